Background: an optimization exercise with open tools, aiming at small area, a short achievable clock period and few clock cycles. Do not read the settings as production practice. RTL that was checked went through simulation tests only; none was proved equivalent to the original. Order is by start time. A run may have started before the one above it ended, and the first run may already hold edits. Not every run is shown, and edits may drop behaviour that the tests do not exercise. Only the layout flow was run in runs 2, 12, 13, 16 to 18, 20 and 26; the RTL was not checked for function there. Power is estimated from default activity; no workload was simulated.

## design/flow/config.mk

```make
export PLATFORM = sky130hd
export DESIGN_NAME = kb_report_encoder
export DESIGN_NICKNAME = kb_report_encoder
export VERILOG_FILES = /design/flow/design.v
export SDC_FILE = /design/flow/constraint.sdc
export NUM_CORES = 4
export LEC_CHECK = 0
export CAP_MARGIN = 20
export CORE_MARGIN = 2
export CORE_UTILIZATION = 40
export SLEW_MARGIN = 20
```

## design/flow/constraint.sdc

```tcl
create_clock -name core_clock -period 5.0 [get_ports {clk}]
set_input_delay 1.0000 -clock core_clock [delete_from_list [all_inputs] [get_ports {clk}]]
set_output_delay 1.0000 -clock core_clock [all_outputs]
set_load 0.01 [all_outputs]
```

## design/flow/design.v

```verilog
module kb_keymap (
    input  wire       layer,
    input  wire [6:0] idx,
    output reg  [7:0] code
);
    always @(*) begin
        case ({layer, idx})
            {1'b0, 7'd0}: code = 8'h29;
            {1'b0, 7'd1}: code = 8'h35;
            {1'b0, 7'd2}: code = 8'h2B;
            {1'b0, 7'd3}: code = 8'h39;
            {1'b0, 7'd4}: code = 8'hE1;
            {1'b0, 7'd5}: code = 8'hE0;
            {1'b0, 7'd6}: code = 8'h3A;
            {1'b0, 7'd7}: code = 8'h1E;
            {1'b0, 7'd8}: code = 8'h14;
            {1'b0, 7'd9}: code = 8'h04;
            {1'b0, 7'd10}: code = 8'h1D;
            {1'b0, 7'd11}: code = 8'hE3;
            {1'b0, 7'd12}: code = 8'h3B;
            {1'b0, 7'd13}: code = 8'h1F;
            {1'b0, 7'd14}: code = 8'h1A;
            {1'b0, 7'd15}: code = 8'h16;
            {1'b0, 7'd16}: code = 8'h1B;
            {1'b0, 7'd17}: code = 8'hE2;
            {1'b0, 7'd18}: code = 8'h3C;
            {1'b0, 7'd19}: code = 8'h20;
            {1'b0, 7'd20}: code = 8'h08;
            {1'b0, 7'd21}: code = 8'h07;
            {1'b0, 7'd22}: code = 8'h06;
            {1'b0, 7'd24}: code = 8'h3D;
            {1'b0, 7'd25}: code = 8'h21;
            {1'b0, 7'd26}: code = 8'h15;
            {1'b0, 7'd27}: code = 8'h09;
            {1'b0, 7'd28}: code = 8'h19;
            {1'b0, 7'd30}: code = 8'h3E;
            {1'b0, 7'd31}: code = 8'h22;
            {1'b0, 7'd32}: code = 8'h17;
            {1'b0, 7'd33}: code = 8'h0A;
            {1'b0, 7'd34}: code = 8'h05;
            {1'b0, 7'd35}: code = 8'h2C;
            {1'b0, 7'd36}: code = 8'h3F;
            {1'b0, 7'd37}: code = 8'h23;
            {1'b0, 7'd38}: code = 8'h1C;
            {1'b0, 7'd39}: code = 8'h0B;
            {1'b0, 7'd40}: code = 8'h11;
            {1'b0, 7'd42}: code = 8'h40;
            {1'b0, 7'd43}: code = 8'h24;
            {1'b0, 7'd44}: code = 8'h18;
            {1'b0, 7'd45}: code = 8'h0D;
            {1'b0, 7'd46}: code = 8'h10;
            {1'b0, 7'd48}: code = 8'h41;
            {1'b0, 7'd49}: code = 8'h25;
            {1'b0, 7'd50}: code = 8'h0C;
            {1'b0, 7'd51}: code = 8'h0E;
            {1'b0, 7'd52}: code = 8'h36;
            {1'b0, 7'd54}: code = 8'h42;
            {1'b0, 7'd55}: code = 8'h26;
            {1'b0, 7'd56}: code = 8'h12;
            {1'b0, 7'd57}: code = 8'h0F;
            {1'b0, 7'd58}: code = 8'h37;
            {1'b0, 7'd59}: code = 8'hE6;
            {1'b0, 7'd60}: code = 8'h43;
            {1'b0, 7'd61}: code = 8'h27;
            {1'b0, 7'd62}: code = 8'h13;
            {1'b0, 7'd63}: code = 8'h33;
            {1'b0, 7'd64}: code = 8'h38;
            {1'b0, 7'd65}: code = 8'hE7;
            {1'b0, 7'd66}: code = 8'h44;
            {1'b0, 7'd67}: code = 8'h2D;
            {1'b0, 7'd68}: code = 8'h2F;
            {1'b0, 7'd69}: code = 8'h34;
            {1'b0, 7'd71}: code = 8'hE4;
            {1'b0, 7'd72}: code = 8'h45;
            {1'b0, 7'd73}: code = 8'h2E;
            {1'b0, 7'd74}: code = 8'h30;
            {1'b0, 7'd77}: code = 8'h50;
            {1'b0, 7'd78}: code = 8'h46;
            {1'b0, 7'd79}: code = 8'h2A;
            {1'b0, 7'd80}: code = 8'h31;
            {1'b0, 7'd81}: code = 8'h28;
            {1'b0, 7'd82}: code = 8'hE5;
            {1'b0, 7'd83}: code = 8'h51;
            {1'b0, 7'd84}: code = 8'h4C;
            {1'b0, 7'd85}: code = 8'h49;
            {1'b0, 7'd88}: code = 8'h52;
            {1'b0, 7'd89}: code = 8'h4F;
            {1'b0, 7'd90}: code = 8'h4A;
            {1'b0, 7'd91}: code = 8'h4B;
            {1'b0, 7'd92}: code = 8'h4E;
            {1'b0, 7'd93}: code = 8'h4D;
            {1'b1, 7'd0}: code = 8'h01;
            {1'b1, 7'd1}: code = 8'h35;
            {1'b1, 7'd2}: code = 8'h2B;
            {1'b1, 7'd3}: code = 8'h39;
            {1'b1, 7'd4}: code = 8'hE5;
            {1'b1, 7'd5}: code = 8'hE0;
            {1'b1, 7'd6}: code = 8'h7F;
            {1'b1, 7'd7}: code = 8'h1E;
            {1'b1, 7'd8}: code = 8'h14;
            {1'b1, 7'd9}: code = 8'h03;
            {1'b1, 7'd10}: code = 8'h1D;
            {1'b1, 7'd11}: code = 8'hE3;
            {1'b1, 7'd12}: code = 8'h80;
            {1'b1, 7'd13}: code = 8'h1F;
            {1'b1, 7'd14}: code = 8'h1A;
            {1'b1, 7'd15}: code = 8'h16;
            {1'b1, 7'd16}: code = 8'h1B;
            {1'b1, 7'd17}: code = 8'hE2;
            {1'b1, 7'd18}: code = 8'h81;
            {1'b1, 7'd19}: code = 8'h20;
            {1'b1, 7'd20}: code = 8'h08;
            {1'b1, 7'd21}: code = 8'h07;
            {1'b1, 7'd24}: code = 8'h74;
            {1'b1, 7'd25}: code = 8'h21;
            {1'b1, 7'd26}: code = 8'h15;
            {1'b1, 7'd27}: code = 8'h09;
            {1'b1, 7'd28}: code = 8'h19;
            {1'b1, 7'd30}: code = 8'h75;
            {1'b1, 7'd31}: code = 8'h22;
            {1'b1, 7'd32}: code = 8'h17;
            {1'b1, 7'd33}: code = 8'h0A;
            {1'b1, 7'd34}: code = 8'h05;
            {1'b1, 7'd36}: code = 8'h76;
            {1'b1, 7'd37}: code = 8'h23;
            {1'b1, 7'd38}: code = 8'h1C;
            {1'b1, 7'd39}: code = 8'h0B;
            {1'b1, 7'd40}: code = 8'h11;
            {1'b1, 7'd42}: code = 8'h77;
            {1'b1, 7'd43}: code = 8'h24;
            {1'b1, 7'd44}: code = 8'h18;
            {1'b1, 7'd45}: code = 8'h0D;
            {1'b1, 7'd46}: code = 8'h10;
            {1'b1, 7'd48}: code = 8'h78;
            {1'b1, 7'd49}: code = 8'h25;
            {1'b1, 7'd50}: code = 8'h0C;
            {1'b1, 7'd51}: code = 8'h0E;
            {1'b1, 7'd52}: code = 8'h36;
            {1'b1, 7'd54}: code = 8'h79;
            {1'b1, 7'd55}: code = 8'h26;
            {1'b1, 7'd56}: code = 8'h12;
            {1'b1, 7'd57}: code = 8'h0F;
            {1'b1, 7'd58}: code = 8'h37;
            {1'b1, 7'd59}: code = 8'hE6;
            {1'b1, 7'd60}: code = 8'h7A;
            {1'b1, 7'd61}: code = 8'h27;
            {1'b1, 7'd62}: code = 8'h13;
            {1'b1, 7'd63}: code = 8'h33;
            {1'b1, 7'd64}: code = 8'h38;
            {1'b1, 7'd65}: code = 8'hE7;
            {1'b1, 7'd66}: code = 8'h7B;
            {1'b1, 7'd67}: code = 8'h2D;
            {1'b1, 7'd68}: code = 8'h2F;
            {1'b1, 7'd69}: code = 8'h34;
            {1'b1, 7'd71}: code = 8'hE4;
            {1'b1, 7'd72}: code = 8'h7C;
            {1'b1, 7'd73}: code = 8'h2E;
            {1'b1, 7'd74}: code = 8'h30;
            {1'b1, 7'd77}: code = 8'h4A;
            {1'b1, 7'd78}: code = 8'h48;
            {1'b1, 7'd79}: code = 8'h2A;
            {1'b1, 7'd80}: code = 8'h31;
            {1'b1, 7'd81}: code = 8'h28;
            {1'b1, 7'd82}: code = 8'hE5;
            {1'b1, 7'd83}: code = 8'h4E;
            {1'b1, 7'd84}: code = 8'h47;
            {1'b1, 7'd85}: code = 8'h49;
            {1'b1, 7'd88}: code = 8'h4B;
            {1'b1, 7'd89}: code = 8'h4D;
            {1'b1, 7'd90}: code = 8'h02;
            {1'b1, 7'd91}: code = 8'h4B;
            {1'b1, 7'd92}: code = 8'h4E;
            {1'b1, 7'd93}: code = 8'h4D;
            default: code = 8'h00;
        endcase
    end
endmodule
module kb_report_encoder (
    input  wire        clk,
    input  wire        rst,
    input  wire        start,
    input  wire [95:0] deb,
    output wire        ready,
    output reg         done,
    output reg  [63:0] report,
    output reg         changed
);
    wire L = deb[95];
    reg        busy;
    reg  [2:0] ph;
    reg  [19:1] pst;     
    reg  [3:1] qst;     
    reg        valid, diffa, diffb;
    wire p0 = ~busy;
    wire active = busy | start;
    wire n0 = (deb[0] & ~L);
    wire n1 = deb[1];
    wire n2 = deb[2];
    wire n3 = deb[3];
    wire n4 = deb[6];
    wire n5 = deb[7];
    wire n6 = deb[8];
    wire n7 = (deb[9] & ~L);
    wire n8 = deb[10];
    wire n9 = deb[12];
    wire n10 = deb[13];
    wire n11 = deb[14];
    wire n12 = deb[15];
    wire n13 = deb[16];
    wire n14 = deb[18];
    wire n15 = deb[19];
    wire n16 = deb[20];
    wire n17 = deb[21];
    wire n18 = (deb[22] & ~L);
    wire n19 = deb[24];
    wire n20 = deb[25];
    wire n21 = deb[26];
    wire n22 = deb[27];
    wire n23 = deb[28];
    wire n24 = deb[30];
    wire n25 = deb[31];
    wire n26 = deb[32];
    wire n27 = deb[33];
    wire n28 = deb[34];
    wire n29 = (deb[35] & ~L);
    wire n30 = deb[36];
    wire n31 = deb[37];
    wire n32 = deb[38];
    wire n33 = deb[39];
    wire n34 = deb[40];
    wire n35 = deb[42];
    wire n36 = deb[43];
    wire n37 = deb[44];
    wire n38 = deb[45];
    wire n39 = deb[46];
    wire n40 = deb[48];
    wire n41 = deb[49];
    wire n42 = deb[50];
    wire n43 = deb[51];
    wire n44 = deb[52];
    wire n45 = deb[54];
    wire n46 = deb[55];
    wire n47 = deb[56];
    wire n48 = deb[57];
    wire n49 = deb[58];
    wire n50 = deb[60];
    wire n51 = deb[61];
    wire n52 = deb[62];
    wire n53 = deb[63];
    wire n54 = deb[64];
    wire n55 = deb[66];
    wire n56 = deb[67];
    wire n57 = deb[68];
    wire n58 = deb[69];
    wire n59 = deb[72];
    wire n60 = deb[73];
    wire n61 = deb[74];
    wire n62 = deb[77];
    wire n63 = deb[78];
    wire n64 = deb[79];
    wire n65 = deb[80];
    wire n66 = deb[81];
    wire n67 = deb[83];
    wire n68 = deb[84];
    wire n69 = deb[85];
    wire n70 = deb[88];
    wire n71 = deb[89];
    wire n72 = (deb[90] & ~L);
    wire n73 = deb[91];
    wire n74 = deb[92];
    wire n75 = deb[93];
    wire m0 = n0 & p0;
    wire m1 = n1 & (p0 | (pst[1] & qst[1]));
    wire m2 = n2 & (p0 | (pst[1] & qst[2]));
    wire m3 = n3 & (p0 | (pst[1] & qst[3]));
    wire a0 = m0 | m1 | m2 | m3;
    wire m4 = n4 & (p0 | pst[1]);
    wire m5 = n5 & ((p0 | pst[1]) | (pst[2] & qst[1]));
    wire m6 = n6 & ((p0 | pst[1]) | (pst[2] & qst[2]));
    wire m7 = n7 & ((p0 | pst[1]) | (pst[2] & qst[3]));
    wire a1 = m4 | m5 | m6 | m7;
    wire m8 = n8 & (p0 | pst[2]);
    wire m9 = n9 & ((p0 | pst[2]) | (pst[3] & qst[1]));
    wire m10 = n10 & ((p0 | pst[2]) | (pst[3] & qst[2]));
    wire m11 = n11 & ((p0 | pst[2]) | (pst[3] & qst[3]));
    wire a2 = m8 | m9 | m10 | m11;
    wire m12 = n12 & (p0 | pst[3]);
    wire m13 = n13 & ((p0 | pst[3]) | (pst[4] & qst[1]));
    wire m14 = n14 & ((p0 | pst[3]) | (pst[4] & qst[2]));
    wire m15 = n15 & ((p0 | pst[3]) | (pst[4] & qst[3]));
    wire a3 = m12 | m13 | m14 | m15;
    wire m16 = n16 & (p0 | pst[4]);
    wire m17 = n17 & ((p0 | pst[4]) | (pst[5] & qst[1]));
    wire m18 = n18 & ((p0 | pst[4]) | (pst[5] & qst[2]));
    wire m19 = n19 & ((p0 | pst[4]) | (pst[5] & qst[3]));
    wire a4 = m16 | m17 | m18 | m19;
    wire m20 = n20 & (p0 | pst[5]);
    wire m21 = n21 & ((p0 | pst[5]) | (pst[6] & qst[1]));
    wire m22 = n22 & ((p0 | pst[5]) | (pst[6] & qst[2]));
    wire m23 = n23 & ((p0 | pst[5]) | (pst[6] & qst[3]));
    wire a5 = m20 | m21 | m22 | m23;
    wire m24 = n24 & (p0 | pst[6]);
    wire m25 = n25 & ((p0 | pst[6]) | (pst[7] & qst[1]));
    wire m26 = n26 & ((p0 | pst[6]) | (pst[7] & qst[2]));
    wire m27 = n27 & ((p0 | pst[6]) | (pst[7] & qst[3]));
    wire a6 = m24 | m25 | m26 | m27;
    wire m28 = n28 & (p0 | pst[7]);
    wire m29 = n29 & ((p0 | pst[7]) | (pst[8] & qst[1]));
    wire m30 = n30 & ((p0 | pst[7]) | (pst[8] & qst[2]));
    wire m31 = n31 & ((p0 | pst[7]) | (pst[8] & qst[3]));
    wire a7 = m28 | m29 | m30 | m31;
    wire m32 = n32 & (p0 | pst[8]);
    wire m33 = n33 & ((p0 | pst[8]) | (pst[9] & qst[1]));
    wire m34 = n34 & ((p0 | pst[8]) | (pst[9] & qst[2]));
    wire m35 = n35 & ((p0 | pst[8]) | (pst[9] & qst[3]));
    wire a8 = m32 | m33 | m34 | m35;
    wire m36 = n36 & (p0 | pst[9]);
    wire m37 = n37 & ((p0 | pst[9]) | (pst[10] & qst[1]));
    wire m38 = n38 & ((p0 | pst[9]) | (pst[10] & qst[2]));
    wire m39 = n39 & ((p0 | pst[9]) | (pst[10] & qst[3]));
    wire a9 = m36 | m37 | m38 | m39;
    wire m40 = n40 & (p0 | pst[10]);
    wire m41 = n41 & ((p0 | pst[10]) | (pst[11] & qst[1]));
    wire m42 = n42 & ((p0 | pst[10]) | (pst[11] & qst[2]));
    wire m43 = n43 & ((p0 | pst[10]) | (pst[11] & qst[3]));
    wire a10 = m40 | m41 | m42 | m43;
    wire m44 = n44 & (p0 | pst[11]);
    wire m45 = n45 & ((p0 | pst[11]) | (pst[12] & qst[1]));
    wire m46 = n46 & ((p0 | pst[11]) | (pst[12] & qst[2]));
    wire m47 = n47 & ((p0 | pst[11]) | (pst[12] & qst[3]));
    wire a11 = m44 | m45 | m46 | m47;
    wire m48 = n48 & (p0 | pst[12]);
    wire m49 = n49 & ((p0 | pst[12]) | (pst[13] & qst[1]));
    wire m50 = n50 & ((p0 | pst[12]) | (pst[13] & qst[2]));
    wire m51 = n51 & ((p0 | pst[12]) | (pst[13] & qst[3]));
    wire a12 = m48 | m49 | m50 | m51;
    wire m52 = n52 & (p0 | pst[13]);
    wire m53 = n53 & ((p0 | pst[13]) | (pst[14] & qst[1]));
    wire m54 = n54 & ((p0 | pst[13]) | (pst[14] & qst[2]));
    wire m55 = n55 & ((p0 | pst[13]) | (pst[14] & qst[3]));
    wire a13 = m52 | m53 | m54 | m55;
    wire m56 = n56 & (p0 | pst[14]);
    wire m57 = n57 & ((p0 | pst[14]) | (pst[15] & qst[1]));
    wire m58 = n58 & ((p0 | pst[14]) | (pst[15] & qst[2]));
    wire m59 = n59 & ((p0 | pst[14]) | (pst[15] & qst[3]));
    wire a14 = m56 | m57 | m58 | m59;
    wire m60 = n60 & (p0 | pst[15]);
    wire m61 = n61 & ((p0 | pst[15]) | (pst[16] & qst[1]));
    wire m62 = n62 & ((p0 | pst[15]) | (pst[16] & qst[2]));
    wire m63 = n63 & ((p0 | pst[15]) | (pst[16] & qst[3]));
    wire a15 = m60 | m61 | m62 | m63;
    wire m64 = n64 & (p0 | pst[16]);
    wire m65 = n65 & ((p0 | pst[16]) | (pst[17] & qst[1]));
    wire m66 = n66 & ((p0 | pst[16]) | (pst[17] & qst[2]));
    wire m67 = n67 & ((p0 | pst[16]) | (pst[17] & qst[3]));
    wire a16 = m64 | m65 | m66 | m67;
    wire m68 = n68 & (p0 | pst[17]);
    wire m69 = n69 & ((p0 | pst[17]) | (pst[18] & qst[1]));
    wire m70 = n70 & ((p0 | pst[17]) | (pst[18] & qst[2]));
    wire m71 = n71 & ((p0 | pst[17]) | (pst[18] & qst[3]));
    wire a17 = m68 | m69 | m70 | m71;
    wire m72 = n72 & (p0 | pst[18]);
    wire m73 = n73 & ((p0 | pst[18]) | (1'b1 & qst[1]));
    wire m74 = n74 & ((p0 | pst[18]) | (1'b1 & qst[2]));
    wire m75 = n75 & ((p0 | pst[18]) | (1'b1 & qst[3]));
    wire a18 = m72 | m73 | m74 | m75;
    wire [18:0] ai = {a18,a17,a16,a15,a14,a13,a12,a11,a10,a9,a8,a7,a6,a5,a4,a3,a2,a1,a0};
    reg  [18:0] pin;   
    integer s_, d_;
    always @(*) begin
        pin = ai;
        for (d_ = 1; d_ < 19; d_ = d_ * 2)
            for (s_ = 18; s_ >= 0; s_ = s_ - 1)
                if ((s_ / d_) % 2 == 1) pin[s_] = pin[s_] | pin[(s_ / d_) * d_ - 1];
    end
    wire [19:0] P = {pin, 1'b0};   
    wire any = P[19];
    wire r0 = a0 & ~P[0];
    wire r1 = a1 & ~P[1];
    wire r2 = a2 & ~P[2];
    wire r3 = a3 & ~P[3];
    wire r4 = a4 & ~P[4];
    wire r5 = a5 & ~P[5];
    wire r6 = a6 & ~P[6];
    wire r7 = a7 & ~P[7];
    wire r8 = a8 & ~P[8];
    wire r9 = a9 & ~P[9];
    wire r10 = a10 & ~P[10];
    wire r11 = a11 & ~P[11];
    wire r12 = a12 & ~P[12];
    wire r13 = a13 & ~P[13];
    wire r14 = a14 & ~P[14];
    wire r15 = a15 & ~P[15];
    wire r16 = a16 & ~P[16];
    wire r17 = a17 & ~P[17];
    wire r18 = a18 & ~P[18];
    wire M0 = (r0 & m0) | (r1 & m4) | (r2 & m8) | (r3 & m12) | (r4 & m16) | (r5 & m20) | (r6 & m24) | (r7 & m28) | (r8 & m32) | (r9 & m36) | (r10 & m40) | (r11 & m44) | (r12 & m48) | (r13 & m52) | (r14 & m56) | (r15 & m60) | (r16 & m64) | (r17 & m68) | (r18 & m72);
    wire M1 = (r0 & m1) | (r1 & m5) | (r2 & m9) | (r3 & m13) | (r4 & m17) | (r5 & m21) | (r6 & m25) | (r7 & m29) | (r8 & m33) | (r9 & m37) | (r10 & m41) | (r11 & m45) | (r12 & m49) | (r13 & m53) | (r14 & m57) | (r15 & m61) | (r16 & m65) | (r17 & m69) | (r18 & m73);
    wire M2 = (r0 & m2) | (r1 & m6) | (r2 & m10) | (r3 & m14) | (r4 & m18) | (r5 & m22) | (r6 & m26) | (r7 & m30) | (r8 & m34) | (r9 & m38) | (r10 & m42) | (r11 & m46) | (r12 & m50) | (r13 & m54) | (r14 & m58) | (r15 & m62) | (r16 & m66) | (r17 & m70) | (r18 & m74);
    wire M3 = (r0 & m3) | (r1 & m7) | (r2 & m11) | (r3 & m15) | (r4 & m19) | (r5 & m23) | (r6 & m27) | (r7 & m31) | (r8 & m35) | (r9 & m39) | (r10 & m43) | (r11 & m47) | (r12 & m51) | (r13 & m55) | (r14 & m59) | (r15 & m63) | (r16 & m67) | (r17 & m71) | (r18 & m75);
    wire z0 = ~M0;
    wire z1 = z0 & ~M1;
    wire z2 = z1 & ~M2;
    wire f_0 = (~z0);
    wire f_012 = (~z2);
    wire f_02 = (~z0) | (z1 & ~z2);
    wire f_1 = (z0 & ~z1);
    wire f_12 = (z0 & ~z2);
    wire f_13 = (z0 & ~z1) | (z2);
    wire f_2 = (z1 & ~z2);
    wire f_023 = (~z0) | (z1);
    wire f_03 = (~z0) | (z2);
    wire f_123 = (z0);
    wire f_01 = (~z1);
    wire f_013 = (~z1) | (z2);
    wire f_23 = (z1);
    wire f_3 = (z2);
    wire [7:0] code;
    assign code[0] = (r0 & 1'b1) | (r1 & ((L & f_0))) | (r2 & ((~L & f_012) | (L & f_02))) | (r3 & ((~L & f_1) | (L & f_12))) | (r4 & ((~L & f_13) | (L & f_1))) | (r5 & 1'b1) | (r6 & ((~L & f_2) | (L & f_02))) | (r7 & ((~L & f_023) | (L & f_03))) | (r8 & ((~L & f_12) | (L & f_123))) | (r9 & f_2) | (r10 & ((~L & f_01) | (L & f_1))) | (r11 & ((L & f_1))) | (r12 & ((~L & 1'b1) | (L & f_013))) | (r13 & ((~L & f_01) | (L & f_013))) | (r14 & ((~L & f_013) | (L & f_01))) | (r16 & ((~L & f_13) | (L & f_1))) | (r17 & ((~L & f_13) | (L & 1'b1))) | (r18 & f_13);
    assign code[1] = (r0 & f_2) | (r1 & f_01) | (r2 & ((~L & f_123) | (L & f_23))) | (r3 & f_01) | (r4 & f_12) | (r6 & ((~L & 1'b1) | (L & f_123))) | (r7 & f_23) | (r8 & ((~L & f_1) | (L & f_13))) | (r10 & f_3) | (r11 & ((~L & 1'b1) | (L & f_023))) | (r12 & 1'b1) | (r13 & ((~L & f_01) | (L & f_013))) | (r14 & f_1) | (r15 & ((~L & f_03) | (L & f_02))) | (r16 & ((~L & f_0) | (L & f_03))) | (r17 & ((~L & f_23) | (L & f_02))) | (r18 & f_012);
    assign code[2] = (r0 & f_1) | (r1 & ((~L & f_123) | (L & 1'b1))) | (r2 & f_02) | (r3 & ((~L & f_02) | (L & f_0))) | (r4 & f_123) | (r5 & f_1) | (r6 & f_02) | (r7 & f_012) | (r8 & ((~L & f_0) | (L & f_03))) | (r9 & f_02) | (r10 & f_123) | (r11 & f_02) | (r12 & f_013) | (r13 & ((~L & f_3))) | (r14 & 1'b1) | (r15 & ((~L & f_03) | (L & f_0))) | (r16 & ((L & f_3))) | (r17 & f_03) | (r18 & f_23);
    assign code[3] = (r0 & f_023) | (r1 & f_01) | (r2 & ((~L & 1'b1) | (L & f_023))) | (r3 & ((~L & f_12) | (L & f_1))) | (r4 & ((~L & f_03) | (L & f_0))) | (r5 & f_23) | (r6 & ((~L & f_03) | (L & f_3))) | (r7 & ((~L & f_12) | (L & f_1))) | (r8 & f_01) | (r9 & f_12) | (r10 & ((~L & f_23) | (L & f_023))) | (r11 & ((L & f_1))) | (r12 & ((~L & f_0) | (L & f_02))) | (r13 & ((~L & f_2) | (L & f_23))) | (r14 & ((~L & f_01) | (L & f_013))) | (r15 & ((~L & f_0) | (L & f_023))) | (r16 & ((~L & f_02) | (L & f_023))) | (r17 & ((~L & f_013) | (L & f_123))) | (r18 & 1'b1);
    assign code[4] = (r0 & f_13) | (r1 & f_012) | (r2 & ((~L & 1'b1) | (L & f_023))) | (r3 & ((~L & f_012) | (L & f_01))) | (r4 & f_3) | (r5 & f_13) | (r6 & f_02) | (r7 & f_2) | (r8 & ((~L & f_02) | (L & f_023))) | (r9 & f_13) | (r10 & ((L & f_0))) | (r11 & ((~L & f_03) | (L & f_013))) | (r12 & ((~L & f_1) | (L & f_12))) | (r13 & ((~L & f_012) | (L & 1'b1))) | (r14 & ((~L & f_2) | (L & f_23))) | (r15 & ((~L & f_12) | (L & f_1))) | (r16 & ((~L & f_13) | (L & f_1))) | (r17 & ((~L & f_2)));
    assign code[5] = (r0 & 1'b1) | (r1 & f_0) | (r2 & ((~L & f_1))) | (r3 & ((~L & f_23) | (L & f_3))) | (r4 & f_3) | (r5 & f_0) | (r6 & f_01) | (r7 & f_123) | (r8 & ((L & f_3))) | (r9 & f_0) | (r10 & ((~L & f_1) | (L & f_01))) | (r11 & ((~L & f_02) | (L & f_012))) | (r12 & ((~L & f_13) | (L & f_123))) | (r13 & ((~L & f_12) | (L & f_123))) | (r14 & ((~L & f_012) | (L & 1'b1))) | (r15 & f_01) | (r16 & f_012);
    assign code[6] = (r1 & ((L & f_0))) | (r4 & ((L & f_3))) | (r6 & ((L & f_0))) | (r7 & ((L & f_2))) | (r8 & f_3) | (r10 & f_0) | (r11 & f_1) | (r12 & f_2) | (r13 & f_3) | (r14 & f_3) | (r15 & f_23) | (r16 & f_3) | (r17 & 1'b1) | (r18 & 1'b1);
    assign code[7] = (r2 & ((L & f_1))) | (r3 & ((L & f_2)));
    wire more = ((M0 & (M1 | M2 | M3)) | (M1 & (M2 | M3)) | (M2 & M3)) | (a1 & P[1]) | (a2 & P[2]) | (a3 & P[3]) | (a4 & P[4]) | (a5 & P[5]) | (a6 & P[6]) | (a7 & P[7]) | (a8 & P[8]) | (a9 & P[9]) | (a10 & P[10]) | (a11 & P[11]) | (a12 & P[12]) | (a13 & P[13]) | (a14 & P[14]) | (a15 & P[15]) | (a16 & P[16]) | (a17 & P[17]) | (a18 & P[18]);
    wire [7:0] mods = ({8{deb[4]}} & (L ? 8'h20 : 8'h02)) | ({8{deb[5]}} & 8'h01) | ({8{deb[11]}} & 8'h08) | ({8{deb[17]}} & 8'h04) | ({8{deb[59]}} & 8'h40) | ({8{deb[65]}} & 8'h80) | ({8{deb[71]}} & 8'h10) | ({8{deb[82]}} & 8'h20);
    wire any9 = deb[10] | deb[12] | deb[13] | deb[14] | deb[15] | deb[16] | deb[18] | deb[19] | deb[20] | deb[21] | deb[24] | deb[25] | deb[26] | deb[27] | deb[28] | deb[30] | deb[31] | deb[32] | deb[33] | deb[34] | deb[36] | deb[37] | deb[38] | deb[39] | deb[40] | deb[42] | deb[43] | deb[44] | deb[45] | deb[46] | deb[48] | deb[49] | deb[50] | deb[51] | deb[52] | deb[54] | deb[55] | deb[56] | deb[57] | deb[58] | deb[60] | deb[61] | deb[62] | deb[63] | deb[64] | deb[66] | deb[67] | deb[68] | deb[69] | deb[72] | deb[73] | deb[74] | deb[77] | deb[78] | deb[79] | deb[80] | deb[81] | deb[83] | deb[84] | deb[85] | deb[88] | deb[89] | deb[91] | deb[92] | deb[93];
    wire any90 = deb[91] | deb[92] | deb[93];
    wire sent = L & (deb[0] | deb[9] | deb[90]);
    wire [7:0] sbyte = deb[90] ? (any90 ? 8'h01 : 8'h02) :
                       deb[9]  ? (any9  ? 8'h01 : 8'h03) : 8'h01;
    wire [2:0] phe = p0 ? 3'd0 : ph;
    wire ovf    = more & (phe == 3'd5);
    wire fill   = (p0 & sent) | ovf;
    wire [7:0] fb = ovf ? 8'h01 : sbyte;
    wire finish = fill | ~more;
    wire [7:0] old [0:5];
    reg  [5:0] en;
    reg  [7:0] d [0:5];
    integer s;
    always @(*) begin
        for (s = 0; s < 6; s = s + 1) begin
            en[s] = fill | (phe == s) | (finish & (phe < s));
            d[s]  = fill ? fb : ((phe == s) ? code : 8'h00);
        end
    end
    genvar gs;
    generate for (gs = 0; gs < 6; gs = gs + 1) begin : G_OLD
        assign old[gs] = report[16 + 8*gs +: 8];
    end endgenerate
    wire dmods = (mods != report[7:0]);
    reg  [7:0] old_ph;    
    reg  dfill, dzero, old_not01;
    always @(*) begin
        old_ph = 8'h00; dfill = 1'b0; dzero = 1'b0; old_not01 = 1'b0;
        for (s = 0; s < 6; s = s + 1) begin
            old_ph    = old_ph | ({8{phe == s}} & old[s]);
            dfill     = dfill | (old[s] != fb);
            dzero     = dzero | ((phe < s) & (old[s] != 8'h00));
            old_not01 = old_not01 | ((phe == s) & (old[s] != 8'h01));
        end
    end
    wire dslots = fill ? dfill : ((code != old_ph) | (finish & dzero));
    wire dnow = (p0 & dmods) | dslots;
    wire nz   = (mods != 8'h00) | sent | any;
    wire chg_fin = ovf ? (diffb | old_not01) :
                   p0  ? (valid ? dnow : nz) : (diffa | dnow);
    assign ready = ~busy;
    always @(posedge clk) begin
        if (rst) begin
            busy  <= 1'b0;
            done  <= 1'b0;
            valid <= 1'b0;
        end else begin
            done <= active & finish;
            busy <= active & ~finish;
            if (active & p0) valid <= 1'b1;
        end
        ph  <= phe + 3'd1;
        pst <= P[19:1];
        qst <= {~z2, ~z1, ~z0};
        if (active) begin
            if (p0) report[7:0] <= mods;
            for (s = 0; s < 6; s = s + 1)
                if (en[s]) report[16 + 8*s +: 8] <= d[s];
            report[15:8] <= 8'h00;
            changed <= chg_fin;
            diffa <= p0 ? (valid ? dnow : 1'b1) : (diffa | dnow);
            diffb <= p0 ? (valid ? (dmods | old_not01) : 1'b1) : (diffb | old_not01);
        end
    end
endmodule
```

## design/flow/run.sh

```bash
#!/bin/bash
# synth_recipe.tcl (not shown) runs the flow's synth.tcl, then flattens the netlist and writes it again
# the make line also repeats each setting of config.mk as NAME=value (left out here)
make -C /OpenROAD-flow-scripts/flow DESIGN_CONFIG=/design/flow/config.mk WORK_HOME=/design/flow/orfs CLKGATE_MAP_FILE= SYNTH_SCRIPT=/design/flow/synth_recipe.tcl finish
```

==> results of run 1 <==
logic make-up (layout without fill, tap and decap cells):
family          Yosys count  in the layout
compound gates          343            343
other cells               1              8
flops                    86             86
simple gates            514            514
buf+inv                  87            480
xor+xnor                 16             16
fa+ha+maj                 7              7
mux                       1              1
how the worst max path moves through the flow:
stage / endpoint
after global routing: changed
after detailed placement: changed
after global placement: diffa
final: changed
after CTS: changed
after floorplan: report[40]
cells in the mapped netlist, types with 24 or more instances:
cell type,count,area [um2]
edfxtp_1,59,1770
dfxtp_1,27,541
a21oi_1,82,410
nor4_1,32,200
nand2_1,131,492
and2_1,28,175
nor3_1,31,155
o21ai_0,66,330
nand3_1,46,230
clkbuf_1,24,90.1
nor2_1,110,413
power breakdown:
| part | leakage (nW) | switching [mW] | internal, mW | total [mW] |
|---|---|---|---|---|
| clock network | 0.144 | 0.330 | 0.354 | 0.683 |
| logic | 3.95 | 0.434 | 0.410 | 0.844 |
| registers | 0.787 | 0.0522 | 0.808 | 0.860 |
worst min-delay path: stages, from the launching register on:
cell and delay, ns:
dfxtp_1 0.33, nor2_1 0.11, nor2_1 0.05
layout by cell type (no fill, tap or decap), types with 27 or more instances in the layout:
cell,n
o21ai_0,65
a21oi_1,78
nor3_1,30
nor4_1,30
edfxtp_1,59
clkdlybuf4s50_1,144
buf_4,285
dfxtp_1,27
nand2_1,130
nand3_1,46
nor2_1,109
and2_1,28
through the flow:
stage          hold slack, ns  total power [mW]  TNS [ns]  setup WS, ns   util
5_1_grt                 0.560              2.48         0      0.000547  0.623
3_3_place_gp            0.482              1.68    -29.70        -0.565  0.600
4_1_cts                 0.529              2.37         0        0.0498  0.616
6_report                0.525              2.39         0         0.143  0.623
3_5_place_dp            0.516              1.68    -33.55        -0.591  0.600
2_1_floorplan           0.463              1.24         0         0.391      -
area by class of cell:
type | instances | share of cell area
Multi-Input combinational cell | 889 | 0.447
Sequential cell | 86 | 0.190
Clock inverter | 7 | 0.00616
Tap cell | 265 | 0.0272
Clock buffer | 9 | 0.0185
Timing Repair Buffer | 437 | 0.303
Inverter | 27 | 0.00862
timing repair:
item / in CTS / in global routing
setup buffers: 1 / 2
gates resized for setup: 9 / 26
endpoints found under the setup margin: 32 / 86
pin swaps: 2 / 11
registers in the layout (all words and copies together), names as in the netlist:
signal	flops
report	56
pst	18
ph	3
qst	3
busy	1
changed	1
diffa	1
diffb	1
done	1
valid	1
metal layers:
metal | wire [um] | part of all wire | up-vias
li1 | - | - | 4801
met1 | 14800 | 0.41 | 4912
met2 | 16900 | 0.46 | 622
met3 | 3240 | 0.089 | 104
met4 | 1550 | 0.042 | 0
met5 | 0 | 0 | -
==> impl_metrics.csv, run 1 <==
group,metric,value,unit
outcome,status,"complete, no violations",
worst_setup_path,crit_path_end_kind,"flop",
finish,final_nets,1554,
placed_design,port_buffers,146,
power,vdd_drop_max,201,uV
synth,synth_compound_area_frac,0.294,
worst_setup_path,reg2regPathDepth,20,
synth,synth.yosys.seq_area_share,0.288,
placed_design,dpl_cell_area,11700,um2
finish,drive_gt1_frac,0.254,
detailed_routing,wirelength,36400,um
detailed_routing,ant_nets,0,
placed_design,dp_cells,1701,
detailed_routing,dr.pass1.iters,5,
placed_design,dp_hpwl,29800,um
worst_setup_path,path_cells,"clkdlybuf4s50_1 > and3_1 > o22ai_1 > and3_1 > buf_4 > buf_4 > a32oi_1 > a21oi_1 > o21ai_0 > nand4_1 > a2111oi_0 > a21oi_1 > buf_4 > buf_4 > nor2_4 > nand4_1 > a211oi_2 > and4_4 > a21oi_1",
global_routing,grtUsageMet2,0.556,
sta,final.period_utilization,0.971,
clock_tree,clk_pin_slew,0.07,ns
hold_path,worstHoldStart,"valid",
power,leakage,4.88,nW
sta,rsz0062_at_grt,"false",
global_routing,antenna_found_initial,0,
sta,relSlewSlack,0.503,
die,rows,51,
synth,synth-edff-count,59,
worst_setup_path,criticalPathCategory,"primary input to flop",
sta,fin_skew,0.0168,ns
worst_setup_path,crit_top_cell,"buf_4",
clock_tree,cts_sinks,86,
hold_path,worstHoldPathType,"flop to flop",
detailed_routing,wl_per_cell,21.2,um
worst_setup_path,crit_required,5.09,ns
clock_tree,htreeDepth,3,
sta,setup_viol,0,
die,die-width,146,um
clock_tree,holdBufCountCts,0,
global_routing,grtUsageMet1,0.429,
clock_tree,cts_buffers,9,
worst_setup_path,path_max_fanout,7,
synth,synth-seq-cells,86,
worst_setup_path,cp-start-kind,"primary input",
job,max_cap_viol_count,0,
detailed_routing,drt-initial-drc-count,1308,
synth,syn-instance-count,1055,
worst_setup_path,reg2reg_to,"changed",
die,die_area,21300,um2
clock_tree,clk_root_buffer_cell,"clkbuf_16",
sta,post-route-min-period,4.86,ns
worst_setup_path,reg2reg_slack,0.43,ns
sta,slew_viol_final,0,
global_routing,gr-total-overflow,0,
global_routing,grt_pass1_wl,55400,um
global_routing,grtUsageTotal,0.333,
die,placeableCoreArea,19600,um2
worst_setup_path,cp.arrival,4.95,ns
sta,tightest_slew,0.745,ns
synth,ys.flop_type,"edfxtp_1",
finish,diodes,0,
worst_setup_path,slowest_delay,0.47,ns
worst_setup_path,r2r_start,"qst[1]",
synth,ys_types,102,
finish,stdcell_area,12200,um2
worst_setup_path,crit_slowest_cell,"clkdlybuf4s50_1",
die,die_h,146,um
detailed_routing,num_vias,10439,
global_routing,grt_pass1_vias,9809,
global_routing,grt.busiest_layer,"met2",
worst_setup_path,worst-path-buf-inv,5,
synth,synthArstFlopShare,0,
synth,synth_area_per_cell,7.62,um2
hold_path,worstHoldEndpoint,"valid",
synth,synth_xor_area_frac,0.0174,
global_routing,grt_max_degree,32,
finish,register_area,2310,um2
die,initial_core_util,0.410,
hold_path,holdPathStages,2,
detailed_routing,viasPerCell,6.07,
synth,synth_mux_area_frac,0.00124,
synth,synth_adder_area_share,0.0104,
synth,yosys.area_share.simple,0.337,
power,powerDensity,196,nW/um2
clock_tree,cts_max_path_buffers,2,
sta,timing_hold_violations_final,0,
finish,syn2layout_area_growth,51.7,%
die,io_pins,166,
worst_setup_path,path_delay_family,"compound AO/OA/AOI/OAI gates",
clock_tree,cts_tree,"built",
synth,yosysWarnings,2,
detailed_routing,drc,0,
clock_tree,clock_latency,0.36,ns
placed_design,gp_congestion,1.04,
worst_setup_path,worstSetupPathDepth,19,
finish,fillers,1849,
sta,fmax,0.206,GHz
finish,multiInputGateArea,5450,um2
global_routing,met3_usage,0.0545,
worst_setup_path,worstSetupStartpoint,"deb[51]",
finish,fin_cells,1720,
synth,synth_comb_area_leader,"simple AND/OR/NAND/NOR gates",
synth,syn-cell-area,8040,um2
Testbench counts, summed over its fixed seeds: cycles 5,590.
==> run 2, diff against run 1 <==
--- a/design/flow/design.v
+++ b/design/flow/design.v
@@ -270,99 +270,80 @@
     wire n74 = deb[92];
     wire n75 = deb[93];
-    wire m0 = n0 & p0;
-    wire m1 = n1 & (p0 | (pst[1] & qst[1]));
-    wire m2 = n2 & (p0 | (pst[1] & qst[2]));
-    wire m3 = n3 & (p0 | (pst[1] & qst[3]));
-    wire a0 = m0 | m1 | m2 | m3;
-    wire m4 = n4 & (p0 | pst[1]);
-    wire m5 = n5 & ((p0 | pst[1]) | (pst[2] & qst[1]));
-    wire m6 = n6 & ((p0 | pst[1]) | (pst[2] & qst[2]));
-    wire m7 = n7 & ((p0 | pst[1]) | (pst[2] & qst[3]));
-    wire a1 = m4 | m5 | m6 | m7;
-    wire m8 = n8 & (p0 | pst[2]);
-    wire m9 = n9 & ((p0 | pst[2]) | (pst[3] & qst[1]));
-    wire m10 = n10 & ((p0 | pst[2]) | (pst[3] & qst[2]));
-    wire m11 = n11 & ((p0 | pst[2]) | (pst[3] & qst[3]));
-    wire a2 = m8 | m9 | m10 | m11;
-    wire m12 = n12 & (p0 | pst[3]);
-    wire m13 = n13 & ((p0 | pst[3]) | (pst[4] & qst[1]));
-    wire m14 = n14 & ((p0 | pst[3]) | (pst[4] & qst[2]));
-    wire m15 = n15 & ((p0 | pst[3]) | (pst[4] & qst[3]));
-    wire a3 = m12 | m13 | m14 | m15;
-    wire m16 = n16 & (p0 | pst[4]);
-    wire m17 = n17 & ((p0 | pst[4]) | (pst[5] & qst[1]));
-    wire m18 = n18 & ((p0 | pst[4]) | (pst[5] & qst[2]));
-    wire m19 = n19 & ((p0 | pst[4]) | (pst[5] & qst[3]));
-    wire a4 = m16 | m17 | m18 | m19;
-    wire m20 = n20 & (p0 | pst[5]);
-    wire m21 = n21 & ((p0 | pst[5]) | (pst[6] & qst[1]));
-    wire m22 = n22 & ((p0 | pst[5]) | (pst[6] & qst[2]));
-    wire m23 = n23 & ((p0 | pst[5]) | (pst[6] & qst[3]));
-    wire a5 = m20 | m21 | m22 | m23;
-    wire m24 = n24 & (p0 | pst[6]);
-    wire m25 = n25 & ((p0 | pst[6]) | (pst[7] & qst[1]));
-    wire m26 = n26 & ((p0 | pst[6]) | (pst[7] & qst[2]));
-    wire m27 = n27 & ((p0 | pst[6]) | (pst[7] & qst[3]));
-    wire a6 = m24 | m25 | m26 | m27;
-    wire m28 = n28 & (p0 | pst[7]);
-    wire m29 = n29 & ((p0 | pst[7]) | (pst[8] & qst[1]));
-    wire m30 = n30 & ((p0 | pst[7]) | (pst[8] & qst[2]));
-    wire m31 = n31 & ((p0 | pst[7]) | (pst[8] & qst[3]));
-    wire a7 = m28 | m29 | m30 | m31;
-    wire m32 = n32 & (p0 | pst[8]);
-    wire m33 = n33 & ((p0 | pst[8]) | (pst[9] & qst[1]));
-    wire m34 = n34 & ((p0 | pst[8]) | (pst[9] & qst[2]));
-    wire m35 = n35 & ((p0 | pst[8]) | (pst[9] & qst[3]));
-    wire a8 = m32 | m33 | m34 | m35;
-    wire m36 = n36 & (p0 | pst[9]);
-    wire m37 = n37 & ((p0 | pst[9]) | (pst[10] & qst[1]));
-    wire m38 = n38 & ((p0 | pst[9]) | (pst[10] & qst[2]));
-    wire m39 = n39 & ((p0 | pst[9]) | (pst[10] & qst[3]));
-    wire a9 = m36 | m37 | m38 | m39;
-    wire m40 = n40 & (p0 | pst[10]);
-    wire m41 = n41 & ((p0 | pst[10]) | (pst[11] & qst[1]));
-    wire m42 = n42 & ((p0 | pst[10]) | (pst[11] & qst[2]));
-    wire m43 = n43 & ((p0 | pst[10]) | (pst[11] & qst[3]));
-    wire a10 = m40 | m41 | m42 | m43;
-    wire m44 = n44 & (p0 | pst[11]);
-    wire m45 = n45 & ((p0 | pst[11]) | (pst[12] & qst[1]));
-    wire m46 = n46 & ((p0 | pst[11]) | (pst[12] & qst[2]));
-    wire m47 = n47 & ((p0 | pst[11]) | (pst[12] & qst[3]));
-    wire a11 = m44 | m45 | m46 | m47;
-    wire m48 = n48 & (p0 | pst[12]);
-    wire m49 = n49 & ((p0 | pst[12]) | (pst[13] & qst[1]));
-    wire m50 = n50 & ((p0 | pst[12]) | (pst[13] & qst[2]));
-    wire m51 = n51 & ((p0 | pst[12]) | (pst[13] & qst[3]));
-    wire a12 = m48 | m49 | m50 | m51;
-    wire m52 = n52 & (p0 | pst[13]);
-    wire m53 = n53 & ((p0 | pst[13]) | (pst[14] & qst[1]));
-    wire m54 = n54 & ((p0 | pst[13]) | (pst[14] & qst[2]));
-    wire m55 = n55 & ((p0 | pst[13]) | (pst[14] & qst[3]));
-    wire a13 = m52 | m53 | m54 | m55;
-    wire m56 = n56 & (p0 | pst[14]);
-    wire m57 = n57 & ((p0 | pst[14]) | (pst[15] & qst[1]));
-    wire m58 = n58 & ((p0 | pst[14]) | (pst[15] & qst[2]));
-    wire m59 = n59 & ((p0 | pst[14]) | (pst[15] & qst[3]));
-    wire a14 = m56 | m57 | m58 | m59;
-    wire m60 = n60 & (p0 | pst[15]);
-    wire m61 = n61 & ((p0 | pst[15]) | (pst[16] & qst[1]));
-    wire m62 = n62 & ((p0 | pst[15]) | (pst[16] & qst[2]));
-    wire m63 = n63 & ((p0 | pst[15]) | (pst[16] & qst[3]));
-    wire a15 = m60 | m61 | m62 | m63;
-    wire m64 = n64 & (p0 | pst[16]);
-    wire m65 = n65 & ((p0 | pst[16]) | (pst[17] & qst[1]));
-    wire m66 = n66 & ((p0 | pst[16]) | (pst[17] & qst[2]));
-    wire m67 = n67 & ((p0 | pst[16]) | (pst[17] & qst[3]));
-    wire a16 = m64 | m65 | m66 | m67;
-    wire m68 = n68 & (p0 | pst[17]);
-    wire m69 = n69 & ((p0 | pst[17]) | (pst[18] & qst[1]));
-    wire m70 = n70 & ((p0 | pst[17]) | (pst[18] & qst[2]));
-    wire m71 = n71 & ((p0 | pst[17]) | (pst[18] & qst[3]));
-    wire a17 = m68 | m69 | m70 | m71;
-    wire m72 = n72 & (p0 | pst[18]);
-    wire m73 = n73 & ((p0 | pst[18]) | (1'b1 & qst[1]));
-    wire m74 = n74 & ((p0 | pst[18]) | (1'b1 & qst[2]));
-    wire m75 = n75 & ((p0 | pst[18]) | (1'b1 & qst[3]));
-    wire a18 = m72 | m73 | m74 | m75;
+    wire gt0 = p0;
+    wire araw0 = n0 | n1 | n2 | n3;
+    wire apart0 = (n1 & qst[1]) | (n2 & qst[2]) | (n3 & qst[3]);
+    wire a0 = (gt0 & araw0) | (pst[1] & apart0);
+    wire gt1 = (p0 | pst[1]);
+    wire araw1 = n4 | n5 | n6 | n7;
+    wire apart1 = (n5 & qst[1]) | (n6 & qst[2]) | (n7 & qst[3]);
+    wire a1 = (gt1 & araw1) | (pst[2] & apart1);
+    wire gt2 = (p0 | pst[2]);
+    wire araw2 = n8 | n9 | n10 | n11;
+    wire apart2 = (n9 & qst[1]) | (n10 & qst[2]) | (n11 & qst[3]);
+    wire a2 = (gt2 & araw2) | (pst[3] & apart2);
+    wire gt3 = (p0 | pst[3]);
+    wire araw3 = n12 | n13 | n14 | n15;
+    wire apart3 = (n13 & qst[1]) | (n14 & qst[2]) | (n15 & qst[3]);
+    wire a3 = (gt3 & araw3) | (pst[4] & apart3);
+    wire gt4 = (p0 | pst[4]);
+    wire araw4 = n16 | n17 | n18 | n19;
+    wire apart4 = (n17 & qst[1]) | (n18 & qst[2]) | (n19 & qst[3]);
+    wire a4 = (gt4 & araw4) | (pst[5] & apart4);
+    wire gt5 = (p0 | pst[5]);
+    wire araw5 = n20 | n21 | n22 | n23;
+    wire apart5 = (n21 & qst[1]) | (n22 & qst[2]) | (n23 & qst[3]);
+    wire a5 = (gt5 & araw5) | (pst[6] & apart5);
+    wire gt6 = (p0 | pst[6]);
+    wire araw6 = n24 | n25 | n26 | n27;
+    wire apart6 = (n25 & qst[1]) | (n26 & qst[2]) | (n27 & qst[3]);
+    wire a6 = (gt6 & araw6) | (pst[7] & apart6);
+    wire gt7 = (p0 | pst[7]);
+    wire araw7 = n28 | n29 | n30 | n31;
+    wire apart7 = (n29 & qst[1]) | (n30 & qst[2]) | (n31 & qst[3]);
+    wire a7 = (gt7 & araw7) | (pst[8] & apart7);
+    wire gt8 = (p0 | pst[8]);
+    wire araw8 = n32 | n33 | n34 | n35;
+    wire apart8 = (n33 & qst[1]) | (n34 & qst[2]) | (n35 & qst[3]);
+    wire a8 = (gt8 & araw8) | (pst[9] & apart8);
+    wire gt9 = (p0 | pst[9]);
+    wire araw9 = n36 | n37 | n38 | n39;
+    wire apart9 = (n37 & qst[1]) | (n38 & qst[2]) | (n39 & qst[3]);
+    wire a9 = (gt9 & araw9) | (pst[10] & apart9);
+    wire gt10 = (p0 | pst[10]);
+    wire araw10 = n40 | n41 | n42 | n43;
+    wire apart10 = (n41 & qst[1]) | (n42 & qst[2]) | (n43 & qst[3]);
+    wire a10 = (gt10 & araw10) | (pst[11] & apart10);
+    wire gt11 = (p0 | pst[11]);
+    wire araw11 = n44 | n45 | n46 | n47;
+    wire apart11 = (n45 & qst[1]) | (n46 & qst[2]) | (n47 & qst[3]);
+    wire a11 = (gt11 & araw11) | (pst[12] & apart11);
+    wire gt12 = (p0 | pst[12]);
+    wire araw12 = n48 | n49 | n50 | n51;
+    wire apart12 = (n49 & qst[1]) | (n50 & qst[2]) | (n51 & qst[3]);
+    wire a12 = (gt12 & araw12) | (pst[13] & apart12);
+    wire gt13 = (p0 | pst[13]);
+    wire araw13 = n52 | n53 | n54 | n55;
+    wire apart13 = (n53 & qst[1]) | (n54 & qst[2]) | (n55 & qst[3]);
+    wire a13 = (gt13 & araw13) | (pst[14] & apart13);
+    wire gt14 = (p0 | pst[14]);
+    wire araw14 = n56 | n57 | n58 | n59;
+    wire apart14 = (n57 & qst[1]) | (n58 & qst[2]) | (n59 & qst[3]);
+    wire a14 = (gt14 & araw14) | (pst[15] & apart14);
+    wire gt15 = (p0 | pst[15]);
+    wire araw15 = n60 | n61 | n62 | n63;
+    wire apart15 = (n61 & qst[1]) | (n62 & qst[2]) | (n63 & qst[3]);
+    wire a15 = (gt15 & araw15) | (pst[16] & apart15);
+    wire gt16 = (p0 | pst[16]);
+    wire araw16 = n64 | n65 | n66 | n67;
+    wire apart16 = (n65 & qst[1]) | (n66 & qst[2]) | (n67 & qst[3]);
+    wire a16 = (gt16 & araw16) | (pst[17] & apart16);
+    wire gt17 = (p0 | pst[17]);
+    wire araw17 = n68 | n69 | n70 | n71;
+    wire apart17 = (n69 & qst[1]) | (n70 & qst[2]) | (n71 & qst[3]);
+    wire a17 = (gt17 & araw17) | (pst[18] & apart17);
+    wire gt18 = (p0 | pst[18]);
+    wire araw18 = n72 | n73 | n74 | n75;
+    wire apart18 = (n73 & qst[1]) | (n74 & qst[2]) | (n75 & qst[3]);
+    wire a18 = (gt18 & araw18) | (1'b1 & apart18);
     wire [18:0] ai = {a18,a17,a16,a15,a14,a13,a12,a11,a10,a9,a8,a7,a6,a5,a4,a3,a2,a1,a0};
     reg  [18:0] pin;   
@@ -395,8 +376,13 @@
     wire r17 = a17 & ~P[17];
     wire r18 = a18 & ~P[18];
-    wire M0 = (r0 & m0) | (r1 & m4) | (r2 & m8) | (r3 & m12) | (r4 & m16) | (r5 & m20) | (r6 & m24) | (r7 & m28) | (r8 & m32) | (r9 & m36) | (r10 & m40) | (r11 & m44) | (r12 & m48) | (r13 & m52) | (r14 & m56) | (r15 & m60) | (r16 & m64) | (r17 & m68) | (r18 & m72);
-    wire M1 = (r0 & m1) | (r1 & m5) | (r2 & m9) | (r3 & m13) | (r4 & m17) | (r5 & m21) | (r6 & m25) | (r7 & m29) | (r8 & m33) | (r9 & m37) | (r10 & m41) | (r11 & m45) | (r12 & m49) | (r13 & m53) | (r14 & m57) | (r15 & m61) | (r16 & m65) | (r17 & m69) | (r18 & m73);
-    wire M2 = (r0 & m2) | (r1 & m6) | (r2 & m10) | (r3 & m14) | (r4 & m18) | (r5 & m22) | (r6 & m26) | (r7 & m30) | (r8 & m34) | (r9 & m38) | (r10 & m42) | (r11 & m46) | (r12 & m50) | (r13 & m54) | (r14 & m58) | (r15 & m62) | (r16 & m66) | (r17 & m70) | (r18 & m74);
-    wire M3 = (r0 & m3) | (r1 & m7) | (r2 & m11) | (r3 & m15) | (r4 & m19) | (r5 & m23) | (r6 & m27) | (r7 & m31) | (r8 & m35) | (r9 & m39) | (r10 & m43) | (r11 & m47) | (r12 & m51) | (r13 & m55) | (r14 & m59) | (r15 & m63) | (r16 & m67) | (r17 & m71) | (r18 & m75);
+    wire selgt = (r0 & gt0) | (r1 & gt1) | (r2 & gt2) | (r3 & gt3) | (r4 & gt4) | (r5 & gt5) | (r6 & gt6) | (r7 & gt7) | (r8 & gt8) | (r9 & gt9) | (r10 & gt10) | (r11 & gt11) | (r12 & gt12) | (r13 & gt13) | (r14 & gt14) | (r15 & gt15) | (r16 & gt16) | (r17 & gt17) | (r18 & gt18);
+    wire Mr0 = (r0 & n0) | (r1 & n4) | (r2 & n8) | (r3 & n12) | (r4 & n16) | (r5 & n20) | (r6 & n24) | (r7 & n28) | (r8 & n32) | (r9 & n36) | (r10 & n40) | (r11 & n44) | (r12 & n48) | (r13 & n52) | (r14 & n56) | (r15 & n60) | (r16 & n64) | (r17 & n68) | (r18 & n72);
+    wire M0 = Mr0 & selgt;
+    wire Mr1 = (r0 & n1) | (r1 & n5) | (r2 & n9) | (r3 & n13) | (r4 & n17) | (r5 & n21) | (r6 & n25) | (r7 & n29) | (r8 & n33) | (r9 & n37) | (r10 & n41) | (r11 & n45) | (r12 & n49) | (r13 & n53) | (r14 & n57) | (r15 & n61) | (r16 & n65) | (r17 & n69) | (r18 & n73);
+    wire M1 = Mr1 & (selgt | qst[1]);
+    wire Mr2 = (r0 & n2) | (r1 & n6) | (r2 & n10) | (r3 & n14) | (r4 & n18) | (r5 & n22) | (r6 & n26) | (r7 & n30) | (r8 & n34) | (r9 & n38) | (r10 & n42) | (r11 & n46) | (r12 & n50) | (r13 & n54) | (r14 & n58) | (r15 & n62) | (r16 & n66) | (r17 & n70) | (r18 & n74);
+    wire M2 = Mr2 & (selgt | qst[2]);
+    wire Mr3 = (r0 & n3) | (r1 & n7) | (r2 & n11) | (r3 & n15) | (r4 & n19) | (r5 & n23) | (r6 & n27) | (r7 & n31) | (r8 & n35) | (r9 & n39) | (r10 & n43) | (r11 & n47) | (r12 & n51) | (r13 & n55) | (r14 & n59) | (r15 & n63) | (r16 & n67) | (r17 & n71) | (r18 & n75);
+    wire M3 = Mr3 & (selgt | qst[3]);
     wire z0 = ~M0;
     wire z1 = z0 & ~M1;
--- a/design/flow/config.mk
+++ b/design/flow/config.mk
@@ -6,6 +6,8 @@
 export NUM_CORES = 4
 export LEC_CHECK = 0
+export ABC_AREA = 1
 export CAP_MARGIN = 20
 export CORE_MARGIN = 2
-export CORE_UTILIZATION = 40
+export CORE_UTILIZATION = 55
+export GPL_TIMING_DRIVEN = 0
 export SLEW_MARGIN = 20
==> run 2 against run 1 <==
Against the previous run: now fails the layout checks on negative setup slack; final area is 13% lower; register-to-register slack got worse by 0.15 ns; clock skew shrank 0.00077 ns; first-iteration DRC count is 34% higher; die area is 31% lower; worst hold slack gained 0.0066 ns; maximum frequency fell by 4.5%; critical path type unchanged; cell count down 7.2%; critical endpoint unchanged.
==> impl_metrics.csv, run 2 <==
group,metric,value,unit
die,die_area,14700,um2
synth,synth_adder_area_share,0.00830,
sta,fmax,0.197,GHz
detailed_routing,wl_per_cell,20.1,um
placed_design,dp_hpwl,22700,um
die,die_h,121,um
hold_path,worstHoldEndpoint,"valid",
power,seq_power_share,0.350,
finish,stdcell_area,10600,um2
placed_design,dp_cells,1514,
synth,ys_types,51,
synth,synthArstFlopShare,0,
power,power,2.47,mW
finish,fin_cells,1596,
synth,synth_comb_area_leader,"simple AND/OR/NAND/NOR gates",
synth,syn-instance-count,1186,
synth,synth.top_cell.area_share,0.235,
clock_tree,clock_latency,0.37,ns
worst_setup_path,crit_required,5.11,ns
worst_setup_path,crit_path_end_kind,"flop",
power,leakage,5.06,nW
synth,synth_mux_area_frac,0,
sta,setup_viol,1,
synth,synth_area_per_cell,6.36,um2
die,io_pins,166,
finish,layout_commonest_cell,"nand2_1",
global_routing,grt_max_degree,19,
worst_setup_path,worst-path-buf-inv,3,
die,die-width,121,um
worst_setup_path,reg2reg_to,"changed",
synth,synthTopCellsByArea,"edfxtp_1 23%, nand2_1 18%, nor2_1 8.6%, inv_1 7.4%, dfxtp_1 7.2%",
power,pwr-share-clk,0.291,
placed_design,port_buffers,145,
power,combPwrFrac,0.359,
sta,tightest_slew,0.969,ns
detailed_routing,num_vias,9902,
detailed_routing,drt-initial-drc-count,1758,
sta,post-route-min-period,5.09,ns
power,vdd_drop_max,229,uV
hold_path,worstHoldStart,"valid",
hold_path,holdPathStages,2,
placed_design,dpl_cell_area,9240,um2
outcome,status,"finished with violations",
finish,final_cell_mix,"347 x nand2_1, 140 x inv_1, 138 x nor2_1",
worst_setup_path,worstSetupStartpoint,"deb[2]",
detailed_routing,dr.pass1.iters,15,
worst_setup_path,cp-start-kind,"primary input",
die,placeableCoreArea,13300,um2
power,powerDensity,233,nW/um2
detailed_routing,ant_nets,0,
power,p_switching,0.948,mW
die,rows,42,
global_routing,antenna_found_initial,0,
worst_setup_path,r2r_start,"qst[1]",
synth,yosys.area_share.simple,0.477,
worst_setup_path,path_delay_family,"simple AND/OR/NAND/NOR gates",
worst_setup_path,criticalPathCategory,"primary input to flop",
worst_setup_path,path_max_fanout,8,
sta,fin_skew,0.0161,ns
detailed_routing,viasPerCell,6.20,
power,p_sw_frac,0.384,
global_routing,grt_pass1_vias,8749,
die,initial_core_util,0.567,
sta,final.period_utilization,1.02,
synth,ys.flop_type,"edfxtp_1",
global_routing,gr-total-overflow,0,
synth,ys_top_cells_by_count,"370 x nand2_1, 173 x nor2_1, 149 x inv_1",
job,max_cap_viol_count,0,
global_routing,grtUsageTotal,0.409,
detailed_routing,drc,0,
synth,yosysMostFrequentCell,"nand2_1",
synth,syn-cell-area,7540,um2
global_routing,grt_pass1_wl,46100,um
clock_tree,cts_tree,"built",
worst_setup_path,cp.arrival,5.19,ns
worst_setup_path,slowest_delay,0.43,ns
finish,regMostFlops,"report",
clock_tree,clk_root_buffer_cell,"clkbuf_16",
clock_tree,cts_max_path_buffers,2,
sta,setup_ws,-0.0859,ns
synth,synth.yosys.seq_area_share,0.307,
finish,syn2layout_area_growth,40.6,%
synth,yosysWarnings,2,
clock_tree,htreeDepth,3,
placed_design,gp_congestion,1.08,
clock_tree,cts_buffers,9,
synth,synth-edff-count,59,
worst_setup_path,reg2regPathDepth,31,
worst_setup_path,crit_top_cell,"nand2_1",
synth,synth-seq-cells,86,
synth,synth_top_area_cell,"edfxtp_1",
clock_tree,holdBufCountCts,0,
power,internal-power,1.52,mW
outcome,violations,"negative setup slack",
hold_path,worstHoldPathType,"flop to flop",
synth,synth_xor_area_frac,0.00929,
sta,relSlewSlack,0.351,
finish,largest_reg_flops,56,
clock_tree,clk_pin_slew,0.06,ns
worst_setup_path,reg2reg_slack,0.28,ns
finish,top_regs,"report (56), pst (18)",
detailed_routing,wirelength,32100,um
finish,drive_gt1_frac,0.185,
sta,slew_viol_final,0,
sta,timing_hold_violations_final,0,
sta,rsz0062_at_grt,"true",
finish,final_nets,1519,
synth,synth_compound_area_frac,0.0891,
clock_tree,cts_sinks,86,
worst_setup_path,crit_slowest_cell,"clkdlybuf4s50_1",
finish,diodes,0,
[run 2: changes by cell type after synthesis, moves of 28 or more]
cell / delta
nand3_1: +55
and2_1: -28
nand2_1: +239
a21oi_1: -53
nor2_1: +63
inv_1: +129
o21ai_0: -36
[run 2: cells by family after synthesis]
family	Yosys count
AOI/OAI and AO/OA	109
xor gates and xnor gates	8
adders and majority gates	5
buffers and inverters	192
DFF	86
other	1
and+or+nand+nor	785
[run 2: how the worst max path moves through the flow]
| stage | slack [ns] | endpoint | cells past startpoint |
|---|---|---|---|
| after detailed placement | -0.69 | report[53] | 23 |
| after global routing | -0.32 | changed | 34 |
| final | -0.09 | changed | 32 |
| after floorplan | 0.68 | changed | 32 |
| after CTS | 0.003 | report[21] | 29 |
| after global placement | -0.63 | changed | 30 |
[run 2: power groups by stage]
stage / combinational, mW / clock, mW / sequential (mW)
6_report: 0.886 / 0.717 / 0.862
2_1_floorplan: 0.388 / 0 / 0.880
3_3_place_gp: 0.702 / 0 / 0.874
3_5_place_dp: 0.711 / 0 / 0.874
4_1_cts: 0.743 / 0.712 / 0.859
5_1_grt: 0.933 / 0.737 / 0.865
[run 2: what timing repair did]
item | 4_1_cts | 5_1_grt
gates cloned | 0 | 2
pin swaps | 12 | 51
setup endpoints to repair | 78 | 91
resized for setup | 36 | 115
hold endpoints to repair | 0 | 0
setup buffers | 18 | 46
[run 2: cell type report]
cell class	instances	area (um2)
tap	176	220
multi-input combinational	915	4870
fill	963	2700
inverter	165	636
timing repair buffer	211	2030
sequential	86	2310
clock buffer	9	225
buffer	27	225
clock inverter	7	75.1
[run 2: routing by layer]
metal | vias up | global-route usage | wire length [um]
met5 | - | 0 | 0
met3 | 206 | 0.135 | 5640
met4 | 0 | 0.109 | 1540
met2 | 978 | 0.616 | 13400
met1 | 4390 | 0.563 | 11600
li1 | 4328 | - | -
[run 2: per-stage QoR]
stage / util / setup TNS, ns / hold WS, ns / worst slack (ns)
after floorplan: - / 0 / 0.468 / 0.676
after global placement: 0.695 / -39.15 / 0.504 / -0.630
after detailed placement: 0.695 / -45.87 / 0.521 / -0.687
after CTS: 0.738 / 0 / 0.533 / 0.00297
after global routing: 0.797 / -2.83 / 0.567 / -0.321
final: 0.797 / -0.0859 / 0.532 / -0.0859
[run 2: tightest hold or removal path, cell delays in order, from the launching register on]
cell and delay (ns):
dfxtp_1 0.34, nor2_1 0.11, nor2_1 0.05
==> run 3, diff against run 2 <==
--- a/design/flow/design.v
+++ b/design/flow/design.v
@@ -184,5 +184,5 @@
     output reg         done,
     output reg  [63:0] report,
-    output reg         changed
+    output wire        changed
 );
     wire L = deb[95];
@@ -449,9 +449,13 @@
         end
     end
-    wire dslots = fill ? dfill : ((code != old_ph) | (finish & dzero));
-    wire dnow = (p0 & dmods) | dslots;
+    reg  [7:0] xr;
+    reg        chg_r;
+    wire xdiff = |xr;
+    wire cmpen = ~fill & ~(p0 & ~valid);
+    wire enow = (p0 & dmods) | (fill ? dfill : (finish & dzero));
     wire nz   = (mods != 8'h00) | sent | any;
     wire chg_fin = ovf ? (diffb | old_not01) :
-                   p0  ? (valid ? dnow : nz) : (diffa | dnow);
+                   p0  ? (valid ? enow : nz) : (diffa | xdiff | enow);
+    assign changed = chg_r | xdiff;
     assign ready = ~busy;
     always @(posedge clk) begin
@@ -468,4 +472,5 @@
         pst <= P[19:1];
         qst <= {~z2, ~z1, ~z0};
+        xr  <= (active & cmpen) ? (code ^ old_ph) : 8'h00;
         if (active) begin
             if (p0) report[7:0] <= mods;
@@ -473,6 +478,6 @@
                 if (en[s]) report[16 + 8*s +: 8] <= d[s];
             report[15:8] <= 8'h00;
-            changed <= chg_fin;
-            diffa <= p0 ? (valid ? dnow : 1'b1) : (diffa | dnow);
+            chg_r <= chg_fin;
+            diffa <= p0 ? (valid ? enow : 1'b1) : (diffa | xdiff | enow);
             diffb <= p0 ? (valid ? (dmods | old_not01) : 1'b1) : (diffb | old_not01);
         end
--- a/design/flow/config.mk
+++ b/design/flow/config.mk
@@ -10,4 +10,3 @@
 export CORE_MARGIN = 2
 export CORE_UTILIZATION = 55
-export GPL_TIMING_DRIVEN = 0
 export SLEW_MARGIN = 20
==> run 3 against run 2 <==
Against the previous run: now clean on timing, DRC and antenna; clock power fell by 3%; global-route usage is 3.1 points lower; count of clock-buffer cells in the layout unchanged; worst hold slack worse by 0.0043 ns; largest power group is now sequential cells; core utilization is 3.2 points lower; non-clock buffer count rose by 14; sequential share of layout area rose by 2.5 points; flip-flop and latch count up 8; critical path depth is 6 lower; combinational power is 14% lower; routed wire length decreased by 13%; die area barely moved.
==> impl_metrics.csv, run 3 <==
group,metric,value,unit
sta,rsz0062_at_grt,"false",
placed_design,dp_hpwl,22000,um
synth,ys.flop_type,"edfxtp_1",
clock_tree,htreeDepth,3,
sta,timing_hold_violations_final,0,
synth,yosysWarnings,2,
worst_setup_path,r2r_start,"qst[1]",
outcome,status,"complete, no violations",
placed_design,port_buffers,146,
die,die-width,121,um
synth,ys_types,66,
die,io_pins,166,
finish,drive_gt1_frac,0.165,
finish,register_area,2470,um2
finish,regMostFlops,"report",
global_routing,grtUsageTotal,0.378,
power,leakage,4.65,nW
worst_setup_path,worstSetupStartpoint,"deb[9]",
synth,syn-instance-count,1090,
detailed_routing,drt-initial-drc-count,1192,
finish,diodes,0,
finish,top_regs,"report (56), pst (18), xr (8)",
detailed_routing,ant_nets,0,
finish,final_nets,1436,
worst_setup_path,cp.arrival,4.77,ns
die,die_area,14700,um2
detailed_routing,num_vias,8968,
clock_tree,cts_max_path_buffers,2,
worst_setup_path,path_max_fanout,6,
die,rows,42,
worst_setup_path,criticalPathCategory,"primary input to flop",
detailed_routing,viasPerCell,5.93,
synth,synth.top_cell.area_share,0.235,
sta,post-route-min-period,4.67,ns
finish,syn2layout_area_growth,34.9,%
finish,layout_commonest_cell,"nand2_1",
synth,synth_area_per_cell,6.92,um2
die,initial_core_util,0.567,
sta,fmax,0.214,GHz
finish,largest_reg_flops,56,
synth,yosysMostFrequentCell,"nand2_1",
clock_tree,clock_latency,0.36,ns
global_routing,grt_pass1_vias,8333,
finish,fillers,1042,
global_routing,gr-total-overflow,0,
synth,synth_top_area_cell,"edfxtp_1",
synth,syn-cell-area,7540,um2
synth,synth-edff-count,59,
detailed_routing,wl_per_cell,18.5,um
sta,timing.setup.tns,0,ns
synth,ys_top_cells_by_count,"320 x nand2_1, 160 x nor2_1, 98 x inv_1",
sta,relSlewSlack,0.398,
detailed_routing,dr.pass1.iters,6,
worst_setup_path,reg2reg_slack,0.61,ns
synth,synth.yosys.seq_area_share,0.328,
synth,synth-seq-cells,94,
global_routing,antenna_found_initial,0,
finish,final_cell_mix,"320 x nand2_1, 159 x nor2_1, 145 x clkdlybuf4s50_1",
finish,fin_cells,1513,
worst_setup_path,crit_path_end_kind,"flop",
sta,final.period_utilization,0.935,
detailed_routing,drc,0,
clock_tree,holdBufCountCts,0,
clock_tree,cts_sinks,94,
power,power,2.40,mW
detailed_routing,wirelength,28000,um
worst_setup_path,cp-start-kind,"primary input",
clock_tree,clk_pin_slew,0.07,ns
sta,fin_skew,0.0124,ns
power,vdd_drop_max,169,uV
global_routing,grt_max_degree,31,
clock_tree,clk_root_buffer_cell,"clkbuf_16",
finish,finish.utilization,0.765,
placed_design,gp_congestion,1.10,
sta,tightest_slew,0.900,ns
synth,synthTopCellsByArea,"edfxtp_1 23%, nand2_1 16%, dfxtp_1 9.3%, nor2_1 8.0%, inv_1 4.9%",
finish,multiInputGateArea,4400,um2
global_routing,grt_pass1_wl,42900,um
job,max_cap_viol_count,0,
power,powerDensity,236,nW/um2
hold_path,worstHoldStart,"ph[0]",
die,die_h,121,um
sta,slew_viol_final,0,
worst_setup_path,crit_required,5.10,ns
placed_design,dp_cells,1494,
die,placeableCoreArea,13300,um2
hold_path,worstHoldPathType,"flop to flop",
clock_tree,cts_tree,"built",
clock_tree,cts_buffers,9,
synth,synthArstFlopShare,0,
sta,setup_viol,0,
-- run 3: critical path, cell delays in order --
cell and delay [ns]:
clkdlybuf4s50_1 0.57, nand2_1 0.10, nand3b_1 0.10, nand2_1 0.06
nand2_2 0.12, nor2_8 0.06, buf_4 0.14, nand3_1 0.08
nor2_1 0.05, nor2_1 0.14, nand3_1 0.13, nor2_1 0.12
nand4_1 0.11, nor2_2 0.24, nand3_2 0.11, nand2_2 0.15
buf_4 0.18, nand3_4 0.11, nor2_2 0.13, inv_2 0.08
nand2_1 0.12, o21ai_1 0.08, nor4_2 0.27, buf_4 0.19
and2_2 0.24, nor2_1 0.06
-- run 3: final cells by class --
type	count	share of cell area
multi-input cells	850	0.433
flip-flops and latches	94	0.243
repair buffers	252	0.227
inverters	125	0.0473
clock buffers	9	0.0221
well taps	176	0.0216
clock inverters	7	0.00627
-- run 3: worst paths after layout --
path	endpoint	cells past startpoint
min reg2reg	ph[0]	1
max	report[52]	26
min	ph[0]	1
max reg2reg	report[52]	25
-- run 3: logic make-up (layout without fill, tap and decap cells) --
kind of cell,count (synthesis),after routing,share of synthesized area
AOI/OAI and AO/OA,143,143,0.119
xor gates and xnor gates,9,9,0.0104
adders and majority gates,5,5,0.00829
buffers and inverters,153,393,0.0929
DFF,94,94,0.328
other,1,8,0.000497
and+or+nand+nor,685,685,0.442
-- run 3: power by group --
part | switching, mW | internal, mW
logic | 0.434 | 0.324
clock network | 0.348 | 0.351
registers | 0.0559 | 0.887
total | 0.838 | 1.56
-- run 3: per-stage QoR --
stage	setup slack, ns	instance area, um2	hold WS [ns]
after floorplan	0.547	7570	0.450
after global placement	-0.110	9860	0.495
after detailed placement	-0.179	9860	0.517
after CTS	0.164	10100	0.534
after global routing	0.0577	10200	0.567
final	0.327	10200	0.527
-- run 3: metal layers --
layer | vias to the layer above | share of wire | GRT usage
met5 | - | 0 | 0
met4 | 0 | 0.026 | 0.106
met3 | 92 | 0.14 | 0.0794
met2 | 694 | 0.45 | 0.600
met1 | 4053 | 0.39 | 0.522
li1 | 4129 | - | -
-- run 3: what timing repair did --
action                                  in CTS  in global routing
endpoints found under the setup margin       0                 61
resized for setup                            0                  3
setup buffers                                0                  3
Testbench counts for the RTL of run 3, summed over its fixed seeds: cycles 5,590.
==> run 4, diff against run 3 <==
--- a/design/flow/design.v
+++ b/design/flow/design.v
@@ -271,84 +271,425 @@
     wire n75 = deb[93];
     wire gt0 = p0;
-    wire araw0 = n0 | n1 | n2 | n3;
-    wire apart0 = (n1 & qst[1]) | (n2 & qst[2]) | (n3 & qst[3]);
-    wire a0 = (gt0 & araw0) | (pst[1] & apart0);
+    wire m0 = n0 & gt0;
+    wire m1 = n1 & (gt0 | (pst[1] & qst[1]));
+    wire m2 = n2 & (gt0 | (pst[1] & qst[2]));
+    wire m3 = n3 & (gt0 | (pst[1] & qst[3]));
+    wire a0 = m0 | m1 | m2 | m3;
+    wire d0 = (m0 & m1) | (m0 & m2) | (m0 & m3) | (m1 & m2) | (m1 & m3) | (m2 & m3);
+    wire h0 = m0;
+    wire h1 = ~m0 & m1;
+    wire h2 = ~m0 & ~m1 & m2;
+    wire h3 = ~m0 & ~m1 & ~m2 & m3;
+    wire af0_1 = m0;
+    wire af0_2 = m0 | m1;
+    wire af0_3 = m0 | m1 | m2;
+    wire lc0_0 = h0 | h1 | h2 | h3;
+    wire lc0_1 = h2;
+    wire lc0_2 = h1;
+    wire lc0_3 = h0 | h2 | h3;
+    wire lc0_4 = h1 | h3;
+    wire lc0_5 = h0 | h1 | h2 | h3;
+    wire lc0_6 = 1'b0;
+    wire lc0_7 = 1'b0;
     wire gt1 = (p0 | pst[1]);
-    wire araw1 = n4 | n5 | n6 | n7;
-    wire apart1 = (n5 & qst[1]) | (n6 & qst[2]) | (n7 & qst[3]);
-    wire a1 = (gt1 & araw1) | (pst[2] & apart1);
+    wire m4 = n4 & gt1;
+    wire m5 = n5 & (gt1 | (pst[2] & qst[1]));
+    wire m6 = n6 & (gt1 | (pst[2] & qst[2]));
+    wire m7 = n7 & (gt1 | (pst[2] & qst[3]));
+    wire a1 = m4 | m5 | m6 | m7;
+    wire d1 = (m4 & m5) | (m4 & m6) | (m4 & m7) | (m5 & m6) | (m5 & m7) | (m6 & m7);
+    wire h4 = m4;
+    wire h5 = ~m4 & m5;
+    wire h6 = ~m4 & ~m5 & m6;
+    wire h7 = ~m4 & ~m5 & ~m6 & m7;
+    wire af1_1 = m4;
+    wire af1_2 = m4 | m5;
+    wire af1_3 = m4 | m5 | m6;
+    wire lc1_0 = (L & (h4));
+    wire lc1_1 = h4 | h5;
+    wire lc1_2 = h5 | h6 | h7 | (L & (h4));
+    wire lc1_3 = h4 | h5;
+    wire lc1_4 = h4 | h5 | h6;
+    wire lc1_5 = h4;
+    wire lc1_6 = (L & (h4));
+    wire lc1_7 = 1'b0;
     wire gt2 = (p0 | pst[2]);
-    wire araw2 = n8 | n9 | n10 | n11;
-    wire apart2 = (n9 & qst[1]) | (n10 & qst[2]) | (n11 & qst[3]);
-    wire a2 = (gt2 & araw2) | (pst[3] & apart2);
+    wire m8 = n8 & gt2;
+    wire m9 = n9 & (gt2 | (pst[3] & qst[1]));
+    wire m10 = n10 & (gt2 | (pst[3] & qst[2]));
+    wire m11 = n11 & (gt2 | (pst[3] & qst[3]));
+    wire a2 = m8 | m9 | m10 | m11;
+    wire d2 = (m8 & m9) | (m8 & m10) | (m8 & m11) | (m9 & m10) | (m9 & m11) | (m10 & m11);
+    wire h8 = m8;
+    wire h9 = ~m8 & m9;
+    wire h10 = ~m8 & ~m9 & m10;
+    wire h11 = ~m8 & ~m9 & ~m10 & m11;
+    wire af2_1 = m8;
+    wire af2_2 = m8 | m9;
+    wire af2_3 = m8 | m9 | m10;
+    wire lc2_0 = h8 | h10 | (~L & (h9));
+    wire lc2_1 = h10 | h11 | (~L & (h9));
+    wire lc2_2 = h8 | h10;
+    wire lc2_3 = h8 | h10 | h11 | (~L & (h9));
+    wire lc2_4 = h8 | h10 | h11 | (~L & (h9));
+    wire lc2_5 = (~L & (h9));
+    wire lc2_6 = 1'b0;
+    wire lc2_7 = (L & (h9));
     wire gt3 = (p0 | pst[3]);
-    wire araw3 = n12 | n13 | n14 | n15;
-    wire apart3 = (n13 & qst[1]) | (n14 & qst[2]) | (n15 & qst[3]);
-    wire a3 = (gt3 & araw3) | (pst[4] & apart3);
+    wire m12 = n12 & gt3;
+    wire m13 = n13 & (gt3 | (pst[4] & qst[1]));
+    wire m14 = n14 & (gt3 | (pst[4] & qst[2]));
+    wire m15 = n15 & (gt3 | (pst[4] & qst[3]));
+    wire a3 = m12 | m13 | m14 | m15;
+    wire d3 = (m12 & m13) | (m12 & m14) | (m12 & m15) | (m13 & m14) | (m13 & m15) | (m14 & m15);
+    wire h12 = m12;
+    wire h13 = ~m12 & m13;
+    wire h14 = ~m12 & ~m13 & m14;
+    wire h15 = ~m12 & ~m13 & ~m14 & m15;
+    wire af3_1 = m12;
+    wire af3_2 = m12 | m13;
+    wire af3_3 = m12 | m13 | m14;
+    wire lc3_0 = h13 | (L & (h14));
+    wire lc3_1 = h12 | h13;
+    wire lc3_2 = h12 | (~L & (h14));
+    wire lc3_3 = h13 | (~L & (h14));
+    wire lc3_4 = h12 | h13 | (~L & (h14));
+    wire lc3_5 = h15 | (~L & (h14));
+    wire lc3_6 = 1'b0;
+    wire lc3_7 = (L & (h14));
     wire gt4 = (p0 | pst[4]);
-    wire araw4 = n16 | n17 | n18 | n19;
-    wire apart4 = (n17 & qst[1]) | (n18 & qst[2]) | (n19 & qst[3]);
-    wire a4 = (gt4 & araw4) | (pst[5] & apart4);
+    wire m16 = n16 & gt4;
+    wire m17 = n17 & (gt4 | (pst[5] & qst[1]));
+    wire m18 = n18 & (gt4 | (pst[5] & qst[2]));
+    wire m19 = n19 & (gt4 | (pst[5] & qst[3]));
+    wire a4 = m16 | m17 | m18 | m19;
+    wire d4 = (m16 & m17) | (m16 & m18) | (m16 & m19) | (m17 & m18) | (m17 & m19) | (m18 & m19);
+    wire h16 = m16;
+    wire h17 = ~m16 & m17;
+    wire h18 = ~m16 & ~m17 & m18;
+    wire h19 = ~m16 & ~m17 & ~m18 & m19;
+    wire af4_1 = m16;
+    wire af4_2 = m16 | m17;
+    wire af4_3 = m16 | m17 | m18;
+    wire lc4_0 = h17 | (~L & (h19));
+    wire lc4_1 = h17 | h18;
+    wire lc4_2 = h17 | h18 | h19;
+    wire lc4_3 = h16 | (~L & (h19));
+    wire lc4_4 = h19;
+    wire lc4_5 = h19;
+    wire lc4_6 = (L & (h19));
+    wire lc4_7 = 1'b0;
     wire gt5 = (p0 | pst[5]);
-    wire araw5 = n20 | n21 | n22 | n23;
-    wire apart5 = (n21 & qst[1]) | (n22 & qst[2]) | (n23 & qst[3]);
-    wire a5 = (gt5 & araw5) | (pst[6] & apart5);
+    wire m20 = n20 & gt5;
+    wire m21 = n21 & (gt5 | (pst[6] & qst[1]));
+    wire m22 = n22 & (gt5 | (pst[6] & qst[2]));
+    wire m23 = n23 & (gt5 | (pst[6] & qst[3]));
+    wire a5 = m20 | m21 | m22 | m23;
+    wire d5 = (m20 & m21) | (m20 & m22) | (m20 & m23) | (m21 & m22) | (m21 & m23) | (m22 & m23);
+    wire h20 = m20;
+    wire h21 = ~m20 & m21;
+    wire h22 = ~m20 & ~m21 & m22;
+    wire h23 = ~m20 & ~m21 & ~m22 & m23;
+    wire af5_1 = m20;
+    wire af5_2 = m20 | m21;
+    wire af5_3 = m20 | m21 | m22;
+    wire lc5_0 = h20 | h21 | h22 | h23;
+    wire lc5_1 = 1'b0;
+    wire lc5_2 = h21;
+    wire lc5_3 = h22 | h23;
+    wire lc5_4 = h21 | h23;
+    wire lc5_5 = h20;
+    wire lc5_6 = 1'b0;
+    wire lc5_7 = 1'b0;
     wire gt6 = (p0 | pst[6]);
-    wire araw6 = n24 | n25 | n26 | n27;
-    wire apart6 = (n25 & qst[1]) | (n26 & qst[2]) | (n27 & qst[3]);
-    wire a6 = (gt6 & araw6) | (pst[7] & apart6);
+    wire m24 = n24 & gt6;
+    wire m25 = n25 & (gt6 | (pst[7] & qst[1]));
+    wire m26 = n26 & (gt6 | (pst[7] & qst[2]));
+    wire m27 = n27 & (gt6 | (pst[7] & qst[3]));
+    wire a6 = m24 | m25 | m26 | m27;
+    wire d6 = (m24 & m25) | (m24 & m26) | (m24 & m27) | (m25 & m26) | (m25 & m27) | (m26 & m27);
+    wire h24 = m24;
+    wire h25 = ~m24 & m25;
+    wire h26 = ~m24 & ~m25 & m26;
+    wire h27 = ~m24 & ~m25 & ~m26 & m27;
+    wire af6_1 = m24;
+    wire af6_2 = m24 | m25;
+    wire af6_3 = m24 | m25 | m26;
+    wire lc6_0 = h26 | (L & (h24));
+    wire lc6_1 = h25 | h26 | h27 | (~L & (h24));
+    wire lc6_2 = h24 | h26;
+    wire lc6_3 = h27 | (~L & (h24));
+    wire lc6_4 = h24 | h26;
+    wire lc6_5 = h24 | h25;
+    wire lc6_6 = (L & (h24));
+    wire lc6_7 = 1'b0;
     wire gt7 = (p0 | pst[7]);
-    wire araw7 = n28 | n29 | n30 | n31;
-    wire apart7 = (n29 & qst[1]) | (n30 & qst[2]) | (n31 & qst[3]);
-    wire a7 = (gt7 & araw7) | (pst[8] & apart7);
+    wire m28 = n28 & gt7;
+    wire m29 = n29 & (gt7 | (pst[8] & qst[1]));
+    wire m30 = n30 & (gt7 | (pst[8] & qst[2]));
+    wire m31 = n31 & (gt7 | (pst[8] & qst[3]));
+    wire a7 = m28 | m29 | m30 | m31;
+    wire d7 = (m28 & m29) | (m28 & m30) | (m28 & m31) | (m29 & m30) | (m29 & m31) | (m30 & m31);
+    wire h28 = m28;
+    wire h29 = ~m28 & m29;
+    wire h30 = ~m28 & ~m29 & m30;
+    wire h31 = ~m28 & ~m29 & ~m30 & m31;
+    wire af7_1 = m28;
+    wire af7_2 = m28 | m29;
+    wire af7_3 = m28 | m29 | m30;
+    wire lc7_0 = h28 | h31 | (~L & (h30));
+    wire lc7_1 = h30 | h31;
+    wire lc7_2 = h28 | h29 | h30;
+    wire lc7_3 = h29 | (~L & (h30));
+    wire lc7_4 = h30;
+    wire lc7_5 = h29 | h30 | h31;
+    wire lc7_6 = (L & (h30));
+    wire lc7_7 = 1'b0;
     wire gt8 = (p0 | pst[8]);
-    wire araw8 = n32 | n33 | n34 | n35;
-    wire apart8 = (n33 & qst[1]) | (n34 & qst[2]) | (n35 & qst[3]);
-    wire a8 = (gt8 & araw8) | (pst[9] & apart8);
+    wire m32 = n32 & gt8;
+    wire m33 = n33 & (gt8 | (pst[9] & qst[1]));
+    wire m34 = n34 & (gt8 | (pst[9] & qst[2]));
+    wire m35 = n35 & (gt8 | (pst[9] & qst[3]));
+    wire a8 = m32 | m33 | m34 | m35;
+    wire d8 = (m32 & m33) | (m32 & m34) | (m32 & m35) | (m33 & m34) | (m33 & m35) | (m34 & m35);
+    wire h32 = m32;
+    wire h33 = ~m32 & m33;
+    wire h34 = ~m32 & ~m33 & m34;
+    wire h35 = ~m32 & ~m33 & ~m34 & m35;
+    wire af8_1 = m32;
+    wire af8_2 = m32 | m33;
+    wire af8_3 = m32 | m33 | m34;
+    wire lc8_0 = h33 | h34 | (L & (h35));
+    wire lc8_1 = h33 | (L & (h35));
+    wire lc8_2 = h32 | (L & (h35));
+    wire lc8_3 = h32 | h33;
+    wire lc8_4 = h32 | h34 | (L & (h35));
+    wire lc8_5 = (L & (h35));
+    wire lc8_6 = h35;
+    wire lc8_7 = 1'b0;
     wire gt9 = (p0 | pst[9]);
-    wire araw9 = n36 | n37 | n38 | n39;
-    wire apart9 = (n37 & qst[1]) | (n38 & qst[2]) | (n39 & qst[3]);
-    wire a9 = (gt9 & araw9) | (pst[10] & apart9);
+    wire m36 = n36 & gt9;
+    wire m37 = n37 & (gt9 | (pst[10] & qst[1]));
+    wire m38 = n38 & (gt9 | (pst[10] & qst[2]));
+    wire m39 = n39 & (gt9 | (pst[10] & qst[3]));
+    wire a9 = m36 | m37 | m38 | m39;
+    wire d9 = (m36 & m37) | (m36 & m38) | (m36 & m39) | (m37 & m38) | (m37 & m39) | (m38 & m39);
+    wire h36 = m36;
+    wire h37 = ~m36 & m37;
+    wire h38 = ~m36 & ~m37 & m38;
+    wire h39 = ~m36 & ~m37 & ~m38 & m39;
+    wire af9_1 = m36;
+    wire af9_2 = m36 | m37;
+    wire af9_3 = m36 | m37 | m38;
+    wire lc9_0 = h38;
+    wire lc9_1 = 1'b0;
+    wire lc9_2 = h36 | h38;
+    wire lc9_3 = h37 | h38;
+    wire lc9_4 = h37 | h39;
+    wire lc9_5 = h36;
+    wire lc9_6 = 1'b0;
+    wire lc9_7 = 1'b0;
     wire gt10 = (p0 | pst[10]);
-    wire araw10 = n40 | n41 | n42 | n43;
-    wire apart10 = (n41 & qst[1]) | (n42 & qst[2]) | (n43 & qst[3]);
-    wire a10 = (gt10 & araw10) | (pst[11] & apart10);
+    wire m40 = n40 & gt10;
+    wire m41 = n41 & (gt10 | (pst[11] & qst[1]));
+    wire m42 = n42 & (gt10 | (pst[11] & qst[2]));
+    wire m43 = n43 & (gt10 | (pst[11] & qst[3]));
+    wire a10 = m40 | m41 | m42 | m43;
+    wire d10 = (m40 & m41) | (m40 & m42) | (m40 & m43) | (m41 & m42) | (m41 & m43) | (m42 & m43);
+    wire h40 = m40;
+    wire h41 = ~m40 & m41;
+    wire h42 = ~m40 & ~m41 & m42;
+    wire h43 = ~m40 & ~m41 & ~m42 & m43;
+    wire af10_1 = m40;
+    wire af10_2 = m40 | m41;
+    wire af10_3 = m40 | m41 | m42;
+    wire lc10_0 = h41 | (~L & (h40));
+    wire lc10_1 = h43;
+    wire lc10_2 = h41 | h42 | h43;
+    wire lc10_3 = h42 | h43 | (L & (h40));
+    wire lc10_4 = (L & (h40));
+    wire lc10_5 = h41 | (L & (h40));
+    wire lc10_6 = h40;
+    wire lc10_7 = 1'b0;
     wire gt11 = (p0 | pst[11]);
-    wire araw11 = n44 | n45 | n46 | n47;
-    wire apart11 = (n45 & qst[1]) | (n46 & qst[2]) | (n47 & qst[3]);
-    wire a11 = (gt11 & araw11) | (pst[12] & apart11);
+    wire m44 = n44 & gt11;
+    wire m45 = n45 & (gt11 | (pst[12] & qst[1]));
+    wire m46 = n46 & (gt11 | (pst[12] & qst[2]));
+    wire m47 = n47 & (gt11 | (pst[12] & qst[3]));
+    wire a11 = m44 | m45 | m46 | m47;
+    wire d11 = (m44 & m45) | (m44 & m46) | (m44 & m47) | (m45 & m46) | (m45 & m47) | (m46 & m47);
+    wire h44 = m44;
+    wire h45 = ~m44 & m45;
+    wire h46 = ~m44 & ~m45 & m46;
+    wire h47 = ~m44 & ~m45 & ~m46 & m47;
+    wire af11_1 = m44;
+    wire af11_2 = m44 | m45;
+    wire af11_3 = m44 | m45 | m46;
+    wire lc11_0 = (L & (h45));
+    wire lc11_1 = h44 | h46 | h47 | (~L & (h45));
+    wire lc11_2 = h44 | h46;
+    wire lc11_3 = (L & (h45));
+    wire lc11_4 = h44 | h47 | (L & (h45));
+    wire lc11_5 = h44 | h46 | (L & (h45));
+    wire lc11_6 = h45;
+    wire lc11_7 = 1'b0;
     wire gt12 = (p0 | pst[12]);
-    wire araw12 = n48 | n49 | n50 | n51;
-    wire apart12 = (n49 & qst[1]) | (n50 & qst[2]) | (n51 & qst[3]);
-    wire a12 = (gt12 & araw12) | (pst[13] & apart12);
+    wire m48 = n48 & gt12;
+    wire m49 = n49 & (gt12 | (pst[13] & qst[1]));
+    wire m50 = n50 & (gt12 | (pst[13] & qst[2]));
+    wire m51 = n51 & (gt12 | (pst[13] & qst[3]));
+    wire a12 = m48 | m49 | m50 | m51;
+    wire d12 = (m48 & m49) | (m48 & m50) | (m48 & m51) | (m49 & m50) | (m49 & m51) | (m50 & m51);
+    wire h48 = m48;
+    wire h49 = ~m48 & m49;
+    wire h50 = ~m48 & ~m49 & m50;
+    wire h51 = ~m48 & ~m49 & ~m50 & m51;
+    wire af12_1 = m48;
+    wire af12_2 = m48 | m49;
+    wire af12_3 = m48 | m49 | m50;
+    wire lc12_0 = h48 | h49 | h51 | (~L & (h50));
+    wire lc12_1 = h48 | h49 | h50 | h51;
+    wire lc12_2 = h48 | h49 | h51;
+    wire lc12_3 = h48 | (L & (h50));
+    wire lc12_4 = h49 | (L & (h50));
+    wire lc12_5 = h49 | h51 | (L & (h50));
+    wire lc12_6 = h50;
+    wire lc12_7 = 1'b0;
     wire gt13 = (p0 | pst[13]);
-    wire araw13 = n52 | n53 | n54 | n55;
-    wire apart13 = (n53 & qst[1]) | (n54 & qst[2]) | (n55 & qst[3]);
-    wire a13 = (gt13 & araw13) | (pst[14] & apart13);
+    wire m52 = n52 & gt13;
+    wire m53 = n53 & (gt13 | (pst[14] & qst[1]));
+    wire m54 = n54 & (gt13 | (pst[14] & qst[2]));
+    wire m55 = n55 & (gt13 | (pst[14] & qst[3]));
+    wire a13 = m52 | m53 | m54 | m55;
+    wire d13 = (m52 & m53) | (m52 & m54) | (m52 & m55) | (m53 & m54) | (m53 & m55) | (m54 & m55);
+    wire h52 = m52;
+    wire h53 = ~m52 & m53;
+    wire h54 = ~m52 & ~m53 & m54;
+    wire h55 = ~m52 & ~m53 & ~m54 & m55;
+    wire af13_1 = m52;
+    wire af13_2 = m52 | m53;
+    wire af13_3 = m52 | m53 | m54;
+    wire lc13_0 = h52 | h53 | (L & (h55));
+    wire lc13_1 = h52 | h53 | (L & (h55));
+    wire lc13_2 = (~L & (h55));
+    wire lc13_3 = h54 | (L & (h55));
+    wire lc13_4 = h52 | h53 | h54 | (L & (h55));
+    wire lc13_5 = h53 | h54 | (L & (h55));
+    wire lc13_6 = h55;
+    wire lc13_7 = 1'b0;
     wire gt14 = (p0 | pst[14]);
-    wire araw14 = n56 | n57 | n58 | n59;
-    wire apart14 = (n57 & qst[1]) | (n58 & qst[2]) | (n59 & qst[3]);
-    wire a14 = (gt14 & araw14) | (pst[15] & apart14);
+    wire m56 = n56 & gt14;
+    wire m57 = n57 & (gt14 | (pst[15] & qst[1]));
+    wire m58 = n58 & (gt14 | (pst[15] & qst[2]));
+    wire m59 = n59 & (gt14 | (pst[15] & qst[3]));
+    wire a14 = m56 | m57 | m58 | m59;
+    wire d14 = (m56 & m57) | (m56 & m58) | (m56 & m59) | (m57 & m58) | (m57 & m59) | (m58 & m59);
+    wire h56 = m56;
+    wire h57 = ~m56 & m57;
+    wire h58 = ~m56 & ~m57 & m58;
+    wire h59 = ~m56 & ~m57 & ~m58 & m59;
+    wire af14_1 = m56;
+    wire af14_2 = m56 | m57;
+    wire af14_3 = m56 | m57 | m58;
+    wire lc14_0 = h56 | h57 | (~L & (h59));
+    wire lc14_1 = h57;
+    wire lc14_2 = h56 | h57 | h58 | h59;
+    wire lc14_3 = h56 | h57 | (L & (h59));
+    wire lc14_4 = h58 | (L & (h59));
+    wire lc14_5 = h56 | h57 | h58 | (L & (h59));
+    wire lc14_6 = h59;
+    wire lc14_7 = 1'b0;
     wire gt15 = (p0 | pst[15]);
-    wire araw15 = n60 | n61 | n62 | n63;
-    wire apart15 = (n61 & qst[1]) | (n62 & qst[2]) | (n63 & qst[3]);
-    wire a15 = (gt15 & araw15) | (pst[16] & apart15);
+    wire m60 = n60 & gt15;
+    wire m61 = n61 & (gt15 | (pst[16] & qst[1]));
+    wire m62 = n62 & (gt15 | (pst[16] & qst[2]));
+    wire m63 = n63 & (gt15 | (pst[16] & qst[3]));
+    wire a15 = m60 | m61 | m62 | m63;
+    wire d15 = (m60 & m61) | (m60 & m62) | (m60 & m63) | (m61 & m62) | (m61 & m63) | (m62 & m63);
+    wire h60 = m60;
+    wire h61 = ~m60 & m61;
+    wire h62 = ~m60 & ~m61 & m62;
+    wire h63 = ~m60 & ~m61 & ~m62 & m63;
+    wire af15_1 = m60;
+    wire af15_2 = m60 | m61;
+    wire af15_3 = m60 | m61 | m62;
+    wire lc15_0 = 1'b0;
+    wire lc15_1 = h60 | (~L & (h63)) | (L & (h62));
+    wire lc15_2 = h60 | (~L & (h63));
+    wire lc15_3 = h60 | (L & (h62 | h63));
+    wire lc15_4 = h61 | (~L & (h62));
+    wire lc15_5 = h60 | h61;
+    wire lc15_6 = h62 | h63;
+    wire lc15_7 = 1'b0;
     wire gt16 = (p0 | pst[16]);
-    wire araw16 = n64 | n65 | n66 | n67;
-    wire apart16 = (n65 & qst[1]) | (n66 & qst[2]) | (n67 & qst[3]);
-    wire a16 = (gt16 & araw16) | (pst[17] & apart16);
+    wire m64 = n64 & gt16;
+    wire m65 = n65 & (gt16 | (pst[17] & qst[1]));
+    wire m66 = n66 & (gt16 | (pst[17] & qst[2]));
+    wire m67 = n67 & (gt16 | (pst[17] & qst[3]));
+    wire a16 = m64 | m65 | m66 | m67;
+    wire d16 = (m64 & m65) | (m64 & m66) | (m64 & m67) | (m65 & m66) | (m65 & m67) | (m66 & m67);
+    wire h64 = m64;
+    wire h65 = ~m64 & m65;
+    wire h66 = ~m64 & ~m65 & m66;
+    wire h67 = ~m64 & ~m65 & ~m66 & m67;
+    wire af16_1 = m64;
+    wire af16_2 = m64 | m65;
+    wire af16_3 = m64 | m65 | m66;
+    wire lc16_0 = h65 | (~L & (h67));
+    wire lc16_1 = h64 | (L & (h67));
+    wire lc16_2 = (L & (h67));
+    wire lc16_3 = h64 | h66 | (L & (h67));
+    wire lc16_4 = h65 | (~L & (h67));
+    wire lc16_5 = h64 | h65 | h66;
+    wire lc16_6 = h67;
+    wire lc16_7 = 1'b0;
     wire gt17 = (p0 | pst[17]);
-    wire araw17 = n68 | n69 | n70 | n71;
-    wire apart17 = (n69 & qst[1]) | (n70 & qst[2]) | (n71 & qst[3]);
-    wire a17 = (gt17 & araw17) | (pst[18] & apart17);
+    wire m68 = n68 & gt17;
+    wire m69 = n69 & (gt17 | (pst[18] & qst[1]));
+    wire m70 = n70 & (gt17 | (pst[18] & qst[2]));
+    wire m71 = n71 & (gt17 | (pst[18] & qst[3]));
+    wire a17 = m68 | m69 | m70 | m71;
+    wire d17 = (m68 & m69) | (m68 & m70) | (m68 & m71) | (m69 & m70) | (m69 & m71) | (m70 & m71);
+    wire h68 = m68;
+    wire h69 = ~m68 & m69;
+    wire h70 = ~m68 & ~m69 & m70;
+    wire h71 = ~m68 & ~m69 & ~m70 & m71;
+    wire af17_1 = m68;
+    wire af17_2 = m68 | m69;
+    wire af17_3 = m68 | m69 | m70;
+    wire lc17_0 = h69 | h71 | (L & (h68 | h70));
+    wire lc17_1 = h70 | (~L & (h71)) | (L & (h68));
+    wire lc17_2 = h68 | h71;
+    wire lc17_3 = h69 | h71 | (~L & (h68)) | (L & (h70));
+    wire lc17_4 = (~L & (h70));
+    wire lc17_5 = 1'b0;
+    wire lc17_6 = h68 | h69 | h70 | h71;
+    wire lc17_7 = 1'b0;
     wire gt18 = (p0 | pst[18]);
-    wire araw18 = n72 | n73 | n74 | n75;
-    wire apart18 = (n73 & qst[1]) | (n74 & qst[2]) | (n75 & qst[3]);
-    wire a18 = (gt18 & araw18) | (1'b1 & apart18);
-    wire [18:0] ai = {a18,a17,a16,a15,a14,a13,a12,a11,a10,a9,a8,a7,a6,a5,a4,a3,a2,a1,a0};
+    wire m72 = n72 & gt18;
+    wire m73 = n73 & (gt18 | (1'b1 & qst[1]));
+    wire m74 = n74 & (gt18 | (1'b1 & qst[2]));
+    wire m75 = n75 & (gt18 | (1'b1 & qst[3]));
+    wire a18 = m72 | m73 | m74 | m75;
+    wire d18 = (m72 & m73) | (m72 & m74) | (m72 & m75) | (m73 & m74) | (m73 & m75) | (m74 & m75);
+    wire h72 = m72;
+    wire h73 = ~m72 & m73;
+    wire h74 = ~m72 & ~m73 & m74;
+    wire h75 = ~m72 & ~m73 & ~m74 & m75;
+    wire af18_1 = m72;
+    wire af18_2 = m72 | m73;
+    wire af18_3 = m72 | m73 | m74;
+    wire lc18_0 = h73 | h75;
+    wire lc18_1 = h72 | h73 | h74;
+    wire lc18_2 = h74 | h75;
+    wire lc18_3 = h72 | h73 | h74 | h75;
+    wire lc18_4 = 1'b0;
+    wire lc18_5 = 1'b0;
+    wire lc18_6 = h72 | h73 | h74 | h75;
+    wire lc18_7 = 1'b0;
     reg  [18:0] pin;   
     integer s_, d_;
     always @(*) begin
-        pin = ai;
+        pin = {a18,a17,a16,a15,a14,a13,a12,a11,a10,a9,a8,a7,a6,a5,a4,a3,a2,a1,a0};
         for (d_ = 1; d_ < 19; d_ = d_ * 2)
             for (s_ = 18; s_ >= 0; s_ = s_ - 1)
@@ -376,40 +717,53 @@
     wire r17 = a17 & ~P[17];
     wire r18 = a18 & ~P[18];
-    wire selgt = (r0 & gt0) | (r1 & gt1) | (r2 & gt2) | (r3 & gt3) | (r4 & gt4) | (r5 & gt5) | (r6 & gt6) | (r7 & gt7) | (r8 & gt8) | (r9 & gt9) | (r10 & gt10) | (r11 & gt11) | (r12 & gt12) | (r13 & gt13) | (r14 & gt14) | (r15 & gt15) | (r16 & gt16) | (r17 & gt17) | (r18 & gt18);
-    wire Mr0 = (r0 & n0) | (r1 & n4) | (r2 & n8) | (r3 & n12) | (r4 & n16) | (r5 & n20) | (r6 & n24) | (r7 & n28) | (r8 & n32) | (r9 & n36) | (r10 & n40) | (r11 & n44) | (r12 & n48) | (r13 & n52) | (r14 & n56) | (r15 & n60) | (r16 & n64) | (r17 & n68) | (r18 & n72);
-    wire M0 = Mr0 & selgt;
-    wire Mr1 = (r0 & n1) | (r1 & n5) | (r2 & n9) | (r3 & n13) | (r4 & n17) | (r5 & n21) | (r6 & n25) | (r7 & n29) | (r8 & n33) | (r9 & n37) | (r10 & n41) | (r11 & n45) | (r12 & n49) | (r13 & n53) | (r14 & n57) | (r15 & n61) | (r16 & n65) | (r17 & n69) | (r18 & n73);
-    wire M1 = Mr1 & (selgt | qst[1]);
-    wire Mr2 = (r0 & n2) | (r1 & n6) | (r2 & n10) | (r3 & n14) | (r4 & n18) | (r5 & n22) | (r6 & n26) | (r7 & n30) | (r8 & n34) | (r9 & n38) | (r10 & n42) | (r11 & n46) | (r12 & n50) | (r13 & n54) | (r14 & n58) | (r15 & n62) | (r16 & n66) | (r17 & n70) | (r18 & n74);
-    wire M2 = Mr2 & (selgt | qst[2]);
-    wire Mr3 = (r0 & n3) | (r1 & n7) | (r2 & n11) | (r3 & n15) | (r4 & n19) | (r5 & n23) | (r6 & n27) | (r7 & n31) | (r8 & n35) | (r9 & n39) | (r10 & n43) | (r11 & n47) | (r12 & n51) | (r13 & n55) | (r14 & n59) | (r15 & n63) | (r16 & n67) | (r17 & n71) | (r18 & n75);
-    wire M3 = Mr3 & (selgt | qst[3]);
-    wire z0 = ~M0;
-    wire z1 = z0 & ~M1;
-    wire z2 = z1 & ~M2;
-    wire f_0 = (~z0);
-    wire f_012 = (~z2);
-    wire f_02 = (~z0) | (z1 & ~z2);
-    wire f_1 = (z0 & ~z1);
-    wire f_12 = (z0 & ~z2);
-    wire f_13 = (z0 & ~z1) | (z2);
-    wire f_2 = (z1 & ~z2);
-    wire f_023 = (~z0) | (z1);
-    wire f_03 = (~z0) | (z2);
-    wire f_123 = (z0);
-    wire f_01 = (~z1);
-    wire f_013 = (~z1) | (z2);
-    wire f_23 = (z1);
-    wire f_3 = (z2);
     wire [7:0] code;
-    assign code[0] = (r0 & 1'b1) | (r1 & ((L & f_0))) | (r2 & ((~L & f_012) | (L & f_02))) | (r3 & ((~L & f_1) | (L & f_12))) | (r4 & ((~L & f_13) | (L & f_1))) | (r5 & 1'b1) | (r6 & ((~L & f_2) | (L & f_02))) | (r7 & ((~L & f_023) | (L & f_03))) | (r8 & ((~L & f_12) | (L & f_123))) | (r9 & f_2) | (r10 & ((~L & f_01) | (L & f_1))) | (r11 & ((L & f_1))) | (r12 & ((~L & 1'b1) | (L & f_013))) | (r13 & ((~L & f_01) | (L & f_013))) | (r14 & ((~L & f_013) | (L & f_01))) | (r16 & ((~L & f_13) | (L & f_1))) | (r17 & ((~L & f_13) | (L & 1'b1))) | (r18 & f_13);
-    assign code[1] = (r0 & f_2) | (r1 & f_01) | (r2 & ((~L & f_123) | (L & f_23))) | (r3 & f_01) | (r4 & f_12) | (r6 & ((~L & 1'b1) | (L & f_123))) | (r7 & f_23) | (r8 & ((~L & f_1) | (L & f_13))) | (r10 & f_3) | (r11 & ((~L & 1'b1) | (L & f_023))) | (r12 & 1'b1) | (r13 & ((~L & f_01) | (L & f_013))) | (r14 & f_1) | (r15 & ((~L & f_03) | (L & f_02))) | (r16 & ((~L & f_0) | (L & f_03))) | (r17 & ((~L & f_23) | (L & f_02))) | (r18 & f_012);
-    assign code[2] = (r0 & f_1) | (r1 & ((~L & f_123) | (L & 1'b1))) | (r2 & f_02) | (r3 & ((~L & f_02) | (L & f_0))) | (r4 & f_123) | (r5 & f_1) | (r6 & f_02) | (r7 & f_012) | (r8 & ((~L & f_0) | (L & f_03))) | (r9 & f_02) | (r10 & f_123) | (r11 & f_02) | (r12 & f_013) | (r13 & ((~L & f_3))) | (r14 & 1'b1) | (r15 & ((~L & f_03) | (L & f_0))) | (r16 & ((L & f_3))) | (r17 & f_03) | (r18 & f_23);
-    assign code[3] = (r0 & f_023) | (r1 & f_01) | (r2 & ((~L & 1'b1) | (L & f_023))) | (r3 & ((~L & f_12) | (L & f_1))) | (r4 & ((~L & f_03) | (L & f_0))) | (r5 & f_23) | (r6 & ((~L & f_03) | (L & f_3))) | (r7 & ((~L & f_12) | (L & f_1))) | (r8 & f_01) | (r9 & f_12) | (r10 & ((~L & f_23) | (L & f_023))) | (r11 & ((L & f_1))) | (r12 & ((~L & f_0) | (L & f_02))) | (r13 & ((~L & f_2) | (L & f_23))) | (r14 & ((~L & f_01) | (L & f_013))) | (r15 & ((~L & f_0) | (L & f_023))) | (r16 & ((~L & f_02) | (L & f_023))) | (r17 & ((~L & f_013) | (L & f_123))) | (r18 & 1'b1);
-    assign code[4] = (r0 & f_13) | (r1 & f_012) | (r2 & ((~L & 1'b1) | (L & f_023))) | (r3 & ((~L & f_012) | (L & f_01))) | (r4 & f_3) | (r5 & f_13) | (r6 & f_02) | (r7 & f_2) | (r8 & ((~L & f_02) | (L & f_023))) | (r9 & f_13) | (r10 & ((L & f_0))) | (r11 & ((~L & f_03) | (L & f_013))) | (r12 & ((~L & f_1) | (L & f_12))) | (r13 & ((~L & f_012) | (L & 1'b1))) | (r14 & ((~L & f_2) | (L & f_23))) | (r15 & ((~L & f_12) | (L & f_1))) | (r16 & ((~L & f_13) | (L & f_1))) | (r17 & ((~L & f_2)));
-    assign code[5] = (r0 & 1'b1) | (r1 & f_0) | (r2 & ((~L & f_1))) | (r3 & ((~L & f_23) | (L & f_3))) | (r4 & f_3) | (r5 & f_0) | (r6 & f_01) | (r7 & f_123) | (r8 & ((L & f_3))) | (r9 & f_0) | (r10 & ((~L & f_1) | (L & f_01))) | (r11 & ((~L & f_02) | (L & f_012))) | (r12 & ((~L & f_13) | (L & f_123))) | (r13 & ((~L & f_12) | (L & f_123))) | (r14 & ((~L & f_012) | (L & 1'b1))) | (r15 & f_01) | (r16 & f_012);
-    assign code[6] = (r1 & ((L & f_0))) | (r4 & ((L & f_3))) | (r6 & ((L & f_0))) | (r7 & ((L & f_2))) | (r8 & f_3) | (r10 & f_0) | (r11 & f_1) | (r12 & f_2) | (r13 & f_3) | (r14 & f_3) | (r15 & f_23) | (r16 & f_3) | (r17 & 1'b1) | (r18 & 1'b1);
-    assign code[7] = (r2 & ((L & f_1))) | (r3 & ((L & f_2)));
-    wire more = ((M0 & (M1 | M2 | M3)) | (M1 & (M2 | M3)) | (M2 & M3)) | (a1 & P[1]) | (a2 & P[2]) | (a3 & P[3]) | (a4 & P[4]) | (a5 & P[5]) | (a6 & P[6]) | (a7 & P[7]) | (a8 & P[8]) | (a9 & P[9]) | (a10 & P[10]) | (a11 & P[11]) | (a12 & P[12]) | (a13 & P[13]) | (a14 & P[14]) | (a15 & P[15]) | (a16 & P[16]) | (a17 & P[17]) | (a18 & P[18]);
+    assign code[0] = (r0 & lc0_0) | (r1 & lc1_0) | (r2 & lc2_0) | (r3 & lc3_0) | (r4 & lc4_0) | (r5 & lc5_0) | (r6 & lc6_0) | (r7 & lc7_0) | (r8 & lc8_0) | (r9 & lc9_0) | (r10 & lc10_0) | (r11 & lc11_0) | (r12 & lc12_0) | (r13 & lc13_0) | (r14 & lc14_0) | (r15 & lc15_0) | (r16 & lc16_0) | (r17 & lc17_0) | (r18 & lc18_0);
+    assign code[1] = (r0 & lc0_1) | (r1 & lc1_1) | (r2 & lc2_1) | (r3 & lc3_1) | (r4 & lc4_1) | (r5 & lc5_1) | (r6 & lc6_1) | (r7 & lc7_1) | (r8 & lc8_1) | (r9 & lc9_1) | (r10 & lc10_1) | (r11 & lc11_1) | (r12 & lc12_1) | (r13 & lc13_1) | (r14 & lc14_1) | (r15 & lc15_1) | (r16 & lc16_1) | (r17 & lc17_1) | (r18 & lc18_1);
+    assign code[2] = (r0 & lc0_2) | (r1 & lc1_2) | (r2 & lc2_2) | (r3 & lc3_2) | (r4 & lc4_2) | (r5 & lc5_2) | (r6 & lc6_2) | (r7 & lc7_2) | (r8 & lc8_2) | (r9 & lc9_2) | (r10 & lc10_2) | (r11 & lc11_2) | (r12 & lc12_2) | (r13 & lc13_2) | (r14 & lc14_2) | (r15 & lc15_2) | (r16 & lc16_2) | (r17 & lc17_2) | (r18 & lc18_2);
+    assign code[3] = (r0 & lc0_3) | (r1 & lc1_3) | (r2 & lc2_3) | (r3 & lc3_3) | (r4 & lc4_3) | (r5 & lc5_3) | (r6 & lc6_3) | (r7 & lc7_3) | (r8 & lc8_3) | (r9 & lc9_3) | (r10 & lc10_3) | (r11 & lc11_3) | (r12 & lc12_3) | (r13 & lc13_3) | (r14 & lc14_3) | (r15 & lc15_3) | (r16 & lc16_3) | (r17 & lc17_3) | (r18 & lc18_3);
+    assign code[4] = (r0 & lc0_4) | (r1 & lc1_4) | (r2 & lc2_4) | (r3 & lc3_4) | (r4 & lc4_4) | (r5 & lc5_4) | (r6 & lc6_4) | (r7 & lc7_4) | (r8 & lc8_4) | (r9 & lc9_4) | (r10 & lc10_4) | (r11 & lc11_4) | (r12 & lc12_4) | (r13 & lc13_4) | (r14 & lc14_4) | (r15 & lc15_4) | (r16 & lc16_4) | (r17 & lc17_4) | (r18 & lc18_4);
+    assign code[5] = (r0 & lc0_5) | (r1 & lc1_5) | (r2 & lc2_5) | (r3 & lc3_5) | (r4 & lc4_5) | (r5 & lc5_5) | (r6 & lc6_5) | (r7 & lc7_5) | (r8 & lc8_5) | (r9 & lc9_5) | (r10 & lc10_5) | (r11 & lc11_5) | (r12 & lc12_5) | (r13 & lc13_5) | (r14 & lc14_5) | (r15 & lc15_5) | (r16 & lc16_5) | (r17 & lc17_5) | (r18 & lc18_5);
+    assign code[6] = (r0 & lc0_6) | (r1 & lc1_6) | (r2 & lc2_6) | (r3 & lc3_6) | (r4 & lc4_6) | (r5 & lc5_6) | (r6 & lc6_6) | (r7 & lc7_6) | (r8 & lc8_6) | (r9 & lc9_6) | (r10 & lc10_6) | (r11 & lc11_6) | (r12 & lc12_6) | (r13 & lc13_6) | (r14 & lc14_6) | (r15 & lc15_6) | (r16 & lc16_6) | (r17 & lc17_6) | (r18 & lc18_6);
+    assign code[7] = (r0 & lc0_7) | (r1 & lc1_7) | (r2 & lc2_7) | (r3 & lc3_7) | (r4 & lc4_7) | (r5 & lc5_7) | (r6 & lc6_7) | (r7 & lc7_7) | (r8 & lc8_7) | (r9 & lc9_7) | (r10 & lc10_7) | (r11 & lc11_7) | (r12 & lc12_7) | (r13 & lc13_7) | (r14 & lc14_7) | (r15 & lc15_7) | (r16 & lc16_7) | (r17 & lc17_7) | (r18 & lc18_7);
+    wire qn1 = (r0 & af0_1) | (r1 & af1_1) | (r2 & af2_1) | (r3 & af3_1) | (r4 & af4_1) | (r5 & af5_1) | (r6 & af6_1) | (r7 & af7_1) | (r8 & af8_1) | (r9 & af9_1) | (r10 & af10_1) | (r11 & af11_1) | (r12 & af12_1) | (r13 & af13_1) | (r14 & af14_1) | (r15 & af15_1) | (r16 & af16_1) | (r17 & af17_1) | (r18 & af18_1);
+    wire qn2 = (r0 & af0_2) | (r1 & af1_2) | (r2 & af2_2) | (r3 & af3_2) | (r4 & af4_2) | (r5 & af5_2) | (r6 & af6_2) | (r7 & af7_2) | (r8 & af8_2) | (r9 & af9_2) | (r10 & af10_2) | (r11 & af11_2) | (r12 & af12_2) | (r13 & af13_2) | (r14 & af14_2) | (r15 & af15_2) | (r16 & af16_2) | (r17 & af17_2) | (r18 & af18_2);
+    wire qn3 = (r0 & af0_3) | (r1 & af1_3) | (r2 & af2_3) | (r3 & af3_3) | (r4 & af4_3) | (r5 & af5_3) | (r6 & af6_3) | (r7 & af7_3) | (r8 & af8_3) | (r9 & af9_3) | (r10 & af10_3) | (r11 & af11_3) | (r12 & af12_3) | (r13 & af13_3) | (r14 & af14_3) | (r15 & af15_3) | (r16 & af16_3) | (r17 & af17_3) | (r18 & af18_3);
+    wire tb1_1 = a0 | a1;
+    wire tb2_1 = (a0 & a1);
+    wire tb1_2 = a2 | a3;
+    wire tb2_2 = (a2 & a3);
+    wire tb1_3 = a4 | a5;
+    wire tb2_3 = (a4 & a5);
+    wire tb1_4 = a6 | a7;
+    wire tb2_4 = (a6 & a7);
+    wire tb1_5 = a8 | a9;
+    wire tb2_5 = (a8 & a9);
+    wire tb1_6 = a10 | a11;
+    wire tb2_6 = (a10 & a11);
+    wire tb1_7 = a12 | a13;
+    wire tb2_7 = (a12 & a13);
+    wire tb1_8 = a14 | a15;
+    wire tb2_8 = (a14 & a15);
+    wire tb1_9 = a16 | a17;
+    wire tb2_9 = (a16 & a17);
+    wire tb1_10 = tb1_1 | tb1_2;
+    wire tb2_10 = (tb1_1 & tb1_2) | tb2_1 | tb2_2;
+    wire tb1_11 = tb1_3 | tb1_4;
+    wire tb2_11 = (tb1_3 & tb1_4) | tb2_3 | tb2_4;
+    wire tb1_12 = tb1_5 | tb1_6;
+    wire tb2_12 = (tb1_5 & tb1_6) | tb2_5 | tb2_6;
+    wire tb1_13 = tb1_7 | tb1_8;
+    wire tb2_13 = (tb1_7 & tb1_8) | tb2_7 | tb2_8;
+    wire tb1_14 = tb1_9 | a18;
+    wire tb2_14 = (tb1_9 & a18) | tb2_9;
+    wire tb1_15 = tb1_10 | tb1_11;
+    wire tb2_15 = (tb1_10 & tb1_11) | tb2_10 | tb2_11;
+    wire tb1_16 = tb1_12 | tb1_13;
+    wire tb2_16 = (tb1_12 & tb1_13) | tb2_12 | tb2_13;
+    wire tb1_17 = tb1_15 | tb1_16;
+    wire tb2_17 = (tb1_15 & tb1_16) | tb2_15 | tb2_16;
+    wire tb1_18 = tb1_17 | tb1_14;
+    wire tb2_18 = (tb1_17 & tb1_14) | tb2_17 | tb2_14;
+    wire more = tb2_18 | d0 | d1 | d2 | d3 | d4 | d5 | d6 | d7 | d8 | d9 | d10 | d11 | d12 | d13 | d14 | d15 | d16 | d17 | d18;
     wire [7:0] mods = ({8{deb[4]}} & (L ? 8'h20 : 8'h02)) | ({8{deb[5]}} & 8'h01) | ({8{deb[11]}} & 8'h08) | ({8{deb[17]}} & 8'h04) | ({8{deb[59]}} & 8'h40) | ({8{deb[65]}} & 8'h80) | ({8{deb[71]}} & 8'h10) | ({8{deb[82]}} & 8'h20);
     wire any9 = deb[10] | deb[12] | deb[13] | deb[14] | deb[15] | deb[16] | deb[18] | deb[19] | deb[20] | deb[21] | deb[24] | deb[25] | deb[26] | deb[27] | deb[28] | deb[30] | deb[31] | deb[32] | deb[33] | deb[34] | deb[36] | deb[37] | deb[38] | deb[39] | deb[40] | deb[42] | deb[43] | deb[44] | deb[45] | deb[46] | deb[48] | deb[49] | deb[50] | deb[51] | deb[52] | deb[54] | deb[55] | deb[56] | deb[57] | deb[58] | deb[60] | deb[61] | deb[62] | deb[63] | deb[64] | deb[66] | deb[67] | deb[68] | deb[69] | deb[72] | deb[73] | deb[74] | deb[77] | deb[78] | deb[79] | deb[80] | deb[81] | deb[83] | deb[84] | deb[85] | deb[88] | deb[89] | deb[91] | deb[92] | deb[93];
@@ -471,5 +825,5 @@
         ph  <= phe + 3'd1;
         pst <= P[19:1];
-        qst <= {~z2, ~z1, ~z0};
+        qst <= {qn3,qn2,qn1};
         xr  <= (active & cmpen) ? (code ^ old_ph) : 8'h00;
         if (active) begin
==> run 4 against run 3 <==
Against the previous run: still clean on timing, DRC and antenna; area after synthesis grew 14%; cell count is 17% higher; via count grew 13%; combinational power fell by 19%; global-route usage rose by 1.2 points; synthesized cell count rose by 28%; worst setup slack better by 0.24 ns; non-clock buffer count decreased by 94; maximum frequency rose by 5.3%; worst hold slack worse by 0.011 ns; die area grew 13%; clock power grew 1%; critical endpoint is now report[37]; highest routed layer unchanged.
==> impl_metrics.csv, run 4 <==
group,metric,value,unit
worst_setup_path,reg2reg_slack,0.99,ns
global_routing,grt_pass1_vias,9432,
detailed_routing,num_vias,10147,
worst_setup_path,critPathCapture,"report[37]",
clock_tree,cts_buffers,9,
finish,top_regs,"report (56), pst (18), xr (8)",
global_routing,gr-total-overflow,0,
synth,synth.yosys.seq_area_share,0.288,
sta,setup_viol,0,
worst_setup_path,criticalPathCategory,"primary input to flop",
worst_setup_path,path_delay_family,"simple AND/OR/NAND/NOR gates",
synth,syn-cell-area,8600,um2
worst_setup_path,worstSetupStartpoint,"deb[95]",
finish,fin_cells,1765,
synth,synth-seq-cells,94,
finish,layout_commonest_cell,"nand2_1",
global_routing,antenna_found_initial,0,
placed_design,gp_congestion,1.10,
finish,drive_gt1_frac,0.0804,
clock_tree,htreeDepth,3,
detailed_routing,wl_per_cell,18.4,um
clock_tree,clk_pin_slew,0.07,ns
die,rows,45,
global_routing,grt_pass1_wl,49300,um
detailed_routing,viasPerCell,5.75,
worst_setup_path,r2r_start,"qst[2]",
synth,synthArstFlopShare,0,
synth,synth.top_cell.area_share,0.206,
synth,synth_top_area_cell,"edfxtp_1",
die,die_h,129,um
clock_tree,cts_max_path_buffers,2,
sta,hold_ws,0.516,ns
detailed_routing,ant_nets,0,
detailed_routing,dr.pass1.iters,6,
worst_setup_path,path_cells,"clkdlybuf4s50_1 > inv_1 > nand2_1 > inv_1 > nand2_1 > nand2_1 > nor2_1 > nand2_2 > nor2_2 > nand2_4 > nor2_8 > nor2_2 > nor2_2 > nand2_2 > nand2_1 > a21oi_1 > a21oi_1",
placed_design,dp_cells,1749,
worst_setup_path,reg2reg_to,"report[37]",
detailed_routing,drc,0,
die,initial_core_util,0.563,
sta,fmax,0.225,GHz
finish,finish.utilization,0.692,
placed_design,dp_hpwl,26400,um
worst_setup_path,reg2regPathDepth,16,
worst_setup_path,path_max_fanout,8,
sta,timing_hold_violations_final,0,
worst_setup_path,worstSetupPathDepth,17,
synth,ys_types,58,
synth,synth_area_per_cell,6.14,um2
power,powerDensity,213,nW/um2
worst_setup_path,cp-start-kind,"primary input",
global_routing,grt_max_degree,27,
hold_path,worstHoldPathType,"flop to flop",
clock_tree,clk_root_buffer_cell,"clkbuf_16",
die,placeableCoreArea,15300,um2
sta,fin_skew,0.0185,ns
synth,synthTopCellsByArea,"edfxtp_1 21%, nand2_1 19%, nor2_1 10%, inv_1 8.5%, dfxtp_1 8.2%",
synth,ys_top_cells_by_count,"433 x nand2_1, 229 x nor2_1, 194 x inv_1",
clock_tree,cts_sinks,94,
placed_design,port_buffers,146,
worst_setup_path,crit_top_cell,"nand2_1",
outcome,status,"complete, no violations",
die,io_pins,166,
clock_tree,holdBufCountCts,0,
synth,synth-edff-count,59,
clock_tree,cts_tree,"built",
worst_setup_path,slowest_delay,0.86,ns
sta,final.period_utilization,0.887,
detailed_routing,wirelength,32500,um
worst_setup_path,crit_slowest_cell,"a21oi_1",
power,vdd_drop_max,187,uV
finish,largest_reg_flops,56,
worst_setup_path,crit_required,4.98,ns
synth,yosysMostFrequentCell,"nand2_1",
worst_setup_path,worst-path-buf-inv,3,
power,power,2.25,mW
synth,ys.flop_type,"edfxtp_1",
worst_setup_path,cp.arrival,4.42,ns
detailed_routing,drt-initial-drc-count,1147,
sta,tightest_slew,1.11,ns
finish,final_nets,1652,
sta,timing.setup.tns,0,ns
clock_tree,post_cts_buffers,0,
finish,fillers,1424,
job,max_cap_viol_count,0,
worst_setup_path,crit_path_end_kind,"flop",
finish,regMostFlops,"report",
finish,diodes,0,
sta,rsz0062_at_grt,"false",
clock_tree,clock_latency,0.37,ns
synth,yosysWarnings,2,
hold_path,worstHoldStart,"ph[0]",
die,die_area,16600,um2
sta,slew_viol_final,0,
finish,final_cell_mix,"433 x nand2_1, 229 x nor2_1, 194 x inv_1",
synth,syn-instance-count,1399,
power,leakage,5.05,nW
sta,relSlewSlack,0.260,
global_routing,grtUsageTotal,0.391,
die,die-width,129,um
finish,syn2layout_area_growth,22.8,%
sta,post-route-min-period,4.44,ns
clock_tree,cts_resized,0,
-- run 4: cell types whose count changed after synthesis, moves of 6 or more --
| cell | change |
|---|---|
| nand3_1 | -6 |
| nor2_2 | +21 |
| or2_1 | -8 |
| nor4_1 | +12 |
| nor3_1 | +33 |
| inv_2 | -8 |
| a21oi_1 | +8 |
| nor2_1 | +69 |
| nand4_1 | -11 |
| nand2_1 | +113 |
| inv_1 | +96 |
-- run 4: report_power, final --
part | internal (mW) | leakage, nW | switching (mW)
Clock | 0.350 | 0.141 | 0.357
Sequential | 0.880 | 0.860 | 0.0485
Combinational | 0.237 | 4.05 | 0.376
Total | 1.47 | 5.05 | 0.781
-- run 4: worst min-delay path by stage --
stage,endpoint,cells after the start
after floorplan,ph[0],1
after global placement,ph[0],1
after detailed placement,ph[0],1
after CTS,ph[0],1
after global routing,ph[0],1
final,ph[0],1
-- run 4: kinds of logic after synthesis --
kind of cell               count (synthesis)  synth area share
buffers and inverters                    235             0.113
other                                      1          0.000436
AOI/OAI and AO/OA                        163             0.120
DFF                                       94             0.288
and+or+nand+nor                          891             0.462
adders and majority gates                  4           0.00582
xor gates and xnor gates                  11            0.0112
-- run 4: stage by stage --
stage	setup WS, ns	area [um2]
final	0.563	10600
after global routing	0.353	10600
after CTS	0.667	10500
after detailed placement	0.306	10300
after global placement	0.323	10300
after floorplan	1.23	8620
-- run 4: layout make-up --
type                    count  area [um2]  area share
multi-input cells        1077        5180       0.491
clock inverters             7        66.3     0.00628
repair buffers            158        1550       0.147
inverters                 209         790      0.0748
clock buffers               9         225      0.0213
flip-flops and latches     94        2470       0.234
well taps                 211         264      0.0250
-- run 4: metal layers --
metal | vias to the layer above | routed length [um] | global-route usage
met1 | 4575 | 12500 | 0.515
met3 | 87 | 4520 | 0.120
met5 | - | 0 | 0
met4 | 0 | 1100 | 0.146
met2 | 666 | 14300 | 0.607
li1 | 4819 | - | -
Testbench counts for the RTL of run 4, summed over its fixed seeds: cycles 5,590.
==> run 5, diff against run 4 <==
==> design/flow/design.v: back to that of run 3 <==
--- a/design/flow/config.mk
+++ b/design/flow/config.mk
@@ -7,6 +7,6 @@
 export LEC_CHECK = 0
 export ABC_AREA = 1
-export CAP_MARGIN = 20
+export CAP_MARGIN = 5
 export CORE_MARGIN = 2
 export CORE_UTILIZATION = 55
-export SLEW_MARGIN = 20
+export SLEW_MARGIN = 5
==> run 5 against run 4 <==
Against the previous run: die area is 12% lower; global-route usage shrank 1.2 points; final area is 3.6% lower; routed wire length decreased by 14%; worst hold slack improved by 0.011 ns; via count is 12% lower; cell count down 14%; total power increased by 6.7%; core utilization rose by 7.4 points; clock power shrank 1%; combinational power rose by 24%; area after synthesis is 12% lower; critical path type unchanged; critical endpoint is now report[52]; largest cell class unchanged; largest power group unchanged.
==> impl_metrics.csv, run 5 <==
group,metric,value,unit
finish,largest_reg_flops,56,
synth,syn-instance-count,1090,
power,leakage,4.65,nW
placed_design,dp_hpwl,22000,um
detailed_routing,ant_nets,0,
finish,drive_gt1_frac,0.165,
detailed_routing,wirelength,28000,um
global_routing,grt_pass1_vias,8333,
worst_setup_path,cp.arrival,4.77,ns
power,p_switching,0.838,mW
clock_tree,cts_max_path_buffers,2,
synth,ys.flop_type,"edfxtp_1",
worst_setup_path,cp-start-kind,"primary input",
worst_setup_path,criticalPathCategory,"primary input to flop",
power,powerDensity,236,nW/um2
synth,synth.top_cell.area_share,0.235,
placed_design,dpl_cell_area,9860,um2
global_routing,grt_max_degree,31,
synth,synth_top_area_cell,"edfxtp_1",
die,initial_core_util,0.567,
outcome,status,"complete, no violations",
placed_design,port_buffers,146,
die,io_pins,166,
worst_setup_path,worstSetupStartpoint,"deb[9]",
finish,regMostFlops,"report",
sta,final.period_utilization,0.935,
placed_design,gp_congestion,1.10,
clock_tree,clk_root_buffer_cell,"clkbuf_16",
worst_setup_path,path_max_fanout,6,
power,pwr-share-clk,0.291,
worst_setup_path,crit_path_end_kind,"flop",
synth,synthTopCellsByArea,"edfxtp_1 23%, nand2_1 16%, dfxtp_1 9.3%, nor2_1 8.0%, inv_1 4.9%",
power,internal-power,1.56,mW
finish,top_regs,"report (56), pst (18), xr (8)",
sta,setup_viol,0,
global_routing,gr-total-overflow,0,
detailed_routing,dr.pass1.iters,6,
die,placeableCoreArea,13300,um2
die,die_area,14700,um2
synth,ys_types,66,
finish,diodes,0,
detailed_routing,drc,0,
finish,stdcell_area,10200,um2
finish,layout_commonest_cell,"nand2_1",
sta,fin_skew,0.0124,ns
power,p_sw_frac,0.349,
synth,synth_area_per_cell,6.92,um2
synth,yosysMostFrequentCell,"nand2_1",
die,die-width,121,um
detailed_routing,viasPerCell,5.93,
finish,finish.utilization,0.765,
global_routing,antenna_found_initial,0,
clock_tree,cts_sinks,94,
sta,fmax,0.214,GHz
power,seq_power_share,0.393,
power,combPwrFrac,0.316,
detailed_routing,num_vias,8968,
detailed_routing,wl_per_cell,18.5,um
synth,syn-cell-area,7540,um2
sta,timing_hold_violations_final,0,
sta,relSlewSlack,0.398,
global_routing,grtUsageTotal,0.378,
die,die_h,121,um
synth,ys_top_cells_by_count,"320 x nand2_1, 160 x nor2_1, 98 x inv_1",
synth,synth.yosys.seq_area_share,0.328,
clock_tree,clock_latency,0.36,ns
clock_tree,htreeDepth,3,
sta,post-route-min-period,4.67,ns
hold_path,worstHoldStart,"ph[0]",
synth,yosysWarnings,2,
power,vdd_drop_max,169,uV
sta,tightest_slew,0.900,ns
worst_setup_path,crit_required,5.10,ns
detailed_routing,drt-initial-drc-count,1192,
synth,synth-edff-count,59,
finish,final_cell_mix,"320 x nand2_1, 159 x nor2_1, 145 x clkdlybuf4s50_1",
sta,rsz0062_at_grt,"false",
global_routing,grt_pass1_wl,42900,um
clock_tree,holdBufCountCts,0,
synth,synth-seq-cells,94,
worst_setup_path,r2r_start,"qst[1]",
hold_path,worstHoldPathType,"flop to flop",
finish,syn2layout_area_growth,34.9,%
job,max_cap_viol_count,0,
clock_tree,cts_buffers,9,
sta,slew_viol_final,0,
clock_tree,clk_pin_slew,0.07,ns
clock_tree,cts_tree,"built",
sta,timing.setup.tns,0,ns
finish,final_nets,1436,
die,rows,42,
synth,synthArstFlopShare,0,
run 5: path summary, 6_finish.rpt:
path                      to  slack (ns)  depth (start not counted)
hold reg to reg        ph[0]        0.53                          1
setup / recovery  report[52]        0.33                         26
hold / removal         ph[0]        0.53                          1
setup reg to reg  report[52]        0.61                         25
run 5: what timing repair did:
item                       CTS  global route
setup endpoints to repair    0            61
resized for setup            0             3
setup buffers                0             3
run 5: layout make-up:
class | count | area, um2
multi-input cells | 850 | 4400
repair buffers | 252 | 2310
inverters | 125 | 482
flip-flops and latches | 94 | 2470
fillers | 1042 | 3120
well taps | 176 | 220
clock inverters | 7 | 63.8
clock buffers | 9 | 225
run 5: through the flow:
| step | hold WS, ns | setup WS (ns) | std cells | total power, mW |
|---|---|---|---|---|
| after detailed placement | 0.517 | -0.179 | 1494 | 1.69 |
| after floorplan | 0.450 | 0.547 | 1097 | 1.33 |
| after CTS | 0.534 | 0.164 | 1510 | 2.37 |
| final | 0.527 | 0.327 | 1513 | 2.40 |
| after global routing | 0.567 | 0.0577 | 1513 | 2.49 |
| after global placement | 0.495 | -0.110 | 1494 | 1.68 |
run 5: cell families (layout without fill, tap and decap cells):
logic type                 after synthesis  in the layout  share of synthesized area
other                                    1              8                   0.000497
DFF                                     94             94                      0.328
xor gates and xnor gates                 9              9                     0.0104
AOI/OAI and AO/OA                      143            143                      0.119
and+or+nand+nor                        685            685                      0.442
adders and majority gates                5              5                    0.00829
buffers and inverters                  153            393                     0.0929
run 5: critical path, stage by stage:
cell and delay, ns:
clkdlybuf4s50_1 0.57, nand2_1 0.10, nand3b_1 0.10, nand2_1 0.06, nand2_2 0.12, nor2_8 0.06
buf_4 0.14, nand3_1 0.08, nor2_1 0.05, nor2_1 0.14, nand3_1 0.13, nor2_1 0.12
nand4_1 0.11, nor2_2 0.24, nand3_2 0.11, nand2_2 0.15, buf_4 0.18, nand3_4 0.11
nor2_2 0.13, inv_2 0.08, nand2_1 0.12, o21ai_1 0.08, nor4_2 0.27, buf_4 0.19
and2_2 0.24, nor2_1 0.06
run 5: power groups by stage:
stage / clock network, mW / registers, mW / logic (mW)
2_1_floorplan: 0 / 0.954 / 0.375
3_3_place_gp: 0 / 0.954 / 0.723
3_5_place_dp: 0 / 0.957 / 0.733
4_1_cts: 0.693 / 0.940 / 0.739
5_1_grt: 0.731 / 0.947 / 0.809
6_report: 0.699 / 0.943 / 0.758
run 5: routing by layer:
| metal | global-route usage | share of wire |
|---|---|---|
| met5 | 0 | 0 |
| met4 | 0.106 | 0.026 |
| met3 | 0.0794 | 0.14 |
| met2 | 0.600 | 0.45 |
| met1 | 0.522 | 0.39 |
Testbench counts for the RTL of run 5, summed over its fixed seeds: cycles 5,590.
==> run 6, diff against run 5 <==
==> design/flow/flow/run.sh (new file) <==
#!/bin/bash
# The standard layout (standard.sh), with every input and output port still
# buffered, but with a plain buffer cell (buf_1) instead of the resizer's
# default choice (a delay buffer, clkdlybuf4s50_1).
set -euo pipefail
export BUFFER_PORTS_ARGS="-buffer_cell sky130_fd_sc_hd__buf_1"
bash standard.sh > standard_flow.log 2>&1
==> design/flow/standard.sh (new file) <==
#!/bin/bash
# synth_recipe.tcl (not shown) runs the flow's synth.tcl, then flattens the netlist and writes it again
# the make line also repeats each setting of config.mk as NAME=value (left out here)
make -C /OpenROAD-flow-scripts/flow DESIGN_CONFIG=/design/flow/config.mk WORK_HOME=/design/flow/orfs CLKGATE_MAP_FILE= SYNTH_SCRIPT=/design/flow/synth_recipe.tcl "${@:-finish}"
--- a/design/flow/config.mk
+++ b/design/flow/config.mk
@@ -7,6 +7,6 @@
 export LEC_CHECK = 0
 export ABC_AREA = 1
-export CAP_MARGIN = 5
+export CAP_MARGIN = 20
 export CORE_MARGIN = 2
 export CORE_UTILIZATION = 55
-export SLEW_MARGIN = 5
+export SLEW_MARGIN = 20
removed: design/flow/run.sh
==> run 6 against run 5 <==
Against the previous run: still clean; count of clock-buffer cells in the layout unchanged; final area decreased by 13%; synthesized cell count stayed put; global-route usage down 1.3 points; non-clock buffer count fell by 48; register-to-register slack got worse by 0.12 ns; cell count fell by 3.2%; routed wire length is 5.8% lower; largest cell class unchanged.
==> impl_metrics.csv, run 6 <==
group,metric,value,unit
worst_setup_path,slowest_delay,0.37,ns
outcome,status,"complete, no violations",
placed_design,dp_cells,1449,
synth,synth_mux_area_frac,0,
job,max_cap_viol_count,0,
hold_path,worstHoldPathType,"flop to flop",
sta,tightest_slew,0.955,ns
worst_setup_path,worstSetupPathDepth,28,
detailed_routing,dr.pass1.iters,6,
synth,synth_xor_area_frac,0.0104,
clock_tree,clk_pin_slew,0.07,ns
synth,yosysMostFrequentCell,"nand2_1",
clock_tree,post_cts_buffers,0,
sta,fin_skew,0.00955,ns
power,seq_power_share,0.419,
worst_setup_path,reg2reg_slack,0.49,ns
placed_design,gp_congestion,1.09,
clock_tree,htreeDepth,3,
synth,syn-cell-area,7540,um2
worst_setup_path,critPathCapture,"report[20]",
clock_tree,cts_max_path_buffers,2,
placed_design,port_buffers,146,
sta,final.period_utilization,0.940,
detailed_routing,drc,0,
synth,ys.flop_type,"edfxtp_1",
power,pwr-share-clk,0.310,
synth,ys_types,66,
detailed_routing,ant_nets,0,
finish,diodes,0,
worst_setup_path,criticalPathCategory,"primary input to flop",
finish,fin_cells,1465,
detailed_routing,viasPerCell,5.84,
synth,synth_top_area_cell,"edfxtp_1",
clock_tree,cts_buffers,9,
sta,rsz0062_at_grt,"false",
synth,synth-edff-count,59,
worst_setup_path,crit_required,5.10,ns
synth,synthTopCellsByArea,"edfxtp_1 23%, nand2_1 16%, dfxtp_1 9.3%, nor2_1 8.0%, inv_1 4.9%",
clock_tree,cts_sinks,94,
die,die_area,14700,um2
global_routing,grtUsageTotal,0.365,
clock_tree,cts_tree,"built",
sta,slew_viol_final,0,
finish,syn2layout_area_growth,17.4,%
die,die_h,121,um
synth,ys_top_cells_by_count,"320 x nand2_1, 160 x nor2_1, 98 x inv_1",
synth,synth.top_cell.area_share,0.235,
die,placeableCoreArea,13300,um2
worst_setup_path,cp-start-kind,"primary input",
clock_tree,clk_root_buffer_cell,"clkbuf_16",
power,leakage,4.00,nW
synth,synth-seq-cells,94,
clock_tree,holdBufCountCts,0,
power,power,2.25,mW
synth,synth_compound_area_frac,0.119,
die,rows,42,
detailed_routing,drt-met1-wl,11300,um
finish,final_cell_mix,"320 x nand2_1, 160 x nor2_1, 146 x buf_1",
sta,fmax,0.213,GHz
finish,fillers,1247,
detailed_routing,num_vias,8558,
sta,timing_hold_violations_final,0,
finish,top_regs,"report (56), pst (18), xr (8)",
placed_design,dp_hpwl,21200,um
finish,drive_gt1_frac,0.132,
detailed_routing,wl_met3,2990,um
detailed_routing,routed.top_layer,"met4",
synth,syn-instance-count,1090,
global_routing,antenna_found_initial,0,
clock_tree,cts_resized,0,
worst_setup_path,reg2regPathDepth,26,
detailed_routing,drt-initial-drc-count,1189,
power,p_switching,0.817,mW
sta,timing.setup.tns,0,ns
global_routing,grt_pass1_vias,7941,
worst_setup_path,worstSetupStartpoint,"deb[95]",
worst_setup_path,reg2reg_to,"report[20]",
sta,post-route-min-period,4.70,ns
global_routing,gr-total-overflow,0,
clock_tree,clock_latency,0.36,ns
synth,synth.yosys.seq_area_share,0.328,
detailed_routing,wirelength,26300,um
die,initial_core_util,0.567,
worst_setup_path,path_delay_family,"simple AND/OR/NAND/NOR gates",
worst_setup_path,crit_top_cell,"nand2_2",
finish,layout_commonest_cell,"nand2_1",
finish,regMostFlops,"report",
power,powerDensity,253,nW/um2
synth,synth_comb_area_leader,"simple AND/OR/NAND/NOR gates",
sta,setup_viol,0,
detailed_routing,wl_met2,11200,um
power,internal-power,1.43,mW
finish,largest_reg_flops,56,
synth,yosys.area_share.simple,0.442,
synth,synth_adder_area_share,0.00829,
power,p_sw_frac,0.364,
global_routing,grt_pass1_wl,41400,um
power,combPwrFrac,0.271,
synth,yosysWarnings,2,
detailed_routing,wl_per_cell,18.0,um
die,io_pins,166,
worst_setup_path,crit_path_end_kind,"flop",
worst_setup_path,cp.arrival,4.79,ns
worst_setup_path,crit_slowest_cell,"and2_1",
synth,synth_area_per_cell,6.92,um2
sta,relSlewSlack,0.361,
global_routing,grt_max_degree,22,
finish,final_nets,1388,
die,die-width,121,um
worst_setup_path,worst-path-buf-inv,5,
worst_setup_path,path_max_fanout,9,
power,vdd_drop_max,266,uV
worst_setup_path,r2r_start,"qst[1]",
synth,synthArstFlopShare,0,
==> run 6: cell counts after synthesis <==
Identical to the previous run, type by type.
==> run 6: logic make-up after synthesis <==
family / count (synthesis)
simple gates: 685
xor+xnor: 9
fa+ha+maj: 5
compound gates: 143
other cells: 1
buf+inv: 153
flops: 94
==> run 6: metrics by stage <==
stage               worst slack, ns  instance area (um2)  utilization  hold WS, ns
finish                        0.302                 8860        0.666        0.498
global route                 0.0117                 8860        0.666        0.525
CTS                           0.417                 8860        0.666        0.500
detailed placement           0.0608                 8570        0.644        0.483
global placement              0.107                 8570        0.644        0.489
floorplan                     0.547                 7570            -        0.450
==> run 6: worst min path at each step <==
| stage | start | endpoint | cells past startpoint |
|---|---|---|---|
| 6_report | ph[0] | ph[0] | 1 |
| 3_5_place_dp | ph[0] | ph[0] | 1 |
| 2_1_floorplan | ph[0] | ph[0] | 1 |
| 4_1_cts | ph[0] | ph[0] | 1 |
| 5_1_grt | ph[0] | ph[0] | 1 |
| 3_3_place_gp | ph[0] | ph[0] | 1 |
==> run 6: power by group through the flow <==
| stage | combinational (mW) | sequential, mW | clock (mW) |
|---|---|---|---|
| after CTS | 0.595 | 0.939 | 0.699 |
| final | 0.609 | 0.940 | 0.696 |
| after global placement | 0.586 | 0.954 | 0 |
| after global routing | 0.665 | 0.945 | 0.726 |
| after detailed placement | 0.592 | 0.956 | 0 |
| after floorplan | 0.375 | 0.954 | 0 |
==> run 6: area by class of cell <==
| type | instances | area (um2) | area share |
|---|---|---|---|
| Multi-Input combinational cell | 850 | 4400 | 0.496 |
| Inverter | 125 | 482 | 0.0544 |
| Tap cell | 176 | 220 | 0.0249 |
| Clock inverter | 7 | 67.6 | 0.00762 |
| Sequential cell | 94 | 2470 | 0.279 |
| Timing Repair Buffer | 204 | 996 | 0.112 |
| Clock buffer | 9 | 225 | 0.0254 |
==> run 6: routing by layer <==
metal | GRT usage | vias to the layer above
met5 | 0 | -
met4 | 0.116 | 0
met3 | 0.0672 | 95
met2 | 0.552 | 566
met1 | 0.526 | 3884
li1 | - | 4013
==> run 7, diff against run 6 <==
==> design/flow/design.v: back to that of run 4 <==
==> run 7 against run 6 <==
Against the previous run: first-iteration DRC count fell by 1.0%; total power fell by 3.7%; flip-flop and latch count did not move; critical path type is now flop to flop; largest power group unchanged.
==> impl_metrics.csv, run 7 <==
group,metric,value,unit
outcome,status,"complete, no violations",
finish,final_cell_mix,"433 x nand2_1, 229 x nor2_1, 194 x inv_1",
detailed_routing,num_vias,10145,
detailed_routing,routed.top_layer,"met4",
clock_tree,htreeDepth,3,
finish,regMostFlops,"report",
synth,syn-cell-area,8600,um2
synth,synth-edff-count,59,
detailed_routing,ant_nets,0,
detailed_routing,drc,0,
placed_design,dp_cells,1747,
synth,synth_top_area_cell,"edfxtp_1",
detailed_routing,drt-initial-drc-count,1177,
power,leakage,4.65,nW
worst_setup_path,cp.arrival,3.99,ns
global_routing,grtUsageTotal,0.384,
finish,drive_gt1_frac,0.0786,
finish,finish.utilization,0.630,
sta,tightest_slew,1.07,ns
die,rows,45,
clock_tree,clk_pin_slew,0.08,ns
detailed_routing,wl_met3,3660,um
clock_tree,clock_latency,0.36,ns
clock_tree,holdBufCountCts,0,
placed_design,port_buffers,146,
finish,final_nets,1650,
synth,synth_area_per_cell,6.14,um2
clock_tree,cts_buffers,9,
sta,slew_viol_final,0,
worst_setup_path,cp-start-kind,"flop",
clock_tree,cts_sinks,94,
die,placeableCoreArea,15300,um2
placed_design,gp_congestion,1.03,
global_routing,grt_max_degree,27,
clock_tree,cts_max_path_buffers,2,
sta,setup_viol,0,
detailed_routing,viasPerCell,5.75,
placed_design,dpl_cell_area,9330,um2
sta,final.period_utilization,0.801,
finish,syn2layout_area_growth,11.9,%
synth,yosysWarnings,2,
finish,fin_cells,1763,
synth,yosysMostFrequentCell,"nand2_1",
sta,timing_hold_violations_final,0,
sta,timing.setup.tns,0,ns
clock_tree,post_cts_buffers,0,
global_routing,gr-total-overflow,0,
sta,setup_ws,0.994,ns
detailed_routing,wl_met2,14100,um
sta,fin_skew,0.0115,ns
placed_design,dp_hpwl,26200,um
sta,relSlewSlack,0.284,
detailed_routing,dr.pass1.iters,5,
worst_setup_path,criticalPathCategory,"flop to flop",
sta,post-route-min-period,4.01,ns
synth,synth.top_cell.area_share,0.206,
synth,syn-instance-count,1399,
placed_design,place_ws,0.776,ns
global_routing,grt_pass1_wl,48300,um
die,die-width,129,um
detailed_routing,wirelength,32400,um
synth,synthTopCellsByArea,"edfxtp_1 21%, nand2_1 19%, nor2_1 10%, inv_1 8.5%, dfxtp_1 8.2%",
clock_tree,cts_tree,"built",
global_routing,antenna_found_initial,0,
finish,top_regs,"report (56), pst (18), xr (8)",
finish,layout_commonest_cell,"nand2_1",
hold_path,worstHoldPathType,"flop to flop",
synth,synthArstFlopShare,0,
detailed_routing,wl_per_cell,18.4,um
job,max_cap_viol_count,0,
power,powerDensity,225,nW/um2
finish,largest_reg_flops,56,
worst_setup_path,crit_path_end_kind,"flop",
synth,synth.yosys.seq_area_share,0.288,
synth,ys_top_cells_by_count,"433 x nand2_1, 229 x nor2_1, 194 x inv_1",
detailed_routing,drt-met1-wl,13800,um
power,vdd_drop_max,188,uV
global_routing,grt_pass1_vias,8982,
sta,rsz0062_at_grt,"false",
clock_tree,clk_root_buffer_cell,"clkbuf_16",
die,initial_core_util,0.563,
worst_setup_path,path_max_fanout,26,
die,die_area,16600,um2
synth,synth-seq-cells,94,
sta,fmax,0.250,GHz
clock_tree,cts_resized,0,
synth,ys_types,58,
worst_setup_path,crit_required,4.99,ns
finish,diodes,0,
die,io_pins,166,
die,die_h,129,um
finish,stdcell_area,9620,um2
synth,ys.flop_type,"edfxtp_1",
[run 7: path summary, 6_finish.rpt]
kind	start	to	slack (ns)	cells past startpoint
worst min-delay path	ph[0]	ph[0]	0.51	1
worst max-delay path	busy	report[45]	0.99	17
worst max register to register	busy	report[45]	0.99	17
worst min register to register	ph[0]	ph[0]	0.51	1
[run 7: through the flow]
step | hold WS (ns) | total power, mW
global route | 0.544 | 2.24
global placement | 0.488 | 1.44
floorplan | 0.453 | 1.26
CTS | 0.505 | 2.14
detailed placement | 0.488 | 1.45
finish | 0.507 | 2.16
[run 7: power breakdown]
group	internal [mW]	switching [mW]	total (mW)	leakage [nW]
combinational	0.147	0.376	0.523	3.64
clock	0.351	0.358	0.709	0.145
sequential	0.880	0.0491	0.929	0.860
[run 7: critical path, cell delays in order (launching register included)]
cell and delay (ns):
dfxtp_1 0.40, buf_4 0.37, nand2_1 0.13, nand2_1 0.21, nand2_1 0.17, nor2_1 0.22
nand2_1 0.15, nor2_1 0.22, nand2_2 0.11, nand2_1 0.08, nand2_1 0.06, inv_1 0.06
nand2_1 0.05, nor2_1 0.14, nand2_2 0.15, nand2_1 0.17, a21oi_1 0.09, a21oi_1 0.83
[run 7: metal layers]
metal / up-vias / track usage
li1: 4807 / -
met1: 4633 / 0.538
met2: 625 / 0.599
met3: 80 / 0.0768
met4: 0 / 0.125
met5: - / 0
[run 7: area by class of cell]
| class | instances | area, um2 |
|---|---|---|
| inverters | 209 | 790 |
| fillers | 1573 | 5640 |
| flip-flops and latches | 94 | 2470 |
| clock inverters | 7 | 62.6 |
| clock buffers | 9 | 225 |
| repair buffers | 156 | 623 |
| well taps | 211 | 264 |
| multi-input cells | 1077 | 5180 |
[run 7: logic make-up (layout without fill, tap and decap cells)]
| group | count (synthesis) | after routing | synth area share |
|---|---|---|---|
| and+or+nand+nor | 891 | 891 | 0.462 |
| xor gates and xnor gates | 11 | 11 | 0.0112 |
| AOI/OAI and AO/OA | 163 | 163 | 0.120 |
| other | 1 | 8 | 0.000436 |
| adders and majority gates | 4 | 4 | 0.00582 |
| buffers and inverters | 235 | 381 | 0.113 |
| DFF | 94 | 94 | 0.288 |
Testbench counts for the RTL of run 7, summed over its fixed seeds: cycles 5,590.
==> run 8, diff against run 7 <==
--- a/design/flow/config.mk
+++ b/design/flow/config.mk
@@ -10,3 +10,4 @@
 export CORE_MARGIN = 2
 export CORE_UTILIZATION = 55
+export SETUP_SLACK_MARGIN = 0.8
 export SLEW_MARGIN = 20
==> run 8 against run 7 <==
Against the previous run: routed wire length unchanged; die area is the same; maximum frequency is the same; highest routed layer unchanged; still clean; core utilization unchanged; worst hold slack unchanged.
==> impl_metrics.csv, run 8 <==
group,metric,value,unit
outcome,status,"complete, no violations",
die,die-width,129,um
sta,relSlewSlack,0.284,
placed_design,port_buffers,146,
sta,timing.setup.tns,0,ns
sta,rsz0062_at_grt,"false",
synth,ys_top_cells_by_count,"433 x nand2_1, 229 x nor2_1, 194 x inv_1",
synth,synthTopCellsByArea,"edfxtp_1 21%, nand2_1 19%, nor2_1 10%, inv_1 8.5%, dfxtp_1 8.2%",
worst_setup_path,crit_slowest_cell,"a21oi_1",
clock_tree,cts_tree,"built",
job,max_cap_viol_count,0,
die,io_pins,166,
detailed_routing,viasPerCell,5.75,
hold_path,worstHoldEndpoint,"ph[0]",
worst_setup_path,path_cells,"buf_4 > nand2_1 > nand2_1 > nand2_1 > nor2_1 > nand2_1 > nor2_1 > nand2_2 > nand2_1 > nand2_1 > inv_1 > nand2_1 > nor2_1 > nand2_2 > nand2_1 > a21oi_1 > a21oi_1",
clock_tree,cts_resized,0,
power,vdd_drop_max,188,uV
finish,top_regs,"report (56), pst (18), xr (8)",
synth,yosysWarnings,2,
sta,setup_viol,0,
clock_tree,clock_latency,0.36,ns
sta,slew_viol_final,0,
sta,post-route-min-period,4.01,ns
synth,synth.yosys.seq_area_share,0.288,
sta,final.period_utilization,0.801,
synth,synth_top_area_cell,"edfxtp_1",
clock_tree,cts_max_path_buffers,2,
clock_tree,post_cts_buffers,0,
worst_setup_path,crit_path_end_kind,"flop",
clock_tree,cts_sinks,94,
synth,yosysMostFrequentCell,"nand2_1",
finish,diodes,0,
worst_setup_path,slowest_delay,0.83,ns
detailed_routing,ant_nets,0,
worst_setup_path,path_max_fanout,26,
global_routing,grt_pass1_wl,48300,um
finish,final_cell_mix,"433 x nand2_1, 229 x nor2_1, 194 x inv_1",
placed_design,dp_hpwl,26200,um
hold_path,worstHoldPathType,"flop to flop",
sta,fmax,0.250,GHz
synth,syn-instance-count,1399,
synth,synth-edff-count,59,
detailed_routing,num_vias,10145,
global_routing,gr-total-overflow,0,
worst_setup_path,reg2reg_to,"report[45]",
worst_setup_path,crit_required,4.99,ns
die,initial_core_util,0.563,
worst_setup_path,r2r_start,"busy",
global_routing,antenna_found_initial,0,
global_routing,grt_pass1_vias,8982,
worst_setup_path,crit_top_cell,"nand2_1",
worst_setup_path,cp.arrival,3.99,ns
worst_setup_path,cp-start-kind,"flop",
die,placeableCoreArea,15300,um2
synth,synthArstFlopShare,0,
sta,tightest_slew,1.07,ns
finish,final_nets,1650,
sta,timing_hold_violations_final,0,
synth,syn-cell-area,8600,um2
detailed_routing,drc,0,
finish,largest_reg_flops,56,
die,die_h,129,um
finish,finish.utilization,0.630,
synth,synth.top_cell.area_share,0.206,
detailed_routing,wirelength,32400,um
finish,drive_gt1_frac,0.0786,
clock_tree,holdBufCountCts,0,
synth,ys.flop_type,"edfxtp_1",
synth,ys_types,58,
global_routing,grt_max_degree,27,
placed_design,gp_congestion,1.03,
hold_path,holdPathStages,1,
worst_setup_path,reg2regPathDepth,17,
detailed_routing,dr.pass1.iters,5,
clock_tree,clk_pin_slew,0.08,ns
finish,layout_commonest_cell,"nand2_1",
hold_path,worstHoldStart,"ph[0]",
global_routing,grtUsageTotal,0.384,
die,die_area,16600,um2
power,powerDensity,225,nW/um2
finish,syn2layout_area_growth,11.9,%
detailed_routing,drt-initial-drc-count,1177,
power,leakage,4.65,nW
clock_tree,clk_root_buffer_cell,"clkbuf_16",
detailed_routing,wl_per_cell,18.4,um
finish,regMostFlops,"report",
clock_tree,cts_buffers,9,
synth,synth_area_per_cell,6.14,um2
synth,synth-seq-cells,94,
clock_tree,htreeDepth,3,
worst_setup_path,reg2reg_slack,0.99,ns
sta,fin_skew,0.0115,ns
worst_setup_path,criticalPathCategory,"flop to flop",
die,rows,45,
-- run 8: final cells by class --
class	instances	area, um2
fillers	1573	5640
multi-input cells	1077	5180
flip-flops and latches	94	2470
inverters	209	790
repair buffers	156	623
well taps	211	264
clock buffers	9	225
clock inverters	7	62.6
-- run 8: kinds of logic after synthesis --
logic type	count (synthesis)	share of synthesized area
AO/OA/AOI/OAI	163	0.120
XOR/XNOR	11	0.0112
adder cells (fa/ha/maj)	4	0.00582
buffers and inverters	235	0.113
flip-flops	94	0.288
other	1	0.000436
AND/OR/NAND/NOR	891	0.462
-- run 8: worst max-delay path by stage --
| stage | from | endpoint | slack [ns] | cells after the start |
|---|---|---|---|---|
| finish | busy | report[45] | 0.99 | 17 |
| global route | busy | report[53] | 0.83 | 19 |
| CTS | busy | report[43] | 1.11 | 17 |
| detailed placement | deb[95] | report[44] | 0.78 | 16 |
| global placement | deb[95] | report[36] | 0.82 | 16 |
| floorplan | deb[95] | report[56] | 1.23 | 16 |
-- run 8: where the power goes --
part / total, mW / switching, mW / internal, mW / leakage, nW
Combinational: 0.523 / 0.376 / 0.147 / 3.64
Sequential: 0.929 / 0.0491 / 0.880 / 0.860
Clock: 0.709 / 0.358 / 0.351 / 0.145
Total: 2.16 / 0.783 / 1.38 / 4.65
-- run 8: worst max-delay path, delay by kind of cell, from the launching register on --
kind                   cells  cell delay, ns
buffers and inverters      2            0.43
AND/OR/NAND/NOR           13            1.86
flip-flops                 1            0.40
AO/OA/AOI/OAI              2            0.92
-- run 8: per-stage QoR --
step / worst slack [ns] / std cells / power (mW) / hold WS [ns] / cell area [um2]
finish: 0.994 / 1763 / 2.16 / 0.507 / 9620
global route: 0.834 / 1763 / 2.24 / 0.544 / 9620
CTS: 1.11 / 1763 / 2.14 / 0.505 / 9620
detailed placement: 0.776 / 1747 / 1.45 / 0.488 / 9330
global placement: 0.824 / 1747 / 1.44 / 0.488 / 9330
floorplan: 1.23 / 1406 / 1.26 / 0.453 / 8620
-- run 8: layer usage --
| metal | global-route usage | share of wire | vias up |
|---|---|---|---|
| met4 | 0.125 | 0.028 | 0 |
| met5 | 0 | 0 | - |
| li1 | - | - | 4807 |
| met2 | 0.599 | 0.43 | 625 |
| met3 | 0.0768 | 0.11 | 80 |
| met1 | 0.538 | 0.42 | 4633 |
==> run 9, diff against run 8 <==
==> design/flow/flow/run.sh (replaced) <==
#!/bin/bash
# The standard layout (standard.sh), with two changes in how it is made:
#  - every input and output port is still buffered, but with a plain buffer
#    cell (buf_1) instead of the resizer's default choice (a delay buffer);
#  - synthesis maps the logic with flow/abc_area.script, an area-oriented ABC
#    script (dc2; dch -f; map -a), in place of ORFS's abc_area.script. The
#    rest of synthesis (synth_recipe.tcl, its registers and names) is unchanged.
set -euo pipefail
here=$(pwd)
rm -rf "$here/scripts_copy"
cp -r "$FLOW_HOME/scripts" "$here/scripts_copy"
cp "$here/flow/abc_area.script" "$here/scripts_copy/abc_area.script"
export SCRIPTS_DIR="$here/scripts_copy"
export BUFFER_PORTS_ARGS="-buffer_cell sky130_fd_sc_hd__buf_1"
bash standard.sh > standard_flow.log 2>&1
==> design/flow/flow/abc_area.script (new file) <==
strash
dc2
dch -f
map -a
topo
stime -c
buffer -c
upsize -c
dnsize -c
--- a/design/flow/config.mk
+++ b/design/flow/config.mk
@@ -10,4 +10,3 @@
 export CORE_MARGIN = 2
 export CORE_UTILIZATION = 55
-export SETUP_SLACK_MARGIN = 0.8
 export SLEW_MARGIN = 20
==> run 9 against run 8 <==
Against the previous run: flip-flop and latch count unchanged; die area down 7.7%; first-iteration DRC count up 29%; combinational power down 2%; routed wire length up 5.0%; final area down 5.4%; total power about the same; synthesized cell count down 16%; largest cell class unchanged; clock power up 1%; area after synthesis down 8.0%; count of clock-buffer cells in the layout unchanged; sequential power about the same; critical endpoint is now report[35].
==> impl_metrics.csv, run 9 <==
group,metric,value,unit
outcome,status,"complete, no violations",
die,rows,43,
synth,synthArstFlopShare,0,
worst_setup_path,crit_required,5.10,ns
die,initial_core_util,0.565,
clock_tree,clock_latency,0.38,ns
synth,synth_area_per_cell,6.73,um2
clock_tree,cts_max_path_buffers,2,
global_routing,gr-total-overflow,0,
job,max_cap_viol_count,0,
synth,synthTopCellsByArea,"edfxtp_1 22%, nor2_1 10%, inv_1 9.9%, dfxtp_1 8.9%, nand2_1 6.7%",
synth,synth.yosys.seq_area_share,0.313,
finish,diodes,0,
placed_design,gp_congestion,1.15,
worst_setup_path,r2r_start,"qst[3]",
detailed_routing,drt-initial-drc-count,1517,
die,die-width,124,um
synth,yosysMostFrequentCell,"nor2_1",
clock_tree,cts_tree,"built",
power,pwr-share-clk,0.333,
finish,largest_reg_flops,56,
finish,register_area,2470,um2
sta,timing.setup.tns,0,ns
power,p_switching,0.779,mW
detailed_routing,viasPerCell,6.36,
clock_tree,holdBufCountCts,0,
global_routing,grt_pass1_vias,8569,
global_routing,grt_max_degree,22,
global_routing,grtUsageTotal,0.440,
sta,final.period_utilization,0.936,
finish,final_cell_mix,"219 x nor2_1, 209 x inv_1, 146 x buf_1",
worst_setup_path,criticalPathCategory,"flop to flop",
sta,timing_hold_violations_final,0,
finish,layout_commonest_cell,"nor2_1",
synth,ys_top_cells_by_count,"219 x nor2_1, 209 x inv_1, 141 x nand2_1",
synth,synth-edff-count,59,
finish,syn2layout_area_growth,15.0,%
clock_tree,post_cts_buffers,0,
sta,post-route-min-period,4.68,ns
sta,fmax,0.214,GHz
hold_path,worstHoldPathType,"flop to flop",
clock_tree,cts_buffers,9,
die,die_h,124,um
hold_path,worstHoldStart,"valid",
sta,hold_ws,0.502,ns
finish,top_regs,"report (56), pst (18), xr (8)",
clock_tree,cts_sinks,94,
sta,fin_skew,0.0166,ns
finish,fillers,1301,
power,leakage,3.84,nW
clock_tree,clk_root_buffer_cell,"clkbuf_16",
synth,ys.flop_type,"edfxtp_1",
power,vdd_drop_max,200,uV
worst_setup_path,worstSetupStartpoint,"qst[3]",
power,powerDensity,237,nW/um2
detailed_routing,dr.pass1.iters,8,
worst_setup_path,crit_path_end_kind,"flop",
synth,syn-instance-count,1176,
die,io_pins,166,
worst_setup_path,cp-start-kind,"flop",
finish,drive_gt1_frac,0.0931,
sta,rsz0062_at_grt,"false",
finish,regMostFlops,"report",
power,combPwrFrac,0.237,
synth,ys_types,63,
detailed_routing,num_vias,9750,
sta,slew_viol_final,0,
detailed_routing,wirelength,34000,um
placed_design,port_buffers,146,
detailed_routing,ant_nets,0,
synth,synth_top_area_cell,"edfxtp_1",
synth,syn-cell-area,7910,um2
sta,relSlewSlack,0.308,
synth,synth-seq-cells,94,
worst_setup_path,cp.arrival,4.78,ns
detailed_routing,drc,0,
clock_tree,cts_resized,0,
worst_setup_path,path_max_fanout,18,
global_routing,antenna_found_initial,1,
clock_tree,htreeDepth,3,
power,internal-power,1.38,mW
power,seq_power_share,0.430,
clock_tree,clk_pin_slew,0.09,ns
die,placeableCoreArea,14000,um2
sta,tightest_slew,1.04,ns
die,die_area,15400,um2
finish,multiInputGateArea,4430,um2
finish,final_nets,1451,
global_routing,grt_pass1_wl,48800,um
power,p_sw_frac,0.361,
sta,setup_viol,0,
synth,synth.top_cell.area_share,0.224,
synth,yosysWarnings,2,
detailed_routing,wl_per_cell,22.2,um
placed_design,dp_hpwl,27900,um
==> run 9: cell types whose count changed after synthesis, sizes merged, moves of 7 or more <==
cell     delta
nand2     -309
a21oi      +47
inv        +30
nor2       -23
a22oi      +16
nand3      -15
o22ai      +14
a2111oi    +10
a21boi      +8
xor2        -7
==> run 9: cell families (layout without fill, tap and decap cells) <==
group	Yosys count	in the layout	synth area share
other cells	1	8	0.000474
simple gates	541	541	0.317
buf+inv	259	429	0.131
xor+xnor	4	4	0.00443
compound gates	273	273	0.228
flops	94	94	0.313
fa+ha+maj	4	4	0.00633
==> run 9: power by group through the flow <==
| stage | registers (mW) | logic, mW | clock network, mW |
|---|---|---|---|
| after floorplan | 0.943 | 0.287 | 0 |
| after global placement | 0.942 | 0.483 | 0 |
| after detailed placement | 0.944 | 0.488 | 0 |
| after CTS | 0.926 | 0.491 | 0.717 |
| after global routing | 0.933 | 0.549 | 0.731 |
| final | 0.930 | 0.512 | 0.719 |
==> run 9: routing by layer <==
metal  up-vias  global-route usage  share of wire
li1       4338                   -              -
met1      4452               0.610           0.39
met2       848               0.653           0.42
met3       110               0.139           0.16
met4         2               0.143          0.034
met5         -                   0        0.00035
==> run 9: final timing paths <==
path,slack (ns),cells past startpoint,endpoint
hold / removal,0.50,2,valid
hold reg to reg,0.50,2,valid
setup / recovery,0.32,20,report[35]
setup reg to reg,0.32,20,report[35]
==> run 9: through the flow <==
step	power [mW]	worst slack, ns	utilization	area, um2	instances
detailed placement	1.43	0.308	0.628	8790	1517
global route	2.21	0.230	0.650	9100	1533
finish	2.16	0.318	0.650	9100	1533
CTS	2.13	0.597	0.650	9100	1533
global placement	1.42	0.380	0.628	8790	1517
floorplan	1.23	1.11	-	7940	1183
==> run 9: layout make-up <==
cell class	instances	area share
Sequential cell	94	0.272
Clock buffer	9	0.0248
Tap cell	180	0.0248
Timing Repair Buffer	174	0.0834
Clock inverter	7	0.00880
Multi-Input combinational cell	830	0.487
Inverter	239	0.0997
==> run 9: worst max-delay path, stage by stage, from the launching register on <==
cell,delay [ns]
dfxtp_1,1.01
inv_1,0.25
a21oi_1,0.19
inv_1,0.07
nor2_1,0.08
inv_1,0.05
nand2_1,0.13
nor2_1,0.12
inv_2,0.12
nor2_2,0.06
nand2_2,0.11
nor2_1,0.12
inv_1,0.09
nor2_1,0.07
inv_2,0.12
nor2_1,0.11
a311oi_1,0.47
nand4_1,0.22
a2111o_1,0.43
a2111oi_4,0.46
nor2_1,0.09
==> run 10, diff against run 9 <==
==> design/flow/flow/run.sh (replaced) <==
#!/bin/bash
# The standard layout (standard.sh), with every input and output port still
# buffered, but with a plain buffer cell (buf_1) instead of the resizer's
# default choice (a delay buffer, clkdlybuf4s50_1).
set -euo pipefail
export BUFFER_PORTS_ARGS="-buffer_cell sky130_fd_sc_hd__buf_1"
bash standard.sh > standard_flow.log 2>&1
--- a/design/flow/config.mk
+++ b/design/flow/config.mk
@@ -10,3 +10,4 @@
 export CORE_MARGIN = 2
 export CORE_UTILIZATION = 55
+export SETUP_SLACK_MARGIN = 2.3
 export SLEW_MARGIN = 20
removed: design/flow/flow/abc_area.script
==> run 10 against run 9 <==
Against the previous run: register-to-register slack gained 1.5 ns; sequential power grew 1%; worst setup slack improved by 1.5 ns; first-iteration DRC count fell by 0.73%; clock skew increased by 0.0016 ns; still clean.
==> impl_metrics.csv, run 10 <==
group,metric,value,unit
synth,synthTopCellsByArea,"edfxtp_1 21%, nand2_1 19%, nor2_1 10%, inv_1 8.5%, dfxtp_1 8.2%",
sta,fmax,0.313,GHz
finish,drive_gt1_frac,0.284,
die,die_area,16600,um2
clock_tree,htreeDepth,3,
detailed_routing,dr.pass1.iters,6,
placed_design,dp_cells,1744,
clock_tree,cts_sinks,94,
clock_tree,clock_latency,0.37,ns
sta,post-route-min-period,3.19,ns
worst_setup_path,crit_required,5.20,ns
die,die-width,129,um
synth,ys_top_cells_by_count,"433 x nand2_1, 229 x nor2_1, 194 x inv_1",
synth,synthArstFlopShare,0,
synth,yosysWarnings,2,
worst_setup_path,path_max_fanout,7,
sta,slew_viol_final,0,
worst_setup_path,slowest_delay,0.31,ns
worst_setup_path,cp-start-kind,"primary input",
clock_tree,clk_pin_slew,0.08,ns
synth,synth_top_area_cell,"edfxtp_1",
sta,setup_viol,0,
finish,regMostFlops,"report",
clock_tree,holdBufCountCts,0,
worst_setup_path,path_cells,"buf_8 > buf_8 > inv_12 > nand2_4 > inv_2 > nand2_2 > nand2_4 > nor2_4 > nand2_4 > buf_6 > nand2_1 > nand2_1 > nor2_1 > nand3_1 > nor2_2 > nand2_4 > a21boi_4 > inv_6 > buf_12 > nor2_4 > inv_4 > o21ai_2",
detailed_routing,ant_nets,0,
global_routing,grt_max_degree,26,
finish,final_nets,1763,
finish,stdcell_area,12100,um2
clock_tree,clk_root_buffer_cell,"clkbuf_16",
sta,relSlewSlack,0.542,
power,vdd_drop_max,180,uV
synth,syn-cell-area,8600,um2
die,io_pins,166,
worst_setup_path,path_delay_family,"simple AND/OR/NAND/NOR gates",
worst_setup_path,worst-path-buf-inv,8,
finish,layout_commonest_cell,"nand2_1",
global_routing,antenna_found_initial,0,
die,rows,45,
detailed_routing,viasPerCell,5.98,
clock_tree,cts_tree,"built",
synth,synth-edff-count,59,
worst_setup_path,crit_slowest_cell,"a21boi_4",
finish,diodes,0,
worst_setup_path,cp.arrival,3.40,ns
synth,ys_types,58,
placed_design,port_buffers,146,
finish,top_regs,"report (56), pst (18), xr (8)",
synth,syn-instance-count,1399,
global_routing,grt_pass1_vias,9493,
sta,timing.setup.tns,0,ns
sta,final.period_utilization,0.639,
power,powerDensity,196,nW/um2
placed_design,dpl_cell_area,9520,um2
finish,syn2layout_area_growth,40.7,%
worst_setup_path,crit_top_cell,"nand2_4",
power,leakage,5.58,nW
die,initial_core_util,0.563,
clock_tree,cts_max_path_buffers,2,
synth,synth.top_cell.area_share,0.206,
job,max_cap_viol_count,0,
die,placeableCoreArea,15300,um2
detailed_routing,num_vias,11213,
worst_setup_path,crit_path_end_kind,"flop",
synth,synth.yosys.seq_area_share,0.288,
sta,rsz0062_at_grt,"true",
sta,timing_hold_violations_final,0,
global_routing,grt_pass1_wl,51600,um
global_routing,grtUsageTotal,0.411,
finish,fin_cells,1876,
finish,final_cell_mix,"342 x nand2_1, 181 x nor2_1, 171 x inv_1",
die,die_h,129,um
synth,synth-seq-cells,94,
placed_design,dp_hpwl,26300,um
sta,tightest_slew,0.684,ns
placed_design,gp_congestion,1.02,
worst_setup_path,criticalPathCategory,"primary input to flop",
detailed_routing,wl_per_cell,20.0,um
synth,yosysMostFrequentCell,"nand2_1",
outcome,status,"complete, no violations",
detailed_routing,wirelength,37500,um
synth,ys.flop_type,"edfxtp_1",
detailed_routing,drc,0,
finish,largest_reg_flops,56,
detailed_routing,drt-initial-drc-count,1506,
sta,fin_skew,0.0182,ns
power,power,2.37,mW
global_routing,gr-total-overflow,0,
hold_path,worstHoldPathType,"flop to flop",
synth,synth_area_per_cell,6.14,um2
clock_tree,cts_buffers,9,
-- run 10: cell types whose count changed in the layout (fill, tap and decap cells not counted), moves of 23 or more --
cell     delta
a21oi_1    -52
buf_4      +67
inv_1      -38
nand2_1   +201
nand2_2    +77
nand2_4    +28
nor2_1     -38
nor2_4     +47
o21ai_0    -23
-- run 10: metrics by stage --
| stage | util | hold WS [ns] | setup WS, ns |
|---|---|---|---|
| 2_1_floorplan | - | 0.453 | 1.77 |
| 3_3_place_gp | 0.624 | 0.491 | 0.987 |
| 3_5_place_dp | 0.624 | 0.497 | 0.966 |
| 4_1_cts | 0.708 | 0.534 | 1.92 |
| 5_1_grt | 0.792 | 0.584 | 1.74 |
| 6_report | 0.792 | 0.546 | 1.81 |
-- run 10: where the power goes --
| group | switching (mW) | total (mW) | internal (mW) | leakage (nW) |
|---|---|---|---|---|
| clock | 0.358 | 0.706 | 0.349 | 0.133 |
| sequential | 0.0590 | 0.939 | 0.880 | 0.861 |
| combinational | 0.474 | 0.723 | 0.249 | 4.58 |
| total | 0.891 | 2.37 | 1.48 | 5.58 |
-- run 10: cell families (layout without fill, tap and decap cells) --
| kind of cell | after synthesis | count (layout) | synth area share |
|---|---|---|---|
| and+or+nand+nor | 891 | 891 | 0.462 |
| buffers and inverters | 235 | 494 | 0.113 |
| AOI/OAI and AO/OA | 163 | 163 | 0.120 |
| DFF | 94 | 94 | 0.288 |
| xor gates and xnor gates | 11 | 11 | 0.0112 |
| adders and majority gates | 4 | 4 | 0.00582 |
| other | 1 | 8 | 0.000436 |
-- run 10: cell type report --
class                           instances  area [um2]
Multi-Input combinational cell       1077        6520
Clock inverter                          6        55.1
Timing Repair Buffer                  265        1640
Sequential cell                        94        2490
Tap cell                              211         264
Fill cell                            1136        3170
Clock buffer                           10         229
Inverter                              209         863
Timing Repair inverter                  4        37.5
-- run 10: path summary, 6_finish.rpt --
check	start	endpoint	slack [ns]	cells after the start
setup / recovery	deb[95]	report[49]	1.81	22
hold / removal	ph[0]	ph[0]	0.55	1
setup reg to reg	busy	report[49]	1.82	22
hold reg to reg	ph[0]	ph[0]	0.55	1
-- run 10: timing repair --
action / CTS / global route
setup buffers: 45 / 67
gates cloned: 2 / 2
pin swaps: 60 / 55
resized for setup: 161 / 192
endpoints found under the setup margin: 121 / 109
-- run 10: routing by layer --
metal,wire (um),vias to the layer above,share of wire,GRT usage
met2,16400,940,0.44,0.632
met1,13500,5039,0.36,0.557
met4,2020,0,0.054,0.160
met3,5540,182,0.15,0.105
met5,0,-,0,0
li1,-,5052,-,-
-- run 10: worst reg2reg max path, stage by stage, from the launching register on --
cell	delay [ns]
dfxtp_4	0.40
buf_12	0.15
buf_12	0.11
inv_8	0.08
nor2_4	0.11
nand2_2	0.07
nand2_4	0.08
nand2_4	0.07
nor2_4	0.14
nand2_4	0.10
buf_6	0.14
nand2_1	0.06
nand2_1	0.05
nor2_1	0.13
nand3_1	0.11
nor2_2	0.16
nand2_4	0.12
a21boi_4	0.31
inv_6	0.11
buf_12	0.14
nor2_4	0.11
inv_4	0.08
o21ai_2	0.19
==> run 11, diff against run 10 <==
--- a/design/flow/config.mk
+++ b/design/flow/config.mk
@@ -10,4 +10,4 @@
 export CORE_MARGIN = 2
 export CORE_UTILIZATION = 55
-export SETUP_SLACK_MARGIN = 2.3
+export SETUP_SLACK_MARGIN = 1.6
 export SLEW_MARGIN = 20
==> run 11 against run 10 <==
Against the previous run: still clean; area after synthesis did not move; cell count fell by 4.7%; final area fell by 14%; clock power rose by 7.5%; synthesized cell count did not move; first-iteration DRC count fell by 16%; flip-flop and latch count did not move; total power fell by 3.8%; via count fell by 7.4%; critical path type is now flop to flop; largest cell class unchanged.
==> impl_metrics.csv, run 11 <==
group,metric,value,unit
finish,final_nets,1674,
sta,final.period_utilization,0.682,
synth,yosysWarnings,2,
clock_tree,htreeDepth,3,
synth,syn-instance-count,1399,
die,placeableCoreArea,15300,um2
synth,synth_mux_area_frac,0,
worst_setup_path,path_cells,"inv_8 > nor2_2 > nor2_1 > inv_1 > nand2_1 > nor2_1 > nand2_2 > nor2_4 > nand2_8 > buf_4 > nor2_1 > inv_1 > nand2_1 > nor3b_1 > inv_1 > nor3_1 > nand3_1 > nor3_4 > buf_12 > nor2_1",
die,io_pins,166,
synth,synth_comb_area_leader,"simple AND/OR/NAND/NOR gates",
sta,timing.setup.tns,0,ns
synth,synth-seq-cells,94,
synth,yosysMostFrequentCell,"nand2_1",
finish,final_cell_mix,"416 x nand2_1, 208 x nor2_1, 188 x inv_1",
synth,synth_xor_area_frac,0.0112,
finish,regMostFlops,"report",
hold_path,worstHoldPathType,"flop to flop",
finish,fin_cells,1787,
detailed_routing,num_vias,10387,
die,die_h,129,um
detailed_routing,wl_per_cell,18.9,um
detailed_routing,ant_nets,0,
synth,synthTopCellsByArea,"edfxtp_1 21%, nand2_1 19%, nor2_1 10%, inv_1 8.5%, dfxtp_1 8.2%",
synth,synth_compound_area_frac,0.120,
placed_design,port_buffers,146,
power,powerDensity,220,nW/um2
finish,top_regs,"report (56), pst (18), xr (8)",
job,max_cap_viol_count,0,
sta,post-route-min-period,3.41,ns
sta,relSlewSlack,0.435,
sta,slew_viol_final,0,
detailed_routing,viasPerCell,5.81,
worst_setup_path,path_delay_family,"simple AND/OR/NAND/NOR gates",
clock_tree,clock_latency,0.36,ns
worst_setup_path,cp-start-kind,"flop",
synth,synth_top_area_cell,"edfxtp_1",
die,die-width,129,um
detailed_routing,dr.pass1.iters,6,
placed_design,dp_cells,1747,
clock_tree,cts_tree,"built",
detailed_routing,drt-initial-drc-count,1269,
synth,synth_area_per_cell,6.14,um2
die,initial_core_util,0.563,
synth,synth.yosys.seq_area_share,0.288,
global_routing,grt_max_degree,27,
global_routing,grt_pass1_vias,9362,
worst_setup_path,crit_path_end_kind,"flop",
sta,setup_viol,0,
die,die_area,16600,um2
sta,tightest_slew,0.826,ns
synth,synth.top_cell.area_share,0.206,
finish,syn2layout_area_growth,20.6,%
synth,ys_top_cells_by_count,"433 x nand2_1, 229 x nor2_1, 194 x inv_1",
worst_setup_path,worst-path-buf-inv,6,
placed_design,gp_congestion,1.05,
sta,rsz0062_at_grt,"true",
worst_setup_path,criticalPathCategory,"flop to flop",
synth,synth_adder_area_share,0.00582,
sta,timing_hold_violations_final,0,
placed_design,dp_hpwl,26200,um
worst_setup_path,crit_required,5.11,ns
outcome,status,"complete, no violations",
die,rows,45,
global_routing,grt_pass1_wl,50100,um
clock_tree,cts_buffers,9,
finish,largest_reg_flops,56,
worst_setup_path,crit_top_cell,"nor2_1",
clock_tree,holdBufCountCts,0,
synth,synth-edff-count,59,
detailed_routing,drc,0,
sta,fmax,0.293,GHz
synth,syn-cell-area,8600,um2
synth,ys.flop_type,"edfxtp_1",
finish,diodes,0,
finish,drive_gt1_frac,0.138,
sta,hold_ws,0.514,ns
sta,fin_skew,0.0141,ns
clock_tree,clk_pin_slew,0.08,ns
power,leakage,4.88,nW
worst_setup_path,path_max_fanout,25,
worst_setup_path,crit_slowest_cell,"dfxtp_4",
clock_tree,cts_max_path_buffers,2,
synth,ys_types,58,
worst_setup_path,slowest_delay,0.37,ns
clock_tree,cts_sinks,94,
global_routing,antenna_found_initial,0,
synth,synthArstFlopShare,0,
finish,layout_commonest_cell,"nand2_1",
power,vdd_drop_max,173,uV
global_routing,gr-total-overflow,0,
detailed_routing,wirelength,33700,um
worst_setup_path,cp.arrival,3.52,ns
global_routing,grtUsageTotal,0.399,
clock_tree,clk_root_buffer_cell,"clkbuf_16",
synth,yosys.area_share.simple,0.462,
[run 11: cell families (layout without fill, tap and decap cells)]
logic type / count (synthesis) / after routing
fa+ha+maj: 4 / 4
xor+xnor: 11 / 11
other cells: 1 / 8
flops: 94 / 94
buf+inv: 235 / 405
simple gates: 891 / 891
compound gates: 163 / 163
[run 11: layout make-up]
cell class / count / area (um2)
Clock inverter: 7 / 87.6
Fill cell: 1460 / 4900
Timing Repair Buffer: 180 / 923
Inverter: 209 / 801
Clock buffer: 9 / 225
Multi-Input combinational cell: 1077 / 5580
Sequential cell: 94 / 2480
Tap cell: 211 / 264
[run 11: power breakdown]
part / switching [mW] / leakage, nW / total (mW) / internal (mW)
sequential: 0.0523 / 0.860 / 0.932 / 0.880
combinational: 0.402 / 3.88 / 0.588 / 0.186
clock: 0.358 / 0.148 / 0.759 / 0.401
total: 0.812 / 4.88 / 2.28 / 1.47
[run 11: repair_timing]
action | in CTS | in global routing
pin swaps | 8 | 24
cloned | 1 | 0
gates resized for setup | 39 | 79
setup buffers | 6 | 17
hold endpoints to repair | 0 | 0
setup endpoints to repair | 95 | 104
[run 11: metrics by stage]
step                power [mW]  area (um2)  setup WS (ns)  utilization
global route              2.36       10400           1.55        0.679
finish                    2.28       10400           1.59        0.679
global placement          1.45        9370          0.958        0.614
CTS                       2.22        9930           1.56        0.651
floorplan                 1.26        8660           1.63            -
detailed placement        1.45        9370          0.901        0.614
[run 11: path summary, 6_finish.rpt]
kind | slack, ns | startpoint | end | depth (start not counted)
worst max-delay path | 1.59 | busy | report[28] | 20
worst min-delay path | 0.51 | ph[0] | ph[0] | 1
worst max register to register | 1.59 | busy | report[28] | 20
worst min register to register | 0.51 | ph[0] | ph[0] | 1
[run 11: metal layers]
layer  up-vias  wire [um]  GRT usage
met5         -          0          0
met4         0       2190      0.220
met3       151       3200     0.0619
met2       640      15700      0.668
met1      4725      12600      0.496
li1       4871          -          -
==> run 12, diff against run 11 <==
--- a/design/flow/design.v
+++ b/design/flow/design.v
@@ -189,9 +189,10 @@
     reg        busy;
     reg  [2:0] ph;
-    reg  [19:1] pst;     
+    reg  [18:0] gtr;     
     reg  [3:1] qst;     
     reg        valid, diffa, diffb;
     wire p0 = ~busy;
     wire active = busy | start;
+    wire cont;          
     wire n0 = (deb[0] & ~L);
     wire n1 = deb[1];
@@ -270,9 +271,9 @@
     wire n74 = deb[92];
     wire n75 = deb[93];
-    wire gt0 = p0;
+    wire gt0 = gtr[0];
     wire m0 = n0 & gt0;
-    wire m1 = n1 & (gt0 | (pst[1] & qst[1]));
-    wire m2 = n2 & (gt0 | (pst[1] & qst[2]));
-    wire m3 = n3 & (gt0 | (pst[1] & qst[3]));
+    wire m1 = n1 & (gt0 | (gtr[1] & qst[1]));
+    wire m2 = n2 & (gt0 | (gtr[1] & qst[2]));
+    wire m3 = n3 & (gt0 | (gtr[1] & qst[3]));
     wire a0 = m0 | m1 | m2 | m3;
     wire d0 = (m0 & m1) | (m0 & m2) | (m0 & m3) | (m1 & m2) | (m1 & m3) | (m2 & m3);
@@ -292,9 +293,9 @@
     wire lc0_6 = 1'b0;
     wire lc0_7 = 1'b0;
-    wire gt1 = (p0 | pst[1]);
+    wire gt1 = gtr[1];
     wire m4 = n4 & gt1;
-    wire m5 = n5 & (gt1 | (pst[2] & qst[1]));
-    wire m6 = n6 & (gt1 | (pst[2] & qst[2]));
-    wire m7 = n7 & (gt1 | (pst[2] & qst[3]));
+    wire m5 = n5 & (gt1 | (gtr[2] & qst[1]));
+    wire m6 = n6 & (gt1 | (gtr[2] & qst[2]));
+    wire m7 = n7 & (gt1 | (gtr[2] & qst[3]));
     wire a1 = m4 | m5 | m6 | m7;
     wire d1 = (m4 & m5) | (m4 & m6) | (m4 & m7) | (m5 & m6) | (m5 & m7) | (m6 & m7);
@@ -314,9 +315,9 @@
     wire lc1_6 = (L & (h4));
     wire lc1_7 = 1'b0;
-    wire gt2 = (p0 | pst[2]);
+    wire gt2 = gtr[2];
     wire m8 = n8 & gt2;
-    wire m9 = n9 & (gt2 | (pst[3] & qst[1]));
-    wire m10 = n10 & (gt2 | (pst[3] & qst[2]));
-    wire m11 = n11 & (gt2 | (pst[3] & qst[3]));
+    wire m9 = n9 & (gt2 | (gtr[3] & qst[1]));
+    wire m10 = n10 & (gt2 | (gtr[3] & qst[2]));
+    wire m11 = n11 & (gt2 | (gtr[3] & qst[3]));
     wire a2 = m8 | m9 | m10 | m11;
     wire d2 = (m8 & m9) | (m8 & m10) | (m8 & m11) | (m9 & m10) | (m9 & m11) | (m10 & m11);
@@ -336,9 +337,9 @@
     wire lc2_6 = 1'b0;
     wire lc2_7 = (L & (h9));
-    wire gt3 = (p0 | pst[3]);
+    wire gt3 = gtr[3];
     wire m12 = n12 & gt3;
-    wire m13 = n13 & (gt3 | (pst[4] & qst[1]));
-    wire m14 = n14 & (gt3 | (pst[4] & qst[2]));
-    wire m15 = n15 & (gt3 | (pst[4] & qst[3]));
+    wire m13 = n13 & (gt3 | (gtr[4] & qst[1]));
+    wire m14 = n14 & (gt3 | (gtr[4] & qst[2]));
+    wire m15 = n15 & (gt3 | (gtr[4] & qst[3]));
     wire a3 = m12 | m13 | m14 | m15;
     wire d3 = (m12 & m13) | (m12 & m14) | (m12 & m15) | (m13 & m14) | (m13 & m15) | (m14 & m15);
@@ -358,9 +359,9 @@
     wire lc3_6 = 1'b0;
     wire lc3_7 = (L & (h14));
-    wire gt4 = (p0 | pst[4]);
+    wire gt4 = gtr[4];
     wire m16 = n16 & gt4;
-    wire m17 = n17 & (gt4 | (pst[5] & qst[1]));
-    wire m18 = n18 & (gt4 | (pst[5] & qst[2]));
-    wire m19 = n19 & (gt4 | (pst[5] & qst[3]));
+    wire m17 = n17 & (gt4 | (gtr[5] & qst[1]));
+    wire m18 = n18 & (gt4 | (gtr[5] & qst[2]));
+    wire m19 = n19 & (gt4 | (gtr[5] & qst[3]));
     wire a4 = m16 | m17 | m18 | m19;
     wire d4 = (m16 & m17) | (m16 & m18) | (m16 & m19) | (m17 & m18) | (m17 & m19) | (m18 & m19);
@@ -380,9 +381,9 @@
     wire lc4_6 = (L & (h19));
     wire lc4_7 = 1'b0;
-    wire gt5 = (p0 | pst[5]);
+    wire gt5 = gtr[5];
     wire m20 = n20 & gt5;
-    wire m21 = n21 & (gt5 | (pst[6] & qst[1]));
-    wire m22 = n22 & (gt5 | (pst[6] & qst[2]));
-    wire m23 = n23 & (gt5 | (pst[6] & qst[3]));
+    wire m21 = n21 & (gt5 | (gtr[6] & qst[1]));
+    wire m22 = n22 & (gt5 | (gtr[6] & qst[2]));
+    wire m23 = n23 & (gt5 | (gtr[6] & qst[3]));
     wire a5 = m20 | m21 | m22 | m23;
     wire d5 = (m20 & m21) | (m20 & m22) | (m20 & m23) | (m21 & m22) | (m21 & m23) | (m22 & m23);
@@ -402,9 +403,9 @@
     wire lc5_6 = 1'b0;
     wire lc5_7 = 1'b0;
-    wire gt6 = (p0 | pst[6]);
+    wire gt6 = gtr[6];
     wire m24 = n24 & gt6;
-    wire m25 = n25 & (gt6 | (pst[7] & qst[1]));
-    wire m26 = n26 & (gt6 | (pst[7] & qst[2]));
-    wire m27 = n27 & (gt6 | (pst[7] & qst[3]));
+    wire m25 = n25 & (gt6 | (gtr[7] & qst[1]));
+    wire m26 = n26 & (gt6 | (gtr[7] & qst[2]));
+    wire m27 = n27 & (gt6 | (gtr[7] & qst[3]));
     wire a6 = m24 | m25 | m26 | m27;
     wire d6 = (m24 & m25) | (m24 & m26) | (m24 & m27) | (m25 & m26) | (m25 & m27) | (m26 & m27);
@@ -424,9 +425,9 @@
     wire lc6_6 = (L & (h24));
     wire lc6_7 = 1'b0;
-    wire gt7 = (p0 | pst[7]);
+    wire gt7 = gtr[7];
     wire m28 = n28 & gt7;
-    wire m29 = n29 & (gt7 | (pst[8] & qst[1]));
-    wire m30 = n30 & (gt7 | (pst[8] & qst[2]));
-    wire m31 = n31 & (gt7 | (pst[8] & qst[3]));
+    wire m29 = n29 & (gt7 | (gtr[8] & qst[1]));
+    wire m30 = n30 & (gt7 | (gtr[8] & qst[2]));
+    wire m31 = n31 & (gt7 | (gtr[8] & qst[3]));
     wire a7 = m28 | m29 | m30 | m31;
     wire d7 = (m28 & m29) | (m28 & m30) | (m28 & m31) | (m29 & m30) | (m29 & m31) | (m30 & m31);
@@ -446,9 +447,9 @@
     wire lc7_6 = (L & (h30));
     wire lc7_7 = 1'b0;
-    wire gt8 = (p0 | pst[8]);
+    wire gt8 = gtr[8];
     wire m32 = n32 & gt8;
-    wire m33 = n33 & (gt8 | (pst[9] & qst[1]));
-    wire m34 = n34 & (gt8 | (pst[9] & qst[2]));
-    wire m35 = n35 & (gt8 | (pst[9] & qst[3]));
+    wire m33 = n33 & (gt8 | (gtr[9] & qst[1]));
+    wire m34 = n34 & (gt8 | (gtr[9] & qst[2]));
+    wire m35 = n35 & (gt8 | (gtr[9] & qst[3]));
     wire a8 = m32 | m33 | m34 | m35;
     wire d8 = (m32 & m33) | (m32 & m34) | (m32 & m35) | (m33 & m34) | (m33 & m35) | (m34 & m35);
@@ -468,9 +469,9 @@
     wire lc8_6 = h35;
     wire lc8_7 = 1'b0;
-    wire gt9 = (p0 | pst[9]);
+    wire gt9 = gtr[9];
     wire m36 = n36 & gt9;
-    wire m37 = n37 & (gt9 | (pst[10] & qst[1]));
-    wire m38 = n38 & (gt9 | (pst[10] & qst[2]));
-    wire m39 = n39 & (gt9 | (pst[10] & qst[3]));
+    wire m37 = n37 & (gt9 | (gtr[10] & qst[1]));
+    wire m38 = n38 & (gt9 | (gtr[10] & qst[2]));
+    wire m39 = n39 & (gt9 | (gtr[10] & qst[3]));
     wire a9 = m36 | m37 | m38 | m39;
     wire d9 = (m36 & m37) | (m36 & m38) | (m36 & m39) | (m37 & m38) | (m37 & m39) | (m38 & m39);
@@ -490,9 +491,9 @@
     wire lc9_6 = 1'b0;
     wire lc9_7 = 1'b0;
-    wire gt10 = (p0 | pst[10]);
+    wire gt10 = gtr[10];
     wire m40 = n40 & gt10;
-    wire m41 = n41 & (gt10 | (pst[11] & qst[1]));
-    wire m42 = n42 & (gt10 | (pst[11] & qst[2]));
-    wire m43 = n43 & (gt10 | (pst[11] & qst[3]));
+    wire m41 = n41 & (gt10 | (gtr[11] & qst[1]));
+    wire m42 = n42 & (gt10 | (gtr[11] & qst[2]));
+    wire m43 = n43 & (gt10 | (gtr[11] & qst[3]));
     wire a10 = m40 | m41 | m42 | m43;
     wire d10 = (m40 & m41) | (m40 & m42) | (m40 & m43) | (m41 & m42) | (m41 & m43) | (m42 & m43);
@@ -512,9 +513,9 @@
     wire lc10_6 = h40;
     wire lc10_7 = 1'b0;
-    wire gt11 = (p0 | pst[11]);
+    wire gt11 = gtr[11];
     wire m44 = n44 & gt11;
-    wire m45 = n45 & (gt11 | (pst[12] & qst[1]));
-    wire m46 = n46 & (gt11 | (pst[12] & qst[2]));
-    wire m47 = n47 & (gt11 | (pst[12] & qst[3]));
+    wire m45 = n45 & (gt11 | (gtr[12] & qst[1]));
+    wire m46 = n46 & (gt11 | (gtr[12] & qst[2]));
+    wire m47 = n47 & (gt11 | (gtr[12] & qst[3]));
     wire a11 = m44 | m45 | m46 | m47;
     wire d11 = (m44 & m45) | (m44 & m46) | (m44 & m47) | (m45 & m46) | (m45 & m47) | (m46 & m47);
@@ -534,9 +535,9 @@
     wire lc11_6 = h45;
     wire lc11_7 = 1'b0;
-    wire gt12 = (p0 | pst[12]);
+    wire gt12 = gtr[12];
     wire m48 = n48 & gt12;
-    wire m49 = n49 & (gt12 | (pst[13] & qst[1]));
-    wire m50 = n50 & (gt12 | (pst[13] & qst[2]));
-    wire m51 = n51 & (gt12 | (pst[13] & qst[3]));
+    wire m49 = n49 & (gt12 | (gtr[13] & qst[1]));
+    wire m50 = n50 & (gt12 | (gtr[13] & qst[2]));
+    wire m51 = n51 & (gt12 | (gtr[13] & qst[3]));
     wire a12 = m48 | m49 | m50 | m51;
     wire d12 = (m48 & m49) | (m48 & m50) | (m48 & m51) | (m49 & m50) | (m49 & m51) | (m50 & m51);
@@ -556,9 +557,9 @@
     wire lc12_6 = h50;
     wire lc12_7 = 1'b0;
-    wire gt13 = (p0 | pst[13]);
+    wire gt13 = gtr[13];
     wire m52 = n52 & gt13;
-    wire m53 = n53 & (gt13 | (pst[14] & qst[1]));
-    wire m54 = n54 & (gt13 | (pst[14] & qst[2]));
-    wire m55 = n55 & (gt13 | (pst[14] & qst[3]));
+    wire m53 = n53 & (gt13 | (gtr[14] & qst[1]));
+    wire m54 = n54 & (gt13 | (gtr[14] & qst[2]));
+    wire m55 = n55 & (gt13 | (gtr[14] & qst[3]));
     wire a13 = m52 | m53 | m54 | m55;
     wire d13 = (m52 & m53) | (m52 & m54) | (m52 & m55) | (m53 & m54) | (m53 & m55) | (m54 & m55);
@@ -578,9 +579,9 @@
     wire lc13_6 = h55;
     wire lc13_7 = 1'b0;
-    wire gt14 = (p0 | pst[14]);
+    wire gt14 = gtr[14];
     wire m56 = n56 & gt14;
-    wire m57 = n57 & (gt14 | (pst[15] & qst[1]));
-    wire m58 = n58 & (gt14 | (pst[15] & qst[2]));
-    wire m59 = n59 & (gt14 | (pst[15] & qst[3]));
+    wire m57 = n57 & (gt14 | (gtr[15] & qst[1]));
+    wire m58 = n58 & (gt14 | (gtr[15] & qst[2]));
+    wire m59 = n59 & (gt14 | (gtr[15] & qst[3]));
     wire a14 = m56 | m57 | m58 | m59;
     wire d14 = (m56 & m57) | (m56 & m58) | (m56 & m59) | (m57 & m58) | (m57 & m59) | (m58 & m59);
@@ -600,9 +601,9 @@
     wire lc14_6 = h59;
     wire lc14_7 = 1'b0;
-    wire gt15 = (p0 | pst[15]);
+    wire gt15 = gtr[15];
     wire m60 = n60 & gt15;
-    wire m61 = n61 & (gt15 | (pst[16] & qst[1]));
-    wire m62 = n62 & (gt15 | (pst[16] & qst[2]));
-    wire m63 = n63 & (gt15 | (pst[16] & qst[3]));
+    wire m61 = n61 & (gt15 | (gtr[16] & qst[1]));
+    wire m62 = n62 & (gt15 | (gtr[16] & qst[2]));
+    wire m63 = n63 & (gt15 | (gtr[16] & qst[3]));
     wire a15 = m60 | m61 | m62 | m63;
     wire d15 = (m60 & m61) | (m60 & m62) | (m60 & m63) | (m61 & m62) | (m61 & m63) | (m62 & m63);
@@ -622,9 +623,9 @@
     wire lc15_6 = h62 | h63;
     wire lc15_7 = 1'b0;
-    wire gt16 = (p0 | pst[16]);
+    wire gt16 = gtr[16];
     wire m64 = n64 & gt16;
-    wire m65 = n65 & (gt16 | (pst[17] & qst[1]));
-    wire m66 = n66 & (gt16 | (pst[17] & qst[2]));
-    wire m67 = n67 & (gt16 | (pst[17] & qst[3]));
+    wire m65 = n65 & (gt16 | (gtr[17] & qst[1]));
+    wire m66 = n66 & (gt16 | (gtr[17] & qst[2]));
+    wire m67 = n67 & (gt16 | (gtr[17] & qst[3]));
     wire a16 = m64 | m65 | m66 | m67;
     wire d16 = (m64 & m65) | (m64 & m66) | (m64 & m67) | (m65 & m66) | (m65 & m67) | (m66 & m67);
@@ -644,9 +645,9 @@
     wire lc16_6 = h67;
     wire lc16_7 = 1'b0;
-    wire gt17 = (p0 | pst[17]);
+    wire gt17 = gtr[17];
     wire m68 = n68 & gt17;
-    wire m69 = n69 & (gt17 | (pst[18] & qst[1]));
-    wire m70 = n70 & (gt17 | (pst[18] & qst[2]));
-    wire m71 = n71 & (gt17 | (pst[18] & qst[3]));
+    wire m69 = n69 & (gt17 | (gtr[18] & qst[1]));
+    wire m70 = n70 & (gt17 | (gtr[18] & qst[2]));
+    wire m71 = n71 & (gt17 | (gtr[18] & qst[3]));
     wire a17 = m68 | m69 | m70 | m71;
     wire d17 = (m68 & m69) | (m68 & m70) | (m68 & m71) | (m69 & m70) | (m69 & m71) | (m70 & m71);
@@ -666,5 +667,5 @@
     wire lc17_6 = h68 | h69 | h70 | h71;
     wire lc17_7 = 1'b0;
-    wire gt18 = (p0 | pst[18]);
+    wire gt18 = gtr[18];
     wire m72 = n72 & gt18;
     wire m73 = n73 & (gt18 | (1'b1 & qst[1]));
@@ -772,9 +773,10 @@
     wire [7:0] sbyte = deb[90] ? (any90 ? 8'h01 : 8'h02) :
                        deb[9]  ? (any9  ? 8'h01 : 8'h03) : 8'h01;
-    wire [2:0] phe = p0 ? 3'd0 : ph;
+    wire [2:0] phe = ph;    
     wire ovf    = more & (phe == 3'd5);
     wire fill   = (p0 & sent) | ovf;
     wire [7:0] fb = ovf ? 8'h01 : sbyte;
     wire finish = fill | ~more;
+    assign cont = active & ~finish;
     wire [7:0] old [0:5];
     reg  [5:0] en;
@@ -823,6 +825,6 @@
             if (active & p0) valid <= 1'b1;
         end
-        ph  <= phe + 3'd1;
-        pst <= P[19:1];
+        ph  <= (rst | ~cont) ? 3'd0 : phe + 3'd1;
+        gtr <= (rst | ~cont) ? {19{1'b1}} : P[18:0];
         qst <= {qn3,qn2,qn1};
         xr  <= (active & cmpen) ? (code ^ old_ph) : 8'h00;
==> run 12 against run 11 <==
Against the previous run: core utilization is 2.6 points lower; worst setup slack better by 0.11 ns; combinational power down 4.9%.
==> impl_metrics.csv, run 12 <==
group,metric,value,unit
global_routing,gr-total-overflow,0,
synth,synthTopCellsByArea,"edfxtp_1 20%, nand2_1 18%, nor2_1 9.1%, inv_1 8.6%, dfxtp_1 8.3%",
sta,rsz0062_at_grt,"false",
die,die_h,130,um
detailed_routing,drc,0,
detailed_routing,num_vias,9888,
worst_setup_path,criticalPathCategory,"primary input to flop",
clock_tree,clk_pin_slew,0.08,ns
worst_setup_path,crit_slowest_cell,"nor3_1",
hold_path,holdPathStages,2,
synth,synth_top_area_cell,"edfxtp_1",
detailed_routing,ant_nets,0,
die,io_pins,166,
placed_design,dp_hpwl,25200,um
finish,final_nets,1663,
detailed_routing,wirelength,31600,um
die,initial_core_util,0.555,
synth,ys_types,58,
finish,fin_cells,1781,
sta,setup_viol,0,
power,combPwrFrac,0.250,
power,internal-power,1.43,mW
sta,fmax,0.303,GHz
power,powerDensity,218,nW/um2
worst_setup_path,path_max_fanout,9,
synth,yosysWarnings,2,
power,p_switching,0.808,mW
finish,top_regs,"report (56), gtr (19), xr (8)",
detailed_routing,wl_per_cell,17.7,um
die,die_area,16900,um2
synth,synth.top_cell.area_share,0.203,
job,max_cap_viol_count,0,
hold_path,worstHoldPathType,"flop to flop",
finish,drive_gt1_frac,0.127,
global_routing,grt_pass1_wl,47200,um
sta,final.period_utilization,0.661,
finish,diodes,0,
worst_setup_path,crit_path_end_kind,"flop",
worst_setup_path,slowest_delay,0.36,ns
detailed_routing,viasPerCell,5.55,
outcome,status,"complete, no violations",
synth,synth-edff-count,59,
placed_design,dp_cells,1743,
global_routing,grt_pass1_vias,8853,
placed_design,gp_congestion,1.03,
sta,fin_skew,0.00921,ns
clock_tree,cts_max_path_buffers,2,
synth,ys_top_cells_by_count,"421 x nand2_1, 212 x nor2_1, 199 x inv_1",
synth,synth_area_per_cell,6.27,um2
sta,tightest_slew,1.10,ns
clock_tree,htreeDepth,3,
clock_tree,cts_buffers,9,
worst_setup_path,reg2regPathDepth,17,
die,rows,46,
worst_setup_path,reg2reg_slack,1.76,ns
global_routing,grtUsageMet1,0.458,
synth,synth.yosys.seq_area_share,0.286,
synth,yosysMostFrequentCell,"nand2_1",
synth,syn-cell-area,8730,um2
worst_setup_path,cp.arrival,3.42,ns
synth,synth-seq-cells,95,
power,seq_power_share,0.421,
clock_tree,cts_sinks,95,
power,p_sw_frac,0.361,
die,die-width,130,um
finish,final_cell_mix,"414 x nand2_1, 202 x nor2_1, 196 x inv_1",
synth,syn-instance-count,1392,
sta,timing.setup.tns,0,ns
worst_setup_path,path_cells,"buf_6 > clkinvlp_4 > buf_6 > buf_4 > nand2_1 > nand2_1 > o21ai_1 > nand3_1 > a21oi_1 > o311ai_0 > nor3_1 > nand4_1 > nor2_4 > buf_12 > nor2_1",
die,placeableCoreArea,15700,um2
finish,regMostFlops,"report",
detailed_routing,dr.pass1.iters,7,
synth,ys.flop_type,"edfxtp_1",
synth,synthArstFlopShare,0,
power,leakage,5.02,nW
sta,slew_viol_final,0,
finish,syn2layout_area_growth,17.6,%
finish,largest_reg_flops,56,
detailed_routing,drt-initial-drc-count,1095,
clock_tree,clk_root_buffer_cell,"clkbuf_16",
worst_setup_path,worst-path-buf-inv,5,
global_routing,grtUsageMet2,0.650,
sta,timing_hold_violations_final,0,
finish,layout_commonest_cell,"nand2_1",
power,vdd_drop_max,163,uV
worst_setup_path,cp-start-kind,"primary input",
placed_design,port_buffers,146,
global_routing,antenna_found_initial,1,
global_routing,grtUsageTotal,0.371,
clock_tree,cts_tree,"built",
power,pwr-share-clk,0.329,
worst_setup_path,worstSetupPathDepth,15,
global_routing,grt_max_degree,21,
worst_setup_path,path_delay_family,"simple AND/OR/NAND/NOR gates",
worst_setup_path,crit_required,5.12,ns
sta,relSlewSlack,0.266,
global_routing,met3_usage,0.0484,
global_routing,grt.busiest_layer,"met2",
sta,post-route-min-period,3.30,ns
clock_tree,clock_latency,0.36,ns
## run 12: cell types whose count changed after synthesis, sizes merged, moves of 3 or more
cell and change:
nor2 -27, o22ai -3, nand4 +5, o31ai -4, o2111ai -4, a21boi -4, nand3 +12, nor3 -7
nand2 +22
## run 12: layer usage
layer  up-vias  share of wire  routed length, um
li1       4830              -                  -
met1      4434           0.39              12500
met2       527           0.48              15100
met3        95          0.081               2550
met4         2          0.047               1480
met5         -        0.00041                 13
## run 12: what timing repair did
action,4_1_cts,5_1_grt
pin swaps,11,23
resized for setup,29,41
gates cloned,1,0
hold buffers,0,0
setup buffers,13,8
setup endpoints to repair,112,107
## run 12: tightest hold or removal path, cell delays in order, from the launching register on
cell and delay [ns]:
dfxtp_1 0.35, nor2_1 0.11, nor2_1 0.04
## run 12: logic make-up (layout without fill, tap and decap cells)
group,after synthesis,after routing,share of synthesized area
compound gates,149,149,0.105
fa+ha+maj,4,4,0.00573
flops,95,95,0.286
buf+inv,234,400,0.111
simple gates,899,899,0.482
other cells,1,8,0.000430
xor+xnor,10,10,0.0100
## run 12: path summary, 6_finish.rpt
check | startpoint | end
worst max-delay path | deb[95] | report[60]
worst min-delay path | valid | valid
worst max register to register | qst[1] | report[27]
worst min register to register | valid | valid
## run 12: stage by stage
stage / worst slack, ns / cell area (um2) / power (mW) / util / hold WS, ns
final: 1.70 / 10300 / 2.24 / 0.653 / 0.541
after global placement: 0.831 / 9450 / 1.45 / 0.602 / 0.499
after global routing: 1.59 / 10300 / 2.32 / 0.653 / 0.595
after floorplan: 1.64 / 8770 / 1.28 / - / 0.467
after CTS: 1.61 / 10000 / 2.21 / 0.639 / 0.535
after detailed placement: 0.723 / 9450 / 1.45 / 0.602 / 0.521
## run 12: power by group through the flow
stage	logic, mW	registers [mW]	clock network, mW
detailed placement	0.495	0.957	0
finish	0.559	0.943	0.737
CTS	0.534	0.940	0.735
floorplan	0.326	0.953	0
global placement	0.490	0.957	0
global route	0.614	0.948	0.763
## run 12: area by class of cell
cell class              count  area (um2)
well taps                 216         270
fillers                  1519        5450
multi-input cells        1070        5530
clock buffers               9         225
clock inverters             7        81.3
repair buffers            174         850
inverters                 210         800
flip-flops and latches     95        2500
==> run 13, diff against run 12 <==
==> design/flow/flow/run.sh (replaced) <==
#!/bin/bash
# The standard layout (standard.sh), with every input and output port still
# buffered, but with a plain buffer cell (buf_1) instead of the resizer's
# default choice (a delay buffer, clkdlybuf4s50_1). After the timing repair
# at global route, gates off the critical paths are downsized (RECOVER_POWER).
set -euo pipefail
export RECOVER_POWER=100
export BUFFER_PORTS_ARGS="-buffer_cell sky130_fd_sc_hd__buf_1"
bash standard.sh > standard_flow.log 2>&1
==> run 13 against run 12 <==
Against the previous run: sequential share of layout area rose by 0.33 points; core utilization fell by 0.88 points; critical path depth rose by 4; maximum frequency fell by 18%; non-clock buffer count did not move; routed wire length rose by 0.32%; largest cell class unchanged; worst hold slack improved by 0.0010 ns.
==> impl_metrics.csv, run 13 <==
group,metric,value,unit
placed_design,dpl_cell_area,9450,um2
power,p_switching,0.805,mW
die,placeableCoreArea,15700,um2
global_routing,gr-total-overflow,0,
power,internal-power,1.42,mW
outcome,status,"complete, no violations",
finish,regMostFlops,"report",
synth,synth-edff-count,59,
sta,fin_skew,0.00738,ns
global_routing,grt_max_degree,21,
global_routing,grt_pass1_wl,47200,um
finish,syn2layout_area_growth,16.0,%
synth,synth_mux_area_frac,0,
sta,setup_ws,0.958,ns
synth,yosysMostFrequentCell,"nand2_1",
synth,synth_top_area_cell,"edfxtp_1",
die,die_h,130,um
clock_tree,clk_pin_slew,0.08,ns
synth,syn-cell-area,8730,um2
sta,post-route-min-period,4.04,ns
detailed_routing,wirelength,31700,um
placed_design,dp_hpwl,25200,um
hold_path,worstHoldPathType,"flop to flop",
worst_setup_path,cp.arrival,4.26,ns
synth,ys_top_cells_by_count,"421 x nand2_1, 212 x nor2_1, 199 x inv_1",
worst_setup_path,cp-start-kind,"primary input",
global_routing,antenna_found_initial,1,
synth,synth.yosys.seq_area_share,0.286,
sta,tightest_slew,1.23,ns
detailed_routing,dr.pass1.iters,5,
clock_tree,holdBufCountCts,0,
sta,fmax,0.247,GHz
worst_setup_path,criticalPathCategory,"primary input to flop",
power,powerDensity,220,nW/um2
placed_design,port_buffers,146,
placed_design,place_ws,0.723,ns
sta,timing_hold_violations_final,0,
synth,synth_compound_area_frac,0.105,
detailed_routing,drc,0,
synth,yosys.area_share.simple,0.482,
sta,relSlewSlack,0.176,
clock_tree,cts_sinks,95,
global_routing,grtUsageTotal,0.371,
synth,synth.top_cell.area_share,0.203,
synth,synth_comb_area_leader,"simple AND/OR/NAND/NOR gates",
power,combPwrFrac,0.246,
placed_design,gp_congestion,1.03,
finish,drive_gt1_frac,0.113,
die,die-width,130,um
finish,final_cell_mix,"418 x nand2_1, 210 x nor2_1, 199 x inv_1",
power,power,2.23,mW
synth,synthArstFlopShare,0,
sta,slew_viol_final,0,
die,die_area,16900,um2
synth,synth_adder_area_share,0.00573,
worst_setup_path,crit_required,5.21,ns
finish,top_regs,"report (56), gtr (19), xr (8)",
clock_tree,clk_root_buffer_cell,"clkbuf_16",
synth,ys.flop_type,"edfxtp_1",
finish,diodes,0,
clock_tree,clock_latency,0.36,ns
synth,synthTopCellsByArea,"edfxtp_1 20%, nand2_1 18%, nor2_1 9.1%, inv_1 8.6%, dfxtp_1 8.3%",
die,io_pins,166,
synth,ys_types,58,
sta,timing.setup.tns,0,ns
synth,yosysWarnings,2,
synth,synth-seq-cells,95,
detailed_routing,drt-initial-drc-count,1070,
finish,stdcell_area,10100,um2
power,seq_power_share,0.423,
die,initial_core_util,0.555,
power,leakage,4.96,nW
clock_tree,cts_max_path_buffers,2,
global_routing,grt_pass1_vias,8853,
worst_setup_path,r2r_start,"qst[1]",
power,vdd_drop_max,162,uV
finish,layout_commonest_cell,"nand2_1",
power,pwr-share-clk,0.331,
clock_tree,cts_buffers,9,
synth,synth_xor_area_frac,0.0100,
detailed_routing,wl_per_cell,17.8,um
worst_setup_path,worstSetupStartpoint,"deb[95]",
synth,syn-instance-count,1392,
synth,synth_area_per_cell,6.27,um2
sta,rsz0062_at_grt,"false",
worst_setup_path,crit_path_end_kind,"flop",
detailed_routing,num_vias,9951,
worst_setup_path,path_max_fanout,9,
job,max_cap_viol_count,0,
sta,final.period_utilization,0.808,
detailed_routing,viasPerCell,5.59,
die,rows,46,
clock_tree,cts_tree,"built",
hold_path,worstHoldStart,"valid",
power,p_sw_frac,0.361,
detailed_routing,ant_nets,0,
finish,largest_reg_flops,56,
sta,setup_viol,0,
finish,final_nets,1663,
clock_tree,htreeDepth,3,
## run 13: cell count changes in the layout (fill, tap and decap cells not counted), moves of 2 or more
| cell | delta |
|---|---|
| nor2_1 | +8 |
| nor2_4 | -5 |
| nand2_1 | +4 |
| nand2_4 | -4 |
| inv_1 | +3 |
| inv_2 | -3 |
| nor2_2 | -3 |
| clkinvlp_2 | +2 |
| o21ai_0 | +2 |
| o21ai_1 | -2 |
## run 13: critical path, stage by stage
cell	delay [ns]
buf_6	0.10
clkbuf_1	0.43
nor2_2	0.09
nand2_1	0.12
nand2_2	0.08
nor2_4	0.16
nand2_4	0.11
nor2_8	0.20
nand2_8	0.11
nor2_1	0.38
nand2_4	0.11
nor2_1	0.28
nand2_2	0.15
nor2_1	0.20
o21ai_1	0.12
nor3b_2	0.17
nand3_1	0.19
inv_2	0.11
o21ai_1	0.14
## run 13: layout make-up
cell class	instances	area, um2
Inverter	210	796
Sequential cell	95	2500
Tap cell	216	270
Clock buffer	9	225
Fill cell	1546	5590
Timing Repair Buffer	174	833
Multi-Input combinational cell	1070	5410
Clock inverter	7	81.3
## run 13: metal layers
layer / vias up / track usage / part of all wire
met3: 75 / 0.0484 / 0.076
met5: - / 0 / 0.00041
li1: 4836 / - / -
met4: 2 / 0.162 / 0.042
met2: 503 / 0.650 / 0.48
met1: 4535 / 0.458 / 0.40
## run 13: cell families (layout without fill, tap and decap cells)
family | count (synthesis) | in the layout
compound gates | 149 | 149
xor+xnor | 10 | 10
fa+ha+maj | 4 | 4
buf+inv | 234 | 400
flops | 95 | 95
other cells | 1 | 8
simple gates | 899 | 899
## run 13: path summary, 6_finish.rpt
path | end | slack, ns | cells past startpoint
setup / recovery | report[17] | 0.96 | 19
hold / removal | valid | 0.54 | 2
setup reg to reg | gtr[15] | 1.28 | 22
hold reg to reg | valid | 0.54 | 2
## run 13: per-stage QoR
step	cells	utilization	hold WS, ns
final	1781	0.644	0.542
after CTS	1773	0.639	0.535
after global routing	1781	0.644	0.595
after global placement	1743	0.602	0.499
after detailed placement	1743	0.602	0.521
after floorplan	1399	-	0.467
## run 13: power by group through the flow
stage               Sequential, mW  Combinational (mW)  Clock (mW)
finish                       0.943               0.548       0.739
global route                 0.948               0.602       0.763
CTS                          0.940               0.534       0.735
detailed placement           0.957               0.495           0
global placement             0.957               0.490           0
floorplan                    0.953               0.326           0
## run 13: repair_timing
action                     4_1_cts  5_1_grt
pin swaps                       11       23
gates resized for setup         29       41
setup buffers                   13        8
setup endpoints to repair      112      107
cloned                           1        0
==> run 14, diff against run 13 <==
==> design/flow/design.v (replaced) <==
module kb_keymap (
    input  wire       layer,
    input  wire [6:0] idx,
    output reg  [7:0] code
);
    always @(*) begin
        case ({layer, idx})
            {1'b0, 7'd0}: code = 8'h29;
            {1'b0, 7'd1}: code = 8'h35;
            {1'b0, 7'd2}: code = 8'h2B;
            {1'b0, 7'd3}: code = 8'h39;
            {1'b0, 7'd4}: code = 8'hE1;
            {1'b0, 7'd5}: code = 8'hE0;
            {1'b0, 7'd6}: code = 8'h3A;
            {1'b0, 7'd7}: code = 8'h1E;
            {1'b0, 7'd8}: code = 8'h14;
            {1'b0, 7'd9}: code = 8'h04;
            {1'b0, 7'd10}: code = 8'h1D;
            {1'b0, 7'd11}: code = 8'hE3;
            {1'b0, 7'd12}: code = 8'h3B;
            {1'b0, 7'd13}: code = 8'h1F;
            {1'b0, 7'd14}: code = 8'h1A;
            {1'b0, 7'd15}: code = 8'h16;
            {1'b0, 7'd16}: code = 8'h1B;
            {1'b0, 7'd17}: code = 8'hE2;
            {1'b0, 7'd18}: code = 8'h3C;
            {1'b0, 7'd19}: code = 8'h20;
            {1'b0, 7'd20}: code = 8'h08;
            {1'b0, 7'd21}: code = 8'h07;
            {1'b0, 7'd22}: code = 8'h06;
            {1'b0, 7'd24}: code = 8'h3D;
            {1'b0, 7'd25}: code = 8'h21;
            {1'b0, 7'd26}: code = 8'h15;
            {1'b0, 7'd27}: code = 8'h09;
            {1'b0, 7'd28}: code = 8'h19;
            {1'b0, 7'd30}: code = 8'h3E;
            {1'b0, 7'd31}: code = 8'h22;
            {1'b0, 7'd32}: code = 8'h17;
            {1'b0, 7'd33}: code = 8'h0A;
            {1'b0, 7'd34}: code = 8'h05;
            {1'b0, 7'd35}: code = 8'h2C;
            {1'b0, 7'd36}: code = 8'h3F;
            {1'b0, 7'd37}: code = 8'h23;
            {1'b0, 7'd38}: code = 8'h1C;
            {1'b0, 7'd39}: code = 8'h0B;
            {1'b0, 7'd40}: code = 8'h11;
            {1'b0, 7'd42}: code = 8'h40;
            {1'b0, 7'd43}: code = 8'h24;
            {1'b0, 7'd44}: code = 8'h18;
            {1'b0, 7'd45}: code = 8'h0D;
            {1'b0, 7'd46}: code = 8'h10;
            {1'b0, 7'd48}: code = 8'h41;
            {1'b0, 7'd49}: code = 8'h25;
            {1'b0, 7'd50}: code = 8'h0C;
            {1'b0, 7'd51}: code = 8'h0E;
            {1'b0, 7'd52}: code = 8'h36;
            {1'b0, 7'd54}: code = 8'h42;
            {1'b0, 7'd55}: code = 8'h26;
            {1'b0, 7'd56}: code = 8'h12;
            {1'b0, 7'd57}: code = 8'h0F;
            {1'b0, 7'd58}: code = 8'h37;
            {1'b0, 7'd59}: code = 8'hE6;
            {1'b0, 7'd60}: code = 8'h43;
            {1'b0, 7'd61}: code = 8'h27;
            {1'b0, 7'd62}: code = 8'h13;
            {1'b0, 7'd63}: code = 8'h33;
            {1'b0, 7'd64}: code = 8'h38;
            {1'b0, 7'd65}: code = 8'hE7;
            {1'b0, 7'd66}: code = 8'h44;
            {1'b0, 7'd67}: code = 8'h2D;
            {1'b0, 7'd68}: code = 8'h2F;
            {1'b0, 7'd69}: code = 8'h34;
            {1'b0, 7'd71}: code = 8'hE4;
            {1'b0, 7'd72}: code = 8'h45;
            {1'b0, 7'd73}: code = 8'h2E;
            {1'b0, 7'd74}: code = 8'h30;
            {1'b0, 7'd77}: code = 8'h50;
            {1'b0, 7'd78}: code = 8'h46;
            {1'b0, 7'd79}: code = 8'h2A;
            {1'b0, 7'd80}: code = 8'h31;
            {1'b0, 7'd81}: code = 8'h28;
            {1'b0, 7'd82}: code = 8'hE5;
            {1'b0, 7'd83}: code = 8'h51;
            {1'b0, 7'd84}: code = 8'h4C;
            {1'b0, 7'd85}: code = 8'h49;
            {1'b0, 7'd88}: code = 8'h52;
            {1'b0, 7'd89}: code = 8'h4F;
            {1'b0, 7'd90}: code = 8'h4A;
            {1'b0, 7'd91}: code = 8'h4B;
            {1'b0, 7'd92}: code = 8'h4E;
            {1'b0, 7'd93}: code = 8'h4D;
            {1'b1, 7'd0}: code = 8'h01;
            {1'b1, 7'd1}: code = 8'h35;
            {1'b1, 7'd2}: code = 8'h2B;
            {1'b1, 7'd3}: code = 8'h39;
            {1'b1, 7'd4}: code = 8'hE5;
            {1'b1, 7'd5}: code = 8'hE0;
            {1'b1, 7'd6}: code = 8'h7F;
            {1'b1, 7'd7}: code = 8'h1E;
            {1'b1, 7'd8}: code = 8'h14;
            {1'b1, 7'd9}: code = 8'h03;
            {1'b1, 7'd10}: code = 8'h1D;
            {1'b1, 7'd11}: code = 8'hE3;
            {1'b1, 7'd12}: code = 8'h80;
            {1'b1, 7'd13}: code = 8'h1F;
            {1'b1, 7'd14}: code = 8'h1A;
            {1'b1, 7'd15}: code = 8'h16;
            {1'b1, 7'd16}: code = 8'h1B;
            {1'b1, 7'd17}: code = 8'hE2;
            {1'b1, 7'd18}: code = 8'h81;
            {1'b1, 7'd19}: code = 8'h20;
            {1'b1, 7'd20}: code = 8'h08;
            {1'b1, 7'd21}: code = 8'h07;
            {1'b1, 7'd24}: code = 8'h74;
            {1'b1, 7'd25}: code = 8'h21;
            {1'b1, 7'd26}: code = 8'h15;
            {1'b1, 7'd27}: code = 8'h09;
            {1'b1, 7'd28}: code = 8'h19;
            {1'b1, 7'd30}: code = 8'h75;
            {1'b1, 7'd31}: code = 8'h22;
            {1'b1, 7'd32}: code = 8'h17;
            {1'b1, 7'd33}: code = 8'h0A;
            {1'b1, 7'd34}: code = 8'h05;
            {1'b1, 7'd36}: code = 8'h76;
            {1'b1, 7'd37}: code = 8'h23;
            {1'b1, 7'd38}: code = 8'h1C;
            {1'b1, 7'd39}: code = 8'h0B;
            {1'b1, 7'd40}: code = 8'h11;
            {1'b1, 7'd42}: code = 8'h77;
            {1'b1, 7'd43}: code = 8'h24;
            {1'b1, 7'd44}: code = 8'h18;
            {1'b1, 7'd45}: code = 8'h0D;
            {1'b1, 7'd46}: code = 8'h10;
            {1'b1, 7'd48}: code = 8'h78;
            {1'b1, 7'd49}: code = 8'h25;
            {1'b1, 7'd50}: code = 8'h0C;
            {1'b1, 7'd51}: code = 8'h0E;
            {1'b1, 7'd52}: code = 8'h36;
            {1'b1, 7'd54}: code = 8'h79;
            {1'b1, 7'd55}: code = 8'h26;
            {1'b1, 7'd56}: code = 8'h12;
            {1'b1, 7'd57}: code = 8'h0F;
            {1'b1, 7'd58}: code = 8'h37;
            {1'b1, 7'd59}: code = 8'hE6;
            {1'b1, 7'd60}: code = 8'h7A;
            {1'b1, 7'd61}: code = 8'h27;
            {1'b1, 7'd62}: code = 8'h13;
            {1'b1, 7'd63}: code = 8'h33;
            {1'b1, 7'd64}: code = 8'h38;
            {1'b1, 7'd65}: code = 8'hE7;
            {1'b1, 7'd66}: code = 8'h7B;
            {1'b1, 7'd67}: code = 8'h2D;
            {1'b1, 7'd68}: code = 8'h2F;
            {1'b1, 7'd69}: code = 8'h34;
            {1'b1, 7'd71}: code = 8'hE4;
            {1'b1, 7'd72}: code = 8'h7C;
            {1'b1, 7'd73}: code = 8'h2E;
            {1'b1, 7'd74}: code = 8'h30;
            {1'b1, 7'd77}: code = 8'h4A;
            {1'b1, 7'd78}: code = 8'h48;
            {1'b1, 7'd79}: code = 8'h2A;
            {1'b1, 7'd80}: code = 8'h31;
            {1'b1, 7'd81}: code = 8'h28;
            {1'b1, 7'd82}: code = 8'hE5;
            {1'b1, 7'd83}: code = 8'h4E;
            {1'b1, 7'd84}: code = 8'h47;
            {1'b1, 7'd85}: code = 8'h49;
            {1'b1, 7'd88}: code = 8'h4B;
            {1'b1, 7'd89}: code = 8'h4D;
            {1'b1, 7'd90}: code = 8'h02;
            {1'b1, 7'd91}: code = 8'h4B;
            {1'b1, 7'd92}: code = 8'h4E;
            {1'b1, 7'd93}: code = 8'h4D;
            default: code = 8'h00;
        endcase
    end
endmodule
module kb_report_encoder (
    input  wire        clk,
    input  wire        rst,
    input  wire        start,
    input  wire [95:0] deb,
    output wire        ready,
    output reg         done,
    output reg  [63:0] report,
    output wire        changed
);
    wire L = deb[95];
    reg        busy;
    reg  [2:0] ph;
    reg  [12:0] gtr;     
    reg  [5:1] qst;     
    reg        valid, diffa, diffb;
    wire p0 = ~busy;
    wire active = busy | start;
    wire cont;          
    wire n0 = (deb[0] & ~L);
    wire n1 = deb[1];
    wire n2 = deb[2];
    wire n3 = deb[3];
    wire n4 = deb[6];
    wire n5 = deb[7];
    wire n6 = deb[8];
    wire n7 = (deb[9] & ~L);
    wire n8 = deb[10];
    wire n9 = deb[12];
    wire n10 = deb[13];
    wire n11 = deb[14];
    wire n12 = deb[15];
    wire n13 = deb[16];
    wire n14 = deb[18];
    wire n15 = deb[19];
    wire n16 = deb[20];
    wire n17 = deb[21];
    wire n18 = (deb[22] & ~L);
    wire n19 = deb[24];
    wire n20 = deb[25];
    wire n21 = deb[26];
    wire n22 = deb[27];
    wire n23 = deb[28];
    wire n24 = deb[30];
    wire n25 = deb[31];
    wire n26 = deb[32];
    wire n27 = deb[33];
    wire n28 = deb[34];
    wire n29 = (deb[35] & ~L);
    wire n30 = deb[36];
    wire n31 = deb[37];
    wire n32 = deb[38];
    wire n33 = deb[39];
    wire n34 = deb[40];
    wire n35 = deb[42];
    wire n36 = deb[43];
    wire n37 = deb[44];
    wire n38 = deb[45];
    wire n39 = deb[46];
    wire n40 = deb[48];
    wire n41 = deb[49];
    wire n42 = deb[50];
    wire n43 = deb[51];
    wire n44 = deb[52];
    wire n45 = deb[54];
    wire n46 = deb[55];
    wire n47 = deb[56];
    wire n48 = deb[57];
    wire n49 = deb[58];
    wire n50 = deb[60];
    wire n51 = deb[61];
    wire n52 = deb[62];
    wire n53 = deb[63];
    wire n54 = deb[64];
    wire n55 = deb[66];
    wire n56 = deb[67];
    wire n57 = deb[68];
    wire n58 = deb[69];
    wire n59 = deb[72];
    wire n60 = deb[73];
    wire n61 = deb[74];
    wire n62 = deb[77];
    wire n63 = deb[78];
    wire n64 = deb[79];
    wire n65 = deb[80];
    wire n66 = deb[81];
    wire n67 = deb[83];
    wire n68 = deb[84];
    wire n69 = deb[85];
    wire n70 = deb[88];
    wire n71 = deb[89];
    wire n72 = (deb[90] & ~L);
    wire n73 = deb[91];
    wire n74 = deb[92];
    wire n75 = deb[93];
    wire n76 = 1'b0;
    wire n77 = 1'b0;
    wire gt0 = gtr[0];
    wire m0 = n0 & gt0;
    wire m1 = n1 & (gt0 | (gtr[1] & qst[1]));
    wire m2 = n2 & (gt0 | (gtr[1] & qst[2]));
    wire m3 = n3 & (gt0 | (gtr[1] & qst[3]));
    wire m4 = n4 & (gt0 | (gtr[1] & qst[4]));
    wire m5 = n5 & (gt0 | (gtr[1] & qst[5]));
    wire a0 = m0 | m1 | m2 | m3 | m4 | m5;
    wire d0 = (m0 & m1) | (m0 & m2) | (m0 & m3) | (m0 & m4) | (m0 & m5) | (m1 & m2) | (m1 & m3) | (m1 & m4) | (m1 & m5) | (m2 & m3) | (m2 & m4) | (m2 & m5) | (m3 & m4) | (m3 & m5) | (m4 & m5);
    wire h0 = m0;
    wire h1 = ~m0 & m1;
    wire h2 = ~m0 & ~m1 & m2;
    wire h3 = ~m0 & ~m1 & ~m2 & m3;
    wire h4 = ~m0 & ~m1 & ~m2 & ~m3 & m4;
    wire h5 = ~m0 & ~m1 & ~m2 & ~m3 & ~m4 & m5;
    wire af0_1 = m0;
    wire af0_2 = m0 | m1;
    wire af0_3 = m0 | m1 | m2;
    wire af0_4 = m0 | m1 | m2 | m3;
    wire af0_5 = m0 | m1 | m2 | m3 | m4;
    wire lc0_0 = h0 | h1 | h2 | h3 | (L & (h4));
    wire lc0_1 = h2 | h4 | h5;
    wire lc0_2 = h1 | h5 | (L & (h4));
    wire lc0_3 = h0 | h2 | h3 | h4 | h5;
    wire lc0_4 = h1 | h3 | h4 | h5;
    wire lc0_5 = h0 | h1 | h2 | h3 | h4;
    wire lc0_6 = (L & (h4));
    wire lc0_7 = 1'b0;
    wire gt1 = gtr[1];
    wire m6 = n6 & gt1;
    wire m7 = n7 & (gt1 | (gtr[2] & qst[1]));
    wire m8 = n8 & (gt1 | (gtr[2] & qst[2]));
    wire m9 = n9 & (gt1 | (gtr[2] & qst[3]));
    wire m10 = n10 & (gt1 | (gtr[2] & qst[4]));
    wire m11 = n11 & (gt1 | (gtr[2] & qst[5]));
    wire a1 = m6 | m7 | m8 | m9 | m10 | m11;
    wire d1 = (m6 & m7) | (m6 & m8) | (m6 & m9) | (m6 & m10) | (m6 & m11) | (m7 & m8) | (m7 & m9) | (m7 & m10) | (m7 & m11) | (m8 & m9) | (m8 & m10) | (m8 & m11) | (m9 & m10) | (m9 & m11) | (m10 & m11);
    wire h6 = m6;
    wire h7 = ~m6 & m7;
    wire h8 = ~m6 & ~m7 & m8;
    wire h9 = ~m6 & ~m7 & ~m8 & m9;
    wire h10 = ~m6 & ~m7 & ~m8 & ~m9 & m10;
    wire h11 = ~m6 & ~m7 & ~m8 & ~m9 & ~m10 & m11;
    wire af1_1 = m6;
    wire af1_2 = m6 | m7;
    wire af1_3 = m6 | m7 | m8;
    wire af1_4 = m6 | m7 | m8 | m9;
    wire af1_5 = m6 | m7 | m8 | m9 | m10;
    wire lc1_0 = h8 | h10 | (~L & (h9));
    wire lc1_1 = h10 | h11 | (~L & (h9));
    wire lc1_2 = h6 | h7 | h8 | h10;
    wire lc1_3 = h8 | h10 | h11 | (~L & (h9));
    wire lc1_4 = h6 | h8 | h10 | h11 | (~L & (h9));
    wire lc1_5 = (~L & (h9));
    wire lc1_6 = 1'b0;
    wire lc1_7 = (L & (h9));
    wire gt2 = gtr[2];
    wire m12 = n12 & gt2;
    wire m13 = n13 & (gt2 | (gtr[3] & qst[1]));
    wire m14 = n14 & (gt2 | (gtr[3] & qst[2]));
    wire m15 = n15 & (gt2 | (gtr[3] & qst[3]));
    wire m16 = n16 & (gt2 | (gtr[3] & qst[4]));
    wire m17 = n17 & (gt2 | (gtr[3] & qst[5]));
    wire a2 = m12 | m13 | m14 | m15 | m16 | m17;
    wire d2 = (m12 & m13) | (m12 & m14) | (m12 & m15) | (m12 & m16) | (m12 & m17) | (m13 & m14) | (m13 & m15) | (m13 & m16) | (m13 & m17) | (m14 & m15) | (m14 & m16) | (m14 & m17) | (m15 & m16) | (m15 & m17) | (m16 & m17);
    wire h12 = m12;
    wire h13 = ~m12 & m13;
    wire h14 = ~m12 & ~m13 & m14;
    wire h15 = ~m12 & ~m13 & ~m14 & m15;
    wire h16 = ~m12 & ~m13 & ~m14 & ~m15 & m16;
    wire h17 = ~m12 & ~m13 & ~m14 & ~m15 & ~m16 & m17;
    wire af2_1 = m12;
    wire af2_2 = m12 | m13;
    wire af2_3 = m12 | m13 | m14;
    wire af2_4 = m12 | m13 | m14 | m15;
    wire af2_5 = m12 | m13 | m14 | m15 | m16;
    wire lc2_0 = h13 | h17 | (L & (h14));
    wire lc2_1 = h12 | h13 | h17;
    wire lc2_2 = h12 | h17 | (~L & (h14));
    wire lc2_3 = h13 | h16 | (~L & (h14));
    wire lc2_4 = h12 | h13 | (~L & (h14));
    wire lc2_5 = h15 | (~L & (h14));
    wire lc2_6 = 1'b0;
    wire lc2_7 = (L & (h14));
    wire gt3 = gtr[3];
    wire m18 = n18 & gt3;
    wire m19 = n19 & (gt3 | (gtr[4] & qst[1]));
    wire m20 = n20 & (gt3 | (gtr[4] & qst[2]));
    wire m21 = n21 & (gt3 | (gtr[4] & qst[3]));
    wire m22 = n22 & (gt3 | (gtr[4] & qst[4]));
    wire m23 = n23 & (gt3 | (gtr[4] & qst[5]));
    wire a3 = m18 | m19 | m20 | m21 | m22 | m23;
    wire d3 = (m18 & m19) | (m18 & m20) | (m18 & m21) | (m18 & m22) | (m18 & m23) | (m19 & m20) | (m19 & m21) | (m19 & m22) | (m19 & m23) | (m20 & m21) | (m20 & m22) | (m20 & m23) | (m21 & m22) | (m21 & m23) | (m22 & m23);
    wire h18 = m18;
    wire h19 = ~m18 & m19;
    wire h20 = ~m18 & ~m19 & m20;
    wire h21 = ~m18 & ~m19 & ~m20 & m21;
    wire h22 = ~m18 & ~m19 & ~m20 & ~m21 & m22;
    wire h23 = ~m18 & ~m19 & ~m20 & ~m21 & ~m22 & m23;
    wire af3_1 = m18;
    wire af3_2 = m18 | m19;
    wire af3_3 = m18 | m19 | m20;
    wire af3_4 = m18 | m19 | m20 | m21;
    wire af3_5 = m18 | m19 | m20 | m21 | m22;
    wire lc3_0 = h20 | h21 | h22 | h23 | (~L & (h19));
    wire lc3_1 = h18;
    wire lc3_2 = h18 | h19 | h21;
    wire lc3_3 = h22 | h23 | (~L & (h19));
    wire lc3_4 = h19 | h21 | h23;
    wire lc3_5 = h19 | h20;
    wire lc3_6 = (L & (h19));
    wire lc3_7 = 1'b0;
    wire gt4 = gtr[4];
    wire m24 = n24 & gt4;
    wire m25 = n25 & (gt4 | (gtr[5] & qst[1]));
    wire m26 = n26 & (gt4 | (gtr[5] & qst[2]));
    wire m27 = n27 & (gt4 | (gtr[5] & qst[3]));
    wire m28 = n28 & (gt4 | (gtr[5] & qst[4]));
    wire m29 = n29 & (gt4 | (gtr[5] & qst[5]));
    wire a4 = m24 | m25 | m26 | m27 | m28 | m29;
    wire d4 = (m24 & m25) | (m24 & m26) | (m24 & m27) | (m24 & m28) | (m24 & m29) | (m25 & m26) | (m25 & m27) | (m25 & m28) | (m25 & m29) | (m26 & m27) | (m26 & m28) | (m26 & m29) | (m27 & m28) | (m27 & m29) | (m28 & m29);
    wire h24 = m24;
    wire h25 = ~m24 & m25;
    wire h26 = ~m24 & ~m25 & m26;
    wire h27 = ~m24 & ~m25 & ~m26 & m27;
    wire h28 = ~m24 & ~m25 & ~m26 & ~m27 & m28;
    wire h29 = ~m24 & ~m25 & ~m26 & ~m27 & ~m28 & m29;
    wire af4_1 = m24;
    wire af4_2 = m24 | m25;
    wire af4_3 = m24 | m25 | m26;
    wire af4_4 = m24 | m25 | m26 | m27;
    wire af4_5 = m24 | m25 | m26 | m27 | m28;
    wire lc4_0 = h26 | h28 | (L & (h24));
    wire lc4_1 = h25 | h26 | h27 | (~L & (h24));
    wire lc4_2 = h24 | h26 | h28 | h29;
    wire lc4_3 = h27 | h29 | (~L & (h24));
    wire lc4_4 = h24 | h26;
    wire lc4_5 = h24 | h25 | h29;
    wire lc4_6 = (L & (h24));
    wire lc4_7 = 1'b0;
    wire gt5 = gtr[5];
    wire m30 = n30 & gt5;
    wire m31 = n31 & (gt5 | (gtr[6] & qst[1]));
    wire m32 = n32 & (gt5 | (gtr[6] & qst[2]));
    wire m33 = n33 & (gt5 | (gtr[6] & qst[3]));
    wire m34 = n34 & (gt5 | (gtr[6] & qst[4]));
    wire m35 = n35 & (gt5 | (gtr[6] & qst[5]));
    wire a5 = m30 | m31 | m32 | m33 | m34 | m35;
    wire d5 = (m30 & m31) | (m30 & m32) | (m30 & m33) | (m30 & m34) | (m30 & m35) | (m31 & m32) | (m31 & m33) | (m31 & m34) | (m31 & m35) | (m32 & m33) | (m32 & m34) | (m32 & m35) | (m33 & m34) | (m33 & m35) | (m34 & m35);
    wire h30 = m30;
    wire h31 = ~m30 & m31;
    wire h32 = ~m30 & ~m31 & m32;
    wire h33 = ~m30 & ~m31 & ~m32 & m33;
    wire h34 = ~m30 & ~m31 & ~m32 & ~m33 & m34;
    wire h35 = ~m30 & ~m31 & ~m32 & ~m33 & ~m34 & m35;
    wire af5_1 = m30;
    wire af5_2 = m30 | m31;
    wire af5_3 = m30 | m31 | m32;
    wire af5_4 = m30 | m31 | m32 | m33;
    wire af5_5 = m30 | m31 | m32 | m33 | m34;
    wire lc5_0 = h31 | h33 | h34 | (~L & (h30)) | (L & (h35));
    wire lc5_1 = h30 | h31 | h33 | (L & (h35));
    wire lc5_2 = h30 | h32 | (L & (h35));
    wire lc5_3 = h32 | h33 | (~L & (h30));
    wire lc5_4 = h30 | h32 | h34 | (L & (h35));
    wire lc5_5 = h30 | h31 | (L & (h35));
    wire lc5_6 = h35 | (L & (h30));
    wire lc5_7 = 1'b0;
    wire gt6 = gtr[6];
    wire m36 = n36 & gt6;
    wire m37 = n37 & (gt6 | (gtr[7] & qst[1]));
    wire m38 = n38 & (gt6 | (gtr[7] & qst[2]));
    wire m39 = n39 & (gt6 | (gtr[7] & qst[3]));
    wire m40 = n40 & (gt6 | (gtr[7] & qst[4]));
    wire m41 = n41 & (gt6 | (gtr[7] & qst[5]));
    wire a6 = m36 | m37 | m38 | m39 | m40 | m41;
    wire d6 = (m36 & m37) | (m36 & m38) | (m36 & m39) | (m36 & m40) | (m36 & m41) | (m37 & m38) | (m37 & m39) | (m37 & m40) | (m37 & m41) | (m38 & m39) | (m38 & m40) | (m38 & m41) | (m39 & m40) | (m39 & m41) | (m40 & m41);
    wire h36 = m36;
    wire h37 = ~m36 & m37;
    wire h38 = ~m36 & ~m37 & m38;
    wire h39 = ~m36 & ~m37 & ~m38 & m39;
    wire h40 = ~m36 & ~m37 & ~m38 & ~m39 & m40;
    wire h41 = ~m36 & ~m37 & ~m38 & ~m39 & ~m40 & m41;
    wire af6_1 = m36;
    wire af6_2 = m36 | m37;
    wire af6_3 = m36 | m37 | m38;
    wire af6_4 = m36 | m37 | m38 | m39;
    wire af6_5 = m36 | m37 | m38 | m39 | m40;
    wire lc6_0 = h38 | h41 | (~L & (h40));
    wire lc6_1 = 1'b0;
    wire lc6_2 = h36 | h38 | h41;
    wire lc6_3 = h37 | h38 | (L & (h40));
    wire lc6_4 = h37 | h39 | (L & (h40));
    wire lc6_5 = h36 | h41 | (L & (h40));
    wire lc6_6 = h40;
    wire lc6_7 = 1'b0;
    wire gt7 = gtr[7];
    wire m42 = n42 & gt7;
    wire m43 = n43 & (gt7 | (gtr[8] & qst[1]));
    wire m44 = n44 & (gt7 | (gtr[8] & qst[2]));
    wire m45 = n45 & (gt7 | (gtr[8] & qst[3]));
    wire m46 = n46 & (gt7 | (gtr[8] & qst[4]));
    wire m47 = n47 & (gt7 | (gtr[8] & qst[5]));
    wire a7 = m42 | m43 | m44 | m45 | m46 | m47;
    wire d7 = (m42 & m43) | (m42 & m44) | (m42 & m45) | (m42 & m46) | (m42 & m47) | (m43 & m44) | (m43 & m45) | (m43 & m46) | (m43 & m47) | (m44 & m45) | (m44 & m46) | (m44 & m47) | (m45 & m46) | (m45 & m47) | (m46 & m47);
    wire h42 = m42;
    wire h43 = ~m42 & m43;
    wire h44 = ~m42 & ~m43 & m44;
    wire h45 = ~m42 & ~m43 & ~m44 & m45;
    wire h46 = ~m42 & ~m43 & ~m44 & ~m45 & m46;
    wire h47 = ~m42 & ~m43 & ~m44 & ~m45 & ~m46 & m47;
    wire af7_1 = m42;
    wire af7_2 = m42 | m43;
    wire af7_3 = m42 | m43 | m44;
    wire af7_4 = m42 | m43 | m44 | m45;
    wire af7_5 = m42 | m43 | m44 | m45 | m46;
    wire lc7_0 = (L & (h45));
    wire lc7_1 = h43 | h44 | h46 | h47 | (~L & (h45));
    wire lc7_2 = h42 | h43 | h44 | h46;
    wire lc7_3 = h42 | h43 | (L & (h45));
    wire lc7_4 = h44 | h47 | (L & (h45));
    wire lc7_5 = h44 | h46 | (L & (h45));
    wire lc7_6 = h45;
    wire lc7_7 = 1'b0;
    wire gt8 = gtr[8];
    wire m48 = n48 & gt8;
    wire m49 = n49 & (gt8 | (gtr[9] & qst[1]));
    wire m50 = n50 & (gt8 | (gtr[9] & qst[2]));
    wire m51 = n51 & (gt8 | (gtr[9] & qst[3]));
    wire m52 = n52 & (gt8 | (gtr[9] & qst[4]));
    wire m53 = n53 & (gt8 | (gtr[9] & qst[5]));
    wire a8 = m48 | m49 | m50 | m51 | m52 | m53;
    wire d8 = (m48 & m49) | (m48 & m50) | (m48 & m51) | (m48 & m52) | (m48 & m53) | (m49 & m50) | (m49 & m51) | (m49 & m52) | (m49 & m53) | (m50 & m51) | (m50 & m52) | (m50 & m53) | (m51 & m52) | (m51 & m53) | (m52 & m53);
    wire h48 = m48;
    wire h49 = ~m48 & m49;
    wire h50 = ~m48 & ~m49 & m50;
    wire h51 = ~m48 & ~m49 & ~m50 & m51;
    wire h52 = ~m48 & ~m49 & ~m50 & ~m51 & m52;
    wire h53 = ~m48 & ~m49 & ~m50 & ~m51 & ~m52 & m53;
    wire af8_1 = m48;
    wire af8_2 = m48 | m49;
    wire af8_3 = m48 | m49 | m50;
    wire af8_4 = m48 | m49 | m50 | m51;
    wire af8_5 = m48 | m49 | m50 | m51 | m52;
    wire lc8_0 = h48 | h49 | h51 | h52 | h53 | (~L & (h50));
    wire lc8_1 = h48 | h49 | h50 | h51 | h52 | h53;
    wire lc8_2 = h48 | h49 | h51;
    wire lc8_3 = h48 | (L & (h50));
    wire lc8_4 = h49 | h52 | h53 | (L & (h50));
    wire lc8_5 = h49 | h51 | h53 | (L & (h50));
    wire lc8_6 = h50;
    wire lc8_7 = 1'b0;
    wire gt9 = gtr[9];
    wire m54 = n54 & gt9;
    wire m55 = n55 & (gt9 | (gtr[10] & qst[1]));
    wire m56 = n56 & (gt9 | (gtr[10] & qst[2]));
    wire m57 = n57 & (gt9 | (gtr[10] & qst[3]));
    wire m58 = n58 & (gt9 | (gtr[10] & qst[4]));
    wire m59 = n59 & (gt9 | (gtr[10] & qst[5]));
    wire a9 = m54 | m55 | m56 | m57 | m58 | m59;
    wire d9 = (m54 & m55) | (m54 & m56) | (m54 & m57) | (m54 & m58) | (m54 & m59) | (m55 & m56) | (m55 & m57) | (m55 & m58) | (m55 & m59) | (m56 & m57) | (m56 & m58) | (m56 & m59) | (m57 & m58) | (m57 & m59) | (m58 & m59);
    wire h54 = m54;
    wire h55 = ~m54 & m55;
    wire h56 = ~m54 & ~m55 & m56;
    wire h57 = ~m54 & ~m55 & ~m56 & m57;
    wire h58 = ~m54 & ~m55 & ~m56 & ~m57 & m58;
    wire h59 = ~m54 & ~m55 & ~m56 & ~m57 & ~m58 & m59;
    wire af9_1 = m54;
    wire af9_2 = m54 | m55;
    wire af9_3 = m54 | m55 | m56;
    wire af9_4 = m54 | m55 | m56 | m57;
    wire af9_5 = m54 | m55 | m56 | m57 | m58;
    wire lc9_0 = h56 | h57 | (~L & (h59)) | (L & (h55));
    wire lc9_1 = h57 | (L & (h55));
    wire lc9_2 = h56 | h57 | h58 | h59 | (~L & (h55));
    wire lc9_3 = h54 | h56 | h57 | (L & (h55 | h59));
    wire lc9_4 = h54 | h58 | (L & (h55 | h59));
    wire lc9_5 = h54 | h56 | h57 | h58 | (L & (h55 | h59));
    wire lc9_6 = h55 | h59;
    wire lc9_7 = 1'b0;
    wire gt10 = gtr[10];
    wire m60 = n60 & gt10;
    wire m61 = n61 & (gt10 | (gtr[11] & qst[1]));
    wire m62 = n62 & (gt10 | (gtr[11] & qst[2]));
    wire m63 = n63 & (gt10 | (gtr[11] & qst[3]));
    wire m64 = n64 & (gt10 | (gtr[11] & qst[4]));
    wire m65 = n65 & (gt10 | (gtr[11] & qst[5]));
    wire a10 = m60 | m61 | m62 | m63 | m64 | m65;
    wire d10 = (m60 & m61) | (m60 & m62) | (m60 & m63) | (m60 & m64) | (m60 & m65) | (m61 & m62) | (m61 & m63) | (m61 & m64) | (m61 & m65) | (m62 & m63) | (m62 & m64) | (m62 & m65) | (m63 & m64) | (m63 & m65) | (m64 & m65);
    wire h60 = m60;
    wire h61 = ~m60 & m61;
    wire h62 = ~m60 & ~m61 & m62;
    wire h63 = ~m60 & ~m61 & ~m62 & m63;
    wire h64 = ~m60 & ~m61 & ~m62 & ~m63 & m64;
    wire h65 = ~m60 & ~m61 & ~m62 & ~m63 & ~m64 & m65;
    wire af10_1 = m60;
    wire af10_2 = m60 | m61;
    wire af10_3 = m60 | m61 | m62;
    wire af10_4 = m60 | m61 | m62 | m63;
    wire af10_5 = m60 | m61 | m62 | m63 | m64;
    wire lc10_0 = h65;
    wire lc10_1 = h60 | h64 | (~L & (h63)) | (L & (h62));
    wire lc10_2 = h60 | (~L & (h63));
    wire lc10_3 = h60 | h64 | (L & (h62 | h63));
    wire lc10_4 = h61 | h65 | (~L & (h62));
    wire lc10_5 = h60 | h61 | h64 | h65;
    wire lc10_6 = h62 | h63;
    wire lc10_7 = 1'b0;
    wire gt11 = gtr[11];
    wire m66 = n66 & gt11;
    wire m67 = n67 & (gt11 | (gtr[12] & qst[1]));
    wire m68 = n68 & (gt11 | (gtr[12] & qst[2]));
    wire m69 = n69 & (gt11 | (gtr[12] & qst[3]));
    wire m70 = n70 & (gt11 | (gtr[12] & qst[4]));
    wire m71 = n71 & (gt11 | (gtr[12] & qst[5]));
    wire a11 = m66 | m67 | m68 | m69 | m70 | m71;
    wire d11 = (m66 & m67) | (m66 & m68) | (m66 & m69) | (m66 & m70) | (m66 & m71) | (m67 & m68) | (m67 & m69) | (m67 & m70) | (m67 & m71) | (m68 & m69) | (m68 & m70) | (m68 & m71) | (m69 & m70) | (m69 & m71) | (m70 & m71);
    wire h66 = m66;
    wire h67 = ~m66 & m67;
    wire h68 = ~m66 & ~m67 & m68;
    wire h69 = ~m66 & ~m67 & ~m68 & m69;
    wire h70 = ~m66 & ~m67 & ~m68 & ~m69 & m70;
    wire h71 = ~m66 & ~m67 & ~m68 & ~m69 & ~m70 & m71;
    wire af11_1 = m66;
    wire af11_2 = m66 | m67;
    wire af11_3 = m66 | m67 | m68;
    wire af11_4 = m66 | m67 | m68 | m69;
    wire af11_5 = m66 | m67 | m68 | m69 | m70;
    wire lc11_0 = h69 | h71 | (~L & (h67)) | (L & (h68 | h70));
    wire lc11_1 = h70 | (~L & (h71)) | (L & (h67 | h68));
    wire lc11_2 = h68 | h71 | (L & (h67));
    wire lc11_3 = h66 | h69 | h71 | (~L & (h68)) | (L & (h67 | h70));
    wire lc11_4 = (~L & (h67 | h70));
    wire lc11_5 = h66;
    wire lc11_6 = h67 | h68 | h69 | h70 | h71;
    wire lc11_7 = 1'b0;
    wire gt12 = gtr[12];
    wire m72 = n72 & gt12;
    wire m73 = n73 & (gt12 | (1'b1 & qst[1]));
    wire m74 = n74 & (gt12 | (1'b1 & qst[2]));
    wire m75 = n75 & (gt12 | (1'b1 & qst[3]));
    wire m76 = n76 & (gt12 | (1'b1 & qst[4]));
    wire m77 = n77 & (gt12 | (1'b1 & qst[5]));
    wire a12 = m72 | m73 | m74 | m75 | m76 | m77;
    wire d12 = (m72 & m73) | (m72 & m74) | (m72 & m75) | (m72 & m76) | (m72 & m77) | (m73 & m74) | (m73 & m75) | (m73 & m76) | (m73 & m77) | (m74 & m75) | (m74 & m76) | (m74 & m77) | (m75 & m76) | (m75 & m77) | (m76 & m77);
    wire h72 = m72;
    wire h73 = ~m72 & m73;
    wire h74 = ~m72 & ~m73 & m74;
    wire h75 = ~m72 & ~m73 & ~m74 & m75;
    wire h76 = ~m72 & ~m73 & ~m74 & ~m75 & m76;
    wire h77 = ~m72 & ~m73 & ~m74 & ~m75 & ~m76 & m77;
    wire af12_1 = m72;
    wire af12_2 = m72 | m73;
    wire af12_3 = m72 | m73 | m74;
    wire af12_4 = m72 | m73 | m74 | m75;
    wire af12_5 = m72 | m73 | m74 | m75 | m76;
    wire lc12_0 = h73 | h75;
    wire lc12_1 = h72 | h73 | h74;
    wire lc12_2 = h74 | h75;
    wire lc12_3 = h72 | h73 | h74 | h75;
    wire lc12_4 = 1'b0;
    wire lc12_5 = 1'b0;
    wire lc12_6 = h72 | h73 | h74 | h75;
    wire lc12_7 = 1'b0;
    reg  [12:0] pin;   
    integer s_, d_;
    always @(*) begin
        pin = {a12,a11,a10,a9,a8,a7,a6,a5,a4,a3,a2,a1,a0};
        for (d_ = 1; d_ < 13; d_ = d_ * 2)
            for (s_ = 12; s_ >= 0; s_ = s_ - 1)
                if ((s_ / d_) % 2 == 1) pin[s_] = pin[s_] | pin[(s_ / d_) * d_ - 1];
    end
    wire [13:0] P = {pin, 1'b0};   
    wire any = P[13];
    wire r0 = a0 & ~P[0];
    wire r1 = a1 & ~P[1];
    wire r2 = a2 & ~P[2];
    wire r3 = a3 & ~P[3];
    wire r4 = a4 & ~P[4];
    wire r5 = a5 & ~P[5];
    wire r6 = a6 & ~P[6];
    wire r7 = a7 & ~P[7];
    wire r8 = a8 & ~P[8];
    wire r9 = a9 & ~P[9];
    wire r10 = a10 & ~P[10];
    wire r11 = a11 & ~P[11];
    wire r12 = a12 & ~P[12];
    wire [7:0] code;
    assign code[0] = (r0 & lc0_0) | (r1 & lc1_0) | (r2 & lc2_0) | (r3 & lc3_0) | (r4 & lc4_0) | (r5 & lc5_0) | (r6 & lc6_0) | (r7 & lc7_0) | (r8 & lc8_0) | (r9 & lc9_0) | (r10 & lc10_0) | (r11 & lc11_0) | (r12 & lc12_0);
    assign code[1] = (r0 & lc0_1) | (r1 & lc1_1) | (r2 & lc2_1) | (r3 & lc3_1) | (r4 & lc4_1) | (r5 & lc5_1) | (r6 & lc6_1) | (r7 & lc7_1) | (r8 & lc8_1) | (r9 & lc9_1) | (r10 & lc10_1) | (r11 & lc11_1) | (r12 & lc12_1);
    assign code[2] = (r0 & lc0_2) | (r1 & lc1_2) | (r2 & lc2_2) | (r3 & lc3_2) | (r4 & lc4_2) | (r5 & lc5_2) | (r6 & lc6_2) | (r7 & lc7_2) | (r8 & lc8_2) | (r9 & lc9_2) | (r10 & lc10_2) | (r11 & lc11_2) | (r12 & lc12_2);
    assign code[3] = (r0 & lc0_3) | (r1 & lc1_3) | (r2 & lc2_3) | (r3 & lc3_3) | (r4 & lc4_3) | (r5 & lc5_3) | (r6 & lc6_3) | (r7 & lc7_3) | (r8 & lc8_3) | (r9 & lc9_3) | (r10 & lc10_3) | (r11 & lc11_3) | (r12 & lc12_3);
    assign code[4] = (r0 & lc0_4) | (r1 & lc1_4) | (r2 & lc2_4) | (r3 & lc3_4) | (r4 & lc4_4) | (r5 & lc5_4) | (r6 & lc6_4) | (r7 & lc7_4) | (r8 & lc8_4) | (r9 & lc9_4) | (r10 & lc10_4) | (r11 & lc11_4) | (r12 & lc12_4);
    assign code[5] = (r0 & lc0_5) | (r1 & lc1_5) | (r2 & lc2_5) | (r3 & lc3_5) | (r4 & lc4_5) | (r5 & lc5_5) | (r6 & lc6_5) | (r7 & lc7_5) | (r8 & lc8_5) | (r9 & lc9_5) | (r10 & lc10_5) | (r11 & lc11_5) | (r12 & lc12_5);
    assign code[6] = (r0 & lc0_6) | (r1 & lc1_6) | (r2 & lc2_6) | (r3 & lc3_6) | (r4 & lc4_6) | (r5 & lc5_6) | (r6 & lc6_6) | (r7 & lc7_6) | (r8 & lc8_6) | (r9 & lc9_6) | (r10 & lc10_6) | (r11 & lc11_6) | (r12 & lc12_6);
    assign code[7] = (r0 & lc0_7) | (r1 & lc1_7) | (r2 & lc2_7) | (r3 & lc3_7) | (r4 & lc4_7) | (r5 & lc5_7) | (r6 & lc6_7) | (r7 & lc7_7) | (r8 & lc8_7) | (r9 & lc9_7) | (r10 & lc10_7) | (r11 & lc11_7) | (r12 & lc12_7);
    wire qn1 = (r0 & af0_1) | (r1 & af1_1) | (r2 & af2_1) | (r3 & af3_1) | (r4 & af4_1) | (r5 & af5_1) | (r6 & af6_1) | (r7 & af7_1) | (r8 & af8_1) | (r9 & af9_1) | (r10 & af10_1) | (r11 & af11_1) | (r12 & af12_1);
    wire qn2 = (r0 & af0_2) | (r1 & af1_2) | (r2 & af2_2) | (r3 & af3_2) | (r4 & af4_2) | (r5 & af5_2) | (r6 & af6_2) | (r7 & af7_2) | (r8 & af8_2) | (r9 & af9_2) | (r10 & af10_2) | (r11 & af11_2) | (r12 & af12_2);
    wire qn3 = (r0 & af0_3) | (r1 & af1_3) | (r2 & af2_3) | (r3 & af3_3) | (r4 & af4_3) | (r5 & af5_3) | (r6 & af6_3) | (r7 & af7_3) | (r8 & af8_3) | (r9 & af9_3) | (r10 & af10_3) | (r11 & af11_3) | (r12 & af12_3);
    wire qn4 = (r0 & af0_4) | (r1 & af1_4) | (r2 & af2_4) | (r3 & af3_4) | (r4 & af4_4) | (r5 & af5_4) | (r6 & af6_4) | (r7 & af7_4) | (r8 & af8_4) | (r9 & af9_4) | (r10 & af10_4) | (r11 & af11_4) | (r12 & af12_4);
    wire qn5 = (r0 & af0_5) | (r1 & af1_5) | (r2 & af2_5) | (r3 & af3_5) | (r4 & af4_5) | (r5 & af5_5) | (r6 & af6_5) | (r7 & af7_5) | (r8 & af8_5) | (r9 & af9_5) | (r10 & af10_5) | (r11 & af11_5) | (r12 & af12_5);
    wire tb1_1 = a0 | a1;
    wire tb2_1 = (a0 & a1);
    wire tb1_2 = a2 | a3;
    wire tb2_2 = (a2 & a3);
    wire tb1_3 = a4 | a5;
    wire tb2_3 = (a4 & a5);
    wire tb1_4 = a6 | a7;
    wire tb2_4 = (a6 & a7);
    wire tb1_5 = a8 | a9;
    wire tb2_5 = (a8 & a9);
    wire tb1_6 = a10 | a11;
    wire tb2_6 = (a10 & a11);
    wire tb1_7 = tb1_1 | tb1_2;
    wire tb2_7 = (tb1_1 & tb1_2) | tb2_1 | tb2_2;
    wire tb1_8 = tb1_3 | tb1_4;
    wire tb2_8 = (tb1_3 & tb1_4) | tb2_3 | tb2_4;
    wire tb1_9 = tb1_5 | tb1_6;
    wire tb2_9 = (tb1_5 & tb1_6) | tb2_5 | tb2_6;
    wire tb1_10 = tb1_7 | tb1_8;
    wire tb2_10 = (tb1_7 & tb1_8) | tb2_7 | tb2_8;
    wire tb1_11 = tb1_9 | a12;
    wire tb2_11 = (tb1_9 & a12) | tb2_9;
    wire tb1_12 = tb1_10 | tb1_11;
    wire tb2_12 = (tb1_10 & tb1_11) | tb2_10 | tb2_11;
    wire more = tb2_12 | d0 | d1 | d2 | d3 | d4 | d5 | d6 | d7 | d8 | d9 | d10 | d11 | d12;
    wire [7:0] mods = ({8{deb[4]}} & (L ? 8'h20 : 8'h02)) | ({8{deb[5]}} & 8'h01) | ({8{deb[11]}} & 8'h08) | ({8{deb[17]}} & 8'h04) | ({8{deb[59]}} & 8'h40) | ({8{deb[65]}} & 8'h80) | ({8{deb[71]}} & 8'h10) | ({8{deb[82]}} & 8'h20);
    wire any9 = deb[10] | deb[12] | deb[13] | deb[14] | deb[15] | deb[16] | deb[18] | deb[19] | deb[20] | deb[21] | deb[24] | deb[25] | deb[26] | deb[27] | deb[28] | deb[30] | deb[31] | deb[32] | deb[33] | deb[34] | deb[36] | deb[37] | deb[38] | deb[39] | deb[40] | deb[42] | deb[43] | deb[44] | deb[45] | deb[46] | deb[48] | deb[49] | deb[50] | deb[51] | deb[52] | deb[54] | deb[55] | deb[56] | deb[57] | deb[58] | deb[60] | deb[61] | deb[62] | deb[63] | deb[64] | deb[66] | deb[67] | deb[68] | deb[69] | deb[72] | deb[73] | deb[74] | deb[77] | deb[78] | deb[79] | deb[80] | deb[81] | deb[83] | deb[84] | deb[85] | deb[88] | deb[89] | deb[91] | deb[92] | deb[93];
    wire any90 = deb[91] | deb[92] | deb[93];
    wire sent = L & (deb[0] | deb[9] | deb[90]);
    wire [7:0] sbyte = deb[90] ? (any90 ? 8'h01 : 8'h02) :
                       deb[9]  ? (any9  ? 8'h01 : 8'h03) : 8'h01;
    wire [2:0] phe = ph;    
    wire ovf    = more & (phe == 3'd5);
    wire fill   = (p0 & sent) | ovf;
    wire [7:0] fb = ovf ? 8'h01 : sbyte;
    wire finish = fill | ~more;
    assign cont = active & ~finish;
    wire [7:0] old [0:5];
    reg  [5:0] en;
    reg  [7:0] d [0:5];
    integer s;
    always @(*) begin
        for (s = 0; s < 6; s = s + 1) begin
            en[s] = fill | (phe == s) | (finish & (phe < s));
            d[s]  = fill ? fb : ((phe == s) ? code : 8'h00);
        end
    end
    genvar gs;
    generate for (gs = 0; gs < 6; gs = gs + 1) begin : G_OLD
        assign old[gs] = report[16 + 8*gs +: 8];
    end endgenerate
    wire dmods = (mods != report[7:0]);
    reg  [7:0] old_ph;    
    reg  dfill, dzero, old_not01;
    always @(*) begin
        old_ph = 8'h00; dfill = 1'b0; dzero = 1'b0; old_not01 = 1'b0;
        for (s = 0; s < 6; s = s + 1) begin
            old_ph    = old_ph | ({8{phe == s}} & old[s]);
            dfill     = dfill | (old[s] != fb);
            dzero     = dzero | ((phe < s) & (old[s] != 8'h00));
            old_not01 = old_not01 | ((phe == s) & (old[s] != 8'h01));
        end
    end
    reg  [1:0] xr;
    wire [7:0] xc = code ^ old_ph;
    reg        chg_r;
    wire xdiff = |xr;
    wire cmpen = ~fill & ~(p0 & ~valid);
    wire enow = (p0 & dmods) | (fill ? dfill : (finish & dzero));
    wire nz   = (mods != 8'h00) | sent | any;
    wire chg_fin = ovf ? (diffb | old_not01) :
                   p0  ? (valid ? enow : nz) : (diffa | xdiff | enow);
    assign changed = chg_r | xdiff;
    assign ready = ~busy;
    always @(posedge clk) begin
        if (rst) begin
            busy  <= 1'b0;
            done  <= 1'b0;
            valid <= 1'b0;
        end else begin
            done <= active & finish;
            busy <= active & ~finish;
            if (active & p0) valid <= 1'b1;
        end
        ph  <= (rst | ~cont) ? 3'd0 : phe + 3'd1;
        gtr <= (rst | ~cont) ? {13{1'b1}} : P[12:0];
        qst <= {qn5,qn4,qn3,qn2,qn1};
        xr  <= (active & cmpen) ? {|xc[7:4], |xc[3:0]} : 2'b00;
        if (active) begin
            if (p0) report[7:0] <= mods;
            for (s = 0; s < 6; s = s + 1)
                if (en[s]) report[16 + 8*s +: 8] <= d[s];
            report[15:8] <= 8'h00;
            chg_r <= chg_fin;
            diffa <= p0 ? (valid ? enow : 1'b1) : (diffa | xdiff | enow);
            diffb <= p0 ? (valid ? (dmods | old_not01) : 1'b1) : (diffb | old_not01);
        end
    end
endmodule
==> design/flow/flow/run.sh (replaced) <==
#!/bin/bash
# The standard layout (standard.sh), with every input and output port still
# buffered, but with a plain buffer cell (buf_1) instead of the resizer's
# default choice (a delay buffer, clkdlybuf4s50_1).
set -euo pipefail
export BUFFER_PORTS_ARGS="-buffer_cell sky130_fd_sc_hd__buf_1"
bash standard.sh > standard_flow.log 2>&1
==> run 14 against run 13 <==
Against the previous run: worst setup slack improved by 0.68 ns; cell count fell by 2.0%; critical path depth did not move; synthesized cell count fell by 0.22%; core utilization rose by 2.4 points; global-route usage rose by 0.77 points; maximum frequency rose by 20%; sequential share of layout area fell by 1.0 points; total power fell by 5.5%; combinational power fell by 4%; non-clock buffer count fell by 3; register-to-register slack improved by 0.43 ns; highest routed layer is now met4.
==> impl_metrics.csv, run 14 <==
group,metric,value,unit
global_routing,grt_pass1_wl,47300,um
worst_setup_path,worstSetupStartpoint,"deb[9]",
power,powerDensity,217,nW/um2
clock_tree,cts_buffers,9,
detailed_routing,wirelength,31400,um
power,combPwrFrac,0.251,
worst_setup_path,path_max_fanout,8,
power,p_switching,0.737,mW
detailed_routing,drt-initial-drc-count,1675,
placed_design,gp_congestion,1.08,
power,leakage,4.64,nW
global_routing,gr-total-overflow,0,
die,placeableCoreArea,14500,um2
sta,tightest_slew,1.09,ns
placed_design,port_buffers,146,
die,die_h,126,um
detailed_routing,viasPerCell,5.93,
die,io_pins,166,
hold_path,worstHoldStart,"valid",
finish,final_cell_mix,"445 x nand2_1, 209 x nor2_1, 151 x inv_1",
worst_setup_path,criticalPathCategory,"primary input to flop",
detailed_routing,drt-met1-wl,12800,um
power,vdd_drop_max,238,uV
detailed_routing,ant_nets,0,
global_routing,grtUsageTotal,0.379,
clock_tree,holdBufCountCts,0,
sta,fmax,0.298,GHz
die,die_area,15900,um2
sta,post-route-min-period,3.36,ns
finish,drive_gt1_frac,0.111,
synth,synth_area_per_cell,5.91,um2
finish,diodes,0,
synth,syn-instance-count,1389,
clock_tree,htreeDepth,3,
die,rows,44,
synth,synth_top_area_cell,"edfxtp_1",
synth,synth-edff-count,59,
finish,syn2layout_area_growth,18.2,%
die,die-width,126,um
synth,synthTopCellsByArea,"edfxtp_1 22%, nand2_1 21%, nor2_1 10%, inv_1 7.1%, dfxtp_1 6.3%",
power,seq_power_share,0.411,
outcome,status,"complete, no violations",
global_routing,antenna_found_initial,0,
finish,largest_reg_flops,56,
hold_path,holdPathStages,2,
synth,ys.flop_type,"edfxtp_1",
worst_setup_path,cp.arrival,3.42,ns
detailed_routing,num_vias,10355,
global_routing,grt_max_degree,21,
power,pwr-share-clk,0.338,
sta,slew_viol_final,0,
finish,fin_cells,1746,
synth,ys_top_cells_by_count,"463 x nand2_1, 223 x nor2_1, 156 x inv_1",
synth,synth.yosys.seq_area_share,0.279,
detailed_routing,wl_met3,4280,um
synth,syn-cell-area,8210,um2
finish,fillers,1365,
sta,relSlewSlack,0.273,
sta,final.period_utilization,0.672,
power,p_sw_frac,0.350,
synth,synth-seq-cells,85,
synth,yosysWarnings,2,
clock_tree,cts_sinks,85,
die,initial_core_util,0.565,
clock_tree,clk_root_buffer_cell,"clkbuf_16",
detailed_routing,drc,0,
placed_design,dp_hpwl,24500,um
clock_tree,clock_latency,0.35,ns
synth,ys_types,58,
finish,final_nets,1660,
detailed_routing,wl_met2,13400,um
worst_setup_path,path_delay_family,"simple AND/OR/NAND/NOR gates",
global_routing,grt_pass1_vias,9001,
detailed_routing,routed.top_layer,"met4",
clock_tree,cts_max_path_buffers,2,
finish,regMostFlops,"report",
worst_setup_path,reg2regPathDepth,20,
worst_setup_path,reg2reg_slack,1.71,ns
sta,timing_hold_violations_final,0,
synth,synthArstFlopShare,0,
detailed_routing,dr.pass1.iters,8,
power,internal-power,1.37,mW
sta,setup_viol,0,
sta,fin_skew,0.0136,ns
worst_setup_path,r2r_start,"qst[3]",
worst_setup_path,worst-path-buf-inv,4,
placed_design,dp_cells,1711,
worst_setup_path,crit_required,5.06,ns
detailed_routing,wl_per_cell,18.0,um
finish,layout_commonest_cell,"nand2_1",
clock_tree,cts_tree,"built",
hold_path,worstHoldPathType,"flop to flop",
sta,timing.setup.tns,0,ns
synth,synth.top_cell.area_share,0.216,
worst_setup_path,path_cells,"buf_1 > inv_1 > nor2_1 > nand2_1 > nand2_2 > nor2_4 > nand2_2 > nor2_4 > nand2_4 > nor2_4 > nor2_1 > nor2_2 > nand2_4 > nand2_4 > clkinvlp_4 > nor3_4 > a21oi_2 > a21oi_4 > buf_12",
job,max_cap_viol_count,0,
sta,rsz0062_at_grt,"true",
hold_path,worstHoldEndpoint,"valid",
clock_tree,clk_pin_slew,0.06,ns
finish,top_regs,"report (56), gtr (13), qst (5)",
synth,yosysMostFrequentCell,"nand2_1",
worst_setup_path,crit_path_end_kind,"flop",
worst_setup_path,cp-start-kind,"primary input",
worst_setup_path,reg2reg_to,"gtr[12]",
worst_setup_path,slowest_delay,0.24,ns
worst_setup_path,crit_slowest_cell,"nor3_4",
## run 14: repair_timing
item | 4_1_cts | 5_1_grt
setup buffers | 6 | 13
gates resized for setup | 16 | 66
gates cloned | 0 | 0
pin swaps | 4 | 14
setup endpoints to repair | 84 | 87
## run 14: power by group through the flow
stage                     clock [mW]  combinational, mW  sequential [mW]
after floorplan                    0              0.303            0.868
after global placement             0              0.467            0.877
after detailed placement           0              0.471            0.878
after CTS                      0.716              0.491            0.863
after global routing           0.738              0.580            0.869
final                          0.712              0.528            0.867
## run 14: worst max path at each step
stage | end | cells after the start | slack, ns
floorplan | report[24] | 17 | 1.68
CTS | report[29] | 18 | 1.62
detailed placement | report[27] | 17 | 0.74
global route | report[25] | 19 | 1.50
global placement | report[29] | 17 | 0.78
finish | report[26] | 19 | 1.64
## run 14: tightest hold or removal path, cell delays in order (launching register included)
cell,delay (ns)
dfxtp_1,0.34
nor2_1,0.11
nor2_1,0.04
## run 14: cell families after synthesis
kind of cell             count (synthesis)  synth area share
AND/OR/NAND/NOR                        896             0.466
buffers and inverters                  209             0.101
AO/OA/AOI/OAI                          184             0.136
flip-flops                              85             0.279
XOR/XNOR                                10            0.0107
adder cells (fa/ha/maj)                  4           0.00610
other                                    1          0.000457
## run 14: layout make-up
cell class,count,area (um2),share of cell area
well taps,184,230,0.0237
flip-flops and latches,85,2300,0.237
repair buffers,171,768,0.0792
multi-input cells,1102,5390,0.556
inverters,188,709,0.0731
clock buffers,9,225,0.0232
clock inverters,7,80.1,0.00825
## run 14: layer usage
layer | vias to the layer above | GRT usage
met5 | - | 0
met4 | 0 | 0.101
met3 | 72 | 0.0837
met2 | 700 | 0.580
met1 | 4713 | 0.542
li1 | 4870 | -
## run 14: stage by stage
step / hold WS, ns / setup slack (ns) / instance area [um2] / utilization / power, mW
after floorplan: 0.467 / 1.68 / 8250 / - / 1.17
after global placement: 0.511 / 0.776 / 8950 / 0.616 / 1.34
after detailed placement: 0.530 / 0.738 / 8950 / 0.616 / 1.35
after CTS: 0.540 / 1.62 / 9370 / 0.645 / 2.07
after global routing: 0.556 / 1.50 / 9710 / 0.668 / 2.19
final: 0.534 / 1.64 / 9710 / 0.668 / 2.11
Testbench counts for the RTL of run 14, summed over its fixed seeds: cycles 5,590.
==> run 15, diff against run 14 <==
--- a/design/flow/config.mk
+++ b/design/flow/config.mk
@@ -10,4 +10,4 @@
 export CORE_MARGIN = 2
 export CORE_UTILIZATION = 55
-export SETUP_SLACK_MARGIN = 1.6
+export SETUP_SLACK_MARGIN = 1.9
 export SLEW_MARGIN = 20
==> run 15 against run 14 <==
Against the previous run: still clean; flip-flop and latch count is the same; global-route usage grew 3.0 points; die area is the same; maximum frequency grew 3.3%; combinational power grew 9.8%; total power is essentially flat; largest power group unchanged.
==> impl_metrics.csv, run 15 <==
group,metric,value,unit
global_routing,grt_max_degree,20,
die,initial_core_util,0.565,
global_routing,grt_pass1_vias,9679,
sta,fmax,0.308,GHz
sta,slew_viol_final,0,
detailed_routing,ant_nets,0,
sta,final.period_utilization,0.650,
worst_setup_path,crit_slowest_cell,"buf_4",
outcome,status,"complete, no violations",
detailed_routing,viasPerCell,5.95,
clock_tree,cts_sinks,85,
hold_path,worstHoldPathType,"flop to flop",
detailed_routing,drt-initial-drc-count,1320,
job,max_cap_viol_count,0,
finish,finish.utilization,0.711,
finish,layout_commonest_cell,"nand2_1",
finish,fin_cells,1776,
finish,final_cell_mix,"426 x nand2_1, 199 x nor2_1, 145 x buf_1",
synth,ys.flop_type,"edfxtp_1",
clock_tree,cts_tree,"built",
synth,yosysMostFrequentCell,"nand2_1",
worst_setup_path,cp.arrival,3.45,ns
finish,final_nets,1690,
synth,synth_area_per_cell,5.91,um2
sta,timing.setup.tns,0,ns
clock_tree,clock_latency,0.36,ns
worst_setup_path,crit_required,5.20,ns
synth,ys_top_cells_by_count,"463 x nand2_1, 223 x nor2_1, 156 x inv_1",
sta,hold_ws,0.567,ns
detailed_routing,wl_per_cell,18.8,um
clock_tree,holdBufCountCts,0,
synth,synthArstFlopShare,0,
die,die_h,126,um
synth,synth.yosys.seq_area_share,0.279,
clock_tree,cts_max_path_buffers,2,
power,powerDensity,204,nW/um2
clock_tree,cts_buffers,9,
sta,timing_hold_violations_final,0,
placed_design,dp_hpwl,25500,um
finish,regMostFlops,"report",
worst_setup_path,crit_top_cell,"nor2_4",
finish,top_regs,"report (56), gtr (13), qst (5)",
finish,fillers,1325,
detailed_routing,num_vias,10576,
die,die_area,15900,um2
global_routing,antenna_found_initial,0,
placed_design,port_buffers,146,
worst_setup_path,path_max_fanout,8,
global_routing,gr-total-overflow,0,
synth,synth_top_area_cell,"edfxtp_1",
clock_tree,htreeDepth,3,
sta,setup_viol,0,
clock_tree,clk_root_buffer_cell,"clkbuf_16",
worst_setup_path,crit_path_end_kind,"flop",
synth,synthTopCellsByArea,"edfxtp_1 22%, nand2_1 21%, nor2_1 10%, inv_1 7.1%, dfxtp_1 6.3%",
die,die-width,126,um
sta,tightest_slew,0.995,ns
die,placeableCoreArea,14500,um2
sta,relSlewSlack,0.330,
placed_design,dp_cells,1710,
detailed_routing,wirelength,33400,um
clock_tree,clk_pin_slew,0.06,ns
worst_setup_path,cp-start-kind,"primary input",
placed_design,gp_congestion,1.03,
synth,syn-instance-count,1389,
synth,yosysWarnings,2,
synth,synth.top_cell.area_share,0.216,
sta,post-route-min-period,3.25,ns
global_routing,grt_pass1_wl,50800,um
worst_setup_path,slowest_delay,0.22,ns
sta,fin_skew,0.0113,ns
finish,diodes,0,
die,io_pins,166,
synth,ys_types,58,
synth,synth-edff-count,59,
finish,drive_gt1_frac,0.164,
power,power,2.11,mW
finish,largest_reg_flops,56,
power,leakage,4.91,nW
finish,syn2layout_area_growth,25.9,%
synth,synth-seq-cells,85,
detailed_routing,drc,0,
sta,rsz0062_at_grt,"true",
die,rows,44,
worst_setup_path,path_cells,"buf_1 > buf_6 > nor2_4 > nand2_2 > nand2_2 > nor2_4 > nand2_4 > nor2_4 > nand2_4 > nor2_4 > nor2_1 > nor2_2 > nand2_4 > buf_4 > a21boi_4 > buf_4 > nand2_2 > o21ai_1",
detailed_routing,dr.pass1.iters,9,
power,vdd_drop_max,243,uV
synth,syn-cell-area,8210,um2
global_routing,grtUsageTotal,0.409,
worst_setup_path,criticalPathCategory,"primary input to flop",
## run 15: cell counts after synthesis
Identical to the previous run, type by type.
## run 15: path summary, 6_finish.rpt
kind            from          to  slack (ns)  cells past startpoint
max          deb[95]  report[41]        1.75                     18
min            valid       valid        0.57                      2
max reg2reg   qst[4]  report[41]        1.92                     18
min reg2reg    valid       valid        0.57                      2
## run 15: metrics by stage
stage          area (um2)  worst slack, ns
2_1_floorplan        8320             1.84
4_1_cts              9890             1.82
6_report            10300             1.75
3_5_place_dp         9010             1.01
5_1_grt             10300             1.65
3_3_place_gp         9010             1.06
## run 15: per-layer routing
metal / wire, um / vias to the layer above / track usage
met1: 13300 / 4826 / 0.571
met5: 0 / - / 0
li1: - / 4938 / -
met4: 1230 / 0 / 0.133
met3: 4410 / 102 / 0.0964
met2: 14400 / 710 / 0.626
## run 15: critical path, delay by kind of cell
family          cells  cell delay (ns)
buf+inv             4             0.64
compound gates      2             0.40
simple gates       12             1.39
## run 15: report_power, final
part / switching [mW] / internal (mW) / leakage (nW)
Sequential: 0.0623 / 0.806 / 0.787
Clock: 0.316 / 0.345 / 0.140
Combinational: 0.388 / 0.191 / 3.98
## run 15: logic make-up (layout without fill, tap and decap cells)
logic type      Yosys count  in the layout  synth area share
compound gates          184            184             0.136
xor+xnor                 10             10            0.0107
fa+ha+maj                 4              4           0.00610
buf+inv                 209            405             0.101
flops                    85             85             0.279
other cells               1              8          0.000457
simple gates            896            896             0.466
## run 15: area by class of cell
cell class | instances | area (um2) | area share
Sequential cell | 85 | 2310 | 0.223
Multi-Input combinational cell | 1102 | 5710 | 0.552
Clock inverter | 7 | 57.6 | 0.00557
Clock buffer | 9 | 225 | 0.0218
Inverter | 188 | 743 | 0.0719
Tap cell | 184 | 230 | 0.0223
Timing Repair Buffer | 201 | 1060 | 0.103
## run 15: repair_timing
item / CTS / global route
pin swaps: 28 / 29
endpoints found under the setup margin: 108 / 118
gates resized for setup: 81 / 89
setup buffers: 33 / 17
gates cloned: 0 / 0
==> run 16, diff against run 15 <==
--- a/design/flow/design.v
+++ b/design/flow/design.v
@@ -674,29 +674,49 @@
     wire qn4 = (r0 & af0_4) | (r1 & af1_4) | (r2 & af2_4) | (r3 & af3_4) | (r4 & af4_4) | (r5 & af5_4) | (r6 & af6_4) | (r7 & af7_4) | (r8 & af8_4) | (r9 & af9_4) | (r10 & af10_4) | (r11 & af11_4) | (r12 & af12_4);
     wire qn5 = (r0 & af0_5) | (r1 & af1_5) | (r2 & af2_5) | (r3 & af3_5) | (r4 & af4_5) | (r5 & af5_5) | (r6 & af6_5) | (r7 & af7_5) | (r8 & af8_5) | (r9 & af9_5) | (r10 & af10_5) | (r11 & af11_5) | (r12 & af12_5);
-    wire tb1_1 = a0 | a1;
-    wire tb2_1 = (a0 & a1);
-    wire tb1_2 = a2 | a3;
-    wire tb2_2 = (a2 & a3);
-    wire tb1_3 = a4 | a5;
-    wire tb2_3 = (a4 & a5);
-    wire tb1_4 = a6 | a7;
-    wire tb2_4 = (a6 & a7);
-    wire tb1_5 = a8 | a9;
-    wire tb2_5 = (a8 & a9);
-    wire tb1_6 = a10 | a11;
-    wire tb2_6 = (a10 & a11);
-    wire tb1_7 = tb1_1 | tb1_2;
-    wire tb2_7 = (tb1_1 & tb1_2) | tb2_1 | tb2_2;
-    wire tb1_8 = tb1_3 | tb1_4;
-    wire tb2_8 = (tb1_3 & tb1_4) | tb2_3 | tb2_4;
-    wire tb1_9 = tb1_5 | tb1_6;
-    wire tb2_9 = (tb1_5 & tb1_6) | tb2_5 | tb2_6;
-    wire tb1_10 = tb1_7 | tb1_8;
-    wire tb2_10 = (tb1_7 & tb1_8) | tb2_7 | tb2_8;
-    wire tb1_11 = tb1_9 | a12;
-    wire tb2_11 = (tb1_9 & a12) | tb2_9;
-    wire tb1_12 = tb1_10 | tb1_11;
-    wire tb2_12 = (tb1_10 & tb1_11) | tb2_10 | tb2_11;
-    wire more = tb2_12 | d0 | d1 | d2 | d3 | d4 | d5 | d6 | d7 | d8 | d9 | d10 | d11 | d12;
+    wire tc1_1 = a0 | a1;
+    wire tc1_2 = (a0 & a1);
+    wire tc2_1 = a2 | a3;
+    wire tc2_2 = (a2 & a3);
+    wire tc3_1 = a4 | a5;
+    wire tc3_2 = (a4 & a5);
+    wire tc4_1 = a6 | a7;
+    wire tc4_2 = (a6 & a7);
+    wire tc5_1 = a8 | a9;
+    wire tc5_2 = (a8 & a9);
+    wire tc6_1 = a10 | a11;
+    wire tc6_2 = (a10 & a11);
+    wire tc7_1 = tc1_1 | tc2_1;
+    wire tc7_2 = tc1_2 | tc2_2 | (tc1_1 & tc2_1);
+    wire tc7_3 = (tc1_1 & tc2_2) | (tc1_2 & tc2_1);
+    wire tc7_4 = (tc1_2 & tc2_2);
+    wire tc8_1 = tc3_1 | tc4_1;
+    wire tc8_2 = tc3_2 | tc4_2 | (tc3_1 & tc4_1);
+    wire tc8_3 = (tc3_1 & tc4_2) | (tc3_2 & tc4_1);
+    wire tc8_4 = (tc3_2 & tc4_2);
+    wire tc9_1 = tc5_1 | tc6_1;
+    wire tc9_2 = tc5_2 | tc6_2 | (tc5_1 & tc6_1);
+    wire tc9_3 = (tc5_1 & tc6_2) | (tc5_2 & tc6_1);
+    wire tc9_4 = (tc5_2 & tc6_2);
+    wire tc10_1 = tc7_1 | tc8_1;
+    wire tc10_2 = tc7_2 | tc8_2 | (tc7_1 & tc8_1);
+    wire tc10_3 = tc7_3 | tc8_3 | (tc7_1 & tc8_2) | (tc7_2 & tc8_1);
+    wire tc10_4 = tc7_4 | tc8_4 | (tc7_1 & tc8_3) | (tc7_2 & tc8_2) | (tc7_3 & tc8_1);
+    wire tc10_5 = (tc7_1 & tc8_4) | (tc7_2 & tc8_3) | (tc7_3 & tc8_2) | (tc7_4 & tc8_1);
+    wire tc10_6 = (tc7_2 & tc8_4) | (tc7_3 & tc8_3) | (tc7_4 & tc8_2);
+    wire tc10_7 = (tc7_3 & tc8_4) | (tc7_4 & tc8_3);
+    wire tc11_1 = tc9_1 | a12;
+    wire tc11_2 = tc9_2 | (tc9_1 & a12);
+    wire tc11_3 = tc9_3 | (tc9_2 & a12);
+    wire tc11_4 = tc9_4 | (tc9_3 & a12);
+    wire tc11_5 = (tc9_4 & a12);
+    wire tc12_1 = tc10_1 | tc11_1;
+    wire tc12_2 = tc10_2 | tc11_2 | (tc10_1 & tc11_1);
+    wire tc12_3 = tc10_3 | tc11_3 | (tc10_1 & tc11_2) | (tc10_2 & tc11_1);
+    wire tc12_4 = tc10_4 | tc11_4 | (tc10_1 & tc11_3) | (tc10_2 & tc11_2) | (tc10_3 & tc11_1);
+    wire tc12_5 = tc10_5 | tc11_5 | (tc10_1 & tc11_4) | (tc10_2 & tc11_3) | (tc10_3 & tc11_2) | (tc10_4 & tc11_1);
+    wire tc12_6 = tc10_6 | (tc10_1 & tc11_5) | (tc10_2 & tc11_4) | (tc10_3 & tc11_3) | (tc10_4 & tc11_2) | (tc10_5 & tc11_1);
+    wire tc12_7 = tc10_7 | (tc10_2 & tc11_5) | (tc10_3 & tc11_4) | (tc10_4 & tc11_3) | (tc10_5 & tc11_2) | (tc10_6 & tc11_1);
+    wire more = tc12_2 | d0 | d1 | d2 | d3 | d4 | d5 | d6 | d7 | d8 | d9 | d10 | d11 | d12;
+    wire early = ((ph == 3'd0) & tc12_7) | ((ph == 3'd1) & tc12_6) | ((ph == 3'd2) & tc12_5) | ((ph == 3'd3) & tc12_4) | ((ph == 3'd4) & tc12_3);
     wire [7:0] mods = ({8{deb[4]}} & (L ? 8'h20 : 8'h02)) | ({8{deb[5]}} & 8'h01) | ({8{deb[11]}} & 8'h08) | ({8{deb[17]}} & 8'h04) | ({8{deb[59]}} & 8'h40) | ({8{deb[65]}} & 8'h80) | ({8{deb[71]}} & 8'h10) | ({8{deb[82]}} & 8'h20);
     wire any9 = deb[10] | deb[12] | deb[13] | deb[14] | deb[15] | deb[16] | deb[18] | deb[19] | deb[20] | deb[21] | deb[24] | deb[25] | deb[26] | deb[27] | deb[28] | deb[30] | deb[31] | deb[32] | deb[33] | deb[34] | deb[36] | deb[37] | deb[38] | deb[39] | deb[40] | deb[42] | deb[43] | deb[44] | deb[45] | deb[46] | deb[48] | deb[49] | deb[50] | deb[51] | deb[52] | deb[54] | deb[55] | deb[56] | deb[57] | deb[58] | deb[60] | deb[61] | deb[62] | deb[63] | deb[64] | deb[66] | deb[67] | deb[68] | deb[69] | deb[72] | deb[73] | deb[74] | deb[77] | deb[78] | deb[79] | deb[80] | deb[81] | deb[83] | deb[84] | deb[85] | deb[88] | deb[89] | deb[91] | deb[92] | deb[93];
@@ -706,7 +726,7 @@
                        deb[9]  ? (any9  ? 8'h01 : 8'h03) : 8'h01;
     wire [2:0] phe = ph;    
-    wire ovf    = more & (phe == 3'd5);
+    wire ovf    = (more & (phe == 3'd5)) | (~sent & early);
     wire fill   = (p0 & sent) | ovf;
-    wire [7:0] fb = ovf ? 8'h01 : sbyte;
+    wire [7:0] fb = (p0 & sent) ? sbyte : 8'h01;
     wire finish = fill | ~more;
     assign cont = active & ~finish;
@@ -732,5 +752,5 @@
         for (s = 0; s < 6; s = s + 1) begin
             old_ph    = old_ph | ({8{phe == s}} & old[s]);
-            dfill     = dfill | (old[s] != fb);
+            dfill     = dfill | ((phe <= s) & (old[s] != fb));
             dzero     = dzero | ((phe < s) & (old[s] != 8'h00));
             old_not01 = old_not01 | ((phe == s) & (old[s] != 8'h01));
@@ -742,7 +762,7 @@
     wire xdiff = |xr;
     wire cmpen = ~fill & ~(p0 & ~valid);
-    wire enow = (p0 & dmods) | (fill ? dfill : (finish & dzero));
+    wire enow = (p0 & dmods) | (finish & dzero);
     wire nz   = (mods != 8'h00) | sent | any;
-    wire chg_fin = ovf ? (diffb | old_not01) :
+    wire chg_fin = fill ? ((p0 ? (valid ? dmods : 1'b1) : diffb) | dfill) :
                    p0  ? (valid ? enow : nz) : (diffa | xdiff | enow);
     assign changed = chg_r | xdiff;
--- a/design/flow/config.mk
+++ b/design/flow/config.mk
@@ -10,4 +10,4 @@
 export CORE_MARGIN = 2
 export CORE_UTILIZATION = 55
-export SETUP_SLACK_MARGIN = 1.9
+export SETUP_SLACK_MARGIN = 1.6
 export SLEW_MARGIN = 20
==> run 16 against run 15 <==
Against the previous run: still clean; via count up 7.1%; synthesized cell count grew 4.1%; count of clock-buffer cells in the layout unchanged; clock skew rose by 0.0034 ns; routed wire length increased by 12%; clock power up 5.6%; core utilization about the same; largest power group unchanged; highest routed layer unchanged.
==> impl_metrics.csv, run 16 <==
group,metric,value,unit
outcome,status,"complete, no violations",
synth,syn-instance-count,1446,
clock_tree,cts_max_path_buffers,2,
die,die_area,16900,um2
global_routing,grtUsageMet1,0.569,
synth,synthTopCellsByArea,"edfxtp_1 20%, nand2_1 19%, nor2_1 9.7%, inv_1 7.5%, dfxtp_1 6.0%",
worst_setup_path,path_max_fanout,7,
sta,setup_ws,1.54,ns
synth,yosysWarnings,2,
detailed_routing,drc,0,
global_routing,grt_pass1_wl,53700,um
worst_setup_path,path_cells,"buf_12 > inv_8 > nand3_4 > nand2_4 > nor2_4 > nand3_4 > nor2_4 > nand2_4 > nor2_8 > buf_4 > nand2_1 > nor2_4 > nand2_2 > a21oi_1 > nor4_1 > nand2_1 > or2_0 > nand3_1 > nor2_1 > nor2_1",
power,powerDensity,189,nW/um2
detailed_routing,drt-initial-drc-count,1466,
die,placeableCoreArea,15700,um2
clock_tree,clk_pin_slew,0.07,ns
worst_setup_path,cp.arrival,3.69,ns
finish,top_regs,"report (56), gtr (13), qst (5)",
finish,syn2layout_area_growth,28.2,%
global_routing,grt_max_degree,21,
worst_setup_path,criticalPathCategory,"primary input to flop",
finish,final_cell_mix,"388 x nand2_1, 205 x nor2_1, 162 x inv_1",
global_routing,gr-total-overflow,0,
finish,diodes,0,
die,die_h,130,um
detailed_routing,wirelength,37200,um
worst_setup_path,crit_top_cell,"nor2_4",
worst_setup_path,worstSetupPathDepth,20,
global_routing,grtUsageTotal,0.420,
finish,fillers,1373,
finish,register_area,2300,um2
placed_design,gp_congestion,1.07,
detailed_routing,viasPerCell,6.03,
global_routing,grtUsageMet2,0.642,
synth,synth_area_per_cell,6.03,um2
worst_setup_path,crit_slowest_cell,"nor2_1",
die,io_pins,166,
power,leakage,5.32,nW
worst_setup_path,cp-start-kind,"primary input",
global_routing,grt_pass1_vias,9870,
detailed_routing,dr.pass1.iters,8,
detailed_routing,ant_nets,0,
sta,post-route-min-period,3.46,ns
power,pwr-share-clk,0.330,
sta,final.period_utilization,0.691,
clock_tree,htreeDepth,3,
power,p_switching,0.777,mW
detailed_routing,wl_per_cell,19.8,um
global_routing,grt.busiest_layer,"met2",
global_routing,antenna_found_initial,0,
synth,syn-cell-area,8720,um2
power,internal-power,1.33,mW
sta,fmax,0.289,GHz
power,combPwrFrac,0.269,
global_routing,met3_usage,0.108,
finish,layout_commonest_cell,"nand2_1",
worst_setup_path,path_delay_family,"simple AND/OR/NAND/NOR gates",
sta,fin_skew,0.0147,ns
detailed_routing,num_vias,11324,
sta,timing_hold_violations_final,0,
synth,synth-edff-count,59,
placed_design,dp_hpwl,27900,um
sta,tightest_slew,1.08,ns
clock_tree,cts_buffers,9,
finish,drive_gt1_frac,0.204,
placed_design,port_buffers,146,
die,rows,46,
finish,regMostFlops,"report",
clock_tree,cts_sinks,85,
sta,rsz0062_at_grt,"true",
synth,yosysMostFrequentCell,"nand2_1",
synth,ys_types,59,
worst_setup_path,reg2regPathDepth,16,
synth,synth-seq-cells,85,
synth,synth_top_area_cell,"edfxtp_1",
hold_path,holdPathStages,1,
die,die-width,130,um
hold_path,worstHoldPathType,"flop to flop",
worst_setup_path,worst-path-buf-inv,3,
sta,slew_viol_final,0,
synth,ys.flop_type,"edfxtp_1",
synth,synth.yosys.seq_area_share,0.263,
sta,relSlewSlack,0.276,
synth,synthArstFlopShare,0,
clock_tree,clk_root_buffer_cell,"clkbuf_16",
finish,multiInputGateArea,6290,um2
synth,ys_top_cells_by_count,"438 x nand2_1, 226 x nor2_1, 175 x inv_1",
sta,timing.setup.tns,0,ns
power,p_sw_frac,0.368,
sta,setup_viol,0,
job,max_cap_viol_count,0,
finish,largest_reg_flops,56,
placed_design,place_ws,0.693,ns
die,initial_core_util,0.555,
worst_setup_path,crit_path_end_kind,"flop",
clock_tree,clock_latency,0.36,ns
clock_tree,cts_tree,"built",
power,vdd_drop_max,190,uV
worst_setup_path,slowest_delay,0.24,ns
power,seq_power_share,0.401,
worst_setup_path,crit_required,5.24,ns
finish,final_nets,1760,
synth,synth.top_cell.area_share,0.203,
run 16: changes by cell type in the layout (fill, tap and decap cells not counted), moves of 16 or more:
cell     before  now
nand2_1     426  388
nand3_1      69   51
o21ai_0      51   72
inv_1       144  162
buf_4        45   61
run 16: what timing repair did:
action	4_1_cts	5_1_grt
setup buffers	31	32
pin swaps	38	60
setup endpoints to repair	114	112
gates resized for setup	91	145
cloned	1	1
hold buffers	0	0
run 16: cell type report:
type,instances,area share
timing repair buffer,215,0.105
clock inverter,7,0.00672
clock buffer,9,0.0202
inverter,214,0.0752
multi-input combinational,1132,0.562
tap,216,0.0242
sequential,85,0.206
run 16: metrics by stage:
stage               utilization  total power [mW]  instance area, um2  hold slack (ns)  instances
finish                    0.711              2.11               11200            0.499       1878
global route              0.711              2.18               11200            0.510       1878
CTS                       0.659              2.02               10400            0.495       1845
detailed placement        0.601              1.30                9450            0.477       1797
global placement          0.601              1.30                9450            0.451       1797
floorplan                     -              1.13                8740            0.433       1453
run 16: path summary, 6_finish.rpt:
| kind | end | startpoint | slack [ns] |
|---|---|---|---|
| worst min register to register | ph[0] | ph[0] | 0.50 |
| worst max register to register | report[25] | qst[5] | 1.65 |
| worst max-delay path | xr[1] | deb[95] | 1.54 |
| worst min-delay path | ph[0] | ph[0] | 0.50 |
run 16: cell families (layout without fill, tap and decap cells):
family / after synthesis / after routing / synth area share
flip-flops: 85 / 85 / 0.263
AO/OA/AOI/OAI: 221 / 221 / 0.154
other: 1 / 8 / 0.000430
adder cells (fa/ha/maj): 4 / 4 / 0.00574
buffers and inverters: 236 / 445 / 0.110
AND/OR/NAND/NOR: 886 / 886 / 0.454
XOR/XNOR: 13 / 13 / 0.0131
run 16: power groups by stage:
stage               sequential [mW]  clock (mW)  combinational, mW
CTS                           0.843       0.694              0.487
global placement              0.857           0              0.439
detailed placement            0.858           0              0.443
global route                  0.849       0.721              0.610
finish                        0.847       0.697              0.567
floorplan                     0.853           0              0.281
run 16: routing by layer:
layer / routed length [um] / part of all wire / vias up
met5: 0 / 0 / -
met4: 1560 / 0.042 / 0
met3: 4890 / 0.13 / 141
met2: 16200 / 0.44 / 867
met1: 14500 / 0.39 / 5161
li1: - / - / 5155
==> run 17, diff against run 16 <==
--- a/design/flow/config.mk
+++ b/design/flow/config.mk
@@ -9,5 +9,5 @@
 export CAP_MARGIN = 20
 export CORE_MARGIN = 2
-export CORE_UTILIZATION = 55
+export CORE_UTILIZATION = 65
 export SETUP_SLACK_MARGIN = 1.6
 export SLEW_MARGIN = 20
==> run 17 against run 16 <==
Against the previous run: still clean; routed wire length decreased by 2.6%; total power shrank 1.9%; via count grew 2.9%; maximum frequency down 2.0%; flip-flop and latch count unchanged; worst hold slack worse by 0.0025 ns; sequential share of layout area up 0.96 points; clock power fell by 2%.
==> impl_metrics.csv, run 17 <==
group,metric,value,unit
worst_setup_path,cp-start-kind,"primary input",
global_routing,grt_pass1_wl,51900,um
outcome,status,"complete, no violations",
detailed_routing,drt-met1-wl,12700,um
finish,final_nets,1740,
worst_setup_path,crit_slowest_cell,"xor2_1",
synth,synth-seq-cells,85,
sta,fin_skew,0.0110,ns
worst_setup_path,cp.arrival,3.78,ns
job,max_cap_viol_count,0,
worst_setup_path,criticalPathCategory,"primary input to flop",
sta,fmax,0.284,GHz
die,die_h,120,um
hold_path,worstHoldStart,"valid",
synth,synth.yosys.seq_area_share,0.263,
sta,post-route-min-period,3.53,ns
sta,setup_viol,0,
hold_path,holdPathStages,2,
detailed_routing,drt-initial-drc-count,2007,
sta,final.period_utilization,0.705,
die,die-width,120,um
worst_setup_path,crit_required,5.26,ns
placed_design,dp_cells,1756,
finish,regMostFlops,"report",
power,pwr-share-clk,0.331,
global_routing,gr-total-overflow,0,
finish,syn2layout_area_growth,22.7,%
sta,rsz0062_at_grt,"true",
global_routing,grt_pass1_vias,10045,
die,placeableCoreArea,13200,um2
power,seq_power_share,0.410,
synth,ys.flop_type,"edfxtp_1",
sta,tightest_slew,1.10,ns
synth,ys_top_cells_by_count,"438 x nand2_1, 226 x nor2_1, 175 x inv_1",
worst_setup_path,reg2reg_to,"xr[0]",
power,internal-power,1.31,mW
placed_design,dp_hpwl,26700,um
power,p_switching,0.764,mW
placed_design,port_buffers,146,
global_routing,grt_max_degree,20,
hold_path,worstHoldPathType,"flop to flop",
synth,syn-cell-area,8720,um2
detailed_routing,dr.pass1.iters,10,
detailed_routing,wl_met2,15500,um
worst_setup_path,crit_path_end_kind,"flop",
worst_setup_path,r2r_start,"qst[1]",
synth,synth.top_cell.area_share,0.203,
die,io_pins,166,
worst_setup_path,worst-path-buf-inv,4,
power,vdd_drop_max,253,uV
synth,yosysMostFrequentCell,"nand2_1",
detailed_routing,ant_nets,0,
sta,timing.setup.tns,0,ns
finish,drive_gt1_frac,0.182,
power,power,2.07,mW
die,rows,42,
clock_tree,clock_latency,0.36,ns
finish,fin_cells,1819,
clock_tree,htreeDepth,3,
clock_tree,cts_max_path_buffers,2,
synth,synth-edff-count,59,
detailed_routing,wl_met3,5990,um
sta,slew_viol_final,0,
die,die_area,14400,um2
worst_setup_path,path_cells,"buf_1 > inv_2 > nor2_4 > nand2_4 > nand2_4 > nor2_4 > nand3_4 > nor2_4 > nand2_4 > nor2_8 > buf_4 > nand2_1 > nor2_4 > inv_2 > nor2_1 > nor3_1 > nand3_1 > xor2_1 > nand3_1 > nor2_2 > nor2_1",
synth,synthTopCellsByArea,"edfxtp_1 20%, nand2_1 19%, nor2_1 9.7%, inv_1 7.5%, dfxtp_1 6.0%",
finish,final_cell_mix,"408 x nand2_1, 196 x nor2_1, 166 x inv_1",
worst_setup_path,crit_top_cell,"nor2_4",
detailed_routing,drc,0,
worst_setup_path,reg2regPathDepth,20,
worst_setup_path,reg2reg_slack,1.63,ns
worst_setup_path,path_delay_family,"simple AND/OR/NAND/NOR gates",
synth,synth_top_area_cell,"edfxtp_1",
hold_path,worstHoldEndpoint,"valid",
power,powerDensity,194,nW/um2
finish,finish.utilization,0.811,
power,leakage,5.11,nW
clock_tree,clk_root_buffer_cell,"clkbuf_16",
detailed_routing,wirelength,36200,um
global_routing,grtUsageTotal,0.469,
synth,syn-instance-count,1446,
sta,timing_hold_violations_final,0,
detailed_routing,routed.top_layer,"met4",
detailed_routing,viasPerCell,6.40,
clock_tree,cts_buffers,9,
finish,largest_reg_flops,56,
power,combPwrFrac,0.259,
finish,fillers,957,
clock_tree,cts_tree,"built",
worst_setup_path,slowest_delay,0.26,ns
worst_setup_path,worstSetupStartpoint,"deb[9]",
synth,synthArstFlopShare,0,
detailed_routing,num_vias,11648,
power,p_sw_frac,0.369,
detailed_routing,wl_per_cell,19.9,um
worst_setup_path,path_max_fanout,7,
sta,relSlewSlack,0.262,
die,initial_core_util,0.661,
global_routing,antenna_found_initial,1,
clock_tree,cts_sinks,85,
finish,top_regs,"report (56), gtr (13), qst (5)",
synth,yosysWarnings,2,
placed_design,gp_congestion,1.12,
synth,synth_area_per_cell,6.03,um2
synth,ys_types,59,
clock_tree,clk_pin_slew,0.07,ns
finish,layout_commonest_cell,"nand2_1",
[run 17: cell counts after synthesis]
Identical to the previous run, type by type.
[run 17: timing repair]
action	in CTS	in global routing
hold endpoints to repair	0	0
hold buffers	0	0
setup buffers	9	36
resized for setup	36	157
setup endpoints to repair	111	113
pin swaps	9	47
gates cloned	0	1
[run 17: per-layer routing]
metal,vias to the layer above,track usage
met4,0,0.199
li1,5114,-
met5,-,0
met1,5199,0.621
met3,228,0.130
met2,1107,0.723
[run 17: metrics by stage]
step | cell area [um2] | setup slack, ns | hold WS, ns
finish | 10700 | 1.47 | 0.496
global route | 10700 | 1.39 | 0.525
CTS | 9870 | 1.57 | 0.477
detailed placement | 9390 | 0.835 | 0.463
global placement | 9390 | 0.901 | 0.451
floorplan | 8740 | 1.71 | 0.433
[run 17: cell type report]
type | count | area, um2 | share of cell area
inverters | 214 | 831 | 0.0777
repair buffers | 194 | 945 | 0.0884
multi-input cells | 1133 | 6100 | 0.570
diodes | 1 | 2.50 | 0.000234
flip-flops and latches | 85 | 2310 | 0.216
clock buffers | 9 | 225 | 0.0211
well taps | 176 | 220 | 0.0206
clock inverters | 7 | 63.8 | 0.00597
[run 17: logic make-up (layout without fill, tap and decap cells)]
family	count (synthesis)	in the layout	synth area share
AOI/OAI and AO/OA	221	221	0.154
xor gates and xnor gates	13	13	0.0131
adders and majority gates	4	4	0.00574
buffers and inverters	236	424	0.110
DFF	85	85	0.263
other	1	9	0.000430
and+or+nand+nor	886	887	0.454
[run 17: worst max-delay path by stage]
| stage | cells past startpoint | end | slack [ns] |
|---|---|---|---|
| after floorplan | 22 | report[24] | 1.71 |
| after global placement | 22 | report[54] | 0.90 |
| after detailed placement | 17 | xr[1] | 0.83 |
| after CTS | 20 | report[63] | 1.57 |
| after global routing | 21 | xr[0] | 1.39 |
| final | 21 | xr[0] | 1.47 |
[run 17: power groups by stage]
stage	Sequential, mW	Clock (mW)	Combinational [mW]
after floorplan	0.853	0	0.281
after global placement	0.857	0	0.427
after detailed placement	0.859	0	0.437
after CTS	0.845	0.673	0.453
after global routing	0.851	0.700	0.571
final	0.850	0.685	0.536
[run 17: worst reg2reg max path, stage by stage, from the launching register on]
cell	delay [ns]
dfxtp_4	0.45
nand2_1	0.12
nand2_1	0.10
nand2_4	0.11
nand2_4	0.07
nor2_4	0.17
nand3_4	0.13
nor2_4	0.19
nand2_4	0.13
nor2_8	0.25
buf_4	0.16
nand2_1	0.09
nor2_4	0.22
inv_2	0.08
nor2_1	0.11
nor3_1	0.07
nand3_1	0.17
xor2_1	0.26
nand3_1	0.17
nor2_2	0.18
nor2_1	0.05
==> run 18, diff against run 17 <==
--- a/design/flow/config.mk
+++ b/design/flow/config.mk
@@ -9,5 +9,7 @@
 export CAP_MARGIN = 20
 export CORE_MARGIN = 2
-export CORE_UTILIZATION = 65
+export CORE_UTILIZATION = 55
+export CTS_BUF_LIST = sky130_fd_sc_hd__clkbuf_4 sky130_fd_sc_hd__clkbuf_8
+export CTS_CLUSTER_SIZE = 30
 export SETUP_SLACK_MARGIN = 1.6
 export SLEW_MARGIN = 20
==> run 18 against run 17 <==
Against the previous run: still clean on timing, DRC and antenna; synthesized cell count unchanged; maximum frequency grew 0.95%; non-clock buffer count grew 17; flip-flop and latch count did not move; cell count up 3.1%; register-to-register slack worse by 0.03 ns.
==> impl_metrics.csv, run 18 <==
group,metric,value,unit
worst_setup_path,criticalPathCategory,"primary input to flop",
detailed_routing,drt-initial-drc-count,1267,
worst_setup_path,cp.arrival,3.59,ns
synth,ys.flop_type,"edfxtp_1",
synth,yosysWarnings,2,
clock_tree,cts_max_path_buffers,2,
global_routing,gr-total-overflow,0,
worst_setup_path,path_max_fanout,8,
global_routing,antenna_found_initial,1,
worst_setup_path,crit_required,5.09,ns
clock_tree,clk_root_buffer_cell,"clkbuf_8",
clock_tree,clk_pin_slew,0.10,ns
power,powerDensity,176,nW/um2
finish,syn2layout_area_growth,24.2,%
detailed_routing,num_vias,11108,
clock_tree,htreeDepth,3,
detailed_routing,wirelength,36000,um
detailed_routing,wl_per_cell,19.2,um
sta,relSlewSlack,0.366,
synth,synth_top_area_cell,"edfxtp_1",
placed_design,dp_hpwl,27900,um
die,io_pins,166,
detailed_routing,viasPerCell,5.92,
outcome,status,"complete, no violations",
synth,syn-instance-count,1446,
sta,timing_hold_violations_final,0,
detailed_routing,ant_nets,0,
finish,largest_reg_flops,56,
die,die_area,16900,um2
sta,final.period_utilization,0.699,
hold_path,worstHoldPathType,"flop to flop",
synth,synth-seq-cells,85,
synth,synthArstFlopShare,0,
sta,slew_viol_final,0,
placed_design,gp_congestion,1.07,
synth,ys_types,59,
detailed_routing,drc,0,
detailed_routing,dr.pass1.iters,6,
sta,rsz0062_at_grt,"true",
job,max_cap_viol_count,0,
worst_setup_path,crit_path_end_kind,"flop",
power,leakage,5.27,nW
sta,fmax,0.286,GHz
synth,ys_top_cells_by_count,"438 x nand2_1, 226 x nor2_1, 175 x inv_1",
synth,synth.top_cell.area_share,0.203,
finish,layout_commonest_cell,"nand2_1",
finish,regMostFlops,"report",
finish,fillers,1466,
sta,post-route-min-period,3.49,ns
die,rows,46,
sta,setup_ws,1.51,ns
die,initial_core_util,0.555,
sta,setup_viol,0,
sta,timing.setup.tns,0,ns
synth,yosysMostFrequentCell,"nand2_1",
clock_tree,cts_tree,"built",
global_routing,grtUsageTotal,0.413,
global_routing,grt_max_degree,21,
sta,fin_skew,0.0285,ns
finish,drive_gt1_frac,0.188,
clock_tree,clock_latency,0.41,ns
power,vdd_drop_max,254,uV
finish,final_nets,1756,
synth,syn-cell-area,8720,um2
placed_design,place_ws,0.693,ns
global_routing,grt_pass1_vias,9590,
global_routing,grt_pass1_wl,52600,um
die,die-width,130,um
finish,final_cell_mix,"392 x nand2_1, 211 x nor2_1, 162 x inv_1",
clock_tree,cts_buffers,9,
finish,top_regs,"report (56), gtr (13), qst (5)",
synth,synthTopCellsByArea,"edfxtp_1 20%, nand2_1 19%, nor2_1 9.7%, inv_1 7.5%, dfxtp_1 6.0%",
clock_tree,holdBufCountCts,0,
synth,synth.yosys.seq_area_share,0.263,
clock_tree,cts_sinks,85,
placed_design,port_buffers,146,
worst_setup_path,cp-start-kind,"primary input",
sta,tightest_slew,0.947,ns
synth,synth-edff-count,59,
synth,synth_area_per_cell,6.03,um2
die,placeableCoreArea,15700,um2
die,die_h,130,um
==> run 18: cell counts after synthesis <==
Identical to the previous run, type by type.
==> run 18: critical path: stages <==
cell        delay (ns)
buf_1             0.08
inv_2             0.09
nor2_4            0.05
nand2_4           0.09
nand2_4           0.07
nor2_4            0.16
buf_4             0.14
buf_4             0.10
o21ai_0           0.13
nor4_1            0.27
nand3_1           0.22
nor3_2            0.22
nand2_4           0.11
a21oi_4           0.24
nand2_8           0.11
inv_8             0.07
o211ai_1          0.07
nand2_1           0.13
clkinvlp_4        0.23
==> run 18: cell families (layout without fill, tap and decap cells) <==
| family | after synthesis | after routing | share of synthesized area |
|---|---|---|---|
| AO/OA/AOI/OAI | 221 | 221 | 0.154 |
| XOR/XNOR | 13 | 13 | 0.0131 |
| adder cells (fa/ha/maj) | 4 | 4 | 0.00574 |
| buffers and inverters | 236 | 441 | 0.110 |
| flip-flops | 85 | 85 | 0.263 |
| other | 1 | 9 | 0.000430 |
| AND/OR/NAND/NOR | 886 | 886 | 0.454 |
==> run 18: area by class of cell <==
cell class | instances | area [um2] | share of cell area
Clock buffer | 9 | 124 | 0.0114
Inverter | 214 | 836 | 0.0772
Multi-Input combinational cell | 1132 | 6110 | 0.564
Clock inverter | 7 | 75.1 | 0.00694
Timing Repair Buffer | 211 | 1100 | 0.102
Antenna cell | 1 | 2.50 | 0.000231
Sequential cell | 85 | 2300 | 0.213
Tap cell | 216 | 270 | 0.0250
==> run 18: worst paths after layout <==
check,endpoint,slack (ns),start,cells past startpoint
max,report[25],1.51,deb[9],19
max reg2reg,report[25],1.60,qst[5],18
min,valid,0.50,valid,2
min reg2reg,valid,0.50,valid,2
==> run 18: where the power goes <==
part / switching (mW) / leakage, nW / total (mW) / internal [mW]
clock: 0.321 / 0.0986 / 0.519 / 0.198
sequential: 0.0489 / 0.791 / 0.845 / 0.796
combinational: 0.368 / 4.38 / 0.538 / 0.170
total: 0.738 / 5.27 / 1.90 / 1.16
==> run 18: routing by layer <==
layer | GRT usage | vias to the layer above | share of wire
li1 | - | 5134 | -
met1 | 0.578 | 5066 | 0.39
met2 | 0.631 | 798 | 0.43
met3 | 0.0935 | 110 | 0.13
met4 | 0.138 | 0 | 0.040
met5 | 0 | - | 0
==> run 18: repair_timing <==
action                                  in CTS  in global routing
setup buffers                               20                 40
gates cloned                                 1                  0
pin swaps                                   19                 56
endpoints found under the setup margin     113                112
gates resized for setup                     60                129
==> run 18: stage by stage <==
stage	power, mW	utilization	std cells	hold WS (ns)	cell area (um2)
2_1_floorplan	1.13	-	1453	0.433	8740
3_3_place_gp	1.30	0.601	1797	0.451	9450
3_5_place_dp	1.30	0.601	1797	0.477	9450
4_1_cts	1.84	0.640	1834	0.501	10100
5_1_grt	1.97	0.689	1874	0.517	10800
6_report	1.90	0.689	1875	0.502	10800
==> run 19, diff against run 18 <==
==> design/flow/design.v: back to that of run 14 <==
--- a/design/flow/config.mk
+++ b/design/flow/config.mk
@@ -11,5 +11,4 @@
 export CORE_UTILIZATION = 55
 export CTS_BUF_LIST = sky130_fd_sc_hd__clkbuf_4 sky130_fd_sc_hd__clkbuf_8
-export CTS_CLUSTER_SIZE = 30
 export SETUP_SLACK_MARGIN = 1.6
 export SLEW_MARGIN = 20
==> run 19 against run 18 <==
Against the previous run: clock skew shrank 0.0095 ns; flip-flop and latch count is the same; register-to-register slack gained 0.09 ns; area after synthesis shrank 5.8%; cell count shrank 7.0%; still clean; largest cell class unchanged; combinational power shrank 3%; core utilization shrank 3.4 points; worst setup slack gained 0.076 ns; sequential share of layout area grew 2.9 points.
==> impl_metrics.csv, run 19 <==
group,metric,value,unit
outcome,status,"complete, no violations",
detailed_routing,viasPerCell,5.92,
clock_tree,clk_root_buffer_cell,"clkbuf_8",
sta,timing.setup.tns,0,ns
detailed_routing,dr.pass1.iters,7,
finish,final_nets,1658,
sta,fin_skew,0.0190,ns
hold_path,worstHoldEndpoint,"valid",
synth,ys_top_cells_by_count,"463 x nand2_1, 223 x nor2_1, 156 x inv_1",
synth,synth_comb_area_leader,"simple AND/OR/NAND/NOR gates",
clock_tree,holdBufCountCts,0,
hold_path,worstHoldStart,"valid",
finish,layout_commonest_cell,"nand2_1",
clock_tree,cts_buffers,9,
placed_design,dpl_cell_area,8950,um2
detailed_routing,wirelength,31100,um
placed_design,dp_hpwl,24500,um
worst_setup_path,reg2reg_to,"report[29]",
worst_setup_path,reg2reg_slack,1.69,ns
synth,synth_area_per_cell,5.91,um2
sta,slew_viol_final,0,
synth,yosysMostFrequentCell,"nand2_1",
sta,setup_viol,0,
die,initial_core_util,0.565,
synth,synth.yosys.seq_area_share,0.279,
finish,drive_gt1_frac,0.100,
synth,synth-edff-count,59,
synth,ys.flop_type,"edfxtp_1",
sta,post-route-min-period,3.42,ns
clock_tree,cts_max_path_buffers,2,
synth,synth_xor_area_frac,0.0107,
global_routing,grt_max_degree,21,
synth,syn-cell-area,8210,um2
worst_setup_path,crit_path_end_kind,"flop",
sta,final.period_utilization,0.683,
die,die_h,126,um
synth,synthTopCellsByArea,"edfxtp_1 22%, nand2_1 21%, nor2_1 10%, inv_1 7.1%, dfxtp_1 6.3%",
finish,stdcell_area,9510,um2
finish,fillers,1388,
clock_tree,cts_tree,"built",
worst_setup_path,crit_required,5.29,ns
worst_setup_path,r2r_start,"qst[1]",
finish,top_regs,"report (56), gtr (13), qst (5)",
placed_design,dp_cells,1711,
sta,fmax,0.293,GHz
job,max_cap_viol_count,0,
die,die_area,15900,um2
clock_tree,clk_pin_slew,0.11,ns
sta,hold_ws,0.540,ns
synth,synthArstFlopShare,0,
power,vdd_drop_max,220,uV
global_routing,grt_pass1_wl,47000,um
power,powerDensity,202,nW/um2
worst_setup_path,criticalPathCategory,"primary input to flop",
synth,yosysWarnings,2,
clock_tree,htreeDepth,3,
sta,relSlewSlack,0.266,
synth,synth.top_cell.area_share,0.216,
power,leakage,4.58,nW
detailed_routing,wl_per_cell,17.9,um
worst_setup_path,reg2regPathDepth,18,
finish,register_area,2300,um2
global_routing,grtUsageTotal,0.377,
finish,regMostFlops,"report",
finish,final_cell_mix,"454 x nand2_1, 210 x nor2_1, 153 x inv_1",
placed_design,port_buffers,146,
sta,rsz0062_at_grt,"true",
synth,syn-instance-count,1389,
global_routing,grt_pass1_vias,8954,
die,placeableCoreArea,14500,um2
hold_path,holdPathStages,2,
finish,multiInputGateArea,5320,um2
detailed_routing,ant_nets,0,
die,io_pins,166,
sta,tightest_slew,1.10,ns
finish,syn2layout_area_growth,15.9,%
hold_path,worstHoldPathType,"flop to flop",
detailed_routing,num_vias,10322,
worst_setup_path,cp.arrival,3.70,ns
finish,largest_reg_flops,56,
die,rows,44,
placed_design,place_ws,0.738,ns
synth,ys_types,58,
detailed_routing,drc,0,
synth,synth_mux_area_frac,0,
global_routing,antenna_found_initial,0,
synth,synth_top_area_cell,"edfxtp_1",
worst_setup_path,path_max_fanout,7,
sta,setup_ws,1.58,ns
worst_setup_path,cp-start-kind,"primary input",
clock_tree,cts_sinks,85,
clock_tree,clock_latency,0.39,ns
die,die-width,126,um
detailed_routing,drt-initial-drc-count,1501,
synth,yosys.area_share.simple,0.466,
finish,diodes,0,
synth,synth_compound_area_frac,0.136,
finish,fin_cells,1744,
synth,synth-seq-cells,85,
placed_design,gp_congestion,1.08,
synth,synth_adder_area_share,0.00610,
sta,timing_hold_violations_final,0,
global_routing,gr-total-overflow,0,
-- run 19: cell types whose count changed in the layout (fill, tap and decap cells not counted), moves of 9 or more --
cell / previous run / this run
nand2_4: 28 / 5
nand2_1: 392 / 454
buf_4: 60 / 21
nand2_2: 54 / 22
inv_2: 43 / 33
nand3_4: 15 / 0
o21ai_0: 72 / 55
inv_1: 162 / 153
nand3_1: 50 / 78
-- run 19: report_power, final --
group	leakage, nW	internal (mW)	switching [mW]
registers	0.786	0.806	0.0593
logic	3.69	0.164	0.358
clock network	0.103	0.239	0.296
-- run 19: cell type report --
class | instances | area share
Sequential cell | 85 | 0.242
Tap cell | 184 | 0.0242
Clock inverter | 7 | 0.00842
Clock buffer | 9 | 0.0130
Inverter | 188 | 0.0742
Multi-Input combinational cell | 1102 | 0.560
Timing Repair Buffer | 169 | 0.0788
-- run 19: through the flow --
step / power [mW] / utilization
6_report: 1.92 / 0.655
4_1_cts: 1.89 / 0.638
3_5_place_dp: 1.35 / 0.616
5_1_grt: 2.00 / 0.655
2_1_floorplan: 1.17 / -
3_3_place_gp: 1.34 / 0.616
-- run 19: worst max-delay path by stage --
stage,startpoint,end,slack (ns),depth (start not counted)
finish,deb[9],xr[1],1.58,21
floorplan,deb[9],report[24],1.68,17
global placement,deb[95],report[29],0.78,17
CTS,deb[95],xr[1],1.62,18
detailed placement,deb[95],report[27],0.74,17
global route,deb[95],report[25],1.46,18
-- run 19: cells by family after synthesis --
kind of cell,after synthesis
simple gates,896
compound gates,184
other cells,1
xor+xnor,10
fa+ha+maj,4
buf+inv,209
flops,85
-- run 19: what timing repair did --
| action | CTS | global route |
|---|---|---|
| endpoints found under the setup margin | 64 | 68 |
| gates resized for setup | 14 | 46 |
| pin swaps | 4 | 11 |
| setup buffers | 6 | 11 |
-- run 19: critical path: stages --
cell and delay [ns]:
buf_1 0.14, inv_1 0.07, nor2_1 0.12, nand2_1 0.08
nand2_1 0.15, nor2_4 0.07, nand2_2 0.12, nor2_4 0.06
buf_4 0.13, nand2_1 0.11, inv_1 0.09, nand2_1 0.09
inv_1 0.11, a21oi_1 0.34, nand3_1 0.18, a21oi_1 0.15
nand3_1 0.15, a21oi_1 0.16, nand3_1 0.08, nor2_1 0.21
nor2_1 0.06
-- run 19: metal layers --
layer	vias up	part of all wire	track usage
li1	4862	-	-
met1	4677	0.41	0.543
met2	696	0.42	0.570
met3	87	0.13	0.0799
met4	0	0.032	0.116
met5	-	0	0
Testbench counts for the RTL of run 19, summed over its fixed seeds: cycles 5,590.
==> run 20, diff against run 19 <==
--- a/design/flow/design.v
+++ b/design/flow/design.v
@@ -674,29 +674,49 @@
     wire qn4 = (r0 & af0_4) | (r1 & af1_4) | (r2 & af2_4) | (r3 & af3_4) | (r4 & af4_4) | (r5 & af5_4) | (r6 & af6_4) | (r7 & af7_4) | (r8 & af8_4) | (r9 & af9_4) | (r10 & af10_4) | (r11 & af11_4) | (r12 & af12_4);
     wire qn5 = (r0 & af0_5) | (r1 & af1_5) | (r2 & af2_5) | (r3 & af3_5) | (r4 & af4_5) | (r5 & af5_5) | (r6 & af6_5) | (r7 & af7_5) | (r8 & af8_5) | (r9 & af9_5) | (r10 & af10_5) | (r11 & af11_5) | (r12 & af12_5);
-    wire tb1_1 = a0 | a1;
-    wire tb2_1 = (a0 & a1);
-    wire tb1_2 = a2 | a3;
-    wire tb2_2 = (a2 & a3);
-    wire tb1_3 = a4 | a5;
-    wire tb2_3 = (a4 & a5);
-    wire tb1_4 = a6 | a7;
-    wire tb2_4 = (a6 & a7);
-    wire tb1_5 = a8 | a9;
-    wire tb2_5 = (a8 & a9);
-    wire tb1_6 = a10 | a11;
-    wire tb2_6 = (a10 & a11);
-    wire tb1_7 = tb1_1 | tb1_2;
-    wire tb2_7 = (tb1_1 & tb1_2) | tb2_1 | tb2_2;
-    wire tb1_8 = tb1_3 | tb1_4;
-    wire tb2_8 = (tb1_3 & tb1_4) | tb2_3 | tb2_4;
-    wire tb1_9 = tb1_5 | tb1_6;
-    wire tb2_9 = (tb1_5 & tb1_6) | tb2_5 | tb2_6;
-    wire tb1_10 = tb1_7 | tb1_8;
-    wire tb2_10 = (tb1_7 & tb1_8) | tb2_7 | tb2_8;
-    wire tb1_11 = tb1_9 | a12;
-    wire tb2_11 = (tb1_9 & a12) | tb2_9;
-    wire tb1_12 = tb1_10 | tb1_11;
-    wire tb2_12 = (tb1_10 & tb1_11) | tb2_10 | tb2_11;
-    wire more = tb2_12 | d0 | d1 | d2 | d3 | d4 | d5 | d6 | d7 | d8 | d9 | d10 | d11 | d12;
+    wire tc1_1 = a0 | a1;
+    wire tc1_2 = (a0 & a1);
+    wire tc2_1 = a2 | a3;
+    wire tc2_2 = (a2 & a3);
+    wire tc3_1 = a4 | a5;
+    wire tc3_2 = (a4 & a5);
+    wire tc4_1 = a6 | a7;
+    wire tc4_2 = (a6 & a7);
+    wire tc5_1 = a8 | a9;
+    wire tc5_2 = (a8 & a9);
+    wire tc6_1 = a10 | a11;
+    wire tc6_2 = (a10 & a11);
+    wire tc7_1 = tc1_1 | tc2_1;
+    wire tc7_2 = tc1_2 | tc2_2 | (tc1_1 & tc2_1);
+    wire tc7_3 = (tc1_1 & tc2_2) | (tc1_2 & tc2_1);
+    wire tc7_4 = (tc1_2 & tc2_2);
+    wire tc8_1 = tc3_1 | tc4_1;
+    wire tc8_2 = tc3_2 | tc4_2 | (tc3_1 & tc4_1);
+    wire tc8_3 = (tc3_1 & tc4_2) | (tc3_2 & tc4_1);
+    wire tc8_4 = (tc3_2 & tc4_2);
+    wire tc9_1 = tc5_1 | tc6_1;
+    wire tc9_2 = tc5_2 | tc6_2 | (tc5_1 & tc6_1);
+    wire tc9_3 = (tc5_1 & tc6_2) | (tc5_2 & tc6_1);
+    wire tc9_4 = (tc5_2 & tc6_2);
+    wire tc10_1 = tc7_1 | tc8_1;
+    wire tc10_2 = tc7_2 | tc8_2 | (tc7_1 & tc8_1);
+    wire tc10_3 = tc7_3 | tc8_3 | (tc7_1 & tc8_2) | (tc7_2 & tc8_1);
+    wire tc10_4 = tc7_4 | tc8_4 | (tc7_1 & tc8_3) | (tc7_2 & tc8_2) | (tc7_3 & tc8_1);
+    wire tc10_5 = (tc7_1 & tc8_4) | (tc7_2 & tc8_3) | (tc7_3 & tc8_2) | (tc7_4 & tc8_1);
+    wire tc10_6 = (tc7_2 & tc8_4) | (tc7_3 & tc8_3) | (tc7_4 & tc8_2);
+    wire tc10_7 = (tc7_3 & tc8_4) | (tc7_4 & tc8_3);
+    wire tc11_1 = tc9_1 | a12;
+    wire tc11_2 = tc9_2 | (tc9_1 & a12);
+    wire tc11_3 = tc9_3 | (tc9_2 & a12);
+    wire tc11_4 = tc9_4 | (tc9_3 & a12);
+    wire tc11_5 = (tc9_4 & a12);
+    wire tc12_1 = tc10_1 | tc11_1;
+    wire tc12_2 = tc10_2 | tc11_2 | (tc10_1 & tc11_1);
+    wire tc12_3 = tc10_3 | tc11_3 | (tc10_1 & tc11_2) | (tc10_2 & tc11_1);
+    wire tc12_4 = tc10_4 | tc11_4 | (tc10_1 & tc11_3) | (tc10_2 & tc11_2) | (tc10_3 & tc11_1);
+    wire tc12_5 = tc10_5 | tc11_5 | (tc10_1 & tc11_4) | (tc10_2 & tc11_3) | (tc10_3 & tc11_2) | (tc10_4 & tc11_1);
+    wire tc12_6 = tc10_6 | (tc10_1 & tc11_5) | (tc10_2 & tc11_4) | (tc10_3 & tc11_3) | (tc10_4 & tc11_2) | (tc10_5 & tc11_1);
+    wire tc12_7 = tc10_7 | (tc10_2 & tc11_5) | (tc10_3 & tc11_4) | (tc10_4 & tc11_3) | (tc10_5 & tc11_2) | (tc10_6 & tc11_1);
+    wire more = tc12_2 | d0 | d1 | d2 | d3 | d4 | d5 | d6 | d7 | d8 | d9 | d10 | d11 | d12;
+    wire early = ((ph == 3'd0) & tc12_7) | ((ph == 3'd1) & tc12_6) | ((ph == 3'd2) & tc12_5) | ((ph == 3'd3) & tc12_4) | ((ph == 3'd4) & tc12_3);
     wire [7:0] mods = ({8{deb[4]}} & (L ? 8'h20 : 8'h02)) | ({8{deb[5]}} & 8'h01) | ({8{deb[11]}} & 8'h08) | ({8{deb[17]}} & 8'h04) | ({8{deb[59]}} & 8'h40) | ({8{deb[65]}} & 8'h80) | ({8{deb[71]}} & 8'h10) | ({8{deb[82]}} & 8'h20);
     wire any9 = deb[10] | deb[12] | deb[13] | deb[14] | deb[15] | deb[16] | deb[18] | deb[19] | deb[20] | deb[21] | deb[24] | deb[25] | deb[26] | deb[27] | deb[28] | deb[30] | deb[31] | deb[32] | deb[33] | deb[34] | deb[36] | deb[37] | deb[38] | deb[39] | deb[40] | deb[42] | deb[43] | deb[44] | deb[45] | deb[46] | deb[48] | deb[49] | deb[50] | deb[51] | deb[52] | deb[54] | deb[55] | deb[56] | deb[57] | deb[58] | deb[60] | deb[61] | deb[62] | deb[63] | deb[64] | deb[66] | deb[67] | deb[68] | deb[69] | deb[72] | deb[73] | deb[74] | deb[77] | deb[78] | deb[79] | deb[80] | deb[81] | deb[83] | deb[84] | deb[85] | deb[88] | deb[89] | deb[91] | deb[92] | deb[93];
@@ -706,7 +726,8 @@
                        deb[9]  ? (any9  ? 8'h01 : 8'h03) : 8'h01;
     wire [2:0] phe = ph;    
-    wire ovf    = more & (phe == 3'd5);
+    reg  earlyq;
+    wire ovf    = (more & (phe == 3'd5)) | (busy & earlyq);
     wire fill   = (p0 & sent) | ovf;
-    wire [7:0] fb = ovf ? 8'h01 : sbyte;
+    wire [7:0] fb = (p0 & sent) ? sbyte : 8'h01;
     wire finish = fill | ~more;
     assign cont = active & ~finish;
@@ -732,5 +753,5 @@
         for (s = 0; s < 6; s = s + 1) begin
             old_ph    = old_ph | ({8{phe == s}} & old[s]);
-            dfill     = dfill | (old[s] != fb);
+            dfill     = dfill | ((phe <= s) & (old[s] != fb));
             dzero     = dzero | ((phe < s) & (old[s] != 8'h00));
             old_not01 = old_not01 | ((phe == s) & (old[s] != 8'h01));
@@ -742,7 +763,7 @@
     wire xdiff = |xr;
     wire cmpen = ~fill & ~(p0 & ~valid);
-    wire enow = (p0 & dmods) | (fill ? dfill : (finish & dzero));
+    wire enow = (p0 & dmods) | (finish & dzero);
     wire nz   = (mods != 8'h00) | sent | any;
-    wire chg_fin = ovf ? (diffb | old_not01) :
+    wire chg_fin = fill ? ((p0 ? (valid ? dmods : 1'b1) : diffb) | dfill) :
                    p0  ? (valid ? enow : nz) : (diffa | xdiff | enow);
     assign changed = chg_r | xdiff;
@@ -761,4 +782,5 @@
         gtr <= (rst | ~cont) ? {13{1'b1}} : P[12:0];
         qst <= {qn5,qn4,qn3,qn2,qn1};
+        earlyq <= early;
         xr  <= (active & cmpen) ? {|xc[7:4], |xc[3:0]} : 2'b00;
         if (active) begin
--- a/design/flow/config.mk
+++ b/design/flow/config.mk
@@ -10,5 +10,4 @@
 export CORE_MARGIN = 2
 export CORE_UTILIZATION = 55
-export CTS_BUF_LIST = sky130_fd_sc_hd__clkbuf_4 sky130_fd_sc_hd__clkbuf_8
 export SETUP_SLACK_MARGIN = 1.6
 export SLEW_MARGIN = 20
==> run 20 against run 19 <==
Against the previous run: die area grew 14%; clock power grew 33%; synthesized cell count up 13%; via count increased by 13%; critical path type unchanged; critical endpoint is now report[56]; largest power group unchanged.
==> impl_metrics.csv, run 20 <==
group,metric,value,unit
job,max_cap_viol_count,0,
synth,syn-instance-count,1576,
clock_tree,cts_sinks,86,
die,die_area,18100,um2
power,leakage,5.51,nW
finish,fin_cells,1969,
worst_setup_path,cp.arrival,3.54,ns
worst_setup_path,crit_required,5.20,ns
synth,synth-seq-cells,86,
detailed_routing,wl_per_cell,19.0,um
finish,top_regs,"report (56), gtr (13), qst (5)",
die,die-width,135,um
worst_setup_path,reg2regPathDepth,16,
finish,fillers,1607,
placed_design,dp_cells,1929,
synth,ys_top_cells_by_count,"486 x nand2_1, 233 x nor2_1, 199 x inv_1",
clock_tree,clock_latency,0.36,ns
synth,synth_top_area_cell,"nand2_1",
synth,yosysMostFrequentCell,"nand2_1",
worst_setup_path,crit_path_end_kind,"flop",
synth,syn-cell-area,9390,um2
clock_tree,clk_pin_slew,0.08,ns
worst_setup_path,reg2reg_slack,1.75,ns
synth,synthTopCellsByArea,"nand2_1 19%, edfxtp_1 19%, nor2_1 9.3%, inv_1 8.0%, nand3_1 7.1%",
worst_setup_path,worstSetupStartpoint,"deb[95]",
worst_setup_path,r2r_start,"qst[1]",
finish,final_nets,1847,
finish,finish.utilization,0.653,
sta,slew_viol_final,0,
sta,rsz0062_at_grt,"true",
finish,final_cell_mix,"479 x nand2_1, 220 x nor2_1, 197 x inv_1",
die,placeableCoreArea,16600,um2
clock_tree,clk_root_buffer_cell,"clkbuf_16",
sta,tightest_slew,1.16,ns
finish,layout_commonest_cell,"nand2_1",
finish,drive_gt1_frac,0.128,
synth,ys_types,56,
hold_path,worstHoldPathType,"flop to flop",
synth,synth.top_cell.area_share,0.194,
power,power,2.23,mW
global_routing,antenna_found_initial,0,
clock_tree,holdBufCountCts,0,
detailed_routing,wirelength,37500,um
detailed_routing,viasPerCell,5.93,
worst_setup_path,path_max_fanout,17,
global_routing,grt_pass1_vias,10536,
worst_setup_path,critPathCapture,"report[56]",
die,io_pins,166,
finish,syn2layout_area_growth,15.7,%
synth,synth_area_per_cell,5.96,um2
die,initial_core_util,0.564,
detailed_routing,dr.pass1.iters,6,
power,powerDensity,205,nW/um2
sta,fmax,0.299,GHz
sta,final.period_utilization,0.669,
sta,timing.setup.tns,0,ns
finish,diodes,0,
synth,yosysWarnings,2,
placed_design,port_buffers,146,
sta,setup_ws,1.66,ns
placed_design,dp_hpwl,29700,um
sta,setup_viol,0,
clock_tree,cts_tree,"built",
worst_setup_path,cp-start-kind,"primary input",
finish,regMostFlops,"report",
detailed_routing,num_vias,11678,
sta,relSlewSlack,0.223,
worst_setup_path,reg2reg_to,"report[26]",
clock_tree,cts_buffers,9,
sta,post-route-min-period,3.34,ns
placed_design,gp_congestion,1.09,
die,rows,47,
placed_design,place_ws,0.714,ns
power,vdd_drop_max,180,uV
finish,largest_reg_flops,56,
detailed_routing,drt-initial-drc-count,1466,
sta,fin_skew,0.00903,ns
clock_tree,cts_max_path_buffers,2,
die,die_h,135,um
clock_tree,htreeDepth,3,
synth,ys.flop_type,"edfxtp_1",
synth,synth-edff-count,59,
sta,timing_hold_violations_final,0,
detailed_routing,ant_nets,0,
worst_setup_path,criticalPathCategory,"primary input to flop",
global_routing,grt_pass1_wl,56200,um
outcome,status,"complete, no violations",
global_routing,gr-total-overflow,0,
synth,synthArstFlopShare,0,
global_routing,grtUsageTotal,0.408,
synth,synth.yosys.seq_area_share,0.246,
detailed_routing,drc,0,
global_routing,grt_max_degree,20,
run 20: worst min path at each step:
stage	startpoint	to	slack, ns	depth (start not counted)
after detailed placement	ph[0]	ph[0]	0.47	1
after floorplan	ph[0]	ph[0]	0.45	1
after CTS	ph[0]	ph[0]	0.49	1
after global placement	ph[0]	ph[0]	0.46	1
after global routing	valid	valid	0.53	2
final	ph[0]	ph[0]	0.50	1
run 20: layout make-up:
type	instances	area, um2	area share
clock buffers	9	225	0.0207
repair buffers	180	860	0.0791
flip-flops and latches	86	2320	0.213
well taps	220	275	0.0253
multi-input cells	1235	6240	0.574
clock inverters	7	77.6	0.00714
inverters	232	873	0.0803
run 20: worst max-delay path: stages:
cell,delay (ns)
buf_2,0.14
inv_2,0.09
buf_4,0.19
nand3_2,0.11
nand2_2,0.11
nor2_4,0.13
nand3_4,0.14
nor2_8,0.17
nand2_4,0.11
nor2_4,0.25
buf_12,0.19
nand3_1,0.13
nor2_1,0.23
nor2_2,0.10
nand3_1,0.11
inv_1,0.11
o21ai_0,0.21
run 20: repair_timing:
item | 4_1_cts | 5_1_grt
setup endpoints to repair | 102 | 110
resized for setup | 20 | 43
pin swaps | 6 | 11
setup buffers | 10 | 14
run 20: metrics by stage:
step	hold slack [ns]	cell area [um2]
CTS	0.493	10600
global route	0.533	10900
detailed placement	0.474	10100
finish	0.502	10900
floorplan	0.445	9430
global placement	0.464	10100
run 20: cells by family (layout without fill, tap and decap cells):
family	count (synthesis)	count (layout)	synth area share
and+or+nand+nor	1038	1038	0.513
buffers and inverters	262	428	0.114
AOI/OAI and AO/OA	176	176	0.112
DFF	86	86	0.246
xor gates and xnor gates	9	9	0.00839
adders and majority gates	4	4	0.00533
other	1	8	0.000399
run 20: report_power, final:
part | internal, mW | switching [mW] | leakage, nW | total, mW
Combinational | 0.191 | 0.431 | 4.57 | 0.622
Clock | 0.354 | 0.358 | 0.144 | 0.713
Sequential | 0.827 | 0.0663 | 0.800 | 0.893
run 20: layer usage:
metal | global-route usage | wire [um]
met1 | 0.560 | 15100
met3 | 0.0852 | 4730
met2 | 0.621 | 16000
met5 | 0 | 0
met4 | 0.178 | 1670
==> run 21, diff against run 20 <==
==> design/flow/design.v: back to that of run 14 <==
--- a/design/flow/config.mk
+++ b/design/flow/config.mk
@@ -10,4 +10,4 @@
 export CORE_MARGIN = 2
 export CORE_UTILIZATION = 55
-export SETUP_SLACK_MARGIN = 1.6
+export SETUP_SLACK_MARGIN = 1.35
 export SLEW_MARGIN = 20
==> run 21 against run 20 <==
Against the previous run: die area shrank 12%; critical path type unchanged; sequential share of layout area grew 3.2 points; largest power group unchanged; core utilization shrank 0.90 points; area after synthesis shrank 13%; still clean.
==> impl_metrics.csv, run 21 <==
group,metric,value,unit
synth,ys_top_cells_by_count,"463 x nand2_1, 223 x nor2_1, 156 x inv_1",
synth,synth.yosys.seq_area_share,0.279,
die,die_area,15900,um2
synth,synth-edff-count,59,
outcome,status,"complete, no violations",
sta,hold_ws,0.538,ns
synth,synth_top_area_cell,"edfxtp_1",
sta,fmax,0.284,GHz
sta,post-route-min-period,3.52,ns
clock_tree,cts_tree,"built",
synth,ys_types,58,
worst_setup_path,worstSetupStartpoint,"deb[95]",
power,pwr-share-clk,0.339,
worst_setup_path,crit_slowest_cell,"nor2_4",
finish,fillers,1517,
global_routing,gr-total-overflow,0,
finish,drive_gt1_frac,0.0767,
power,vdd_drop_max,148,uV
clock_tree,cts_sinks,85,
clock_tree,clk_pin_slew,0.06,ns
sta,slew_viol_final,0,
hold_path,worstHoldStart,"ph[0]",
finish,syn2layout_area_growth,14.0,%
sta,final.period_utilization,0.704,
synth,ys.flop_type,"edfxtp_1",
global_routing,grt_max_degree,22,
worst_setup_path,criticalPathCategory,"primary input to flop",
finish,fin_cells,1735,
power,p_sw_frac,0.348,
power,powerDensity,221,nW/um2
power,p_switching,0.721,mW
detailed_routing,dr.pass1.iters,7,
clock_tree,htreeDepth,3,
finish,largest_reg_flops,56,
worst_setup_path,slowest_delay,0.23,ns
sta,setup_viol,0,
placed_design,dp_cells,1715,
clock_tree,cts_max_path_buffers,2,
finish,final_nets,1649,
worst_setup_path,cp.arrival,3.57,ns
synth,syn-cell-area,8210,um2
power,seq_power_share,0.419,
synth,synthArstFlopShare,0,
global_routing,grt_pass1_wl,47300,um
detailed_routing,wirelength,31200,um
worst_setup_path,path_delay_family,"simple AND/OR/NAND/NOR gates",
finish,regMostFlops,"report",
global_routing,grt_pass1_vias,8988,
clock_tree,cts_buffers,9,
placed_design,dp_hpwl,24600,um
detailed_routing,viasPerCell,5.87,
die,die_h,126,um
placed_design,port_buffers,146,
power,power,2.07,mW
power,leakage,4.54,nW
sta,rsz0062_at_grt,"false",
power,combPwrFrac,0.243,
global_routing,antenna_found_initial,0,
sta,relSlewSlack,0.399,
synth,synth.top_cell.area_share,0.216,
worst_setup_path,path_max_fanout,8,
power,internal-power,1.35,mW
sta,timing_hold_violations_final,0,
worst_setup_path,path_cells,"buf_2 > inv_2 > nand3_1 > nand2_2 > nor2_4 > nand2_2 > nor2_4 > nand2_4 > nor2_4 > nor2_1 > nor2_2 > nand2_4 > nand2_4 > inv_1 > nor3_2 > a21oi_1 > a21oi_1 > buf_4",
clock_tree,clk_root_buffer_cell,"clkbuf_16",
synth,synth_area_per_cell,5.91,um2
sta,fin_skew,0.0140,ns
synth,yosysMostFrequentCell,"nand2_1",
worst_setup_path,r2r_start,"qst[1]",
worst_setup_path,crit_path_end_kind,"flop",
finish,register_area,2300,um2
detailed_routing,ant_nets,0,
clock_tree,clock_latency,0.36,ns
worst_setup_path,crit_required,5.05,ns
finish,stdcell_area,9360,um2
placed_design,gp_congestion,1.06,
detailed_routing,drc,0,
die,io_pins,166,
hold_path,worstHoldPathType,"flop to flop",
finish,multiInputGateArea,5170,um2
placed_design,dpl_cell_area,8960,um2
die,placeableCoreArea,14500,um2
detailed_routing,drt-initial-drc-count,1253,
clock_tree,holdBufCountCts,0,
finish,top_regs,"report (56), gtr (13), qst (5)",
synth,yosysWarnings,2,
worst_setup_path,cp-start-kind,"primary input",
sta,tightest_slew,0.894,ns
detailed_routing,num_vias,10178,
synth,synth-seq-cells,85,
synth,synthTopCellsByArea,"edfxtp_1 22%, nand2_1 21%, nor2_1 10%, inv_1 7.1%, dfxtp_1 6.3%",
worst_setup_path,worst-path-buf-inv,4,
global_routing,grtUsageTotal,0.383,
detailed_routing,wl_per_cell,18.0,um
synth,syn-instance-count,1389,
finish,layout_commonest_cell,"nand2_1",
finish,diodes,0,
die,rows,44,
sta,timing.setup.tns,0,ns
die,die-width,126,um
finish,final_cell_mix,"462 x nand2_1, 220 x nor2_1, 154 x inv_1",
die,initial_core_util,0.565,
job,max_cap_viol_count,0,
run 21: cell count changes after synthesis, moves of 17 or more:
cell	before	now
inv_1	199	156
nand2_1	486	463
nand2_2	37	17
nand3_1	133	81
nand4_1	38	17
nor3_1	15	32
run 21: power groups by stage:
stage	Combinational [mW]	Clock (mW)	Sequential, mW
2_1_floorplan	0.301	0	0.868
5_1_grt	0.552	0.731	0.868
6_report	0.503	0.701	0.867
3_5_place_dp	0.476	0	0.878
3_3_place_gp	0.471	0	0.877
4_1_cts	0.482	0.704	0.862
run 21: layer usage:
layer / wire length, um / part of all wire / vias to the layer above / GRT usage
met2: 13000 / 0.42 / 707 / 0.574
met3: 4380 / 0.14 / 97 / 0.0879
li1: - / - / 4858 / -
met5: 0 / 0 / - / 0
met1: 12700 / 0.41 / 4516 / 0.547
met4: 1120 / 0.036 / 0 / 0.125
run 21: worst paths after layout:
kind / end / slack, ns / cells after the start
worst max-delay path: report[25] / 1.48 / 18
worst min register to register: ph[0] / 0.54 / 1
worst min-delay path: ph[0] / 0.54 / 1
worst max register to register: xr[1] / 1.61 / 20
run 21: area by class of cell:
type / instances / share of cell area
Clock buffer: 9 / 0.0241
Clock inverter: 7 / 0.00775
Inverter: 188 / 0.0754
Multi-Input combinational cell: 1102 / 0.552
Sequential cell: 85 / 0.245
Tap cell: 184 / 0.0246
Timing Repair Buffer: 160 / 0.0703
run 21: through the flow:
stage,worst slack (ns),util
finish,1.48,0.644
global route,1.30,0.644
CTS,1.39,0.637
detailed placement,0.927,0.617
global placement,0.937,0.617
floorplan,1.54,-
run 21: timing repair:
action	CTS	global route
cloned	0	0
setup buffers	0	4
endpoints found under the setup margin	25	82
resized for setup	2	21
pin swaps	0	5
run 21: cell families after synthesis:
| kind of cell | synth area share |
|---|---|
| AND/OR/NAND/NOR | 0.466 |
| buffers and inverters | 0.101 |
| AO/OA/AOI/OAI | 0.136 |
| flip-flops | 0.279 |
| XOR/XNOR | 0.0107 |
| adder cells (fa/ha/maj) | 0.00610 |
| other | 0.000457 |
Testbench counts for the RTL of run 21, summed over its fixed seeds: cycles 5,590.
==> run 22, diff against run 21 <==
==> design/flow/flow/run.sh (replaced) <==
#!/bin/bash
# The standard layout (standard.sh), with two changes in how it is made:
#  - every input and output port is still buffered, but with a plain buffer
#    cell (buf_1) instead of the resizer's default choice (a delay buffer);
#  - synthesis maps the logic with flow/abc_area.script, an area-oriented ABC
#    script (dc2; dch -f; map -a), in place of ORFS's abc_area.script. The
#    rest of synthesis (synth_recipe.tcl, its registers and names) is unchanged.
set -euo pipefail
here=$(pwd)
rm -rf "$here/scripts_copy"
cp -r "$FLOW_HOME/scripts" "$here/scripts_copy"
cp "$here/flow/abc_area.script" "$here/scripts_copy/abc_area.script"
export SCRIPTS_DIR="$here/scripts_copy"
export BUFFER_PORTS_ARGS="-buffer_cell sky130_fd_sc_hd__buf_1"
bash standard.sh > standard_flow.log 2>&1
==> design/flow/flow/abc_area.script (new file) <==
strash
dc2
dch -f
map -a
topo
stime -c
buffer -c
upsize -c
dnsize -c
--- a/design/flow/config.mk
+++ b/design/flow/config.mk
@@ -10,4 +10,4 @@
 export CORE_MARGIN = 2
 export CORE_UTILIZATION = 55
-export SETUP_SLACK_MARGIN = 1.35
+export SETUP_SLACK_MARGIN = 1.6
 export SLEW_MARGIN = 20
==> run 22 against run 21 <==
Against the previous run: critical path type is now flop to flop; sequential share of layout area shrank 3.3 points; maximum frequency shrank 25%; cell count shrank 5.7%; critical path depth grew 8; flip-flop and latch count is the same; clock skew grew 0.00097 ns; combinational power grew 32%; global-route usage grew 12 points.
==> impl_metrics.csv, run 22 <==
group,metric,value,unit
finish,drive_gt1_frac,0.262,
job,max_cap_viol_count,0,
finish,syn2layout_area_growth,41.4,%
sta,fmax,0.214,GHz
synth,ys_types,58,
die,die_h,122,um
sta,final.period_utilization,0.933,
finish,fillers,936,
detailed_routing,num_vias,11298,
synth,synth.top_cell.area_share,0.230,
detailed_routing,dr.pass1.iters,8,
power,power,2.25,mW
synth,synth_area_per_cell,6.47,um2
synth,synthArstFlopShare,0,
global_routing,grt_pass1_vias,9831,
sta,setup_viol,0,
sta,tightest_slew,1.15,ns
placed_design,gp_congestion,1.07,
worst_setup_path,cp.arrival,4.77,ns
finish,regMostFlops,"report",
detailed_routing,drt-initial-drc-count,2068,
die,placeableCoreArea,13800,um2
die,io_pins,166,
clock_tree,htreeDepth,3,
sta,slew_viol_final,0,
detailed_routing,ant_nets,0,
finish,largest_reg_flops,56,
synth,synth_adder_area_share,0.00651,
die,initial_core_util,0.558,
clock_tree,clk_pin_slew,0.08,ns
worst_setup_path,path_max_fanout,12,
clock_tree,cts_buffers,9,
synth,synth_comb_area_leader,"simple AND/OR/NAND/NOR gates",
worst_setup_path,worst-path-buf-inv,11,
worst_setup_path,crit_path_end_kind,"flop",
finish,final_cell_mix,"181 x inv_1, 154 x nand2_1, 149 x nor2_1",
synth,synth_xor_area_frac,0.0137,
synth,yosys.area_share.simple,0.303,
synth,syn-instance-count,1188,
outcome,status,"complete, no violations",
die,die_area,14900,um2
synth,syn-cell-area,7690,um2
die,die-width,122,um
hold_path,worstHoldPathType,"flop to flop",
detailed_routing,drc,0,
global_routing,grt_max_degree,21,
detailed_routing,wirelength,41400,um
clock_tree,clk_root_buffer_cell,"clkbuf_16",
detailed_routing,viasPerCell,6.91,
power,powerDensity,207,nW/um2
finish,final_nets,1551,
clock_tree,clock_latency,0.37,ns
finish,finish.utilization,0.789,
placed_design,port_buffers,146,
worst_setup_path,path_delay_family,"compound AO/OA/AOI/OAI gates",
finish,stdcell_area,10900,um2
sta,timing.setup.tns,0,ns
worst_setup_path,crit_required,5.10,ns
synth,synth-edff-count,59,
global_routing,grt_pass1_wl,55300,um
worst_setup_path,cp-start-kind,"flop",
clock_tree,cts_tree,"built",
sta,fin_skew,0.0150,ns
finish,top_regs,"report (56), gtr (13), qst (5)",
global_routing,antenna_found_initial,1,
synth,synth_top_area_cell,"edfxtp_1",
sta,hold_ws,0.547,ns
die,rows,43,
power,leakage,4.50,nW
placed_design,dpl_cell_area,8680,um2
worst_setup_path,slowest_delay,0.65,ns
sta,relSlewSlack,0.230,
synth,synth_compound_area_frac,0.244,
synth,yosysWarnings,2,
sta,post-route-min-period,4.67,ns
power,vdd_drop_max,177,uV
worst_setup_path,criticalPathCategory,"flop to flop",
placed_design,dp_hpwl,25900,um
global_routing,gr-total-overflow,0,
sta,rsz0062_at_grt,"true",
finish,layout_commonest_cell,"inv_1",
synth,synth-seq-cells,85,
sta,timing_hold_violations_final,0,
clock_tree,cts_max_path_buffers,2,
synth,ys.flop_type,"edfxtp_1",
global_routing,grtUsageTotal,0.501,
synth,ys_top_cells_by_count,"220 x nor2_1, 198 x inv_1, 167 x nand2_1",
clock_tree,cts_sinks,85,
worst_setup_path,crit_top_cell,"buf_4",
synth,synthTopCellsByArea,"edfxtp_1 23%, nor2_1 11%, inv_1 9.7%, nand2_1 8.2%, dfxtp_1 6.8%",
synth,synth_mux_area_frac,0,
detailed_routing,wl_per_cell,25.3,um
synth,yosysMostFrequentCell,"nor2_1",
worst_setup_path,crit_slowest_cell,"dfxtp_2",
synth,synth.yosys.seq_area_share,0.298,
[run 22: area by class of cell]
class,count,area [um2],area share
multi-input cells,850,5410,0.498
flip-flops and latches,85,2310,0.212
clock inverters,7,47.5,0.00437
repair buffers,275,1730,0.159
well taps,180,225,0.0207
diodes,3,7.51,0.000690
clock buffers,9,225,0.0207
inverters,227,916,0.0842
[run 22: per-layer routing]
| metal | part of all wire | global-route usage | vias up |
|---|---|---|---|
| met5 | 0.0015 | 0.0208 | - |
| met4 | 0.11 | 0.402 | 6 |
| met3 | 0.15 | 0.151 | 427 |
| met2 | 0.42 | 0.782 | 1255 |
| met1 | 0.32 | 0.564 | 5026 |
| li1 | - | - | 4584 |
[run 22: repair_timing]
action	in CTS	in global routing
setup endpoints to repair	122	120
hold buffers	0	0
pin swaps	66	22
setup buffers	70	30
hold endpoints to repair	0	0
cloned	1	0
gates resized for setup	199	91
[run 22: cells by family after synthesis]
family	Yosys count
adders and majority gates	4
AOI/OAI and AO/OA	300
other	1
and+or+nand+nor	525
DFF	85
buffers and inverters	261
xor gates and xnor gates	12
[run 22: path summary, 6_finish.rpt]
check | start | endpoint | slack, ns | cells after the start
min reg2reg | ph[0] | ph[0] | 0.55 | 1
max | qst[4] | chg_r | 0.33 | 26
max reg2reg | qst[4] | chg_r | 0.33 | 26
min | ph[0] | ph[0] | 0.55 | 1
[run 22: where the power goes]
group / switching (mW) / leakage [nW] / internal, mW / total, mW
sequential: 0.0773 / 0.779 / 0.807 / 0.884
clock: 0.359 / 0.136 / 0.341 / 0.700
combinational: 0.439 / 3.58 / 0.225 / 0.664
[run 22: through the flow]
stage | setup WS, ns | instances
3_3_place_gp | 0.116 | 1514
6_report | 0.334 | 1636
4_1_cts | 0.858 | 1601
3_5_place_dp | 0.0361 | 1514
2_1_floorplan | 0.921 | 1195
5_1_grt | 0.280 | 1634
==> run 23, diff against run 22 <==
==> design/flow/flow/run.sh (replaced) <==
#!/bin/bash
# The standard layout (standard.sh), with every input and output port still
# buffered, but with a plain buffer cell (buf_1) instead of the resizer's
# default choice (a delay buffer, clkdlybuf4s50_1).
set -euo pipefail
export BUFFER_PORTS_ARGS="-buffer_cell sky130_fd_sc_hd__buf_1"
bash standard.sh > standard_flow.log 2>&1
--- a/design/flow/config.mk
+++ b/design/flow/config.mk
@@ -10,4 +10,5 @@
 export CORE_MARGIN = 2
 export CORE_UTILIZATION = 55
+export PLACE_DENSITY = 0.8
 export SETUP_SLACK_MARGIN = 1.6
 export SLEW_MARGIN = 20
removed: design/flow/flow/abc_area.script
==> run 23 against run 22 <==
Against the previous run: worst setup slack improved by 1.4 ns; highest routed layer is now met4; count of clock-buffer cells in the layout unchanged; sequential power decreased by 2%; clock power decreased by 5.3%; worst hold slack got worse by 0.018 ns.
==> impl_metrics.csv, run 23 <==
group,metric,value,unit
global_routing,antenna_found_initial,0,
die,rows,44,
placed_design,port_buffers,146,
sta,slew_viol_final,0,
worst_setup_path,crit_path_end_kind,"flop",
worst_setup_path,path_max_fanout,8,
synth,ys_top_cells_by_count,"463 x nand2_1, 223 x nor2_1, 156 x inv_1",
clock_tree,cts_buffers,9,
worst_setup_path,criticalPathCategory,"primary input to flop",
clock_tree,cts_tree,"built",
power,p_sw_frac,0.361,
hold_path,worstHoldEndpoint,"valid",
placed_design,place_ws,0.680,ns
sta,timing.setup.tns,0,ns
worst_setup_path,reg2reg_slack,1.81,ns
hold_path,holdPathStages,2,
synth,yosysMostFrequentCell,"nand2_1",
clock_tree,clock_latency,0.37,ns
detailed_routing,num_vias,10232,
hold_path,worstHoldPathType,"flop to flop",
sta,fin_skew,0.0150,ns
power,combPwrFrac,0.257,
synth,synthTopCellsByArea,"edfxtp_1 22%, nand2_1 21%, nor2_1 10%, inv_1 7.1%, dfxtp_1 6.3%",
clock_tree,htreeDepth,3,
synth,synth.yosys.seq_area_share,0.279,
finish,regMostFlops,"report",
die,placeableCoreArea,14500,um2
sta,tightest_slew,1.09,ns
sta,setup_ws,1.72,ns
detailed_routing,viasPerCell,5.86,
finish,register_area,2300,um2
worst_setup_path,crit_slowest_cell,"nor2_4",
finish,syn2layout_area_growth,18.0,%
synth,synth_top_area_cell,"edfxtp_1",
power,seq_power_share,0.421,
worst_setup_path,path_cells,"clkbuf_4 > inv_4 > nand3_2 > nand2_2 > nor2_4 > nand2_2 > nor2_4 > nand2_4 > a21oi_2 > nand2_1 > nor2_2 > nand2_4 > nand2_4 > inv_1 > nor3_4 > nor2_1 > a21oi_4 > buf_12",
worst_setup_path,path_delay_family,"simple AND/OR/NAND/NOR gates",
power,vdd_drop_max,159,uV
sta,relSlewSlack,0.265,
power,powerDensity,213,nW/um2
hold_path,worstHoldStart,"valid",
sta,post-route-min-period,3.28,ns
global_routing,grt_pass1_vias,9053,
global_routing,met3_usage,0.0841,
sta,rsz0062_at_grt,"true",
synth,ys_types,58,
global_routing,grtUsageMet1,0.566,
global_routing,grt.busiest_layer,"met2",
worst_setup_path,crit_top_cell,"nand2_4",
finish,final_nets,1661,
synth,synth.top_cell.area_share,0.216,
power,power,2.06,mW
sta,fmax,0.305,GHz
clock_tree,clk_root_buffer_cell,"clkbuf_16",
detailed_routing,drc,0,
synth,synth_area_per_cell,5.91,um2
synth,synthArstFlopShare,0,
detailed_routing,drt-initial-drc-count,1343,
power,p_switching,0.744,mW
global_routing,grtUsageTotal,0.393,
finish,layout_commonest_cell,"nand2_1",
finish,diodes,0,
finish,multiInputGateArea,5370,um2
global_routing,gr-total-overflow,0,
worst_setup_path,worst-path-buf-inv,4,
worst_setup_path,slowest_delay,0.19,ns
worst_setup_path,cp.arrival,3.35,ns
clock_tree,holdBufCountCts,0,
clock_tree,cts_sinks,85,
finish,largest_reg_flops,56,
detailed_routing,wirelength,32000,um
finish,fillers,1387,
synth,synth-edff-count,59,
die,io_pins,166,
worst_setup_path,crit_required,5.07,ns
outcome,status,"complete, no violations",
die,die-width,126,um
worst_setup_path,cp-start-kind,"primary input",
die,die_area,15900,um2
detailed_routing,wl_per_cell,18.3,um
synth,synth-seq-cells,85,
finish,final_cell_mix,"449 x nand2_1, 215 x nor2_1, 150 x inv_1",
detailed_routing,ant_nets,0,
synth,ys.flop_type,"edfxtp_1",
finish,finish.utilization,0.666,
clock_tree,clk_pin_slew,0.06,ns
power,pwr-share-clk,0.322,
die,initial_core_util,0.565,
sta,setup_viol,0,
synth,syn-cell-area,8210,um2
worst_setup_path,reg2regPathDepth,21,
placed_design,dp_hpwl,25400,um
global_routing,grt_max_degree,23,
global_routing,grt_pass1_wl,48700,um
global_routing,grtUsageMet2,0.596,
power,internal-power,1.32,mW
finish,drive_gt1_frac,0.110,
detailed_routing,dr.pass1.iters,6,
die,die_h,126,um
synth,syn-instance-count,1389,
job,max_cap_viol_count,0,
power,leakage,4.62,nW
worst_setup_path,r2r_start,"qst[2]",
placed_design,gp_congestion,1.04,
worst_setup_path,reg2reg_to,"gtr[11]",
sta,timing_hold_violations_final,0,
synth,yosysWarnings,2,
finish,top_regs,"report (56), gtr (13), qst (5)",
clock_tree,cts_max_path_buffers,2,
sta,final.period_utilization,0.656,
==> run 23: cell types whose count changed in the layout (fill, tap and decap cells not counted), sizes merged, moves of 7 or more <==
cell,delta
a21oi,-57
a22oi,-22
a31oi,-10
buf,-103
inv,-38
nand2,+311
nand3,+60
nand3b,+7
nand4,-7
nor3,+12
nor4,-10
o22ai,-8
==> run 23: cell families after synthesis <==
kind of cell               Yosys count  share of synthesized area
DFF                                 85                      0.279
adders and majority gates            4                    0.00610
AOI/OAI and AO/OA                  184                      0.136
buffers and inverters              209                      0.101
other                                1                   0.000457
and+or+nand+nor                    896                      0.466
xor gates and xnor gates            10                     0.0107
==> run 23: how the worst max path moves through the flow <==
stage	startpoint	cells after the start	to	slack, ns
final	deb[95]	18	report[33]	1.72
after global routing	deb[95]	25	chg_r	1.57
after CTS	deb[95]	19	report[33]	1.60
after detailed placement	deb[95]	18	report[28]	0.68
after global placement	deb[95]	18	report[28]	0.71
after floorplan	deb[9]	17	report[24]	1.68
==> run 23: area by class of cell <==
class | count | area share
Clock buffer | 9 | 0.0233
Clock inverter | 7 | 0.00568
Inverter | 188 | 0.0734
Multi-Input combinational cell | 1102 | 0.555
Sequential cell | 85 | 0.237
Tap cell | 184 | 0.0238
Timing Repair Buffer | 172 | 0.0818
==> run 23: repair_timing <==
item / 4_1_cts / 5_1_grt
setup endpoints to repair: 99 / 100
hold endpoints to repair: 0 / 0
pin swaps: 8 / 12
setup buffers: 7 / 10
resized for setup: 30 / 52
==> run 23: power groups by stage <==
| stage | Clock [mW] | Combinational, mW | Sequential, mW |
|---|---|---|---|
| final | 0.663 | 0.530 | 0.867 |
| after global routing | 0.692 | 0.577 | 0.870 |
| after CTS | 0.665 | 0.500 | 0.863 |
| after detailed placement | 0 | 0.477 | 0.878 |
| after global placement | 0 | 0.471 | 0.877 |
| after floorplan | 0 | 0.303 | 0.868 |
==> run 23: layer usage <==
layer	vias to the layer above	part of all wire	routed length, um
met3	86	0.13	4260
met5	-	0	0
met2	653	0.42	13500
met1	4614	0.41	13100
li1	4879	-	-
met4	0	0.036	1150
==> run 23: tightest hold or removal path, cell delays in order (launching register included) <==
cell	delay, ns
dfxtp_1	0.34
nor2_1	0.11
nor2_1	0.04
==> run 23: stage by stage <==
| stage | instances | hold slack (ns) | cell area, um2 |
|---|---|---|---|
| after floorplan | 1396 | 0.467 | 8250 |
| after global placement | 1713 | 0.511 | 8960 |
| after detailed placement | 1713 | 0.523 | 8960 |
| after CTS | 1736 | 0.533 | 9420 |
| after global routing | 1747 | 0.550 | 9680 |
| final | 1747 | 0.529 | 9680 |
==> run 24, diff against run 23 <==
--- a/design/flow/config.mk
+++ b/design/flow/config.mk
@@ -10,5 +10,5 @@
 export CORE_MARGIN = 2
 export CORE_UTILIZATION = 55
-export PLACE_DENSITY = 0.8
+export PLACE_DENSITY = 0.9
 export SETUP_SLACK_MARGIN = 1.6
 export SLEW_MARGIN = 20
==> run 24 against run 23 <==
Against the previous run: cell count rose by 0.17%; core utilization increased by 0.65 points; count of clock-buffer cells in the layout is the same; critical endpoint is now xr[1]; total power increased by 2.3%; sequential share of layout area shrank 0.23 points; largest cell class unchanged; maximum frequency down 2.1%.
==> impl_metrics.csv, run 24 <==
group,metric,value,unit
outcome,status,"complete, no violations",
clock_tree,cts_max_path_buffers,2,
detailed_routing,dr.pass1.iters,6,
die,io_pins,166,
detailed_routing,viasPerCell,6.09,
synth,ys_top_cells_by_count,"463 x nand2_1, 223 x nor2_1, 156 x inv_1",
synth,yosysWarnings,2,
die,die_area,15900,um2
power,power,2.11,mW
synth,synth_top_area_cell,"edfxtp_1",
global_routing,grtUsageTotal,0.406,
die,initial_core_util,0.565,
finish,final_cell_mix,"450 x nand2_1, 211 x nor2_1, 147 x inv_1",
synth,synth_area_per_cell,5.91,um2
finish,drive_gt1_frac,0.118,
synth,synthTopCellsByArea,"edfxtp_1 22%, nand2_1 21%, nor2_1 10%, inv_1 7.1%, dfxtp_1 6.3%",
clock_tree,htreeDepth,3,
finish,fillers,1338,
synth,synthArstFlopShare,0,
detailed_routing,drc,0,
worst_setup_path,path_max_fanout,5,
global_routing,grt.busiest_layer,"met2",
worst_setup_path,crit_required,5.24,ns
sta,final.period_utilization,0.670,
detailed_routing,num_vias,10664,
detailed_routing,wl_per_cell,19.2,um
global_routing,grtUsageMet1,0.576,
clock_tree,cts_sinks,85,
synth,synth-edff-count,59,
global_routing,antenna_found_initial,0,
hold_path,worstHoldPathType,"flop to flop",
finish,top_regs,"report (56), gtr (13), qst (5)",
sta,timing_hold_violations_final,0,
global_routing,grtUsageMet2,0.622,
synth,ys_types,58,
global_routing,gr-total-overflow,0,
sta,relSlewSlack,0.265,
power,p_switching,0.778,mW
die,placeableCoreArea,14500,um2
synth,yosysMostFrequentCell,"nand2_1",
finish,final_nets,1664,
sta,rsz0062_at_grt,"false",
detailed_routing,drt-initial-drc-count,1535,
finish,stdcell_area,9780,um2
worst_setup_path,criticalPathCategory,"primary input to flop",
synth,synth.top_cell.area_share,0.216,
finish,layout_commonest_cell,"nand2_1",
job,max_cap_viol_count,0,
worst_setup_path,slowest_delay,0.20,ns
clock_tree,clk_root_buffer_cell,"clkbuf_16",
global_routing,grt_pass1_wl,50600,um
worst_setup_path,crit_path_end_kind,"flop",
sta,timing.setup.tns,0,ns
synth,ys.flop_type,"edfxtp_1",
synth,synth.yosys.seq_area_share,0.279,
worst_setup_path,cp.arrival,3.59,ns
synth,syn-instance-count,1389,
power,p_sw_frac,0.369,
detailed_routing,ant_nets,0,
clock_tree,clock_latency,0.36,ns
clock_tree,cts_buffers,9,
synth,syn-cell-area,8210,um2
sta,post-route-min-period,3.35,ns
power,vdd_drop_max,211,uV
die,rows,44,
power,seq_power_share,0.412,
finish,diodes,0,
sta,fmax,0.299,GHz
die,die_h,126,um
detailed_routing,wirelength,33600,um
sta,fin_skew,0.0166,ns
placed_design,dp_hpwl,26200,um
global_routing,grt_pass1_vias,9527,
finish,syn2layout_area_growth,19.1,%
die,die-width,126,um
sta,setup_viol,0,
clock_tree,cts_tree,"built",
finish,largest_reg_flops,56,
worst_setup_path,path_cells,"buf_1 > nand2_1 > nand3_1 > nor2_1 > nand2_1 > nor2_1 > nand2_2 > nor2_4 > buf_12 > nand2_4 > nor2_4 > buf_4 > nand3_1 > nand4_1 > a21oi_1 > nor2b_1 > nand3b_1 > nand2_1 > nor2_2 > nor2_1",
worst_setup_path,cp-start-kind,"primary input",
placed_design,port_buffers,146,
sta,slew_viol_final,0,
power,internal-power,1.33,mW
sta,tightest_slew,1.10,ns
global_routing,grt_max_degree,19,
placed_design,gp_congestion,1.06,
synth,synth-seq-cells,85,
power,powerDensity,216,nW/um2
global_routing,met3_usage,0.0833,
clock_tree,clk_pin_slew,0.08,ns
power,pwr-share-clk,0.331,
worst_setup_path,crit_slowest_cell,"nor2_1",
placed_design,dpl_cell_area,8970,um2
power,leakage,4.69,nW
finish,regMostFlops,"report",
power,combPwrFrac,0.257,
==> run 24: cell counts after synthesis <==
Identical to the previous run, type by type.
==> run 24: routing by layer <==
| metal | wire (um) | up-vias | share of wire |
|---|---|---|---|
| met5 | 0 | - | 0 |
| met4 | 1280 | 0 | 0.038 |
| met3 | 5020 | 122 | 0.15 |
| met2 | 14200 | 871 | 0.42 |
| met1 | 13100 | 4789 | 0.39 |
| li1 | - | 4882 | - |
==> run 24: cell type report <==
class	count	area, um2	share of cell area
clock buffer	9	225	0.0230
tap	184	230	0.0235
multi-input combinational	1102	5420	0.554
clock inverter	7	75.1	0.00768
timing repair buffer	175	818	0.0837
inverter	188	711	0.0727
sequential	85	2300	0.235
==> run 24: final timing paths <==
kind	from	end	slack (ns)	cells after the start
worst min register to register	valid	valid	0.55	2
worst max-delay path	deb[50]	xr[1]	1.65	20
worst max register to register	qst[3]	xr[1]	1.73	21
worst min-delay path	valid	valid	0.55	2
==> run 24: worst max-delay path: cells and delay by family <==
family                 cells  cell delay (ns)
AND/OR/NAND/NOR           16             2.11
buffers and inverters      3             0.40
AO/OA/AOI/OAI              1             0.08
==> run 24: through the flow <==
stage / hold WS, ns / worst slack [ns] / cells / util
final: 0.545 / 1.65 / 1750 / 0.673
after global placement: 0.503 / 0.685 / 1714 / 0.617
after global routing: 0.569 / 1.52 / 1750 / 0.673
after CTS: 0.545 / 1.57 / 1736 / 0.648
after detailed placement: 0.528 / 0.649 / 1714 / 0.617
after floorplan: 0.467 / 1.68 / 1396 / -
==> run 24: repair_timing <==
item / 4_1_cts / 5_1_grt
pin swaps: 5 / 15
gates cloned: 0 / 0
setup buffers: 6 / 14
hold buffers: 0 / 0
gates resized for setup: 23 / 74
endpoints found under the setup margin: 100 / 101
==> run 24: kinds of logic after synthesis <==
logic type,count (synthesis),synth area share
other,1,0.000457
AOI/OAI and AO/OA,184,0.136
and+or+nand+nor,896,0.466
buffers and inverters,209,0.101
DFF,85,0.279
xor gates and xnor gates,10,0.0107
adders and majority gates,4,0.00610
==> run 24: power by group through the flow <==
stage                     registers (mW)  logic (mW)  clock network [mW]
after floorplan                    0.868       0.303                   0
after global placement             0.879       0.473                   0
after detailed placement           0.879       0.479                   0
after CTS                          0.863       0.505               0.688
after global routing               0.871       0.589               0.713
final                              0.869       0.542               0.696
==> run 25, diff against run 24 <==
--- a/design/flow/config.mk
+++ b/design/flow/config.mk
@@ -10,5 +10,5 @@
 export CORE_MARGIN = 2
 export CORE_UTILIZATION = 55
-export PLACE_DENSITY = 0.9
-export SETUP_SLACK_MARGIN = 1.6
+export PLACE_DENSITY = 0.8
+export SETUP_SLACK_MARGIN = 1.8
 export SLEW_MARGIN = 20
==> run 25 against run 24 <==
Against the previous run: total power is 7.8% higher; register-to-register slack improved by 0.16 ns; sequential share of layout area is 1.3 points lower; global-route usage is 0.87 points higher; largest power group unchanged; highest routed layer unchanged.
==> impl_metrics.csv, run 25 <==
group,metric,value,unit
detailed_routing,wirelength,34500,um
sta,rsz0062_at_grt,"false",
global_routing,grt_pass1_wl,51400,um
worst_setup_path,crit_path_end_kind,"flop",
synth,synth-seq-cells,85,
power,leakage,4.92,nW
power,internal-power,1.49,mW
worst_setup_path,worstSetupStartpoint,"deb[73]",
clock_tree,htreeDepth,3,
hold_path,worstHoldStart,"ph[0]",
synth,synth.top_cell.area_share,0.216,
sta,fmax,0.314,GHz
detailed_routing,drt-initial-drc-count,1475,
power,powerDensity,219,nW/um2
die,io_pins,166,
worst_setup_path,r2r_start,"qst[2]",
finish,regMostFlops,"report",
sta,relSlewSlack,0.266,
worst_setup_path,crit_required,5.12,ns
synth,synth.yosys.seq_area_share,0.279,
worst_setup_path,path_max_fanout,6,
power,vdd_drop_max,211,uV
hold_path,worstHoldPathType,"flop to flop",
finish,fin_cells,1773,
synth,ys_top_cells_by_count,"463 x nand2_1, 223 x nor2_1, 156 x inv_1",
sta,setup_viol,0,
placed_design,place_ws,0.907,ns
synth,synth-edff-count,59,
placed_design,dp_hpwl,26000,um
global_routing,gr-total-overflow,0,
placed_design,port_buffers,146,
global_routing,grt_max_degree,20,
synth,ys_types,58,
clock_tree,holdBufCountCts,0,
synth,synth_area_per_cell,5.91,um2
finish,drive_gt1_frac,0.179,
clock_tree,clk_root_buffer_cell,"clkbuf_16",
detailed_routing,viasPerCell,6.00,
synth,yosysMostFrequentCell,"nand2_1",
job,max_cap_viol_count,0,
global_routing,antenna_found_initial,0,
detailed_routing,num_vias,10631,
die,die-width,126,um
finish,layout_commonest_cell,"nand2_1",
finish,top_regs,"report (56), gtr (13), qst (5)",
clock_tree,clock_latency,0.36,ns
sta,slew_viol_final,0,
placed_design,dp_cells,1712,
power,p_sw_frac,0.343,
die,placeableCoreArea,14500,um2
outcome,status,"complete, no violations",
synth,synthArstFlopShare,0,
finish,final_cell_mix,"417 x nand2_1, 193 x nor2_1, 145 x inv_1",
clock_tree,cts_max_path_buffers,2,
power,pwr-share-clk,0.361,
worst_setup_path,cp.arrival,3.30,ns
finish,largest_reg_flops,56,
worst_setup_path,criticalPathCategory,"primary input to flop",
sta,fin_skew,0.0159,ns
finish,syn2layout_area_growth,26.5,%
global_routing,grtUsageTotal,0.415,
detailed_routing,wl_per_cell,19.4,um
synth,yosysWarnings,2,
die,die_h,126,um
die,die_area,15900,um2
global_routing,grt_pass1_vias,9638,
finish,diodes,0,
synth,syn-instance-count,1389,
synth,synth_top_area_cell,"edfxtp_1",
sta,timing.setup.tns,0,ns
synth,syn-cell-area,8210,um2
finish,final_nets,1687,
power,seq_power_share,0.382,
detailed_routing,drc,0,
clock_tree,cts_tree,"built",
synth,ys.flop_type,"edfxtp_1",
detailed_routing,ant_nets,0,
sta,setup_ws,1.82,ns
power,p_switching,0.779,mW
sta,timing_hold_violations_final,0,
worst_setup_path,cp-start-kind,"primary input",
sta,tightest_slew,1.09,ns
worst_setup_path,reg2reg_slack,1.89,ns
die,initial_core_util,0.565,
clock_tree,clk_pin_slew,0.07,ns
sta,post-route-min-period,3.18,ns
synth,synthTopCellsByArea,"edfxtp_1 22%, nand2_1 21%, nor2_1 10%, inv_1 7.1%, dfxtp_1 6.3%",
die,rows,44,
clock_tree,cts_buffers,9,
clock_tree,cts_sinks,85,
detailed_routing,dr.pass1.iters,6,
sta,final.period_utilization,0.637,
placed_design,gp_congestion,1.06,
power,combPwrFrac,0.257,
run 25: cell counts after synthesis:
No cell type changed its count.
run 25: layer usage:
| metal | wire length (um) | part of all wire | track usage | vias up |
|---|---|---|---|---|
| met5 | 0 | 0 | 0 | - |
| met4 | 1170 | 0.034 | 0.134 | 0 |
| met3 | 4750 | 0.14 | 0.106 | 93 |
| met2 | 15000 | 0.44 | 0.642 | 746 |
| met1 | 13500 | 0.39 | 0.569 | 4859 |
| li1 | - | - | - | 4933 |
run 25: logic make-up (layout without fill, tap and decap cells):
group / count (synthesis) / count (layout) / share of synthesized area
AOI/OAI and AO/OA: 184 / 184 / 0.136
xor gates and xnor gates: 10 / 10 / 0.0107
adders and majority gates: 4 / 4 / 0.00610
buffers and inverters: 209 / 402 / 0.101
DFF: 85 / 85 / 0.279
other: 1 / 8 / 0.000457
and+or+nand+nor: 896 / 896 / 0.466
run 25: cell type report:
type,instances,area [um2]
well taps,184,230
multi-input cells,1102,5740
inverters,188,722
repair buffers,198,1040
clock buffers,9,225
fillers,1338,4150
clock inverters,7,133
flip-flops and latches,85,2300
run 25: critical path, cell delays in order:
cell and delay [ns]:
buf_1 0.12, nand2_2 0.16, nand2_2 0.12, nor2_4 0.14, nand3_2 0.13, nor2_2 0.19
nand2_4 0.10, a21oi_2 0.15, nand2_1 0.09, nor2_2 0.14, nand2_4 0.12, nand2_4 0.12
nand2_2 0.09, a21oi_2 0.14, nand3_1 0.10, nand2_2 0.09, nand2_1 0.06, nand2_1 0.07
nand2_1 0.05, nand2_1 0.07, nand2_1 0.04
run 25: final timing paths:
check / cells after the start / endpoint
worst min-delay path: 1 / ph[0]
worst max-delay path: 21 / chg_r
worst min register to register: 1 / ph[0]
worst max register to register: 22 / chg_r
run 25: repair_timing:
item                       4_1_cts  5_1_grt
gates cloned                     1        0
setup buffers                   22       22
pin swaps                       19       38
setup endpoints to repair      103      107
resized for setup               83      111
run 25: power groups by stage:
stage / logic [mW] / registers, mW / clock network, mW
floorplan: 0.305 / 0.868 / 0
global placement: 0.475 / 0.876 / 0
detailed placement: 0.481 / 0.878 / 0
CTS: 0.530 / 0.864 / 0.819
global route: 0.626 / 0.871 / 0.837
finish: 0.583 / 0.868 / 0.820
run 25: stage by stage:
stage           util  hold slack [ns]  power [mW]  instance area, um2
2_1_floorplan      -            0.467        1.17                8270
3_3_place_gp   0.618            0.504        1.35                8970
3_5_place_dp   0.618            0.518        1.36                8970
4_1_cts        0.679            0.534        2.21                9870
5_1_grt        0.715            0.553        2.33               10400
6_report       0.715            0.527        2.27               10400
==> run 26, diff against run 25 <==
==> design/flow/design.v: back to that of run 20 <==
--- a/design/flow/config.mk
+++ b/design/flow/config.mk
@@ -11,4 +11,4 @@
 export CORE_UTILIZATION = 55
 export PLACE_DENSITY = 0.8
-export SETUP_SLACK_MARGIN = 1.8
+export SETUP_SLACK_MARGIN = 1.6
 export SLEW_MARGIN = 20
==> run 26 against run 25 <==
Against the previous run: still clean on timing, DRC and antenna; critical path depth fell by 5; first-iteration DRC count fell by 2.5%; non-clock buffer count fell by 21; final area rose by 4.8%; core utilization fell by 6.1 points; clock skew rose by 0.0018 ns; die area rose by 14%; area after synthesis rose by 14%; worst hold slack got worse by 0.023 ns; global-route usage fell by 0.91 points; sequential share of layout area fell by 0.87 points; critical endpoint is now report[49]; largest cell class unchanged.
==> impl_metrics.csv, run 26 <==
group,metric,value,unit
sta,setup_viol,0,
detailed_routing,dr.pass1.iters,6,
sta,hold_ws,0.504,ns
detailed_routing,viasPerCell,5.89,
sta,final.period_utilization,0.662,
finish,regMostFlops,"report",
worst_setup_path,crit_path_end_kind,"flop",
finish,multiInputGateArea,6250,um2
clock_tree,cts_buffers,9,
placed_design,port_buffers,146,
finish,final_cell_mix,"479 x nand2_1, 221 x nor2_1, 197 x inv_1",
outcome,status,"complete, no violations",
sta,relSlewSlack,0.365,
synth,ys.flop_type,"edfxtp_1",
worst_setup_path,path_max_fanout,8,
die,die_area,18100,um2
sta,slew_viol_final,0,
die,initial_core_util,0.564,
die,rows,47,
finish,drive_gt1_frac,0.128,
sta,timing_hold_violations_final,0,
clock_tree,clk_root_buffer_cell,"clkbuf_16",
clock_tree,holdBufCountCts,0,
power,powerDensity,205,nW/um2
die,io_pins,166,
global_routing,grt_max_degree,19,
finish,largest_reg_flops,56,
die,die_h,135,um
synth,syn-instance-count,1576,
power,vdd_drop_max,200,uV
detailed_routing,drt-initial-drc-count,1438,
synth,ys_top_cells_by_count,"486 x nand2_1, 233 x nor2_1, 199 x inv_1",
detailed_routing,wirelength,37500,um
job,max_cap_viol_count,0,
finish,syn2layout_area_growth,15.8,%
clock_tree,clock_latency,0.36,ns
finish,layout_commonest_cell,"nand2_1",
sta,timing.setup.tns,0,ns
sta,rsz0062_at_grt,"false",
hold_path,worstHoldPathType,"flop to flop",
finish,final_nets,1846,
power,power,2.23,mW
finish,stdcell_area,10900,um2
placed_design,gp_congestion,1.07,
global_routing,grt_pass1_wl,56400,um
sta,fmax,0.302,GHz
synth,yosysWarnings,2,
sta,post-route-min-period,3.31,ns
synth,synth_area_per_cell,5.96,um2
synth,yosysMostFrequentCell,"nand2_1",
die,die-width,135,um
die,placeableCoreArea,16600,um2
global_routing,antenna_found_initial,1,
detailed_routing,num_vias,11605,
synth,syn-cell-area,9390,um2
sta,tightest_slew,0.943,ns
synth,synth.top_cell.area_share,0.194,
detailed_routing,drc,0,
finish,register_area,2320,um2
synth,synth_top_area_cell,"nand2_1",
worst_setup_path,cp.arrival,3.42,ns
synth,synth-seq-cells,86,
sta,fin_skew,0.0178,ns
detailed_routing,ant_nets,0,
finish,finish.utilization,0.654,
worst_setup_path,crit_required,5.11,ns
worst_setup_path,cp-start-kind,"primary input",
synth,synth.yosys.seq_area_share,0.246,
placed_design,dp_hpwl,29600,um
clock_tree,cts_tree,"built",
clock_tree,htreeDepth,3,
clock_tree,clk_pin_slew,0.07,ns
clock_tree,cts_max_path_buffers,2,
worst_setup_path,criticalPathCategory,"primary input to flop",
power,leakage,5.51,nW
clock_tree,cts_sinks,86,
global_routing,grtUsageTotal,0.406,
synth,synth-edff-count,59,
synth,ys_types,56,
finish,top_regs,"report (56), gtr (13), qst (5)",
placed_design,dpl_cell_area,10100,um2
global_routing,grt_pass1_vias,10407,
detailed_routing,wl_per_cell,19.1,um
global_routing,gr-total-overflow,0,
synth,synthArstFlopShare,0,
finish,fillers,1643,
synth,synthTopCellsByArea,"nand2_1 19%, edfxtp_1 19%, nor2_1 9.3%, inv_1 8.0%, nand3_1 7.1%",
run 26: cell count changes in the layout (fill, tap and decap cells not counted), sizes merged, moves of 4 or more:
cell,change
inv,+42
clkinv,+6
nand4,+21
nand3,+60
a21oi,+4
o211ai,+5
o221ai,-4
nor3,-18
nor2,+29
nand2,+53
buf,-20
a211oi,-4
run 26: worst paths after layout:
path,startpoint,endpoint,slack [ns],cells past startpoint
worst min-delay path,valid,valid,0.50,2
worst min register to register,valid,valid,0.50,2
worst max-delay path,deb[57],report[49],1.69,16
worst max register to register,qst[2],gtr[10],1.70,15
run 26: stage by stage:
step           setup slack [ns]  instances
4_1_cts                    1.61       1954
5_1_grt                    1.59       1968
3_5_place_dp              0.682       1928
2_1_floorplan              1.66       1583
6_report                   1.69       1969
3_3_place_gp              0.780       1928
run 26: cells by family (layout without fill, tap and decap cells):
logic type / after synthesis / after routing / share of synthesized area
fa+ha+maj: 4 / 4 / 0.00533
simple gates: 1038 / 1040 / 0.513
flops: 86 / 86 / 0.246
buf+inv: 262 / 425 / 0.114
xor+xnor: 9 / 9 / 0.00839
compound gates: 176 / 176 / 0.112
other cells: 1 / 9 / 0.000399
run 26: layout make-up:
| cell class | count | area share |
|---|---|---|
| Sequential cell | 86 | 0.213 |
| Inverter | 232 | 0.0807 |
| Clock buffer | 9 | 0.0207 |
| Antenna cell | 1 | 0.000230 |
| Clock inverter | 7 | 0.00679 |
| Tap cell | 220 | 0.0253 |
| Multi-Input combinational cell | 1237 | 0.574 |
| Timing Repair Buffer | 177 | 0.0790 |
run 26: worst max-delay path, cell delays in order:
cell     delay [ns]
buf_1          0.09
nand2_2        0.15
nand2_2        0.12
nor2_4         0.15
inv_2          0.11
nor2_8         0.20
nand3_4        0.16
inv_2          0.15
nor2_2         0.09
nor2_2         0.12
o21ai_2        0.12
nor2_2         0.13
nand2_2        0.13
a21oi_4        0.31
a31oi_1        0.13
buf_4          0.24
run 26: what timing repair did:
item | in CTS | in global routing
endpoints found under the setup margin | 105 | 107
gates resized for setup | 22 | 42
setup buffers | 8 | 13
pin swaps | 5 | 13
cloned | 2 | 1
run 26: where the power goes:
part           switching (mW)  internal [mW]
Combinational           0.435          0.190
Clock                   0.358          0.355
Sequential             0.0668          0.827
run 26: routing by layer:
layer  wire length (um)  GRT usage  vias up
met2              16400      0.641      787
met3               5120     0.0901       93
li1                   -          -     5451
met4               1070      0.118        0
met5                  0          0        -
met1              14900      0.558     5274
==> run 27, diff against run 26 <==
==> design/flow/design.v: back to that of run 14 <==
--- a/design/flow/config.mk
+++ b/design/flow/config.mk
@@ -11,4 +11,4 @@
 export CORE_UTILIZATION = 55
 export PLACE_DENSITY = 0.8
-export SETUP_SLACK_MARGIN = 1.6
+export SETUP_SLACK_MARGIN = 1.5
 export SLEW_MARGIN = 20
==> run 27 against run 26 <==
Against the previous run: core utilization rose by 0.25 points; synthesized cell count decreased by 12%; total power is 7.6% lower; clock power is 6.0% lower; global-route usage down 0.74 points; worst setup slack got worse by 0.18 ns; still clean; critical path type unchanged; die area decreased by 12%; cell count is 12% lower; first-iteration DRC count is 0.70% lower; combinational power is 16% lower; largest cell class unchanged.
==> impl_metrics.csv, run 27 <==
group,metric,value,unit
finish,diodes,0,
job,max_cap_viol_count,0,
detailed_routing,wirelength,32500,um
synth,ys_types,58,
die,io_pins,166,
sta,setup_viol,0,
sta,slew_viol_final,0,
clock_tree,htreeDepth,3,
synth,synth-edff-count,59,
sta,timing_hold_violations_final,0,
die,die-width,126,um
global_routing,grt_pass1_vias,9329,
finish,fillers,1396,
sta,timing.setup.tns,0,ns
worst_setup_path,path_max_fanout,10,
finish,regMostFlops,"report",
placed_design,dp_hpwl,25900,um
synth,yosys.area_share.simple,0.466,
global_routing,grt_pass1_wl,49300,um
finish,drive_gt1_frac,0.0952,
worst_setup_path,cp-start-kind,"primary input",
synth,synth_adder_area_share,0.00610,
finish,largest_reg_flops,56,
clock_tree,cts_sinks,85,
synth,synth_top_area_cell,"edfxtp_1",
detailed_routing,wl_per_cell,18.7,um
global_routing,grtUsageTotal,0.398,
power,leakage,4.57,nW
worst_setup_path,reg2reg_slack,1.63,ns
detailed_routing,ant_nets,0,
clock_tree,clk_pin_slew,0.06,ns
power,vdd_drop_max,219,uV
global_routing,antenna_found_initial,0,
worst_setup_path,crit_required,5.09,ns
hold_path,worstHoldEndpoint,"valid",
clock_tree,clk_root_buffer_cell,"clkbuf_16",
worst_setup_path,cp.arrival,3.58,ns
die,initial_core_util,0.565,
worst_setup_path,crit_path_end_kind,"flop",
synth,synth.yosys.seq_area_share,0.279,
sta,post-route-min-period,3.48,ns
worst_setup_path,r2r_start,"qst[3]",
synth,synth_mux_area_frac,0,
sta,tightest_slew,1.09,ns
detailed_routing,num_vias,10408,
detailed_routing,drt-initial-drc-count,1428,
synth,syn-cell-area,8210,um2
worst_setup_path,criticalPathCategory,"primary input to flop",
worst_setup_path,reg2reg_to,"report[36]",
detailed_routing,drc,0,
die,die_area,15900,um2
detailed_routing,viasPerCell,5.99,
power,powerDensity,216,nW/um2
finish,layout_commonest_cell,"nand2_1",
worst_setup_path,reg2regPathDepth,16,
synth,yosysWarnings,2,
global_routing,grt_max_degree,20,
synth,synth_area_per_cell,5.91,um2
synth,ys_top_cells_by_count,"463 x nand2_1, 223 x nor2_1, 156 x inv_1",
synth,ys.flop_type,"edfxtp_1",
die,rows,44,
finish,syn2layout_area_growth,16.2,%
synth,synth_compound_area_frac,0.136,
sta,rsz0062_at_grt,"true",
synth,synthArstFlopShare,0,
clock_tree,cts_max_path_buffers,2,
outcome,status,"complete, no violations",
die,placeableCoreArea,14500,um2
placed_design,gp_congestion,1.00,
finish,final_nets,1653,
sta,fmax,0.287,GHz
sta,fin_skew,0.0132,ns
die,die_h,126,um
finish,top_regs,"report (56), gtr (13), qst (5)",
clock_tree,clock_latency,0.36,ns
synth,synth_xor_area_frac,0.0107,
hold_path,worstHoldStart,"valid",
placed_design,port_buffers,146,
finish,fin_cells,1739,
synth,synth-seq-cells,85,
hold_path,holdPathStages,2,
clock_tree,holdBufCountCts,0,
global_routing,gr-total-overflow,0,
clock_tree,cts_tree,"built",
sta,relSlewSlack,0.271,
synth,synth.top_cell.area_share,0.216,
clock_tree,cts_buffers,9,
synth,yosysMostFrequentCell,"nand2_1",
synth,syn-instance-count,1389,
finish,final_cell_mix,"450 x nand2_1, 216 x nor2_1, 155 x inv_1",
synth,synth_comb_area_leader,"simple AND/OR/NAND/NOR gates",
detailed_routing,dr.pass1.iters,6,
placed_design,dp_cells,1712,
synth,synthTopCellsByArea,"edfxtp_1 22%, nand2_1 21%, nor2_1 10%, inv_1 7.1%, dfxtp_1 6.3%",
sta,final.period_utilization,0.697,
hold_path,worstHoldPathType,"flop to flop",
==> run 27: changes by cell type after synthesis, moves of 5 or more <==
cell	before	now
nor2_1	233	223
buf_6	6	1
inv_1	199	156
nand2_1	486	463
o21ai_0	66	55
nand2_2	37	17
nand3_1	133	81
nor3_1	15	32
nand4_1	38	17
nor2_4	18	6
nand2_4	11	1
o21ai_1	7	16
==> run 27: cells by family after synthesis <==
logic type | count (synthesis)
adder cells (fa/ha/maj) | 4
AND/OR/NAND/NOR | 896
XOR/XNOR | 10
flip-flops | 85
AO/OA/AOI/OAI | 184
buffers and inverters | 209
other | 1
==> run 27: final cells by class <==
cell class | instances | area, um2 | area share
clock inverter | 7 | 57.6 | 0.00603
sequential | 85 | 2300 | 0.241
clock buffer | 9 | 225 | 0.0236
multi-input combinational | 1102 | 5300 | 0.556
inverter | 188 | 706 | 0.0740
tap | 184 | 230 | 0.0241
timing repair buffer | 164 | 717 | 0.0752
==> run 27: how the worst max path moves through the flow <==
stage / startpoint / slack (ns) / endpoint / cells past startpoint
2_1_floorplan: deb[9] / 1.54 / report[24] / 17
3_3_place_gp: deb[95] / 0.62 / report[36] / 17
3_5_place_dp: deb[95] / 0.55 / report[36] / 17
4_1_cts: deb[95] / 1.50 / xr[1] / 20
5_1_grt: deb[95] / 1.45 / chg_r / 23
6_report: deb[9] / 1.52 / report[36] / 17
==> run 27: routing by layer <==
layer,global-route usage,share of wire
met1,0.563,0.40
met2,0.595,0.42
met3,0.0875,0.14
met4,0.153,0.042
met5,0,0
==> run 27: worst max-delay path, stage by stage <==
cell and delay (ns):
buf_1 0.13, inv_1 0.07, nor2_1 0.13, nand2_1 0.10, nand2_2 0.11, nor2_4 0.06, nand2_2 0.11, nor2_4 0.06
buf_4 0.13, nand2_1 0.24, nor2_1 0.13, a211oi_2 0.40, nand4_1 0.16, a21oi_1 0.27, nand3b_1 0.15, inv_1 0.26
nor2_1 0.07
==> run 27: power by group <==
group | total [mW] | switching, mW | internal, mW
Sequential | 0.867 | 0.0604 | 0.807
Clock | 0.670 | 0.325 | 0.345
Combinational | 0.525 | 0.363 | 0.162
==> run 27: stage by stage <==
step / cell area [um2] / power (mW) / setup WS (ns) / hold WS [ns] / util
after floorplan: 8240 / 1.17 / 1.54 / 0.467 / -
after global placement: 8940 / 1.35 / 0.623 / 0.511 / 0.615
after CTS: 9330 / 2.03 / 1.50 / 0.534 / 0.642
after global routing: 9540 / 2.14 / 1.45 / 0.567 / 0.656
after detailed placement: 8940 / 1.35 / 0.553 / 0.519 / 0.615
final: 9540 / 2.06 / 1.52 / 0.537 / 0.656
==> run 27: repair_timing <==
action                                 in CTS  in global routing
setup buffers                               4                  7
setup endpoints to repair                  34                100
pin swaps                                   3                  9
endpoints found under the hold margin       0                  0
gates resized for setup                    14                 44
Testbench counts for the RTL of run 27, summed over its fixed seeds: cycles 5,590.
==> run 28, diff against run 27 <==
--- a/design/flow/config.mk
+++ b/design/flow/config.mk
@@ -9,6 +9,6 @@
 export CAP_MARGIN = 20
 export CORE_MARGIN = 2
-export CORE_UTILIZATION = 55
+export CORE_UTILIZATION = 60
 export PLACE_DENSITY = 0.8
-export SETUP_SLACK_MARGIN = 1.5
+export SETUP_SLACK_MARGIN = 1.6
 export SLEW_MARGIN = 20
==> run 28 against run 27 <==
Against the previous run: final area increased by 2.0%; flip-flop and latch count unchanged; sequential power about the same; maximum frequency increased by 2.1%; clock skew increased by 0.0039 ns; still clean on timing, DRC and antenna; register-to-register slack improved by 0.08 ns; clock power increased by 5.1%; worst hold slack got worse by 0.014 ns; die area decreased by 8.1%.
==> impl_metrics.csv, run 28 <==
group,metric,value,unit
synth,yosysMostFrequentCell,"nand2_1",
synth,synth_xor_area_frac,0.0107,
worst_setup_path,worstSetupStartpoint,"deb[36]",
finish,syn2layout_area_growth,18.5,%
worst_setup_path,critPathCapture,"report[27]",
global_routing,grtUsageTotal,0.438,
clock_tree,clock_latency,0.37,ns
detailed_routing,ant_nets,0,
sta,rsz0062_at_grt,"true",
worst_setup_path,slowest_delay,0.29,ns
detailed_routing,drt-initial-drc-count,1721,
synth,ys_top_cells_by_count,"463 x nand2_1, 223 x nor2_1, 156 x inv_1",
worst_setup_path,crit_required,5.08,ns
detailed_routing,drc,0,
global_routing,gr-total-overflow,0,
die,die_area,14600,um2
clock_tree,clk_root_buffer_cell,"clkbuf_16",
power,power,2.12,mW
worst_setup_path,worstSetupPathDepth,17,
sta,hold_ws,0.523,ns
placed_design,port_buffers,146,
power,powerDensity,218,nW/um2
finish,drive_gt1_frac,0.116,
finish,layout_commonest_cell,"nand2_1",
sta,slew_viol_final,0,
die,die-width,121,um
die,placeableCoreArea,13300,um2
die,die_h,121,um
synth,syn-cell-area,8210,um2
worst_setup_path,reg2reg_slack,1.71,ns
synth,yosys.area_share.simple,0.466,
hold_path,worstHoldStart,"ph[0]",
synth,synth_area_per_cell,5.91,um2
worst_setup_path,crit_slowest_cell,"nor3_4",
sta,fmax,0.293,GHz
synth,synth_mux_area_frac,0,
finish,largest_reg_flops,56,
sta,final.period_utilization,0.682,
clock_tree,htreeDepth,3,
clock_tree,holdBufCountCts,0,
worst_setup_path,cp.arrival,3.49,ns
die,rows,42,
synth,synth_adder_area_share,0.00610,
detailed_routing,dr.pass1.iters,9,
die,io_pins,166,
finish,final_cell_mix,"448 x nand2_1, 208 x nor2_1, 148 x inv_1",
finish,top_regs,"report (56), gtr (13), qst (5)",
finish,final_nets,1661,
clock_tree,cts_max_path_buffers,2,
synth,synth.top_cell.area_share,0.216,
sta,timing.setup.tns,0,ns
outcome,status,"complete, no violations",
worst_setup_path,reg2reg_to,"report[27]",
sta,fin_skew,0.0171,ns
worst_setup_path,worst-path-buf-inv,3,
clock_tree,cts_tree,"built",
sta,tightest_slew,1.05,ns
hold_path,worstHoldPathType,"flop to flop",
placed_design,gp_congestion,1.06,
power,vdd_drop_max,261,uV
synth,synth-seq-cells,85,
placed_design,dp_hpwl,25400,um
synth,synth_comb_area_leader,"simple AND/OR/NAND/NOR gates",
synth,synth-edff-count,59,
finish,stdcell_area,9730,um2
clock_tree,cts_buffers,9,
worst_setup_path,crit_path_end_kind,"flop",
synth,synthTopCellsByArea,"edfxtp_1 22%, nand2_1 21%, nor2_1 10%, inv_1 7.1%, dfxtp_1 6.3%",
sta,setup_viol,0,
finish,diodes,0,
global_routing,antenna_found_initial,0,
synth,syn-instance-count,1389,
synth,ys_types,58,
sta,timing_hold_violations_final,0,
synth,synth_compound_area_frac,0.136,
detailed_routing,viasPerCell,6.24,
job,max_cap_viol_count,0,
power,leakage,4.66,nW
global_routing,grt_pass1_wl,49500,um
worst_setup_path,path_delay_family,"simple AND/OR/NAND/NOR gates",
synth,synth.yosys.seq_area_share,0.279,
detailed_routing,num_vias,10845,
detailed_routing,wirelength,33300,um
die,initial_core_util,0.618,
synth,synthArstFlopShare,0,
worst_setup_path,path_max_fanout,8,
worst_setup_path,path_cells,"buf_1 > nand2_1 > nand3_2 > nor3_4 > nand2_1 > nand2_1 > nand2_1 > nor2_1 > nand2_1 > nor2_2 > nand2_4 > nand2_4 > clkinvlp_4 > nor3_4 > a21oi_2 > a21oi_4 > buf_12",
worst_setup_path,r2r_start,"qst[1]",
worst_setup_path,crit_top_cell,"nand2_1",
placed_design,dpl_cell_area,8950,um2
global_routing,grt_max_degree,19,
synth,ys.flop_type,"edfxtp_1",
sta,relSlewSlack,0.296,
synth,synth_top_area_cell,"edfxtp_1",
clock_tree,cts_sinks,85,
worst_setup_path,reg2regPathDepth,18,
global_routing,grt_pass1_vias,9581,
detailed_routing,wl_per_cell,19.1,um
synth,yosysWarnings,2,
clock_tree,clk_pin_slew,0.07,ns
worst_setup_path,criticalPathCategory,"primary input to flop",
sta,post-route-min-period,3.41,ns
worst_setup_path,cp-start-kind,"primary input",
finish,regMostFlops,"report",
==> run 28: cell count changes in the layout (fill, tap and decap cells not counted), sizes merged <==
| cell | before | now |
|---|---|---|
| buf | 164 | 172 |
==> run 28: worst min-delay path by stage <==
stage / end / slack (ns) / depth (start not counted)
4_1_cts: ph[0] / 0.53 / 1
2_1_floorplan: ph[0] / 0.47 / 1
6_report: ph[0] / 0.52 / 1
5_1_grt: ph[0] / 0.54 / 1
3_5_place_dp: ph[0] / 0.51 / 1
3_3_place_gp: ph[0] / 0.51 / 1
==> run 28: timing repair <==
action                     4_1_cts  5_1_grt
setup endpoints to repair       54      100
resized for setup               18       71
pin swaps                        6       14
setup buffers                    4       14
==> run 28: kinds of logic after synthesis <==
| logic type | after synthesis |
|---|---|
| adders and majority gates | 4 |
| xor gates and xnor gates | 10 |
| DFF | 85 |
| buffers and inverters | 209 |
| and+or+nand+nor | 896 |
| other | 1 |
| AOI/OAI and AO/OA | 184 |
==> run 28: area by class of cell <==
| type | instances | area [um2] |
|---|---|---|
| Clock buffer | 9 | 225 |
| Clock inverter | 7 | 76.3 |
| Fill cell | 1163 | 3560 |
| Inverter | 188 | 712 |
| Multi-Input combinational cell | 1102 | 5390 |
| Sequential cell | 85 | 2300 |
| Tap cell | 176 | 220 |
| Timing Repair Buffer | 172 | 806 |
==> run 28: power by group <==
group	switching, mW	internal [mW]
Sequential	0.0615	0.806
Clock	0.348	0.356
Combinational	0.376	0.170
==> run 28: routing by layer <==
metal	vias to the layer above	wire, um	track usage	part of all wire
met3	168	5160	0.0963	0.16
met1	4801	12300	0.600	0.37
met4	0	1570	0.157	0.047
met2	1000	14200	0.680	0.43
met5	-	0	0	0
li1	4876	-	-	-
==> run 28: through the flow <==
stage	cells	utilization	setup slack, ns
finish	1739	0.732	1.59
CTS	1725	0.704	1.61
global route	1739	0.732	1.55
detailed placement	1705	0.673	0.825
floorplan	1396	-	1.68
global placement	1705	0.673	0.876

## what the ideal ports hide
How much do the figures lean on ideal ports? The routed layouts below were timed once more, with nothing changed but the port constraints.
Step 1 (the two cells are an assumption about what drives the block):
set clk [get_ports {clk}]
set_driving_cell -lib_cell sky130_fd_sc_hd__clkbuf_16 $clk
set_driving_cell -lib_cell sky130_fd_sc_hd__buf_2 [delete_from_list [all_inputs] $clk]
Step 2 moves the port delays by t, midway between the first and last clock arrival at a register: inputs arrive t later, outputs are due t later. That takes back most of the time a late clock gives input paths.
Three values: ideal ports, drivers, drivers and shift; two values: the first two.
| run | t, ns | slack for setup (ns) | worst register clock-pin slew, ns |
|---|---|---|---|
| run 1 | 0.398 | 0.143 / 0.162 / -0.236 | 0.08 / 0.08 |
| run 2 | 0.405 | -0.086 / -0.069 / -0.475 | 0.08 / 0.08 |
| run 3 | 0.396 | 0.327 / 0.338 / -0.058 | 0.08 / 0.08 |
| run 4 | 0.406 | 0.563 / 0.586 / 0.180 | 0.09 / 0.09 |
| run 5 | 0.396 | 0.327 / 0.338 / -0.058 | 0.08 / 0.08 |
| run 6 | 0.393 | 0.302 / 0.319 / -0.074 | 0.08 / 0.08 |
| run 7 | 0.406 | 0.994 / 0.994 / 0.680 | 0.08 / 0.08 |
| run 8 | 0.406 | 0.994 / 0.994 / 0.680 | 0.08 / 0.08 |
| run 9 | 0.418 | 0.318 / 0.318 / 0.125 | 0.09 / 0.09 |
| run 10 | 0.407 | 1.806 / 1.787 / 1.380 | 0.09 / 0.09 |
| run 11 | 0.402 | 1.592 / 1.592 / 1.208 | 0.08 / 0.08 |
| run 12 | 0.409 | 1.697 / 1.710 / 1.301 | 0.08 / 0.08 |
| run 13 | 0.409 | 0.958 / 0.971 / 0.561 | 0.08 / 0.08 |
| run 14 | 0.388 | 1.642 / 1.662 / 1.274 | 0.08 / 0.08 |
| run 15 | 0.394 | 1.750 / 1.771 / 1.377 | 0.07 / 0.07 |
| run 16 | 0.399 | 1.544 / 1.519 / 1.120 | 0.08 / 0.08 |
| run 17 | 0.399 | 1.474 / 1.497 / 1.099 | 0.07 / 0.07 |
| run 18 | 0.432 | 1.507 / 1.525 / 1.093 | 0.13 / 0.13 |
| run 19 | 0.415 | 1.583 / 1.596 / 1.181 | 0.11 / 0.11 |
| run 20 | 0.406 | 1.656 / 1.678 / 1.271 | 0.08 / 0.08 |
| run 21 | 0.396 | 1.480 / 1.500 / 1.104 | 0.07 / 0.07 |
| run 22 | 0.406 | 0.334 / 0.334 / -0.011 | 0.08 / 0.08 |
| run 23 | 0.404 | 1.720 / 1.744 / 1.339 | 0.08 / 0.08 |
| run 24 | 0.393 | 1.651 / 1.670 / 1.278 | 0.08 / 0.08 |
| run 25 | 0.390 | 1.815 / 1.837 / 1.447 | 0.08 / 0.08 |
| run 26 | 0.400 | 1.692 / 1.705 / 1.319 | 0.09 / 0.09 |
| run 27 | 0.395 | 1.516 / 1.537 / 1.143 | 0.08 / 0.08 |
| run 28 | 0.403 | 1.588 / 1.612 / 1.208 | 0.08 / 0.08 |
With both steps, setup timing fails in 5 of these runs, where it was met with ideal ports. For run 10, which loses most, drivers alone change the setup slack by -0.019 ns; drivers and shift together by -0.426 ns.
